Background: an optimization exercise with open tools, aiming at small area, a short achievable clock period and few clock cycles per item. Do not read the settings as production practice.
At most, simulation tests tie the RTL to the original design; equivalence was not proved.
The runs stand in the order in which they began. Some may have run side by side, so a run need not build on the results above it, and the first need not be the original design.
Not every run is shown, and edits may drop behaviour that the tests do not exercise.
No functional check of the RTL was part of runs 2 to 8, 11, 14, 15, 17, 19, 22, 24 and 26.
The flow treats the clock pin as an ideal source, which a real chip does not have.

`flow/design.v`:
```
module ccsds_demux (
    input  wire        clk,
    input  wire        rst,            
    input  wire [10:0] cfg_frame_len,  
    input  wire [5:0]  cfg_shl,        
    input  wire        cfg_has_ocf,    
    input  wire        cfg_has_fecf,   
    input  wire        in_valid,
    output wire        in_ready,
    input  wire [7:0]  in_data,
    output reg         out_valid,
    input  wire        out_ready,
    output reg  [7:0]  out_data,
    output reg  [2:0]  out_vc,
    output reg         out_sop,        
    output reg         out_eop,        
    output reg         out_close,      
    output reg         out_idle        
);
    localparam [10:0] FHP_IDLE    = 11'h7FE;
    localparam [10:0] FHP_NOSTART = 11'h7FF;
    localparam [10:0] APID_IDLE   = 11'h7FF;
    wire [10:0] fhl = 11'd6 + {5'd0, cfg_shl};
    wire [10:0] ftl = (cfg_has_ocf ? 11'd4 : 11'd0) + (cfg_has_fecf ? 11'd2 : 11'd0);
    wire [10:0] dfl = cfg_frame_len - fhl - ftl;
    reg  [10:0] pos;         
    reg  [2:0]  cur_vc;      
    reg  [2:0]  fhp_hi;      
    reg  [10:0] fhp;         
    wire fire = in_valid && in_ready;
    assign in_ready = !out_valid || out_ready;
    wire        in_df   = (pos >= fhl) && (pos < fhl + dfl);
    wire [10:0] df_off  = pos - fhl;
    wire        f_idle  = (fhp == FHP_IDLE);
    wire        f_nost  = (fhp == FHP_NOSTART);
    wire        f_start = !f_idle && !f_nost;
    wire [10:0] cont_len = (f_start && fhp < dfl) ? fhp : dfl;
    wire        in_cont  = (df_off < cont_len);
    wire        last_cont = (df_off == cont_len - 11'd1);
    reg         vc_open [0:7];   
    reg  [2:0]  vc_hcnt [0:7];   
    reg  [10:0] vc_apid [0:7];   
    reg  [7:0]  vc_lenhi[0:7];   
    reg  [16:0] vc_rem  [0:7];   
    wire        s_open  = vc_open [cur_vc];
    wire [2:0]  s_hcnt  = vc_hcnt [cur_vc];
    wire [10:0] s_apid  = vc_apid [cur_vc];
    wire [7:0]  s_lenhi = vc_lenhi[cur_vc];
    wire [16:0] s_rem   = vc_rem  [cur_vc];
    wire take_cont = in_df && !f_idle && in_cont && s_open;    
    wire take_emit = in_df && f_start && !in_cont;             
    wire is_pkt    = take_cont || take_emit;
    wire new_pkt   = take_emit && (!s_open || df_off == fhp);  
    wire do_close  = new_pkt && s_open;                        
    reg  [2:0]  n_hcnt;
    reg  [10:0] n_apid;
    reg  [7:0]  n_lenhi;
    reg  [16:0] n_rem;
    reg         len_end;
    always @(*) begin
        n_hcnt  = s_hcnt;
        n_apid  = s_apid;
        n_lenhi = s_lenhi;
        n_rem   = s_rem;
        len_end = 1'b0;
        if (new_pkt) begin
            n_hcnt  = 3'd1;
            n_apid  = {in_data[2:0], 8'h00};
            n_rem   = 17'd0;
        end else if (s_hcnt < 3'd6) begin
            n_hcnt = s_hcnt + 3'd1;
            if (s_hcnt == 3'd1) n_apid[7:0] = in_data;
            if (s_hcnt == 3'd4) n_lenhi = in_data;
            if (s_hcnt == 3'd5) n_rem = {1'b0, s_lenhi, in_data} + 17'd1;
        end else begin
            n_rem   = s_rem - 17'd1;
            len_end = (s_rem == 17'd1);
        end
    end
    wire forced_end = take_cont &&
                      ((f_start && last_cont) ||
                       (f_nost && last_cont && n_hcnt < 3'd6));
    wire end_pkt    = is_pkt && (len_end || forced_end);
    wire new_idle   = (n_hcnt >= 3'd2) && (n_apid == APID_IDLE);
    wire old_idle   = (s_hcnt >= 3'd2) && (s_apid == APID_IDLE);
    integer i;
    always @(posedge clk) begin
        if (rst) begin
            pos       <= 11'd0;
            cur_vc    <= 3'd0;
            fhp_hi    <= 3'd0;
            fhp       <= 11'd0;
            out_valid <= 1'b0;
            out_data  <= 8'd0;
            out_vc    <= 3'd0;
            out_sop   <= 1'b0;
            out_eop   <= 1'b0;
            out_close <= 1'b0;
            out_idle  <= 1'b0;
            for (i = 0; i < 8; i = i + 1) begin
                vc_open[i]  <= 1'b0;
                vc_hcnt[i]  <= 3'd0;
                vc_apid[i]  <= 11'd0;
                vc_lenhi[i] <= 8'd0;
                vc_rem[i]   <= 17'd0;
            end
        end else begin
            if (out_valid && out_ready)
                out_valid <= 1'b0;
            if (fire) begin
                pos <= (pos == cfg_frame_len - 11'd1) ? 11'd0 : pos + 11'd1;
                if (pos == 11'd1) cur_vc <= in_data[3:1];
                if (pos == 11'd4) fhp_hi <= in_data[2:0];
                if (pos == 11'd5) fhp    <= {fhp_hi, in_data};
                if (is_pkt) begin
                    vc_open[cur_vc]  <= !end_pkt;
                    vc_hcnt[cur_vc]  <= n_hcnt;
                    vc_apid[cur_vc]  <= n_apid;
                    vc_lenhi[cur_vc] <= n_lenhi;
                    vc_rem[cur_vc]   <= n_rem;
                    out_valid <= 1'b1;
                    out_data  <= in_data;
                    out_vc    <= cur_vc;
                    out_sop   <= new_pkt;
                    out_eop   <= end_pkt;
                    out_close <= do_close;
                    out_idle  <= end_pkt ? new_idle : (do_close ? old_idle : 1'b0);
                end
            end
        end
    end
endmodule
```
`flow/run.sh`:
```
#!/bin/bash
# synth_recipe.tcl (not shown) runs the flow's synth.tcl, then flattens the netlist and writes it again
# the make line also repeats each setting of config.mk as NAME=value (left out here)
make -C /OpenROAD-flow-scripts/flow DESIGN_CONFIG=/design/flow/config.mk WORK_HOME=/design/flow/orfs CLKGATE_MAP_FILE= SYNTH_SCRIPT=/design/flow/synth_recipe.tcl finish
```
`flow/config.mk`:
```
export PLATFORM = sky130hd
export DESIGN_NAME = ccsds_demux
export DESIGN_NICKNAME = ccsds_demux
export VERILOG_FILES = /design/flow/design.v
export SDC_FILE = /design/flow/constraint.sdc
export NUM_CORES = 4
export LEC_CHECK = 0
export CAP_MARGIN = 40
export CORE_MARGIN = 2
export CORE_UTILIZATION = 40
export SLEW_MARGIN = 30
```
`flow/constraint.sdc`:
```
create_clock -name core_clock -period 10.0 [get_ports {clk}]
set_input_delay 2.0000 -clock core_clock [delete_from_list [all_inputs] [get_ports {clk}]]
set_output_delay 2.0000 -clock core_clock [all_outputs]
set_load 0.01 [all_outputs]
```
==> results by group, run 1 <==
STA
  • Minimum clock period: 9.53 ns
  • Final setup vio count: 0
  • Slew @ Worst Pin: 0.882 ns
  • Hold WS: around 0.45 ns
  • Max Slew Vio Count: 0
  • Final hold violations: 0
  • Fin crit share: 0.953
  • Unrepaired setup endpoints after global routing: false
  • Layout Skew: ~0.02 ns
  • Peak Freq: ~100 MHz
  • Slew margin rel.: 0.412

Final layout
  • Share of cells above drive strength 1: 0.158
  • Most common cell after layout, fill and taps aside: nor2_1
  • Number of nets in the layout: about 2,000
  • Post-Layout Cell Count: 2,583
  • Diode count: 0
  • Commonest non-fill, non-tap cells in the layout: 395 x nor2_1, 320 x edfxtp_1, 109 x nand2_1
  • Final Core Density: 0.462
  • Area grow syn2layout: 14.8%

Floorplan
  • Core Box Area: 51,100 um2
  • Die Width: 231 um
  • Die area: 53,300 um2
  • Rows: 83
  • Io pins: 48
  • Initial Util: 0.403
  • Die height: around 230 um

Setup path
  • Worst R2R Path Depth: 20
  • Startpoint types: primary input
  • CP Data Required Time: 10.25 ns
  • Critical path's slowest cell: or3b_2
  • Crit path arrival time: just under 10 ns
  • Crit path largest cell delay: approximately 0.53 ns
  • Critical-path maximum fanout: 24
  • Most frequent cell on the critical path: ha_1
  • Crit Path Class: in2reg
  • Crit end category: flip-flop
  • Flop2flop setup slack: ~4.2 ns
  • Worst reg2reg path startpoint: fhp[2]
  • Reg-to-reg endpoint: vc_apid[7][5]

Clock tree
  • Cts bufs inserted: 39
  • Hold-fix buffers, CTS: 0
  • Root Driver: clkbuf_16
  • Worst skew pair latency: ~0.55 ns
  • CTS sink cnt: 367
  • Maximum clock insertion buffer count: 3
  • Setup Fix Bufs, Post-CTS: 0
  • CTS H-tree lvls: 2
  • CTS clk-pin slew, worst paths: 0.06 ns
  • CTS tree: done
  • Post-cts gate resize count: 0

Drt
  • Residual DRC: 0
  • DR pass1 iterations: 6
  • Drt wl/cell: 22.1 um
  • Post-route antenna net violation count: 0
  • Number of vias per cell: 5.72
  • Initial DRC count: 1,498
  • Routed via count: 14,800
  • Final WL: 57.2 mm

Placed design
  • Routability cong.: 0.919
  • Post-DP HPWL: 37.8 mm
  • Cells after DPL: 2,512
  • Port Buffer Count: between 40 and 50

Min path
  • Min-Delay Endpoint: out_data[3]
  • Min-Delay Path Class: reg2reg
  • WHS Path Cells: 2
  • Min-Delay Startpoint: out_data[3]

Synthesis
  • Ranking of synthesized cells by area: edfxtp_1 47%, mux4_2 8.8%, nor2_1 7.2%
  • Sequential fraction of the synthesis area: 0.513
  • Syn Inst Count: 1,797
  • Post-synth EDFFs: 320
  • Async S/R FF share, synth: 0
  • Synth area leader: edfxtp_1
  • Syn avg cell area: 11.5 um2
  • Top FF cell, synth: edfxtp_1
  • Synth Net Count: 1,898
  • Warnings from Yosys: 1
  • Distinct cells, synth: 89
  • Top-area cell type share of the netlist area: 0.467
  • Seq cells post-synth: about 370
  • Netlist Area Pre-Place: 20,600 um2

Global route
  • First-pass GRT wire length: about 87 mm
  • Largest net degree at the start of global routing: between 40 and 50
  • Total global-route track usage: 0.215
  • Vias in the first global route: 14,600
  • Initial antenna violation count: 0
  • Global route overflow: 0

Run
  • # Max-Cap Violations: 0

Status
  • Outcome: timing/DRC/antenna clean
worst max path at each step:
stage	end	cells after the start	slack (ns)	from
3_3_place_gp	vc_apid[5][4]	33	0.08	cfg_shl[1]
3_5_place_dp	vc_apid[7][4]	33	-0.04	cfg_shl[1]
6_report	vc_apid[7][5]	33	0.47	cfg_shl[1]
2_1_floorplan	vc_apid[1][0]	34	-0.31	cfg_shl[1]
5_1_grt	vc_hcnt[7][0]	33	0.11	cfg_shl[1]
4_1_cts	vc_hcnt[7][0]	33	0.49	cfg_shl[1]
cell families after synthesis:
logic type,Yosys count,synth area share
compound gates,227,0.0811
xor+xnor,101,0.0454
fa+ha+maj,70,0.0444
buf+inv,175,0.0360
flops,367,0.513
mux,172,0.135
simple gates,685,0.146
metal layers:
layer / global-route usage / wire length [um] / up-vias
met5: 0 / 0 / -
met4: 0.0599 / 1360 / 0
met3: 0.0419 / 4480 / 95
met2: 0.335 / 25800 / 589
met1: 0.305 / 25600 / 7358
li1: - / - / 6742
per-stage QoR:
stage	TNS (ns)	setup WS, ns	cell area, um2
2_1_floorplan	-74.06	-0.307	20600
3_3_place_gp	0	0.0755	22300
3_5_place_dp	-1.85	-0.0398	22400
4_1_cts	0	0.489	23600
5_1_grt	0	0.108	23600
6_report	0	0.475	23600
final cells by class:
cell class,count,area [um2]
timing repair buffer,144,1430
tap,680,851
sequential,367,10600
clock inverter,17,151
inverter,69,259
multi-input combinational,1255,9320
fill,4677,27500
clock buffer,51,1050
state kept, by name (all words and copies together), names as in the netlist, 3 cells and up, named ones only:
register and cells:
pos 11, cur_vc 3, vc_open 8, out_data 8, vc_apid 88, vc_lenhi 64
vc_rem 136, fhp_hi 3, vc_hcnt 24, out_vc 3, fhp 11
cell usage after synthesis, types with 6 or more instances:
library cell / number
a211oi_1: 7
a21oi_1: 58
a31oi_1: 8
and2_1: 11
and3_1: 10
and4_1: 7
buf_1: 6
buf_2: 14
buf_6: 9
clkbuf_1: 77
dfxtp_1: 47
edfxtp_1: 320
ha_1: 65
inv_1: 69
mux2_2: 29
mux2i_1: 61
mux4_2: 80
nand2_1: 117
nand2b_1: 9
nand3_1: 38
nand4_1: 21
nor2_1: 396
nor2b_1: 7
nor3_1: 20
nor4_1: 8
o211ai_1: 19
o21a_1: 14
o21ai_0: 33
o21bai_1: 6
or3_1: 14
or4_1: 6
xnor2_1: 60
xor2_1: 37
worst max-delay path: cells and delay by family:
family / cells / cell delay [ns]
AOI/OAI and AO/OA: 12 / 2.97
adders and majority gates: 6 / 1.79
buffers and inverters: 6 / 0.94
and+or+nand+nor: 9 / 2.06
Testbench counts, summed over its fixed seeds: cycles 197,844, bytes 197,840.
Power of run 1 is not shown: the default activity estimate is doubtful for this run.
==> run 2, diff against run 1 <==
==> flow/design.v (replaced) <==
module ccsds_demux (
    input  wire        clk,
    input  wire        rst,            
    input  wire [10:0] cfg_frame_len,  
    input  wire [5:0]  cfg_shl,        
    input  wire        cfg_has_ocf,    
    input  wire        cfg_has_fecf,   
    input  wire        in_valid,
    output wire        in_ready,
    input  wire [7:0]  in_data,
    output reg         out_valid,
    input  wire        out_ready,
    output reg  [7:0]  out_data,
    output wire [2:0]  out_vc,
    output reg         out_sop,        
    output reg         out_eop,        
    output reg         out_close,      
    output reg         out_idle        
);
    localparam [1:0] PH_P = 2'd0, PH_S = 2'd1, PH_D = 2'd2, PH_T = 2'd3;
    reg        skid_v;
    reg  [7:0] skid_d;
    assign in_ready = !skid_v;
    wire       avail = skid_v | in_valid;
    wire [7:0] b     = skid_v ? skid_d : in_data;
    reg ocf_r, fecf_r;
    reg  [1:0]  ph;
    reg  [5:0]  hc;       
    reg  [10:0] fc;       
    reg  [10:0] ccnt;     
    reg         fidle, fnost, past;
    reg  [2:0]  cur_vc;   
    reg  [2:0]  new_vc;   
    assign out_vc = cur_vc;
    reg         wcmp, widl;
    reg  [15:0] wr;
    reg  [20:0] rg [0:6];
    wire        is_P = (ph == PH_P);
    wire        is_S = (ph == PH_S);
    wire        is_D = (ph == PH_D);
    wire        is_T = (ph == PH_T);
    wire [10:0] ftl2 = 11'd2 + (ocf_r ? 11'd4 : 11'd0) + (fecf_r ? 11'd2 : 11'd0);
    wire        last_data = (fc == ftl2);
    wire        last_byte = (fc == 11'd2);
    wire        ftl_z = !ocf_r && !fecf_r;
    wire        wok    = (cur_vc == new_vc) || fidle;
    wire        stall  = (out_valid && !out_ready) || (is_D && !wok);
    wire        fire   = avail && !stall;
    wire        data_byte = is_D && !fidle;
    wire        cz    = (ccnt == 11'd0);
    wire        c1    = (ccnt == 11'd1);
    wire [2:0]  h     = wr[2:0];
    wire        h1    = !wcmp && (h == 3'd1);
    wire        s_open = wcmp || (h != 3'd0);
    wire        cont  = fnost || !cz;
    wire        take_cont = cont && s_open;
    wire        take_emit = !cont;
    wire        is_pkt    = take_cont || take_emit;
    wire        new_pkt   = take_emit && (!s_open || !past);
    wire        do_close  = new_pkt && s_open;
    wire        last_cont = last_data || (!fnost && c1);
    wire        ncmp      = wcmp || (h == 3'd5);
    wire        forced_end = take_cont && last_cont && (!fnost || !ncmp);
    wire        len_end   = !new_pkt && wcmp && (wr == 16'd0);
    wire        end_pkt   = len_end || forced_end;
    wire        bff       = (b == 8'hFF);
    wire        idle_o    = widl && (h1 ? (!do_close && bff) : 1'b1);
    wire        step = fire && data_byte && is_pkt;
    wire        swap = (rg[6][20:18] == new_vc) && !out_valid;
    integer i;
    always @(posedge clk) begin
        ocf_r  <= cfg_has_ocf;
        fecf_r <= cfg_has_fecf;
        for (i = 1; i < 7; i = i + 1)
            rg[i] <= rg[i-1];
        rg[0] <= swap ? {cur_vc, wcmp, widl, wr} : rg[6];
        if (rst) begin
            skid_v    <= 1'b0;
            out_valid <= 1'b0;
            ph        <= PH_P;
            hc        <= 6'd0;
            cur_vc    <= 3'd0;
            new_vc    <= 3'd0;
            wcmp      <= 1'b0;
            wr[2:0]   <= 3'd0;
            for (i = 0; i < 7; i = i + 1) begin
                rg[i][20:18] <= i + 1;
                rg[i][17]    <= 1'b0;
                rg[i][2:0]   <= 3'd0;
            end
        end else begin
            if (skid_v) begin
                if (!stall) skid_v <= 1'b0;
            end else if (in_valid && stall) begin
                skid_v <= 1'b1;
            end
            if (fire)
                out_valid <= data_byte && is_pkt;
            else if (out_ready)
                out_valid <= 1'b0;
            if (swap) begin
                cur_vc <= new_vc;
                {wcmp, widl, wr} <= rg[6][17:0];
            end else if (step) begin
                if (end_pkt) begin
                    wcmp    <= 1'b0;
                    wr[2:0] <= 3'd0;
                end else if (new_pkt) begin
                    wcmp    <= 1'b0;
                    widl    <= (b[2:0] == 3'd7);
                    wr[2:0] <= 3'd1;
                end else if (!wcmp) begin
                    if (h == 3'd1) widl <= widl && bff;
                    if (h == 3'd4) wr[15:8] <= b;
                    if (h == 3'd5) begin
                        wcmp    <= 1'b1;
                        wr[7:0] <= b;
                    end else
                        wr[2:0] <= h + 3'd1;
                end else
                    wr <= wr - 16'd1;
            end
            if (fire) begin
                fc <= fc - 11'd1;
                case (ph)
                PH_P: begin
                    hc <= hc + 6'd1;
                    if (hc == 6'd0) fc <= cfg_frame_len;
                    if (hc == 6'd1) new_vc <= b[3:1];
                    if (hc == 6'd4) ccnt[10:8] <= b[2:0];
                    if (hc == 6'd5) begin
                        ccnt[7:0] <= b;
                        fidle <= ({ccnt[10:8], b} == 11'h7FE);
                        fnost <= ({ccnt[10:8], b} == 11'h7FF);
                        past  <= 1'b0;
                        hc    <= cfg_shl;
                        ph    <= (cfg_shl != 6'd0) ? PH_S : PH_D;
                    end
                end
                PH_S: begin
                    hc <= hc - 6'd1;
                    if (hc == 6'd1) ph <= PH_D;
                end
                PH_D: begin
                    if (!cz) ccnt <= ccnt - 11'd1;
                    if (data_byte && take_emit) past <= 1'b1;
                    if (last_data) begin
                        ph <= ftl_z ? PH_P : PH_T;
                        hc <= 6'd0;
                    end
                end
                PH_T: begin
                    if (last_byte) ph <= PH_P;
                end
                endcase
            end
        end
        if (!skid_v) skid_d <= in_data;
        if (fire) begin
            out_data  <= b;
            out_sop   <= new_pkt;
            out_eop   <= end_pkt;
            out_close <= do_close;
            out_idle  <= idle_o;
        end
    end
endmodule
==> results by group, run 2 <==
Status
  • Outcome: timing/DRC/antenna clean

STA
  • Final hold violations: 0 (unchanged)
  • Unrepaired setup endpoints after global routing: false
  • Peak Freq: 230 MHz (+120%)
  • Slew margin rel.: 0.481 (+0.0694)
  • Layout Skew: 0.0180 ns (-0.00232 ns)
  • Post-route setup slack: 5.66 ns (+5.19 ns)
  • Final setup vio count: 0 (unchanged)
  • Slew @ Worst Pin: 0.776 ns (-0.106 ns)
  • Fin crit share: 0.434 (-0.519)
  • Accumulated negative setup slack: 0 ns (unchanged)
  • Max Slew Vio Count: 0 (unchanged)
  • Minimum clock period: 4.34 ns (-5.19 ns)

Synthesis
  • Async S/R FF share, synth: 0 (unchanged)
  • Most frequent cells after synthesis: 177 x dfxtp_1, 102 x nand2_1, 51 x edfxtp_1
  • Distinct cells, synth: 53 (-40%)
  • Netlist Area Pre-Place: 8210 um2 (-60%)
  • Synth area leader: dfxtp_1
  • Top FF cell, synth: dfxtp_1
  • Warnings from Yosys: 2 (+1)
  • Syn Inst Count: 766 (-57%)
  • Post-synth EDFFs: 51 (-84%)
  • Ranking of synthesized cells by area: dfxtp_1 43%, edfxtp_1 19%, nand2_1 4.7%
  • Seq cells post-synth: 228 (-38%)
  • Sequential fraction of the synthesis area: 0.618 (+0.105)
  • Syn avg cell area: 10.7 um2 (-6.4%)
  • Top-area cell type share of the netlist area: 0.431 (-0.0355)
  • Count leader, synth: dfxtp_1
  • Synth Net Count: 816 (-57%)

Clock tree
  • Setup Fix Bufs, Post-CTS: 0 (unchanged)
  • CTS tree: done
  • Post-cts gate resize count: 0 (unchanged)
  • Hold-fix buffers, CTS: 0 (unchanged)
  • Maximum clock insertion buffer count: 3 (unchanged)
  • CTS clk-pin slew, worst paths: 0.06 ns (about the same)
  • CTS H-tree lvls: 1 (-1)
  • Worst skew pair latency: 0.52 ns (-0.03 ns)
  • Root Driver: clkbuf_16
  • Cts bufs inserted: 23 (-41%)
  • CTS sink cnt: 228 (-38%)

Setup path
  • CP Depth: 9 (-73%)
  • Crit path to: ccnt[6]
  • Crit Path Class: in2reg
  • CP Data Required Time: 10.21 ns (-0.04 ns)
  • Critical-path maximum fanout: 16 (-33%)
  • Critical path, cell by cell: clkdlybuf4s50_1 > nand2b_1 > o21a_1 > and2_0 > buf_4 > nor2b_2 > o21ai_0 > a21oi_1 > buf_2
  • Reg-to-reg endpoint: ccnt[6]
  • Crit path largest cell delay: 0.60 ns (+0.07 ns)
  • Critical path's slowest cell: nor2b_2
  • Startpoint types: primary input
  • Crit-path leading delay family: buffers and inverters
  • WP buf/inv: 3 (-3)
  • Crit. Startpoint: out_ready
  • Crit end category: flip-flop
  • Crit path arrival time: 4.54 ns (-5.23 ns)
  • Worst reg2reg path startpoint: ph[0]
  • Flop2flop setup slack: 6.51 ns (+2.30 ns)
  • Worst R2R Path Depth: 11 (-45%)

Global route
  • First-pass GRT wire length: 25.8 mm (-70%)
  • Largest net degree at the start of global routing: 78 (+70%)
  • Global route overflow: 0 (unchanged)
  • Initial antenna violation count: 0 (unchanged)
  • Vias in the first global route: 5,025 (-66%)
  • Total global-route track usage: 0.145 (-0.0695)

Run
  • # Max-Cap Violations: 0 (unchanged)

Placed design
  • Port Buffer Count: 47 (unchanged)
  • Post-DP HPWL: 10.4 mm (-73%)
  • Cells after DPL: 1,059 (-58%)
  • Post-Place Worst Slack: 4.93 ns (+4.97 ns)
  • Routability cong.: 0.794 (-14%)

Final layout
  • Share of cells above drive strength 1: 0.0960 (-0.0616)
  • Commonest non-fill, non-tap cells in the layout: 177 x dfxtp_1, 102 x nand2_1, 51 x edfxtp_1
  • Max reg flops: 147 (+8.1%)
  • Diode count: 0 (unchanged)
  • Largest Register: rg
  • Area grow syn2layout: 19.3%
  • Most common cell after layout, fill and taps aside: dfxtp_1
  • Biggest regs: rg (147), wr (16)
  • Post-Layout Cell Count: 1,103 (-57%)
  • Number of nets in the layout: 866 (-56%)

Drt
  • Final WL: 15.8 mm (-72%)
  • Residual DRC: 0 (unchanged)
  • Drt wl/cell: 14.3 um (-35%)
  • DR pass1 iterations: 4 (-2)
  • Number of vias per cell: 4.80 (-16%)
  • Initial DRC count: 286 (-81%)
  • Post-route antenna net violation count: 0 (unchanged)
  • Routed via count: 5,289 (-64%)

Min path
  • Min-Delay Startpoint: rg[0][9]
  • Min-Delay Path Class: reg2reg

Floorplan
  • Die area: 21,700 um2 (-59%)
  • Core Box Area: 20,200 um2 (-61%)
  • Io pins: 48 (unchanged)
  • Initial Util: 0.407 (+0.00440)
  • Die Width: 147 um (-36%)
  • Rows: 52 (-37%)
  • Die height: 147 um (-36%)
[run 2: changes by cell type after synthesis, moves of 42 or more]
cell      delta
nor2_1     -346
edfxtp_1   -269
dfxtp_1    +130
mux4_2      -80
mux2i_1     -55
inv_1       -49
clkbuf_1    -46
ha_1        -46
xnor2_1     -42
[run 2: layout make-up]
class / count / area, um2
fill: 1851 / 10400
sequential: 228 / 5070
multi-input combinational: 485 / 2950
clock buffer: 33 / 717
timing repair buffer: 58 / 543
tap: 270 / 338
clock inverter: 9 / 100
inverter: 20 / 75.1
[run 2: logic make-up (layout without fill, tap and decap cells)]
group / after synthesis / after routing / synth area share
buf+inv: 53 / 120 / 0.0242
simple gates: 283 / 283 / 0.171
compound gates: 132 / 132 / 0.100
flops: 228 / 228 / 0.618
xor+xnor: 36 / 36 / 0.0384
mux: 15 / 15 / 0.0197
fa+ha+maj: 19 / 19 / 0.0289
[run 2: layer usage]
layer	GRT usage	wire (um)	share of wire	vias to the layer above
met5	0	0	0	-
met4	0.0375	244	0.015	0
met3	0.0258	684	0.043	23
met2	0.224	6870	0.44	93
met1	0.212	7970	0.51	2435
li1	-	-	-	2738
[run 2: metrics by stage]
| stage | instance area (um2) | util | hold slack [ns] |
|---|---|---|---|
| after CTS | 9790 | 0.485 | 0.321 |
| after global routing | 9800 | 0.486 | 0.324 |
| after detailed placement | 8970 | 0.445 | 0.312 |
| final | 9800 | 0.486 | 0.316 |
| after floorplan | 8210 | - | 0.310 |
| after global placement | 8950 | 0.444 | 0.310 |
[run 2: worst min-delay path by stage]
stage / slack (ns) / to / depth (start not counted)
after floorplan: 0.31 / rg[1][10] / 0
after global placement: 0.31 / rg[6][6] / 0
after detailed placement: 0.31 / rg[1][3] / 0
after CTS: 0.32 / rg[1][9] / 0
after global routing: 0.32 / rg[1][9] / 0
final: 0.32 / rg[1][9] / 0
Power of run 2 is not shown: the default activity estimate is doubtful for this run.
==> run 3, diff against run 2 <==
--- a/flow/config.mk
+++ b/flow/config.mk
@@ -8,4 +8,5 @@
 export CAP_MARGIN = 40
 export CORE_MARGIN = 2
 export CORE_UTILIZATION = 40
+export SETUP_SLACK_MARGIN = 5
 export SLEW_MARGIN = 30
==> results by group, run 3 <==
Global route
  • Total global-route track usage: 0.145 (unchanged)
  • Initial antenna violation count: 0 (unchanged)
  • First-pass GRT wire length: 25.8 mm (unchanged)
  • Vias in the first global route: 5,025 (unchanged)
  • Largest net degree at the start of global routing: 78 (unchanged)
  • Global route overflow: 0 (unchanged)

Synthesis
  • Post-synth EDFFs: 51 (unchanged)
  • Synth area leader: dfxtp_1
  • Ranking of synthesized cells by area: dfxtp_1 43%, edfxtp_1 19%, nand2_1 4.7%
  • Seq cells post-synth: 228 (unchanged)
  • Sequential fraction of the synthesis area: 0.618 (unchanged)
  • Count leader, synth: dfxtp_1
  • Top FF cell, synth: dfxtp_1
  • Syn avg cell area: 10.7 um2 (unchanged)
  • Warnings from Yosys: 2 (unchanged)
  • Synth Net Count: 816 (unchanged)
  • Top-area cell type share of the netlist area: 0.431 (unchanged)
  • Netlist Area Pre-Place: 8210 um2 (unchanged)
  • Syn Inst Count: 766 (unchanged)
  • Most frequent cells after synthesis: 177 x dfxtp_1, 102 x nand2_1, 51 x edfxtp_1
  • Async S/R FF share, synth: 0 (unchanged)
  • Distinct cells, synth: 53 (unchanged)

Floorplan
  • Die area: 21,700 um2 (unchanged)
  • Core Box Area: 20,200 um2 (unchanged)
  • Die height: 147 um (unchanged)
  • Rows: 52 (unchanged)
  • Io pins: 48 (unchanged)
  • Die Width: 147 um (unchanged)
  • Initial Util: 0.407 (unchanged)

Setup path
  • Critical-path maximum fanout: 16 (unchanged)
  • Worst reg2reg path startpoint: ph[0]
  • Critical path's slowest cell: nor2b_2
  • CP Data Required Time: 10.21 ns (about the same)
  • Crit path arrival time: 4.54 ns (about the same)
  • Reg-to-reg endpoint: ccnt[6]
  • Critical path, cell by cell: clkdlybuf4s50_1 > nand2b_1 > o21a_1 > and2_0 > buf_4 > nor2b_2 > o21ai_0 > a21oi_1 > buf_2
  • Flop2flop setup slack: 6.51 ns (about the same)
  • Worst R2R Path Depth: 11 (unchanged)
  • Crit end category: flip-flop
  • Crit path largest cell delay: 0.60 ns (about the same)
  • Crit Path Class: in2reg
  • Startpoint types: primary input

Clock tree
  • Worst skew pair latency: 0.52 ns (about the same)
  • Root Driver: clkbuf_16
  • Cts bufs inserted: 23 (unchanged)
  • CTS sink cnt: 228 (unchanged)
  • Hold-fix buffers, CTS: 0 (unchanged)
  • CTS clk-pin slew, worst paths: 0.06 ns (about the same)
  • CTS H-tree lvls: 1 (unchanged)
  • Setup Fix Bufs, Post-CTS: 0 (unchanged)
  • CTS tree: done
  • Maximum clock insertion buffer count: 3 (unchanged)
  • Post-cts gate resize count: 0 (unchanged)

Status
  • Outcome: timing/DRC/antenna clean

Final layout
  • Share of cells above drive strength 1: 0.0960 (unchanged)
  • Most common cell after layout, fill and taps aside: dfxtp_1
  • Biggest regs: rg (147), wr (16)
  • FILL cells: 1,851 (unchanged)
  • Finished Cell Area: 9800 um2 (unchanged)
  • Largest Register: rg
  • Area grow syn2layout: 19.3% (unchanged)
  • Max reg flops: 147 (unchanged)
  • Number of nets in the layout: 866 (unchanged)
  • Footprint of the multi-input gates: 2950 um2 (unchanged)
  • Diode count: 0 (unchanged)
  • Register area: 5070 um2 (unchanged)
  • Commonest non-fill, non-tap cells in the layout: 177 x dfxtp_1, 102 x nand2_1, 51 x edfxtp_1

Placed design
  • Routability cong.: 0.794 (unchanged)
  • Port Buffer Count: 47 (unchanged)
  • Post-Place Cell Area: 8970 um2 (unchanged)
  • Post-DP HPWL: 10.4 mm (unchanged)

Drt
  • Final WL: 15.8 mm (unchanged)
  • Initial DRC count: 286 (unchanged)
  • Residual DRC: 0 (unchanged)
  • DR pass1 iterations: 4 (unchanged)
  • Drt wl/cell: 14.3 um (unchanged)
  • Routed via count: 5,289 (unchanged)
  • Number of vias per cell: 4.80 (unchanged)
  • Post-route antenna net violation count: 0 (unchanged)

Min path
  • Min-Delay Endpoint: rg[1][9]
  • Min-Delay Path Class: reg2reg
  • WHS Path Cells: 0 (unchanged)
  • Min-Delay Startpoint: rg[0][9]

STA
  • Layout Skew: 0.0180 ns (unchanged)
  • Fin crit share: 0.434 (unchanged)
  • Final setup vio count: 0 (unchanged)
  • Max Slew Vio Count: 0 (unchanged)
  • Peak Freq: 230 MHz (unchanged)
  • Unrepaired setup endpoints after global routing: false
  • Accumulated negative setup slack: 0 ns (unchanged)
  • Slew margin rel.: 0.481 (unchanged)
  • Final hold violations: 0 (unchanged)
  • Slew @ Worst Pin: 0.776 ns (unchanged)
  • Minimum clock period: 4.34 ns (unchanged)
  • Hold WS: 0.316 ns (unchanged)

Run
  • # Max-Cap Violations: 0 (unchanged)
run 3: cell counts after synthesis:
No cell type changed its count.
run 3: area by class of cell:
class,instances,area share
clock buffer,33,0.0732
sequential,228,0.518
multi-input combinational,485,0.301
tap,270,0.0345
inverter,20,0.00766
timing repair buffer,58,0.0554
clock inverter,9,0.0102
run 3: how the worst max path moves through the flow:
stage | startpoint | to | slack, ns | cells after the start
final | out_ready | ccnt[6] | 5.66 | 9
after global routing | out_ready | ccnt[6] | 5.44 | 9
after CTS | out_ready | ccnt[6] | 5.45 | 8
after detailed placement | out_ready | ccnt[4] | 4.93 | 8
after global placement | out_ready | ccnt[4] | 4.63 | 8
after floorplan | out_ready | ccnt[0] | 5.37 | 6
run 3: kinds of logic after synthesis:
logic type / share of synthesized area
AO/OA/AOI/OAI: 0.100
XOR/XNOR: 0.0384
AND/OR/NAND/NOR: 0.171
buffers and inverters: 0.0242
multiplexers: 0.0197
adder cells (fa/ha/maj): 0.0289
flip-flops: 0.618
run 3: per-layer routing:
metal | track usage | vias to the layer above | wire, um
li1 | - | 2738 | -
met1 | 0.212 | 2435 | 7970
met2 | 0.224 | 93 | 6870
met3 | 0.0258 | 23 | 684
met4 | 0.0375 | 0 | 244
met5 | 0 | - | 0
run 3: critical path, delay by kind of cell:
kind / cells / cell delay, ns
AOI/OAI and AO/OA: 3 / 0.72
buffers and inverters: 3 / 0.94
and+or+nand+nor: 3 / 0.87
run 3: through the flow:
step,setup slack (ns),utilization,std cells
2_1_floorplan,5.37,-,766
3_3_place_gp,4.63,0.444,1057
3_5_place_dp,4.93,0.445,1059
4_1_cts,5.45,0.485,1101
5_1_grt,5.44,0.486,1103
6_report,5.66,0.486,1103
Power of run 3 is not shown: the default activity estimate is doubtful for this run.
==> run 4, diff against run 3 <==
==> flow/config.mk (replaced) <==
export PLATFORM = sky130hd
export DESIGN_NAME = ccsds_demux
export DESIGN_NICKNAME = ccsds_demux
export VERILOG_FILES = /design/flow/design.v
export SDC_FILE = /design/flow/constraint.sdc
export NUM_CORES = 4
export LEC_CHECK = 0
export CAP_MARGIN = 20
export CORE_MARGIN = 2
export CORE_UTILIZATION = 60
export CTS_BUF_LIST = sky130_fd_sc_hd__clkbuf_4 sky130_fd_sc_hd__clkbuf_8
export CTS_CLUSTER_SIZE = 30
export SETUP_SLACK_MARGIN = 5
export SLEW_MARGIN = 20
==> results by group, run 4 <==
Status
  • Outcome: timing/DRC/antenna clean

STA
  • Post-route setup slack: 5.25 ns (-0.407 ns)
  • Accumulated negative setup slack: 0 ns (unchanged)
  • Slew @ Worst Pin: 0.935 ns (+0.159 ns)
  • Max Slew Vio Count: 0 (unchanged)
  • Minimum clock period: 4.75 ns (+0.407 ns)
  • Fin crit share: 0.475 (+0.0407)
  • Slew margin rel.: 0.371 (-0.111)
  • Layout Skew: 0.0160 ns (-0.00199 ns)
  • Peak Freq: 211 MHz (-8.6%)
  • Unrepaired setup endpoints after global routing: false
  • Final setup vio count: 0 (unchanged)
  • Final hold violations: 0 (unchanged)

Synthesis
  • Compound-Gate Fraction of Synth Area: 0.100 (unchanged)
  • Top FF cell, synth: dfxtp_1
  • Top-area cell type share of the netlist area: 0.431 (unchanged)
  • Post-synthesis mux area share: 0.0196 (unchanged)
  • Syn avg cell area: 10.7 um2 (unchanged)
  • Synth Net Count: 816 (unchanged)
  • Netlist Area Pre-Place: 8210 um2 (unchanged)
  • Syn Inst Count: 766 (unchanged)
  • Synth area leader: dfxtp_1
  • Async S/R FF share, synth: 0 (unchanged)
  • Distinct cells, synth: 53 (unchanged)
  • Post-synth EDFFs: 51 (unchanged)
  • Largest family of logic cells by synthesized area: simple AND/OR/NAND/NOR gates
  • Sequential fraction of the synthesis area: 0.618 (unchanged)
  • Most frequent cells after synthesis: 177 x dfxtp_1, 102 x nand2_1, 51 x edfxtp_1
  • Warnings from Yosys: 2 (unchanged)
  • Count leader, synth: dfxtp_1
  • Simple-gate share of the synthesized area: 0.171 (unchanged)
  • Adder-Cell Fraction of Synth Area: 0.0289 (unchanged)
  • Ranking of synthesized cells by area: dfxtp_1 43%, edfxtp_1 19%, nand2_1 4.7%
  • Post-synthesis xor/xnor area fraction: 0.0384 (unchanged)
  • Seq cells post-synth: 228 (unchanged)

Clock tree
  • CTS tree: done
  • CTS clk-pin slew, worst paths: 0.06 ns (about the same)
  • Root Driver: clkbuf_8
  • Hold-fix buffers, CTS: 0 (unchanged)
  • CTS sink cnt: 228 (unchanged)
  • CTS H-tree lvls: 2 (+1)
  • Cts bufs inserted: 35 (+52%)
  • Maximum clock insertion buffer count: 3 (unchanged)
  • Worst skew pair latency: 0.51 ns (about the same)

Global route
  • Global route overflow: 0 (unchanged)
  • Largest net degree at the start of global routing: 78 (unchanged)
  • Initial antenna violation count: 0 (unchanged)
  • Total global-route track usage: 0.229 (+0.0839)
  • Vias in the first global route: 5,579 (+11%)
  • First-pass GRT wire length: 26.9 mm (+4.4%)

Setup path
  • Critical path, cell by cell: clkdlybuf4s50_1 > nand2b_1 > o21a_1 > and2_1 > nor2b_2 > o21ai_0 > a21oi_2
  • Crit path largest cell delay: 0.68 ns (+0.08 ns)
  • Startpoint types: primary input
  • Flop2flop setup slack: 6.06 ns (-0.45 ns)
  • Critical path's slowest cell: nor2b_2
  • CP Data Required Time: 10.14 ns (-0.07 ns)
  • Critical-path maximum fanout: 16 (unchanged)
  • Worst R2R Path Depth: 8 (-3)
  • Crit path arrival time: 4.89 ns (+0.35 ns)
  • Crit end category: flip-flop
  • Crit Path Class: in2reg
  • Worst reg2reg path startpoint: ph[0]
  • Reg-to-reg endpoint: ccnt[3]

Floorplan
  • Initial Util: 0.618 (+0.211)
  • Rows: 42 (-19%)
  • Core Box Area: 13,300 um2 (-34%)
  • Die height: 121 um (-18%)
  • Die Width: 121 um (-18%)
  • Die area: 14,600 um2 (-33%)
  • Io pins: 48 (unchanged)

Placed design
  • Post-DP HPWL: 10.5 mm (+1.6%)
  • Port Buffer Count: 47 (unchanged)
  • Routability cong.: 0.831 (+4.6%)
  • Post-Place Worst Slack: 4.07 ns (-0.865 ns)

Min path
  • Min-Delay Startpoint: rg[3][13]
  • WHS Path Cells: 0 (unchanged)
  • Min-Delay Endpoint: rg[4][13]
  • Min-Delay Path Class: reg2reg

Final layout
  • Share of cells above drive strength 1: 0.113 (+0.0165)
  • Most common cell after layout, fill and taps aside: dfxtp_1
  • Max reg flops: 147 (unchanged)
  • Final Core Density: 0.717 (+0.231)
  • Register area: 5070 um2 (unchanged)
  • Diode count: 0 (unchanged)
  • Footprint of the multi-input gates: 2960 um2 (+0.38%)
  • Area grow syn2layout: 16.1%
  • Commonest non-fill, non-tap cells in the layout: 177 x dfxtp_1, 102 x nand2_1, 51 x edfxtp_1
  • Number of nets in the layout: 871 (+0.58%)
  • Largest Register: rg
  • Biggest regs: rg (147), wr (16)
  • FILL cells: 977 (-47%)

Drt
  • Initial DRC count: 366 (+28%)
  • Post-route antenna net violation count: 0 (unchanged)
  • DR pass1 iterations: 4 (unchanged)
  • Residual DRC: 0 (unchanged)
  • Routed via count: 5,576 (+5.4%)
  • Number of vias per cell: 5.47 (+14%)
  • Drt wl/cell: 16.0 um (+12%)
  • Final WL: 16.3 mm (+3.3%)

Run
  • # Max-Cap Violations: 0 (unchanged)
run 4: metal layers:
layer | up-vias | wire length (um) | track usage
li1 | 2753 | - | -
met1 | 2643 | 7480 | 0.303
met2 | 148 | 7740 | 0.379
met3 | 32 | 662 | 0.0385
met4 | 0 | 413 | 0.0872
met5 | - | 0 | 0
run 4: cells by family (layout without fill, tap and decap cells):
logic type,after synthesis,in the layout
adder cells (fa/ha/maj),19,19
buffers and inverters,53,131
flip-flops,228,228
AO/OA/AOI/OAI,132,132
AND/OR/NAND/NOR,283,283
XOR/XNOR,36,36
multiplexers,15,15
run 4: per-stage QoR:
step,instance area (um2),cells,hold WS (ns)
CTS,9530,1020,0.325
global route,9530,1020,0.324
floorplan,8210,766,0.310
detailed placement,8820,960,0.312
global placement,8810,960,0.311
finish,9530,1020,0.321
run 4: how the worst max path moves through the flow:
stage	from	to	slack [ns]	cells after the start
3_3_place_gp	out_ready	ccnt[7]	4.20	7
2_1_floorplan	out_ready	ccnt[0]	5.37	6
5_1_grt	out_ready	ccnt[3]	5.09	7
4_1_cts	out_ready	ccnt[3]	5.17	7
3_5_place_dp	out_ready	ccnt[5]	4.07	7
6_report	out_ready	ccnt[3]	5.25	7
run 4: area by class of cell:
class,instances,share of cell area
repair buffers,51,0.0520
flip-flops and latches,228,0.532
clock inverters,9,0.00722
multi-input cells,485,0.310
clock buffers,51,0.0671
well taps,176,0.0231
inverters,20,0.00787
run 4: worst max-delay path, delay by kind of cell:
family                 cells  cell delay (ns)
and+or+nand+nor            3             1.46
buffers and inverters      1             0.45
AOI/OAI and AO/OA          3             0.96
run 4: timing repair:
item,in CTS,in global routing
endpoints found under the hold margin,0,0
setup endpoints to repair,8,8
setup buffers,0,0
resized for setup,2,1
Power of run 4 is not shown: the default activity estimate is doubtful for this run.
==> run 5, diff against run 4 <==
==> flow/flow/run.sh (new file) <==
#!/bin/bash
# Standard ORFS layout, with timing repair aimed at a tighter setup margin.
set -euo pipefail
bash standard.sh SETUP_SLACK_MARGIN=7 finish > flow_make.log 2>&1
==> flow/standard.sh (new file) <==
#!/bin/bash
# synth_recipe.tcl (not shown) runs the flow's synth.tcl, then flattens the netlist and writes it again
# the make line also repeats each setting of config.mk as NAME=value (left out here)
make -C /OpenROAD-flow-scripts/flow DESIGN_CONFIG=/design/flow/config.mk WORK_HOME=/design/flow/orfs CLKGATE_MAP_FILE= SYNTH_SCRIPT=/design/flow/synth_recipe.tcl "${@:-finish}"
==> flow/config.mk (replaced) <==
export PLATFORM = sky130hd
export DESIGN_NAME = ccsds_demux
export DESIGN_NICKNAME = ccsds_demux
export VERILOG_FILES = /design/flow/design.v
export SDC_FILE = /design/flow/constraint.sdc
export NUM_CORES = 4
export LEC_CHECK = 0
export ABC_CLOCK_PERIOD_IN_PS = 3000
export CAP_MARGIN = 40
export CORE_MARGIN = 2
export CORE_UTILIZATION = 40
export SLEW_MARGIN = 30
removed: flow/run.sh
==> results by group, run 5 <==
Status
  • Outcome: timing/DRC/antenna clean

Global route
  • First-pass GRT wire length: 26.0 mm (-3.3%)
  • Vias in the first global route: 4,999 (-10%)
  • Global route overflow: 0 (unchanged)
  • Largest net degree at the start of global routing: 78 (unchanged)
  • Total global-route track usage: 0.148 (-0.0810)
  • Initial antenna violation count: 0 (unchanged)

STA
  • Slew margin rel.: 0.494 (+0.124)
  • Final hold violations: 0 (unchanged)
  • Fin crit share: 0.306 (-0.169)
  • Hold WS: 0.321 ns (+0.000261 ns)
  • Unrepaired setup endpoints after global routing: true
  • Max Slew Vio Count: 0 (unchanged)
  • Minimum clock period: 3.06 ns (-1.69 ns)
  • Slew @ Worst Pin: 0.757 ns (-0.179 ns)
  • Accumulated negative setup slack: 0 ns (unchanged)
  • Peak Freq: 327 MHz (+55%)
  • Final setup vio count: 0 (unchanged)
  • Layout Skew: 0.0149 ns (-0.00112 ns)

Min path
  • Min-Delay Path Class: reg2reg

Synthesis
  • Seq cells post-synth: 228 (unchanged)
  • Post-synth EDFFs: 51 (unchanged)
  • Most frequent cells after synthesis: 177 x dfxtp_1, 102 x nand2_1, 51 x edfxtp_1
  • Netlist Area Pre-Place: 8210 um2 (unchanged)
  • Synth area leader: dfxtp_1
  • Warnings from Yosys: 2 (unchanged)
  • Syn avg cell area: 10.7 um2 (unchanged)
  • Ranking of synthesized cells by area: dfxtp_1 43%, edfxtp_1 19%, nand2_1 4.7%
  • Syn Inst Count: 766 (unchanged)
  • Distinct cells, synth: 53 (unchanged)
  • Top FF cell, synth: dfxtp_1
  • Count leader, synth: dfxtp_1
  • Synth Net Count: 816 (unchanged)
  • Top-area cell type share of the netlist area: 0.431 (unchanged)
  • Async S/R FF share, synth: 0 (unchanged)
  • Sequential fraction of the synthesis area: 0.618 (unchanged)

Clock tree
  • Hold-fix buffers, CTS: 0 (unchanged)
  • CTS sink cnt: 228 (unchanged)
  • CTS tree: done
  • Cts bufs inserted: 23 (-34%)
  • Root Driver: clkbuf_16
  • Maximum clock insertion buffer count: 3 (unchanged)
  • CTS clk-pin slew, worst paths: 0.06 ns (about the same)
  • CTS H-tree lvls: 1 (-1)
  • Worst skew pair latency: 0.51 ns (about the same)

Drt
  • Residual DRC: 0 (unchanged)
  • Number of vias per cell: 4.80 (-12%)
  • DR pass1 iterations: 4 (unchanged)
  • Initial DRC count: 309 (-16%)
  • Routed via count: 5,419 (-2.8%)
  • Post-route antenna net violation count: 0 (unchanged)
  • Drt wl/cell: 14.3 um (-10%)
  • Final WL: 16.2 mm (-0.71%)

Setup path
  • CP Data Required Time: 8.00 ns (-2.14 ns)
  • WP buf/inv: 1 (unchanged)
  • Crit-path leading delay family: flip-flops
  • Crit Path Class: reg2out
  • Crit path arrival time: 1.06 ns (-3.83 ns)
  • Startpoint types: flip-flop
  • Flop2flop setup slack: 7.17 ns (+1.11 ns)
  • Critical-path maximum fanout: 1 (-15)
  • Critical path's slowest cell: edfxtp_1
  • Crit end category: output pin
  • Crit path largest cell delay: 0.40 ns (-0.28 ns)
  • Critical path, cell by cell: buf_2

Placed design
  • Post-DP HPWL: 10.6 mm (+0.44%)
  • Cells after DPL: 1,058 (+10%)
  • Routability cong.: 0.812 (-2.3%)
  • Port Buffer Count: 47 (unchanged)

Final layout
  • Largest Register: rg
  • Diode count: 0 (unchanged)
  • Biggest regs: rg (147), wr (16)
  • Final Core Density: 0.499 (-0.218)
  • Share of cells above drive strength 1: 0.168 (+0.0553)
  • Area grow syn2layout: 22.4%
  • Number of nets in the layout: 891 (+2.3%)
  • Commonest non-fill, non-tap cells in the layout: 172 x dfxtp_1, 102 x nand2_1, 51 x edfxtp_1
  • FILL cells: 1,852 (+90%)
  • Most common cell after layout, fill and taps aside: dfxtp_1
  • Max reg flops: 147 (unchanged)
  • Post-Layout Cell Count: 1,128 (+11%)

Run
  • # Max-Cap Violations: 0 (unchanged)

Floorplan
  • Die Width: 147 um (+22%)
  • Initial Util: 0.407 (-0.211)
  • Rows: 52 (+24%)
  • Die area: 21,700 um2 (+48%)
  • Io pins: 48 (unchanged)
  • Core Box Area: 20,200 um2 (+52%)
  • Die height: 147 um (+22%)
## run 5: cell count changes in the layout (fill, tap and decap cells not counted), sizes merged
| cell | before | now |
|---|---|---|
| clkinv | 7 | 5 |
| dlymetal6s2s | 0 | 1 |
| dlygate4sd2 | 0 | 4 |
| clkdlybuf4s50 | 46 | 22 |
| clkbuf | 51 | 34 |
| bufinv | 1 | 0 |
| buf | 5 | 56 |
| clkinvlp | 1 | 0 |
| inv | 20 | 23 |
## run 5: timing repair
action / 4_1_cts / 5_1_grt
cloned: 0 / 0
endpoints found under the setup margin: 75 / 46
resized for setup: 109 / 6
setup buffers: 19 / 9
pin swaps: 7 / 1
endpoints found under the hold margin: 0 / 0
## run 5: final timing paths
check / startpoint / end / cells after the start
hold reg to reg: rg[5][11] / rg[6][11] / 0
setup / recovery: out_close / out_close / 1
hold / removal: rg[5][11] / rg[6][11] / 0
setup reg to reg: fc[5] / wr[13] / 8
## run 5: kinds of logic after synthesis
kind of cell	count (synthesis)	share of synthesized area
DFF	228	0.618
AOI/OAI and AO/OA	132	0.100
xor gates and xnor gates	36	0.0384
and+or+nand+nor	283	0.171
adders and majority gates	19	0.0289
muxes	15	0.0197
buffers and inverters	53	0.0242
## run 5: layer usage
layer  vias up  GRT usage  routed length, um
met3        27     0.0289                826
met5         -          0                  0
met2        96      0.221               6770
met1      2508      0.220               8290
met4         0     0.0404                289
li1       2788          -                  -
## run 5: per-stage QoR
step,setup slack [ns],area [um2]
6_report,6.94,10100
5_1_grt,6.89,10100
4_1_cts,6.90,9960
3_5_place_dp,5.64,9090
3_3_place_gp,5.70,9070
2_1_floorplan,6.47,8350
## run 5: layout make-up
class	instances	area, um2	area share
multi-input cells	485	3120	0.310
well taps	270	338	0.0336
clock inverters	8	57.6	0.00572
clock buffers	34	651	0.0647
inverters	20	75.1	0.00746
repair buffers	83	721	0.0717
flip-flops and latches	228	5090	0.506
Power of run 5 is not shown: the default activity estimate is doubtful for this run.
==> run 6, diff against run 5 <==
==> flow/run.sh (new file) <==
#!/bin/bash
# synth_recipe.tcl (not shown) runs the flow's synth.tcl, then flattens the netlist and writes it again
# the make line also repeats each setting of config.mk as NAME=value (left out here)
make -C /OpenROAD-flow-scripts/flow DESIGN_CONFIG=/design/flow/config.mk WORK_HOME=/design/flow/orfs CLKGATE_MAP_FILE= SYNTH_SCRIPT=/design/flow/synth_recipe.tcl finish
removed: flow/flow/run.sh
removed: flow/standard.sh
==> results by group, run 6 <==
Synthesis
  • Sequential fraction of the synthesis area: 0.618 (unchanged)
  • Adder-Cell Fraction of Synth Area: 0.0289 (unchanged)
  • Count leader, synth: dfxtp_1
  • Syn avg cell area: 10.7 um2 (unchanged)
  • Largest family of logic cells by synthesized area: simple AND/OR/NAND/NOR gates
  • Warnings from Yosys: 2 (unchanged)
  • Syn Inst Count: 766 (unchanged)
  • Seq cells post-synth: 228 (unchanged)
  • Post-synthesis xor/xnor area fraction: 0.0384 (unchanged)
  • Distinct cells, synth: 53 (unchanged)
  • Synth Net Count: 816 (unchanged)
  • Top FF cell, synth: dfxtp_1
  • Async S/R FF share, synth: 0 (unchanged)
  • Post-synth EDFFs: 51 (unchanged)
  • Ranking of synthesized cells by area: dfxtp_1 43%, edfxtp_1 19%, nand2_1 4.7%
  • Compound-Gate Fraction of Synth Area: 0.100 (unchanged)
  • Netlist Area Pre-Place: 8210 um2 (unchanged)
  • Most frequent cells after synthesis: 177 x dfxtp_1, 102 x nand2_1, 51 x edfxtp_1
  • Synth area leader: dfxtp_1
  • Post-synthesis mux area share: 0.0196 (unchanged)
  • Simple-gate share of the synthesized area: 0.171 (unchanged)
  • Top-area cell type share of the netlist area: 0.431 (unchanged)

STA
  • Accumulated negative setup slack: 0 ns (unchanged)
  • Minimum clock period: 4.34 ns (+1.28 ns)
  • Max Slew Vio Count: 0 (unchanged)
  • Unrepaired setup endpoints after global routing: false
  • Slew @ Worst Pin: 0.776 ns (+0.0194 ns)
  • Layout Skew: 0.0180 ns (+0.00310 ns)
  • Post-route setup slack: 5.66 ns (-1.28 ns)
  • Peak Freq: 230 MHz (-29%)
  • Final setup vio count: 0 (unchanged)
  • Final hold violations: 0 (unchanged)
  • Fin crit share: 0.434 (+0.128)
  • Slew margin rel.: 0.481 (-0.0129)

Drt
  • Final WL: 15.8 mm (-2.5%)
  • Routed via count: 5,289 (-2.4%)
  • Post-route antenna net violation count: 0 (unchanged)
  • Number of vias per cell: 4.80 (-0.19%)
  • Drt wl/cell: 14.3 um (-0.31%)
  • Residual DRC: 0 (unchanged)
  • DR pass1 iterations: 4 (unchanged)
  • Initial DRC count: 286 (-7.4%)

Floorplan
  • Die Width: 147 um (unchanged)
  • Rows: 52 (unchanged)
  • Initial Util: 0.407 (unchanged)
  • Core Box Area: 20,200 um2 (unchanged)
  • Die height: 147 um (unchanged)
  • Die area: 21,700 um2 (unchanged)
  • Io pins: 48 (unchanged)

Placed design
  • Routability cong.: 0.794 (-2.2%)
  • Port Buffer Count: 47 (unchanged)
  • Post-DP HPWL: 10.4 mm (-2.0%)
  • Post-Place Worst Slack: 4.93 ns (-0.706 ns)

Setup path
  • Crit end category: flip-flop
  • WP buf/inv: 3 (+2)
  • Crit Path Class: in2reg
  • Critical path's slowest cell: nor2b_2
  • Critical path, cell by cell: clkdlybuf4s50_1 > nand2b_1 > o21a_1 > and2_0 > buf_4 > nor2b_2 > o21ai_0 > a21oi_1 > buf_2
  • Crit path arrival time: 4.54 ns (+3.48 ns)
  • Critical-path maximum fanout: 16 (+15)
  • Startpoint types: primary input
  • CP Data Required Time: 10.21 ns (+2.21 ns)
  • Crit path largest cell delay: 0.60 ns (+0.20 ns)
  • Crit-path leading delay family: buffers and inverters

Global route
  • Total global-route track usage: 0.145 (-0.00289)
  • Vias in the first global route: 5,025 (+0.52%)
  • First-pass GRT wire length: 25.8 mm (-0.95%)
  • Global route overflow: 0 (unchanged)
  • Largest net degree at the start of global routing: 78 (unchanged)
  • Initial antenna violation count: 0 (unchanged)

Final layout
  • Area grow syn2layout: 19.3%
  • Footprint of the multi-input gates: 2950 um2 (-5.5%)
  • Register area: 5070 um2 (-0.37%)
  • Biggest regs: rg (147), wr (16)
  • Commonest non-fill, non-tap cells in the layout: 177 x dfxtp_1, 102 x nand2_1, 51 x edfxtp_1
  • Share of cells above drive strength 1: 0.0960 (-0.0718)
  • Diode count: 0 (unchanged)
  • Most common cell after layout, fill and taps aside: dfxtp_1
  • Largest Register: rg
  • Number of nets in the layout: 866 (-2.8%)
  • Max reg flops: 147 (unchanged)
  • FILL cells: 1,851 (-0.054%)

Clock tree
  • Maximum clock insertion buffer count: 3 (unchanged)
  • CTS sink cnt: 228 (unchanged)
  • Root Driver: clkbuf_16
  • CTS clk-pin slew, worst paths: 0.06 ns (about the same)
  • Cts bufs inserted: 23 (unchanged)
  • Post-cts gate resize count: 0 (-100%)
  • CTS H-tree lvls: 1 (unchanged)
  • Worst skew pair latency: 0.52 ns (about the same)
  • Hold-fix buffers, CTS: 0 (unchanged)
  • CTS tree: done
  • Setup Fix Bufs, Post-CTS: 0 (-19)

Min path
  • Min-Delay Path Class: reg2reg

Run
  • # Max-Cap Violations: 0 (unchanged)

Status
  • Outcome: timing/DRC/antenna clean
[run 6: cell types whose count changed in the layout (fill, tap and decap cells not counted), moves of 7 or more]
cell	previous run	this run
clkdlybuf4s50_1	22	46
buf_4	30	7
buf_2	12	2
buf_6	11	1
o21ai_0	21	29
mux2_2	2	9
mux2_4	7	0
o21ai_1	7	0
[run 6: final cells by class]
class,count,share of cell area
clock buffers,33,0.0732
clock inverters,9,0.0102
inverters,20,0.00766
multi-input cells,485,0.301
flip-flops and latches,228,0.518
well taps,270,0.0345
repair buffers,58,0.0554
[run 6: logic make-up after synthesis]
group,count (synthesis)
AO/OA/AOI/OAI,132
XOR/XNOR,36
adder cells (fa/ha/maj),19
buffers and inverters,53
flip-flops,228
multiplexers,15
AND/OR/NAND/NOR,283
[run 6: stage by stage]
| step | hold slack, ns | instance area, um2 | instances | utilization |
|---|---|---|---|---|
| 6_report | 0.316 | 9800 | 1103 | 0.486 |
| 5_1_grt | 0.324 | 9800 | 1103 | 0.486 |
| 4_1_cts | 0.321 | 9790 | 1101 | 0.485 |
| 3_5_place_dp | 0.312 | 8970 | 1059 | 0.445 |
| 3_3_place_gp | 0.310 | 8950 | 1057 | 0.444 |
| 2_1_floorplan | 0.310 | 8210 | 766 | - |
[run 6: per-layer routing]
metal	vias to the layer above	GRT usage	routed length [um]
li1	2738	-	-
met1	2435	0.212	7970
met2	93	0.224	6870
met3	23	0.0258	684
met4	0	0.0375	244
met5	-	0	0
[run 6: path summary, 6_finish.rpt]
path / cells after the start / startpoint / slack [ns] / end
worst max-delay path: 9 / out_ready / 5.66 / ccnt[6]
worst min-delay path: 0 / rg[0][9] / 0.32 / rg[1][9]
worst max register to register: 11 / ph[0] / 6.51 / ccnt[6]
worst min register to register: 0 / rg[0][9] / 0.32 / rg[1][9]
[run 6: worst register-to-register path, cell delays in order, from the launching register on]
cell and delay, ns:
dfxtp_1 0.38, inv_1 0.08, ha_1 0.37, buf_6 0.23
nor2b_1 0.16, o31ai_1 0.11, and2_0 0.18, buf_4 0.23
nor2b_2 0.60, o21ai_0 0.24, a21oi_1 0.32, buf_2 0.26
Power of run 6 is not shown: the default activity estimate is doubtful for this run.
==> run 7, diff against run 6 <==
==> flow/flow/run.sh (new file) <==
#!/bin/bash
# Standard ORFS layout, with timing repair aimed at a tighter setup margin.
set -euo pipefail
bash standard.sh SETUP_SLACK_MARGIN=7 finish > flow_make.log 2>&1
==> flow/standard.sh (new file) <==
#!/bin/bash
# synth_recipe.tcl (not shown) runs the flow's synth.tcl, then flattens the netlist and writes it again
# the make line also repeats each setting of config.mk as NAME=value (left out here)
make -C /OpenROAD-flow-scripts/flow DESIGN_CONFIG=/design/flow/config.mk WORK_HOME=/design/flow/orfs CLKGATE_MAP_FILE= SYNTH_SCRIPT=/design/flow/synth_recipe.tcl "${@:-finish}"
--- a/flow/config.mk
+++ b/flow/config.mk
@@ -5,8 +5,8 @@
 export SDC_FILE = /design/flow/constraint.sdc
 export NUM_CORES = 4
 export LEC_CHECK = 0
-export ABC_CLOCK_PERIOD_IN_PS = 3000
 export CAP_MARGIN = 40
 export CORE_MARGIN = 2
 export CORE_UTILIZATION = 40
+export CTS_CLUSTER_SIZE = 50
 export SLEW_MARGIN = 30
removed: flow/run.sh
==> results by group, run 7 <==
Floorplan
  • Die area: 21,700 um2 (unchanged)
  • Rows: 52 (unchanged)
  • Io pins: 48 (unchanged)
  • Core Box Area: 20,200 um2 (unchanged)
  • Die Width: 147 um (unchanged)
  • Initial Util: 0.407 (unchanged)
  • Die height: 147 um (unchanged)

Synthesis
  • Post-synth EDFFs: 51 (unchanged)
  • Sequential fraction of the synthesis area: 0.618 (unchanged)
  • Async S/R FF share, synth: 0 (unchanged)
  • Synth area leader: dfxtp_1
  • Synth Net Count: 816 (unchanged)
  • Top FF cell, synth: dfxtp_1
  • Syn avg cell area: 10.7 um2 (unchanged)
  • Count leader, synth: dfxtp_1
  • Seq cells post-synth: 228 (unchanged)
  • Most frequent cells after synthesis: 177 x dfxtp_1, 102 x nand2_1, 51 x edfxtp_1
  • Netlist Area Pre-Place: 8210 um2 (unchanged)
  • Ranking of synthesized cells by area: dfxtp_1 43%, edfxtp_1 19%, nand2_1 4.7%
  • Syn Inst Count: 766 (unchanged)
  • Top-area cell type share of the netlist area: 0.431 (unchanged)
  • Distinct cells, synth: 53 (unchanged)
  • Warnings from Yosys: 2 (unchanged)

Final layout
  • Diode count: 0 (unchanged)
  • Footprint of the multi-input gates: 3120 um2 (+5.9%)
  • Biggest regs: rg (147), wr (16)
  • FILL cells: 1,843 (-0.43%)
  • Number of nets in the layout: 890 (+2.8%)
  • Max reg flops: 147 (unchanged)
  • Commonest non-fill, non-tap cells in the layout: 172 x dfxtp_1, 102 x nand2_1, 51 x edfxtp_1
  • Most common cell after layout, fill and taps aside: dfxtp_1
  • Finished Cell Area: 10,100 um2 (+3.2%)
  • Register area: 5090 um2 (+0.37%)
  • Largest Register: rg
  • Area grow syn2layout: 23.1%
  • Share of cells above drive strength 1: 0.170 (+0.0743)

STA
  • Max Slew Vio Count: 0 (unchanged)
  • Slew margin rel.: 0.485 (+0.00359)
  • Fin crit share: 0.307 (-0.127)
  • Minimum clock period: 3.07 ns (-1.27 ns)
  • Final setup vio count: 0 (unchanged)
  • Accumulated negative setup slack: 0 ns (unchanged)
  • Final hold violations: 0 (unchanged)
  • Post-route setup slack: 6.93 ns (+1.27 ns)
  • Unrepaired setup endpoints after global routing: true
  • Peak Freq: 326 MHz (+41%)
  • Layout Skew: 0.0124 ns (-0.00556 ns)
  • Slew @ Worst Pin: 0.771 ns (-0.00538 ns)

Clock tree
  • Maximum clock insertion buffer count: 3 (unchanged)
  • CTS sink cnt: 228 (unchanged)
  • CTS tree: done
  • Worst skew pair latency: 0.51 ns (about the same)
  • Cts bufs inserted: 23 (unchanged)
  • CTS H-tree lvls: 1 (unchanged)
  • Hold-fix buffers, CTS: 0 (unchanged)
  • Root Driver: clkbuf_16
  • CTS clk-pin slew, worst paths: 0.06 ns (about the same)

Placed design
  • Post-Place Cell Area: 9090 um2 (+1.3%)
  • Routability cong.: 0.812 (+2.2%)
  • Port Buffer Count: 47 (unchanged)
  • Post-Place Worst Slack: 5.64 ns (+0.706 ns)
  • Post-DP HPWL: 10.6 mm (+2.1%)

Setup path
  • Crit end category: flip-flop
  • WP buf/inv: 3 (unchanged)
  • Most frequent cell on the critical path: buf_6
  • Critical-path maximum fanout: 8 (-8)
  • Startpoint types: primary input
  • Critical path's slowest cell: o31ai_4
  • Critical path, cell by cell: buf_6 > nand2b_4 > o21a_1 > nand3_2 > a21oi_4 > nand4_1 > buf_6 > o31ai_4 > buf_12
  • Crit-path leading delay family: compound AO/OA/AOI/OAI gates
  • Crit path largest cell delay: 0.20 ns (-0.40 ns)
  • Crit path arrival time: 3.29 ns (-1.25 ns)
  • Crit Path Class: in2reg
  • CP Data Required Time: 10.22 ns (about the same)

Drt
  • Post-route antenna net violation count: 0 (unchanged)
  • Drt wl/cell: 14.4 um (+0.71%)
  • Final WL: 16.2 mm (+2.9%)
  • Initial DRC count: 315 (+10%)
  • Number of vias per cell: 4.79 (-0.13%)
  • Routed via count: 5,397 (+2.0%)
  • DR pass1 iterations: 4 (unchanged)
  • Residual DRC: 0 (unchanged)

Run
  • # Max-Cap Violations: 0 (unchanged)

Global route
  • Global route overflow: 0 (unchanged)
  • Vias in the first global route: 5,031 (+0.12%)
  • First-pass GRT wire length: 26.2 mm (+1.5%)
  • Initial antenna violation count: 0 (unchanged)
  • Total global-route track usage: 0.149 (+0.00368)
  • Largest net degree at the start of global routing: 78 (unchanged)

Min path
  • Min-Delay Path Class: reg2reg

Status
  • Outcome: timing/DRC/antenna clean
run 7: cell counts after synthesis:
Identical to the previous run, type by type.
run 7: repair_timing:
item                                    4_1_cts  5_1_grt
setup buffers                                19        8
endpoints found under the setup margin       75       46
resized for setup                           109        6
cloned                                        0        0
pin swaps                                     7        1
run 7: metal layers:
| metal | part of all wire | global-route usage |
|---|---|---|
| met5 | 0 | 0 |
| met4 | 0.012 | 0.0399 |
| met3 | 0.046 | 0.0280 |
| met2 | 0.43 | 0.224 |
| met1 | 0.51 | 0.221 |
run 7: cell type report:
type	count	area share
Sequential cell	228	0.504
Multi-Input combinational cell	485	0.309
Timing Repair Buffer	82	0.0706
Clock buffer	31	0.0633
Tap cell	270	0.0334
Clock inverter	11	0.0126
Inverter	20	0.00743
run 7: path summary, 6_finish.rpt:
path         startpoint   endpoint  slack (ns)  cells past startpoint
max           out_ready     wr[14]        6.93                      9
min           rg[0][11]  rg[1][11]        0.32                      0
max reg2reg       fc[5]     wr[14]        7.16                      8
min reg2reg   rg[0][11]  rg[1][11]        0.32                      0
run 7: cell families (layout without fill, tap and decap cells):
logic type | count (synthesis) | in the layout | synth area share
xor+xnor | 36 | 36 | 0.0384
fa+ha+maj | 19 | 19 | 0.0289
mux | 15 | 15 | 0.0197
buf+inv | 53 | 144 | 0.0242
compound gates | 132 | 132 | 0.100
simple gates | 283 | 283 | 0.171
flops | 228 | 228 | 0.618
run 7: per-stage QoR:
| stage | instances | hold slack (ns) | utilization |
|---|---|---|---|
| floorplan | 766 | 0.310 | - |
| global placement | 1056 | 0.310 | 0.450 |
| detailed placement | 1058 | 0.312 | 0.450 |
| CTS | 1119 | 0.323 | 0.497 |
| global route | 1127 | 0.327 | 0.501 |
| finish | 1127 | 0.320 | 0.501 |
Power of run 7 is not shown: the default activity estimate is doubtful for this run.
==> run 8, diff against run 7 <==
--- a/flow/config.mk
+++ b/flow/config.mk
@@ -7,6 +7,6 @@
 export LEC_CHECK = 0
 export CAP_MARGIN = 40
 export CORE_MARGIN = 2
-export CORE_UTILIZATION = 40
-export CTS_CLUSTER_SIZE = 50
+export CORE_UTILIZATION = 70
+export PLACE_DENSITY = 0.8
 export SLEW_MARGIN = 30
==> results by group, run 8 <==
Placed design
  • Routability cong.: 0.871 (+7.4%)
  • Port Buffer Count: 47 (unchanged)
  • Post-DP HPWL: 11.0 mm (+3.5%)

Drt
  • Drt wl/cell: 22.3 um (+55%)
  • Number of vias per cell: 6.24 (+30%)
  • Initial DRC count: 946 (+200%)
  • Post-route antenna net violation count: 0 (unchanged)
  • Residual DRC: 0 (unchanged)
  • Routed via count: 6,220 (+15%)
  • Final WL: 22.2 mm (+37%)
  • DR pass1 iterations: 7 (+3)

Synthesis
  • Most frequent cells after synthesis: 177 x dfxtp_1, 102 x nand2_1, 51 x edfxtp_1
  • Syn Inst Count: 766 (unchanged)
  • Sequential fraction of the synthesis area: 0.618 (unchanged)
  • Async S/R FF share, synth: 0 (unchanged)
  • Count leader, synth: dfxtp_1
  • Distinct cells, synth: 53 (unchanged)
  • Top-area cell type share of the netlist area: 0.431 (unchanged)
  • Netlist Area Pre-Place: 8210 um2 (unchanged)
  • Syn avg cell area: 10.7 um2 (unchanged)
  • Ranking of synthesized cells by area: dfxtp_1 43%, edfxtp_1 19%, nand2_1 4.7%
  • Post-synth EDFFs: 51 (unchanged)
  • Synth area leader: dfxtp_1
  • Top FF cell, synth: dfxtp_1
  • Seq cells post-synth: 228 (unchanged)
  • Synth Net Count: 816 (unchanged)
  • Warnings from Yosys: 2 (unchanged)

Global route
  • First-pass GRT wire length: 35.3 mm (+35%)
  • Vias in the first global route: 6,251 (+24%)
  • Total global-route track usage: 0.361 (+0.212)
  • Largest net degree at the start of global routing: 78 (unchanged)
  • Global route overflow: 0 (unchanged)
  • Initial antenna violation count: 1 (+1)

STA
  • Fin crit share: 0.314 (+0.00691)
  • Max Slew Vio Count: 0 (unchanged)
  • Minimum clock period: 3.14 ns (+0.0691 ns)
  • Layout Skew: 0.0191 ns (+0.00667 ns)
  • Final hold violations: 0 (unchanged)
  • Unrepaired setup endpoints after global routing: true
  • Peak Freq: 319 MHz (-2.2%)
  • Slew @ Worst Pin: 0.792 ns (+0.0216 ns)
  • Final setup vio count: 0 (unchanged)
  • Accumulated negative setup slack: 0 ns (unchanged)
  • Slew margin rel.: 0.472 (-0.0131)

Final layout
  • Max reg flops: 147 (unchanged)
  • Area grow syn2layout: 20.6%
  • Commonest non-fill, non-tap cells in the layout: 171 x dfxtp_1, 101 x nand2_1, 51 x edfxtp_1
  • Largest Register: rg
  • Share of cells above drive strength 1: 0.177 (+0.00645)
  • Diode count: 0 (unchanged)
  • Most common cell after layout, fill and taps aside: dfxtp_1
  • Biggest regs: rg (147), wr (16)
  • Number of nets in the layout: 888 (-0.22%)

Status
  • Outcome: timing/DRC/antenna clean

Clock tree
  • CTS tree: done
  • CTS clk-pin slew, worst paths: 0.07 ns (about the same)
  • Root Driver: clkbuf_16
  • CTS sink cnt: 228 (unchanged)
  • Maximum clock insertion buffer count: 3 (unchanged)
  • Cts bufs inserted: 22 (-4.3%)
  • Worst skew pair latency: 0.51 ns (about the same)
  • CTS H-tree lvls: 1 (unchanged)

Setup path
  • Startpoint types: primary input
  • Crit Path Class: in2reg
  • Crit path arrival time: 3.36 ns (+0.07 ns)
  • Critical-path maximum fanout: 8 (unchanged)
  • Flop2flop setup slack: 7.01 ns (-0.15 ns)
  • CP Data Required Time: 10.22 ns (about the same)
  • Crit end category: flip-flop

Floorplan
  • Initial Util: 0.719 (+0.312)
  • Io pins: 48 (unchanged)
  • Rows: 39 (-25%)
  • Core Box Area: 11,400 um2 (-43%)
  • Die area: 12,600 um2 (-42%)
  • Die height: 112 um (-24%)
  • Die Width: 112 um (-24%)

Min path
  • Min-Delay Path Class: reg2reg

Run
  • # Max-Cap Violations: 0 (unchanged)
-- run 8: timing repair --
item                       CTS  global route
setup endpoints to repair   82            42
setup buffers               25             3
hold buffers                 0             0
pin swaps                    8             1
gates resized for setup    104             8
-- run 8: final cells by class --
class / count / area, um2
clock buffer: 31 / 668
timing repair buffer: 81 / 664
multi-input combinational: 485 / 3150
tap: 143 / 179
inverter: 20 / 77.6
fill: 525 / 1510
sequential: 228 / 5080
clock inverter: 9 / 83.8
-- run 8: final timing paths --
check | start | to | cells after the start
max reg2reg | ccnt[4] | wr[10] | 8
min | rg[4][5] | rg[5][5] | 0
min reg2reg | rg[4][5] | rg[5][5] | 0
max | out_ready | wr[10] | 9
-- run 8: logic make-up (layout without fill, tap and decap cells) --
logic type	count (synthesis)	count (layout)	share of synthesized area
multiplexers	15	15	0.0197
adder cells (fa/ha/maj)	19	19	0.0289
AND/OR/NAND/NOR	283	283	0.171
AO/OA/AOI/OAI	132	132	0.100
XOR/XNOR	36	36	0.0384
buffers and inverters	53	141	0.0242
flip-flops	228	228	0.618
-- run 8: per-stage QoR --
| stage | setup slack (ns) | utilization | hold slack [ns] | instances | area (um2) |
|---|---|---|---|---|---|
| 6_report | 6.86 | 0.868 | 0.318 | 997 | 9910 |
| 5_1_grt | 6.84 | 0.868 | 0.322 | 997 | 9910 |
| 4_1_cts | 6.91 | 0.863 | 0.322 | 993 | 9850 |
| 3_5_place_dp | 5.67 | 0.780 | 0.312 | 928 | 8900 |
| 3_3_place_gp | 5.74 | 0.779 | 0.310 | 927 | 8900 |
| 2_1_floorplan | 6.47 | - | 0.310 | 766 | 8350 |
-- run 8: worst max-delay path, stage by stage --
cell and delay, ns:
buf_6 0.07, nand2b_4 0.11, o21a_1 0.18, nand3_2 0.12
a21oi_4 0.15, nand4_1 0.15, buf_6 0.18, o31ai_4 0.22
buf_12 0.17
-- run 8: routing by layer --
layer  global-route usage  routed length (um)
met5                    0                   0
met4                0.154                1160
met3               0.0805                2020
met2                0.597               10700
met1                0.461                8370
Power of run 8 is not shown: the default activity estimate is doubtful for this run.
==> run 9, diff against run 8 <==
--- a/flow/design.v
+++ b/flow/design.v
@@ -49,9 +49,8 @@
     wire        data_byte = is_D && !fidle;
     wire        cz    = (ccnt == 11'd0);
     wire        c1    = (ccnt == 11'd1);
-    wire [2:0]  h     = wr[2:0];
-    wire        h1    = !wcmp && (h == 3'd1);
-    wire        s_open = wcmp || (h != 3'd0);
+    wire        h1    = !wcmp && wr[1];
+    wire        s_open = wcmp || wr[0];
     wire        cont  = fnost || !cz;
     wire        take_cont = cont && s_open;
     wire        take_emit = !cont;
@@ -59,7 +58,7 @@
     wire        new_pkt   = take_emit && (!s_open || !past);
     wire        do_close  = new_pkt && s_open;
     wire        last_cont = last_data || (!fnost && c1);
-    wire        ncmp      = wcmp || (h == 3'd5);
+    wire        ncmp      = wcmp || wr[5];
     wire        forced_end = take_cont && last_cont && (!fnost || !ncmp);
     wire        len_end   = !new_pkt && wcmp && (wr == 16'd0);
     wire        end_pkt   = len_end || forced_end;
@@ -78,15 +77,15 @@
             skid_v    <= 1'b0;
             out_valid <= 1'b0;
             ph        <= PH_P;
-            hc        <= 6'd0;
+            hc        <= 6'd5;
             cur_vc    <= 3'd0;
             new_vc    <= 3'd0;
             wcmp      <= 1'b0;
-            wr[2:0]   <= 3'd0;
+            wr[0]     <= 1'b0;
             for (i = 0; i < 7; i = i + 1) begin
                 rg[i][20:18] <= i + 1;
                 rg[i][17]    <= 1'b0;
-                rg[i][2:0]   <= 3'd0;
+                rg[i][0]     <= 1'b0;
             end
         end else begin
             if (skid_v) begin
@@ -104,19 +103,19 @@
             end else if (step) begin
                 if (end_pkt) begin
                     wcmp    <= 1'b0;
-                    wr[2:0] <= 3'd0;
+                    wr[0]   <= 1'b0;
                 end else if (new_pkt) begin
                     wcmp    <= 1'b0;
                     widl    <= (b[2:0] == 3'd7);
-                    wr[2:0] <= 3'd1;
+                    wr[5:0] <= 6'b000011;
                 end else if (!wcmp) begin
-                    if (h == 3'd1) widl <= widl && bff;
-                    if (h == 3'd4) wr[15:8] <= b;
-                    if (h == 3'd5) begin
+                    if (wr[1]) widl <= widl && bff;
+                    if (wr[4]) wr[15:8] <= b;
+                    if (wr[5]) begin
                         wcmp    <= 1'b1;
                         wr[7:0] <= b;
                     end else
-                        wr[2:0] <= h + 3'd1;
+                        wr[5:1] <= {wr[4:1], 1'b0};
                 end else
                     wr <= wr - 16'd1;
             end
@@ -124,11 +123,11 @@
                 fc <= fc - 11'd1;
                 case (ph)
                 PH_P: begin
-                    hc <= hc + 6'd1;
-                    if (hc == 6'd0) fc <= cfg_frame_len;
-                    if (hc == 6'd1) new_vc <= b[3:1];
-                    if (hc == 6'd4) ccnt[10:8] <= b[2:0];
-                    if (hc == 6'd5) begin
+                    hc <= hc - 6'd1;
+                    if (hc == 6'd5) fc <= cfg_frame_len;
+                    if (hc == 6'd4) new_vc <= b[3:1];
+                    if (hc == 6'd1) ccnt[10:8] <= b[2:0];
+                    if (hc == 6'd0) begin
                         ccnt[7:0] <= b;
                         fidle <= ({ccnt[10:8], b} == 11'h7FE);
                         fnost <= ({ccnt[10:8], b} == 11'h7FF);
@@ -146,7 +145,7 @@
                     if (data_byte && take_emit) past <= 1'b1;
                     if (last_data) begin
                         ph <= ftl_z ? PH_P : PH_T;
-                        hc <= 6'd0;
+                        hc <= 6'd5;
                     end
                 end
                 PH_T: begin
--- a/flow/config.mk
+++ b/flow/config.mk
@@ -8,5 +8,7 @@
 export CAP_MARGIN = 40
 export CORE_MARGIN = 2
 export CORE_UTILIZATION = 70
+export CTS_CLUSTER_DIAMETER = 60
+export CTS_CLUSTER_SIZE = 30
 export PLACE_DENSITY = 0.8
 export SLEW_MARGIN = 30
==> results by group, run 9 <==
Synthesis
  • Largest family of logic cells by synthesized area: simple AND/OR/NAND/NOR gates
  • Most frequent cells after synthesis: 175 x dfxtp_1, 98 x nand2_1, 53 x edfxtp_1, 53 x nor2_1, 35 x o21ai_0
  • Count leader, synth: dfxtp_1
  • Async S/R FF share, synth: 0 (unchanged)
  • Distinct cells, synth: 64 (+21%)
  • Post-synthesis mux area share: 0.0240 (+0.00437)
  • Synth area leader: dfxtp_1
  • Warnings from Yosys: 2 (unchanged)
  • Ranking of synthesized cells by area: dfxtp_1 43%, edfxtp_1 20%, nand2_1 4.5%
  • Syn Inst Count: 741 (-3.3%)
  • Netlist Area Pre-Place: 8130 um2 (-1.1%)
  • Simple-gate share of the synthesized area: 0.160 (-0.0103)
  • Post-synth EDFFs: 53 (+3.9%)
  • Synth Net Count: 788 (-3.4%)
  • Top-area cell type share of the netlist area: 0.431 (about the same)
  • Post-synthesis xor/xnor area fraction: 0.0377 (-0.000670)
  • Seq cells post-synth: 228 (unchanged)
  • Sequential fraction of the synthesis area: 0.627 (+0.00903)
  • Syn avg cell area: 11.0 um2 (+2.3%)
  • Top FF cell, synth: dfxtp_1
  • Adder-Cell Fraction of Synth Area: 0.0246 (-0.00431)
  • Compound-Gate Fraction of Synth Area: 0.0988 (-0.00155)

STA
  • Accumulated negative setup slack: 0 ns (unchanged)
  • Slew @ Worst Pin: 0.730 ns (-0.0629 ns)
  • Minimum clock period: 3.14 ns (+0.00479 ns)
  • Layout Skew: 0.0358 ns (+0.0167 ns)
  • Max Slew Vio Count: 0 (unchanged)
  • Unrepaired setup endpoints after global routing: true
  • Slew margin rel.: 0.507 (+0.0355)
  • Fin crit share: 0.314 (+0.000479)
  • Hold WS: 0.334 ns (+0.0151 ns)
  • Peak Freq: 318 MHz (-0.15%)
  • Final hold violations: 0 (unchanged)
  • Final setup vio count: 0 (unchanged)

Clock tree
  • Maximum clock insertion buffer count: 3 (unchanged)
  • CTS H-tree lvls: 1 (unchanged)
  • Root Driver: clkbuf_16
  • Worst skew pair latency: 0.49 ns (-0.02 ns)
  • CTS tree: done
  • CTS clk-pin slew, worst paths: 0.10 ns (+0.03 ns)
  • Cts bufs inserted: 14 (-36%)
  • CTS sink cnt: 228 (unchanged)
  • Hold-fix buffers, CTS: 0 (unchanged)

Final layout
  • Share of cells above drive strength 1: 0.174 (-0.00301)
  • Largest Register: rg
  • Area grow syn2layout: 18.3%
  • Diode count: 0 (unchanged)
  • Finished Cell Area: 9620 um2 (-2.9%)
  • Most common cell after layout, fill and taps aside: dfxtp_1
  • Number of nets in the layout: 856 (-3.6%)
  • Max reg flops: 147 (unchanged)
  • Commonest non-fill, non-tap cells in the layout: 170 x dfxtp_1, 97 x nand2_1, 53 x edfxtp_1
  • Post-Layout Cell Count: 960 (-3.7%)
  • Biggest regs: rg (147), wr (16)

Drt
  • Drt wl/cell: 19.1 um (-14%)
  • DR pass1 iterations: 5 (-2)
  • Initial DRC count: 632 (-33%)
  • Number of vias per cell: 5.99 (-4.0%)
  • Final WL: 18.3 mm (-17%)
  • Post-route antenna net violation count: 0 (unchanged)
  • Residual DRC: 0 (unchanged)
  • Routed via count: 5,748 (-7.6%)

Floorplan
  • Die Width: 112 um (-0.51%)
  • Core Box Area: 11,400 um2 (-0.43%)
  • Rows: 39 (unchanged)
  • Io pins: 48 (unchanged)
  • Die height: 112 um (-0.51%)
  • Initial Util: 0.715 (-0.00451)
  • Die area: 12,500 um2 (-1.0%)

Placed design
  • Routability cong.: 0.888 (+2.0%)
  • Post-Place Cell Area: 8770 um2 (-1.5%)
  • Port Buffer Count: 47 (unchanged)
  • Post-DP HPWL: 11.2 mm (+2.5%)
  • Cells after DPL: 903 (-2.7%)

Setup path
  • Crit end category: flip-flop
  • Startpoint types: primary input
  • Crit path largest cell delay: 0.41 ns (+0.19 ns)
  • Crit. Startpoint: out_ready
  • Crit path arrival time: 3.33 ns (-0.03 ns)
  • Crit Path Class: in2reg
  • Critical path, cell by cell: buf_8 > nor2_4 > or3_4 > buf_6 > nor2_4 > o211ai_1 > a21oi_4 > buf_12
  • Most frequent cell on the critical path: nor2_4
  • Critical-path maximum fanout: 8 (unchanged)
  • Worst reg2reg path startpoint: ccnt[3]
  • Critical path's slowest cell: or3_4
  • CP Data Required Time: 10.19 ns (-0.03 ns)

Global route
  • Global route overflow: 0 (unchanged)
  • Vias in the first global route: 5,609 (-10%)
  • Initial antenna violation count: 0 (-1)
  • Largest net degree at the start of global routing: 55 (-29%)
  • First-pass GRT wire length: 29.1 mm (-17%)
  • Total global-route track usage: 0.289 (-0.0717)

Status
  • Outcome: timing/DRC/antenna clean

Min path
  • Min-Delay Path Class: reg2reg
  • Min-Delay Startpoint: rg[1][8]

Run
  • # Max-Cap Violations: 0 (unchanged)
[run 9: changes by cell type after synthesis, sizes merged, moves of 5 or more]
cell	delta
inv	+5
nor2b	-16
buf	+7
a21oi	-13
nand3b	-6
o211ai	+6
clkbuf	-7
o21ai	+9
[run 9: timing repair]
item                       CTS  global route
setup endpoints to repair   89            68
gates cloned                 0             0
pin swaps                    8            13
resized for setup           96            25
setup buffers               15            18
[run 9: metal layers]
| layer | vias up | wire length (um) | global-route usage |
|---|---|---|---|
| met5 | - | 0 | 0 |
| met4 | 0 | 484 | 0.0831 |
| met3 | 41 | 1130 | 0.0435 |
| met2 | 256 | 9350 | 0.500 |
| met1 | 2761 | 7380 | 0.381 |
| li1 | 2690 | - | - |
[run 9: final timing paths]
check                                 to  slack (ns)  depth (start not counted)
worst max-delay path             ccnt[0]        6.86                          8
worst min register to register  rg[2][8]        0.33                          0
worst min-delay path            rg[2][8]        0.33                          0
worst max register to register     wr[9]        7.15                          7
[run 9: through the flow]
step	utilization	worst slack (ns)
global route	0.846	6.84
finish	0.846	6.86
global placement	0.771	5.22
detailed placement	0.772	5.44
CTS	0.826	6.89
floorplan	-	6.40
[run 9: critical path, delay by kind of cell]
family	cells	cell delay [ns]
AO/OA/AOI/OAI	2	0.42
buffers and inverters	3	0.36
AND/OR/NAND/NOR	3	0.55
[run 9: final cells by class]
class	count	area, um2
Clock buffer	17	383
Clock inverter	7	104
Fill cell	589	1750
Inverter	25	97.6
Multi-Input combinational cell	455	3000
Sequential cell	228	5100
Tap cell	143	179
Timing Repair Buffer	85	756
[run 9: cell families (layout without fill, tap and decap cells)]
kind of cell,Yosys count,after routing
buffers and inverters,58,134
AO/OA/AOI/OAI,126,126
XOR/XNOR,35,35
multiplexers,18,18
AND/OR/NAND/NOR,260,260
flip-flops,228,228
adder cells (fa/ha/maj),16,16
Testbench counts for the RTL of run 9, summed over its fixed seeds: cycles 197,997, bytes 197,840.
Power of run 9 is not shown: the default activity estimate is doubtful for this run.
==> run 10, diff against run 9 <==
--- a/flow/config.mk
+++ b/flow/config.mk
@@ -8,7 +8,7 @@
 export CAP_MARGIN = 40
 export CORE_MARGIN = 2
 export CORE_UTILIZATION = 70
-export CTS_CLUSTER_DIAMETER = 60
-export CTS_CLUSTER_SIZE = 30
+export CTS_CLUSTER_DIAMETER = 80
+export CTS_CLUSTER_SIZE = 25
 export PLACE_DENSITY = 0.8
 export SLEW_MARGIN = 30
==> results by group, run 10 <==
Status
  • Outcome: timing/DRC/antenna clean

STA
  • Final setup vio count: 0 (unchanged)
  • Hold WS: 0.319 ns (-0.0143 ns)
  • Layout Skew: 0.0157 ns (-0.0200 ns)
  • Fin crit share: 0.312 (-0.00248)
  • Max Slew Vio Count: 0 (unchanged)
  • Minimum clock period: 3.12 ns (-0.0248 ns)
  • Accumulated negative setup slack: 0 ns (unchanged)
  • Slew @ Worst Pin: 0.742 ns (+0.0128 ns)
  • Unrepaired setup endpoints after global routing: true
  • Peak Freq: 321 MHz (+0.80%)
  • Final hold violations: 0 (unchanged)
  • Post-route setup slack: 6.88 ns (+0.0248 ns)
  • Slew margin rel.: 0.499 (-0.00867)

Setup path
  • WP buf/inv: 2 (-1)
  • Critical path's slowest cell: or3_4
  • Crit end category: flip-flop
  • Crit path largest cell delay: 0.41 ns (about the same)
  • Crit path arrival time: 3.29 ns (-0.04 ns)
  • Crit-path leading delay family: compound AO/OA/AOI/OAI gates
  • Crit Path Class: in2reg
  • Critical-path maximum fanout: 3 (-5)
  • CP Data Required Time: 10.17 ns (-0.02 ns)
  • Startpoint types: primary input
  • Critical path, cell by cell: buf_8 > nor2_4 > or3_4 > a211oi_4 > a21oi_4 > buf_6 > a311oi_2

Min path
  • Min-Delay Path Class: reg2reg

Clock tree
  • Cts bufs inserted: 13 (-1)
  • Root Driver: clkbuf_16
  • CTS clk-pin slew, worst paths: 0.10 ns (about the same)
  • Worst skew pair latency: 0.47 ns (-0.02 ns)
  • CTS sink cnt: 228 (unchanged)
  • Maximum clock insertion buffer count: 3 (unchanged)
  • CTS H-tree lvls: 1 (unchanged)
  • Hold-fix buffers, CTS: 0 (unchanged)
  • CTS tree: done

Global route
  • Busiest grt layer: met2
  • M3 GR Usage: 0.0392 (-0.00435)
  • Largest net degree at the start of global routing: 55 (unchanged)
  • Vias in the first global route: 5,592 (-0.30%)
  • First-pass GRT wire length: 28.9 mm (-0.92%)
  • Total global-route track usage: 0.287 (-0.00181)
  • Met2 Resource Use GR: 0.491 (-0.00848)
  • Global route overflow: 0 (unchanged)
  • Initial antenna violation count: 0 (unchanged)
  • Grt met1 use: 0.384 (+0.00247)

Floorplan
  • Die area: 12,500 um2 (unchanged)
  • Initial Util: 0.715 (unchanged)
  • Core Box Area: 11,400 um2 (unchanged)
  • Die height: 112 um (unchanged)
  • Die Width: 112 um (unchanged)
  • Io pins: 48 (unchanged)
  • Rows: 39 (unchanged)

Synthesis
  • Syn Inst Count: 741 (unchanged)
  • Netlist Area Pre-Place: 8130 um2 (unchanged)
  • Top-area cell type share of the netlist area: 0.431 (unchanged)
  • Top FF cell, synth: dfxtp_1
  • Async S/R FF share, synth: 0 (unchanged)
  • Ranking of synthesized cells by area: dfxtp_1 43%, edfxtp_1 20%, nand2_1 4.5%
  • Most frequent cells after synthesis: 175 x dfxtp_1, 98 x nand2_1, 53 x edfxtp_1, 53 x nor2_1, 35 x o21ai_0
  • Synth area leader: dfxtp_1
  • Syn avg cell area: 11.0 um2 (unchanged)
  • Count leader, synth: dfxtp_1
  • Distinct cells, synth: 64 (unchanged)
  • Sequential fraction of the synthesis area: 0.627 (unchanged)
  • Synth Net Count: 788 (unchanged)
  • Seq cells post-synth: 228 (unchanged)
  • Post-synth EDFFs: 53 (unchanged)
  • Warnings from Yosys: 2 (unchanged)

Placed design
  • Routability cong.: 0.888 (unchanged)
  • Post-DP HPWL: 11.2 mm (unchanged)
  • Post-Place Worst Slack: 5.44 ns (unchanged)
  • Port Buffer Count: 47 (unchanged)

Final layout
  • Largest Register: rg
  • Max reg flops: 147 (unchanged)
  • Biggest regs: rg (147), wr (16)
  • FILL cells: 592 (+0.51%)
  • Area grow syn2layout: 16.9%
  • Diode count: 0 (unchanged)
  • Most common cell after layout, fill and taps aside: dfxtp_1
  • Number of nets in the layout: 856 (unchanged)
  • Share of cells above drive strength 1: 0.166 (-0.00816)
  • Commonest non-fill, non-tap cells in the layout: 170 x dfxtp_1, 97 x nand2_1, 53 x edfxtp_1

Drt
  • Initial DRC count: 543 (-14%)
  • Residual DRC: 0 (unchanged)
  • Number of vias per cell: 6.04 (+0.80%)
  • DR pass1 iterations: 7 (+2)
  • Drt wl/cell: 19.3 um (+0.88%)
  • Final WL: 18.5 mm (+0.67%)
  • Routed via count: 5,782 (+0.59%)
  • Post-route antenna net violation count: 0 (unchanged)

Run
  • # Max-Cap Violations: 0 (unchanged)
[run 10: cell counts after synthesis]
No cell type changed its count.
[run 10: final timing paths]
kind	start	endpoint	slack, ns	cells after the start
worst max-delay path	out_ready	widl	6.88	7
worst min-delay path	rg[5][10]	rg[6][10]	0.32	0
worst max register to register	ccnt[3]	widl	7.16	7
worst min register to register	rg[5][10]	rg[6][10]	0.32	0
[run 10: cells by family after synthesis]
| group | share of synthesized area |
|---|---|
| compound gates | 0.0988 |
| mux | 0.0240 |
| xor+xnor | 0.0377 |
| simple gates | 0.160 |
| buf+inv | 0.0277 |
| fa+ha+maj | 0.0246 |
| flops | 0.627 |
[run 10: layer usage]
metal	part of all wire	wire, um
met3	0.060	1110
met1	0.40	7420
met5	0	0
met2	0.51	9360
met4	0.031	578
[run 10: stage by stage]
stage	area, um2	std cells	util
4_1_cts	9270	939	0.815
3_5_place_dp	8770	903	0.772
2_1_floorplan	8210	741	-
5_1_grt	9510	958	0.836
6_report	9510	958	0.836
3_3_place_gp	8760	903	0.771
[run 10: what timing repair did]
action / CTS / global route
pin swaps: 8 / 12
resized for setup: 96 / 26
endpoints found under the setup margin: 90 / 70
setup buffers: 15 / 19
[run 10: area by class of cell]
type                            count  area (um2)  share of cell area
Sequential cell                   228        5100               0.537
Multi-Input combinational cell    455        3000               0.316
Timing Repair Buffer               86         756              0.0795
Clock buffer                       18         344              0.0362
Tap cell                          143         179              0.0188
Inverter                           25        93.8             0.00987
Clock inverter                      3        26.3             0.00276
Power of run 10 is not shown: the default activity estimate is doubtful for this run.
==> run 11, diff against run 10 <==
--- a/flow/design.v
+++ b/flow/design.v
@@ -18,11 +18,10 @@
     output reg         out_idle        
 );
     localparam [1:0] PH_P = 2'd0, PH_S = 2'd1, PH_D = 2'd2, PH_T = 2'd3;
-    reg        skid_v;
-    reg  [7:0] skid_d;
-    assign in_ready = !skid_v;
-    wire       avail = skid_v | in_valid;
-    wire [7:0] b     = skid_v ? skid_d : in_data;
+    reg        ir;
+    assign in_ready = ir;
+    wire       fire = in_valid && ir;
+    wire [7:0] b    = in_data;
     reg ocf_r, fecf_r;
     reg  [1:0]  ph;
     reg  [5:0]  hc;       
@@ -35,17 +34,15 @@
     reg         wcmp, widl;
     reg  [15:0] wr;
     reg  [20:0] rg [0:6];
+    reg         qv;
+    reg  [7:0]  qd;
+    reg         qsop, qeop, qclose, qidle;
     wire        is_P = (ph == PH_P);
-    wire        is_S = (ph == PH_S);
     wire        is_D = (ph == PH_D);
-    wire        is_T = (ph == PH_T);
     wire [10:0] ftl2 = 11'd2 + (ocf_r ? 11'd4 : 11'd0) + (fecf_r ? 11'd2 : 11'd0);
     wire        last_data = (fc == ftl2);
     wire        last_byte = (fc == 11'd2);
     wire        ftl_z = !ocf_r && !fecf_r;
-    wire        wok    = (cur_vc == new_vc) || fidle;
-    wire        stall  = (out_valid && !out_ready) || (is_D && !wok);
-    wire        fire   = avail && !stall;
     wire        data_byte = is_D && !fidle;
     wire        cz    = (ccnt == 11'd0);
     wire        c1    = (ccnt == 11'd1);
@@ -64,8 +61,34 @@
     wire        end_pkt   = len_end || forced_end;
     wire        bff       = (b == 8'hFF);
     wire        idle_o    = widl && (h1 ? (!do_close && bff) : 1'b1);
-    wire        step = fire && data_byte && is_pkt;
+    wire        prod = fire && data_byte && is_pkt;    
     wire        swap = (rg[6][20:18] == new_vc) && !out_valid;
+    reg  [1:0]  ph_n;
+    reg  [2:0]  new_vc_n;
+    reg         fidle_n;
+    always @(*) begin
+        ph_n     = ph;
+        new_vc_n = new_vc;
+        fidle_n  = fidle;
+        if (fire) begin
+            case (ph)
+            PH_P: begin
+                if (hc == 6'd4) new_vc_n = b[3:1];
+                if (hc == 6'd0) begin
+                    fidle_n = ({ccnt[10:8], b} == 11'h7FE);
+                    ph_n    = (cfg_shl != 6'd0) ? PH_S : PH_D;
+                end
+            end
+            PH_S: if (hc == 6'd1) ph_n = PH_D;
+            PH_D: if (last_data) ph_n = ftl_z ? PH_P : PH_T;
+            PH_T: if (last_byte) ph_n = PH_P;
+            endcase
+        end
+    end
+    wire [2:0]  cur_vc_n = swap ? new_vc : cur_vc;
+    wire        ofree = !out_valid || out_ready;
+    wire        qv_n  = ofree ? (qv && prod) : (qv || prod);
+    wire        wait_n = (ph_n == PH_D) && !fidle_n && (cur_vc_n != new_vc_n);
     integer i;
     always @(posedge clk) begin
         ocf_r  <= cfg_has_ocf;
@@ -73,13 +96,19 @@
         for (i = 1; i < 7; i = i + 1)
             rg[i] <= rg[i-1];
         rg[0] <= swap ? {cur_vc, wcmp, widl, wr} : rg[6];
+        ph     <= ph_n;
+        new_vc <= new_vc_n;
+        fidle  <= fidle_n;
+        cur_vc <= cur_vc_n;
         if (rst) begin
-            skid_v    <= 1'b0;
+            ir        <= 1'b1;
+            qv        <= 1'b0;
             out_valid <= 1'b0;
             ph        <= PH_P;
             hc        <= 6'd5;
             cur_vc    <= 3'd0;
             new_vc    <= 3'd0;
+            fidle     <= 1'b0;
             wcmp      <= 1'b0;
             wr[0]     <= 1'b0;
             for (i = 0; i < 7; i = i + 1) begin
@@ -88,19 +117,13 @@
                 rg[i][0]     <= 1'b0;
             end
         end else begin
-            if (skid_v) begin
-                if (!stall) skid_v <= 1'b0;
-            end else if (in_valid && stall) begin
-                skid_v <= 1'b1;
-            end
-            if (fire)
-                out_valid <= data_byte && is_pkt;
-            else if (out_ready)
-                out_valid <= 1'b0;
+            ir <= !qv_n && !wait_n;
+            qv <= qv_n;
+            if (ofree)
+                out_valid <= qv || prod;
             if (swap) begin
-                cur_vc <= new_vc;
                 {wcmp, widl, wr} <= rg[6][17:0];
-            end else if (step) begin
+            end else if (prod) begin
                 if (end_pkt) begin
                     wcmp    <= 1'b0;
                     wr[0]   <= 1'b0;
@@ -125,42 +148,45 @@
                 PH_P: begin
                     hc <= hc - 6'd1;
                     if (hc == 6'd5) fc <= cfg_frame_len;
-                    if (hc == 6'd4) new_vc <= b[3:1];
                     if (hc == 6'd1) ccnt[10:8] <= b[2:0];
                     if (hc == 6'd0) begin
                         ccnt[7:0] <= b;
-                        fidle <= ({ccnt[10:8], b} == 11'h7FE);
                         fnost <= ({ccnt[10:8], b} == 11'h7FF);
                         past  <= 1'b0;
                         hc    <= cfg_shl;
-                        ph    <= (cfg_shl != 6'd0) ? PH_S : PH_D;
                     end
                 end
-                PH_S: begin
-                    hc <= hc - 6'd1;
-                    if (hc == 6'd1) ph <= PH_D;
-                end
+                PH_S: hc <= hc - 6'd1;
                 PH_D: begin
                     if (!cz) ccnt <= ccnt - 11'd1;
                     if (data_byte && take_emit) past <= 1'b1;
-                    if (last_data) begin
-                        ph <= ftl_z ? PH_P : PH_T;
-                        hc <= 6'd5;
-                    end
+                    if (last_data) hc <= 6'd5;
                 end
-                PH_T: begin
-                    if (last_byte) ph <= PH_P;
-                end
+                default: ;
                 endcase
             end
         end
-        if (!skid_v) skid_d <= in_data;
-        if (fire) begin
-            out_data  <= b;
-            out_sop   <= new_pkt;
-            out_eop   <= end_pkt;
-            out_close <= do_close;
-            out_idle  <= idle_o;
+        if (ofree) begin
+            if (qv) begin
+                out_data  <= qd;
+                out_sop   <= qsop;
+                out_eop   <= qeop;
+                out_close <= qclose;
+                out_idle  <= qidle;
+            end else begin
+                out_data  <= b;
+                out_sop   <= new_pkt;
+                out_eop   <= end_pkt;
+                out_close <= do_close;
+                out_idle  <= idle_o;
+            end
+        end
+        if (ofree ? qv : !qv) begin
+            qd     <= b;
+            qsop   <= new_pkt;
+            qeop   <= end_pkt;
+            qclose <= do_close;
+            qidle  <= idle_o;
         end
     end
 endmodule
==> flow/flow/run.sh (replaced) <==
#!/bin/bash
# Standard ORFS layout; timing repair aimed at a tighter setup margin and
# port buffers of the smallest buffer cell (resized later by repair).
set -euo pipefail
bash standard.sh SETUP_SLACK_MARGIN=7 "BUFFER_PORTS_ARGS=-buffer_cell sky130_fd_sc_hd__buf_1" finish > flow_make.log 2>&1
==> results by group, run 11 <==
Status
  • Outcome: timing/DRC/antenna clean

Synthesis
  • Most frequent cells after synthesis: 169 x dfxtp_1, 121 x nand2_1, 64 x edfxtp_1
  • Synth area leader: dfxtp_1
  • Count leader, synth: dfxtp_1
  • Syn Inst Count: 794 (+7.2%)
  • Distinct cells, synth: 72 (+13%)
  • Warnings from Yosys: 2 (unchanged)
  • Synth Net Count: 841 (+6.7%)
  • Netlist Area Pre-Place: 8680 um2 (+6.8%)
  • Post-synth EDFFs: 64 (+21%)
  • Top-area cell type share of the netlist area: 0.390 (-0.0412)
  • Seq cells post-synth: 233 (+2.2%)
  • Top FF cell, synth: dfxtp_1
  • Ranking of synthesized cells by area: dfxtp_1 39%, edfxtp_1 22%, nand2_1 5.2%
  • Sequential fraction of the synthesis area: 0.611 (-0.0156)
  • Async S/R FF share, synth: 0 (unchanged)
  • Syn avg cell area: 10.9 um2 (-0.34%)

Setup path
  • Crit end category: output pin
  • CP Data Required Time: 8.00 ns (-2.17 ns)
  • Crit path arrival time: 1.02 ns (-2.27 ns)
  • Crit-path leading delay family: flip-flops
  • Crit path largest cell delay: 0.42 ns (about the same)
  • Critical path, cell by cell: buf_6
  • Critical-path maximum fanout: 1 (-2)
  • CP Depth: 1 (-6)
  • Critical path's slowest cell: edfxtp_1
  • Worst R2R Path Depth: 8 (+1)
  • WP buf/inv: 1 (-1)
  • Startpoint types: flip-flop
  • Crit Path Class: reg2out

Drt
  • DR pass1 iterations: 6 (-1)
  • Number of vias per cell: 5.82 (-3.6%)
  • Post-route antenna net violation count: 0 (unchanged)
  • Initial DRC count: 604 (+11%)
  • Routed via count: 5,872 (+1.6%)
  • Residual DRC: 0 (unchanged)
  • Final WL: 17.3 mm (-6.1%)
  • Drt wl/cell: 17.2 um (-11%)

Final layout
  • Biggest regs: rg (147), wr (16)
  • Share of cells above drive strength 1: 0.140 (-0.0253)
  • Area grow syn2layout: 11.0%
  • Largest Register: rg
  • Commonest non-fill, non-tap cells in the layout: 164 x dfxtp_1, 119 x nand2_1, 64 x edfxtp_1
  • Number of nets in the layout: 882 (+3.0%)
  • Finished Cell Area: 9630 um2 (+1.3%)
  • Most common cell after layout, fill and taps aside: dfxtp_1
  • FILL cells: 758 (+28%)
  • Diode count: 0 (unchanged)
  • Max reg flops: 147 (unchanged)

Min path
  • Min-Delay Path Class: reg2reg
  • WHS Path Cells: 0 (unchanged)

STA
  • Max Slew Vio Count: 0 (unchanged)
  • Slew @ Worst Pin: 0.849 ns (+0.107 ns)
  • Unrepaired setup endpoints after global routing: true
  • Slew margin rel.: 0.433 (-0.0657)
  • Minimum clock period: 3.02 ns (-0.0963 ns)
  • Fin crit share: 0.302 (-0.00963)
  • Final setup vio count: 0 (unchanged)
  • Accumulated negative setup slack: 0 ns (unchanged)
  • Final hold violations: 0 (unchanged)
  • Peak Freq: 331 MHz (+3.2%)
  • Layout Skew: 0.0274 ns (+0.0117 ns)

Clock tree
  • CTS sink cnt: 233 (+2.2%)
  • CTS tree: done
  • Maximum clock insertion buffer count: 3 (unchanged)
  • Hold-fix buffers, CTS: 0 (unchanged)
  • Root Driver: clkbuf_16
  • Worst skew pair latency: 0.47 ns (about the same)
  • Cts bufs inserted: 13 (unchanged)
  • CTS clk-pin slew, worst paths: 0.10 ns (about the same)
  • CTS H-tree lvls: 1 (unchanged)

Global route
  • Initial antenna violation count: 0 (unchanged)
  • Total global-route track usage: 0.263 (-0.0240)
  • Vias in the first global route: 5,620 (+0.50%)
  • First-pass GRT wire length: 27.8 mm (-3.5%)
  • Global route overflow: 0 (unchanged)
  • Largest net degree at the start of global routing: 57 (+3.6%)

Run
  • # Max-Cap Violations: 0 (unchanged)

Placed design
  • Post-Place Cell Area: 9070 um2 (+3.4%)
  • Post-DP HPWL: 11.5 mm (+2.5%)
  • Port Buffer Count: 47 (unchanged)
  • Routability cong.: 0.980 (+10%)

Floorplan
  • Die Width: 115 um (+3.2%)
  • Initial Util: 0.720 (+0.00474)
  • Die area: 13,300 um2 (+6.5%)
  • Core Box Area: 12,100 um2 (+6.1%)
  • Die height: 115 um (+3.2%)
  • Io pins: 48 (unchanged)
  • Rows: 40 (+2.6%)
==> run 11: cell count changes after synthesis, moves of 6 or more <==
cell      change
edfxtp_1     +11
o31ai_1       +6
dfxtp_1       -6
xor2_1        +7
inv_1         -8
a21oi_1       +8
nand2_1      +23
==> run 11: worst paths after layout <==
path | from | to | slack [ns]
setup reg to reg | wr[1] | wr[2] | 7.29
hold reg to reg | rg[0][12] | rg[1][12] | 0.32
setup / recovery | out_sop | out_sop | 6.98
hold / removal | rg[0][12] | rg[1][12] | 0.32
==> run 11: through the flow <==
step / util / hold WS, ns / setup WS [ns] / std cells
floorplan: - / 0.310 / 6.75 / 794
finish: 0.799 / 0.323 / 6.98 / 1009
CTS: 0.791 / 0.323 / 6.98 / 1004
detailed placement: 0.752 / 0.312 / 6.23 / 976
global placement: 0.751 / 0.310 / 6.31 / 975
global route: 0.799 / 0.326 / 6.95 / 1009
==> run 11: cell families after synthesis <==
kind of cell	count (synthesis)	synth area share
flops	233	0.611
xor+xnor	44	0.0444
buf+inv	55	0.0254
compound gates	134	0.0995
mux	18	0.0223
fa+ha+maj	16	0.0231
simple gates	294	0.174
==> run 11: final cells by class <==
type / instances / area, um2 / share of cell area
Clock inverter: 2 / 20.0 / 0.00208
Tap cell: 168 / 210 / 0.0218
Inverter: 17 / 63.8 / 0.00662
Multi-Input combinational cell: 506 / 3310 / 0.343
Clock buffer: 19 / 348 / 0.0361
Timing Repair Buffer: 64 / 360 / 0.0374
Sequential cell: 233 / 5320 / 0.553
==> run 11: worst register-to-register path: stages, from the launching register on <==
cell and delay, ns:
edfxtp_1 0.48, inv_1 0.12, ha_1 0.19, nor3b_1 0.46
nand3_1 0.37, nor3_1 0.26, o21ai_0 0.16, o211ai_1 0.23
a21oi_2 0.17
==> run 11: layer usage <==
layer | share of wire | global-route usage | routed length (um) | vias up
li1 | - | - | - | 2825
met1 | 0.45 | 0.374 | 7780 | 2771
met2 | 0.47 | 0.431 | 8210 | 243
met3 | 0.058 | 0.0295 | 1010 | 33
met4 | 0.020 | 0.0747 | 342 | 0
met5 | 0 | 0 | 0 | -
==> run 11: timing repair <==
item / 4_1_cts / 5_1_grt
cloned: 0 / 0
endpoints found under the setup margin: 35 / 36
pin swaps: 3 / 3
setup buffers: 7 / 5
gates resized for setup: 23 / 23
Power of run 11 is not shown: the default activity estimate is doubtful for this run.
==> run 12, diff against run 11 <==
==> flow/design.v: back to that of run 9 <==
==> results by group, run 12 <==
Global route
  • First-pass GRT wire length: 27.4 mm (-1.7%)
  • Largest net degree at the start of global routing: 55 (-3.5%)
  • Vias in the first global route: 5,639 (+0.34%)
  • Initial antenna violation count: 0 (unchanged)
  • Global route overflow: 0 (unchanged)
  • Total global-route track usage: 0.268 (+0.00508)

Synthesis
  • Syn Inst Count: 741 (-6.7%)
  • Count leader, synth: dfxtp_1
  • Warnings from Yosys: 2 (unchanged)
  • Synth Net Count: 788 (-6.3%)
  • Async S/R FF share, synth: 0 (unchanged)
  • Top-area cell type share of the netlist area: 0.431 (+0.0412)
  • Netlist Area Pre-Place: 8130 um2 (-6.4%)
  • Syn avg cell area: 11.0 um2 (+0.34%)
  • Top FF cell, synth: dfxtp_1
  • Ranking of synthesized cells by area: dfxtp_1 43%, edfxtp_1 20%, nand2_1 4.5%
  • Synth area leader: dfxtp_1
  • Seq cells post-synth: 228 (-2.1%)
  • Distinct cells, synth: 64 (-11%)
  • Sequential fraction of the synthesis area: 0.627 (+0.0156)
  • Most frequent cells after synthesis: 175 x dfxtp_1, 98 x nand2_1, 53 x edfxtp_1, 53 x nor2_1, 35 x o21ai_0
  • Post-synth EDFFs: 53 (-17%)

Drt
  • Post-route antenna net violation count: 0 (unchanged)
  • DR pass1 iterations: 6 (unchanged)
  • Routed via count: 5,543 (-5.6%)
  • Final WL: 16.6 mm (-4.4%)
  • Drt wl/cell: 17.7 um (+3.1%)
  • Initial DRC count: 708 (+17%)
  • Number of vias per cell: 5.93 (+1.9%)
  • Residual DRC: 0 (unchanged)

Setup path
  • Startpoint types: primary input
  • Worst R2R Path Depth: 7 (-1)
  • Crit path largest cell delay: 0.40 ns (-0.02 ns)
  • Worst reg2reg path startpoint: ccnt[3]
  • CP Depth: 7 (+6)
  • Crit-path leading delay family: compound AO/OA/AOI/OAI gates
  • Reg-to-reg endpoint: wr[11]
  • Crit path arrival time: 3.34 ns (+2.32 ns)
  • Flop2flop setup slack: 7.10 ns (-0.19 ns)
  • Most frequent cell on the critical path: a211oi_4
  • Crit. Startpoint: out_ready
  • Critical path, cell by cell: buf_6 > nor2_4 > or3_4 > a211oi_4 > a21oi_4 > a211oi_4 > buf_12
  • WP buf/inv: 2 (+1)
  • Crit Path Class: in2reg
  • Critical path's slowest cell: or3_4
  • Critical-path maximum fanout: 8 (+7)
  • Crit path to: wr[11]
  • Crit end category: flip-flop
  • CP Data Required Time: 10.19 ns (+2.19 ns)

STA
  • Max Slew Vio Count: 0 (unchanged)
  • Layout Skew: 0.0188 ns (-0.00870 ns)
  • Final setup vio count: 0 (unchanged)
  • Minimum clock period: 3.15 ns (+0.133 ns)
  • Fin crit share: 0.315 (+0.0133)
  • Accumulated negative setup slack: 0 ns (unchanged)
  • Peak Freq: 317 MHz (-4.2%)
  • Unrepaired setup endpoints after global routing: true
  • Final hold violations: 0 (unchanged)
  • Slew margin rel.: 0.485 (+0.0517)
  • Slew @ Worst Pin: 0.763 ns (-0.0864 ns)

Final layout
  • Share of cells above drive strength 1: 0.136 (-0.00395)
  • Footprint of the multi-input gates: 2940 um2 (-11%)
  • Register area: 5110 um2 (-4.0%)
  • Diode count: 0 (unchanged)
  • Commonest non-fill, non-tap cells in the layout: 170 x dfxtp_1, 98 x nand2_1, 53 x edfxtp_1
  • Largest Register: rg
  • FILL cells: 660 (-13%)
  • Max reg flops: 147 (unchanged)
  • Biggest regs: rg (147), wr (16)
  • Number of nets in the layout: 835 (-5.3%)
  • Most common cell after layout, fill and taps aside: dfxtp_1
  • Area grow syn2layout: 11.6%

Clock tree
  • Worst skew pair latency: 0.47 ns (about the same)
  • CTS H-tree lvls: 1 (unchanged)
  • CTS sink cnt: 228 (-2.1%)
  • Maximum clock insertion buffer count: 3 (unchanged)
  • Cts bufs inserted: 13 (unchanged)
  • CTS clk-pin slew, worst paths: 0.09 ns (about the same)
  • CTS tree: done
  • Root Driver: clkbuf_16
  • Hold-fix buffers, CTS: 0 (unchanged)

Floorplan
  • Initial Util: 0.715 (-0.00474)
  • Core Box Area: 11,400 um2 (-5.7%)
  • Die Width: 112 um (-3.1%)
  • Rows: 39 (-2.5%)
  • Io pins: 48 (unchanged)
  • Die area: 12,500 um2 (-6.1%)
  • Die height: 112 um (-3.1%)

Status
  • Outcome: timing/DRC/antenna clean

Run
  • # Max-Cap Violations: 0 (unchanged)

Min path
  • WHS Path Cells: 0 (unchanged)
  • Min-Delay Path Class: reg2reg

Placed design
  • Port Buffer Count: 47 (unchanged)
  • Routability cong.: 0.853 (-13%)
  • Post-DP HPWL: 10.3 mm (-10%)
==> run 12: kinds of logic (layout without fill, tap and decap cells) <==
logic type,count (synthesis),after routing,share of synthesized area
mux,18,18,0.0240
xor+xnor,35,35,0.0377
buf+inv,58,109,0.0277
fa+ha+maj,16,16,0.0246
flops,228,228,0.627
simple gates,260,260,0.160
compound gates,126,126,0.0988
==> run 12: routing by layer <==
| layer | share of wire | GRT usage | wire, um |
|---|---|---|---|
| met5 | 0 | 0 | 0 |
| met4 | 0.024 | 0.0807 | 405 |
| met3 | 0.054 | 0.0343 | 893 |
| met2 | 0.50 | 0.467 | 8340 |
| met1 | 0.42 | 0.354 | 6930 |
==> run 12: worst register-to-register path: stages, from the launching register on <==
cell and delay [ns]:
edfxtp_1 0.49, nor4_2 0.63, nand4b_1 0.39, and2_1 0.28, a21oi_2 0.27, a21oi_4 0.12
a211oi_4 0.28, buf_12 0.17
==> run 12: through the flow <==
step | cells | utilization | hold slack, ns | worst slack (ns) | area (um2)
global placement | 902 | 0.745 | 0.311 | 5.62 | 8470
global route | 935 | 0.798 | 0.323 | 6.83 | 9070
detailed placement | 903 | 0.747 | 0.312 | 5.88 | 8490
CTS | 933 | 0.791 | 0.321 | 6.84 | 9000
floorplan | 741 | - | 0.310 | 6.40 | 8210
finish | 935 | 0.798 | 0.321 | 6.85 | 9070
==> run 12: cell type report <==
cell class | count | area share
clock inverters | 3 | 0.00303
clock buffers | 16 | 0.0371
multi-input cells | 455 | 0.325
repair buffers | 65 | 0.0415
well taps | 143 | 0.0197
inverters | 25 | 0.0108
flip-flops and latches | 228 | 0.563
==> run 12: how the worst min path moves through the flow <==
stage	startpoint	endpoint	slack, ns
after floorplan	rg[0][10]	rg[1][10]	0.31
after global placement	rg[5][7]	rg[6][7]	0.31
after detailed placement	rg[1][16]	rg[2][16]	0.31
after CTS	rg[4][13]	rg[5][13]	0.32
after global routing	rg[4][13]	rg[5][13]	0.32
final	rg[4][13]	rg[5][13]	0.32
==> run 12: timing repair <==
action,in CTS,in global routing
setup buffers,11,2
setup endpoints to repair,61,54
pin swaps,7,7
resized for setup,18,24
Testbench counts for the RTL of run 12, summed over its fixed seeds: cycles 197,997, bytes 197,840.
Power of run 12 is not shown: the default activity estimate is doubtful for this run.
==> run 13, diff against run 12 <==
==> flow/config.mk (replaced) <==
export PLATFORM = sky130hd
export DESIGN_NAME = ccsds_demux
export DESIGN_NICKNAME = ccsds_demux
export VERILOG_FILES = /design/flow/design.v
export SDC_FILE = /design/flow/constraint.sdc
export NUM_CORES = 4
export LEC_CHECK = 0
export CAP_MARGIN = 20
export CORE_MARGIN = 2
export CORE_UTILIZATION = 80
export CTS_CLUSTER_DIAMETER = 80
export CTS_CLUSTER_SIZE = 25
export PLACE_DENSITY = 0.85
export SLEW_MARGIN = 20
==> results by group, run 13 <==
STA
  • Fin crit share: 0.323 (+0.00742)
  • Slew @ Worst Pin: 1.01 ns (+0.247 ns)
  • Unrepaired setup endpoints after global routing: true
  • Hold WS: 0.310 ns (-0.0109 ns)
  • Final setup vio count: 0 (unchanged)
  • Final hold violations: 0 (unchanged)
  • Slew margin rel.: 0.318 (-0.167)
  • Max Slew Vio Count: 0 (unchanged)
  • Minimum clock period: 3.23 ns (+0.0742 ns)
  • Accumulated negative setup slack: 0 ns (unchanged)
  • Layout Skew: 0.0378 ns (+0.0190 ns)
  • Peak Freq: 310 MHz (-2.3%)

Final layout
  • Largest Register: rg
  • FILL cells: 287 (-57%)
  • Number of nets in the layout: 842 (+0.84%)
  • Most common cell after layout, fill and taps aside: dfxtp_1
  • Max reg flops: 147 (unchanged)
  • Biggest regs: rg (147), wr (16)
  • Post-Layout Cell Count: 933 (-0.21%)
  • Area grow syn2layout: 12.9%
  • Diode count: 0 (unchanged)
  • Share of cells above drive strength 1: 0.150 (+0.0136)
  • Commonest non-fill, non-tap cells in the layout: 170 x dfxtp_1, 98 x nand2_1, 53 x edfxtp_1
  • Finished Cell Area: 9180 um2 (+1.2%)

Setup path
  • Most frequent cell on the critical path: nor2_4
  • Crit path arrival time: 3.49 ns (+0.15 ns)
  • Worst reg2reg path startpoint: ccnt[7]
  • Crit. Startpoint: out_ready
  • Critical path's slowest cell: or3_4
  • Crit-path leading delay family: simple AND/OR/NAND/NOR gates
  • CP Data Required Time: 10.26 ns (+0.07 ns)
  • Crit end category: flip-flop
  • WP buf/inv: 3 (+1)
  • Critical-path maximum fanout: 8 (unchanged)
  • Startpoint types: primary input
  • Crit Path Class: in2reg
  • Crit path largest cell delay: 0.42 ns (+0.02 ns)
  • Critical path, cell by cell: buf_8 > nor2_4 > or3_4 > buf_6 > nor2_4 > o211ai_1 > a21oi_4 > buf_12

Clock tree
  • CTS tree: done
  • Worst skew pair latency: 0.54 ns (+0.07 ns)
  • Maximum clock insertion buffer count: 3 (unchanged)
  • CTS sink cnt: 228 (unchanged)
  • Cts bufs inserted: 13 (unchanged)
  • CTS clk-pin slew, worst paths: 0.11 ns (+0.02 ns)
  • Root Driver: clkbuf_8
  • CTS H-tree lvls: 1 (unchanged)

Synthesis
  • Post-synth EDFFs: 53 (unchanged)
  • Syn Inst Count: 741 (unchanged)
  • Most frequent cells after synthesis: 175 x dfxtp_1, 98 x nand2_1, 53 x edfxtp_1, 53 x nor2_1, 35 x o21ai_0
  • Seq cells post-synth: 228 (unchanged)
  • Syn avg cell area: 11.0 um2 (unchanged)
  • Netlist Area Pre-Place: 8130 um2 (unchanged)
  • Synth area leader: dfxtp_1
  • Count leader, synth: dfxtp_1
  • Distinct cells, synth: 64 (unchanged)
  • Warnings from Yosys: 2 (unchanged)
  • Top-area cell type share of the netlist area: 0.431 (unchanged)
  • Top FF cell, synth: dfxtp_1
  • Ranking of synthesized cells by area: dfxtp_1 43%, edfxtp_1 20%, nand2_1 4.5%
  • Synth Net Count: 788 (unchanged)
  • Sequential fraction of the synthesis area: 0.627 (unchanged)
  • Async S/R FF share, synth: 0 (unchanged)

Floorplan
  • Initial Util: 0.828 (+0.113)
  • Die height: 105 um (-6.2%)
  • Core Box Area: 9820 um2 (-14%)
  • Rows: 36 (-7.7%)
  • Io pins: 48 (unchanged)
  • Die Width: 105 um (-6.2%)
  • Die area: 11,000 um2 (-12%)

Drt
  • Post-route antenna net violation count: 0 (unchanged)
  • Drt wl/cell: 28.3 um (+60%)
  • Final WL: 26.4 mm (+59%)
  • Number of vias per cell: 7.24 (+22%)
  • Residual DRC: 0 (unchanged)
  • Routed via count: 6,758 (+22%)
  • Initial DRC count: 1,310 (+85%)
  • DR pass1 iterations: 9 (+3)

Placed design
  • Cells after DPL: 892 (-1.2%)
  • Post-Place Cell Area: 8460 um2 (-0.37%)
  • Port Buffer Count: 47 (unchanged)
  • Post-DP HPWL: 11.8 mm (+14%)
  • Routability cong.: 0.883 (+3.6%)

Global route
  • Largest net degree at the start of global routing: 55 (unchanged)
  • First-pass GRT wire length: 36.4 mm (+33%)
  • Total global-route track usage: 0.434 (+0.166)
  • Global route overflow: 0 (unchanged)
  • Vias in the first global route: 6,527 (+16%)
  • Initial antenna violation count: 0 (unchanged)

Status
  • Outcome: timing/DRC/antenna clean

Run
  • # Max-Cap Violations: 0 (unchanged)

Min path
  • Min-Delay Path Class: reg2reg
  • Min-Delay Startpoint: rg[3][9]
[run 13: cell families (layout without fill, tap and decap cells)]
group | count (synthesis) | in the layout | synth area share
and+or+nand+nor | 260 | 260 | 0.160
buffers and inverters | 58 | 117 | 0.0277
xor gates and xnor gates | 35 | 35 | 0.0377
DFF | 228 | 228 | 0.627
adders and majority gates | 16 | 16 | 0.0246
AOI/OAI and AO/OA | 126 | 126 | 0.0988
muxes | 18 | 18 | 0.0240
[run 13: path summary, 6_finish.rpt]
| check | cells past startpoint | endpoint | slack [ns] |
|---|---|---|---|
| worst min register to register | 0 | rg[4][9] | 0.31 |
| worst max register to register | 7 | wr[7] | 6.80 |
| worst min-delay path | 0 | rg[4][9] | 0.31 |
| worst max-delay path | 8 | ccnt[4] | 6.77 |
[run 13: metrics by stage]
step	util	setup WS, ns
floorplan	-	6.40
global placement	0.861	5.62
detailed placement	0.861	5.51
CTS	0.915	6.80
global route	0.935	6.78
finish	0.935	6.77
[run 13: layout make-up]
cell class,count,area [um2],area share
Clock buffer,18,310,0.0338
Inverter,25,97.6,0.0106
Timing Repair Buffer,72,483,0.0526
Sequential cell,228,5110,0.557
Multi-Input combinational cell,455,2970,0.324
Clock inverter,2,38.8,0.00423
Tap cell,133,166,0.0181
[run 13: timing repair]
item	CTS	global route
setup buffers	12	9
hold buffers	0	0
pin swaps	7	12
setup endpoints to repair	69	73
gates resized for setup	24	33
[run 13: routing by layer]
layer	global-route usage	vias up	part of all wire
met2	0.728	802	0.46
met4	0.276	0	0.10
met3	0.0855	287	0.12
li1	-	2642	-
met5	0	-	0
met1	0.512	3027	0.32
Power of run 13 is not shown: the default activity estimate is doubtful for this run.
==> run 14, diff against run 13 <==
==> flow/design.v: back to that of run 11 <==
==> flow/config.mk (replaced) <==
export PLATFORM = sky130hd
export DESIGN_NAME = ccsds_demux
export DESIGN_NICKNAME = ccsds_demux
export VERILOG_FILES = /design/flow/design.v
export SDC_FILE = /design/flow/constraint.sdc
export NUM_CORES = 4
export LEC_CHECK = 0
export CAP_MARGIN = 40
export CORE_MARGIN = 2
export CORE_UTILIZATION = 70
export CTS_BUF_LIST = sky130_fd_sc_hd__clkbuf_8
export CTS_CLUSTER_DIAMETER = 60
export CTS_CLUSTER_SIZE = 15
export PLACE_DENSITY = 0.8
export SLEW_MARGIN = 30
==> results by group, run 14 <==
Setup path
  • Flop2flop setup slack: 7.24 ns (+0.44 ns)
  • Startpoint types: flip-flop
  • WP buf/inv: 1 (-2)
  • CP Data Required Time: 8.00 ns (-2.26 ns)
  • Crit end category: output pin
  • Worst R2R Path Depth: 7 (unchanged)
  • Crit path arrival time: 1.08 ns (-2.41 ns)
  • Crit path largest cell delay: 0.43 ns (about the same)
  • Reg-to-reg endpoint: wr[15]
  • Crit-path leading delay family: flip-flops
  • Crit path to: out_sop
  • Critical-path maximum fanout: 1 (-7)
  • CP Depth: 1 (-7)
  • Critical path's slowest cell: edfxtp_1
  • Crit Path Class: reg2out
  • Critical path, cell by cell: buf_6
  • Crit. Startpoint: out_sop
  • Worst reg2reg path startpoint: wr[1]

Floorplan
  • Die Width: 115 um (+10%)
  • Die area: 13,300 um2 (+21%)
  • Io pins: 48 (unchanged)
  • Rows: 40 (+11%)
  • Core Box Area: 12,100 um2 (+23%)
  • Initial Util: 0.720 (-0.108)
  • Die height: 115 um (+10%)

Synthesis
  • Sequential fraction of the synthesis area: 0.611 (-0.0156)
  • Synth Net Count: 841 (+6.7%)
  • Syn Inst Count: 794 (+7.2%)
  • Syn avg cell area: 10.9 um2 (-0.34%)
  • Netlist Area Pre-Place: 8680 um2 (+6.8%)
  • Top FF cell, synth: dfxtp_1
  • Most frequent cells after synthesis: 169 x dfxtp_1, 121 x nand2_1, 64 x edfxtp_1
  • Count leader, synth: dfxtp_1
  • Post-synth EDFFs: 64 (+21%)
  • Distinct cells, synth: 72 (+13%)
  • Warnings from Yosys: 2 (unchanged)
  • Async S/R FF share, synth: 0 (unchanged)
  • Seq cells post-synth: 233 (+2.2%)
  • Ranking of synthesized cells by area: dfxtp_1 39%, edfxtp_1 22%, nand2_1 5.2%
  • Synth area leader: dfxtp_1
  • Top-area cell type share of the netlist area: 0.390 (-0.0412)

Status
  • Outcome: timing/DRC/antenna clean

Final layout
  • Commonest non-fill, non-tap cells in the layout: 164 x dfxtp_1, 119 x nand2_1, 64 x edfxtp_1
  • Biggest regs: rg (147), wr (16)
  • Area grow syn2layout: 10.3%
  • Finished Cell Area: 9570 um2 (+4.3%)
  • Diode count: 0 (unchanged)
  • Most common cell after layout, fill and taps aside: dfxtp_1
  • Number of nets in the layout: 884 (+5.0%)
  • Share of cells above drive strength 1: 0.139 (-0.0107)
  • Register area: 5320 um2 (+4.2%)
  • Largest Register: rg
  • Max reg flops: 147 (unchanged)
  • FILL cells: 763 (+170%)
  • Footprint of the multi-input gates: 3300 um2 (+11%)

STA
  • Unrepaired setup endpoints after global routing: true
  • Layout Skew: 0.0230 ns (-0.0148 ns)
  • Fin crit share: 0.308 (-0.0144)
  • Slew @ Worst Pin: 0.845 ns (-0.165 ns)
  • Minimum clock period: 3.08 ns (-0.144 ns)
  • Final setup vio count: 0 (unchanged)
  • Accumulated negative setup slack: 0 ns (unchanged)
  • Slew margin rel.: 0.436 (+0.118)
  • Max Slew Vio Count: 0 (unchanged)
  • Final hold violations: 0 (unchanged)
  • Peak Freq: 324 MHz (+4.7%)

Global route
  • Total global-route track usage: 0.254 (-0.180)
  • Vias in the first global route: 5,668 (-13%)
  • Largest net degree at the start of global routing: 57 (+3.6%)
  • First-pass GRT wire length: 27.1 mm (-26%)
  • Global route overflow: 0 (unchanged)
  • Initial antenna violation count: 0 (unchanged)

Min path
  • Min-Delay Path Class: reg2reg
  • Min-Delay Startpoint: rg[4][5]

Drt
  • Final WL: 17.0 mm (-36%)
  • Post-route antenna net violation count: 0 (unchanged)
  • Initial DRC count: 565 (-57%)
  • Residual DRC: 0 (unchanged)
  • Number of vias per cell: 5.80 (-20%)
  • Routed via count: 5,887 (-13%)
  • DR pass1 iterations: 6 (-3)
  • Drt wl/cell: 16.7 um (-41%)

Placed design
  • Routability cong.: 0.980 (+11%)
  • Post-Place Cell Area: 9070 um2 (+7.3%)
  • Port Buffer Count: 47 (unchanged)
  • Post-DP HPWL: 11.5 mm (-2.3%)

Clock tree
  • CTS sink cnt: 233 (+2.2%)
  • Root Driver: clkbuf_8
  • Maximum clock insertion buffer count: 3 (unchanged)
  • CTS tree: done
  • Worst skew pair latency: 0.52 ns (-0.02 ns)
  • CTS clk-pin slew, worst paths: 0.10 ns (about the same)
  • Cts bufs inserted: 19 (+6)
  • CTS H-tree lvls: 1 (unchanged)

Run
  • # Max-Cap Violations: 0 (unchanged)
==> run 14: changes by cell type after synthesis, sizes merged, moves of 5 or more <==
cell / delta
or3: +5
inv: -8
edfxtp: +11
xor2: +7
o31ai: +6
a21oi: +7
o211ai: -5
dfxtp: -6
nand2: +24
==> run 14: stage by stage <==
step	util	std cells	setup WS [ns]	hold slack, ns
floorplan	-	794	6.75	0.310
global placement	0.751	975	6.31	0.310
detailed placement	0.752	976	6.23	0.312
CTS	0.788	1013	6.92	0.322
global route	0.794	1015	6.89	0.321
finish	0.794	1015	6.92	0.325
==> run 14: routing by layer <==
layer / track usage / up-vias / wire length, um
li1: - / 2833 / -
met1: 0.355 / 2781 / 7740
met2: 0.414 / 228 / 7860
met3: 0.0322 / 45 / 919
met4: 0.0884 / 0 / 459
met5: 0 / - / 0
==> run 14: what timing repair did <==
action	4_1_cts	5_1_grt
setup endpoints to repair	37	27
setup buffers	6	2
hold buffers	0	0
resized for setup	27	20
pin swaps	2	1
==> run 14: area by class of cell <==
| cell class | count | area share |
|---|---|---|
| Clock inverter | 11 | 0.00484 |
| Clock buffer | 20 | 0.0288 |
| Tap cell | 168 | 0.0220 |
| Sequential cell | 233 | 0.556 |
| Inverter | 17 | 0.00667 |
| Timing Repair Buffer | 60 | 0.0370 |
| Multi-Input combinational cell | 506 | 0.345 |
==> run 14: logic make-up (layout without fill, tap and decap cells) <==
family / Yosys count / in the layout / synth area share
simple gates: 294 / 294 / 0.174
flops: 233 / 233 / 0.611
compound gates: 134 / 134 / 0.0995
buf+inv: 55 / 108 / 0.0254
xor+xnor: 44 / 44 / 0.0444
mux: 18 / 18 / 0.0223
fa+ha+maj: 16 / 16 / 0.0231
==> run 14: worst min-delay path by stage <==
stage / slack (ns) / cells past startpoint / endpoint
6_report: 0.32 / 0 / rg[5][5]
5_1_grt: 0.32 / 0 / rg[3][10]
4_1_cts: 0.32 / 0 / rg[6][6]
3_5_place_dp: 0.31 / 0 / rg[4][4]
3_3_place_gp: 0.31 / 0 / rg[2][11]
2_1_floorplan: 0.31 / 0 / rg[1][10]
Power of run 14 is not shown: the default activity estimate is doubtful for this run.
==> run 15, diff against run 14 <==
==> flow/design.v (replaced) <==
module ccsds_demux (
    input  wire        clk,
    input  wire        rst,            
    input  wire [10:0] cfg_frame_len,  
    input  wire [5:0]  cfg_shl,        
    input  wire        cfg_has_ocf,    
    input  wire        cfg_has_fecf,   
    input  wire        in_valid,
    output wire        in_ready,
    input  wire [7:0]  in_data,
    output reg         out_valid,
    input  wire        out_ready,
    output reg  [7:0]  out_data,
    output wire [2:0]  out_vc,
    output reg         out_sop,        
    output reg         out_eop,        
    output reg         out_close,      
    output reg         out_idle        
);
    localparam [1:0] PH_P = 2'd0, PH_S = 2'd1, PH_D = 2'd2, PH_T = 2'd3;
    reg        skid_v;
    reg  [7:0] skid_d;
    assign in_ready = !skid_v;
    wire       avail = skid_v | in_valid;
    wire [7:0] b     = skid_v ? skid_d : in_data;
    reg ocf_r, fecf_r;
    reg  [1:0]  ph;
    reg  [5:0]  hc;       
    reg  [10:0] fc;       
    reg  [10:0] ccnt;     
    reg         fidle, fnost, past;
    reg  [2:0]  cur_vc;   
    reg  [2:0]  new_vc;   
    assign out_vc = cur_vc;
    reg         wcmp, widl;
    reg  [15:0] wr;
    reg  [20:0] rg [0:6];
    wire        is_P = (ph == PH_P);
    wire        is_S = (ph == PH_S);
    wire        is_D = (ph == PH_D);
    wire        is_T = (ph == PH_T);
    wire [10:0] ftl2 = 11'd2 + (ocf_r ? 11'd4 : 11'd0) + (fecf_r ? 11'd2 : 11'd0);
    wire        last_data = (fc == ftl2);
    wire        last_byte = (fc == 11'd2);
    wire        ftl_z = !ocf_r && !fecf_r;
    wire        swwait = is_D && !fidle && (cur_vc != new_vc);
    wire        fire;
    ccsds_demux_fire u_fire (
        .skid_v(skid_v), .in_valid(in_valid), .out_valid(out_valid),
        .out_ready(out_ready), .swwait(swwait), .fire(fire));
    wire        data_byte = is_D && !fidle;
    wire        cz    = (ccnt == 11'd0);
    wire        c1    = (ccnt == 11'd1);
    wire        h1    = !wcmp && wr[1];
    wire        s_open = wcmp || wr[0];
    wire        cont  = fnost || !cz;
    wire        take_cont = cont && s_open;
    wire        take_emit = !cont;
    wire        is_pkt    = take_cont || take_emit;
    wire        new_pkt   = take_emit && (!s_open || !past);
    wire        do_close  = new_pkt && s_open;
    wire        last_cont = last_data || (!fnost && c1);
    wire        ncmp      = wcmp || wr[5];
    wire        forced_end = take_cont && last_cont && (!fnost || !ncmp);
    wire        len_end   = !new_pkt && wcmp && (wr == 16'd0);
    wire        end_pkt   = len_end || forced_end;
    wire        bff       = (b == 8'hFF);
    wire        idle_o    = widl && (h1 ? (!do_close && bff) : 1'b1);
    wire        step = fire && data_byte && is_pkt;
    wire        swap = (rg[6][20:18] == new_vc) && !out_valid;
    integer i;
    always @(posedge clk) begin
        ocf_r  <= cfg_has_ocf;
        fecf_r <= cfg_has_fecf;
        for (i = 1; i < 7; i = i + 1)
            rg[i] <= rg[i-1];
        rg[0] <= swap ? {cur_vc, wcmp, widl, wr} : rg[6];
        if (rst) begin
            skid_v    <= 1'b0;
            out_valid <= 1'b0;
            ph        <= PH_P;
            hc        <= 6'd5;
            cur_vc    <= 3'd0;
            new_vc    <= 3'd0;
            wcmp      <= 1'b0;
            wr[0]     <= 1'b0;
            for (i = 0; i < 7; i = i + 1) begin
                rg[i][20:18] <= i + 1;
                rg[i][17]    <= 1'b0;
                rg[i][0]     <= 1'b0;
            end
        end else begin
            skid_v <= (skid_v || in_valid) && !fire;
            if (fire)
                out_valid <= data_byte && is_pkt;
            else if (out_ready)
                out_valid <= 1'b0;
            if (swap) begin
                cur_vc <= new_vc;
                {wcmp, widl, wr} <= rg[6][17:0];
            end else if (step) begin
                if (end_pkt) begin
                    wcmp    <= 1'b0;
                    wr[0]   <= 1'b0;
                end else if (new_pkt) begin
                    wcmp    <= 1'b0;
                    widl    <= (b[2:0] == 3'd7);
                    wr[5:0] <= 6'b000011;
                end else if (!wcmp) begin
                    if (wr[1]) widl <= widl && bff;
                    if (wr[4]) wr[15:8] <= b;
                    if (wr[5]) begin
                        wcmp    <= 1'b1;
                        wr[7:0] <= b;
                    end else
                        wr[5:1] <= {wr[4:1], 1'b0};
                end else
                    wr <= wr - 16'd1;
            end
            if (fire) begin
                fc <= fc - 11'd1;
                case (ph)
                PH_P: begin
                    hc <= hc - 6'd1;
                    if (hc == 6'd5) fc <= cfg_frame_len;
                    if (hc == 6'd4) new_vc <= b[3:1];
                    if (hc == 6'd1) ccnt[10:8] <= b[2:0];
                    if (hc == 6'd0) begin
                        ccnt[7:0] <= b;
                        fidle <= ({ccnt[10:8], b} == 11'h7FE);
                        fnost <= ({ccnt[10:8], b} == 11'h7FF);
                        past  <= 1'b0;
                        hc    <= cfg_shl;
                        ph    <= (cfg_shl != 6'd0) ? PH_S : PH_D;
                    end
                end
                PH_S: begin
                    hc <= hc - 6'd1;
                    if (hc == 6'd1) ph <= PH_D;
                end
                PH_D: begin
                    if (!cz) ccnt <= ccnt - 11'd1;
                    if (data_byte && take_emit) past <= 1'b1;
                    if (last_data) begin
                        ph <= ftl_z ? PH_P : PH_T;
                        hc <= 6'd5;
                    end
                end
                PH_T: begin
                    if (last_byte) ph <= PH_P;
                end
                endcase
            end
        end
        if (!skid_v) skid_d <= in_data;
        if (fire) begin
            out_data  <= b;
            out_sop   <= new_pkt;
            out_eop   <= end_pkt;
            out_close <= do_close;
            out_idle  <= idle_o;
        end
    end
endmodule
module ccsds_demux_fire (
    input  wire skid_v,
    input  wire in_valid,
    input  wire out_valid,
    input  wire out_ready,
    input  wire swwait,
    output wire fire
);
    assign fire = (skid_v || in_valid) && (!out_valid || out_ready) && !swwait;
endmodule
--- a/flow/config.mk
+++ b/flow/config.mk
@@ -8,8 +8,9 @@
 export CAP_MARGIN = 40
 export CORE_MARGIN = 2
 export CORE_UTILIZATION = 70
-export CTS_BUF_LIST = sky130_fd_sc_hd__clkbuf_8
-export CTS_CLUSTER_DIAMETER = 60
-export CTS_CLUSTER_SIZE = 15
+export CTS_CLUSTER_DIAMETER = 80
+export CTS_CLUSTER_SIZE = 25
 export PLACE_DENSITY = 0.8
 export SLEW_MARGIN = 30
+export SYNTH_HIERARCHICAL = 1
+export SYNTH_MINIMUM_KEEP_SIZE = 0
==> results by group, run 15 <==
Run
  • # Max-Cap Violations: 0 (unchanged)

Drt
  • DR pass1 iterations: 5 (-1)
  • Final WL: 17.8 mm (+4.6%)
  • Drt wl/cell: 18.8 um (+13%)
  • Routed via count: 5,623 (-4.5%)
  • Initial DRC count: 510 (-9.7%)
  • Number of vias per cell: 5.96 (+2.7%)
  • Post-route antenna net violation count: 0 (unchanged)
  • Residual DRC: 0 (unchanged)

Floorplan
  • Die height: 112 um (-3.3%)
  • Die Width: 112 um (-3.3%)
  • Rows: 39 (-2.5%)
  • Die area: 12,400 um2 (-6.5%)
  • Initial Util: 0.712 (-0.00782)
  • Io pins: 48 (unchanged)
  • Core Box Area: 11,400 um2 (-5.7%)

Setup path
  • Crit. Startpoint: in_valid
  • Critical-path maximum fanout: 8 (+7)
  • Flop2flop setup slack: 7.00 ns (-0.24 ns)
  • Crit Path Class: in2reg
  • Worst reg2reg path startpoint: ccnt[6]
  • CP Data Required Time: 10.18 ns (+2.18 ns)
  • Crit end category: flip-flop
  • Crit path arrival time: 3.41 ns (+2.33 ns)
  • Startpoint types: primary input

Clock tree
  • Root Driver: clkbuf_16
  • CTS sink cnt: 228 (-2.1%)
  • CTS H-tree lvls: 1 (unchanged)
  • CTS tree: done
  • Maximum clock insertion buffer count: 3 (unchanged)
  • CTS clk-pin slew, worst paths: 0.10 ns (about the same)
  • Hold-fix buffers, CTS: 0 (unchanged)
  • Cts bufs inserted: 13 (-6)
  • Worst skew pair latency: 0.46 ns (-0.06 ns)

Global route
  • Largest net degree at the start of global routing: 55 (-3.5%)
  • First-pass GRT wire length: 27.9 mm (+3.2%)
  • Global route overflow: 0 (unchanged)
  • Vias in the first global route: 5,496 (-3.0%)
  • Total global-route track usage: 0.277 (+0.0231)
  • Initial antenna violation count: 0 (unchanged)

STA
  • Final setup vio count: 0 (unchanged)
  • Unrepaired setup endpoints after global routing: true
  • Accumulated negative setup slack: 0 ns (unchanged)
  • Post-route setup slack: 6.77 ns (-0.145 ns)
  • Peak Freq: 310 MHz (-4.5%)
  • Slew margin rel.: 0.374 (-0.0616)
  • Max Slew Vio Count: 0 (unchanged)
  • Layout Skew: 0.0203 ns (-0.00271 ns)
  • Slew @ Worst Pin: 0.930 ns (+0.0850 ns)
  • Fin crit share: 0.323 (+0.0145)
  • Final hold violations: 0 (unchanged)
  • Minimum clock period: 3.23 ns (+0.145 ns)

Placed design
  • Post-DP HPWL: 11.5 mm (-0.44%)
  • Routability cong.: 0.874 (-11%)
  • Post-Place Worst Slack: 5.46 ns (-0.774 ns)
  • Port Buffer Count: 47 (unchanged)

Final layout
  • Area grow syn2layout: 13.5%
  • FILL cells: 634 (-17%)
  • Share of cells above drive strength 1: 0.154 (+0.0142)
  • Most common cell after layout, fill and taps aside: dfxtp_1
  • Diode count: 0 (unchanged)
  • Number of nets in the layout: 842 (-4.8%)
  • Footprint of the multi-input gates: 2970 um2 (-9.9%)
  • Max reg flops: 147 (unchanged)
  • Commonest non-fill, non-tap cells in the layout: 170 x dfxtp_1, 93 x nand2_1, 64 x nor2_1
  • Register area: 5110 um2 (-4.1%)
  • Largest Register: rg
  • Biggest regs: rg (147), wr (16)

Synthesis
  • Ranking of synthesized cells by area: dfxtp_1 43%, edfxtp_1 20%, nand2_1 4.4%
  • Distinct cells, synth: 61 (-15%)
  • Top-area cell type share of the netlist area: 0.433 (+0.0431)
  • Syn Inst Count: 733 (-7.7%)
  • Syn avg cell area: 11.0 um2 (+1.0%)
  • Warnings from Yosys: 8 (+6)
  • Top FF cell, synth: dfxtp_1
  • Seq cells post-synth: 228 (-2.1%)
  • Async S/R FF share, synth: 0 (unchanged)
  • Count leader, synth: dfxtp_1
  • Synth Net Count: 780 (-7.3%)
  • Sequential fraction of the synthesis area: 0.630 (+0.0183)
  • Most frequent cells after synthesis: 175 x dfxtp_1, 94 x nand2_1, 69 x nor2_1
  • Post-synth EDFFs: 53 (-17%)
  • Synth area leader: dfxtp_1
  • Netlist Area Pre-Place: 8090 um2 (-6.8%)

Min path
  • Min-Delay Path Class: reg2reg
  • Min-Delay Startpoint: rg[1][3]

Status
  • Outcome: timing/DRC/antenna clean
run 15: cell count changes after synthesis, moves of 8 or more:
cell,change
nand4_1,+8
nand2_1,-27
nor2_1,+20
buf_2,-8
edfxtp_1,-11
o21ai_0,-15
run 15: path summary, 6_finish.rpt:
path	end	depth (start not counted)
worst max-delay path	wr[11]	9
worst min-delay path	rg[2][3]	0
worst max register to register	wr[11]	7
worst min register to register	rg[2][3]	0
run 15: stage by stage:
stage	hold WS, ns	instance area (um2)	std cells	utilization
6_report	0.311	9190	944	0.808
5_1_grt	0.318	9190	944	0.808
4_1_cts	0.317	9020	933	0.794
3_5_place_dp	0.312	8480	900	0.746
3_3_place_gp	0.311	8470	899	0.745
2_1_floorplan	0.310	8190	733	-
run 15: cell type report:
type	instances	share of cell area
Multi-Input combinational cell	457	0.324
Tap cell	143	0.0195
Clock inverter	3	0.00327
Clock buffer	18	0.0374
Sequential cell	228	0.556
Timing Repair Buffer	75	0.0524
Inverter	20	0.00817
run 15: routing by layer:
| metal | up-vias | track usage | part of all wire |
|---|---|---|---|
| met5 | - | 0 | 0 |
| met2 | 229 | 0.460 | 0.49 |
| met4 | 0 | 0.0905 | 0.027 |
| met1 | 2711 | 0.383 | 0.43 |
| li1 | 2642 | - | - |
| met3 | 41 | 0.0381 | 0.056 |
run 15: cells by family after synthesis:
group,synth area share
AND/OR/NAND/NOR,0.165
multiplexers,0.0249
XOR/XNOR,0.0422
adder cells (fa/ha/maj),0.0247
AO/OA/AOI/OAI,0.0900
buffers and inverters,0.0232
flip-flops,0.630
run 15: critical path, cell delays in order:
cell,delay (ns)
buf_8,0.08
nor2_4,0.04
nor3_4,0.22
inv_2,0.06
or3_4,0.35
a21oi_4,0.19
o2111ai_4,0.15
a21oi_4,0.18
buf_12,0.14
run 15: modules after synthesis, one instance, submodules excluded:
module,times used,cells inside,area (um2),flops+latches
ccsds_demux,1,730,8070,228
ccsds_demux_fire,1,3,27.5,0
run 15: what timing repair did:
| item | CTS | global route |
|---|---|---|
| cloned | 0 | 1 |
| setup buffers | 12 | 10 |
| pin swaps | 7 | 6 |
| setup endpoints to repair | 64 | 48 |
| gates resized for setup | 22 | 23 |
Power of run 15 is not shown: the default activity estimate is doubtful for this run.
==> run 16, diff against run 15 <==
--- a/flow/design.v
+++ b/flow/design.v
@@ -43,11 +43,9 @@
     wire        last_data = (fc == ftl2);
     wire        last_byte = (fc == 11'd2);
     wire        ftl_z = !ocf_r && !fecf_r;
-    wire        swwait = is_D && !fidle && (cur_vc != new_vc);
-    wire        fire;
-    ccsds_demux_fire u_fire (
-        .skid_v(skid_v), .in_valid(in_valid), .out_valid(out_valid),
-        .out_ready(out_ready), .swwait(swwait), .fire(fire));
+    wire        wok    = (cur_vc == new_vc) || fidle;
+    wire        stall  = (out_valid && !out_ready) || (is_D && !wok);
+    wire        fire   = avail && !stall;
     wire        data_byte = is_D && !fidle;
     wire        cz    = (ccnt == 11'd0);
     wire        c1    = (ccnt == 11'd1);
@@ -90,7 +88,11 @@
                 rg[i][0]     <= 1'b0;
             end
         end else begin
-            skid_v <= (skid_v || in_valid) && !fire;
+            if (skid_v) begin
+                if (!stall) skid_v <= 1'b0;
+            end else if (in_valid && stall) begin
+                skid_v <= 1'b1;
+            end
             if (fire)
                 out_valid <= data_byte && is_pkt;
             else if (out_ready)
@@ -162,13 +164,3 @@
         end
     end
 endmodule
-module ccsds_demux_fire (
-    input  wire skid_v,
-    input  wire in_valid,
-    input  wire out_valid,
-    input  wire out_ready,
-    input  wire swwait,
-    output wire fire
-);
-    assign fire = (skid_v || in_valid) && (!out_valid || out_ready) && !swwait;
-endmodule
==> flow/flow/run.sh (replaced) <==
#!/bin/bash
# Standard ORFS layout with three changes:
#  - timing repair aims at a 7 ns setup margin (the tools otherwise stop
#    at 0 ns slack on the 10 ns clock),
#  - port buffers start as the smallest buffer (repair resizes them),
#  - the clock tree's first H-tree level is taken out after CTS: the root
#    buffer drives the leaf buffers directly (every register still gets
#    its clock through two buffers, balanced).
set -euo pipefail
here=$(pwd)
knobs=(SETUP_SLACK_MARGIN=7 "BUFFER_PORTS_ARGS=-buffer_cell sky130_fd_sc_hd__buf_1")
bash standard.sh "${knobs[@]}" cts > flow_make_cts.log 2>&1
res=$(ls -d "$here"/orfs/results/*/ccsds_demux/base)
RES="$res" openroad -no_init -exit "$here/flow/flat_clk.tcl" > flow_flat_clk.log 2>&1
bash standard.sh "${knobs[@]}" finish > flow_make_finish.log 2>&1
==> flow/flow/flat_clk.tcl (new file) <==
# Remove the first level of the clock H-tree: move the fanout of every clock
# buffer driven by the root buffer onto the root buffer's net.
set p $::env(FLOW_HOME)/platforms/sky130hd
read_lef $p/lef/sky130_fd_sc_hd.tlef
read_lef $p/lef/sky130_fd_sc_hd_merged.lef
read_liberty $p/lib/sky130_fd_sc_hd__tt_025C_1v80.lib
read_db $::env(RES)/4_cts.odb
set block [ord::get_db_block]
set clknet [$block findNet clk]
set roots {}
foreach it [$clknet getITerms] { lappend roots [$it getInst] }
if {[llength $roots] != 1} { puts "clock port drives [llength $roots] cells; left as is"; exit 0 }
set root [lindex $roots 0]
set rootout ""
foreach it [$root getITerms] { if {[$it isOutputSignal]} { set rootout [$it getNet] } }
set l1 {}
foreach it [$rootout getITerms] {
  if {[$it isInputSignal] && [string match "*clkbuf*" [[[$it getInst] getMaster] getName]]} {
    lappend l1 [$it getInst]
  }
}
foreach b $l1 {
  set onet ""
  foreach it [$b getITerms] { if {[$it isOutputSignal]} { set onet [$it getNet] } }
  set n 0
  foreach it [$onet getITerms] {
    if {[$it getInst] eq $b} continue
    $it disconnect
    $it connect $rootout
    incr n
  }
  puts "removed [$b getName]: $n loads moved to [$rootout getName]"
  odb::dbInst_destroy $b
  odb::dbNet_destroy $onet
}
write_db $::env(RES)/4_cts.odb
--- a/flow/config.mk
+++ b/flow/config.mk
@@ -12,5 +12,3 @@
 export CTS_CLUSTER_SIZE = 25
 export PLACE_DENSITY = 0.8
 export SLEW_MARGIN = 30
-export SYNTH_HIERARCHICAL = 1
-export SYNTH_MINIMUM_KEEP_SIZE = 0
==> results by group, run 16 <==
Final layout
  • Area grow syn2layout: 10.9%
  • Most common cell after layout, fill and taps aside: dfxtp_1
  • Number of nets in the layout: 834 (-0.95%)
  • Diode count: 0 (unchanged)
  • Footprint of the multi-input gates: 2950 um2 (-0.84%)
  • Share of cells above drive strength 1: 0.121 (-0.0322)
  • Register area: 5100 um2 (about the same)
  • FILL cells: 670 (+5.7%)
  • Max reg flops: 147 (unchanged)
  • Post-Layout Cell Count: 934 (-1.1%)
  • Biggest regs: rg (147), wr (16)
  • Commonest non-fill, non-tap cells in the layout: 171 x dfxtp_1, 98 x nand2_1, 53 x edfxtp_1
  • Largest Register: rg

Setup path
  • Startpoint types: primary input
  • Crit path to: wr[11]
  • Crit. Startpoint: out_ready
  • Crit end category: flip-flop
  • Crit path arrival time: 3.33 ns (-0.08 ns)
  • Worst R2R Path Depth: 7 (unchanged)
  • CP Data Required Time: 10.13 ns (-0.05 ns)
  • Flop2flop setup slack: 7.12 ns (+0.12 ns)
  • Worst reg2reg path startpoint: ccnt[3]
  • Critical-path maximum fanout: 8 (unchanged)
  • Reg-to-reg endpoint: wr[11]
  • Crit Path Class: in2reg

Drt
  • Residual DRC: 0 (unchanged)
  • Drt wl/cell: 17.7 um (-5.8%)
  • Routed via count: 5,573 (-0.89%)
  • Post-route antenna net violation count: 0 (unchanged)
  • Final WL: 16.6 mm (-6.8%)
  • DR pass1 iterations: 5 (unchanged)
  • Initial DRC count: 644 (+26%)
  • Number of vias per cell: 5.97 (+0.17%)

Synthesis
  • Syn Inst Count: 741 (+1.1%)
  • Warnings from Yosys: 2 (-6)
  • Top-area cell type share of the netlist area: 0.431 (-0.00187)
  • Netlist Area Pre-Place: 8130 um2 (+0.43%)
  • Syn avg cell area: 11.0 um2 (-0.65%)
  • Post-synth EDFFs: 53 (unchanged)
  • Sequential fraction of the synthesis area: 0.627 (-0.00271)
  • Ranking of synthesized cells by area: dfxtp_1 43%, edfxtp_1 20%, nand2_1 4.5%
  • Distinct cells, synth: 64 (+4.9%)
  • Count leader, synth: dfxtp_1
  • Async S/R FF share, synth: 0 (unchanged)
  • Synth Net Count: 788 (+1.0%)
  • Top FF cell, synth: dfxtp_1
  • Most frequent cells after synthesis: 175 x dfxtp_1, 98 x nand2_1, 53 x edfxtp_1, 53 x nor2_1, 35 x o21ai_0
  • Synth area leader: dfxtp_1
  • Seq cells post-synth: 228 (unchanged)

STA
  • Fin crit share: 0.320 (-0.00289)
  • Peak Freq: 312 MHz (+0.90%)
  • Minimum clock period: 3.20 ns (-0.0289 ns)
  • Final setup vio count: 0 (unchanged)
  • Final hold violations: 0 (unchanged)
  • Unrepaired setup endpoints after global routing: true
  • Slew margin rel.: 0.518 (+0.144)
  • Post-route setup slack: 6.80 ns (+0.0289 ns)
  • Hold WS: 0.319 ns (+0.00804 ns)
  • Layout Skew: 0.0205 ns (+0.000164 ns)
  • Slew @ Worst Pin: 0.722 ns (-0.208 ns)
  • Accumulated negative setup slack: 0 ns (unchanged)
  • Max Slew Vio Count: 0 (unchanged)

Global route
  • M3 GR Usage: 0.0452 (+0.00708)
  • First-pass GRT wire length: 27.3 mm (-2.2%)
  • Grt met1 use: 0.355 (-0.0287)
  • Busiest grt layer: met2
  • Global route overflow: 0 (unchanged)
  • Largest net degree at the start of global routing: 55 (unchanged)
  • Total global-route track usage: 0.276 (-0.00160)
  • Met2 Resource Use GR: 0.472 (+0.0114)
  • Vias in the first global route: 5,600 (+1.9%)
  • Initial antenna violation count: 0 (unchanged)

Run
  • # Max-Cap Violations: 0 (unchanged)

Clock tree
  • CTS tree: done
  • Cts bufs inserted: 13 (unchanged)
  • Worst skew pair latency: 0.41 ns (-0.05 ns)
  • Root Driver: clkbuf_16
  • Maximum clock insertion buffer count: 3 (unchanged)
  • CTS clk-pin slew, worst paths: 0.09 ns (about the same)
  • CTS H-tree lvls: 1 (unchanged)
  • CTS sink cnt: 228 (unchanged)

Floorplan
  • Rows: 39 (unchanged)
  • Die height: 112 um (+0.21%)
  • Die area: 12,500 um2 (+0.42%)
  • Core Box Area: 11,400 um2 (unchanged)
  • Die Width: 112 um (+0.21%)
  • Io pins: 48 (unchanged)
  • Initial Util: 0.715 (+0.00308)

Placed design
  • Routability cong.: 0.853 (-2.5%)
  • Post-DP HPWL: 10.3 mm (-10%)
  • Port Buffer Count: 47 (unchanged)
  • Post-Place Worst Slack: 5.88 ns (+0.427 ns)
  • Cells after DPL: 903 (+0.33%)

Min path
  • Min-Delay Path Class: reg2reg
  • WHS Path Cells: 0 (unchanged)

Status
  • Outcome: timing/DRC/antenna clean
==> run 16: how the worst min path moves through the flow <==
| stage | from | end | slack (ns) |
|---|---|---|---|
| floorplan | rg[0][10] | rg[1][10] | 0.31 |
| global placement | rg[5][7] | rg[6][7] | 0.31 |
| detailed placement | rg[1][16] | rg[2][16] | 0.31 |
| CTS | rg[4][13] | rg[5][13] | 0.32 |
| global route | rg[4][13] | rg[5][13] | 0.32 |
| finish | rg[4][13] | rg[5][13] | 0.32 |
==> run 16: metrics by stage <==
stage	instance area, um2	util
6_report	9010	0.793
5_1_grt	9010	0.793
4_1_cts	9000	0.791
3_5_place_dp	8490	0.747
3_3_place_gp	8470	0.745
2_1_floorplan	8210	-
==> run 16: worst max-delay path: stages <==
cell	delay, ns
buf_6	0.08
nor2_4	0.03
or3_4	0.40
a211oi_4	0.25
a21oi_4	0.12
a211oi_4	0.27
buf_12	0.16
==> run 16: logic make-up after synthesis <==
group / Yosys count / synth area share
AO/OA/AOI/OAI: 126 / 0.0988
buffers and inverters: 58 / 0.0277
flip-flops: 228 / 0.627
adder cells (fa/ha/maj): 16 / 0.0246
XOR/XNOR: 35 / 0.0377
multiplexers: 18 / 0.0240
AND/OR/NAND/NOR: 260 / 0.160
==> run 16: timing repair <==
| action | 4_1_cts | 5_1_grt |
|---|---|---|
| gates resized for setup | 18 | 11 |
| endpoints found under the hold margin | 0 | 0 |
| hold buffers | 0 | 0 |
| endpoints found under the setup margin | 61 | 43 |
| pin swaps | 7 | 10 |
| setup buffers | 11 | 3 |
==> run 16: layout make-up <==
cell class	count	area share
clock inverter	3	0.00305
timing repair buffer	66	0.0412
inverter	25	0.0108
tap	143	0.0199
sequential	228	0.566
clock buffer	14	0.0318
multi-input combinational	455	0.327
==> run 16: per-layer routing <==
| metal | vias to the layer above | wire length, um |
|---|---|---|
| met4 | 0 | 360 |
| met2 | 211 | 8430 |
| met3 | 30 | 884 |
| li1 | 2630 | - |
| met5 | - | 0 |
| met1 | 2702 | 6880 |
Testbench counts for the RTL of run 16, summed over its fixed seeds: cycles 197,997, bytes 197,840.
Power of run 16 is not shown: the default activity estimate is doubtful for this run.
==> run 17, diff against run 16 <==
==> flow/design.v: back to that of run 11 <==
==> results by group, run 17 <==
Status
  • Outcome: timing/DRC/antenna clean

Final layout
  • Most common cell after layout, fill and taps aside: dfxtp_1
  • Diode count: 0 (unchanged)
  • Finished Cell Area: 9560 um2 (+6.1%)
  • Max reg flops: 147 (unchanged)
  • Largest Register: rg
  • FILL cells: 767 (+14%)
  • Area grow syn2layout: 10.2%
  • Commonest non-fill, non-tap cells in the layout: 164 x dfxtp_1, 119 x nand2_1, 64 x edfxtp_1
  • Biggest regs: rg (147), wr (16)
  • Number of nets in the layout: 878 (+5.3%)
  • Share of cells above drive strength 1: 0.129 (+0.00767)

Synthesis
  • Synth Net Count: 841 (+6.7%)
  • Netlist Area Pre-Place: 8680 um2 (+6.8%)
  • Sequential fraction of the synthesis area: 0.611 (-0.0156)
  • Count leader, synth: dfxtp_1
  • Async S/R FF share, synth: 0 (unchanged)
  • Top FF cell, synth: dfxtp_1
  • Most frequent cells after synthesis: 169 x dfxtp_1, 121 x nand2_1, 64 x edfxtp_1
  • Synth area leader: dfxtp_1
  • Seq cells post-synth: 233 (+2.2%)
  • Post-synth EDFFs: 64 (+21%)
  • Ranking of synthesized cells by area: dfxtp_1 39%, edfxtp_1 22%, nand2_1 5.2%
  • Top-area cell type share of the netlist area: 0.390 (-0.0412)
  • Syn Inst Count: 794 (+7.2%)
  • Syn avg cell area: 10.9 um2 (-0.34%)
  • Warnings from Yosys: 2 (unchanged)
  • Distinct cells, synth: 72 (+13%)

Placed design
  • Post-Place Cell Area: 9070 um2 (+6.9%)
  • Post-DP HPWL: 11.5 mm (+12%)
  • Routability cong.: 0.980 (+15%)
  • Port Buffer Count: 47 (unchanged)

Clock tree
  • CTS clk-pin slew, worst paths: 0.10 ns (about the same)
  • Worst skew pair latency: 0.41 ns (about the same)
  • Cts bufs inserted: 13 (unchanged)
  • Root Driver: clkbuf_16
  • Maximum clock insertion buffer count: 3 (unchanged)
  • CTS tree: done
  • CTS sink cnt: 233 (+2.2%)
  • CTS H-tree lvls: 1 (unchanged)

Setup path
  • Critical path's slowest cell: or4_1
  • Crit end category: flip-flop
  • Worst R2R Path Depth: 8 (+1)
  • Critical-path maximum fanout: 2 (-6)
  • Crit path arrival time: 3.33 ns (about the same)
  • Flop2flop setup slack: 7.32 ns (+0.20 ns)
  • Critical path, cell by cell: buf_1 > or4_1 > o41ai_2 > a32oi_1 > o31ai_1 > a31oi_1
  • Reg-to-reg endpoint: wr[14]
  • WP buf/inv: 1 (-1)
  • Startpoint types: primary input
  • CP Data Required Time: 10.29 ns (+0.16 ns)
  • Crit Path Class: in2reg
  • Crit path largest cell delay: 0.57 ns (+0.17 ns)
  • Crit-path leading delay family: compound AO/OA/AOI/OAI gates
  • Worst reg2reg path startpoint: wr[1]

STA
  • Accumulated negative setup slack: 0 ns (unchanged)
  • Fin crit share: 0.305 (-0.0154)
  • Minimum clock period: 3.05 ns (-0.154 ns)
  • Max Slew Vio Count: 0 (unchanged)
  • Peak Freq: 328 MHz (+5.1%)
  • Layout Skew: 0.0205 ns (+0.0000323 ns)
  • Slew margin rel.: 0.421 (-0.0967)
  • Unrepaired setup endpoints after global routing: true
  • Final hold violations: 0 (unchanged)
  • Slew @ Worst Pin: 0.867 ns (+0.145 ns)
  • Final setup vio count: 0 (unchanged)

Drt
  • Residual DRC: 0 (unchanged)
  • Post-route antenna net violation count: 0 (unchanged)
  • Routed via count: 5,835 (+4.7%)
  • DR pass1 iterations: 5 (unchanged)
  • Final WL: 17.3 mm (+4.5%)
  • Number of vias per cell: 5.81 (-2.7%)
  • Drt wl/cell: 17.2 um (-2.9%)
  • Initial DRC count: 700 (+8.7%)

Floorplan
  • Core Box Area: 12,100 um2 (+6.1%)
  • Die area: 13,300 um2 (+6.5%)
  • Die height: 115 um (+3.2%)
  • Rows: 40 (+2.6%)
  • Die Width: 115 um (+3.2%)
  • Initial Util: 0.720 (+0.00474)
  • Io pins: 48 (unchanged)

Run
  • # Max-Cap Violations: 0 (unchanged)

Global route
  • Global route overflow: 0 (unchanged)
  • Vias in the first global route: 5,596 (-0.071%)
  • Total global-route track usage: 0.272 (-0.00422)
  • First-pass GRT wire length: 27.8 mm (+1.6%)
  • Initial antenna violation count: 0 (unchanged)
  • Largest net degree at the start of global routing: 57 (+3.6%)

Min path
  • Min-Delay Endpoint: rg[4][9]
  • Min-Delay Path Class: reg2reg
  • Min-Delay Startpoint: rg[3][9]
  • WHS Path Cells: 0 (unchanged)
[run 17: cell count changes in the layout (fill, tap and decap cells not counted), sizes merged, moves of 7 or more]
| cell | previous run | this run |
|---|---|---|
| xor2 | 16 | 23 |
| clkbuf | 16 | 23 |
| inv | 26 | 19 |
| edfxtp | 53 | 64 |
| a21oi | 34 | 41 |
| buf | 64 | 56 |
| nand2 | 98 | 122 |
[run 17: worst max path at each step]
stage               start  endpoint  slack, ns  depth (start not counted)
6_report       cfg_shl[3]        ir       6.95                          6
5_1_grt        cfg_shl[3]        ir       6.89                          6
4_1_cts          out_idle  out_idle       6.98                          1
3_5_place_dp     in_valid        ir       6.23                          7
3_3_place_gp     in_valid     wr[8]       6.31                          5
2_1_floorplan    in_valid    wr[10]       6.75                          4
[run 17: cells by family after synthesis]
group	Yosys count	share of synthesized area
XOR/XNOR	44	0.0444
buffers and inverters	55	0.0254
adder cells (fa/ha/maj)	16	0.0231
AND/OR/NAND/NOR	294	0.174
AO/OA/AOI/OAI	134	0.0995
multiplexers	18	0.0223
flip-flops	233	0.611
[run 17: worst register-to-register path, stage by stage (launching register included)]
cell and delay, ns:
edfxtp_1 0.47, inv_1 0.12, ha_1 0.18, nor3b_1 0.46, nand3_1 0.37, nor4_1 0.39
xnor2_1 0.17, a211oi_1 0.11, a21o_1 0.19
[run 17: timing repair]
item | in CTS | in global routing
gates resized for setup | 23 | 17
pin swaps | 3 | 5
hold buffers | 0 | 0
endpoints found under the setup margin | 35 | 41
endpoints found under the hold margin | 0 | 0
setup buffers | 7 | 3
[run 17: per-layer routing]
metal,routed length (um),track usage
met5,0,0
met4,330,0.114
met3,917,0.0443
met2,8230,0.431
met1,7830,0.374
[run 17: area by class of cell]
type                    instances  area [um2]  area share
clock buffers                  17         298      0.0311
clock inverters                 2        20.0     0.00209
inverters                      17        63.8     0.00667
multi-input cells             506        3310       0.346
flip-flops and latches        233        5320       0.557
well taps                     168         210      0.0220
repair buffers                 62         342      0.0357
[run 17: through the flow]
step                hold slack, ns  instances  setup slack [ns]   util
floorplan                    0.310        794              6.75      -
global placement             0.310        975              6.31  0.751
detailed placement           0.312        976              6.23  0.752
CTS                          0.323       1004              6.98  0.791
global route                 0.326       1005              6.89  0.793
finish                       0.324       1005              6.95  0.793
Power of run 17 is not shown: the default activity estimate is doubtful for this run.
==> run 18, diff against run 17 <==
==> flow/design.v: back to that of run 9 <==
==> flow/flow/run.sh (replaced) <==
#!/bin/bash
# Standard ORFS layout; timing repair aimed at a tighter setup margin and
# port buffers of the smallest buffer cell (resized later by repair).
set -euo pipefail
bash standard.sh SETUP_SLACK_MARGIN=7 "BUFFER_PORTS_ARGS=-buffer_cell sky130_fd_sc_hd__buf_1" finish > flow_make.log 2>&1
--- a/flow/config.mk
+++ b/flow/config.mk
@@ -12,3 +12,4 @@
 export CTS_CLUSTER_SIZE = 25
 export PLACE_DENSITY = 0.8
 export SLEW_MARGIN = 30
+export TNS_END_PERCENT = 10
removed: flow/flow/flat_clk.tcl
==> results by group, run 18 <==
Setup path
  • Most frequent cell on the critical path: a211oi_4
  • Startpoint types: primary input
  • Crit Path Class: in2reg
  • Crit path largest cell delay: 0.41 ns (-0.16 ns)
  • Crit path arrival time: 3.29 ns (-0.04 ns)
  • Critical path, cell by cell: buf_8 > nor2_4 > or3_4 > a211oi_4 > a21oi_4 > a211oi_4 > buf_12
  • Critical path's slowest cell: or3_4
  • Critical-path maximum fanout: 8 (+6)
  • Crit end category: flip-flop
  • CP Data Required Time: 10.17 ns (-0.12 ns)

Final layout
  • Number of nets in the layout: 840 (-4.3%)
  • Area grow syn2layout: 11.1%
  • Largest Register: rg
  • Most common cell after layout, fill and taps aside: dfxtp_1
  • Final Core Density: 0.794 (+0.00138)
  • Commonest non-fill, non-tap cells in the layout: 174 x dfxtp_1, 98 x nand2_1, 53 x edfxtp_1
  • Max reg flops: 147 (unchanged)
  • Share of cells above drive strength 1: 0.112 (-0.0174)
  • Biggest regs: rg (147), wr (16)
  • Diode count: 0 (unchanged)

Drt
  • Drt wl/cell: 17.7 um (+2.6%)
  • Max layer used: met4
  • Initial DRC count: 599 (-14%)
  • Residual DRC: 0 (unchanged)
  • Routed met3 length: 955 um (+4.1%)
  • Post-route antenna net violation count: 0 (unchanged)
  • Final WL: 16.6 mm (-4.0%)
  • DR pass1 iterations: 5 (unchanged)
  • Routed via count: 5,541 (-5.0%)
  • Met1 WL: 6.95 mm (-11%)
  • Met2 Wirelength: 8.29 mm (+0.78%)
  • Number of vias per cell: 5.89 (+1.5%)

Synthesis
  • Most frequent cells after synthesis: 175 x dfxtp_1, 98 x nand2_1, 53 x edfxtp_1, 53 x nor2_1, 35 x o21ai_0
  • Warnings from Yosys: 2 (unchanged)
  • Top-area cell type share of the netlist area: 0.431 (+0.0412)
  • Top FF cell, synth: dfxtp_1
  • Post-synth EDFFs: 53 (-17%)
  • Syn avg cell area: 11.0 um2 (+0.34%)
  • Distinct cells, synth: 64 (-11%)
  • Netlist Area Pre-Place: 8130 um2 (-6.4%)
  • Async S/R FF share, synth: 0 (unchanged)
  • Seq cells post-synth: 228 (-2.1%)
  • Sequential fraction of the synthesis area: 0.627 (+0.0156)
  • Synth Net Count: 788 (-6.3%)
  • Syn Inst Count: 741 (-6.7%)
  • Ranking of synthesized cells by area: dfxtp_1 43%, edfxtp_1 20%, nand2_1 4.5%
  • Count leader, synth: dfxtp_1
  • Synth area leader: dfxtp_1

Floorplan
  • Die height: 112 um (-3.1%)
  • Rows: 39 (-2.5%)
  • Core Box Area: 11,400 um2 (-5.7%)
  • Initial Util: 0.715 (-0.00474)
  • Die area: 12,500 um2 (-6.1%)
  • Io pins: 48 (unchanged)
  • Die Width: 112 um (-3.1%)

Global route
  • Largest net degree at the start of global routing: 55 (-3.5%)
  • Vias in the first global route: 5,460 (-2.4%)
  • Global route overflow: 0 (unchanged)
  • Initial antenna violation count: 0 (unchanged)
  • Total global-route track usage: 0.264 (-0.00763)
  • First-pass GRT wire length: 27.0 mm (-2.7%)

Clock tree
  • Worst skew pair latency: 0.47 ns (+0.06 ns)
  • CTS H-tree lvls: 1 (unchanged)
  • Maximum clock insertion buffer count: 3 (unchanged)
  • Hold-fix buffers, CTS: 0 (unchanged)
  • CTS clk-pin slew, worst paths: 0.09 ns (about the same)
  • CTS tree: done
  • Cts bufs inserted: 13 (unchanged)
  • Root Driver: clkbuf_16
  • CTS sink cnt: 228 (-2.1%)

Status
  • Outcome: timing/DRC/antenna clean

STA
  • Unrepaired setup endpoints after global routing: true
  • Fin crit share: 0.312 (+0.00749)
  • Slew @ Worst Pin: 0.723 ns (-0.144 ns)
  • Accumulated negative setup slack: 0 ns (unchanged)
  • Layout Skew: 0.0350 ns (+0.0145 ns)
  • Slew margin rel.: 0.512 (+0.0907)
  • Peak Freq: 320 MHz (-2.4%)
  • Final setup vio count: 0 (unchanged)
  • Minimum clock period: 3.12 ns (+0.0749 ns)
  • Max Slew Vio Count: 0 (unchanged)
  • Post-route setup slack: 6.88 ns (-0.0749 ns)
  • Final hold violations: 0 (unchanged)

Placed design
  • Routability cong.: 0.886 (-9.7%)
  • Post-DP HPWL: 10.7 mm (-6.9%)
  • Port Buffer Count: 47 (unchanged)
  • Post-Place Worst Slack: 5.87 ns (-0.360 ns)

Run
  • # Max-Cap Violations: 0 (unchanged)

Min path
  • Min-Delay Path Class: reg2reg
## run 18: cell count changes in the layout (fill, tap and decap cells not counted), moves of 7 or more
cell      previous run  this run
inv_1               16        25
buf_2                8         0
buf_1               32        44
a21oi_1             39        30
xor2_1              23        16
dfxtp_1            164       174
edfxtp_1            64        53
nand2_1            119        98
## run 18: cell families (layout without fill, tap and decap cells)
family	count (synthesis)	after routing	synth area share
muxes	18	18	0.0240
adders and majority gates	16	16	0.0246
xor gates and xnor gates	35	35	0.0377
and+or+nand+nor	260	260	0.160
DFF	228	228	0.627
AOI/OAI and AO/OA	126	126	0.0988
buffers and inverters	58	114	0.0277
## run 18: final timing paths
path         cells after the start  slack [ns]        end  startpoint
max                              7        6.88      wr[8]   out_ready
min                              0        0.31  rg[6][12]   rg[5][12]
max reg2reg                      7        7.17      wr[8]     ccnt[3]
min reg2reg                      0        0.31  rg[6][12]   rg[5][12]
## run 18: area by class of cell
cell class	count	area, um2
Tap cell	143	179
Inverter	25	93.8
Multi-Input combinational cell	455	2900
Timing Repair Buffer	70	395
Clock buffer	17	340
Fill cell	699	2340
Sequential cell	228	5100
Clock inverter	2	25.0
## run 18: routing by layer
| layer | track usage | up-vias |
|---|---|---|
| li1 | - | 2637 |
| met1 | 0.351 | 2630 |
| met2 | 0.459 | 227 |
| met3 | 0.0348 | 47 |
| met4 | 0.0724 | 0 |
| met5 | 0 | - |
## run 18: metrics by stage
step / cell area [um2] / instances / hold slack [ns]
after detailed placement: 8460 / 904 / 0.312
after global placement: 8430 / 902 / 0.310
after global routing: 9030 / 940 / 0.309
after floorplan: 8180 / 741 / 0.310
after CTS: 8920 / 929 / 0.312
final: 9030 / 940 / 0.307
## run 18: what timing repair did
| item | in CTS | in global routing |
|---|---|---|
| resized for setup | 6 | 8 |
| setup endpoints to repair | 72 | 68 |
| setup buffers | 6 | 11 |
| pin swaps | 6 | 6 |
| endpoints found under the hold margin | 0 | 0 |
## run 18: critical path: cells and delay by family
kind	cells	cell delay [ns]
and+or+nand+nor	2	0.44
buffers and inverters	2	0.24
AOI/OAI and AO/OA	3	0.60
Testbench counts for the RTL of run 18, summed over its fixed seeds: cycles 197,997, bytes 197,840.
Power of run 18 is not shown: the default activity estimate is doubtful for this run.
==> run 19, diff against run 18 <==
==> flow/design.v: back to that of run 11 <==
==> results by group, run 19 <==
Synthesis
  • Top FF cell, synth: dfxtp_1
  • Top-area cell type share of the netlist area: 0.390 (-0.0412)
  • Netlist Area Pre-Place: 8680 um2 (+6.8%)
  • Synth Net Count: 841 (+6.7%)
  • Post-synth EDFFs: 64 (+21%)
  • Ranking of synthesized cells by area: dfxtp_1 39%, edfxtp_1 22%, nand2_1 5.2%
  • Distinct cells, synth: 72 (+13%)
  • Synth area leader: dfxtp_1
  • Most frequent cells after synthesis: 169 x dfxtp_1, 121 x nand2_1, 64 x edfxtp_1
  • Count leader, synth: dfxtp_1
  • Sequential fraction of the synthesis area: 0.611 (-0.0156)
  • Syn Inst Count: 794 (+7.2%)
  • Seq cells post-synth: 233 (+2.2%)
  • Async S/R FF share, synth: 0 (unchanged)
  • Warnings from Yosys: 2 (unchanged)
  • Syn avg cell area: 10.9 um2 (-0.34%)

Floorplan
  • Die area: 13,300 um2 (+6.5%)
  • Io pins: 48 (unchanged)
  • Rows: 40 (+2.6%)
  • Initial Util: 0.720 (+0.00474)
  • Die Width: 115 um (+3.2%)
  • Die height: 115 um (+3.2%)
  • Core Box Area: 12,100 um2 (+6.1%)

Drt
  • Drt wl/cell: 16.9 um (-4.4%)
  • Residual DRC: 0 (unchanged)
  • Final WL: 17.1 mm (+2.7%)
  • Initial DRC count: 604 (+0.83%)
  • Number of vias per cell: 5.80 (-1.7%)
  • DR pass1 iterations: 5 (unchanged)
  • Post-route antenna net violation count: 0 (unchanged)
  • Routed via count: 5,853 (+5.6%)

Setup path
  • Startpoint types: primary input
  • Crit end category: flip-flop
  • Crit path largest cell delay: 0.38 ns (-0.03 ns)
  • Crit path arrival time: 3.22 ns (-0.07 ns)
  • Critical path, cell by cell: buf_1 > nor2b_1 > inv_1 > xnor2_4 > buf_12
  • CP Data Required Time: 10.18 ns (about the same)
  • Crit Path Class: in2reg
  • Critical path's slowest cell: inv_1
  • Critical-path maximum fanout: 13 (+5)

STA
  • Minimum clock period: 3.05 ns (-0.0725 ns)
  • Final hold violations: 0 (unchanged)
  • Final setup vio count: 0 (unchanged)
  • Layout Skew: 0.0155 ns (-0.0196 ns)
  • Unrepaired setup endpoints after global routing: true
  • Max Slew Vio Count: 0 (unchanged)
  • Accumulated negative setup slack: 0 ns (unchanged)
  • Slew @ Worst Pin: 0.836 ns (+0.113 ns)
  • Peak Freq: 328 MHz (+2.4%)
  • Fin crit share: 0.305 (-0.00725)
  • Slew margin rel.: 0.442 (-0.0699)

Final layout
  • Biggest regs: rg (147), wr (16)
  • Number of nets in the layout: 884 (+5.2%)
  • Most common cell after layout, fill and taps aside: dfxtp_1
  • Area grow syn2layout: 10.7%
  • Share of cells above drive strength 1: 0.124 (+0.0118)
  • Diode count: 0 (unchanged)
  • Max reg flops: 147 (unchanged)
  • Finished Cell Area: 9610 um2 (+6.4%)
  • Largest Register: rg
  • Commonest non-fill, non-tap cells in the layout: 164 x dfxtp_1, 120 x nand2_1, 64 x edfxtp_1

Clock tree
  • CTS clk-pin slew, worst paths: 0.09 ns (about the same)
  • Worst skew pair latency: 0.46 ns (about the same)
  • CTS sink cnt: 233 (+2.2%)
  • Maximum clock insertion buffer count: 3 (unchanged)
  • Root Driver: clkbuf_16
  • Cts bufs inserted: 13 (unchanged)
  • CTS H-tree lvls: 1 (unchanged)
  • Hold-fix buffers, CTS: 0 (unchanged)
  • CTS tree: done

Global route
  • Total global-route track usage: 0.253 (-0.0111)
  • Largest net degree at the start of global routing: 57 (+3.6%)
  • Initial antenna violation count: 0 (unchanged)
  • Global route overflow: 0 (unchanged)
  • First-pass GRT wire length: 26.8 mm (-0.82%)
  • Vias in the first global route: 5,464 (+0.073%)

Placed design
  • Routability cong.: 0.965 (+8.9%)
  • Port Buffer Count: 47 (unchanged)
  • Post-DP HPWL: 11.5 mm (+7.2%)
  • Post-Place Cell Area: 9040 um2 (+6.9%)

Status
  • Outcome: timing/DRC/antenna clean

Run
  • # Max-Cap Violations: 0 (unchanged)

Min path
  • Min-Delay Path Class: reg2reg
-- run 19: cell count changes in the layout (fill, tap and decap cells not counted), moves of 5 or more --
cell,change
edfxtp_1,+11
o31ai_1,+6
a21oi_1,+9
nand2_1,+22
xor2_1,+7
nor3_1,+5
dfxtp_1,-10
or3_1,+5
buf_1,-6
nand4_1,-5
clkbuf_2,+6
o211ai_1,-5
inv_1,-8
-- run 19: stage by stage --
| step | util | setup slack, ns | hold slack, ns | cells |
|---|---|---|---|---|
| floorplan | - | 6.75 | 0.310 | 794 |
| global placement | 0.749 | 6.31 | 0.310 | 975 |
| detailed placement | 0.750 | 6.19 | 0.312 | 976 |
| CTS | 0.782 | 6.84 | 0.323 | 997 |
| global route | 0.797 | 6.92 | 0.324 | 1010 |
| finish | 0.797 | 6.95 | 0.319 | 1010 |
-- run 19: repair_timing --
action	4_1_cts	5_1_grt
pin swaps	1	6
gates resized for setup	6	23
setup endpoints to repair	48	56
setup buffers	1	13
-- run 19: final timing paths --
kind	start	end	slack [ns]	cells past startpoint
worst max-delay path	out_ready	qeop	6.95	5
worst min-delay path	rg[2][8]	rg[3][8]	0.32	0
worst max register to register	wr[1]	wr[8]	7.19	7
worst min register to register	rg[2][8]	rg[3][8]	0.32	0
-- run 19: worst max-delay path: cells and delay by family --
family | cells | cell delay (ns)
buffers and inverters | 3 | 0.63
AND/OR/NAND/NOR | 1 | 0.31
XOR/XNOR | 1 | 0.28
-- run 19: final cells by class --
type,count,area [um2]
clock buffers,18,354
clock inverters,2,20.0
fillers,780,2450
inverters,17,63.8
multi-input cells,506,3280
flip-flops and latches,233,5320
well taps,168,210
repair buffers,66,353
-- run 19: cell families after synthesis --
group | share of synthesized area
compound gates | 0.0995
xor+xnor | 0.0444
fa+ha+maj | 0.0231
buf+inv | 0.0254
flops | 0.611
mux | 0.0223
simple gates | 0.174
-- run 19: routing by layer --
layer,GRT usage,routed length [um]
met1,0.362,7680
met2,0.404,7860
met3,0.0327,1120
met4,0.0819,391
met5,0,0
Power of run 19 is not shown: the default activity estimate is doubtful for this run.
==> run 20, diff against run 19 <==
==> flow/design.v: back to that of run 9 <==
--- a/flow/config.mk
+++ b/flow/config.mk
@@ -12,4 +12,4 @@
 export CTS_CLUSTER_SIZE = 25
 export PLACE_DENSITY = 0.8
 export SLEW_MARGIN = 30
-export TNS_END_PERCENT = 10
+export TNS_END_PERCENT = 2
==> results by group, run 20 <==
Status
  • Outcome: timing/DRC/antenna clean

Run
  • # Max-Cap Violations: 0 (unchanged)

Drt
  • Drt wl/cell: 17.6 um (+4.0%)
  • Initial DRC count: 714 (+18%)
  • Number of vias per cell: 5.93 (+2.3%)
  • Post-route antenna net violation count: 0 (unchanged)
  • Final WL: 16.5 mm (-3.3%)
  • Routed via count: 5,564 (-4.9%)
  • Residual DRC: 0 (unchanged)
  • DR pass1 iterations: 5 (unchanged)

Synthesis
  • Synth Net Count: 788 (-6.3%)
  • Syn avg cell area: 11.0 um2 (+0.34%)
  • Count leader, synth: dfxtp_1
  • Warnings from Yosys: 2 (unchanged)
  • Seq cells post-synth: 228 (-2.1%)
  • Async S/R FF share, synth: 0 (unchanged)
  • Distinct cells, synth: 64 (-11%)
  • Top-area cell type share of the netlist area: 0.431 (+0.0412)
  • Most frequent cells after synthesis: 175 x dfxtp_1, 98 x nand2_1, 53 x edfxtp_1, 53 x nor2_1, 35 x o21ai_0
  • Sequential fraction of the synthesis area: 0.627 (+0.0156)
  • Syn Inst Count: 741 (-6.7%)
  • Netlist Area Pre-Place: 8130 um2 (-6.4%)
  • Ranking of synthesized cells by area: dfxtp_1 43%, edfxtp_1 20%, nand2_1 4.5%
  • Top FF cell, synth: dfxtp_1
  • Synth area leader: dfxtp_1
  • Post-synth EDFFs: 53 (-17%)

Final layout
  • Biggest regs: rg (147), wr (16)
  • Diode count: 0 (unchanged)
  • Area grow syn2layout: 11.0%
  • Post-Layout Cell Count: 939 (-7.0%)
  • Most common cell after layout, fill and taps aside: dfxtp_1
  • Number of nets in the layout: 839 (-5.1%)
  • Commonest non-fill, non-tap cells in the layout: 174 x dfxtp_1, 98 x nand2_1, 53 x edfxtp_1
  • Max reg flops: 147 (unchanged)
  • Largest Register: rg
  • Share of cells above drive strength 1: 0.111 (-0.0130)

Clock tree
  • Root Driver: clkbuf_16
  • Worst skew pair latency: 0.46 ns (about the same)
  • Cts bufs inserted: 13 (unchanged)
  • Hold-fix buffers, CTS: 0 (unchanged)
  • CTS H-tree lvls: 1 (unchanged)
  • CTS sink cnt: 228 (-2.1%)
  • Maximum clock insertion buffer count: 3 (unchanged)
  • CTS tree: done
  • CTS clk-pin slew, worst paths: 0.09 ns (about the same)

Setup path
  • Crit-path leading delay family: compound AO/OA/AOI/OAI gates
  • Most frequent cell on the critical path: a211oi_4
  • CP Data Required Time: 10.17 ns (about the same)
  • Crit path arrival time: 3.30 ns (+0.08 ns)
  • Critical path's slowest cell: or3_4
  • Startpoint types: primary input
  • Crit path largest cell delay: 0.41 ns (+0.03 ns)
  • WP buf/inv: 2 (-1)
  • Critical-path maximum fanout: 8 (-5)
  • Crit Path Class: in2reg
  • Crit end category: flip-flop
  • Critical path, cell by cell: buf_8 > nor2_4 > or3_4 > a211oi_4 > a21oi_4 > a211oi_4 > buf_12

Floorplan
  • Die height: 112 um (-3.1%)
  • Initial Util: 0.715 (-0.00474)
  • Core Box Area: 11,400 um2 (-5.7%)
  • Io pins: 48 (unchanged)
  • Die Width: 112 um (-3.1%)
  • Die area: 12,500 um2 (-6.1%)
  • Rows: 39 (-2.5%)

STA
  • Peak Freq: 320 MHz (-2.4%)
  • Final setup vio count: 0 (unchanged)
  • Accumulated negative setup slack: 0 ns (unchanged)
  • Final hold violations: 0 (unchanged)
  • Unrepaired setup endpoints after global routing: true
  • Slew margin rel.: 0.512 (+0.0702)
  • Slew @ Worst Pin: 0.722 ns (-0.114 ns)
  • Layout Skew: 0.0311 ns (+0.0156 ns)
  • Max Slew Vio Count: 0 (unchanged)
  • Minimum clock period: 3.12 ns (+0.0739 ns)
  • Fin crit share: 0.312 (+0.00739)

Placed design
  • Cells after DPL: 904 (-7.4%)
  • Post-DP HPWL: 10.7 mm (-6.7%)
  • Routability cong.: 0.886 (-8.2%)
  • Port Buffer Count: 47 (unchanged)

Global route
  • Total global-route track usage: 0.264 (+0.0112)
  • First-pass GRT wire length: 27.0 mm (+0.82%)
  • Initial antenna violation count: 0 (unchanged)
  • Vias in the first global route: 5,446 (-0.33%)
  • Global route overflow: 0 (unchanged)
  • Largest net degree at the start of global routing: 55 (-3.5%)

Min path
  • Min-Delay Path Class: reg2reg
-- run 20: worst paths after layout --
kind,start,to,slack [ns],cells after the start
worst min register to register,rg[5][12],rg[6][12],0.31,0
worst max-delay path,out_ready,wr[8],6.88,7
worst min-delay path,rg[5][12],rg[6][12],0.31,0
worst max register to register,ccnt[3],wr[8],7.17,7
-- run 20: cell families (layout without fill, tap and decap cells) --
family	Yosys count	after routing	share of synthesized area
AND/OR/NAND/NOR	260	260	0.160
flip-flops	228	228	0.627
AO/OA/AOI/OAI	126	126	0.0988
buffers and inverters	58	113	0.0277
XOR/XNOR	35	35	0.0377
multiplexers	18	18	0.0240
adder cells (fa/ha/maj)	16	16	0.0246
-- run 20: layout make-up --
type	instances	area, um2
timing repair buffer	69	388
clock buffer	17	340
multi-input combinational	455	2900
fill	699	2350
sequential	228	5100
inverter	25	93.8
tap	143	179
clock inverter	2	25.0
-- run 20: worst register-to-register path: stages, from the launching register on --
cell      delay (ns)
edfxtp_1        0.48
nor4_2          0.61
nand4b_1        0.38
and2_1          0.28
a21oi_2         0.28
a21oi_4         0.14
a211oi_4        0.22
buf_12          0.16
-- run 20: what timing repair did --
action	in CTS	in global routing
gates resized for setup	5	9
setup endpoints to repair	72	68
endpoints found under the hold margin	0	0
setup buffers	5	11
pin swaps	5	6
-- run 20: metal layers --
metal,global-route usage,up-vias,part of all wire
met5,0,-,0
met4,0.0708,0,0.023
met3,0.0348,45,0.058
met2,0.459,235,0.50
met1,0.353,2644,0.42
li1,-,2640,-
-- run 20: metrics by stage --
stage	worst slack, ns	hold WS (ns)	util	instance area [um2]
floorplan	6.40	0.310	-	8180
global placement	5.62	0.310	0.741	8430
detailed placement	5.87	0.312	0.744	8460
CTS	6.77	0.312	0.784	8910
global route	6.85	0.309	0.794	9020
finish	6.88	0.307	0.794	9020
Testbench counts for the RTL of run 20, summed over its fixed seeds: cycles 197,997, bytes 197,840.
Power of run 20 is not shown: the default activity estimate is doubtful for this run.
==> run 21, diff against run 20 <==
==> flow/flow/run.sh (replaced) <==
#!/bin/bash
# Standard ORFS layout; timing repair aimed at a tighter setup margin and
# port buffers of the smallest buffer cell (resized later by repair).
set -euo pipefail
bash standard.sh SETUP_SLACK_MARGIN=7.3 "BUFFER_PORTS_ARGS=-buffer_cell sky130_fd_sc_hd__buf_1" finish > flow_make.log 2>&1
==> results by group, run 21 <==
Status
  • Outcome: timing/DRC/antenna clean

STA
  • Peak Freq: 320 MHz (unchanged)
  • Fin crit share: 0.312 (unchanged)
  • Final hold violations: 0 (unchanged)
  • Hold WS: 0.307 ns (unchanged)
  • Accumulated negative setup slack: 0 ns (unchanged)
  • Layout Skew: 0.0311 ns (unchanged)
  • Slew @ Worst Pin: 0.722 ns (unchanged)
  • Slew margin rel.: 0.512 (unchanged)
  • Minimum clock period: 3.12 ns (unchanged)
  • Unrepaired setup endpoints after global routing: true
  • Final setup vio count: 0 (unchanged)
  • Max Slew Vio Count: 0 (unchanged)

Final layout
  • Share of cells above drive strength 1: 0.111 (unchanged)
  • Commonest non-fill, non-tap cells in the layout: 174 x dfxtp_1, 98 x nand2_1, 53 x edfxtp_1
  • Register area: 5100 um2 (unchanged)
  • Final Core Density: 0.794 (unchanged)
  • Diode count: 0 (unchanged)
  • Most common cell after layout, fill and taps aside: dfxtp_1
  • Footprint of the multi-input gates: 2900 um2 (unchanged)
  • Area grow syn2layout: 11.0% (unchanged)
  • Largest Register: rg
  • FILL cells: 699 (unchanged)
  • Max reg flops: 147 (unchanged)
  • Biggest regs: rg (147), wr (16)
  • Number of nets in the layout: 839 (unchanged)
  • Post-Layout Cell Count: 939 (unchanged)

Floorplan
  • Io pins: 48 (unchanged)
  • Core Box Area: 11,400 um2 (unchanged)
  • Rows: 39 (unchanged)
  • Initial Util: 0.715 (unchanged)
  • Die Width: 112 um (unchanged)
  • Die height: 112 um (unchanged)
  • Die area: 12,500 um2 (unchanged)

Synthesis
  • Syn Inst Count: 741 (unchanged)
  • Netlist Area Pre-Place: 8130 um2 (unchanged)
  • Async S/R FF share, synth: 0 (unchanged)
  • Count leader, synth: dfxtp_1
  • Post-synth EDFFs: 53 (unchanged)
  • Ranking of synthesized cells by area: dfxtp_1 43%, edfxtp_1 20%, nand2_1 4.5%
  • Syn avg cell area: 11.0 um2 (unchanged)
  • Distinct cells, synth: 64 (unchanged)
  • Synth Net Count: 788 (unchanged)
  • Most frequent cells after synthesis: 175 x dfxtp_1, 98 x nand2_1, 53 x edfxtp_1, 53 x nor2_1, 35 x o21ai_0
  • Warnings from Yosys: 2 (unchanged)
  • Synth area leader: dfxtp_1
  • Top FF cell, synth: dfxtp_1
  • Top-area cell type share of the netlist area: 0.431 (unchanged)
  • Sequential fraction of the synthesis area: 0.627 (unchanged)
  • Seq cells post-synth: 228 (unchanged)

Setup path
  • Reg-to-reg endpoint: wr[8]
  • Critical path's slowest cell: or3_4
  • Crit path arrival time: 3.30 ns (about the same)
  • Crit Path Class: in2reg
  • CP Data Required Time: 10.17 ns (about the same)
  • Crit-path leading delay family: compound AO/OA/AOI/OAI gates
  • Critical path, cell by cell: buf_8 > nor2_4 > or3_4 > a211oi_4 > a21oi_4 > a211oi_4 > buf_12
  • Worst reg2reg path startpoint: ccnt[3]
  • Most frequent cell on the critical path: a211oi_4
  • WP buf/inv: 2 (unchanged)
  • Worst R2R Path Depth: 7 (unchanged)
  • Critical-path maximum fanout: 8 (unchanged)
  • Startpoint types: primary input
  • Crit path largest cell delay: 0.41 ns (about the same)
  • Flop2flop setup slack: 7.17 ns (about the same)
  • Crit end category: flip-flop

Global route
  • Vias in the first global route: 5,446 (unchanged)
  • First-pass GRT wire length: 27.0 mm (unchanged)
  • Global route overflow: 0 (unchanged)
  • Largest net degree at the start of global routing: 55 (unchanged)
  • Total global-route track usage: 0.264 (unchanged)
  • Initial antenna violation count: 0 (unchanged)

Placed design
  • Port Buffer Count: 47 (unchanged)
  • Routability cong.: 0.886 (unchanged)
  • Post-DP HPWL: 10.7 mm (unchanged)
  • Cells after DPL: 904 (unchanged)

Min path
  • Min-Delay Path Class: reg2reg
  • Min-Delay Endpoint: rg[6][12]
  • Min-Delay Startpoint: rg[5][12]
  • WHS Path Cells: 0 (unchanged)

Run
  • # Max-Cap Violations: 0 (unchanged)

Clock tree
  • Worst skew pair latency: 0.46 ns (about the same)
  • CTS H-tree lvls: 1 (unchanged)
  • CTS clk-pin slew, worst paths: 0.09 ns (about the same)
  • Root Driver: clkbuf_16
  • CTS tree: done
  • CTS sink cnt: 228 (unchanged)
  • Cts bufs inserted: 13 (unchanged)
  • Maximum clock insertion buffer count: 3 (unchanged)

Drt
  • DR pass1 iterations: 5 (unchanged)
  • Routed via count: 5,564 (unchanged)
  • Residual DRC: 0 (unchanged)
  • Initial DRC count: 714 (unchanged)
  • Drt wl/cell: 17.6 um (unchanged)
  • Final WL: 16.5 mm (unchanged)
  • Number of vias per cell: 5.93 (unchanged)
  • Post-route antenna net violation count: 0 (unchanged)
run 21: worst register-to-register path, delay by kind of cell, from the launching register on:
kind	cells	cell delay, ns
compound gates	3	0.64
buf+inv	1	0.16
flops	1	0.48
simple gates	3	1.27
run 21: routing by layer:
metal	track usage	vias to the layer above	wire, um
met3	0.0348	45	965
met1	0.353	2644	6900
met4	0.0708	0	379
met2	0.459	235	8250
li1	-	2640	-
met5	0	-	0
run 21: repair_timing:
item | 4_1_cts | 5_1_grt
pin swaps | 5 | 6
gates resized for setup | 5 | 9
hold buffers | 0 | 0
setup endpoints to repair | 86 | 89
setup buffers | 5 | 11
run 21: area by class of cell:
class                           count  share of cell area
Sequential cell                   228               0.565
Multi-Input combinational cell    455               0.321
Timing Repair Buffer               69              0.0430
Clock buffer                       17              0.0377
Tap cell                          143              0.0198
Inverter                           25              0.0104
Clock inverter                      2             0.00277
run 21: worst max-delay path by stage:
stage               from  cells past startpoint  slack, ns  endpoint
6_report       out_ready                      7       6.88     wr[8]
5_1_grt         in_valid                      7       6.85     hc[2]
4_1_cts         in_valid                      7       6.77     wr[8]
3_5_place_dp   out_ready                      6       5.87   ccnt[3]
3_3_place_gp   out_ready                      6       5.62     hc[2]
2_1_floorplan  out_ready                      6       6.40   ccnt[0]
run 21: through the flow:
stage / area, um2 / setup slack, ns
after floorplan: 8180 / 6.40
after global placement: 8430 / 5.62
after detailed placement: 8460 / 5.87
after CTS: 8910 / 6.77
after global routing: 9020 / 6.85
final: 9020 / 6.88
run 21: cells by family (layout without fill, tap and decap cells):
kind of cell               Yosys count  count (layout)  synth area share
and+or+nand+nor                    260             260             0.160
DFF                                228             228             0.627
AOI/OAI and AO/OA                  126             126            0.0988
muxes                               18              18            0.0240
buffers and inverters               58             113            0.0277
xor gates and xnor gates            35              35            0.0377
adders and majority gates           16              16            0.0246
Power of run 21 is not shown: the default activity estimate is doubtful for this run.
==> run 22, diff against run 21 <==
--- a/flow/design.v
+++ b/flow/design.v
@@ -18,11 +18,13 @@
     output reg         out_idle        
 );
     localparam [1:0] PH_P = 2'd0, PH_S = 2'd1, PH_D = 2'd2, PH_T = 2'd3;
-    reg        skid_v;
-    reg  [7:0] skid_d;
-    assign in_ready = !skid_v;
-    wire       avail = skid_v | in_valid;
-    wire [7:0] b     = skid_v ? skid_d : in_data;
+    reg        qv;
+    reg  [7:0] qd;
+    reg        ir;
+    reg        qraw;      
+    assign in_ready = ir;
+    wire       take = in_valid && ir;
+    wire [7:0] b    = qraw ? qd : in_data;
     reg ocf_r, fecf_r;
     reg  [1:0]  ph;
     reg  [5:0]  hc;       
@@ -35,17 +37,13 @@
     reg         wcmp, widl;
     reg  [15:0] wr;
     reg  [20:0] rg [0:6];
+    reg         qsop, qeop, qclose, qidle;
     wire        is_P = (ph == PH_P);
-    wire        is_S = (ph == PH_S);
     wire        is_D = (ph == PH_D);
-    wire        is_T = (ph == PH_T);
     wire [10:0] ftl2 = 11'd2 + (ocf_r ? 11'd4 : 11'd0) + (fecf_r ? 11'd2 : 11'd0);
     wire        last_data = (fc == ftl2);
     wire        last_byte = (fc == 11'd2);
     wire        ftl_z = !ocf_r && !fecf_r;
-    wire        wok    = (cur_vc == new_vc) || fidle;
-    wire        stall  = (out_valid && !out_ready) || (is_D && !wok);
-    wire        fire   = avail && !stall;
     wire        data_byte = is_D && !fidle;
     wire        cz    = (ccnt == 11'd0);
     wire        c1    = (ccnt == 11'd1);
@@ -64,8 +62,14 @@
     wire        end_pkt   = len_end || forced_end;
     wire        bff       = (b == 8'hFF);
     wire        idle_o    = widl && (h1 ? (!do_close && bff) : 1'b1);
-    wire        step = fire && data_byte && is_pkt;
+    wire        swwait = is_D && !fidle && (cur_vc != new_vc);
+    wire        fire   = (qraw || take) && !swwait;    
+    wire        prod   = fire && data_byte && is_pkt;   
     wire        swap = (rg[6][20:18] == new_vc) && !out_valid;
+    wire        ofree = !out_valid || out_ready;
+    wire        qraw_n = (qraw || take) && !fire;
+    wire        qbeat_n = prod && !(ofree && !(qv && !qraw));
+    wire        qv_n  = qraw_n || qbeat_n || (qv && !qraw && !ofree);
     integer i;
     always @(posedge clk) begin
         ocf_r  <= cfg_has_ocf;
@@ -74,12 +78,15 @@
             rg[i] <= rg[i-1];
         rg[0] <= swap ? {cur_vc, wcmp, widl, wr} : rg[6];
         if (rst) begin
-            skid_v    <= 1'b0;
+            ir        <= 1'b1;
+            qv        <= 1'b0;
+            qraw      <= 1'b0;
             out_valid <= 1'b0;
             ph        <= PH_P;
             hc        <= 6'd5;
             cur_vc    <= 3'd0;
             new_vc    <= 3'd0;
+            fidle     <= 1'b0;
             wcmp      <= 1'b0;
             wr[0]     <= 1'b0;
             for (i = 0; i < 7; i = i + 1) begin
@@ -88,19 +95,15 @@
                 rg[i][0]     <= 1'b0;
             end
         end else begin
-            if (skid_v) begin
-                if (!stall) skid_v <= 1'b0;
-            end else if (in_valid && stall) begin
-                skid_v <= 1'b1;
-            end
-            if (fire)
-                out_valid <= data_byte && is_pkt;
-            else if (out_ready)
-                out_valid <= 1'b0;
+            ir <= !qv_n;
+            qv   <= qv_n;
+            qraw <= qraw_n;
+            if (ofree)
+                out_valid <= (qv && !qraw) || prod;
             if (swap) begin
                 cur_vc <= new_vc;
                 {wcmp, widl, wr} <= rg[6][17:0];
-            end else if (step) begin
+            end else if (prod) begin
                 if (end_pkt) begin
                     wcmp    <= 1'b0;
                     wr[0]   <= 1'b0;
@@ -124,16 +127,16 @@
                 case (ph)
                 PH_P: begin
                     hc <= hc - 6'd1;
+                    if (hc == 6'd4) new_vc <= b[3:1];
                     if (hc == 6'd5) fc <= cfg_frame_len;
-                    if (hc == 6'd4) new_vc <= b[3:1];
                     if (hc == 6'd1) ccnt[10:8] <= b[2:0];
                     if (hc == 6'd0) begin
                         ccnt[7:0] <= b;
                         fidle <= ({ccnt[10:8], b} == 11'h7FE);
                         fnost <= ({ccnt[10:8], b} == 11'h7FF);
+                        ph    <= (cfg_shl != 6'd0) ? PH_S : PH_D;
                         past  <= 1'b0;
                         hc    <= cfg_shl;
-                        ph    <= (cfg_shl != 6'd0) ? PH_S : PH_D;
                     end
                 end
                 PH_S: begin
@@ -148,19 +151,31 @@
                         hc <= 6'd5;
                     end
                 end
-                PH_T: begin
-                    if (last_byte) ph <= PH_P;
-                end
+                default: if (last_byte) ph <= PH_P;
                 endcase
             end
         end
-        if (!skid_v) skid_d <= in_data;
-        if (fire) begin
-            out_data  <= b;
-            out_sop   <= new_pkt;
-            out_eop   <= end_pkt;
-            out_close <= do_close;
-            out_idle  <= idle_o;
+        if (ofree) begin
+            if (qv && !qraw) begin
+                out_data  <= qd;
+                out_sop   <= qsop;
+                out_eop   <= qeop;
+                out_close <= qclose;
+                out_idle  <= qidle;
+            end else begin
+                out_data  <= b;
+                out_sop   <= new_pkt;
+                out_eop   <= end_pkt;
+                out_close <= do_close;
+                out_idle  <= idle_o;
+            end
+        end
+        if (take) qd <= in_data;
+        if (qbeat_n) begin
+            qsop   <= new_pkt;
+            qeop   <= end_pkt;
+            qclose <= do_close;
+            qidle  <= idle_o;
         end
     end
 endmodule
==> flow/flow/run.sh (replaced) <==
#!/bin/bash
# Standard ORFS layout; timing repair aimed at a tighter setup margin and
# port buffers of the smallest buffer cell (resized later by repair).
set -euo pipefail
bash standard.sh SETUP_SLACK_MARGIN=7 "BUFFER_PORTS_ARGS=-buffer_cell sky130_fd_sc_hd__buf_1" finish > flow_make.log 2>&1
==> results by group, run 22 <==
Global route
  • Busiest grt layer: met2
  • Largest net degree at the start of global routing: 59 (+7.3%)
  • Initial antenna violation count: 0 (unchanged)
  • M3 GR Usage: 0.0450 (+0.0102)
  • Global route overflow: 0 (unchanged)
  • First-pass GRT wire length: 27.6 mm (+2.1%)
  • Total global-route track usage: 0.266 (+0.00166)
  • Met2 Resource Use GR: 0.425 (-0.0340)
  • Vias in the first global route: 5,526 (+1.5%)
  • Grt met1 use: 0.381 (+0.0289)

Synthesis
  • Syn avg cell area: 10.7 um2 (-2.3%)
  • Warnings from Yosys: 2 (unchanged)
  • Adder-Cell Fraction of Synth Area: 0.0248 (+0.000164)
  • Top FF cell, synth: dfxtp_1
  • Async S/R FF share, synth: 0 (unchanged)
  • Post-synthesis xor/xnor area fraction: 0.0401 (+0.00234)
  • Netlist Area Pre-Place: 8530 um2 (+4.9%)
  • Post-synth EDFFs: 64 (+21%)
  • Synth area leader: dfxtp_1
  • Post-synthesis mux area share: 0.0235 (-0.000541)
  • Most frequent cells after synthesis: 170 x dfxtp_1, 112 x nand2_1, 70 x nor2_1
  • Largest family of logic cells by synthesized area: simple AND/OR/NAND/NOR gates
  • Syn Inst Count: 796 (+7.4%)
  • Sequential fraction of the synthesis area: 0.624 (-0.00243)
  • Compound-Gate Fraction of Synth Area: 0.0936 (-0.00523)
  • Count leader, synth: dfxtp_1
  • Top-area cell type share of the netlist area: 0.399 (-0.0320)
  • Ranking of synthesized cells by area: dfxtp_1 40%, edfxtp_1 23%, nand2_1 4.9%
  • Simple-gate share of the synthesized area: 0.170 (+0.00979)
  • Seq cells post-synth: 234 (+2.6%)
  • Synth Net Count: 843 (+7.0%)
  • Distinct cells, synth: 53 (-17%)

Clock tree
  • CTS sink cnt: 234 (+2.6%)
  • CTS H-tree lvls: 1 (unchanged)
  • Worst skew pair latency: 0.47 ns (about the same)
  • CTS clk-pin slew, worst paths: 0.10 ns (about the same)
  • Cts bufs inserted: 13 (unchanged)
  • Maximum clock insertion buffer count: 3 (unchanged)
  • CTS tree: done
  • Root Driver: clkbuf_16

Floorplan
  • Die height: 114 um (+2.3%)
  • Initial Util: 0.713 (-0.00190)
  • Core Box Area: 12,000 um2 (+5.2%)
  • Die area: 13,100 um2 (+4.7%)
  • Io pins: 48 (unchanged)
  • Rows: 40 (+2.6%)
  • Die Width: 114 um (+2.3%)

Setup path
  • Worst reg2reg path startpoint: wr[1]
  • Critical-path maximum fanout: 6 (-2)
  • Crit end category: flip-flop
  • Crit path arrival time: 3.33 ns (+0.03 ns)
  • Reg-to-reg endpoint: wr[14]
  • Crit Path Class: in2reg
  • Flop2flop setup slack: 7.24 ns (+0.07 ns)
  • Crit. Startpoint: in_data[1]
  • CP Data Required Time: 10.23 ns (+0.06 ns)
  • Worst R2R Path Depth: 8 (+1)
  • Startpoint types: primary input

STA
  • Hold WS: 0.325 ns (+0.0181 ns)
  • Fin crit share: 0.309 (-0.00291)
  • Final hold violations: 0 (unchanged)
  • Peak Freq: 323 MHz (+0.94%)
  • Slew @ Worst Pin: 0.788 ns (+0.0663 ns)
  • Final setup vio count: 0 (unchanged)
  • Accumulated negative setup slack: 0 ns (unchanged)
  • Max Slew Vio Count: 0 (unchanged)
  • Slew margin rel.: 0.474 (-0.0379)
  • Minimum clock period: 3.09 ns (-0.0291 ns)
  • Unrepaired setup endpoints after global routing: true
  • Layout Skew: 0.0180 ns (-0.0130 ns)

Final layout
  • Most common cell after layout, fill and taps aside: dfxtp_1
  • Share of cells above drive strength 1: 0.0880 (-0.0226)
  • FILL cells: 764 (+9.3%)
  • Biggest regs: rg (147), wr (16)
  • Max reg flops: 147 (unchanged)
  • Area grow syn2layout: 9.74%
  • Commonest non-fill, non-tap cells in the layout: 167 x dfxtp_1, 111 x nand2_1, 67 x nor2_1
  • Diode count: 0 (unchanged)
  • Largest Register: rg
  • Number of nets in the layout: 882 (+5.1%)

Min path
  • Min-Delay Endpoint: rg[1][11]
  • Min-Delay Startpoint: rg[0][11]
  • WHS Path Cells: 0 (unchanged)
  • Min-Delay Path Class: reg2reg

Drt
  • Drt wl/cell: 17.4 um (-1.2%)
  • Final WL: 17.1 mm (+3.9%)
  • DR pass1 iterations: 5 (unchanged)
  • Initial DRC count: 759 (+6.3%)
  • Number of vias per cell: 5.95 (+0.42%)
  • Routed via count: 5,879 (+5.7%)
  • Residual DRC: 0 (unchanged)
  • Post-route antenna net violation count: 0 (unchanged)

Run
  • # Max-Cap Violations: 0 (unchanged)

Placed design
  • Routability cong.: 0.929 (+4.9%)
  • Port Buffer Count: 47 (unchanged)
  • Post-DP HPWL: 11.4 mm (+6.4%)

Status
  • Outcome: timing/DRC/antenna clean
[run 22: cell count changes in the layout (fill, tap and decap cells not counted), moves of 5 or more]
| cell | before | now |
|---|---|---|
| a211oi_1 | 4 | 12 |
| a21oi_1 | 30 | 46 |
| buf_4 | 17 | 11 |
| dfxtp_1 | 174 | 167 |
| edfxtp_1 | 53 | 64 |
| inv_1 | 25 | 16 |
| nand2_1 | 98 | 111 |
| nor2_1 | 48 | 67 |
| nor3_1 | 10 | 18 |
| o31ai_1 | 3 | 8 |
| xor2_1 | 16 | 21 |
[run 22: repair_timing]
item / in CTS / in global routing
endpoints found under the hold margin: 0 / 0
setup buffers: 5 / 2
hold buffers: 0 / 0
gates resized for setup: 3 / 10
endpoints found under the setup margin: 45 / 60
gates cloned: 0 / 0
pin swaps: 5 / 3
[run 22: kinds of logic after synthesis]
logic type	count (synthesis)
compound gates	133
xor+xnor	39
fa+ha+maj	17
buf+inv	53
flops	234
mux	19
simple gates	301
[run 22: worst max-delay path by stage]
| stage | to | slack, ns | depth (start not counted) |
|---|---|---|---|
| 2_1_floorplan | wr[10] | 6.50 | 6 |
| 3_3_place_gp | ccnt[6] | 6.01 | 5 |
| 3_5_place_dp | ccnt[6] | 5.93 | 5 |
| 4_1_cts | wr[11] | 6.84 | 7 |
| 5_1_grt | wr[13] | 6.88 | 7 |
| 6_report | out_idle | 6.91 | 7 |
[run 22: metrics by stage]
step | setup slack (ns) | std cells | area, um2 | utilization
after floorplan | 6.50 | 796 | 8570 | -
after global placement | 6.01 | 959 | 8840 | 0.739
after detailed placement | 5.93 | 959 | 8840 | 0.739
after CTS | 6.84 | 985 | 9310 | 0.778
after global routing | 6.88 | 988 | 9360 | 0.782
final | 6.91 | 988 | 9360 | 0.782
[run 22: worst max-delay path, cell delays in order]
cell and delay [ns]:
buf_1 0.09, mux2_4 0.33, nand2_1 0.10, or3_1 0.18, nor3_1 0.08, o31a_1 0.28, mux2_2 0.26
[run 22: metal layers]
metal | up-vias | wire length (um)
met5 | - | 0
met4 | 0 | 358
met3 | 32 | 1360
met2 | 286 | 8040
met1 | 2743 | 7390
li1 | 2818 | -
[run 22: area by class of cell]
class | instances | area (um2) | share of cell area
clock buffer | 18 | 354 | 0.0378
clock inverter | 3 | 55.1 | 0.00588
inverter | 17 | 63.8 | 0.00682
multi-input combinational | 509 | 3080 | 0.329
sequential | 234 | 5330 | 0.570
tap | 147 | 184 | 0.0197
timing repair buffer | 60 | 294 | 0.0314
Power of run 22 is not shown: the default activity estimate is doubtful for this run.
==> run 23, diff against run 22 <==
==> flow/design.v (replaced) <==
module ccsds_demux (
    input  wire        clk,
    input  wire        rst,            
    input  wire [10:0] cfg_frame_len,  
    input  wire [5:0]  cfg_shl,        
    input  wire        cfg_has_ocf,    
    input  wire        cfg_has_fecf,   
    input  wire        in_valid,
    output wire        in_ready,
    input  wire [7:0]  in_data,
    output reg         out_valid,
    input  wire        out_ready,
    output reg  [7:0]  out_data,
    output wire [2:0]  out_vc,
    output reg         out_sop,        
    output reg         out_eop,        
    output reg         out_close,      
    output reg         out_idle        
);
    localparam [1:0] PH_P = 2'd0, PH_S = 2'd1, PH_D = 2'd2, PH_T = 2'd3;
    reg        skid_v;
    reg  [7:0] skid_d;
    assign in_ready = !skid_v;
    wire       avail = skid_v | in_valid;
    wire [7:0] b     = skid_v ? skid_d : in_data;
    reg ocf_r, fecf_r;
    reg  [1:0]  ph;
    reg  [5:0]  hc;       
    reg  [10:0] fc;       
    reg  [10:0] ccnt;     
    reg         fidle, fnost, past;
    reg  [2:0]  cur_vc;   
    reg  [2:0]  new_vc;   
    assign out_vc = cur_vc;
    reg         wcmp, widl;
    reg  [15:0] wr;
    reg  [20:0] rg [0:6];
    wire        is_P = (ph == PH_P);
    wire        is_S = (ph == PH_S);
    wire        is_D = (ph == PH_D);
    wire        is_T = (ph == PH_T);
    wire [10:0] ftl2 = 11'd2 + (ocf_r ? 11'd4 : 11'd0) + (fecf_r ? 11'd2 : 11'd0);
    wire        last_data = (fc == ftl2);
    wire        last_byte = (fc == 11'd2);
    wire        ftl_z = !ocf_r && !fecf_r;
    wire        wok    = (cur_vc == new_vc) || fidle;
    wire        stall  = (out_valid && !out_ready) || (is_D && !wok);
    wire        fire   = avail && !stall;
    wire        data_byte = is_D && !fidle;
    wire        cz    = (ccnt == 11'd0);
    wire        c1    = (ccnt == 11'd1);
    wire        h1    = !wcmp && wr[1];
    wire        s_open = wcmp || wr[0];
    wire        cont  = fnost || !cz;
    wire        take_cont = cont && s_open;
    wire        take_emit = !cont;
    wire        is_pkt    = take_cont || take_emit;
    wire        new_pkt   = take_emit && (!s_open || !past);
    wire        do_close  = new_pkt && s_open;
    wire        last_cont = last_data || (!fnost && c1);
    wire        ncmp      = wcmp || wr[5];
    wire        forced_end = take_cont && last_cont && (!fnost || !ncmp);
    wire        len_end   = !new_pkt && wcmp && (wr == 16'd0);
    wire        end_pkt   = len_end || forced_end;
    wire        bff       = (b == 8'hFF);
    wire        idle_o    = widl && (h1 ? (!do_close && bff) : 1'b1);
    wire        step = fire && data_byte && is_pkt;
    wire [15:0] wdec = wr - 16'd1;
    wire        swap = (rg[6][20:18] == new_vc) && !out_valid;
    integer i;
    always @(posedge clk) begin
        ocf_r  <= cfg_has_ocf;
        fecf_r <= cfg_has_fecf;
        for (i = 1; i < 7; i = i + 1)
            rg[i] <= rg[i-1];
        rg[0] <= swap ? {cur_vc, wcmp, widl, wr} : rg[6];
        if (rst) begin
            skid_v    <= 1'b0;
            out_valid <= 1'b0;
            ph        <= PH_P;
            hc        <= 6'd5;
            cur_vc    <= 3'd0;
            new_vc    <= 3'd0;
            wcmp      <= 1'b0;
            wr[0]     <= 1'b0;
            for (i = 0; i < 7; i = i + 1) begin
                rg[i][20:18] <= i + 1;
                rg[i][17]    <= 1'b0;
                rg[i][0]     <= 1'b0;
            end
        end else begin
            if (skid_v) begin
                if (!stall) skid_v <= 1'b0;
            end else if (in_valid && stall) begin
                skid_v <= 1'b1;
            end
            if (fire)
                out_valid <= data_byte && is_pkt;
            else if (out_ready)
                out_valid <= 1'b0;
            if (swap) begin
                cur_vc <= new_vc;
                {wcmp, widl, wr} <= rg[6][17:0];
            end else if (step) begin
                if (end_pkt || new_pkt)
                    wcmp <= 1'b0;
                else if (wr[5])
                    wcmp <= 1'b1;
                if (end_pkt)
                    wr[0] <= 1'b0;
                else if (new_pkt)
                    wr[0] <= 1'b1;
                else if (wcmp)
                    wr[0] <= wdec[0];
                else if (wr[5])
                    wr[0] <= b[0];
                if (new_pkt)
                    wr[5:1] <= 5'b00001;
                else if (wcmp)
                    wr[5:1] <= wdec[5:1];
                else if (wr[5])
                    wr[5:1] <= b[5:1];
                else
                    wr[5:1] <= {wr[4:1], 1'b0};
                if (wcmp)
                    wr[7:6] <= wdec[7:6];
                else if (wr[5])
                    wr[7:6] <= b[7:6];
                if (wcmp)
                    wr[15:8] <= wdec[15:8];
                else if (wr[4])
                    wr[15:8] <= b;
                if (new_pkt)
                    widl <= (b[2:0] == 3'd7);
                else if (!wcmp && wr[1])
                    widl <= widl && bff;
            end
            if (fire) begin
                fc <= fc - 11'd1;
                case (ph)
                PH_P: begin
                    hc <= hc - 6'd1;
                    if (hc == 6'd5) fc <= cfg_frame_len;
                    if (hc == 6'd4) new_vc <= b[3:1];
                    if (hc == 6'd1) ccnt[10:8] <= b[2:0];
                    if (hc == 6'd0) begin
                        ccnt[7:0] <= b;
                        fidle <= ({ccnt[10:8], b} == 11'h7FE);
                        fnost <= ({ccnt[10:8], b} == 11'h7FF);
                        past  <= 1'b0;
                        hc    <= cfg_shl;
                        ph    <= (cfg_shl != 6'd0) ? PH_S : PH_D;
                    end
                end
                PH_S: begin
                    hc <= hc - 6'd1;
                    if (hc == 6'd1) ph <= PH_D;
                end
                PH_D: begin
                    hc <= 6'd5;
                    if (!cz) ccnt <= ccnt - 11'd1;
                    if (data_byte && take_emit) past <= 1'b1;
                    if (last_data) ph <= ftl_z ? PH_P : PH_T;
                end
                PH_T: begin
                    hc <= 6'd5;
                    if (last_byte) ph <= PH_P;
                end
                endcase
            end
        end
        if (!skid_v) skid_d <= in_data;
        if (fire) begin
            out_data  <= b;
            out_sop   <= new_pkt;
            out_eop   <= end_pkt;
            out_close <= do_close;
            out_idle  <= idle_o;
        end
    end
endmodule
==> results by group, run 23 <==
Setup path
  • Critical-path maximum fanout: 8 (+2)
  • Crit path arrival time: 3.25 ns (-0.08 ns)
  • Crit path to: wr[10]
  • Crit Path Class: in2reg
  • Reg-to-reg endpoint: wr[10]
  • Startpoint types: primary input
  • Flop2flop setup slack: 7.07 ns (-0.17 ns)
  • Crit. Startpoint: out_ready
  • CP Data Required Time: 10.18 ns (-0.05 ns)
  • Crit end category: flip-flop
  • Worst R2R Path Depth: 8 (unchanged)
  • Worst reg2reg path startpoint: ph[1]

Final layout
  • Diode count: 0 (unchanged)
  • Biggest regs: rg (147), wr (16)
  • Commonest non-fill, non-tap cells in the layout: 173 x dfxtp_1, 91 x nand2_1, 67 x nor2_1
  • Most common cell after layout, fill and taps aside: dfxtp_1
  • Area grow syn2layout: 12.2%
  • Share of cells above drive strength 1: 0.109 (+0.0206)
  • Number of nets in the layout: 828 (-6.1%)
  • Final Core Density: 0.815 (+0.0322)
  • Max reg flops: 147 (unchanged)
  • Largest Register: rg

Drt
  • Number of vias per cell: 6.01 (+1.0%)
  • DR pass1 iterations: 7 (+2)
  • Routed via count: 5,602 (-4.7%)
  • Post-route antenna net violation count: 0 (unchanged)
  • Drt wl/cell: 18.4 um (+6.0%)
  • Residual DRC: 0 (unchanged)
  • Final WL: 17.1 mm (about the same)
  • Initial DRC count: 539 (-29%)

Clock tree
  • CTS clk-pin slew, worst paths: 0.09 ns (about the same)
  • Maximum clock insertion buffer count: 3 (unchanged)
  • CTS tree: done
  • CTS H-tree lvls: 1 (unchanged)
  • CTS sink cnt: 228 (-2.6%)
  • Root Driver: clkbuf_16
  • Worst skew pair latency: 0.47 ns (about the same)
  • Hold-fix buffers, CTS: 0 (unchanged)
  • Cts bufs inserted: 13 (unchanged)

Floorplan
  • Initial Util: 0.726 (+0.0129)
  • Rows: 38 (-5.0%)
  • Die Width: 110 um (-3.4%)
  • Io pins: 48 (unchanged)
  • Die area: 12,200 um2 (-6.7%)
  • Die height: 110 um (-3.4%)
  • Core Box Area: 10,900 um2 (-8.6%)

Synthesis
  • Post-synth EDFFs: 53 (-17%)
  • Distinct cells, synth: 54 (+1.9%)
  • Seq cells post-synth: 228 (-2.6%)
  • Warnings from Yosys: 2 (unchanged)
  • Async S/R FF share, synth: 0 (unchanged)
  • Most frequent cells after synthesis: 175 x dfxtp_1, 91 x nand2_1, 69 x nor2_1
  • Top-area cell type share of the netlist area: 0.441 (+0.0423)
  • Synth area leader: dfxtp_1
  • Netlist Area Pre-Place: 7940 um2 (-6.9%)
  • Top FF cell, synth: dfxtp_1
  • Sequential fraction of the synthesis area: 0.642 (+0.0175)
  • Count leader, synth: dfxtp_1
  • Syn avg cell area: 11.0 um2 (+2.3%)
  • Ranking of synthesized cells by area: dfxtp_1 44%, edfxtp_1 20%, nand2_1 4.3%
  • Syn Inst Count: 724 (-9.0%)
  • Synth Net Count: 767 (-9.0%)

Global route
  • Vias in the first global route: 5,398 (-2.3%)
  • Initial antenna violation count: 1 (+1)
  • Largest net degree at the start of global routing: 53 (-10%)
  • Global route overflow: 0 (unchanged)
  • Total global-route track usage: 0.272 (+0.00593)
  • First-pass GRT wire length: 27.1 mm (-1.8%)

STA
  • Unrepaired setup endpoints after global routing: true
  • Peak Freq: 325 MHz (+0.52%)
  • Final setup vio count: 0 (unchanged)
  • Fin crit share: 0.308 (-0.00160)
  • Minimum clock period: 3.08 ns (-0.0160 ns)
  • Accumulated negative setup slack: 0 ns (unchanged)
  • Max Slew Vio Count: 0 (unchanged)
  • Slew @ Worst Pin: 0.726 ns (-0.0624 ns)
  • Final hold violations: 0 (unchanged)
  • Slew margin rel.: 0.509 (+0.0350)
  • Layout Skew: 0.0232 ns (+0.00519 ns)

Placed design
  • Post-DP HPWL: 10.6 mm (-7.1%)
  • Port Buffer Count: 47 (unchanged)
  • Routability cong.: 0.898 (-3.3%)

Run
  • # Max-Cap Violations: 0 (unchanged)

Min path
  • Min-Delay Path Class: reg2reg

Status
  • Outcome: timing/DRC/antenna clean
## run 23: cell types whose count changed after synthesis, moves of 4 or more
cell | previous run | this run
ha_1 | 16 | 12
mux2i_1 | 11 | 5
edfxtp_1 | 64 | 53
nor4_1 | 7 | 11
a22o_1 | 0 | 4
o21ai_0 | 35 | 25
nor3_1 | 19 | 15
o31ai_1 | 8 | 1
dfxtp_1 | 170 | 175
nor3b_1 | 5 | 0
clkbuf_1 | 31 | 27
nand2_1 | 112 | 91
xor2_1 | 21 | 14
## run 23: how the worst min path moves through the flow
stage / start / end / slack, ns / depth (start not counted)
detailed placement: rg[3][4] / rg[4][4] / 0.31 / 0
global placement: rg[4][3] / rg[5][3] / 0.31 / 0
global route: rg[3][9] / rg[4][9] / 0.32 / 0
floorplan: rg[0][10] / rg[1][10] / 0.31 / 0
CTS: rg[3][9] / rg[4][9] / 0.32 / 0
finish: rg[3][8] / rg[4][8] / 0.32 / 0
## run 23: layer usage
metal / vias to the layer above / track usage / routed length (um) / share of wire
li1: 2624 / - / - / -
met1: 2631 / 0.363 / 7030 / 0.41
met2: 287 / 0.460 / 8240 / 0.48
met3: 60 / 0.0406 / 1300 / 0.076
met4: 0 / 0.0867 / 571 / 0.033
met5: - / 0 / 0 / 0
## run 23: kinds of logic after synthesis
family	Yosys count	synth area share
xor gates and xnor gates	35	0.0386
adders and majority gates	12	0.0189
AOI/OAI and AO/OA	123	0.0984
muxes	13	0.0177
and+or+nand+nor	268	0.163
buffers and inverters	45	0.0218
DFF	228	0.642
## run 23: worst max-delay path, stage by stage
cell,delay (ns)
buf_1,0.08
nand2b_4,0.14
o21ai_4,0.06
a21o_4,0.24
clkinv_8,0.08
a31oi_4,0.11
nor2_4,0.20
o31a_1,0.21
buf_12,0.14
## run 23: layout make-up
| cell class | count | area [um2] |
|---|---|---|
| clock inverters | 4 | 36.3 |
| repair buffers | 74 | 418 |
| inverters | 15 | 68.8 |
| well taps | 140 | 175 |
| fillers | 616 | 2030 |
| flip-flops and latches | 228 | 5100 |
| repair inverters | 1 | 8.76 |
| clock buffers | 18 | 344 |
| multi-input cells | 452 | 2760 |
## run 23: through the flow
stage          instances  setup WS (ns)  hold slack, ns  cell area (um2)
2_1_floorplan        724           6.48           0.310             7980
3_3_place_gp         885           6.01           0.310             8250
3_5_place_dp         886           5.94           0.312             8280
4_1_cts              912           6.85           0.323             8740
5_1_grt              932           6.88           0.319             8910
6_report             932           6.92           0.319             8910
## run 23: timing repair
item / CTS / global route
setup buffers: 4 / 17
cloned: 0 / 2
resized for setup: 8 / 7
pin swaps: 1 / 2
endpoints found under the setup margin: 58 / 50
Testbench counts for the RTL of run 23, summed over its fixed seeds: cycles 197,997, bytes 197,840.
Power of run 23 is not shown: the default activity estimate is doubtful for this run.
==> run 24, diff against run 23 <==
--- a/flow/design.v
+++ b/flow/design.v
@@ -43,9 +43,11 @@
     wire        last_data = (fc == ftl2);
     wire        last_byte = (fc == 11'd2);
     wire        ftl_z = !ocf_r && !fecf_r;
-    wire        wok    = (cur_vc == new_vc) || fidle;
-    wire        stall  = (out_valid && !out_ready) || (is_D && !wok);
-    wire        fire   = avail && !stall;
+    wire        swwait = is_D && !fidle && (cur_vc != new_vc);
+    wire        fire;
+    ccsds_demux_fire u_fire (
+        .skid_v(skid_v), .in_valid(in_valid), .out_valid(out_valid),
+        .out_ready(out_ready), .swwait(swwait), .fire(fire));
     wire        data_byte = is_D && !fidle;
     wire        cz    = (ccnt == 11'd0);
     wire        c1    = (ccnt == 11'd1);
@@ -66,6 +68,18 @@
     wire        idle_o    = widl && (h1 ? (!do_close && bff) : 1'b1);
     wire        step = fire && data_byte && is_pkt;
     wire [15:0] wdec = wr - 16'd1;
+    wire        en_w0  = swap || step;
+    wire        en_w76 = swap || (step && (wcmp || wr[5]));
+    wire        en_whi = swap || (step && (wcmp || wr[4]));
+    wire        en_idl = swap || (step && (new_pkt || (!wcmp && wr[1])));
+    wire        d_cmp  = swap ? rg[6][17] : (!(end_pkt || new_pkt) && (wr[5] || wcmp));
+    wire        d_r0   = swap ? rg[6][0] : end_pkt ? 1'b0 : new_pkt ? 1'b1 :
+                         wcmp ? wdec[0] : (wr[5] ? b[0] : 1'b1);
+    wire [4:0]  d_r51  = swap ? rg[6][5:1] : new_pkt ? 5'b00001 :
+                         wcmp ? wdec[5:1] : (wr[5] ? b[5:1] : {wr[4:1], 1'b0});
+    wire [1:0]  d_r76  = swap ? rg[6][7:6] : (wcmp ? wdec[7:6] : b[7:6]);
+    wire [7:0]  d_rhi  = swap ? rg[6][15:8] : (wcmp ? wdec[15:8] : b);
+    wire        d_idl  = swap ? rg[6][16] : (new_pkt ? (b[2:0] == 3'd7) : (widl && bff));
     wire        swap = (rg[6][20:18] == new_vc) && !out_valid;
     integer i;
     always @(posedge clk) begin
@@ -89,52 +103,20 @@
                 rg[i][0]     <= 1'b0;
             end
         end else begin
-            if (skid_v) begin
-                if (!stall) skid_v <= 1'b0;
-            end else if (in_valid && stall) begin
-                skid_v <= 1'b1;
-            end
+            skid_v <= (skid_v || in_valid) && !fire;
             if (fire)
                 out_valid <= data_byte && is_pkt;
             else if (out_ready)
                 out_valid <= 1'b0;
-            if (swap) begin
-                cur_vc <= new_vc;
-                {wcmp, widl, wr} <= rg[6][17:0];
-            end else if (step) begin
-                if (end_pkt || new_pkt)
-                    wcmp <= 1'b0;
-                else if (wr[5])
-                    wcmp <= 1'b1;
-                if (end_pkt)
-                    wr[0] <= 1'b0;
-                else if (new_pkt)
-                    wr[0] <= 1'b1;
-                else if (wcmp)
-                    wr[0] <= wdec[0];
-                else if (wr[5])
-                    wr[0] <= b[0];
-                if (new_pkt)
-                    wr[5:1] <= 5'b00001;
-                else if (wcmp)
-                    wr[5:1] <= wdec[5:1];
-                else if (wr[5])
-                    wr[5:1] <= b[5:1];
-                else
-                    wr[5:1] <= {wr[4:1], 1'b0};
-                if (wcmp)
-                    wr[7:6] <= wdec[7:6];
-                else if (wr[5])
-                    wr[7:6] <= b[7:6];
-                if (wcmp)
-                    wr[15:8] <= wdec[15:8];
-                else if (wr[4])
-                    wr[15:8] <= b;
-                if (new_pkt)
-                    widl <= (b[2:0] == 3'd7);
-                else if (!wcmp && wr[1])
-                    widl <= widl && bff;
+            if (swap) cur_vc <= new_vc;
+            if (en_w0) begin
+                wcmp    <= d_cmp;
+                wr[0]   <= d_r0;
+                wr[5:1] <= d_r51;
             end
+            if (en_w76) wr[7:6]  <= d_r76;
+            if (en_whi) wr[15:8] <= d_rhi;
+            if (en_idl) widl     <= d_idl;
             if (fire) begin
                 fc <= fc - 11'd1;
                 case (ph)
@@ -179,3 +161,13 @@
         end
     end
 endmodule
+module ccsds_demux_fire (
+    input  wire skid_v,
+    input  wire in_valid,
+    input  wire out_valid,
+    input  wire out_ready,
+    input  wire swwait,
+    output wire fire
+);
+    assign fire = (skid_v || in_valid) && (!out_valid || out_ready) && !swwait;
+endmodule
--- a/flow/config.mk
+++ b/flow/config.mk
@@ -12,4 +12,6 @@
 export CTS_CLUSTER_SIZE = 25
 export PLACE_DENSITY = 0.8
 export SLEW_MARGIN = 30
+export SYNTH_HIERARCHICAL = 1
+export SYNTH_MINIMUM_KEEP_SIZE = 0
 export TNS_END_PERCENT = 2
==> results by group, run 24 <==
STA
  • Final hold violations: 0 (unchanged)
  • Final setup vio count: 0 (unchanged)
  • Max Slew Vio Count: 0 (unchanged)
  • Peak Freq: 328 MHz (+0.93%)
  • Minimum clock period: 3.05 ns (-0.0285 ns)
  • Post-route setup slack: 6.95 ns (+0.0285 ns)
  • Slew margin rel.: 0.473 (-0.0364)
  • Accumulated negative setup slack: 0 ns (unchanged)
  • Layout Skew: 0.0232 ns (+0.00000360 ns)
  • Slew @ Worst Pin: 0.788 ns (+0.0623 ns)
  • Fin crit share: 0.305 (-0.00285)
  • Unrepaired setup endpoints after global routing: true
  • Hold WS: 0.305 ns (-0.0133 ns)

Drt
  • Post-route antenna net violation count: 0 (unchanged)
  • Routed via count: 5,438 (-2.9%)
  • Final WL: 16.4 mm (-4.2%)
  • Number of vias per cell: 5.89 (-2.0%)
  • Drt wl/cell: 17.8 um (-3.2%)
  • DR pass1 iterations: 5 (-2)
  • Residual DRC: 0 (unchanged)
  • Initial DRC count: 445 (-17%)

Clock tree
  • CTS clk-pin slew, worst paths: 0.10 ns (about the same)
  • Worst skew pair latency: 0.47 ns (about the same)
  • Root Driver: clkbuf_16
  • Cts bufs inserted: 13 (unchanged)
  • Hold-fix buffers, CTS: 0 (unchanged)
  • CTS tree: done
  • CTS sink cnt: 228 (unchanged)
  • Maximum clock insertion buffer count: 3 (unchanged)
  • CTS H-tree lvls: 1 (unchanged)

Final layout
  • Max reg flops: 147 (unchanged)
  • Largest Register: rg
  • Share of cells above drive strength 1: 0.101 (-0.00730)
  • Diode count: 0 (unchanged)
  • Commonest non-fill, non-tap cells in the layout: 172 x dfxtp_1, 87 x nand2_1, 60 x nor2_1
  • Area grow syn2layout: 10.5%
  • Biggest regs: rg (147), wr (16)
  • Most common cell after layout, fill and taps aside: dfxtp_1
  • Number of nets in the layout: 819 (-1.1%)

Synthesis
  • Async S/R FF share, synth: 0 (unchanged)
  • Most frequent cells after synthesis: 175 x dfxtp_1, 87 x nand2_1, 63 x nor2_1
  • Top-area cell type share of the netlist area: 0.433 (-0.00860)
  • Distinct cells, synth: 66 (+22%)
  • Syn Inst Count: 727 (+0.41%)
  • Synth area leader: dfxtp_1
  • Synth Net Count: 770 (+0.39%)
  • Ranking of synthesized cells by area: dfxtp_1 43%, edfxtp_1 20%, nand2_1 4.0%
  • Top FF cell, synth: dfxtp_1
  • Seq cells post-synth: 228 (unchanged)
  • Warnings from Yosys: 8 (+6)
  • Count leader, synth: dfxtp_1
  • Post-synth EDFFs: 53 (unchanged)
  • Netlist Area Pre-Place: 8100 um2 (+2.0%)
  • Syn avg cell area: 11.1 um2 (+1.6%)
  • Sequential fraction of the synthesis area: 0.629 (-0.0125)

Global route
  • First-pass GRT wire length: 26.6 mm (-1.9%)
  • Vias in the first global route: 5,411 (+0.24%)
  • Global route overflow: 0 (unchanged)
  • Total global-route track usage: 0.262 (-0.00966)
  • Initial antenna violation count: 0 (-1)
  • Largest net degree at the start of global routing: 59 (+11%)

Setup path
  • WP buf/inv: 3 (unchanged)
  • Critical path's slowest cell: nor3_4
  • Critical path, cell by cell: buf_8 > nor2_4 > nor3_4 > buf_12 > nand3b_1 > a21oi_2 > nor2_2 > nor2_4 > o31a_1 > buf_12
  • Crit-path leading delay family: simple AND/OR/NAND/NOR gates
  • Worst reg2reg path startpoint: ph[1]
  • Crit path largest cell delay: 0.22 ns (-0.02 ns)
  • CP Data Required Time: 10.20 ns (+0.02 ns)
  • Critical-path maximum fanout: 8 (unchanged)
  • Crit path arrival time: 3.25 ns (about the same)
  • Startpoint types: primary input
  • Crit Path Class: in2reg
  • Crit. Startpoint: in_valid
  • Crit end category: flip-flop

Placed design
  • Routability cong.: 0.848 (-5.7%)
  • Post-DP HPWL: 10.4 mm (-2.0%)
  • Post-Place Worst Slack: 5.64 ns (-0.301 ns)
  • Port Buffer Count: 47 (unchanged)

Status
  • Outcome: timing/DRC/antenna clean

Run
  • # Max-Cap Violations: 0 (unchanged)

Floorplan
  • Die Width: 112 um (+0.95%)
  • Io pins: 48 (unchanged)
  • Die height: 112 um (+0.95%)
  • Die area: 12,400 um2 (+1.9%)
  • Core Box Area: 11,400 um2 (+4.0%)
  • Rows: 39 (+2.6%)
  • Initial Util: 0.712 (-0.0139)

Min path
  • Min-Delay Path Class: reg2reg
  • Min-Delay Startpoint: rg[5][10]
## run 24: cell types whose count changed in the layout (fill, tap and decap cells not counted), sizes merged, moves of 5 or more
cell / before / now
buf: 73 / 64
xor2: 14 / 19
nor2: 69 / 63
nand2b: 3 / 8
## run 24: metal layers
metal / GRT usage / up-vias / wire length [um]
li1: - / 2587 / -
met1: 0.341 / 2609 / 6850
met2: 0.460 / 201 / 8260
met3: 0.0408 / 41 / 963
met4: 0.0733 / 0 / 348
met5: 0 / - / 0
## run 24: cells by family after synthesis
group | count (synthesis) | share of synthesized area
xor+xnor | 38 | 0.0411
buf+inv | 47 | 0.0270
simple gates | 267 | 0.172
flops | 228 | 0.629
fa+ha+maj | 12 | 0.0185
mux | 15 | 0.0195
compound gates | 120 | 0.0921
## run 24: worst reg2reg max path, cell delays in order, from the launching register on
cell and delay, ns:
dfxtp_1 0.62, inv_1 0.25, nor4_1 0.57, nor3_4 0.11, buf_12 0.15, buf_4 0.13, buf_4 0.19, nand3_1 0.20
mux2i_1 0.21, nor2_1 0.05
## run 24: Yosys stat by module, one instance, submodules excluded
module            cells inside  flip-flops and latches  times used
ccsds_demux_fire             3                       0           1
ccsds_demux                724                     228           1
## run 24: path summary, 6_finish.rpt
check | cells past startpoint | slack [ns] | end
min reg2reg | 0 | 0.31 | rg[6][10]
max reg2reg | 9 | 7.37 | new_vc[0]
min | 0 | 0.31 | rg[6][10]
max | 10 | 6.95 | wr[13]
## run 24: per-stage QoR
stage / utilization / area (um2) / instances
floorplan: - / 8120 / 727
global placement: 0.735 / 8350 / 890
detailed placement: 0.735 / 8350 / 890
CTS: 0.782 / 8900 / 922
global route: 0.787 / 8940 / 923
finish: 0.787 / 8940 / 923
## run 24: timing repair
| item | CTS | global route |
|---|---|---|
| cloned | 1 | 0 |
| endpoints found under the setup margin | 57 | 45 |
| pin swaps | 3 | 5 |
| setup buffers | 12 | 0 |
| resized for setup | 15 | 4 |
| endpoints found under the hold margin | 0 | 0 |
## run 24: cell type report
type                            count  area (um2)
Tap cell                          143         179
Fill cell                         714        2430
Clock buffer                       17         340
Sequential cell                   228        5100
Timing Repair Buffer               66         413
Multi-Input combinational cell    452        2830
Inverter                           15        56.3
Clock inverter                      2        25.0
Power of run 24 is not shown: the default activity estimate is doubtful for this run.
==> run 25, diff against run 24 <==
--- a/flow/design.v
+++ b/flow/design.v
@@ -43,11 +43,9 @@
     wire        last_data = (fc == ftl2);
     wire        last_byte = (fc == 11'd2);
     wire        ftl_z = !ocf_r && !fecf_r;
-    wire        swwait = is_D && !fidle && (cur_vc != new_vc);
-    wire        fire;
-    ccsds_demux_fire u_fire (
-        .skid_v(skid_v), .in_valid(in_valid), .out_valid(out_valid),
-        .out_ready(out_ready), .swwait(swwait), .fire(fire));
+    wire        wok    = (cur_vc == new_vc) || fidle;
+    wire        stall  = (out_valid && !out_ready) || (is_D && !wok);
+    wire        fire   = avail && !stall;
     wire        data_byte = is_D && !fidle;
     wire        cz    = (ccnt == 11'd0);
     wire        c1    = (ccnt == 11'd1);
@@ -68,18 +66,6 @@
     wire        idle_o    = widl && (h1 ? (!do_close && bff) : 1'b1);
     wire        step = fire && data_byte && is_pkt;
     wire [15:0] wdec = wr - 16'd1;
-    wire        en_w0  = swap || step;
-    wire        en_w76 = swap || (step && (wcmp || wr[5]));
-    wire        en_whi = swap || (step && (wcmp || wr[4]));
-    wire        en_idl = swap || (step && (new_pkt || (!wcmp && wr[1])));
-    wire        d_cmp  = swap ? rg[6][17] : (!(end_pkt || new_pkt) && (wr[5] || wcmp));
-    wire        d_r0   = swap ? rg[6][0] : end_pkt ? 1'b0 : new_pkt ? 1'b1 :
-                         wcmp ? wdec[0] : (wr[5] ? b[0] : 1'b1);
-    wire [4:0]  d_r51  = swap ? rg[6][5:1] : new_pkt ? 5'b00001 :
-                         wcmp ? wdec[5:1] : (wr[5] ? b[5:1] : {wr[4:1], 1'b0});
-    wire [1:0]  d_r76  = swap ? rg[6][7:6] : (wcmp ? wdec[7:6] : b[7:6]);
-    wire [7:0]  d_rhi  = swap ? rg[6][15:8] : (wcmp ? wdec[15:8] : b);
-    wire        d_idl  = swap ? rg[6][16] : (new_pkt ? (b[2:0] == 3'd7) : (widl && bff));
     wire        swap = (rg[6][20:18] == new_vc) && !out_valid;
     integer i;
     always @(posedge clk) begin
@@ -103,20 +89,52 @@
                 rg[i][0]     <= 1'b0;
             end
         end else begin
-            skid_v <= (skid_v || in_valid) && !fire;
+            if (skid_v) begin
+                if (!stall) skid_v <= 1'b0;
+            end else if (in_valid && stall) begin
+                skid_v <= 1'b1;
+            end
             if (fire)
                 out_valid <= data_byte && is_pkt;
             else if (out_ready)
                 out_valid <= 1'b0;
-            if (swap) cur_vc <= new_vc;
-            if (en_w0) begin
-                wcmp    <= d_cmp;
-                wr[0]   <= d_r0;
-                wr[5:1] <= d_r51;
+            if (swap) begin
+                cur_vc <= new_vc;
+                {wcmp, widl, wr} <= rg[6][17:0];
+            end else if (step) begin
+                if (end_pkt || new_pkt)
+                    wcmp <= 1'b0;
+                else if (wr[5])
+                    wcmp <= 1'b1;
+                if (end_pkt)
+                    wr[0] <= 1'b0;
+                else if (new_pkt)
+                    wr[0] <= 1'b1;
+                else if (wcmp)
+                    wr[0] <= wdec[0];
+                else if (wr[5])
+                    wr[0] <= b[0];
+                if (new_pkt)
+                    wr[5:1] <= 5'b00001;
+                else if (wcmp)
+                    wr[5:1] <= wdec[5:1];
+                else if (wr[5])
+                    wr[5:1] <= b[5:1];
+                else
+                    wr[5:1] <= {wr[4:1], 1'b0};
+                if (wcmp)
+                    wr[7:6] <= wdec[7:6];
+                else if (wr[5])
+                    wr[7:6] <= b[7:6];
+                if (wcmp)
+                    wr[15:8] <= wdec[15:8];
+                else if (wr[4])
+                    wr[15:8] <= b;
+                if (new_pkt)
+                    widl <= (b[2:0] == 3'd7);
+                else if (!wcmp && wr[1])
+                    widl <= widl && bff;
             end
-            if (en_w76) wr[7:6]  <= d_r76;
-            if (en_whi) wr[15:8] <= d_rhi;
-            if (en_idl) widl     <= d_idl;
             if (fire) begin
                 fc <= fc - 11'd1;
                 case (ph)
@@ -124,12 +142,12 @@
                     hc <= hc - 6'd1;
                     if (hc == 6'd5) fc <= cfg_frame_len;
                     if (hc == 6'd4) new_vc <= b[3:1];
-                    if (hc == 6'd1) ccnt[10:8] <= b[2:0];
+                    if (hc != 6'd0) ccnt[10:8] <= b[2:0];
+                    ccnt[7:0] <= b;
+                    fidle <= ({ccnt[10:8], b} == 11'h7FE);
+                    fnost <= ({ccnt[10:8], b} == 11'h7FF);
+                    past  <= 1'b0;
                     if (hc == 6'd0) begin
-                        ccnt[7:0] <= b;
-                        fidle <= ({ccnt[10:8], b} == 11'h7FE);
-                        fnost <= ({ccnt[10:8], b} == 11'h7FF);
-                        past  <= 1'b0;
                         hc    <= cfg_shl;
                         ph    <= (cfg_shl != 6'd0) ? PH_S : PH_D;
                     end
@@ -161,13 +179,3 @@
         end
     end
 endmodule
-module ccsds_demux_fire (
-    input  wire skid_v,
-    input  wire in_valid,
-    input  wire out_valid,
-    input  wire out_ready,
-    input  wire swwait,
-    output wire fire
-);
-    assign fire = (skid_v || in_valid) && (!out_valid || out_ready) && !swwait;
-endmodule
--- a/flow/config.mk
+++ b/flow/config.mk
@@ -12,6 +12,4 @@
 export CTS_CLUSTER_SIZE = 25
 export PLACE_DENSITY = 0.8
 export SLEW_MARGIN = 30
-export SYNTH_HIERARCHICAL = 1
-export SYNTH_MINIMUM_KEEP_SIZE = 0
 export TNS_END_PERCENT = 2
==> results by group, run 25 <==
Status
  • Outcome: timing/DRC/antenna clean

Setup path
  • WP buf/inv: 1 (-2)
  • Flop2flop setup slack: 7.00 ns (-0.37 ns)
  • Reg-to-reg endpoint: wr[11]
  • Crit. Startpoint: out_idle
  • Crit-path leading delay family: flip-flops
  • Crit path to: out_idle
  • Crit Path Class: reg2out
  • Critical path, cell by cell: buf_1
  • Worst reg2reg path startpoint: wr[4]
  • Crit end category: output pin
  • CP Depth: 1 (-9)
  • Critical path's slowest cell: edfxtp_1
  • Crit path largest cell delay: 0.44 ns (+0.22 ns)
  • Critical-path maximum fanout: 1 (-7)
  • CP Data Required Time: 8.00 ns (-2.20 ns)
  • Crit path arrival time: 1.06 ns (-2.19 ns)
  • Startpoint types: flip-flop
  • Worst R2R Path Depth: 6 (-3)

Drt
  • Post-route antenna net violation count: 0 (unchanged)
  • Initial DRC count: 686 (+54%)
  • DR pass1 iterations: 5 (unchanged)
  • Residual DRC: 0 (unchanged)
  • Number of vias per cell: 6.07 (+3.1%)
  • Final WL: 16.9 mm (+2.7%)
  • Drt wl/cell: 18.3 um (+3.0%)
  • Routed via count: 5,593 (+2.9%)

Final layout
  • Area grow syn2layout: 11.0%
  • Number of nets in the layout: 818 (-0.12%)
  • Max reg flops: 147 (unchanged)
  • Share of cells above drive strength 1: 0.110 (+0.00883)
  • FILL cells: 625 (-12%)
  • Final Core Density: 0.805 (+0.0186)
  • Biggest regs: rg (147), wr (16)
  • Commonest non-fill, non-tap cells in the layout: 171 x dfxtp_1, 89 x nand2_1, 66 x nor2_1
  • Largest Register: rg
  • Most common cell after layout, fill and taps aside: dfxtp_1
  • Diode count: 0 (unchanged)

Synthesis
  • Post-synth EDFFs: 53 (unchanged)
  • Syn Inst Count: 730 (+0.41%)
  • Synth area leader: dfxtp_1
  • Most frequent cells after synthesis: 175 x dfxtp_1, 92 x nand2_1, 68 x nor2_1
  • Seq cells post-synth: 228 (unchanged)
  • Distinct cells, synth: 56 (-15%)
  • Warnings from Yosys: 2 (-6)
  • Async S/R FF share, synth: 0 (unchanged)
  • Netlist Area Pre-Place: 7930 um2 (-2.0%)
  • Syn avg cell area: 10.9 um2 (-2.4%)
  • Top-area cell type share of the netlist area: 0.442 (+0.00880)
  • Sequential fraction of the synthesis area: 0.642 (+0.0128)
  • Top FF cell, synth: dfxtp_1
  • Count leader, synth: dfxtp_1
  • Synth Net Count: 773 (+0.39%)
  • Ranking of synthesized cells by area: dfxtp_1 44%, edfxtp_1 20%, nand2_1 4.4%

Floorplan
  • Die Width: 110 um (-0.97%)
  • Io pins: 48 (unchanged)
  • Die height: 110 um (-0.97%)
  • Die area: 12,200 um2 (-1.9%)
  • Core Box Area: 10,900 um2 (-3.8%)
  • Rows: 38 (-2.6%)
  • Initial Util: 0.726 (+0.0135)

STA
  • Unrepaired setup endpoints after global routing: true
  • Layout Skew: 0.0132 ns (-0.0101 ns)
  • Slew margin rel.: 0.474 (+0.000739)
  • Final hold violations: 0 (unchanged)
  • Fin crit share: 0.306 (+0.000944)
  • Final setup vio count: 0 (unchanged)
  • Peak Freq: 327 MHz (-0.31%)
  • Max Slew Vio Count: 0 (unchanged)
  • Post-route setup slack: 6.94 ns (-0.00944 ns)
  • Accumulated negative setup slack: 0 ns (unchanged)
  • Minimum clock period: 3.06 ns (+0.00944 ns)
  • Slew @ Worst Pin: 0.788 ns (+0.000253 ns)

Global route
  • Vias in the first global route: 5,417 (+0.11%)
  • Global route overflow: 0 (unchanged)
  • Initial antenna violation count: 0 (unchanged)
  • Total global-route track usage: 0.277 (+0.0145)
  • Largest net degree at the start of global routing: 46 (-22%)
  • First-pass GRT wire length: 27.7 mm (+4.3%)

Min path
  • Min-Delay Path Class: reg2reg

Clock tree
  • Cts bufs inserted: 13 (unchanged)
  • CTS H-tree lvls: 1 (unchanged)
  • Root Driver: clkbuf_16
  • Worst skew pair latency: 0.46 ns (about the same)
  • CTS tree: done
  • CTS clk-pin slew, worst paths: 0.10 ns (about the same)
  • CTS sink cnt: 228 (unchanged)
  • Maximum clock insertion buffer count: 3 (unchanged)

Run
  • # Max-Cap Violations: 0 (unchanged)

Placed design
  • Post-DP HPWL: 10.3 mm (-1.4%)
  • Post-Place Worst Slack: 5.96 ns (+0.322 ns)
  • Routability cong.: 0.945 (+11%)
  • Port Buffer Count: 47 (unchanged)
## run 25: cell count changes after synthesis, sizes merged, moves of 4 or more
cell / change
a211oi: -5
nand3: -4
nor3: +6
nand2: +5
a31oi: +9
a22oi: -4
or4: +4
or3: +5
nor2: +5
nor2b: -5
a22o: -4
nand2b: -4
## run 25: cell type report
| type | instances | area, um2 | area share |
|---|---|---|---|
| clock inverters | 3 | 27.5 | 0.00313 |
| repair buffers | 61 | 318 | 0.0361 |
| flip-flops and latches | 228 | 5100 | 0.579 |
| multi-input cells | 453 | 2760 | 0.313 |
| clock buffers | 18 | 344 | 0.0391 |
| well taps | 140 | 175 | 0.0199 |
| inverters | 18 | 81.3 | 0.00924 |
## run 25: worst min-delay path by stage
| stage | startpoint | endpoint | slack (ns) | depth (start not counted) |
|---|---|---|---|---|
| 6_report | rg[1][13] | rg[2][13] | 0.32 | 0 |
| 5_1_grt | rg[3][10] | rg[4][10] | 0.34 | 0 |
| 4_1_cts | rg[1][13] | rg[2][13] | 0.32 | 0 |
| 3_5_place_dp | rg[0][14] | rg[1][14] | 0.31 | 0 |
| 3_3_place_gp | rg[4][2] | rg[5][2] | 0.31 | 0 |
| 2_1_floorplan | rg[0][10] | rg[1][10] | 0.31 | 0 |
## run 25: through the flow
step	cell area, um2	instances	hold slack, ns
CTS	8710	916	0.325
global placement	8240	890	0.310
finish	8800	921	0.319
floorplan	7980	730	0.310
detailed placement	8270	891	0.312
global route	8800	921	0.336
## run 25: cells by family (layout without fill, tap and decap cells)
| family | Yosys count | in the layout | share of synthesized area |
|---|---|---|---|
| AOI/OAI and AO/OA | 114 | 114 | 0.0860 |
| xor gates and xnor gates | 36 | 36 | 0.0397 |
| adders and majority gates | 12 | 12 | 0.0189 |
| buffers and inverters | 49 | 100 | 0.0244 |
| DFF | 228 | 228 | 0.642 |
| muxes | 16 | 16 | 0.0214 |
| and+or+nand+nor | 275 | 275 | 0.167 |
## run 25: metal layers
metal	share of wire	track usage
met3	0.078	0.0477
met5	0	0
met4	0.036	0.0883
met1	0.41	0.364
met2	0.47	0.470
## run 25: what timing repair did
action                                 4_1_cts  5_1_grt
setup endpoints to repair                   48       48
gates resized for setup                     13       13
setup buffers                                4        5
hold buffers                                 0        0
pin swaps                                    1        3
endpoints found under the hold margin        0        0
Testbench counts for the RTL of run 25, summed over its fixed seeds: cycles 197,997, bytes 197,840.
Power of run 25 is not shown: the default activity estimate is doubtful for this run.
==> run 26, diff against run 25 <==
--- a/flow/design.v
+++ b/flow/design.v
@@ -43,9 +43,11 @@
     wire        last_data = (fc == ftl2);
     wire        last_byte = (fc == 11'd2);
     wire        ftl_z = !ocf_r && !fecf_r;
-    wire        wok    = (cur_vc == new_vc) || fidle;
-    wire        stall  = (out_valid && !out_ready) || (is_D && !wok);
-    wire        fire   = avail && !stall;
+    wire        swwait = is_D && !fidle && (cur_vc != new_vc);
+    wire        fire;
+    ccsds_demux_fire u_fire (
+        .skid_v(skid_v), .in_valid(in_valid), .out_valid(out_valid),
+        .out_ready(out_ready), .swwait(swwait), .fire(fire));
     wire        data_byte = is_D && !fidle;
     wire        cz    = (ccnt == 11'd0);
     wire        c1    = (ccnt == 11'd1);
@@ -66,6 +68,23 @@
     wire        idle_o    = widl && (h1 ? (!do_close && bff) : 1'b1);
     wire        step = fire && data_byte && is_pkt;
     wire [15:0] wdec = wr - 16'd1;
+    wire        pre_w  = data_byte && is_pkt;
+    wire        en_w0, en_w76, en_whi, en_idl;
+    ccsds_demux_en #(.N(4)) u_en_w (
+        .fire(fire), .force_en({4{swap}}),
+        .pre({pre_w,
+              pre_w && (wcmp || wr[5]),
+              pre_w && (wcmp || wr[4]),
+              pre_w && (new_pkt || (!wcmp && wr[1]))}),
+        .en({en_w0, en_w76, en_whi, en_idl}));
+    wire        d_cmp  = swap ? rg[6][17] : (!(end_pkt || new_pkt) && (wr[5] || wcmp));
+    wire        d_r0   = swap ? rg[6][0] : end_pkt ? 1'b0 : new_pkt ? 1'b1 :
+                         wcmp ? wdec[0] : (wr[5] ? b[0] : 1'b1);
+    wire [4:0]  d_r51  = swap ? rg[6][5:1] : new_pkt ? 5'b00001 :
+                         wcmp ? wdec[5:1] : (wr[5] ? b[5:1] : {wr[4:1], 1'b0});
+    wire [1:0]  d_r76  = swap ? rg[6][7:6] : (wcmp ? wdec[7:6] : b[7:6]);
+    wire [7:0]  d_rhi  = swap ? rg[6][15:8] : (wcmp ? wdec[15:8] : b);
+    wire        d_idl  = swap ? rg[6][16] : (new_pkt ? (b[2:0] == 3'd7) : (widl && bff));
     wire        swap = (rg[6][20:18] == new_vc) && !out_valid;
     integer i;
     always @(posedge clk) begin
@@ -89,52 +108,20 @@
                 rg[i][0]     <= 1'b0;
             end
         end else begin
-            if (skid_v) begin
-                if (!stall) skid_v <= 1'b0;
-            end else if (in_valid && stall) begin
-                skid_v <= 1'b1;
-            end
+            skid_v <= (skid_v || in_valid) && !fire;
             if (fire)
                 out_valid <= data_byte && is_pkt;
             else if (out_ready)
                 out_valid <= 1'b0;
-            if (swap) begin
-                cur_vc <= new_vc;
-                {wcmp, widl, wr} <= rg[6][17:0];
-            end else if (step) begin
-                if (end_pkt || new_pkt)
-                    wcmp <= 1'b0;
-                else if (wr[5])
-                    wcmp <= 1'b1;
-                if (end_pkt)
-                    wr[0] <= 1'b0;
-                else if (new_pkt)
-                    wr[0] <= 1'b1;
-                else if (wcmp)
-                    wr[0] <= wdec[0];
-                else if (wr[5])
-                    wr[0] <= b[0];
-                if (new_pkt)
-                    wr[5:1] <= 5'b00001;
-                else if (wcmp)
-                    wr[5:1] <= wdec[5:1];
-                else if (wr[5])
-                    wr[5:1] <= b[5:1];
-                else
-                    wr[5:1] <= {wr[4:1], 1'b0};
-                if (wcmp)
-                    wr[7:6] <= wdec[7:6];
-                else if (wr[5])
-                    wr[7:6] <= b[7:6];
-                if (wcmp)
-                    wr[15:8] <= wdec[15:8];
-                else if (wr[4])
-                    wr[15:8] <= b;
-                if (new_pkt)
-                    widl <= (b[2:0] == 3'd7);
-                else if (!wcmp && wr[1])
-                    widl <= widl && bff;
+            if (swap) cur_vc <= new_vc;
+            if (en_w0) begin
+                wcmp    <= d_cmp;
+                wr[0]   <= d_r0;
+                wr[5:1] <= d_r51;
             end
+            if (en_w76) wr[7:6]  <= d_r76;
+            if (en_whi) wr[15:8] <= d_rhi;
+            if (en_idl) widl     <= d_idl;
             if (fire) begin
                 fc <= fc - 11'd1;
                 case (ph)
@@ -179,3 +166,21 @@
         end
     end
 endmodule
+module ccsds_demux_fire (
+    input  wire skid_v,
+    input  wire in_valid,
+    input  wire out_valid,
+    input  wire out_ready,
+    input  wire swwait,
+    output wire fire
+);
+    assign fire = (skid_v || in_valid) && (!out_valid || out_ready) && !swwait;
+endmodule
+module ccsds_demux_en #(parameter N = 1) (
+    input  wire         fire,
+    input  wire [N-1:0] force_en,
+    input  wire [N-1:0] pre,
+    output wire [N-1:0] en
+);
+    assign en = force_en | ({N{fire}} & pre);
+endmodule
--- a/flow/config.mk
+++ b/flow/config.mk
@@ -12,4 +12,6 @@
 export CTS_CLUSTER_SIZE = 25
 export PLACE_DENSITY = 0.8
 export SLEW_MARGIN = 30
+export SYNTH_HIERARCHICAL = 1
+export SYNTH_MINIMUM_KEEP_SIZE = 0
 export TNS_END_PERCENT = 2
==> results by group, run 26 <==
STA
  • Layout Skew: 0.0185 ns (+0.00528 ns)
  • Accumulated negative setup slack: 0 ns (unchanged)
  • Peak Freq: 328 MHz (+0.16%)
  • Hold WS: 0.310 ns (-0.00885 ns)
  • Slew margin rel.: 0.538 (+0.0638)
  • Unrepaired setup endpoints after global routing: true
  • Slew @ Worst Pin: 0.692 ns (-0.0966 ns)
  • Fin crit share: 0.305 (-0.000500)
  • Max Slew Vio Count: 0 (unchanged)
  • Final hold violations: 0 (unchanged)
  • Minimum clock period: 3.05 ns (-0.00500 ns)
  • Final setup vio count: 0 (unchanged)

Synthesis
  • Netlist Area Pre-Place: 8150 um2 (+2.7%)
  • Distinct cells, synth: 66 (+18%)
  • Post-synth EDFFs: 53 (unchanged)
  • Top-area cell type share of the netlist area: 0.430 (-0.0115)
  • Async S/R FF share, synth: 0 (unchanged)
  • Synth area leader: dfxtp_1
  • Synth Net Count: 790 (+2.2%)
  • Top FF cell, synth: dfxtp_1
  • Sequential fraction of the synthesis area: 0.625 (-0.0167)
  • Warnings from Yosys: 8 (+6)
  • Seq cells post-synth: 228 (unchanged)
  • Ranking of synthesized cells by area: dfxtp_1 43%, edfxtp_1 20%, nand2_1 3.9%
  • Most frequent cells after synthesis: 175 x dfxtp_1, 85 x nand2_1, 75 x nor2_1
  • Syn avg cell area: 10.9 um2 (+0.33%)
  • Syn Inst Count: 747 (+2.3%)
  • Count leader, synth: dfxtp_1

Status
  • Outcome: timing/DRC/antenna clean

Final layout
  • FILL cells: 738 (+18%)
  • Most common cell after layout, fill and taps aside: dfxtp_1
  • Share of cells above drive strength 1: 0.0985 (-0.0116)
  • Finished Cell Area: 8950 um2 (+1.6%)
  • Diode count: 0 (unchanged)
  • Final Core Density: 0.787 (-0.0182)
  • Number of nets in the layout: 831 (+1.6%)
  • Biggest regs: rg (147), wr (16)
  • Area grow syn2layout: 9.85%
  • Max reg flops: 147 (unchanged)
  • Commonest non-fill, non-tap cells in the layout: 171 x dfxtp_1, 84 x nand2_1, 74 x nor2_1
  • Largest Register: rg

Floorplan
  • Die Width: 112 um (+1.3%)
  • Rows: 39 (+2.6%)
  • Core Box Area: 11,400 um2 (+4.0%)
  • Io pins: 48 (unchanged)
  • Die area: 12,500 um2 (+2.6%)
  • Die height: 112 um (+1.3%)
  • Initial Util: 0.716 (-0.00911)

Clock tree
  • CTS sink cnt: 228 (unchanged)
  • Maximum clock insertion buffer count: 3 (unchanged)
  • CTS H-tree lvls: 1 (unchanged)
  • CTS tree: done
  • Worst skew pair latency: 0.46 ns (about the same)
  • Cts bufs inserted: 13 (unchanged)
  • Root Driver: clkbuf_16
  • CTS clk-pin slew, worst paths: 0.10 ns (about the same)

Global route
  • First-pass GRT wire length: 27.6 mm (-0.50%)
  • Global route overflow: 0 (unchanged)
  • Vias in the first global route: 5,538 (+2.2%)
  • Initial antenna violation count: 0 (unchanged)
  • Total global-route track usage: 0.271 (-0.00548)
  • Largest net degree at the start of global routing: 62 (+35%)

Run
  • # Max-Cap Violations: 0 (unchanged)

Drt
  • DR pass1 iterations: 5 (unchanged)
  • Number of vias per cell: 5.88 (-3.2%)
  • Post-route antenna net violation count: 0 (unchanged)
  • Initial DRC count: 452 (-34%)
  • Drt wl/cell: 18.0 um (-1.9%)
  • Residual DRC: 0 (unchanged)
  • Final WL: 16.8 mm (-0.37%)
  • Routed via count: 5,496 (-1.7%)

Setup path
  • Reg-to-reg endpoint: wr[8]
  • Critical path's slowest cell: dfxtp_2
  • Startpoint types: flip-flop
  • Worst reg2reg path startpoint: ccnt[5]
  • Worst R2R Path Depth: 6 (unchanged)
  • Crit path largest cell delay: 0.35 ns (-0.09 ns)
  • CP Data Required Time: 8.00 ns (about the same)
  • Critical path, cell by cell: buf_8 > inv_4 > buf_6
  • Flop2flop setup slack: 7.27 ns (+0.27 ns)
  • Crit end category: output pin
  • Crit Path Class: reg2out
  • Critical-path maximum fanout: 2 (+1)
  • Crit path arrival time: 1.05 ns (about the same)

Min path
  • Min-Delay Startpoint: rg[5][12]
  • WHS Path Cells: 0 (unchanged)
  • Min-Delay Path Class: reg2reg
  • Min-Delay Endpoint: rg[6][12]

Placed design
  • Post-Place Cell Area: 8420 um2 (+1.8%)
  • Post-DP HPWL: 10.6 mm (+3.0%)
  • Port Buffer Count: 47 (unchanged)
  • Routability cong.: 0.852 (-9.8%)
run 26: cell count changes in the layout (fill, tap and decap cells not counted), sizes merged, moves of 4 or more:
cell   change
nand2      -7
nor2b     +10
nand3      +4
o21ai     -10
a21o       +5
nor2       +7
a21oi      -4
nor3      -12
o31ai      +4
inv        +4
buf        -4
run 26: timing repair:
item | 4_1_cts | 5_1_grt
pin swaps | 1 | 0
resized for setup | 17 | 5
setup buffers | 5 | 0
hold buffers | 0 | 0
gates cloned | 1 | 0
endpoints found under the setup margin | 56 | 46
run 26: kinds of logic after synthesis:
family	count (synthesis)	synth area share
buf+inv	54	0.0281
flops	228	0.625
xor+xnor	36	0.0387
compound gates	114	0.0866
fa+ha+maj	12	0.0184
mux	18	0.0243
simple gates	285	0.178
run 26: worst max path at each step:
stage	start	cells past startpoint	slack, ns	to
2_1_floorplan	in_valid	6	6.13	ccnt[10]
3_3_place_gp	in_valid	8	5.89	ccnt[10]
3_5_place_dp	in_valid	8	5.84	ccnt[9]
4_1_cts	skid_v	3	6.95	in_ready
5_1_grt	skid_v	3	6.91	in_ready
6_report	skid_v	3	6.95	in_ready
run 26: per-stage QoR:
stage	worst slack [ns]	instances
after CTS	6.95	934
after floorplan	6.13	747
after global placement	5.89	909
after detailed placement	5.84	909
final	6.95	935
after global routing	6.91	935
run 26: area by class of cell:
cell class | count | area [um2] | area share
sequential | 228 | 5100 | 0.570
multi-input combinational | 465 | 2880 | 0.322
clock buffer | 17 | 340 | 0.0380
timing repair buffer | 59 | 338 | 0.0378
tap | 143 | 179 | 0.0200
inverter | 21 | 81.3 | 0.00909
clock inverter | 2 | 25.0 | 0.00280
run 26: critical path: cells and delay by family, from the launching register on:
family   cells  cell delay (ns)
buf+inv      3             0.25
flops        1             0.35
run 26: modules after synthesis, one instance, submodules excluded, excerpt:
module	flip-flops and latches	cells inside	cell area, um2
ccsds_demux_fire	0	3	27.5
ccsds_demux	228	740	8090
run 26: per-layer routing:
| layer | up-vias | track usage | part of all wire |
|---|---|---|---|
| met5 | - | 0 | 0 |
| met4 | 0 | 0.0840 | 0.022 |
| met3 | 40 | 0.0403 | 0.060 |
| met2 | 205 | 0.473 | 0.50 |
| met1 | 2605 | 0.352 | 0.42 |
| li1 | 2646 | - | - |
Power of run 26 is not shown: the default activity estimate is doubtful for this run.
==> run 27, diff against run 26 <==
==> flow/design.v: back to that of run 25 <==
==> flow/config.mk (replaced) <==
export PLATFORM = sky130hd
export DESIGN_NAME = ccsds_demux
export DESIGN_NICKNAME = ccsds_demux
export VERILOG_FILES = /design/flow/design.v
export SDC_FILE = /design/flow/constraint.sdc
export NUM_CORES = 4
export LEC_CHECK = 0
export CAP_MARGIN = 20
export CORE_MARGIN = 2
export CORE_UTILIZATION = 70
export CTS_CLUSTER_DIAMETER = 80
export CTS_CLUSTER_SIZE = 25
export PLACE_DENSITY = 0.8
export SLEW_MARGIN = 20
export TNS_END_PERCENT = 2
==> results by group, run 27 <==
Status
  • Outcome: timing/DRC/antenna clean

Setup path
  • CP Data Required Time: 8.00 ns (about the same)
  • Startpoint types: flip-flop
  • Crit end category: output pin
  • Critical-path maximum fanout: 1 (-1)
  • Crit path largest cell delay: 0.45 ns (+0.10 ns)
  • Critical path, cell by cell: buf_1
  • Crit-path leading delay family: flip-flops
  • WP buf/inv: 1 (-2)
  • Critical path's slowest cell: edfxtp_1
  • Crit Path Class: reg2out
  • Crit path arrival time: 1.07 ns (+0.02 ns)

Clock tree
  • CTS tree: done
  • CTS H-tree lvls: 1 (unchanged)
  • Maximum clock insertion buffer count: 3 (unchanged)
  • Cts bufs inserted: 13 (unchanged)
  • Root Driver: clkbuf_16
  • Hold-fix buffers, CTS: 0 (unchanged)
  • Worst skew pair latency: 0.46 ns (about the same)
  • CTS clk-pin slew, worst paths: 0.09 ns (about the same)
  • CTS sink cnt: 228 (unchanged)

STA
  • Slew @ Worst Pin: 0.780 ns (+0.0880 ns)
  • Slew margin rel.: 0.479 (-0.0581)
  • Final setup vio count: 0 (unchanged)
  • Post-route setup slack: 6.93 ns (-0.0138 ns)
  • Peak Freq: 326 MHz (-0.45%)
  • Fin crit share: 0.307 (+0.00138)
  • Final hold violations: 0 (unchanged)
  • Layout Skew: 0.0153 ns (-0.00318 ns)
  • Unrepaired setup endpoints after global routing: true
  • Accumulated negative setup slack: 0 ns (unchanged)
  • Max Slew Vio Count: 0 (unchanged)
  • Minimum clock period: 3.07 ns (+0.0138 ns)

Synthesis
  • Async S/R FF share, synth: 0 (unchanged)
  • Warnings from Yosys: 2 (-6)
  • Ranking of synthesized cells by area: dfxtp_1 44%, edfxtp_1 20%, nand2_1 4.4%
  • Sequential fraction of the synthesis area: 0.642 (+0.0167)
  • Syn Inst Count: 730 (-2.3%)
  • Top FF cell, synth: dfxtp_1
  • Top-area cell type share of the netlist area: 0.442 (+0.0115)
  • Synth area leader: dfxtp_1
  • Post-synth EDFFs: 53 (unchanged)
  • Distinct cells, synth: 56 (-15%)
  • Syn avg cell area: 10.9 um2 (-0.33%)
  • Netlist Area Pre-Place: 7930 um2 (-2.6%)
  • Most frequent cells after synthesis: 175 x dfxtp_1, 92 x nand2_1, 68 x nor2_1
  • Synth Net Count: 773 (-2.2%)
  • Count leader, synth: dfxtp_1
  • Seq cells post-synth: 228 (unchanged)

Drt
  • Final WL: 16.5 mm (-2.1%)
  • Routed via count: 5,506 (+0.18%)
  • Routed met3 length: 980 um (-3.3%)
  • Met1 WL: 6.96 mm (-0.97%)
  • Met2 Wirelength: 7.99 mm (-4.9%)
  • Initial DRC count: 597 (+32%)
  • Post-route antenna net violation count: 0 (unchanged)
  • Residual DRC: 0 (unchanged)
  • Max layer used: met4
  • Drt wl/cell: 17.9 um (-0.55%)
  • DR pass1 iterations: 5 (unchanged)
  • Number of vias per cell: 5.98 (+1.8%)

Min path
  • Min-Delay Path Class: reg2reg

Global route
  • Global route overflow: 0 (unchanged)
  • First-pass GRT wire length: 27.2 mm (-1.5%)
  • Total global-route track usage: 0.267 (-0.00381)
  • Initial antenna violation count: 0 (unchanged)
  • Largest net degree at the start of global routing: 54 (-13%)
  • Vias in the first global route: 5,374 (-3.0%)

Final layout
  • Share of cells above drive strength 1: 0.109 (+0.0105)
  • Most common cell after layout, fill and taps aside: dfxtp_1
  • Area grow syn2layout: 10.6%
  • Largest Register: rg
  • Max reg flops: 147 (unchanged)
  • Biggest regs: rg (147), wr (16)
  • Diode count: 0 (unchanged)
  • Number of nets in the layout: 817 (-1.7%)
  • Commonest non-fill, non-tap cells in the layout: 170 x dfxtp_1, 90 x nand2_1, 65 x nor2_1
  • Post-Layout Cell Count: 920 (-1.6%)

Floorplan
  • Rows: 38 (-2.6%)
  • Io pins: 48 (unchanged)
  • Die height: 110 um (-1.3%)
  • Die area: 12,200 um2 (-2.5%)
  • Initial Util: 0.726 (+0.00911)
  • Die Width: 110 um (-1.3%)
  • Core Box Area: 10,900 um2 (-3.8%)

Placed design
  • Cells after DPL: 890 (-2.1%)
  • Post-Place Worst Slack: 5.96 ns (+0.124 ns)
  • Port Buffer Count: 47 (unchanged)
  • Post-DP HPWL: 10.2 mm (-3.2%)
  • Routability cong.: 0.945 (+11%)

Run
  • # Max-Cap Violations: 0 (unchanged)
-- run 27: changes by cell type in the layout (fill, tap and decap cells not counted), sizes merged, moves of 4 or more --
cell	before	now
nor3	10	22
a21oi	42	46
nand2	85	92
nor2b	30	20
nand3	12	8
nor2	75	68
o21ai	17	27
inv	22	15
o31ai	8	4
a21o	11	6
-- run 27: metrics by stage --
step           cell area (um2)   util  hold slack [ns]
2_1_floorplan             7980      -            0.310
3_3_place_gp              8240  0.754            0.310
3_5_place_dp              8240  0.754            0.312
4_1_cts                   8700  0.796            0.330
5_1_grt                   8770  0.802            0.330
6_report                  8770  0.802            0.323
-- run 27: final timing paths --
kind | startpoint | to | slack [ns] | cells after the start
hold / removal | rg[4][10] | rg[5][10] | 0.32 | 0
setup reg to reg | wr[4] | wr[11] | 7.13 | 6
setup / recovery | out_idle | out_idle | 6.93 | 1
hold reg to reg | rg[4][10] | rg[5][10] | 0.32 | 0
-- run 27: final cells by class --
class                   instances  area [um2]
flip-flops and latches        228        5100
multi-input cells             453        2740
fillers                       655        2160
clock buffers                  18         344
repair buffers                 60         299
well taps                     140         175
inverters                      18        81.3
clock inverters                 3        32.5
-- run 27: what timing repair did --
item / in CTS / in global routing
pin swaps: 1 / 2
resized for setup: 19 / 8
endpoints found under the setup margin: 54 / 49
setup buffers: 3 / 6
-- run 27: routing by layer --
metal  global-route usage  up-vias
li1                     -     2584
met4                0.103        0
met2                0.438      227
met5                    0        -
met1                0.361     2634
met3               0.0423       61
-- run 27: cell families (layout without fill, tap and decap cells) --
family                     after synthesis  after routing  share of synthesized area
and+or+nand+nor                        275            275                      0.167
DFF                                    228            228                      0.642
buffers and inverters                   49             99                     0.0244
AOI/OAI and AO/OA                      114            114                     0.0860
xor gates and xnor gates                36             36                     0.0397
adders and majority gates               12             12                     0.0189
muxes                                   16             16                     0.0214
Testbench counts for the RTL of run 27, summed over its fixed seeds: cycles 197,997, bytes 197,840.
Power of run 27 is not shown: the default activity estimate is doubtful for this run.
==> run 28, diff against run 27 <==
--- a/flow/design.v
+++ b/flow/design.v
@@ -20,7 +20,8 @@
     localparam [1:0] PH_P = 2'd0, PH_S = 2'd1, PH_D = 2'd2, PH_T = 2'd3;
     reg        skid_v;
     reg  [7:0] skid_d;
-    assign in_ready = !skid_v;
+    reg        ir;        
+    assign in_ready = ir;
     wire       avail = skid_v | in_valid;
     wire [7:0] b     = skid_v ? skid_d : in_data;
     reg ocf_r, fecf_r;
@@ -76,6 +77,7 @@
         rg[0] <= swap ? {cur_vc, wcmp, widl, wr} : rg[6];
         if (rst) begin
             skid_v    <= 1'b0;
+            ir        <= 1'b1;
             out_valid <= 1'b0;
             ph        <= PH_P;
             hc        <= 6'd5;
@@ -89,11 +91,8 @@
                 rg[i][0]     <= 1'b0;
             end
         end else begin
-            if (skid_v) begin
-                if (!stall) skid_v <= 1'b0;
-            end else if (in_valid && stall) begin
-                skid_v <= 1'b1;
-            end
+            skid_v <= (skid_v || in_valid) && stall;
+            ir     <= !((skid_v || in_valid) && stall);
             if (fire)
                 out_valid <= data_byte && is_pkt;
             else if (out_ready)
@@ -170,12 +169,20 @@
             end
         end
         if (!skid_v) skid_d <= in_data;
-        if (fire) begin
-            out_data  <= b;
-            out_sop   <= new_pkt;
-            out_eop   <= end_pkt;
-            out_close <= do_close;
-            out_idle  <= idle_o;
-        end
+        {out_data, out_sop, out_eop, out_close, out_idle} <= out_n;
     end
+    wire [11:0] out_n;
+    ccsds_demux_hold #(.N(12)) u_hold (
+        .load(fire),
+        .cur({out_data, out_sop, out_eop, out_close, out_idle}),
+        .nxt({b, new_pkt, end_pkt, do_close, idle_o}),
+        .q(out_n));
 endmodule
+module ccsds_demux_hold #(parameter N = 1) (
+    input  wire         load,
+    input  wire [N-1:0] cur,
+    input  wire [N-1:0] nxt,
+    output wire [N-1:0] q
+);
+    assign q = load ? nxt : cur;
+endmodule
==> flow/flow/run.sh (replaced) <==
#!/bin/bash
# Standard ORFS layout; timing repair aimed at a tighter setup margin and
# port buffers of the smallest buffer cell (resized later by repair).
set -euo pipefail
bash standard.sh SETUP_SLACK_MARGIN=7.5 "BUFFER_PORTS_ARGS=-buffer_cell sky130_fd_sc_hd__buf_1" finish > flow_make.log 2>&1
--- a/flow/config.mk
+++ b/flow/config.mk
@@ -5,11 +5,13 @@
 export SDC_FILE = /design/flow/constraint.sdc
 export NUM_CORES = 4
 export LEC_CHECK = 0
-export CAP_MARGIN = 20
+export CAP_MARGIN = 40
 export CORE_MARGIN = 2
 export CORE_UTILIZATION = 70
 export CTS_CLUSTER_DIAMETER = 80
 export CTS_CLUSTER_SIZE = 25
 export PLACE_DENSITY = 0.8
-export SLEW_MARGIN = 20
+export SLEW_MARGIN = 30
+export SYNTH_HIERARCHICAL = 1
+export SYNTH_MINIMUM_KEEP_SIZE = 0
 export TNS_END_PERCENT = 2
==> results by group, run 28 <==
Clock tree
  • Root Driver: clkbuf_16
  • CTS sink cnt: 229 (+0.44%)
  • Worst skew pair latency: 0.47 ns (about the same)
  • Cts bufs inserted: 13 (unchanged)
  • CTS H-tree lvls: 1 (unchanged)
  • CTS tree: done
  • Maximum clock insertion buffer count: 3 (unchanged)
  • CTS clk-pin slew, worst paths: 0.10 ns (about the same)

Final layout
  • Share of cells above drive strength 1: 0.156 (+0.0474)
  • Largest Register: rg
  • Most common cell after layout, fill and taps aside: dfxtp_1
  • Max reg flops: 147 (unchanged)
  • Commonest non-fill, non-tap cells in the layout: 180 x dfxtp_1, 91 x nand2_1, 68 x nor2_1
  • Area grow syn2layout: 11.1%
  • Number of nets in the layout: 843 (+3.2%)
  • Biggest regs: rg (147), wr (16)
  • Diode count: 0 (unchanged)
  • Post-Layout Cell Count: 949 (+3.2%)

Synthesis
  • Synth area leader: dfxtp_1
  • Simple-gate share of the synthesized area: 0.171 (+0.00350)
  • Top-area cell type share of the netlist area: 0.463 (+0.0218)
  • Synth Net Count: 789 (+2.1%)
  • Netlist Area Pre-Place: 8120 um2 (+2.4%)
  • Warnings from Yosys: 8 (+6)
  • Distinct cells, synth: 60 (+7.1%)
  • Seq cells post-synth: 229 (+0.44%)
  • Async S/R FF share, synth: 0 (unchanged)
  • Post-synthesis xor/xnor area fraction: 0.0399 (+0.000154)
  • Sequential fraction of the synthesis area: 0.615 (-0.0273)
  • Count leader, synth: dfxtp_1
  • Largest family of logic cells by synthesized area: simple AND/OR/NAND/NOR gates
  • Post-synthesis mux area share: 0.0410 (+0.0195)
  • Ranking of synthesized cells by area: dfxtp_1 46%, edfxtp_1 15%, nand2_1 4.3%
  • Compound-Gate Fraction of Synth Area: 0.0809 (-0.00508)
  • Top FF cell, synth: dfxtp_1
  • Most frequent cells after synthesis: 188 x dfxtp_1, 94 x nand2_1, 72 x nor2_1
  • Adder-Cell Fraction of Synth Area: 0.0185 (-0.000440)
  • Syn avg cell area: 10.9 um2 (+0.19%)
  • Post-synth EDFFs: 41 (-23%)
  • Syn Inst Count: 746 (+2.2%)

Drt
  • Routed via count: 5,514 (+0.15%)
  • Number of vias per cell: 5.81 (-2.9%)
  • Post-route antenna net violation count: 0 (unchanged)
  • Final WL: 16.2 mm (-1.4%)
  • Residual DRC: 0 (unchanged)
  • DR pass1 iterations: 5 (unchanged)
  • Drt wl/cell: 17.1 um (-4.4%)
  • Initial DRC count: 532 (-11%)

Placed design
  • Routability cong.: 0.950 (+0.58%)
  • Post-Place Worst Slack: 6.12 ns (+0.154 ns)
  • Port Buffer Count: 47 (unchanged)
  • Post-DP HPWL: 10.1 mm (-0.75%)
  • Cells after DPL: 906 (+1.8%)

Setup path
  • Crit Path Class: in2reg
  • Crit path arrival time: 3.37 ns (+2.30 ns)
  • Crit end category: flip-flop
  • CP Data Required Time: 10.36 ns (+2.36 ns)
  • Worst R2R Path Depth: 8 (+2)
  • Startpoint types: primary input
  • Worst reg2reg path startpoint: ccnt[0]
  • Critical-path maximum fanout: 5 (+4)
  • Flop2flop setup slack: 7.56 ns (+0.43 ns)
  • Reg-to-reg endpoint: wr[14]

Global route
  • Largest net degree at the start of global routing: 55 (+1.9%)
  • Vias in the first global route: 5,485 (+2.1%)
  • First-pass GRT wire length: 26.9 mm (-0.96%)
  • Total global-route track usage: 0.261 (-0.00609)
  • Initial antenna violation count: 0 (unchanged)
  • Global route overflow: 0 (unchanged)

STA
  • Peak Freq: 333 MHz (+2.2%)
  • Unrepaired setup endpoints after global routing: true
  • Hold WS: 0.308 ns (-0.0147 ns)
  • Layout Skew: 0.0274 ns (+0.0121 ns)
  • Final hold violations: 0 (unchanged)
  • Max Slew Vio Count: 0 (unchanged)
  • Minimum clock period: 3.00 ns (-0.0647 ns)
  • Accumulated negative setup slack: 0 ns (unchanged)
  • Post-route setup slack: 7.00 ns (+0.0647 ns)
  • Fin crit share: 0.300 (-0.00647)
  • Final setup vio count: 0 (unchanged)
  • Slew margin rel.: 0.452 (-0.0278)
  • Slew @ Worst Pin: 0.822 ns (+0.0416 ns)

Floorplan
  • Die area: 12,500 um2 (+2.3%)
  • Rows: 39 (+2.6%)
  • Die height: 112 um (+1.1%)
  • Initial Util: 0.714 (-0.0111)
  • Core Box Area: 11,400 um2 (+4.0%)
  • Io pins: 48 (unchanged)
  • Die Width: 112 um (+1.1%)

Status
  • Outcome: timing/DRC/antenna clean

Min path
  • Min-Delay Startpoint: rg[4][12]
  • Min-Delay Endpoint: rg[5][12]
  • WHS Path Cells: 0 (unchanged)
  • Min-Delay Path Class: reg2reg

Run
  • # Max-Cap Violations: 0 (unchanged)
run 28: cell types whose count changed after synthesis, moves of 4 or more:
| cell | before | now |
|---|---|---|
| mux2_4 | 0 | 10 |
| nor2_1 | 68 | 72 |
| nor4_1 | 12 | 8 |
| dfxtp_1 | 175 | 188 |
| a31oi_1 | 12 | 8 |
| buf_6 | 0 | 4 |
| edfxtp_1 | 53 | 41 |
| buf_1 | 4 | 0 |
run 28: how the worst max path moves through the flow:
stage,start,endpoint,cells after the start
2_1_floorplan,in_data[6],out_idle,7
3_5_place_dp,out_ready,ccnt[10],7
6_report,in_data[5],out_idle,8
3_3_place_gp,out_ready,ccnt[10],7
4_1_cts,out_idle,out_idle,1
5_1_grt,cfg_shl[2],ph[1],7
run 28: timing repair:
| item | in CTS | in global routing |
|---|---|---|
| hold buffers | 0 | 0 |
| endpoints found under the setup margin | 103 | 109 |
| endpoints found under the hold margin | 0 | 0 |
| pin swaps | 3 | 4 |
| setup buffers | 19 | 3 |
| resized for setup | 36 | 12 |
run 28: metal layers:
metal	part of all wire	global-route usage	up-vias	routed length [um]
met3	0.054	0.0425	41	880
met2	0.49	0.444	198	8010
met5	0	0	-	0
met1	0.43	0.346	2639	6920
met4	0.025	0.0840	0	402
li1	-	-	2636	-
run 28: logic make-up (layout without fill, tap and decap cells):
| family | after synthesis | count (layout) |
|---|---|---|
| xor+xnor | 37 | 37 |
| buf+inv | 52 | 112 |
| flops | 229 | 229 |
| compound gates | 111 | 111 |
| simple gates | 278 | 278 |
| mux | 27 | 27 |
| fa+ha+maj | 12 | 12 |
run 28: layout make-up:
cell class,instances,area [um2]
sequential,229,5010
multi-input combinational,465,2960
fill,718,2350
timing repair buffer,72,414
clock buffer,19,348
tap,143,179
inverter,19,83.8
clock inverter,2,25.0
run 28: stage by stage:
| stage | instance area (um2) | util |
|---|---|---|
| 3_5_place_dp | 8360 | 0.735 |
| 4_1_cts | 8950 | 0.787 |
| 5_1_grt | 9020 | 0.794 |
| 3_3_place_gp | 8350 | 0.735 |
| 2_1_floorplan | 8190 | - |
| 6_report | 9020 | 0.794 |
run 28: worst max-delay path, cell delays in order:
cell      delay (ns)
buf_1           0.07
mux2_4          0.30
and4_1          0.20
nand3_2         0.09
nand3b_1        0.14
nor2_1          0.07
o31a_1          0.24
mux2_4          0.25
Testbench counts for the RTL of run 28, summed over its fixed seeds: cycles 197,997, bytes 197,840.
Power of run 28 is not shown: the default activity estimate is doubtful for this run.
==> run 29, diff against run 28 <==
==> flow/flow/run.sh (replaced) <==
#!/bin/bash
# Standard ORFS layout; timing repair aimed at a tighter setup margin and
# port buffers of the smallest buffer cell (resized later by repair).
set -euo pipefail
bash standard.sh SETUP_SLACK_MARGIN=7 "BUFFER_PORTS_ARGS=-buffer_cell sky130_fd_sc_hd__buf_1" finish > flow_make.log 2>&1
==> results by group, run 29 <==
STA
  • Peak Freq: 330 MHz (-0.99%)
  • Minimum clock period: 3.03 ns (+0.0300 ns)
  • Final hold violations: 0 (unchanged)
  • Fin crit share: 0.303 (+0.00300)
  • Accumulated negative setup slack: 0 ns (unchanged)
  • Layout Skew: 0.0180 ns (-0.00936 ns)
  • Unrepaired setup endpoints after global routing: true
  • Max Slew Vio Count: 0 (unchanged)
  • Final setup vio count: 0 (unchanged)
  • Slew margin rel.: 0.484 (+0.0321)
  • Slew @ Worst Pin: 0.773 ns (-0.0481 ns)
  • Hold WS: 0.327 ns (+0.0185 ns)

Synthesis
  • Most frequent cells after synthesis: 188 x dfxtp_1, 94 x nand2_1, 72 x nor2_1
  • Distinct cells, synth: 60 (unchanged)
  • Post-synth EDFFs: 41 (unchanged)
  • Ranking of synthesized cells by area: dfxtp_1 46%, edfxtp_1 15%, nand2_1 4.3%
  • Syn avg cell area: 10.9 um2 (unchanged)
  • Synth area leader: dfxtp_1
  • Top FF cell, synth: dfxtp_1
  • Warnings from Yosys: 8 (unchanged)
  • Synth Net Count: 789 (unchanged)
  • Sequential fraction of the synthesis area: 0.615 (unchanged)
  • Async S/R FF share, synth: 0 (unchanged)
  • Top-area cell type share of the netlist area: 0.463 (unchanged)
  • Syn Inst Count: 746 (unchanged)
  • Netlist Area Pre-Place: 8120 um2 (unchanged)
  • Count leader, synth: dfxtp_1
  • Seq cells post-synth: 229 (unchanged)

Clock tree
  • Cts bufs inserted: 13 (unchanged)
  • CTS tree: done
  • CTS sink cnt: 229 (unchanged)
  • CTS clk-pin slew, worst paths: 0.10 ns (about the same)
  • Worst skew pair latency: 0.47 ns (about the same)
  • Maximum clock insertion buffer count: 3 (unchanged)
  • Hold-fix buffers, CTS: 0 (unchanged)
  • CTS H-tree lvls: 1 (unchanged)
  • Root Driver: clkbuf_16

Final layout
  • Commonest non-fill, non-tap cells in the layout: 185 x dfxtp_1, 91 x nand2_1, 69 x nor2_1
  • Share of cells above drive strength 1: 0.104 (-0.0525)
  • Register area: 5000 um2 (-0.22%)
  • FILL cells: 737 (+2.6%)
  • Largest Register: rg
  • Footprint of the multi-input gates: 2910 um2 (-1.8%)
  • Number of nets in the layout: 827 (-1.9%)
  • Max reg flops: 147 (unchanged)
  • Area grow syn2layout: 8.43%
  • Diode count: 0 (unchanged)
  • Finished Cell Area: 8810 um2 (-2.4%)
  • Most common cell after layout, fill and taps aside: dfxtp_1
  • Post-Layout Cell Count: 933 (-1.7%)
  • Biggest regs: rg (147), wr (16)

Run
  • # Max-Cap Violations: 0 (unchanged)

Global route
  • Initial antenna violation count: 0 (unchanged)
  • Vias in the first global route: 5,295 (-3.5%)
  • Global route overflow: 0 (unchanged)
  • Total global-route track usage: 0.259 (-0.00214)
  • First-pass GRT wire length: 26.3 mm (-2.1%)
  • Largest net degree at the start of global routing: 44 (-20%)

Drt
  • Initial DRC count: 517 (-2.8%)
  • Residual DRC: 0 (unchanged)
  • Number of vias per cell: 5.78 (-0.48%)
  • Drt wl/cell: 17.2 um (+0.53%)
  • Routed via count: 5,395 (-2.2%)
  • Post-route antenna net violation count: 0 (unchanged)
  • DR pass1 iterations: 8 (+3)
  • Final WL: 16.0 mm (-1.2%)

Setup path
  • Critical-path maximum fanout: 2 (-3)
  • Startpoint types: flip-flop
  • Critical path's slowest cell: dfxtp_1
  • Crit-path leading delay family: flip-flops
  • Critical path, cell by cell: buf_1
  • Crit path largest cell delay: 0.39 ns (+0.09 ns)
  • Crit path arrival time: 1.03 ns (-2.34 ns)
  • Crit Path Class: reg2out
  • WP buf/inv: 1 (unchanged)
  • CP Data Required Time: 8.00 ns (-2.36 ns)
  • Crit end category: output pin

Floorplan
  • Die Width: 112 um (unchanged)
  • Rows: 39 (unchanged)
  • Initial Util: 0.714 (unchanged)
  • Die height: 112 um (unchanged)
  • Core Box Area: 11,400 um2 (unchanged)
  • Io pins: 48 (unchanged)
  • Die area: 12,500 um2 (unchanged)

Placed design
  • Cells after DPL: 906 (unchanged)
  • Routability cong.: 0.946 (-0.46%)
  • Post-DP HPWL: 10.2 mm (+0.19%)
  • Port Buffer Count: 47 (unchanged)
  • Post-Place Cell Area: 8360 um2 (about the same)

Min path
  • Min-Delay Path Class: reg2reg

Status
  • Outcome: timing/DRC/antenna clean
==> run 29: cell counts after synthesis <==
No cell type changed its count.
==> run 29: stage by stage <==
| step | setup slack [ns] | util |
|---|---|---|
| after detailed placement | 5.87 | 0.735 |
| after global placement | 5.97 | 0.732 |
| after floorplan | 6.69 | - |
| after global routing | 6.87 | 0.775 |
| final | 6.97 | 0.775 |
| after CTS | 6.97 | 0.772 |
==> run 29: cell type report <==
class,instances,share of cell area
Sequential cell,229,0.568
Clock buffer,19,0.0395
Tap cell,143,0.0203
Timing Repair Buffer,56,0.0304
Inverter,19,0.00909
Multi-Input combinational cell,465,0.331
Clock inverter,2,0.00256
==> run 29: path summary, 6_finish.rpt <==
| kind | depth (start not counted) | slack (ns) | from | to |
|---|---|---|---|---|
| setup / recovery | 1 | 6.97 | out_close | out_close |
| hold / removal | 0 | 0.33 | rg[4][14] | rg[5][14] |
| setup reg to reg | 8 | 7.55 | ccnt[0] | wr[10] |
| hold reg to reg | 0 | 0.33 | rg[4][14] | rg[5][14] |
==> run 29: logic make-up after synthesis <==
family / count (synthesis) / synth area share
buffers and inverters: 52 / 0.0340
AO/OA/AOI/OAI: 111 / 0.0809
adder cells (fa/ha/maj): 12 / 0.0185
flip-flops: 229 / 0.615
XOR/XNOR: 37 / 0.0399
multiplexers: 27 / 0.0410
AND/OR/NAND/NOR: 278 / 0.171
==> run 29: per-layer routing <==
metal | global-route usage | vias to the layer above | share of wire
li1 | - | 2600 | -
met1 | 0.351 | 2551 | 0.42
met2 | 0.439 | 203 | 0.49
met3 | 0.0381 | 41 | 0.063
met4 | 0.0733 | 0 | 0.027
met5 | 0 | - | 0
==> run 29: timing repair <==
action / in CTS / in global routing
gates resized for setup: 11 / 1
endpoints found under the setup margin: 63 / 43
setup buffers: 3 / 3
pin swaps: 2 / 3
hold endpoints to repair: 0 / 0
Power of run 29 is not shown: the default activity estimate is doubtful for this run.
==> run 30, diff against run 29 <==
==> flow/flow/run.sh (replaced) <==
#!/bin/bash
# Standard ORFS layout; timing repair aimed at a tighter setup margin and
# port buffers of the smallest buffer cell (resized later by repair).
set -euo pipefail
bash standard.sh SETUP_SLACK_MARGIN=7 "BUFFER_PORTS_ARGS=-buffer_cell sky130_fd_sc_hd__buf_2" finish > flow_make.log 2>&1
==> results by group, run 30 <==
Status
  • Outcome: timing/DRC/antenna clean

Clock tree
  • CTS tree: done
  • CTS clk-pin slew, worst paths: 0.10 ns (about the same)
  • Root Driver: clkbuf_16
  • Hold-fix buffers, CTS: 0 (unchanged)
  • Cts bufs inserted: 13 (unchanged)
  • CTS sink cnt: 229 (unchanged)
  • Maximum clock insertion buffer count: 3 (unchanged)
  • CTS H-tree lvls: 1 (unchanged)
  • Worst skew pair latency: 0.47 ns (about the same)

Setup path
  • Critical-path maximum fanout: 6 (+4)
  • Crit Path Class: in2reg
  • Crit end category: flip-flop
  • Worst R2R Path Depth: 6 (-2)
  • Worst reg2reg path startpoint: wr[5]
  • Crit path to: out_idle
  • Crit path arrival time: 3.41 ns (+2.38 ns)
  • Flop2flop setup slack: 7.55 ns (about the same)
  • Reg-to-reg endpoint: wr[11]
  • Crit. Startpoint: in_data[5]
  • CP Data Required Time: 10.37 ns (+2.37 ns)
  • Startpoint types: primary input

Drt
  • DR pass1 iterations: 5 (-3)
  • Number of vias per cell: 5.72 (-1.0%)
  • Final WL: 16.0 mm (+0.14%)
  • Routed via count: 5,362 (-0.61%)
  • Initial DRC count: 468 (-9.5%)
  • Post-route antenna net violation count: 0 (unchanged)
  • Drt wl/cell: 17.1 um (-0.29%)
  • Residual DRC: 0 (unchanged)

Floorplan
  • Core Box Area: 11,400 um2 (unchanged)
  • Die area: 12,500 um2 (unchanged)
  • Io pins: 48 (unchanged)
  • Rows: 39 (unchanged)
  • Initial Util: 0.714 (unchanged)
  • Die height: 112 um (unchanged)
  • Die Width: 112 um (unchanged)

STA
  • Unrepaired setup endpoints after global routing: true
  • Accumulated negative setup slack: 0 ns (unchanged)
  • Peak Freq: 329 MHz (-0.25%)
  • Max Slew Vio Count: 0 (unchanged)
  • Layout Skew: 0.0224 ns (+0.00438 ns)
  • Slew @ Worst Pin: 0.773 ns (-0.000795 ns)
  • Final hold violations: 0 (unchanged)
  • Minimum clock period: 3.04 ns (+0.00749 ns)
  • Fin crit share: 0.304 (+0.000749)
  • Final setup vio count: 0 (unchanged)
  • Slew margin rel.: 0.484 (+0.000531)

Final layout
  • Most common cell after layout, fill and taps aside: dfxtp_1
  • Register area: 5000 um2 (unchanged)
  • FILL cells: 739 (+0.27%)
  • Footprint of the multi-input gates: 2930 um2 (+0.52%)
  • Number of nets in the layout: 832 (+0.60%)
  • Area grow syn2layout: 9.64%
  • Max reg flops: 147 (unchanged)
  • Largest Register: rg
  • Diode count: 0 (unchanged)
  • Commonest non-fill, non-tap cells in the layout: 185 x dfxtp_1, 91 x nand2_1, 69 x nor2_1
  • Biggest regs: rg (147), wr (16)
  • Share of cells above drive strength 1: 0.170 (+0.0662)

Synthesis
  • Count leader, synth: dfxtp_1
  • Synth Net Count: 789 (unchanged)
  • Async S/R FF share, synth: 0 (unchanged)
  • Syn avg cell area: 10.9 um2 (unchanged)
  • Top-area cell type share of the netlist area: 0.463 (unchanged)
  • Warnings from Yosys: 8 (unchanged)
  • Sequential fraction of the synthesis area: 0.615 (unchanged)
  • Ranking of synthesized cells by area: dfxtp_1 46%, edfxtp_1 15%, nand2_1 4.3%
  • Syn Inst Count: 746 (unchanged)
  • Most frequent cells after synthesis: 188 x dfxtp_1, 94 x nand2_1, 72 x nor2_1
  • Seq cells post-synth: 229 (unchanged)
  • Synth area leader: dfxtp_1
  • Distinct cells, synth: 60 (unchanged)
  • Netlist Area Pre-Place: 8120 um2 (unchanged)
  • Post-synth EDFFs: 41 (unchanged)
  • Top FF cell, synth: dfxtp_1

Placed design
  • Routability cong.: 0.968 (+2.4%)
  • Post-DP HPWL: 10.3 mm (+1.5%)
  • Port Buffer Count: 47 (unchanged)

Min path
  • Min-Delay Path Class: reg2reg
  • WHS Path Cells: 0 (unchanged)

Global route
  • Global route overflow: 0 (unchanged)
  • Total global-route track usage: 0.255 (-0.00420)
  • Vias in the first global route: 5,256 (-0.74%)
  • Largest net degree at the start of global routing: 44 (unchanged)
  • Initial antenna violation count: 0 (unchanged)
  • First-pass GRT wire length: 26.0 mm (-1.2%)

Run
  • # Max-Cap Violations: 0 (unchanged)
==> run 30: cell counts after synthesis <==
No cell type changed its count.
==> run 30: worst max-delay path, stage by stage <==
cell and delay [ns]:
buf_2 0.10, mux2_4 0.31, and4_1 0.18, nand3_1 0.10
nand3b_1 0.18, nor2_1 0.06, o31a_1 0.23, mux2_4 0.25
==> run 30: worst min path at each step <==
stage | startpoint | to
after floorplan | rg[0][10] | rg[1][10]
after global placement | rg[3][10] | rg[4][10]
after detailed placement | rg[1][10] | rg[2][10]
after CTS | rg[4][1] | rg[5][1]
after global routing | rg[4][15] | rg[5][15]
final | rg[4][15] | rg[5][15]
==> run 30: cell families (layout without fill, tap and decap cells) <==
group,count (synthesis),count (layout),synth area share
compound gates,111,111,0.0809
mux,27,27,0.0410
flops,229,229,0.615
xor+xnor,37,37,0.0399
simple gates,278,278,0.171
fa+ha+maj,12,12,0.0185
buf+inv,52,100,0.0340
==> run 30: stage by stage <==
stage                     cell area [um2]  setup WS [ns]   util  hold WS (ns)  instances
after floorplan                      8170           6.69      -         0.310        746
after global placement               8390           5.98  0.738         0.311        905
after CTS                            8810           6.94  0.775         0.325        928
final                                8910           6.96  0.783         0.320        937
after global routing                 8910           6.93  0.783         0.326        937
after detailed placement             8410           5.87  0.740         0.312        906
==> run 30: area by class of cell <==
type                    instances  share of cell area
inverters                      19             0.00899
repair buffers                 61              0.0396
clock inverters                 2             0.00281
clock buffers                  18              0.0386
well taps                     143              0.0201
multi-input cells             465               0.329
flip-flops and latches        229               0.561
==> run 30: layer usage <==
layer	wire length (um)	GRT usage
met1	7010	0.344
met2	7830	0.431
met3	845	0.0376
met4	361	0.0774
met5	0	0
==> run 30: timing repair <==
item / in CTS / in global routing
resized for setup: 7 / 8
hold endpoints to repair: 0 / 0
setup endpoints to repair: 56 / 35
pin swaps: 1 / 4
setup buffers: 2 / 9
Power of run 30 is not shown: the default activity estimate is doubtful for this run.

what the ideal ports hide:
In the flow no input, the clock included, has a driving cell. The finished layouts below were timed again as built, in two steps. Step 1 sets driving cells, clkbuf_16 on the clock port and buf_2 on the other inputs (assumed; they add their load-dependent delay and slew). Step 2, shift: input delay + t, output delay - t, t = (earliest + latest rising clock arrival at the registers) / 2. This alone moves slack from input paths to output paths. Three values: ideal ports, drivers, drivers and shift; two values: the first two.
| run | shift t [ns] | setup slack, ns | latest minus earliest clock arrival (ns) | slew at the worst register clock pin (ns) | pins driven straight from the clock port |
|---|---|---|---|---|---|
| run 1 | 0.597 | 0.475 / 0.508 / -0.089 | 0.021 / 0.021 | 0.06 / 0.06 | 1 |
| run 2 | 0.554 | 5.660 / 5.677 / 5.123 | 0.018 / 0.018 | 0.07 / 0.07 | 1 |
| run 3 | 0.554 | 5.660 / 5.677 / 5.123 | 0.018 / 0.018 | 0.07 / 0.07 | 1 |
| run 4 | 0.531 | 5.253 / 5.264 / 4.733 | 0.020 / 0.020 | 0.07 / 0.07 | 1 |
| run 5 | 0.550 | 6.939 / 6.896 / 6.395 | 0.015 / 0.015 | 0.06 / 0.06 | 1 |
| run 6 | 0.554 | 5.660 / 5.677 / 5.123 | 0.018 / 0.018 | 0.07 / 0.07 | 1 |
| run 7 | 0.548 | 6.931 / 6.896 / 6.386 | 0.013 / 0.013 | 0.06 / 0.06 | 1 |
| run 8 | 0.542 | 6.862 / 6.851 / 6.309 | 0.020 / 0.020 | 0.08 / 0.08 | 1 |
| run 9 | 0.514 | 6.857 / 6.845 / 6.330 | 0.037 / 0.037 | 0.10 / 0.10 | 1 |
| run 10 | 0.499 | 6.882 / 6.868 / 6.369 | 0.016 / 0.016 | 0.10 / 0.10 | 1 |
| run 11 | 0.499 | 6.979 / 6.939 / 6.541 | 0.030 / 0.030 | 0.10 / 0.10 | 1 |
| run 12 | 0.496 | 6.846 / 6.833 / 6.336 | 0.019 / 0.019 | 0.10 / 0.10 | 1 |
| run 13 | 0.564 | 6.772 / 6.760 / 6.196 | 0.038 / 0.038 | 0.11 / 0.11 | 1 |
| run 14 | 0.542 | 6.916 / 6.877 / 6.482 | 0.029 / 0.029 | 0.10 / 0.10 | 1 |
| run 15 | 0.496 | 6.771 / 6.762 / 6.266 | 0.021 / 0.021 | 0.10 / 0.10 | 1 |
| run 16 | 0.439 | 6.800 / 6.783 / 6.345 | 0.021 / 0.021 | 0.10 / 0.10 | 1 |
| run 17 | 0.441 | 6.954 / 6.975 / 6.534 | 0.022 / 0.022 | 0.10 / 0.10 | 1 |
| run 18 | 0.492 | 6.879 / 6.867 / 6.375 | 0.037 / 0.038 | 0.11 / 0.11 | 1 |
| run 19 | 0.492 | 6.951 / 6.955 / 6.465 | 0.016 / 0.017 | 0.10 / 0.10 | 1 |
| run 20 | 0.490 | 6.877 / 6.866 / 6.375 | 0.033 / 0.033 | 0.10 / 0.10 | 1 |
| run 21 | 0.490 | 6.877 / 6.866 / 6.375 | 0.033 / 0.033 | 0.10 / 0.10 | 1 |
| run 22 | 0.504 | 6.907 / 6.907 / 6.421 | 0.021 / 0.021 | 0.10 / 0.10 | 1 |
| run 23 | 0.499 | 6.923 / 6.887 / 6.436 | 0.023 / 0.023 | 0.10 / 0.10 | 1 |
| run 24 | 0.496 | 6.951 / 6.916 / 6.444 | 0.024 / 0.023 | 0.10 / 0.10 | 1 |
| run 25 | 0.496 | 6.942 / 6.899 / 6.503 | 0.016 / 0.016 | 0.10 / 0.10 | 1 |
| run 26 | 0.493 | 6.947 / 6.906 / 6.502 | 0.020 / 0.020 | 0.10 / 0.10 | 1 |
| run 27 | 0.494 | 6.933 / 6.893 / 6.496 | 0.015 / 0.015 | 0.10 / 0.10 | 1 |
| run 28 | 0.494 | 6.997 / 6.998 / 6.521 | 0.028 / 0.028 | 0.10 / 0.10 | 1 |
| run 29 | 0.498 | 6.968 / 6.927 / 6.508 | 0.018 / 0.018 | 0.10 / 0.10 | 1 |
| run 30 | 0.500 | 6.960 / 6.925 / 6.481 | 0.023 / 0.023 | 0.10 / 0.10 | 1 |
Met with ideal ports but missed after step 2: setup timing in run 1. For run 13, which loses most, drivers alone change the setup slack by -0.012 ns; drivers and shift together by -0.576 ns.
